What follows belongs to an exercise in optimizing a design on an open flow for small area, a short achievable clock period and few clock cycles; a production flow would make more cautious choices.
Where RTL was checked, it was by simulation tests only, not by an equivalence proof against the original.
The runs stand in the order in which they began. Some may have run side by side, so a run need not build on the results above it, and the first need not be the original design.
Not every run is shown, and edits may drop behaviour that the tests do not exercise.
Only the layout flow was run in runs 3 to 15, 18 to 21 and 30 to 36; the RTL was not checked for function there.

==> flow/run.sh <==
#!/bin/bash
# synth_recipe.tcl (not shown) runs the flow's synth.tcl, then flattens the netlist and writes it again
# the make line also repeats each setting of config.mk as NAME=value (left out here)
make -C /OpenROAD-flow-scripts/flow DESIGN_CONFIG=/design/flow/config.mk WORK_HOME=/design/flow/orfs CLKGATE_MAP_FILE= SYNTH_SCRIPT=/design/flow/synth_recipe.tcl finish
==> flow/config.mk <==
export PLATFORM = sky130hd
export DESIGN_NAME = codex32_cks
export DESIGN_NICKNAME = codex32_cks
export VERILOG_FILES = /design/flow/design.v
export SDC_FILE = /design/flow/constraint.sdc
export NUM_CORES = 4
export LEC_CHECK = 0
export CAP_MARGIN = 20
export CORE_MARGIN = 2
export CORE_UTILIZATION = 40
export SLEW_MARGIN = 20
==> flow/constraint.sdc <==
create_clock -name core_clock -period 4.0 [get_ports {clk}]
set_input_delay 0.8000 -clock core_clock [delete_from_list [all_inputs] [get_ports {clk}]]
set_output_delay 0.8000 -clock core_clock [all_outputs]
set_load 0.01 [all_outputs]
==> flow/design.v <==
module codex32_cks (
    input  wire        clk,
    input  wire        rst,           
    input  wire        cmd_valid,
    output wire        cmd_ready,
    input  wire [15:0] cmd_word,
    input  wire        cmd_empty,     
    input  wire        in_valid,
    output wire        in_ready,
    input  wire [7:0]  in_data,
    input  wire        in_last,
    output wire        out_valid,
    input  wire        out_ready,
    output wire [7:0]  out_data,
    output wire        out_last,
    output wire [3:0]  out_status
);
    localparam [74:0] INIT     = 75'h23181b3;
    localparam [64:0] GEN_S0   = 65'h19dc500ce73fde210;
    localparam [64:0] GEN_S1   = 65'h1bfae00def77fe529;
    localparam [64:0] GEN_S2   = 65'h1fbd920fffe7bee52;
    localparam [64:0] GEN_S3   = 65'h1739640bdeee3fdad;
    localparam [64:0] GEN_S4   = 65'h07729a039cfc75f5a;
    localparam [64:0] TARGET_S = 65'h10ce0795c2fd1e62a;
    localparam [74:0] GEN_L0   = 75'h3d59d273535ea62d897;
    localparam [74:0] GEN_L1   = 75'h7a9becb6361c6c51507;
    localparam [74:0] GEN_L2   = 75'h543f9b7e6c38d8a2a0e;
    localparam [74:0] GEN_L3   = 75'h0c577eaeccf1990d13c;
    localparam [74:0] GEN_L4   = 75'h1887f74f8dc71b10651;
    localparam [74:0] TARGET_L = 75'h43381e570bf4798ab26;
    localparam [1:0] OP_PMODS  = 2'd0;
    localparam [1:0] OP_PMODL  = 2'd1;
    localparam [1:0] OP_CKSUM  = 2'd2;
    localparam [1:0] OP_VERIFY = 2'd3;
    localparam [3:0] ST_OK      = 4'd0;
    localparam [3:0] ST_ILLEGAL = 4'd1;
    localparam [3:0] ST_RANGE   = 4'd2;
    localparam [2:0] S_IDLE = 3'd0;
    localparam [2:0] S_RECV = 3'd1;
    localparam [2:0] S_PAD  = 3'd2;
    localparam [2:0] S_DONE = 3'd3;
    localparam [2:0] S_RESP = 3'd4;
    reg  [2:0]  state;
    reg  [1:0]  op;
    reg         illegal;      
    reg         bad;          
    reg  [64:0] res_s;        
    reg  [74:0] res_l;        
    reg  [6:0]  len;          
    reg  [3:0]  pad_cnt;      
    reg  [74:0] obuf;         
    reg  [3:0]  obeats;       
    reg  [3:0]  ostatus;
    reg        dec_legal;
    reg [1:0]  dec_op;
    always @(*) begin
        dec_legal = 1'b1;
        dec_op    = OP_PMODS;
        case (cmd_word)
            16'h4000: dec_op = OP_PMODS;
            16'h4001: dec_op = OP_PMODL;
            16'h5000: dec_op = OP_CKSUM;
            16'h6000: dec_op = OP_VERIFY;
            default:  dec_legal = 1'b0;
        endcase
    end
    wire        padding = (state == S_PAD);
    wire [4:0]  sym     = padding ? 5'd0 : in_data[4:0];
    wire [4:0]  top_s   = res_s[64:60];
    wire [64:0] step_s  = {res_s[59:0], sym}
                        ^ (top_s[0] ? GEN_S0 : 65'd0)
                        ^ (top_s[1] ? GEN_S1 : 65'd0)
                        ^ (top_s[2] ? GEN_S2 : 65'd0)
                        ^ (top_s[3] ? GEN_S3 : 65'd0)
                        ^ (top_s[4] ? GEN_S4 : 65'd0);
    wire [4:0]  top_l   = res_l[74:70];
    wire [74:0] step_l  = {res_l[69:0], sym}
                        ^ (top_l[0] ? GEN_L0 : 75'd0)
                        ^ (top_l[1] ? GEN_L1 : 75'd0)
                        ^ (top_l[2] ? GEN_L2 : 75'd0)
                        ^ (top_l[3] ? GEN_L3 : 75'd0)
                        ^ (top_l[4] ? GEN_L4 : 75'd0);
    wire cks_short    = (len <= 7'd80);                  
    wire ver_short    = (len <= 7'd93);                  
    wire ver_long     = (len >= 7'd96);
    wire verify_ok    = (ver_short && res_s == TARGET_S) ||
                        (ver_long  && res_l == TARGET_L);
    assign cmd_ready  = (state == S_IDLE);
    assign in_ready   = (state == S_RECV);
    assign out_valid  = (state == S_RESP);
    assign out_data   = {3'b000, obuf[74:70]};
    assign out_last   = (obeats == 4'd1);
    assign out_status = ostatus;
    wire cmd_fire = cmd_valid && cmd_ready;
    wire in_fire  = in_valid  && in_ready;
    wire out_fire = out_valid && out_ready;
    always @(posedge clk) begin
        if (rst) begin
            state   <= S_IDLE;
            op      <= OP_PMODS;
            illegal <= 1'b0;
            bad     <= 1'b0;
            res_s   <= 65'd0;
            res_l   <= 75'd0;
            len     <= 7'd0;
            pad_cnt <= 4'd0;
            obuf    <= 75'd0;
            obeats  <= 4'd0;
            ostatus <= ST_OK;
        end else begin
            case (state)
                S_IDLE: begin
                    if (cmd_fire) begin
                        op      <= dec_op;
                        illegal <= !dec_legal;
                        bad     <= 1'b0;
                        res_s   <= INIT[64:0];
                        res_l   <= INIT;
                        len     <= 7'd0;
                        pad_cnt <= 4'd13;    
                        if (!cmd_empty)
                            state <= S_RECV;
                        else if (dec_legal && dec_op == OP_CKSUM)
                            state <= S_PAD;
                        else
                            state <= S_DONE;
                    end
                end
                S_RECV: begin
                    if (in_fire) begin
                        res_s <= step_s;
                        res_l <= step_l;
                        if (in_data[7:5] != 3'b000)
                            bad <= 1'b1;
                        if (len != 7'd127)
                            len <= len + 7'd1;
                        if (in_last) begin
                            if (op == OP_CKSUM) begin
                                pad_cnt <= (len < 7'd80) ? 4'd13 : 4'd15;
                                state   <= S_PAD;
                            end else begin
                                state   <= S_DONE;
                            end
                        end
                    end
                end
                S_PAD: begin
                    if (cks_short)
                        res_s <= step_s;
                    else
                        res_l <= step_l;
                    pad_cnt <= pad_cnt - 4'd1;
                    if (pad_cnt == 4'd1)
                        state <= S_DONE;
                end
                S_DONE: begin
                    state <= S_RESP;
                    if (illegal) begin
                        ostatus <= ST_ILLEGAL;
                        obuf    <= 75'd0;
                        obeats  <= 4'd1;
                    end else if (bad) begin
                        ostatus <= ST_RANGE;
                        obuf    <= 75'd0;
                        obeats  <= 4'd1;
                    end else begin
                        ostatus <= ST_OK;
                        case (op)
                            OP_PMODS: begin
                                obuf   <= {res_s, 10'd0};
                                obeats <= 4'd13;
                            end
                            OP_PMODL: begin
                                obuf   <= res_l;
                                obeats <= 4'd15;
                            end
                            OP_CKSUM: begin
                                if (cks_short) begin
                                    obuf   <= {res_s ^ TARGET_S, 10'd0};
                                    obeats <= 4'd13;
                                end else begin
                                    obuf   <= res_l ^ TARGET_L;
                                    obeats <= 4'd15;
                                end
                            end
                            default: begin  
                                obuf   <= {4'd0, verify_ok, 70'd0};
                                obeats <= 4'd1;
                            end
                        endcase
                    end
                end
                S_RESP: begin
                    if (out_fire) begin
                        obuf   <= {obuf[69:0], 5'd0};
                        obeats <= obeats - 4'd1;
                        if (obeats == 4'd1)
                            state <= S_IDLE;
                    end
                end
                default: state <= S_IDLE;
            endcase
        end
    end
endmodule
==> impl_results.md, run 1 <==
- DR vias: 12,000
- Die height: 183 um
- Arr. time, crit path: 2.64 ns
- Max-cap violations: 0
- Worst setup SP type: flop
- Clk latency of the worst-skew pair: 0.55 ns
- Crit Path Max Fanout: 16
- Number of synthesized flops with an enable pin: 0
- Simple-gate share of the synthesized area: 24.6%
- RePlAce Congestion: 0.867
- DP HPWL: 28,700 um
- # rows: 65
- Area leader, netlist: dfxtp_1
- Compound-Gate Fraction of Synth Area: 17.4%
- Worst rel slew slack: 29.1%
- First-pass GRT wire length: 68,100 um
- FF/Latch Area: 4780 um2
- Delay-heaviest family, CP: buffers and inverters
- Slowest cell delay on critical path: 0.68 ns
- Wirelength per Cell: 22.1 um
- Outcome: finished clean
- Critical Path RT: 3.20 ns
- Fill count: 3,096
- Post-CTS Resized: 0
- Global router's overall resource usage: 26.1%
- Area of the multi-input gates: 7370 um2
- Hold Buf Count CTS: 0
- Initial Util: 40.6%
- Critical Path, Cell by Cell: or3b_1 > inv_1 > buf_4 > clkdlybuf4s50_1
- Area Overhead vs Synth: 12.1%
- Vias in the first global route: 11,200
- Fmax achieved: 290 MHz
- Setup violators final: 0
- Synthesized area: 12,800 um2
- Pre-antenna DRT Iters: 7
- Crit path buf inv count: 3
- Sequential fraction of the synthesis area: 37.4%
- Xor and xnor area share after synthesis: 13.7%
- CP Capture Type: output pin
- Syn Inst Count: 1,616
- Number of buffers created by CTS: 27
- Clk buf depth: 3
- Routed WL: 44,100 um
- Die ar.: 33,400 um2
- CTS tree: built
- Drt first-iter violations: 1,358
- Post-CTS setup buffers: 0
- Layout cell share with drive strength beyond 1: 6.52%
- RSZ-0062 raised after global routing: false
- Syn Area/Cell: 7.91 um2
- Largest family of logic cells by synthesized area: simple AND/OR/NAND/NOR gates
- Initial antenna violation count: 1
- Top cells by area, synth: dfxtp_1 37%, xnor2_1 9.4%, nand2_1 8.0%, nand3_1 7.7%, a21oi_1 6.1%
- Root buf cell: clkbuf_16
- Most common cell after layout, fill and taps aside: nand2_1
- Ys async rst share: 0%
- Width of the die: 183 um
- Slowest CP cell: dfxtp_1
- Adder-cell area share of the yosys netlist: 0.666%
- Period utilization: 86.1%
- Final setup TNS: 0 ns
- Top-level port count: 47
- Top-area cell type share of the netlist area: 37.4%
- Worst slew pin tran: 1.05 ns
- Largest net degree at the start of global routing: 165
- Top FF cell, synth: dfxtp_1
- Flops & latches, synth: 239
- NumNets Final: 1,612
- Critical Setup Path Class: flop to output pin
- # port buffers: 41
- Core Footprint: 31,500 um2
- Skew final: 0.0110 ns
- Tmin final: 3.44 ns
- Worst min-delay path category: flop to flop
- Final hold violation count: 0
- Post-DR vias/cell: 6.03
- Final core occ: 45.5%
- DR DRC count: 0
- H-Tree Depth: 1
- Most frequent cells in the layout: 273 x nand2_1, 239 x dfxtp_1, 196 x nand3_1
- ANT nets after route: 0
- Sink Count: 239
- Worst-path clk slew: 0.06 ns
- Pins Over Slew Limit: 0
- R2r setup slk: 1.02 ns
- Ys Warns: 1
- Synth unique cells: 69
- Post-synthesis mux area share: 0.519%
- Total global routing overflow: 0
[metrics by stage]
stage,hold WS [ns],std cells,setup slack [ns],area (um2)
after floorplan,0.432,1620,1.85,12800
after global placement,0.442,1948,0.576,13400
after detailed placement,0.449,1948,0.545,13400
after CTS,0.458,1996,0.521,14300
after global routing,0.485,1996,0.466,14300
final,0.452,1997,0.555,14300
[sequential cells by signal, indices dropped and copies added (netlist names)]
name,cells
bad,1
res_s,65
state,3
ostatus,2
pad_cnt,4
illegal,1
res_l,75
obuf,75
obeats,4
len,7
op,2
[worst reg2reg max path, stage by stage, from the launching register on]
cell     delay (ns)
dfxtp_1        0.68
and3b_1        0.41
nand4_1        0.42
buf_4          0.34
a21oi_4        0.10
buf_4          0.44
a22oi_1        0.30
a31oi_1        0.20
[layer usage]
| metal | up-vias | global-route usage (%) | share of wire (%) |
|---|---|---|---|
| met5 | - | 0 | 0 |
| met4 | 0 | 7.03 | 2.3 |
| li1 | 5629 | - | - |
| met1 | 5867 | 36.5 | 43 |
| met2 | 489 | 41.1 | 45 |
| met3 | 62 | 4.92 | 9.4 |
[layout make-up]
type	count	share of cell area (%)
Sequential cell	239	33.4
Tap cell	402	3.51
Clock buffer	33	5.01
Timing Repair Buffer	69	4.78
Inverter	23	0.603
Multi-Input combinational cell	1215	51.4
Clock inverter	15	1.26
Antenna cell	1	0.0175
[worst paths after layout]
| check | start | endpoint | cells after the start |
|---|---|---|---|
| hold reg to reg | obuf[2] | obuf[2] | 2 |
| setup / recovery | state[0] | in_ready | 4 |
| hold / removal | obuf[2] | obuf[2] | 2 |
| setup reg to reg | state[0] | obuf[57] | 7 |
[logic make-up (layout without fill, tap and decap cells)]
group | after synthesis | count (layout)
and+or+nand+nor | 664 | 664
AOI/OAI and AO/OA | 342 | 342
DFF | 239 | 239
xor gates and xnor gates | 191 | 191
buffers and inverters | 166 | 140
adders and majority gates | 7 | 7
muxes | 6 | 6
other | 1 | 6
[cells in the mapped netlist, drive strengths merged (6+ instances only)]
master / number
nand4: 13
inv: 23
dfxtp: 239
nand3: 196
nor2: 72
o21ai: 11
o32ai: 9
nand2: 274
ha: 6
xnor2: 145
a211o: 6
a211oi: 8
a221oi: 30
a22oi: 35
nand2b: 6
a31oi: 44
nor3: 41
nor4bb: 13
buf: 51
a21oi: 157
clkbuf: 92
xor2: 45
a311oi: 12
nor4b: 13
Testbench counts, summed over its fixed seeds: cycles 32,090.
Power of run 1 is not shown: the default activity estimate is doubtful for this run.
==> run 2: changes to the inputs <==
==> flow/design.v (replaced) <==
module codex32_cks (
    input  wire        clk,
    input  wire        rst,
    input  wire        cmd_valid,
    output wire        cmd_ready,
    input  wire [15:0] cmd_word,
    input  wire        cmd_empty,
    input  wire        in_valid,
    output wire        in_ready,
    input  wire [7:0]  in_data,
    input  wire        in_last,
    output wire        out_valid,
    input  wire        out_ready,
    output wire [7:0]  out_data,
    output wire        out_last,
    output wire [3:0]  out_status
);
    localparam [64:0] GS0 = 65'h19dc500ce73fde210;
    localparam [64:0] GS1 = 65'h1bfae00def77fe529;
    localparam [64:0] GS2 = 65'h1fbd920fffe7bee52;
    localparam [64:0] GS3 = 65'h1739640bdeee3fdad;
    localparam [64:0] GS4 = 65'h07729a039cfc75f5a;
    localparam [64:0] TS  = 65'h10ce0795c2fd1e62a;
    localparam [64:0] IS  = 65'h23181b3;
    localparam [64:0] IAS = 65'h11899c7f0c7127e48;    
    localparam [74:0] GL0 = 75'h3d59d273535ea62d897;
    localparam [74:0] GL1 = 75'h7a9becb6361c6c51507;
    localparam [74:0] GL2 = 75'h543f9b7e6c38d8a2a0e;
    localparam [74:0] GL3 = 75'h0c577eaeccf1990d13c;
    localparam [74:0] GL4 = 75'h1887f74f8dc71b10651;
    localparam [74:0] TL  = 75'h43381e570bf4798ab26;
    localparam [74:0] IL  = 75'h23181b3;
    localparam [74:0] IAL = 75'h6f4b3a330a74687026c;   
    localparam [1:0] OP_PMODS  = 2'd0;
    localparam [1:0] OP_PMODL  = 2'd1;
    localparam [1:0] OP_CKSUM  = 2'd2;
    localparam [1:0] OP_VERIFY = 2'd3;
    reg         cr;           
    reg         ir;           
    reg         ini;          
    reg         emp;          
    reg         fin;          
    reg         pv;           
    reg  [4:0]  psym;
    reg         pbig;         
    reg         plast;
    reg  [1:0]  op;
    reg         ill;
    reg         bad;
    reg  [6:0]  len;          
    reg  [64:0] res_s;
    reg  [74:0] res_l;
    reg         ov;           
    reg  [4:0]  od;           
    reg         olast;
    reg  [1:0]  ost;
    reg         olong;        
    reg         ocks;         
    reg  [3:0]  bi;           
    reg        dec_legal;
    reg [1:0]  dec_op;
    always @(*) begin
        dec_legal = 1'b1;
        dec_op    = OP_PMODS;
        case (cmd_word)
            16'h4000: dec_op = OP_PMODS;
            16'h4001: dec_op = OP_PMODL;
            16'h5000: dec_op = OP_CKSUM;
            16'h6000: dec_op = OP_VERIFY;
            default:  dec_legal = 1'b0;
        endcase
    end
    wire cmd_fire = cmd_valid && cr;
    wire in_fire  = in_valid  && ir;
    wire out_fire = ov && out_ready;
    wire        aug    = (op == OP_CKSUM);
    wire [4:0]  sym_lo = psym & {5{pv & ~aug}};
    wire [4:0]  sym_hi = psym & {5{pv &  aug}};
    wire [4:0]  fs     = (res_s[64:60] & {5{pv}}) ^ sym_hi;
    wire [4:0]  fl     = (res_l[74:70] & {5{pv}}) ^ sym_hi;
    wire [64:0] step_s = {res_s[59:0], sym_lo}
                       ^ (GS0 & {65{fs[0]}}) ^ (GS1 & {65{fs[1]}}) ^ (GS2 & {65{fs[2]}})
                       ^ (GS3 & {65{fs[3]}}) ^ (GS4 & {65{fs[4]}});
    wire [74:0] step_l = {res_l[69:0], sym_lo}
                       ^ (GL0 & {75{fl[0]}}) ^ (GL1 & {75{fl[1]}}) ^ (GL2 & {75{fl[2]}})
                       ^ (GL3 & {75{fl[3]}}) ^ (GL4 & {75{fl[4]}});
    wire fin_go   = fin && !ov;
    wire cks_short = (len <= 7'd80);
    wire ver_short = (len <= 7'd93);
    wire ver_long  = len[6] & len[5];            
    wire vok       = (ver_short && res_s == TS) || (ver_long && res_l == TL);
    wire fault     = ill | bad;
    wire f_long    = (op == OP_PMODL) || (aug && !cks_short);
    wire f_one     = fault || (op == OP_VERIFY);
    wire [3:0]  nbi    = fin_go ? 4'd0 : bi + 4'd1;
    wire        nlong  = fin_go ? f_long : olong;
    wire        ncks   = fin_go ? aug : ocks;
    reg  [4:0]  tgt;
    always @(*) begin
        tgt = 5'd0;
        if (nlong) begin
            case (nbi)
                4'd0:  tgt = TL[74:70];
                4'd1:  tgt = TL[69:65];
                4'd2:  tgt = TL[64:60];
                4'd3:  tgt = TL[59:55];
                4'd4:  tgt = TL[54:50];
                4'd5:  tgt = TL[49:45];
                4'd6:  tgt = TL[44:40];
                4'd7:  tgt = TL[39:35];
                4'd8:  tgt = TL[34:30];
                4'd9:  tgt = TL[29:25];
                4'd10: tgt = TL[24:20];
                4'd11: tgt = TL[19:15];
                4'd12: tgt = TL[14:10];
                4'd13: tgt = TL[9:5];
                default: tgt = TL[4:0];
            endcase
        end else begin
            case (nbi)
                4'd0:  tgt = TS[64:60];
                4'd1:  tgt = TS[59:55];
                4'd2:  tgt = TS[54:50];
                4'd3:  tgt = TS[49:45];
                4'd4:  tgt = TS[44:40];
                4'd5:  tgt = TS[39:35];
                4'd6:  tgt = TS[34:30];
                4'd7:  tgt = TS[29:25];
                4'd8:  tgt = TS[24:20];
                4'd9:  tgt = TS[19:15];
                4'd10: tgt = TS[14:10];
                4'd11: tgt = TS[9:5];
                default: tgt = TS[4:0];
            endcase
        end
    end
    wire [4:0] grp = (nlong ? res_l[74:70] : res_s[64:60]) ^ (tgt & {5{ncks}});
    wire       nlast = nlong ? (nbi == 4'd14) : (nbi == 4'd12);
    wire       adv   = out_fire && !olast;       
    wire       r_en  = pv || fin_go || adv;
    assign cmd_ready  = cr;
    assign in_ready   = ir;
    assign out_valid  = ov;
    assign out_data   = {3'b000, od};
    assign out_last   = olast;
    assign out_status = {2'b00, ost};
    always @(posedge clk) begin
        if (ini) begin
            res_s <= aug ? IAS : IS;
            res_l <= aug ? IAL : IL;
        end else if (r_en) begin
            res_s <= step_s;
            res_l <= step_l;
        end
        if (cmd_fire) begin
            op  <= dec_op;
            ill <= !dec_legal;
            emp <= cmd_empty;
        end
        if (ini) begin
            bad <= 1'b0;
            len <= 7'd0;
        end else if (pv) begin
            bad <= bad | pbig;
            if (!(len[6] & len[5]))
                len <= len + 7'd1;
        end
        if (in_fire) begin
            psym  <= in_data[4:0];
            pbig  <= |in_data[7:5];
            plast <= in_last;
        end
        if (fin_go) begin
            ost   <= ill ? 2'd1 : (bad ? 2'd2 : 2'd0);
            olong <= f_long;
            ocks  <= aug;
        end
        if (fin_go || adv) begin
            bi    <= nbi;
            if (fin_go && f_one) begin
                od    <= {4'd0, vok & !fault};
                olast <= 1'b1;
            end else begin
                od    <= grp;
                olast <= nlast;
            end
        end
        if (rst) begin
            cr  <= 1'b1;
            ir  <= 1'b0;
            ini <= 1'b0;
            fin <= 1'b0;
            pv  <= 1'b0;
            ov  <= 1'b0;
        end else begin
            ini <= cmd_fire;
            pv  <= in_fire;
            if (cmd_fire) begin
                cr <= 1'b0;
                if (!cmd_empty) ir <= 1'b1;
            end
            if (in_fire && in_last)
                ir <= 1'b0;
            if ((ini && emp) || (pv && plast))
                fin <= 1'b1;
            else if (fin_go)
                fin <= 1'b0;
            if (fin_go) begin
                ov <= 1'b1;
                if (f_one) cr <= 1'b1;
            end else if (adv) begin
                if (nlast) cr <= 1'b1;
            end else if (out_fire) begin
                ov <= 1'b0;
            end
        end
    end
endmodule
==> run 2 against run 1 <==
Still clean. Sequential share of layout area grew 14 points. Die area shrank 23%. Via count shrank 48%. Core utilization up 0.50 points. Register-to-register slack worse by 0.15 ns. Design area is 23% lower. Clock skew about the same. Non-clock buffer count is 13 lower. Global-route usage decreased by 7.3 points. Largest cell class is now flip-flops and latches. Highest routed layer unchanged.
==> impl_results.md, run 2 <==
- Die ar.: 25,600 um2 (was 33,400 um2)
- Layout cell share with drive strength beyond 1: 7.82% (was 6.52%)
- Initial Util: 40.4% (was 40.6%)
- Syn Inst Count: 838 (was 1,616)
- Skew final: 0.0114 ns (was 0.0110 ns)
- Post-CTS setup buffers: 0 (unchanged)
- Clk buf depth: 2 (was 3)
- Xor and xnor area share after synthesis: 20.4% (was 13.7%)
- Simple-gate share of the synthesized area: 13.1% (was 24.6%)
- RSZ-0062 raised after global routing: false (unchanged)
- DR vias: 6,226 (was 12,000)
- Fmax achieved: 319 MHz (was 290 MHz)
- Area Overhead vs Synth: 13.9% (was 12.1%)
- Core Footprint: 24,100 um2 (was 31,500 um2)
- Most frequent cells in the layout: 163 x edfxtp_1, 134 x xnor2_1, 92 x nor2_1 (was 273 x nand2_1, 239 x dfxtp_1, 196 x nand3_1)
- Max-cap violations: 0 (unchanged)
- Max reg flops: 75
- Area leader, netlist: edfxtp_1 (was dfxtp_1)
- Global router's overall resource usage: 18.7% (was 26.1%)
- Dpl cells: 1,174 (was 1,948)
- CP Capture Type: flop (was output pin)
- Sequential fraction of the synthesis area: 53.5% (was 37.4%)
- Drt first-iter violations: 524 (was 1,358)
- Flops & latches, synth: 179 (was 239)
- Period utilization: 78.3% (was 86.1%)
- H-Tree Depth: 4 (was 1)
- Pre-antenna DRT Iters: 5 (was 7)
- Tmin final: 3.13 ns (was 3.44 ns)
- Adder-cell area share of the yosys netlist: 1.16% (was 0.666%)
- Top FF cell, synth: edfxtp_1 (was dfxtp_1)
- Wirelength per Cell: 19.3 um (was 22.1 um)
- Post-DR vias/cell: 5.16 (was 6.03)
- Largest net degree at the start of global routing: 66 (was 165)
- Ys Warns: 1 (unchanged)
- Top-area cell type share of the netlist area: 50.2% (was 37.4%)
- First-pass GRT wire length: 36,900 um (was 68,100 um)
- Clk latency of the worst-skew pair: 0.44 ns (was 0.55 ns)
- Number of synthesized flops with an enable pin: 163 (was 0)
- DR DRC count: 0 (unchanged)
- Post-CTS Resized: 0 (unchanged)
- Ant diodes: 0 (was 1)
- Critical Setup Path Class: flop to flop (was flop to output pin)
- Outcome: finished clean (unchanged)
- Initial antenna violation count: 0 (was 1)
- Worst rel slew slack: 43.9% (was 29.1%)
- Top flop regs: res_l x75, res_s x65, len x7 (was obuf x75, res_l x75, res_s x65)
- Finished Layout Cells: 1,206 (was 1,997)
- # rows: 57 (was 65)
- Top-level port count: 47 (unchanged)
- Synth unique cells: 72 (was 69)
- # port buffers: 41 (unchanged)
- Synthesized area: 9740 um2 (was 12,800 um2)
- Most common cell after layout, fill and taps aside: edfxtp_1 (was nand2_1)
- Largest family of logic cells by synthesized area: XOR/XNOR gates (was simple AND/OR/NAND/NOR gates)
- Critical Path, Cell by Cell: nand2b_1 > clkinv_1 > nor2_1 > inv_1 > ha_1 > o22ai_1 > a31o_2 > a21oi_1 > a211oi_1 > xnor2_1 > o32ai_1 > a21o_1 (was or3b_1 > inv_1 > buf_4 > clkdlybuf4s50_1)
- Worst setup SP type: flop (unchanged)
- Arr. time, crit path: 3.33 ns (was 2.64 ns)
- Die height: 160 um (was 183 um)
- Pins Over Slew Limit: 0 (unchanged)
- Compound-Gate Fraction of Synth Area: 7.88% (was 17.4%)
- Syn Area/Cell: 11.6 um2 (was 7.91 um2)
- Ys async rst share: 0% (unchanged)
- NumNets Final: 909 (was 1,612)
- Biggest register: res_l
- RePlAce Congestion: 0.833 (was 0.867)
- ANT nets after route: 0 (unchanged)
- Critical Path RT: 4.19 ns (was 3.20 ns)
- Worst-path clk slew: 0.07 ns (was 0.06 ns)
- Width of the die: 160 um (was 183 um)
- CTS tree: built (unchanged)
- Worst slew pin tran: 0.836 ns (was 1.05 ns)
- Worst min-delay path category: flop to flop (unchanged)
- Hold Buf Count CTS: 0 (unchanged)
- Number of buffers created by CTS: 17 (was 27)
- Vias in the first global route: 6,257 (was 11,200)
- Sink Count: 179 (was 239)
- Top cells by area, synth: edfxtp_1 50%, xnor2_1 12%, xor2_1 6.2%, nor2_1 3.5%, dfxtp_1 3.3% (was dfxtp_1 37%, xnor2_1 9.4%, nand2_1 8.0%, nand3_1 7.7%, a21oi_1 6.1%)
- Root buf cell: clkbuf_16 (unchanged)
- Count leader, synth: edfxtp_1 (was nand2_1)
- DP HPWL: 16,300 um (was 28,700 um)
- Slowest CP cell: dfxtp_1 (unchanged)
- Setup violators final: 0 (unchanged)
- Post-synthesis mux area share: 0.873% (was 0.519%)
- Total global routing overflow: 0 (unchanged)
- Final setup TNS: 0 ns (unchanged)
- Post-synth top cells: 163 x edfxtp_1, 134 x xnor2_1, 92 x nor2_1, 69 x xor2_1, 50 x o21ai_0 (was 274 x nand2_1, 239 x dfxtp_1, 196 x nand3_1, 155 x a21oi_1, 137 x xnor2_1)
- Slowest cell delay on critical path: 0.40 ns (was 0.68 ns)
- Crit Path Max Fanout: 10 (was 16)
- Final hold violation count: 0 (unchanged)
- Routed WL: 23,300 um (was 44,100 um)
==> run 2: cell count changes after synthesis, sizes merged, moves of 58 or more <==
cell | before | now
nand3 | 196 | 10
clkbuf | 92 | 34
a21oi | 157 | 14
edfxtp | 0 | 163
nand2 | 274 | 39
dfxtp | 239 | 16
==> run 2: cell families (layout without fill, tap and decap cells) <==
kind of cell             after synthesis  count (layout)
AO/OA/AOI/OAI                        123             123
XOR/XNOR                             213             213
adder cells (fa/ha/maj)                9               9
buffers and inverters                 62             102
flip-flops                           179             179
multiplexers                           6               6
other                                  1               5
AND/OR/NAND/NOR                      245             245
==> run 2: area by class of cell <==
class	instances	area, um2
Timing Repair Buffer	56	548
Multi-Input combinational cell	601	4260
Tap cell	324	405
Fill cell	2288	13000
Inverter	14	52.6
Clock inverter	11	151
Clock buffer	21	460
Sequential cell	179	5220
==> run 2: path summary, 6_finish.rpt <==
check	start	endpoint	slack (ns)	depth (start not counted)
worst max-delay path	ov	od[0]	0.87	12
worst min-delay path	ill	ost[0]	0.50	0
worst max register to register	ov	od[0]	0.87	12
worst min register to register	ill	ost[0]	0.50	0
==> run 2: routing by layer <==
metal	up-vias	share of wire, %	track usage [%]
met5	-	0	0
met4	0	1.1	4.59
met3	15	2.8	2.26
met2	90	49	30.9
met1	3123	48	26.4
li1	2998	-	-
==> run 2: stage by stage <==
stage | utilization [%] | hold slack (ns) | cell area [um2] | worst slack (ns)
4_1_cts | 46.0 | 0.495 | 11100 | 0.919
2_1_floorplan | - | 0.451 | 9760 | 0.0584
3_5_place_dp | 43.5 | 0.480 | 10500 | 0.948
6_report | 46.0 | 0.504 | 11100 | 0.868
3_3_place_gp | 43.5 | 0.458 | 10500 | 1.03
5_1_grt | 46.0 | 0.511 | 11100 | 0.598
==> run 2: critical path: cells and delay by family (launching register included) <==
kind,cells,cell delay (ns)
AOI/OAI and AO/OA,6,0.88
xor gates and xnor gates,1,0.16
adders and majority gates,1,0.25
buffers and inverters,2,0.47
DFF,1,0.40
and+or+nand+nor,2,0.74
Testbench counts for the RTL of run 2, summed over its fixed seeds: cycles 30,363.
Power of run 2 is not shown: the default activity estimate is doubtful for this run.
==> run 3: changes to the inputs <==
--- a/flow/design.v
+++ b/flow/design.v
@@ -37,9 +37,9 @@
     localparam [1:0] OP_VERIFY = 2'd3;
     reg         cr;           
     reg         ir;           
-    reg         ini;          
-    reg         emp;          
+    reg         cur;          
     reg         fin;          
+    reg         crd;          
     reg         pv;           
     reg  [4:0]  psym;
     reg         pbig;         
@@ -56,35 +56,28 @@
     reg  [1:0]  ost;
     reg         olong;        
     reg         ocks;         
-    reg  [3:0]  bi;           
-    reg        dec_legal;
-    reg [1:0]  dec_op;
-    always @(*) begin
-        dec_legal = 1'b1;
-        dec_op    = OP_PMODS;
-        case (cmd_word)
-            16'h4000: dec_op = OP_PMODS;
-            16'h4001: dec_op = OP_PMODL;
-            16'h5000: dec_op = OP_CKSUM;
-            16'h6000: dec_op = OP_VERIFY;
-            default:  dec_legal = 1'b0;
-        endcase
-    end
+    reg  [3:0]  nx;           
+    wire dec_legal = (cmd_word == 16'h4000) || (cmd_word == 16'h4001) ||
+                     (cmd_word == 16'h5000) || (cmd_word == 16'h6000);
+    wire [1:0] dec_op = cmd_word[13] ? OP_VERIFY :
+                        cmd_word[12] ? OP_CKSUM  :
+                        cmd_word[0]  ? OP_PMODL  : OP_PMODS;
     wire cmd_fire = cmd_valid && cr;
     wire in_fire  = in_valid  && ir;
     wire out_fire = ov && out_ready;
+    wire pe       = pv && cur;                
     wire        aug    = (op == OP_CKSUM);
-    wire [4:0]  sym_lo = psym & {5{pv & ~aug}};
-    wire [4:0]  sym_hi = psym & {5{pv &  aug}};
-    wire [4:0]  fs     = (res_s[64:60] & {5{pv}}) ^ sym_hi;
-    wire [4:0]  fl     = (res_l[74:70] & {5{pv}}) ^ sym_hi;
+    wire [4:0]  sym_lo = psym & {5{pe & ~aug}};
+    wire [4:0]  sym_hi = psym & {5{pe &  aug}};
+    wire [4:0]  fs     = (res_s[64:60] & {5{pe}}) ^ sym_hi;
+    wire [4:0]  fl     = (res_l[74:70] & {5{pe}}) ^ sym_hi;
     wire [64:0] step_s = {res_s[59:0], sym_lo}
                        ^ (GS0 & {65{fs[0]}}) ^ (GS1 & {65{fs[1]}}) ^ (GS2 & {65{fs[2]}})
                        ^ (GS3 & {65{fs[3]}}) ^ (GS4 & {65{fs[4]}});
     wire [74:0] step_l = {res_l[69:0], sym_lo}
                        ^ (GL0 & {75{fl[0]}}) ^ (GL1 & {75{fl[1]}}) ^ (GL2 & {75{fl[2]}})
                        ^ (GL3 & {75{fl[3]}}) ^ (GL4 & {75{fl[4]}});
-    wire fin_go   = fin && !ov;
+    wire fin_go    = fin && !ov;
     wire cks_short = (len <= 7'd80);
     wire ver_short = (len <= 7'd93);
     wire ver_long  = len[6] & len[5];            
@@ -92,14 +85,13 @@
     wire fault     = ill | bad;
     wire f_long    = (op == OP_PMODL) || (aug && !cks_short);
     wire f_one     = fault || (op == OP_VERIFY);
-    wire [3:0]  nbi    = fin_go ? 4'd0 : bi + 4'd1;
-    wire        nlong  = fin_go ? f_long : olong;
-    wire        ncks   = fin_go ? aug : ocks;
+    wire        nlong  = fin ? f_long : olong;
+    wire        ncks   = fin ? aug : ocks;
     reg  [4:0]  tgt;
     always @(*) begin
         tgt = 5'd0;
         if (nlong) begin
-            case (nbi)
+            case (nx)
                 4'd0:  tgt = TL[74:70];
                 4'd1:  tgt = TL[69:65];
                 4'd2:  tgt = TL[64:60];
@@ -117,7 +109,7 @@
                 default: tgt = TL[4:0];
             endcase
         end else begin
-            case (nbi)
+            case (nx)
                 4'd0:  tgt = TS[64:60];
                 4'd1:  tgt = TS[59:55];
                 4'd2:  tgt = TS[54:50];
@@ -134,10 +126,16 @@
             endcase
         end
     end
-    wire [4:0] grp = (nlong ? res_l[74:70] : res_s[64:60]) ^ (tgt & {5{ncks}});
-    wire       nlast = nlong ? (nbi == 4'd14) : (nbi == 4'd12);
+    wire [4:0] grp   = (nlong ? res_l[74:70] : res_s[64:60]) ^ (tgt & {5{ncks}});
+    wire       nlast = nlong ? (nx == 4'd14) : (nx == 4'd12);
     wire       adv   = out_fire && !olast;       
-    wire       r_en  = pv || fin_go || adv;
+    wire       r_en  = pe || fin_go || adv;
+    wire       last_pe  = pe && plast;
+    wire       single   = ill || bad || pbig || (op == OP_VERIFY);
+    wire       ov_next  = fin_go || (ov && !(out_fire && olast));
+    wire       early_cr = last_pe && single && !ov_next;
+    wire       pv_next  = in_fire || (pv && !pe);
+    wire       cur_next = (cur && !last_pe) || (cmd_fire && !cmd_empty);
     assign cmd_ready  = cr;
     assign in_ready   = ir;
     assign out_valid  = ov;
@@ -145,9 +143,9 @@
     assign out_last   = olast;
     assign out_status = {2'b00, ost};
     always @(posedge clk) begin
-        if (ini) begin
-            res_s <= aug ? IAS : IS;
-            res_l <= aug ? IAL : IL;
+        if (cmd_fire) begin
+            res_s <= cmd_word[12] ? IAS : IS;
+            res_l <= cmd_word[12] ? IAL : IL;
         end else if (r_en) begin
             res_s <= step_s;
             res_l <= step_l;
@@ -155,12 +153,9 @@
         if (cmd_fire) begin
             op  <= dec_op;
             ill <= !dec_legal;
-            emp <= cmd_empty;
-        end
-        if (ini) begin
             bad <= 1'b0;
             len <= 7'd0;
-        end else if (pv) begin
+        end else if (pe) begin
             bad <= bad | pbig;
             if (!(len[6] & len[5]))
                 len <= len + 7'd1;
@@ -176,7 +171,6 @@
             ocks  <= aug;
         end
         if (fin_go || adv) begin
-            bi    <= nbi;
             if (fin_go && f_one) begin
                 od    <= {4'd0, vok & !fault};
                 olast <= 1'b1;
@@ -187,32 +181,31 @@
         end
         if (rst) begin
             cr  <= 1'b1;
-            ir  <= 1'b0;
-            ini <= 1'b0;
+            ir  <= 1'b1;
+            cur <= 1'b0;
             fin <= 1'b0;
+            crd <= 1'b0;
             pv  <= 1'b0;
             ov  <= 1'b0;
+            nx  <= 4'd0;
         end else begin
-            ini <= cmd_fire;
-            pv  <= in_fire;
-            if (cmd_fire) begin
+            pv  <= pv_next;
+            cur <= cur_next;
+            ir  <= !pv_next || cur_next;
+            fin <= last_pe || (cmd_fire && cmd_empty) || (fin && !fin_go);
+            ov  <= ov_next;
+            if (early_cr)
+                crd <= 1'b1;
+            else if (fin_go)
+                crd <= 1'b0;
+            if (early_cr || (fin_go && f_one && !crd) || (adv && nlast))
+                cr <= 1'b1;
+            else if (cmd_fire)
                 cr <= 1'b0;
-                if (!cmd_empty) ir <= 1'b1;
-            end
-            if (in_fire && in_last)
-                ir <= 1'b0;
-            if ((ini && emp) || (pv && plast))
-                fin <= 1'b1;
-            else if (fin_go)
-                fin <= 1'b0;
-            if (fin_go) begin
-                ov <= 1'b1;
-                if (f_one) cr <= 1'b1;
-            end else if (adv) begin
-                if (nlast) cr <= 1'b1;
-            end else if (out_fire) begin
-                ov <= 1'b0;
-            end
+            if (fin_go && f_one)
+                nx <= 4'd0;
+            else if (fin_go || adv)
+                nx <= nlast ? 4'd0 : nx + 4'd1;
         end
     end
 endmodule
==> run 3 against run 2 <==
Clock-buffer cell count down 4. Worst setup slack got worse by 0.40 ns. Die area rose by 7.8%. Largest cell class unchanged. Non-clock buffer count is 5 higher. Synthesized cell count is 7.8% higher. Core utilization about the same. Area after synthesis grew 8.0%. Critical path depth grew 1. Still clean on timing, DRC and antenna. Sequential share of layout area shrank 1.9 points.
==> impl_results.md, run 3 <==
- Largest net degree at the start of global routing: 141 (was 66)
- Worst setup SP type: flop (unchanged)
- Top flop regs: res_l x75, res_s x65, len x7 (unchanged)
- Post-synth top cells: 160 x edfxtp_1, 104 x xnor2_1, 91 x nor2_1, 73 x xor2_1, 68 x nand2_1 (was 163 x edfxtp_1, 134 x xnor2_1, 92 x nor2_1, 69 x xor2_1, 50 x o21ai_0)
- Critical Path, Cell by Cell: inv_1 > ha_1 > nor4b_2 > o311a_4 > nor2_1 > o311ai_2 > inv_1 > ha_1 > nand2b_1 > or4_1 > a31oi_1 > a2111oi_4 > or2_1 (was nand2b_1 > clkinv_1 > nor2_1 > inv_1 > ha_1 > o22ai_1 > a31o_2 > a21oi_1 > a211oi_1 > xnor2_1 > o32ai_1 > a21o_1)
- Drt first-iter violations: 665 (was 524)
- Worst rel slew slack: 32.4% (was 43.9%)
- DR vias: 6,987 (was 6,226)
- Fill count: 2,339 (was 2,288)
- Syn Area/Cell: 11.7 um2 (was 11.6 um2)
- Core Footprint: 25,900 um2 (was 24,100 um2)
- Root buf cell: clkbuf_16 (unchanged)
- Most common cell after layout, fill and taps aside: edfxtp_1 (unchanged)
- Skew final: 0.0139 ns (was 0.0114 ns)
- Max-cap violations: 0 (unchanged)
- Synth unique cells: 82 (was 72)
- Ys Warns: 1 (unchanged)
- Final hold violation count: 0 (unchanged)
- Die ar.: 27,600 um2 (was 25,600 um2)
- Max reg flops: 75 (unchanged)
- # port buffers: 41 (unchanged)
- Biggest register: res_l (unchanged)
- Worst slew pin tran: 0.988 ns (was 0.836 ns)
- Most frequent cells in the layout: 160 x edfxtp_1, 104 x xnor2_1, 90 x nor2_1 (was 163 x edfxtp_1, 134 x xnor2_1, 92 x nor2_1)
- Top-area cell type share of the netlist area: 45.7% (was 50.2%)
- Hold Buf Count CTS: 0 (unchanged)
- Crit Path Max Fanout: 5 (was 10)
- Worst-path clk slew: 0.08 ns (was 0.07 ns)
- Initial antenna violation count: 0 (unchanged)
- Fmax achieved: 283 MHz (was 319 MHz)
- Tmin final: 3.53 ns (was 3.13 ns)
- Clk latency of the worst-skew pair: 0.45 ns (was 0.44 ns)
- Count leader, synth: edfxtp_1 (unchanged)
- Wirelength per Cell: 20.1 um (was 19.3 um)
- CP Capture Type: flop (unchanged)
- Final setup TNS: 0 ns (unchanged)
- NumNets Final: 984 (was 909)
- Pre-antenna DRT Iters: 5 (unchanged)
- DP HPWL: 17,500 um (was 16,300 um)
- Syn Inst Count: 903 (was 838)
- Number of synthesized flops with an enable pin: 160 (was 163)
- Flops & latches, synth: 189 (was 179)
- Dpl cells: 1,259 (was 1,174)
- Initial Util: 40.6% (was 40.4%)
- RSZ-0062 raised after global routing: false (unchanged)
- H-Tree Depth: 4 (unchanged)
- Global router's overall resource usage: 19.1% (was 18.7%)
- Layout cell share with drive strength beyond 1: 11.1% (was 7.82%)
- RePlAce Congestion: 0.846 (was 0.833)
- # rows: 59 (was 57)
- Worst min-delay path category: flop to flop (unchanged)
- Pins Over Slew Limit: 0 (unchanged)
- Post-DR vias/cell: 5.41 (was 5.16)
- Vias in the first global route: 6,881 (was 6,257)
- Slowest CP cell: o311ai_2 (was dfxtp_1)
- Critical Setup Path Class: flop to flop (unchanged)
- Finished Layout Cells: 1,291 (was 1,206)
- Top FF cell, synth: edfxtp_1 (unchanged)
- Critical Path RT: 4.33 ns (was 4.19 ns)
- Top-level port count: 47 (unchanged)
- Top cells by area, synth: edfxtp_1 46%, xnor2_1 8.7%, xor2_1 6.1%, dfxtp_1 5.5%, nor2_1 3.2% (was edfxtp_1 50%, xnor2_1 12%, xor2_1 6.2%, nor2_1 3.5%, dfxtp_1 3.3%)
- Period utilization: 88.2% (was 78.3%)
- Width of the die: 166 um (was 160 um)
- Ant diodes: 0 (unchanged)
- Outcome: finished clean (unchanged)
- Slowest cell delay on critical path: 0.50 ns (was 0.40 ns)
- Post-CTS setup buffers: 0 (unchanged)
- Total global routing overflow: 0 (unchanged)
- Synthesized area: 10,500 um2 (was 9740 um2)
- Setup violators final: 0 (unchanged)
- CTS tree: built (unchanged)
- Post-CTS Resized: 0 (unchanged)
- Clk buf depth: 2 (unchanged)
- Number of buffers created by CTS: 17 (unchanged)
- Area leader, netlist: edfxtp_1 (unchanged)
- DR DRC count: 0 (unchanged)
- Ys async rst share: 0% (unchanged)
- Sequential fraction of the synthesis area: 51.2% (was 53.5%)
- Sink Count: 189 (was 179)
- First-pass GRT wire length: 40,800 um (was 36,900 um)
- Die height: 166 um (was 160 um)
- ANT nets after route: 0 (unchanged)
- Routed WL: 26,000 um (was 23,300 um)
- Area Overhead vs Synth: 13.4% (was 13.9%)
- Arr. time, crit path: 3.86 ns (was 3.33 ns)
[run 3: cells by family after synthesis]
group | count (synthesis) | synth area share, %
simple gates | 286 | 14.8
xor+xnor | 202 | 20.2
flops | 189 | 51.2
compound gates | 143 | 8.47
buf+inv | 62 | 2.87
fa+ha+maj | 10 | 1.19
mux | 10 | 1.34
other cells | 1 | 0.0356
[run 3: layout make-up]
class	instances	area, um2	area share (%)
sequential	189	5390	45.1
multi-input combinational	656	4870	40.8
timing repair buffer	61	586	4.91
clock buffer	17	425	3.57
tap	335	419	3.51
clock inverter	15	174	1.46
inverter	18	70.1	0.587
[run 3: critical path, delay by kind of cell, from the launching register on]
| family | cells | cell delay (ns) |
|---|---|---|
| simple gates | 5 | 1.23 |
| compound gates | 4 | 1.09 |
| fa+ha+maj | 2 | 0.44 |
| flops | 1 | 0.33 |
| buf+inv | 2 | 0.32 |
[run 3: through the flow]
step / util (%) / setup WS [ns] / cell area, um2 / hold slack, ns
finish: 46.0 / 0.470 / 11900 / 0.462
global route: 46.0 / 0.250 / 11900 / 0.499
CTS: 46.0 / 0.475 / 11900 / 0.462
detailed placement: 43.7 / 0.147 / 11300 / 0.450
global placement: 43.7 / 0.224 / 11300 / 0.447
floorplan: - / 0.668 / 10600 / 0.436
[run 3: path summary, 6_finish.rpt]
check	from	end	slack (ns)	depth (start not counted)
setup / recovery	len[1]	flop	0.47	13
hold reg to reg	crd	crd	0.46	2
hold / removal	crd	crd	0.46	2
setup reg to reg	len[1]	flop	0.47	13
[run 3: layer usage]
metal / vias up / wire length [um] / GRT usage, %
li1: 3281 / - / -
met1: 3454 / 12100 / 27.4
met2: 222 / 12000 / 29.5
met3: 30 / 1440 / 3.62
met4: 0 / 445 / 5.78
met5: - / 0 / 0
Power of run 3 is not shown: the default activity estimate is doubtful for this run.
==> run 4: changes to the inputs <==
--- a/flow/config.mk
+++ b/flow/config.mk
@@ -8,4 +8,5 @@
 export CAP_MARGIN = 20
 export CORE_MARGIN = 2
 export CORE_UTILIZATION = 40
+export SETUP_SLACK_MARGIN = 2.2
 export SLEW_MARGIN = 20
==> run 4 against run 3 <==
Design area grew 36%. Critical path depth stayed put. Still clean. Clock-buffer cell count increased by 1. Synthesized cell count unchanged. Worst setup slack improved by 0.61 ns. Area after synthesis stayed put. Via count up 22%.
==> impl_results.md, run 4 <==
- Crit Path Max Fanout: 4 (was 5)
- Initial Util: 40.6% (unchanged)
- Final hold violation count: 0 (unchanged)
- Worst-path clk slew: 0.08 ns (about the same)
- Max-cap violations: 0 (unchanged)
- Clk latency of the worst-skew pair: 0.45 ns (about the same)
- Total global routing overflow: 0 (unchanged)
- Tmin final: 2.92 ns (was 3.53 ns)
- Post-route cell area: 16,200 um2 (was 11,900 um2)
- Area leader, netlist: edfxtp_1 (unchanged)
- Number of synthesized flops with an enable pin: 160 (unchanged)
- Worst min-delay path category: flop to flop (unchanged)
- Top cells by area, synth: edfxtp_1 46%, xnor2_1 8.7%, xor2_1 6.1%, dfxtp_1 5.5%, nor2_1 3.2% (unchanged)
- DR DRC count: 0 (unchanged)
- Top-area cell type share of the netlist area: 45.7% (unchanged)
- Arr. time, crit path: 3.25 ns (was 3.86 ns)
- Top FF cell, synth: edfxtp_1 (unchanged)
- Core Footprint: 25,900 um2 (unchanged)
- R2r setup slk: 1.08 ns (was 0.47 ns)
- Clk buf depth: 2 (unchanged)
- Worst rel slew slack: 56.8% (was 32.4%)
- Most frequent cells in the layout: 160 x edfxtp_1, 90 x buf_6, 82 x nor2_1 (was 160 x edfxtp_1, 104 x xnor2_1, 90 x nor2_1)
- First-pass GRT wire length: 49,100 um (was 40,800 um)
- Largest family of logic cells by synthesized area: XOR/XNOR gates (unchanged)
- Count leader, synth: edfxtp_1 (unchanged)
- Most common cell after layout, fill and taps aside: edfxtp_1 (unchanged)
- Number of buffers created by CTS: 17 (unchanged)
- Layout cell share with drive strength beyond 1: 45.6% (was 11.1%)
- DR vias: 8,529 (was 6,987)
- Worst slew pin tran: 0.646 ns (was 0.988 ns)
- Min-Delay Startpoint: crd (unchanged)
- Syn Area/Cell: 11.7 um2 (unchanged)
- Sink Count: 189 (unchanged)
- Period utilization: 72.9% (was 88.2%)
- Critical Setup Path Class: flop to flop (unchanged)
- Setup violators final: 0 (unchanged)
- Skew final: 0.0135 ns (was 0.0139 ns)
- NumNets Final: 1,188 (was 984)
- Top-level port count: 47 (unchanged)
- Reg-to-Reg Start: len[0] (was len[1])
- H-Tree Depth: 4 (unchanged)
- Post-DR vias/cell: 5.71 (was 5.41)
- Synthesized area: 10,500 um2 (unchanged)
- Slowest CP cell: or4_4 (was o311ai_2)
- Min-Delay Path Depth: 2 (unchanged)
- RePlAce Congestion: 0.839 (was 0.846)
- Reg2reg path depth: 13 (unchanged)
- Simple-gate share of the synthesized area: 14.8% (unchanged)
- Largest net degree at the start of global routing: 52 (was 141)
- Ys Warns: 1 (unchanged)
- Routed WL: 36,100 um (was 26,000 um)
- Outcome: finished clean (unchanged)
- Post-synth top cells: 160 x edfxtp_1, 104 x xnor2_1, 91 x nor2_1, 73 x xor2_1, 68 x nand2_1 (unchanged)
- DP HPWL: 18,800 um (was 17,500 um)
- Biggest register: res_l (unchanged)
- Post-synthesis mux area share: 1.34% (unchanged)
- CP Capture Type: flop (unchanged)
- Adder-cell area share of the yosys netlist: 1.19% (unchanged)
- Wirelength per Cell: 24.2 um (was 20.1 um)
- Critical Path, Cell by Cell: inv_4 > ha_4 > nor4b_4 > o311a_4 > nor4b_4 > a211oi_4 > and2_4 > ha_4 > nand2b_4 > or4_4 > a31oi_4 > a2111oi_4 > or2_1 (was inv_1 > ha_1 > nor4b_2 > o311a_4 > nor2_1 > o311ai_2 > inv_1 > ha_1 > nand2b_1 > or4_1 > a31oi_1 > a2111oi_4 > or2_1)
- Sequential fraction of the synthesis area: 51.2% (unchanged)
- Final setup TNS: 0 ns (unchanged)
- DP Area: 11,800 um2 (was 11,300 um2)
- RSZ-0062 raised after global routing: true (was false)
- Compound-Gate Fraction of Synth Area: 8.47% (unchanged)
- Root buf cell: clkbuf_16 (unchanged)
- Global router's overall resource usage: 23.5% (was 19.1%)
- Pre-antenna DRT Iters: 6 (was 5)
- Top flop regs: res_l x75, res_s x65, len x7 (unchanged)
- Pins Over Slew Limit: 0 (unchanged)
- # rows: 59 (unchanged)
- Max reg flops: 75 (unchanged)
- Delay-heaviest family, CP: simple AND/OR/NAND/NOR gates (unchanged)
- Width of the die: 166 um (unchanged)
- Fmax achieved: 343 MHz (was 283 MHz)
- ANT nets after route: 0 (unchanged)
- Hold Path End: crd (unchanged)
- Vias in the first global route: 8,147 (was 6,881)
- Area Overhead vs Synth: 53.7% (was 13.4%)
- CTS tree: built (unchanged)
- Drt first-iter violations: 972 (was 665)
- Syn Inst Count: 903 (unchanged)
- Die ar.: 27,600 um2 (unchanged)
- Flops & latches, synth: 189 (unchanged)
- # port buffers: 41 (unchanged)
- Synth unique cells: 82 (unchanged)
- Crit path buf inv count: 1 (was 2)
- Worst setup SP type: flop (unchanged)
- Ant diodes: 0 (unchanged)
- Initial antenna violation count: 0 (unchanged)
- Ys async rst share: 0% (unchanged)
- Die height: 166 um (unchanged)
- Slowest cell delay on critical path: 0.43 ns (was 0.50 ns)
- Critical Path RT: 4.33 ns (about the same)
- Xor and xnor area share after synthesis: 20.2% (unchanged)
- Hold Buf Count CTS: 0 (unchanged)
==> run 4: repair_timing <==
action / CTS / global route
pin swaps: 91 / 127
setup buffers: 122 / 62
gates cloned: 8 / 13
setup endpoints to repair: 325 / 318
gates resized for setup: 276 / 175
==> run 4: metrics by stage <==
step / setup WS (ns) / utilization, % / cells / hold WS, ns
3_3_place_gp: 0.214 / 45.4 / 1258 / 0.444
3_5_place_dp: 0.193 / 45.4 / 1258 / 0.462
5_1_grt: 0.988 / 62.4 / 1495 / 0.512
4_1_cts: 1.01 / 56.1 / 1420 / 0.472
6_report: 1.08 / 62.4 / 1495 / 0.496
2_1_floorplan: 0.883 / - / 907 / 0.436
==> run 4: kinds of logic (layout without fill, tap and decap cells) <==
kind of cell	count (synthesis)	after routing
flip-flops	189	189
adder cells (fa/ha/maj)	10	10
other	1	5
AO/OA/AOI/OAI	143	143
buffers and inverters	62	308
XOR/XNOR	202	202
AND/OR/NAND/NOR	286	293
multiplexers	10	10
==> run 4: area by class of cell <==
class,instances,area (um2)
inverters,18,90.1
repair buffers,258,3010
flip-flops and latches,189,5410
multi-input cells,663,6680
fillers,1757,9740
clock buffers,18,429
well taps,335,419
clock inverters,14,151
==> run 4: layer usage <==
metal	global-route usage [%]	part of all wire [%]
met1	31.6	41
met2	37.4	48
met3	4.77	8.2
met4	9.19	3.0
met5	0	0
==> run 4: worst max-delay path by stage <==
stage               endpoint      start  depth (start not counted)
floorplan               flop  out_ready                         11
global placement        flop  out_ready                         12
detailed placement      flop  out_ready                         12
CTS                     flop     len[0]                         13
global route            flop     len[0]                         13
finish                  flop     len[0]                         13
==> run 4: worst min-delay path: cells and delay by family (launching register included) <==
kind / cells / cell delay [ns]
AOI/OAI and AO/OA: 1 / 0.06
DFF: 1 / 0.32
and+or+nand+nor: 1 / 0.07
Power of run 4 is not shown: the default activity estimate is doubtful for this run.
==> run 5: changes to the inputs <==
--- a/flow/design.v
+++ b/flow/design.v
@@ -54,9 +54,13 @@
     reg  [4:0]  od;           
     reg         olast;
     reg  [1:0]  ost;
-    reg         olong;        
-    reg         ocks;         
     reg  [3:0]  nx;           
+    reg         rlong;        
+    reg         rcks;         
+    reg         rone;         
+    reg         rfault;
+    reg  [1:0]  rst_;         
+    reg         rvs, rvl;     
     wire dec_legal = (cmd_word == 16'h4000) || (cmd_word == 16'h4001) ||
                      (cmd_word == 16'h5000) || (cmd_word == 16'h6000);
     wire [1:0] dec_op = cmd_word[13] ? OP_VERIFY :
@@ -78,15 +82,16 @@
                        ^ (GL0 & {75{fl[0]}}) ^ (GL1 & {75{fl[1]}}) ^ (GL2 & {75{fl[2]}})
                        ^ (GL3 & {75{fl[3]}}) ^ (GL4 & {75{fl[4]}});
     wire fin_go    = fin && !ov;
-    wire cks_short = (len <= 7'd80);
-    wire ver_short = (len <= 7'd93);
-    wire ver_long  = len[6] & len[5];            
-    wire vok       = (ver_short && res_s == TS) || (ver_long && res_l == TL);
-    wire fault     = ill | bad;
-    wire f_long    = (op == OP_PMODL) || (aug && !cks_short);
-    wire f_one     = fault || (op == OP_VERIFY);
-    wire        nlong  = fin ? f_long : olong;
-    wire        ncks   = fin ? aug : ocks;
+    wire vok       = (rvs && res_s == TS) || (rvl && res_l == TL);
+    wire nbad      = bad | pbig;
+    wire k_long    = (op == OP_PMODL) || (aug && (len >= 7'd80));
+    wire k_one     = ill || nbad || (op == OP_VERIFY);
+    wire k_vs      = (len <= 7'd92);
+    wire k_vl      = (len >= 7'd95);
+    wire e_long    = dec_legal && (cmd_word == 16'h4001);
+    wire e_one     = !dec_legal || (cmd_word == 16'h6000);
+    wire        nlong  = rlong;
+    wire        ncks   = rcks;
     reg  [4:0]  tgt;
     always @(*) begin
         tgt = 5'd0;
@@ -131,7 +136,7 @@
     wire       adv   = out_fire && !olast;       
     wire       r_en  = pe || fin_go || adv;
     wire       last_pe  = pe && plast;
-    wire       single   = ill || bad || pbig || (op == OP_VERIFY);
+    wire       single   = k_one;
     wire       ov_next  = fin_go || (ov && !(out_fire && olast));
     wire       early_cr = last_pe && single && !ov_next;
     wire       pv_next  = in_fire || (pv && !pe);
@@ -165,14 +170,28 @@
             pbig  <= |in_data[7:5];
             plast <= in_last;
         end
-        if (fin_go) begin
-            ost   <= ill ? 2'd1 : (bad ? 2'd2 : 2'd0);
-            olong <= f_long;
-            ocks  <= aug;
-        end
+        if (pe && plast) begin
+            rlong  <= k_long;
+            rcks   <= aug;
+            rone   <= k_one;
+            rfault <= ill || nbad;
+            rst_   <= ill ? 2'd1 : (nbad ? 2'd2 : 2'd0);
+            rvs    <= k_vs;
+            rvl    <= k_vl;
+        end else if (cmd_fire && cmd_empty) begin
+            rlong  <= e_long;
+            rcks   <= cmd_word[12];
+            rone   <= e_one;
+            rfault <= !dec_legal;
+            rst_   <= dec_legal ? 2'd0 : 2'd1;
+            rvs    <= 1'b1;
+            rvl    <= 1'b0;
+        end
+        if (fin_go)
+            ost   <= rst_;
         if (fin_go || adv) begin
-            if (fin_go && f_one) begin
-                od    <= {4'd0, vok & !fault};
+            if (fin_go && rone) begin
+                od    <= {4'd0, vok & !rfault};
                 olast <= 1'b1;
             end else begin
                 od    <= grp;
@@ -198,11 +217,11 @@
                 crd <= 1'b1;
             else if (fin_go)
                 crd <= 1'b0;
-            if (early_cr || (fin_go && f_one && !crd) || (adv && nlast))
+            if (early_cr || (fin_go && rone && !crd) || (adv && nlast))
                 cr <= 1'b1;
             else if (cmd_fire)
                 cr <= 1'b0;
-            if (fin_go && f_one)
+            if (fin_go && rone)
                 nx <= 4'd0;
             else if (fin_go || adv)
                 nx <= nlast ? 4'd0 : nx + 4'd1;
--- a/flow/config.mk
+++ b/flow/config.mk
@@ -5,8 +5,8 @@
 export SDC_FILE = /design/flow/constraint.sdc
 export NUM_CORES = 4
 export LEC_CHECK = 0
+export ABC_CLOCK_PERIOD_IN_PS = 1500
 export CAP_MARGIN = 20
 export CORE_MARGIN = 2
 export CORE_UTILIZATION = 40
-export SETUP_SLACK_MARGIN = 2.2
 export SLEW_MARGIN = 20
==> run 5 against run 4 <==
Highest routed layer unchanged. Global-route usage down 4.7 points. Critical path depth down 6. Final cell count down 14%.
==> impl_results.md, run 5 <==
- Arr. time, crit path: 3.32 ns (was 3.25 ns)
- Flops & latches, synth: 195 (was 189)
- Post-DR vias/cell: 5.32 (was 5.71)
- RSZ-0062 raised after global routing: false (was true)
- Top FF cell, synth: edfxtp_1 (unchanged)
- Sequential fraction of the synthesis area: 53.0% (was 51.2%)
- ANT nets after route: 0 (unchanged)
- Largest net degree at the start of global routing: 61 (was 52)
- Pre-antenna DRT Iters: 7 (was 6)
- Global router's overall resource usage: 18.7% (was 23.5%)
- Wirelength per Cell: 19.9 um (was 24.2 um)
- Xor and xnor area share after synthesis: 20.0% (was 20.2%)
- Fill count: 2,358 (was 1,757)
- Critical Path RT: 4.16 ns (was 4.33 ns)
- CP Capture Type: flop (unchanged)
- DR DRC count: 0 (unchanged)
- Worst rel slew slack: 36.4% (was 56.8%)
- Layout cell share with drive strength beyond 1: 9.42% (was 45.6%)
- Worst slew pin tran: 0.947 ns (was 0.646 ns)
- Post-synthesis mux area share: 1.44% (was 1.34%)
- Number of buffers created by CTS: 17 (unchanged)
- Top-area cell type share of the netlist area: 47.5% (was 45.7%)
- Fmax achieved: 316 MHz (was 343 MHz)
- Clk buf depth: 2 (unchanged)
- Root buf cell: clkbuf_16 (unchanged)
- Worst min-delay path category: flop to flop (unchanged)
- Syn Inst Count: 896 (was 903)
- DP HPWL: 17,600 um (was 18,800 um)
- Worst setup SP type: flop (unchanged)
- Pins Over Slew Limit: 0 (unchanged)
- Adder-cell area share of the yosys netlist: 1.07% (was 1.19%)
- Die height: 166 um (about the same)
- Routed WL: 25,500 um (was 36,100 um)
- Max-cap violations: 0 (unchanged)
- R2r setup slk: 0.84 ns (was 1.08 ns)
- Post-CTS setup buffers: 0 (was 122)
- Critical Setup Path Class: flop to flop (unchanged)
- Die ar.: 27,600 um2 (about the same)
- Tmin final: 3.16 ns (was 2.92 ns)
- Synthesized area: 10,500 um2 (about the same)
- # port buffers: 41 (unchanged)
- Worst-path clk slew: 0.08 ns (about the same)
- Skew final: 0.0143 ns (was 0.0135 ns)
- Sink Count: 195 (was 189)
- Hold Buf Count CTS: 0 (unchanged)
- Top cells by area, synth: edfxtp_1 47%, xnor2_1 8.4%, dfxtp_1 5.5%, xor2_1 5.3%, xnor3_1 4.1% (was edfxtp_1 46%, xnor2_1 8.7%, xor2_1 6.1%, dfxtp_1 5.5%, nor2_1 3.2%)
- Crit path launch: op[0] (was len[0])
- Reg-to-Reg Start: op[0] (was len[0])
- Post-synth top cells: 166 x edfxtp_1, 101 x xnor2_1, 89 x nor2_1, 72 x nand2_1, 63 x xor2_1 (was 160 x edfxtp_1, 104 x xnor2_1, 91 x nor2_1, 73 x xor2_1, 68 x nand2_1)
- # rows: 59 (unchanged)
- Core Footprint: 25,900 um2 (unchanged)
- Compound-Gate Fraction of Synth Area: 7.28% (was 8.47%)
- Crit Path Max Fanout: 10 (was 4)
- Width of the die: 166 um (about the same)
- Area Overhead vs Synth: 13.2% (was 53.7%)
- H-Tree Depth: 4 (unchanged)
- Top-level port count: 47 (unchanged)
- Most frequent cells in the layout: 166 x edfxtp_1, 101 x xnor2_1, 88 x nor2_1 (was 160 x edfxtp_1, 90 x buf_6, 82 x nor2_1)
- DR vias: 6,806 (was 8,529)
- Drt first-iter violations: 552 (was 972)
- Post-CTS Resized: 0 (was 276)
- First-pass GRT wire length: 39,600 um (was 49,100 um)
- Ant diodes: 0 (unchanged)
- Top flop regs: res_l x75, res_s x65, len x7 (unchanged)
- Largest family of logic cells by synthesized area: XOR/XNOR gates (unchanged)
- Biggest register: res_l (unchanged)
- Outcome: finished clean (unchanged)
- Simple-gate share of the synthesized area: 14.5% (was 14.8%)
- Setup violators final: 0 (unchanged)
- NumNets Final: 972 (was 1,188)
- Syn Area/Cell: 11.7 um2 (about the same)
- Period utilization: 79.1% (was 72.9%)
- Ys async rst share: 0% (unchanged)
- Initial Util: 40.5% (was 40.6%)
- Vias in the first global route: 6,630 (was 8,147)
- Min-Delay Startpoint: rst_[1] (was crd)
- Total global routing overflow: 0 (unchanged)
- Final hold violation count: 0 (unchanged)
- Synth unique cells: 67 (was 82)
- Area leader, netlist: edfxtp_1 (unchanged)
- CTS tree: built (unchanged)
- RePlAce Congestion: 0.816 (was 0.839)
- Count leader, synth: edfxtp_1 (unchanged)
- Number of synthesized flops with an enable pin: 166 (was 160)
- Max reg flops: 75 (unchanged)
- Final setup TNS: 0 ns (unchanged)
- Clk latency of the worst-skew pair: 0.44 ns (was 0.45 ns)
- Ys Warns: 1 (unchanged)
- Initial antenna violation count: 0 (unchanged)
- Most common cell after layout, fill and taps aside: edfxtp_1 (unchanged)
-- run 5: cell count changes after synthesis, moves of 5 or more --
cell | previous run | this run
a211oi_1 | 10 | 4
a21oi_1 | 67 | 55
a31oi_1 | 1 | 6
edfxtp_1 | 160 | 166
nor3_1 | 9 | 15
o21ai_0 | 31 | 39
or4b_2 | 0 | 5
xnor3_1 | 13 | 19
xor2_1 | 73 | 63
-- run 5: final timing paths --
kind | endpoint | depth (start not counted)
worst min register to register | ost[1] | 0
worst min-delay path | ost[1] | 0
worst max register to register | res_l[60] | 7
worst max-delay path | res_l[60] | 7
-- run 5: through the flow --
step                      instance area, um2  worst slack, ns  utilization (%)  cells  hold slack (ns)
final                                  11900            0.836             45.8   1280            0.432
after global routing                   11900            0.662             45.8   1280            0.439
after CTS                              11900            0.811             45.8   1280            0.435
after detailed placement               11300            0.622             43.7   1248            0.417
after global placement                 11300            0.631             43.7   1248            0.413
after floorplan                        10500            0.693                -    900            0.400
-- run 5: cell type report --
| class | count | area, um2 | share of cell area (%) |
|---|---|---|---|
| timing repair buffer | 60 | 591 | 4.97 |
| clock inverter | 13 | 123 | 1.03 |
| multi-input combinational | 643 | 4680 | 39.4 |
| sequential | 195 | 5570 | 46.9 |
| clock buffer | 19 | 443 | 3.73 |
| inverter | 15 | 56.3 | 0.474 |
| tap | 335 | 419 | 3.53 |
-- run 5: cell families (layout without fill, tap and decap cells) --
family,count (synthesis),count (layout)
multiplexers,11,11
buffers and inverters,62,107
AND/OR/NAND/NOR,293,293
flip-flops,195,195
other,1,5
AO/OA/AOI/OAI,132,132
adder cells (fa/ha/maj),9,9
XOR/XNOR,193,193
-- run 5: critical path, cell delays in order, from the launching register on --
cell	delay (ns)
edfxtp_1	0.46
nand3b_1	0.30
mux2i_4	0.34
xnor2_1	0.80
buf_4	0.29
xnor3_1	0.44
xor2_1	0.15
a21oi_1	0.10
-- run 5: layer usage --
metal | GRT usage [%] | wire, um | vias up | share of wire [%]
li1 | - | - | 3249 | -
met1 | 26.3 | 11600 | 3337 | 46
met2 | 30.2 | 12300 | 187 | 48
met3 | 2.91 | 1130 | 33 | 4.4
met4 | 5.22 | 446 | 0 | 1.8
met5 | 0 | 0 | - | 0
Power of run 5 is not shown: the default activity estimate is doubtful for this run.
==> run 6: changes to the inputs <==
--- a/flow/config.mk
+++ b/flow/config.mk
@@ -5,7 +5,6 @@
 export SDC_FILE = /design/flow/constraint.sdc
 export NUM_CORES = 4
 export LEC_CHECK = 0
-export ABC_CLOCK_PERIOD_IN_PS = 1500
 export CAP_MARGIN = 20
 export CORE_MARGIN = 2
 export CORE_UTILIZATION = 40
==> run 6 against run 5 <==
Still clean on timing, DRC and antenna. Largest cell class unchanged. Sequential share of layout area is the same. First-iteration DRC count is the same. Area after synthesis stayed put. Synthesized cell count is the same. Final cell count stayed put.
==> impl_results.md, run 6 <==
- Routed WL: 25,500 um (unchanged)
- Die height: 166 um (unchanged)
- Crit path buf inv count: 1 (unchanged)
- Clk latency of the worst-skew pair: 0.44 ns (about the same)
- Global router's overall resource usage: 18.7% (unchanged)
- Top flop regs: res_l x75, res_s x65, len x7 (unchanged)
- Flops & latches, synth: 195 (unchanged)
- Fmax achieved: 316 MHz (unchanged)
- Root buf cell: clkbuf_16 (unchanged)
- H-Tree Depth: 4 (unchanged)
- Final setup TNS: 0 ns (unchanged)
- Initial antenna violation count: 0 (unchanged)
- NumNets Final: 972 (unchanged)
- # port buffers: 41 (unchanged)
- Largest net degree at the start of global routing: 61 (unchanged)
- Syn Inst Count: 896 (unchanged)
- Pins Over Slew Limit: 0 (unchanged)
- Post-synth top cells: 166 x edfxtp_1, 101 x xnor2_1, 89 x nor2_1, 72 x nand2_1, 63 x xor2_1 (unchanged)
- Total global routing overflow: 0 (unchanged)
- Sink Count: 195 (unchanged)
- Critical Setup Path Class: flop to flop (unchanged)
- DR DRC count: 0 (unchanged)
- Area leader, netlist: edfxtp_1 (unchanged)
- Vias in the first global route: 6,630 (unchanged)
- Max reg flops: 75 (unchanged)
- Biggest register: res_l (unchanged)
- Synthesized area: 10,500 um2 (unchanged)
- Number of buffers created by CTS: 17 (unchanged)
- Delay-heaviest family, CP: XOR/XNOR gates (unchanged)
- CP Capture Type: flop (unchanged)
- Top-level port count: 47 (unchanged)
- Synth unique cells: 67 (unchanged)
- Clk buf depth: 2 (unchanged)
- Most frequent cells in the layout: 166 x edfxtp_1, 101 x xnor2_1, 88 x nor2_1 (unchanged)
- Post-CTS setup buffers: 0 (unchanged)
- Post-DR vias/cell: 5.32 (unchanged)
- Final hold violation count: 0 (unchanged)
- Die ar.: 27,600 um2 (unchanged)
- Worst min-delay path category: flop to flop (unchanged)
- CTS tree: built (unchanged)
- R2r setup slk: 0.84 ns (about the same)
- Ys async rst share: 0% (unchanged)
- RSZ-0062 raised after global routing: false (unchanged)
- Initial Util: 40.5% (unchanged)
- RePlAce Congestion: 0.816 (unchanged)
- Worst setup SP type: flop (unchanged)
- Crit Path Max Fanout: 10 (unchanged)
- Post-CTS Resized: 0 (unchanged)
- Fill count: 2,358 (unchanged)
- DR vias: 6,806 (unchanged)
- Outcome: finished clean (unchanged)
- Slowest CP cell: xnor2_1 (unchanged)
- First-pass GRT wire length: 39,600 um (unchanged)
- Arr. time, crit path: 3.32 ns (about the same)
- Top cells by area, synth: edfxtp_1 47%, xnor2_1 8.4%, dfxtp_1 5.5%, xor2_1 5.3%, xnor3_1 4.1% (unchanged)
- Setup violators final: 0 (unchanged)
- Width of the die: 166 um (unchanged)
- Ys Warns: 1 (unchanged)
- Hold Buf Count CTS: 0 (unchanged)
- Worst slew pin tran: 0.947 ns (unchanged)
- Area Overhead vs Synth: 13.2% (unchanged)
- Sequential fraction of the synthesis area: 53.0% (unchanged)
- Ant diodes: 0 (unchanged)
- Critical Path, Cell by Cell: nand3b_1 > mux2i_4 > xnor2_1 > buf_4 > xnor3_1 > xor2_1 > a21oi_1 (unchanged)
- Number of synthesized flops with an enable pin: 166 (unchanged)
- Wirelength per Cell: 19.9 um (unchanged)
- Most common cell after layout, fill and taps aside: edfxtp_1 (unchanged)
- Pre-antenna DRT Iters: 7 (unchanged)
- Worst-path clk slew: 0.08 ns (about the same)
- Max-cap violations: 0 (unchanged)
- Top FF cell, synth: edfxtp_1 (unchanged)
- Slowest cell delay on critical path: 0.80 ns (about the same)
- Critical Path RT: 4.16 ns (about the same)
- ANT nets after route: 0 (unchanged)
- Period utilization: 79.1% (unchanged)
- Count leader, synth: edfxtp_1 (unchanged)
- Tmin final: 3.16 ns (unchanged)
- DP HPWL: 17,600 um (unchanged)
- Layout cell share with drive strength beyond 1: 9.42% (unchanged)
- # rows: 59 (unchanged)
- Skew final: 0.0143 ns (unchanged)
- Worst rel slew slack: 36.4% (unchanged)
- Drt first-iter violations: 552 (unchanged)
- Syn Area/Cell: 11.7 um2 (unchanged)
- Top-area cell type share of the netlist area: 47.5% (unchanged)
- Core Footprint: 25,900 um2 (unchanged)
run 6: cell counts in the layout (fill, tap and decap cells not counted):
Identical to the previous run, type by type.
run 6: per-layer routing:
metal  track usage [%]  wire length (um)  vias up
li1                  -                 -     3249
met1              26.3             11600     3337
met2              30.2             12300      187
met3              2.91              1130       33
met4              5.22               446        0
met5                 0                 0        -
run 6: cell type report:
type                    count  area (um2)  share of cell area [%]
clock buffers              19         443                    3.73
clock inverters            13         123                    1.03
inverters                  15        56.3                   0.474
multi-input cells         643        4680                    39.4
flip-flops and latches    195        5570                    46.9
well taps                 335         419                    3.53
repair buffers             60         591                    4.97
run 6: final timing paths:
kind | startpoint | to | cells past startpoint
worst min register to register | rst_[1] | ost[1] | 0
worst max register to register | op[0] | res_l[60] | 7
worst max-delay path | op[0] | res_l[60] | 7
worst min-delay path | rst_[1] | ost[1] | 0
run 6: cells by family after synthesis:
family,after synthesis,share of synthesized area (%)
other,1,0.0357
muxes,11,1.44
buffers and inverters,62,2.68
DFF,195,53.0
AOI/OAI and AO/OA,132,7.28
adders and majority gates,9,1.07
xor gates and xnor gates,193,20.0
and+or+nand+nor,293,14.5
run 6: metrics by stage:
stage               hold slack (ns)  area [um2]  instances  worst slack, ns  util [%]
finish                        0.432       11900       1280            0.836      45.8
CTS                           0.435       11900       1280            0.811      45.8
floorplan                     0.400       10500        900            0.693         -
detailed placement            0.417       11300       1248            0.622      43.7
global placement              0.413       11300       1248            0.631      43.7
global route                  0.439       11900       1280            0.662      45.8
Power of run 6 is not shown: the default activity estimate is doubtful for this run.
==> run 7: changes to the inputs <==
--- a/flow/design.v
+++ b/flow/design.v
@@ -45,6 +45,7 @@
     reg         pbig;         
     reg         plast;
     reg  [1:0]  op;
+    reg         aug;          
     reg         ill;
     reg         bad;
     reg  [6:0]  len;          
@@ -70,7 +71,6 @@
     wire in_fire  = in_valid  && ir;
     wire out_fire = ov && out_ready;
     wire pe       = pv && cur;                
-    wire        aug    = (op == OP_CKSUM);
     wire [4:0]  sym_lo = psym & {5{pe & ~aug}};
     wire [4:0]  sym_hi = psym & {5{pe &  aug}};
     wire [4:0]  fs     = (res_s[64:60] & {5{pe}}) ^ sym_hi;
@@ -157,6 +157,7 @@
         end
         if (cmd_fire) begin
             op  <= dec_op;
+            aug <= cmd_word[12];
             ill <= !dec_legal;
             bad <= 1'b0;
             len <= 7'd0;
--- a/flow/config.mk
+++ b/flow/config.mk
@@ -8,4 +8,5 @@
 export CAP_MARGIN = 20
 export CORE_MARGIN = 2
 export CORE_UTILIZATION = 40
+export SETUP_SLACK_MARGIN = 2.0
 export SLEW_MARGIN = 20
==> run 7 against run 6 <==
Critical path depth is 3 higher. Highest routed layer unchanged. Core utilization grew 13 points. Hold slack is essentially flat. Final cell count is 10% higher. Critical endpoint is now res_l[23]. Clock-buffer cell count is 2 higher. Still clean on timing, DRC and antenna. Largest cell class is now multi-input combinational cells. Die area is 3.2% lower. Worst setup slack better by 0.64 ns. Critical path type unchanged. Area after synthesis fell by 3.3%. Wire length grew 19%.
==> impl_results.md, run 7 <==
- Outcome: finished clean (unchanged)
- Reg2reg path depth: 10 (was 7)
- Ant diodes: 0 (unchanged)
- Flops & latches, synth: 196 (was 195)
- Global router's overall resource usage: 22.4% (was 18.7%)
- Critical Setup Path Class: flop to flop (unchanged)
- # rows: 58 (was 59)
- Crit Path Max Fanout: 4 (was 10)
- Top cells by area, synth: edfxtp_1 49%, xnor2_1 11%, dfxtp_1 5.7%, xor2_1 5.2%, nor2_1 3.5% (was edfxtp_1 47%, xnor2_1 8.4%, dfxtp_1 5.5%, xor2_1 5.3%, xnor3_1 4.1%)
- Max-cap violations: 0 (unchanged)
- Ys async rst share: 0% (unchanged)
- Biggest register: res_l (unchanged)
- Met2 WL: 15,200 um (was 12,300 um)
- Count leader, synth: edfxtp_1 (unchanged)
- Skew final: 0.0131 ns (was 0.0143 ns)
- Number of buffers created by CTS: 17 (unchanged)
- CTS tree: built (unchanged)
- Top-area cell type share of the netlist area: 49.4% (was 47.5%)
- Number of synthesized flops with an enable pin: 167 (was 166)
- Initial antenna violation count: 0 (unchanged)
- DR DRC count: 0 (unchanged)
- Die height: 163 um (was 166 um)
- Reg-to-reg endpoint: res_l[23] (was res_l[60])
- Hold Slack: 0.432 ns (about the same)
- Layout cell share with drive strength beyond 1: 36.8% (was 9.42%)
- Most frequent cells in the layout: 167 x edfxtp_1, 94 x nor2_1, 70 x buf_4 (was 166 x edfxtp_1, 101 x xnor2_1, 88 x nor2_1)
- Critical Path, Cell by Cell: buf_6 > buf_2 > and3b_1 > o21ai_4 > buf_12 > xor2_4 > buf_12 > xor2_4 > xnor2_1 > o21ai_1 (was nand3b_1 > mux2i_4 > xnor2_1 > buf_4 > xnor3_1 > xor2_1 > a21oi_1)
- Worst slew pin tran: 0.599 ns (was 0.947 ns)
- Pre-antenna DRT Iters: 5 (was 7)
- Post-DR vias/cell: 5.41 (was 5.32)
- R2r setup slk: 1.48 ns (was 0.84 ns)
- Max layer used: met4 (unchanged)
- Arr. time, crit path: 2.71 ns (was 3.32 ns)
- Ys Warns: 1 (unchanged)
- Worst rel slew slack: 59.9% (was 36.4%)
- Dpl cells: 1,217 (was 1,248)
- RSZ-0062 raised after global routing: true (was false)
- Root buf cell: clkbuf_16 (unchanged)
- Clk buf depth: 2 (unchanged)
- Min-Delay Path Depth: 0 (unchanged)
- NumNets Final: 1,108 (was 972)
- H-Tree Depth: 4 (unchanged)
- Setup violators final: 0 (unchanged)
- Met3 Wirelength: 1840 um (was 1130 um)
- ANT nets after route: 0 (unchanged)
- Hold Buf Count CTS: 0 (unchanged)
- Most common cell after layout, fill and taps aside: edfxtp_1 (unchanged)
- Top flop regs: res_l x75, res_s x65, len x7 (unchanged)
- Wl on met1: 12,500 um (was 11,600 um)
- Initial Util: 40.5% (about the same)
- Sequential fraction of the synthesis area: 55.1% (was 53.0%)
- Min-Delay Startpoint: rst_[1] (unchanged)
- Vias in the first global route: 7,513 (was 6,630)
- Finished Layout Cells: 1,411 (was 1,280)
- Top-level port count: 47 (unchanged)
- Drt first-iter violations: 670 (was 552)
- Core Footprint: 25,000 um2 (was 25,900 um2)
- Syn Inst Count: 867 (was 896)
- Sink Count: 196 (was 195)
- Max reg flops: 75 (unchanged)
- Area Overhead vs Synth: 45.8% (was 13.2%)
- Synth unique cells: 68 (was 67)
- Synthesized area: 10,200 um2 (was 10,500 um2)
- Die ar.: 26,700 um2 (was 27,600 um2)
- DR vias: 7,631 (was 6,806)
- # port buffers: 41 (unchanged)
- Final setup TNS: 0 ns (unchanged)
- Slowest CP cell: edfxtp_1 (was xnor2_1)
- Largest net degree at the start of global routing: 64 (was 61)
- Slowest cell delay on critical path: 0.43 ns (was 0.80 ns)
- Hold Path End: ost[1] (unchanged)
- Wirelength per Cell: 21.5 um (was 19.9 um)
- Routed WL: 30,300 um (was 25,500 um)
- Fmax achieved: 397 MHz (was 316 MHz)
- Period utilization: 63.0% (was 79.1%)
- Area leader, netlist: edfxtp_1 (unchanged)
- Total global routing overflow: 0 (unchanged)
- Reg-to-Reg Start: aug (was op[0])
- CP Capture Type: flop (unchanged)
- First-pass GRT wire length: 44,700 um (was 39,600 um)
- Pins Over Slew Limit: 0 (unchanged)
- RePlAce Congestion: 0.843 (was 0.816)
- Post-synth top cells: 167 x edfxtp_1, 124 x xnor2_1, 96 x nor2_1, 60 x xor2_1, 57 x nand2_1 (was 166 x edfxtp_1, 101 x xnor2_1, 89 x nor2_1, 72 x nand2_1, 63 x xor2_1)
- Worst-path clk slew: 0.08 ns (about the same)
- DP HPWL: 17,700 um (was 17,600 um)
- Final hold violation count: 0 (unchanged)
- Syn Area/Cell: 11.7 um2 (about the same)
- Worst min-delay path category: flop to flop (unchanged)
- Width of the die: 163 um (was 166 um)
- Worst setup SP type: flop (unchanged)
- Tmin final: 2.52 ns (was 3.16 ns)
- Critical Path RT: 4.19 ns (was 4.16 ns)
- Clk latency of the worst-skew pair: 0.44 ns (about the same)
- Top FF cell, synth: edfxtp_1 (unchanged)
run 7: how the worst max path moves through the flow:
stage,end,depth (start not counted),start,slack [ns]
6_report,res_l[23],10,aug,1.48
4_1_cts,od[0],6,res_l[72],1.56
2_1_floorplan,res_l[0],4,out_ready,1.04
3_3_place_gp,res_s[30],6,aug,0.93
3_5_place_dp,res_s[30],6,aug,0.87
5_1_grt,res_l[23],10,aug,1.44
run 7: critical path: cells and delay by family (launching register included):
family / cells / cell delay, ns
XOR/XNOR: 3 / 0.66
buffers and inverters: 4 / 0.61
flip-flops: 1 / 0.43
AO/OA/AOI/OAI: 2 / 0.36
AND/OR/NAND/NOR: 1 / 0.20
run 7: timing repair:
item                                    CTS  global route
pin swaps                                75            94
setup buffers                           111            48
endpoints found under the setup margin  319           274
cloned                                    3             0
gates resized for setup                 187           143
run 7: cell families (layout without fill, tap and decap cells):
kind of cell / after synthesis / after routing / synth area share, %
adder cells (fa/ha/maj): 9 / 9 / 1.11
flip-flops: 196 / 196 / 55.1
buffers and inverters: 51 / 259 / 2.28
AO/OA/AOI/OAI: 152 / 152 / 9.28
multiplexers: 2 / 2 / 0.197
other: 1 / 5 / 0.0369
XOR/XNOR: 199 / 199 / 19.0
AND/OR/NAND/NOR: 257 / 259 / 13.0
run 7: layer usage:
layer	vias to the layer above	global-route usage (%)
met2	292	37.0
met1	3808	30.9
met3	51	3.53
met5	-	0
li1	3480	-
met4	0	5.75
run 7: stage by stage:
stage	area [um2]	setup slack (ns)	utilization (%)
floorplan	10500	1.04	-
global placement	11200	0.933	44.9
detailed placement	11200	0.869	44.9
CTS	13600	1.56	54.5
global route	14800	1.44	59.1
finish	14800	1.48	59.1
run 7: cell type report:
type | count | area [um2]
clock buffers | 21 | 450
clock inverters | 11 | 97.6
fillers | 1893 | 10200
inverters | 14 | 66.3
multi-input cells | 626 | 5870
flip-flops and latches | 196 | 5600
well taps | 330 | 413
repair buffers | 213 | 2310
Power of run 7 is not shown: the default activity estimate is doubtful for this run.
==> run 8: changes to the inputs <==
--- a/flow/config.mk
+++ b/flow/config.mk
@@ -8,5 +8,5 @@
 export CAP_MARGIN = 20
 export CORE_MARGIN = 2
 export CORE_UTILIZATION = 40
-export SETUP_SLACK_MARGIN = 2.0
+export SETUP_SLACK_MARGIN = 1.5
 export SLEW_MARGIN = 20
==> run 8 against run 7 <==
Clock skew rose by 0.0044 ns. Synthesized cell count did not move. Critical path depth fell by 2.
==> impl_results.md, run 8 <==
- Outcome: finished clean (unchanged)
- Routed WL: 26,000 um (was 30,300 um)
- # port buffers: 41 (unchanged)
- Setup violators final: 0 (unchanged)
- Reg-to-Reg Start: aug (unchanged)
- Syn Area/Cell: 11.7 um2 (unchanged)
- Most common cell after layout, fill and taps aside: edfxtp_1 (unchanged)
- Ys async rst share: 0% (unchanged)
- First-pass GRT wire length: 40,000 um (was 44,700 um)
- Arr. time, crit path: 2.64 ns (was 2.71 ns)
- Sink Count: 196 (unchanged)
- Die ar.: 26,700 um2 (unchanged)
- Global router's overall resource usage: 20.0% (was 22.4%)
- Drt first-iter violations: 654 (was 670)
- CP Capture Type: flop (unchanged)
- Largest net degree at the start of global routing: 112 (was 64)
- Most frequent cells in the layout: 167 x edfxtp_1, 120 x xnor2_1, 94 x nor2_1 (was 167 x edfxtp_1, 94 x nor2_1, 70 x buf_4)
- Top FF cell, synth: edfxtp_1 (unchanged)
- Post-DR vias/cell: 5.36 (was 5.41)
- Reg-to-reg endpoint: res_s[24] (was res_l[23])
- Count leader, synth: edfxtp_1 (unchanged)
- Worst min-delay path category: flop to flop (unchanged)
- Area leader, netlist: edfxtp_1 (unchanged)
- Pins Over Slew Limit: 0 (unchanged)
- Skew final: 0.0175 ns (was 0.0131 ns)
- Tmin final: 2.46 ns (was 2.52 ns)
- Width of the die: 163 um (unchanged)
- Clk latency of the worst-skew pair: 0.45 ns (was 0.44 ns)
- ANT nets after route: 0 (unchanged)
- Top-level port count: 47 (unchanged)
- Ant diodes: 0 (unchanged)
- Die height: 163 um (unchanged)
- Sequential fraction of the synthesis area: 55.1% (unchanged)
- Post-synth top cells: 167 x edfxtp_1, 124 x xnor2_1, 96 x nor2_1, 60 x xor2_1, 57 x nand2_1 (unchanged)
- RSZ-0062 raised after global routing: true (unchanged)
- Vias in the first global route: 6,653 (was 7,513)
- Final setup TNS: 0 ns (unchanged)
- Worst setup SP type: flop (unchanged)
- Layout cell share with drive strength beyond 1: 15.8% (was 36.8%)
- Core Footprint: 25,000 um2 (unchanged)
- R2r setup slk: 1.54 ns (was 1.48 ns)
- Initial antenna violation count: 0 (unchanged)
- Min-Delay Startpoint: rst_[1] (unchanged)
- Initial Util: 40.5% (unchanged)
- Min-Delay Path Depth: 0 (unchanged)
- Max reg flops: 75 (unchanged)
- Wirelength per Cell: 20.0 um (was 21.5 um)
- Worst-path clk slew: 0.08 ns (about the same)
- Fmax achieved: 407 MHz (was 397 MHz)
- Max-cap violations: 0 (unchanged)
- Critical Setup Path Class: flop to flop (unchanged)
- Final hold violation count: 0 (unchanged)
- Top flop regs: res_l x75, res_s x65, len x7 (unchanged)
- Ys Warns: 1 (unchanged)
- CTS tree: built (unchanged)
- Crit Path Max Fanout: 12 (was 4)
- Worst rel slew slack: 53.3% (was 59.9%)
- Top-area cell type share of the netlist area: 49.4% (unchanged)
- Flops & latches, synth: 196 (unchanged)
- Top cells by area, synth: edfxtp_1 49%, xnor2_1 11%, dfxtp_1 5.7%, xor2_1 5.2%, nor2_1 3.5% (unchanged)
- Biggest register: res_l (unchanged)
- Period utilization: 61.5% (was 63.0%)
- Number of buffers created by CTS: 17 (unchanged)
- Worst slew pin tran: 0.699 ns (was 0.599 ns)
- H-Tree Depth: 4 (unchanged)
- Number of synthesized flops with an enable pin: 167 (unchanged)
- Reg2reg path depth: 8 (was 10)
- Critical Path RT: 4.18 ns (was 4.19 ns)
- Syn Inst Count: 867 (unchanged)
- Root buf cell: clkbuf_16 (unchanged)
- # rows: 58 (unchanged)
- Synthesized area: 10,200 um2 (unchanged)
- Clk buf depth: 2 (unchanged)
- Hold Path End: ost[1] (unchanged)
- Place WS: 0.808 ns (was 0.869 ns)
- DP HPWL: 17,200 um (was 17,700 um)
- NumNets Final: 997 (was 1,108)
- Total global routing overflow: 0 (unchanged)
- Fin worst setup slack: 1.54 ns (was 1.48 ns)
- DR vias: 6,971 (was 7,631)
- Synth unique cells: 68 (unchanged)
- Area Overhead vs Synth: 21.3% (was 45.8%)
- DR DRC count: 0 (unchanged)
- RePlAce Congestion: 0.888 (was 0.843)
- Pre-antenna DRT Iters: 5 (unchanged)
run 8: cell counts after synthesis:
Identical to the previous run, type by type.
run 8: cell type report:
cell class	instances	area [um2]
Fill cell	2212	12700
Sequential cell	196	5600
Multi-Input combinational cell	625	4550
Timing Repair Buffer	103	1040
Clock buffer	21	526
Tap cell	330	413
Clock inverter	11	124
Inverter	14	60.1
run 8: repair_timing:
action,CTS,global route
resized for setup,20,21
hold buffers,0,0
setup buffers,19,27
setup endpoints to repair,212,176
gates cloned,1,0
pin swaps,8,9
run 8: per-layer routing:
layer | vias to the layer above | track usage (%) | routed length (um) | part of all wire, %
li1 | 3246 | - | - | -
met1 | 3499 | 29.0 | 12000 | 46
met2 | 195 | 31.5 | 12200 | 47
met3 | 31 | 3.10 | 1390 | 5.3
met4 | 0 | 5.23 | 381 | 1.5
met5 | - | 0 | 0 | 0
run 8: worst max-delay path by stage:
stage	endpoint	slack (ns)	startpoint	cells after the start
CTS	res_l[42]	1.48	aug	7
global placement	flop	0.86	out_ready	9
finish	res_s[24]	1.54	aug	8
floorplan	res_l[0]	1.04	out_ready	4
global route	res_s[16]	1.41	aug	8
detailed placement	flop	0.81	out_ready	9
run 8: kinds of logic after synthesis:
kind of cell / after synthesis / share of synthesized area [%]
DFF: 196 / 55.1
adders and majority gates: 9 / 1.11
buffers and inverters: 51 / 2.28
and+or+nand+nor: 257 / 13.0
xor gates and xnor gates: 199 / 19.0
AOI/OAI and AO/OA: 152 / 9.28
other: 1 / 0.0369
muxes: 2 / 0.197
run 8: per-stage QoR:
step / hold slack (ns) / instance area, um2 / util, % / std cells
finish: 0.431 / 12300 / 49.2 / 1300
global route: 0.442 / 12300 / 49.2 / 1300
CTS: 0.438 / 12000 / 47.8 / 1273
detailed placement: 0.417 / 11000 / 44.0 / 1221
global placement: 0.402 / 11000 / 44.0 / 1221
floorplan: 0.400 / 10200 / - / 871
run 8: worst max-delay path, stage by stage (launching register included):
cell and delay [ns]:
edfxtp_1 0.45, buf_12 0.18, and3b_1 0.20, o21ai_4 0.27, buf_4 0.21, xor2_1 0.37, xnor2_1 0.28, xnor2_1 0.17
a21oi_1 0.08
Power of run 8 is not shown: the default activity estimate is doubtful for this run.
==> run 9: changes to the inputs <==
--- a/flow/design.v
+++ b/flow/design.v
@@ -42,6 +42,8 @@
     reg         crd;          
     reg         pv;           
     reg  [4:0]  psym;
+    reg  [4:0]  shs, shl;     
+    reg  [4:0]  slo;          
     reg         pbig;         
     reg         plast;
     reg  [1:0]  op;
@@ -71,14 +73,12 @@
     wire in_fire  = in_valid  && ir;
     wire out_fire = ov && out_ready;
     wire pe       = pv && cur;                
-    wire [4:0]  sym_lo = psym & {5{pe & ~aug}};
-    wire [4:0]  sym_hi = psym & {5{pe &  aug}};
-    wire [4:0]  fs     = (res_s[64:60] & {5{pe}}) ^ sym_hi;
-    wire [4:0]  fl     = (res_l[74:70] & {5{pe}}) ^ sym_hi;
-    wire [64:0] step_s = {res_s[59:0], sym_lo}
+    wire [4:0]  fs     = res_s[64:60] ^ shs;
+    wire [4:0]  fl     = res_l[74:70] ^ shl;
+    wire [64:0] step_s = {res_s[59:0], slo}
                        ^ (GS0 & {65{fs[0]}}) ^ (GS1 & {65{fs[1]}}) ^ (GS2 & {65{fs[2]}})
                        ^ (GS3 & {65{fs[3]}}) ^ (GS4 & {65{fs[4]}});
-    wire [74:0] step_l = {res_l[69:0], sym_lo}
+    wire [74:0] step_l = {res_l[69:0], slo}
                        ^ (GL0 & {75{fl[0]}}) ^ (GL1 & {75{fl[1]}}) ^ (GL2 & {75{fl[2]}})
                        ^ (GL3 & {75{fl[3]}}) ^ (GL4 & {75{fl[4]}});
     wire fin_go    = fin && !ov;
@@ -131,16 +131,21 @@
             endcase
         end
     end
-    wire [4:0] grp   = (nlong ? res_l[74:70] : res_s[64:60]) ^ (tgt & {5{ncks}});
+    wire [4:0] src_s = fin ? res_s[64:60] : res_s[59:55];
+    wire [4:0] src_l = fin ? res_l[74:70] : res_l[69:65];
+    wire [4:0] grp   = (nlong ? src_l : src_s) ^ (tgt & {5{ncks}});
     wire       nlast = nlong ? (nx == 4'd14) : (nx == 4'd12);
     wire       adv   = out_fire && !olast;       
-    wire       r_en  = pe || fin_go || adv;
+    wire       r_en  = pe || adv;
     wire       last_pe  = pe && plast;
     wire       single   = k_one;
     wire       ov_next  = fin_go || (ov && !(out_fire && olast));
     wire       early_cr = last_pe && single && !ov_next;
     wire       pv_next  = in_fire || (pv && !pe);
     wire       cur_next = (cur && !last_pe) || (cmd_fire && !cmd_empty);
+    wire       pe_next  = pv_next && cur_next;
+    wire [4:0] psym_nx  = in_fire ? in_data[4:0] : psym;
+    wire       aug_nx   = cmd_fire ? cmd_word[12] : aug;
     assign cmd_ready  = cr;
     assign in_ready   = ir;
     assign out_valid  = ov;
@@ -166,6 +171,17 @@
             if (!(len[6] & len[5]))
                 len <= len + 7'd1;
         end
+        if (pe_next) begin
+            shs <= psym_nx & {5{aug_nx}};
+            shl <= psym_nx & {5{aug_nx}};
+        end else if (adv) begin
+            shs <= res_s[59:55];
+            shl <= res_l[69:65];
+        end else begin
+            shs <= res_s[64:60];
+            shl <= res_l[74:70];
+        end
+        slo <= psym_nx & {5{pe_next & !aug_nx}};
         if (in_fire) begin
             psym  <= in_data[4:0];
             pbig  <= |in_data[7:5];
==> run 9 against run 8 <==
Still clean on timing, DRC and antenna. Hold slack hardly changed. Final cell count is 2.6% higher. Worst setup slack better by 0.043 ns. Fmax is 1.8% higher. Design area is 2.2% higher. First-iteration DRC count is 2.3% lower. Global-route usage is 1.4 points lower. Clock skew is 0.0011 ns higher. Highest routed layer unchanged.
==> impl_results.md, run 9 <==
- Clk latency of the worst-skew pair: 0.52 ns (was 0.45 ns)
- Vias in the first global route: 6,860 (was 6,653)
- Final setup TNS: 0 ns (unchanged)
- # rows: 59 (was 58)
- Biggest register: res_l (unchanged)
- DR vias: 7,071 (was 6,971)
- Worst-path clk slew: 0.06 ns (was 0.08 ns)
- Pins Over Slew Limit: 0 (unchanged)
- Worst setup SP type: flop (unchanged)
- Number of synthesized flops with an enable pin: 161 (was 167)
- Top-level port count: 47 (unchanged)
- Drt first-iter violations: 639 (was 654)
- Ys Warns: 1 (unchanged)
- Top FF cell, synth: edfxtp_1 (unchanged)
- DP HPWL: 17,800 um (was 17,200 um)
- Count leader, synth: edfxtp_1 (unchanged)
- Initial Util: 40.9% (was 40.5%)
- Critical Path RT: 4.25 ns (was 4.18 ns)
- Sink Count: 211 (was 196)
- NumNets Final: 1,022 (was 997)
- Post-synthesis mux area share: 2.46% (was 0.197%)
- Largest net degree at the start of global routing: 70 (was 112)
- Crit path buf inv count: 0 (was 2)
- CTS tree: built (unchanged)
- Critical Setup Path Class: flop to flop (unchanged)
- Syn Area/Cell: 11.6 um2 (was 11.7 um2)
- Top-area cell type share of the netlist area: 45.2% (was 49.4%)
- Period utilization: 60.4% (was 61.5%)
- Area leader, netlist: edfxtp_1 (unchanged)
- Setup violators final: 0 (unchanged)
- Synthesized area: 10,700 um2 (was 10,200 um2)
- Post-synth top cells: 161 x edfxtp_1, 102 x xor2_1, 97 x nand2_1, 76 x nor2_1, 64 x o21ai_0 (was 167 x edfxtp_1, 124 x xnor2_1, 96 x nor2_1, 60 x xor2_1, 57 x nand2_1)
- H-Tree Depth: 1 (was 4)
- First-pass GRT wire length: 40,800 um (was 40,000 um)
- Root buf cell: clkbuf_16 (unchanged)
- Fmax achieved: 414 MHz (was 407 MHz)
- Flops & latches, synth: 211 (was 196)
- Synth unique cells: 70 (was 68)
- Sequential fraction of the synthesis area: 54.6% (was 55.1%)
- Worst min-delay path category: flop to flop (unchanged)
- Slowest cell delay on critical path: 0.58 ns (was 0.45 ns)
- Slowest CP cell: xor2_2 (was edfxtp_1)
- RePlAce Congestion: 0.842 (was 0.888)
- Top flop regs: res_l x75, res_s x65, len x7 (unchanged)
- Most common cell after layout, fill and taps aside: edfxtp_1 (unchanged)
- Outcome: finished clean (unchanged)
- # port buffers: 41 (unchanged)
- Skew final: 0.0186 ns (was 0.0175 ns)
- Die height: 167 um (was 163 um)
- Width of the die: 167 um (was 163 um)
- Number of buffers created by CTS: 23 (was 17)
- Adder-cell area share of the yosys netlist: 1.05% (was 1.11%)
- Layout cell share with drive strength beyond 1: 13.0% (was 15.8%)
- Fill count: 2,386 (was 2,212)
- Reg2reg path depth: 5 (was 8)
- Wirelength per Cell: 19.8 um (was 20.0 um)
- Worst rel slew slack: 55.1% (was 53.3%)
- Total global routing overflow: 0 (unchanged)
- Xor and xnor area share after synthesis: 17.9% (was 19.0%)
- Die ar.: 28,100 um2 (was 26,700 um2)
- Compound-Gate Fraction of Synth Area: 7.34% (was 9.28%)
- Syn Inst Count: 920 (was 867)
- Worst slew pin tran: 0.671 ns (was 0.699 ns)
- Ys async rst share: 0% (unchanged)
- Max reg flops: 75 (unchanged)
- Clk buf depth: 3 (was 2)
- Critical Path, Cell by Cell: xnor2_4 > xor2_2 > xnor2_2 > xnor2_1 > o21ai_0 (was buf_12 > and3b_1 > o21ai_4 > buf_4 > xor2_1 > xnor2_1 > xnor2_1 > a21oi_1)
- Tmin final: 2.42 ns (was 2.46 ns)
- Final hold violation count: 0 (unchanged)
- Arr. time, crit path: 2.66 ns (was 2.64 ns)
- Simple-gate share of the synthesized area: 14.2% (was 13.0%)
- CP Capture Type: flop (unchanged)
- Top cells by area, synth: edfxtp_1 45%, dfxtp_1 9.4%, xor2_1 8.4%, xnor2_1 4.4%, nand2_1 3.4% (was edfxtp_1 49%, xnor2_1 11%, dfxtp_1 5.7%, xor2_1 5.2%, nor2_1 3.5%)
- Min-Delay Path Depth: 0 (unchanged)
- Initial antenna violation count: 0 (unchanged)
- DR DRC count: 0 (unchanged)
- Max-cap violations: 0 (unchanged)
- Hold Buf Count CTS: 0 (unchanged)
- Most frequent cells in the layout: 161 x edfxtp_1, 99 x xor2_1, 93 x nand2_1 (was 167 x edfxtp_1, 120 x xnor2_1, 94 x nor2_1)
- Largest family of logic cells by synthesized area: XOR/XNOR gates (unchanged)
- Routed WL: 26,400 um (was 26,000 um)
- Global router's overall resource usage: 18.6% (was 20.0%)
- Post-DR vias/cell: 5.30 (was 5.36)
- ANT nets after route: 0 (unchanged)
- Pre-antenna DRT Iters: 16 (was 5)
- Delay-heaviest family, CP: XOR/XNOR gates (unchanged)
- CP Depth: 5 (was 8)
- Core Footprint: 26,100 um2 (was 25,000 um2)
- RSZ-0062 raised after global routing: true (unchanged)
- Ant diodes: 0 (unchanged)
- Area Overhead vs Synth: 17.7% (was 21.3%)
- Crit Path Max Fanout: 7 (was 12)
[run 9: final cells by class]
class | count | area [um2] | area share (%)
Sequential cell | 211 | 5840 | 46.4
Multi-Input combinational cell | 653 | 4820 | 38.3
Timing Repair Buffer | 75 | 738 | 5.87
Clock buffer | 35 | 641 | 5.09
Tap cell | 335 | 419 | 3.33
Inverter | 18 | 68.8 | 0.547
Clock inverter | 7 | 60.1 | 0.477
[run 9: logic make-up after synthesis]
| logic type | after synthesis |
|---|---|
| and+or+nand+nor | 302 |
| DFF | 211 |
| xor gates and xnor gates | 182 |
| AOI/OAI and AO/OA | 134 |
| buffers and inverters | 62 |
| muxes | 19 |
| adders and majority gates | 9 |
| other | 1 |
[run 9: timing repair]
item                       4_1_cts  5_1_grt
pin swaps                        4        5
setup buffers                    7       15
cloned                           1        1
hold endpoints to repair         0        0
gates resized for setup          9       22
setup endpoints to repair      137       70
[run 9: path summary, 6_finish.rpt]
| kind | slack [ns] | from | to |
|---|---|---|---|
| max | 1.58 | res_l[72] | res_l[32] |
| min | 0.43 | rst_[1] | ost[1] |
| max reg2reg | 1.58 | res_l[72] | res_l[32] |
| min reg2reg | 0.43 | rst_[1] | ost[1] |
[run 9: per-stage QoR]
step	utilization (%)	std cells	hold slack, ns	setup WS, ns	area, um2
floorplan	-	924	0.400	1.17	10700
global placement	44.0	1268	0.406	0.775	11500
detailed placement	44.0	1268	0.415	0.773	11500
CTS	47.2	1318	0.431	1.43	12300
global route	48.1	1334	0.435	1.48	12600
finish	48.1	1334	0.431	1.58	12600
[run 9: metal layers]
layer	wire, um	up-vias	GRT usage, %	part of all wire (%)
met5	0	-	0	0
met4	440	0	4.54	1.7
met3	1500	32	2.65	5.7
met2	12300	199	29.8	46
met1	12200	3455	26.9	46
li1	-	3385	-	-
Power of run 9 is not shown: default switching activity piles up to over one toggle a cycle in this logic, so the estimate is an artifact.
==> run 10: changes to the inputs <==
--- a/flow/design.v
+++ b/flow/design.v
@@ -42,10 +42,9 @@
     reg         crd;          
     reg         pv;           
     reg  [4:0]  psym;
-    reg  [4:0]  shs, shl;     
-    reg  [4:0]  slo;          
     reg         pbig;         
     reg         plast;
+    reg  [4:0]  sh;           
     reg  [1:0]  op;
     reg         aug;          
     reg         ill;
@@ -59,11 +58,7 @@
     reg  [1:0]  ost;
     reg  [3:0]  nx;           
     reg         rlong;        
-    reg         rcks;         
     reg         rone;         
-    reg         rfault;
-    reg  [1:0]  rst_;         
-    reg         rvs, rvl;     
     wire dec_legal = (cmd_word == 16'h4000) || (cmd_word == 16'h4001) ||
                      (cmd_word == 16'h5000) || (cmd_word == 16'h6000);
     wire [1:0] dec_op = cmd_word[13] ? OP_VERIFY :
@@ -73,8 +68,9 @@
     wire in_fire  = in_valid  && ir;
     wire out_fire = ov && out_ready;
     wire pe       = pv && cur;                
-    wire [4:0]  fs     = res_s[64:60] ^ shs;
-    wire [4:0]  fl     = res_l[74:70] ^ shl;
+    wire [4:0]  slo    = psym & {5{pe & ~aug}};
+    wire [4:0]  fs     = res_s[64:60] ^ sh;
+    wire [4:0]  fl     = res_l[74:70] ^ sh;
     wire [64:0] step_s = {res_s[59:0], slo}
                        ^ (GS0 & {65{fs[0]}}) ^ (GS1 & {65{fs[1]}}) ^ (GS2 & {65{fs[2]}})
                        ^ (GS3 & {65{fs[3]}}) ^ (GS4 & {65{fs[4]}});
@@ -82,20 +78,18 @@
                        ^ (GL0 & {75{fl[0]}}) ^ (GL1 & {75{fl[1]}}) ^ (GL2 & {75{fl[2]}})
                        ^ (GL3 & {75{fl[3]}}) ^ (GL4 & {75{fl[4]}});
     wire fin_go    = fin && !ov;
-    wire vok       = (rvs && res_s == TS) || (rvl && res_l == TL);
+    wire fault     = ill | bad;
+    wire vok       = !fault && (((len <= 7'd93) && res_s == TS) ||
+                                (len[6] && len[5] && res_l == TL));
     wire nbad      = bad | pbig;
     wire k_long    = (op == OP_PMODL) || (aug && (len >= 7'd80));
     wire k_one     = ill || nbad || (op == OP_VERIFY);
-    wire k_vs      = (len <= 7'd92);
-    wire k_vl      = (len >= 7'd95);
     wire e_long    = dec_legal && (cmd_word == 16'h4001);
     wire e_one     = !dec_legal || (cmd_word == 16'h6000);
-    wire        nlong  = rlong;
-    wire        ncks   = rcks;
     reg  [4:0]  tgt;
     always @(*) begin
         tgt = 5'd0;
-        if (nlong) begin
+        if (rlong) begin
             case (nx)
                 4'd0:  tgt = TL[74:70];
                 4'd1:  tgt = TL[69:65];
@@ -133,19 +127,20 @@
     end
     wire [4:0] src_s = fin ? res_s[64:60] : res_s[59:55];
     wire [4:0] src_l = fin ? res_l[74:70] : res_l[69:65];
-    wire [4:0] grp   = (nlong ? src_l : src_s) ^ (tgt & {5{ncks}});
-    wire       nlast = nlong ? (nx == 4'd14) : (nx == 4'd12);
+    wire [4:0] grp   = (rlong ? src_l : src_s) ^ (tgt & {5{aug}});
+    wire       nlast = rlong ? (nx == 4'd14) : (nx == 4'd12);
     wire       adv   = out_fire && !olast;       
     wire       r_en  = pe || adv;
     wire       last_pe  = pe && plast;
-    wire       single   = k_one;
     wire       ov_next  = fin_go || (ov && !(out_fire && olast));
-    wire       early_cr = last_pe && single && !ov_next;
+    wire       early_cr = last_pe && k_one && !ov_next;
     wire       pv_next  = in_fire || (pv && !pe);
     wire       cur_next = (cur && !last_pe) || (cmd_fire && !cmd_empty);
     wire       pe_next  = pv_next && cur_next;
     wire [4:0] psym_nx  = in_fire ? in_data[4:0] : psym;
     wire       aug_nx   = cmd_fire ? cmd_word[12] : aug;
+    wire [4:0] top_r    = rlong ? res_l[74:70] : res_s[64:60];
+    wire [4:0] sec_r    = rlong ? res_l[69:65] : res_s[59:55];
     assign cmd_ready  = cr;
     assign in_ready   = ir;
     assign out_valid  = ov;
@@ -160,6 +155,12 @@
             res_s <= step_s;
             res_l <= step_l;
         end
+        if (pe_next)
+            sh <= psym_nx & {5{aug_nx}};
+        else if (adv)
+            sh <= sec_r;
+        else
+            sh <= top_r;
         if (cmd_fire) begin
             op  <= dec_op;
             aug <= cmd_word[12];
@@ -167,48 +168,27 @@
             bad <= 1'b0;
             len <= 7'd0;
         end else if (pe) begin
-            bad <= bad | pbig;
+            bad <= nbad;
             if (!(len[6] & len[5]))
                 len <= len + 7'd1;
         end
-        if (pe_next) begin
-            shs <= psym_nx & {5{aug_nx}};
-            shl <= psym_nx & {5{aug_nx}};
-        end else if (adv) begin
-            shs <= res_s[59:55];
-            shl <= res_l[69:65];
-        end else begin
-            shs <= res_s[64:60];
-            shl <= res_l[74:70];
-        end
-        slo <= psym_nx & {5{pe_next & !aug_nx}};
         if (in_fire) begin
             psym  <= in_data[4:0];
             pbig  <= |in_data[7:5];
             plast <= in_last;
         end
-        if (pe && plast) begin
-            rlong  <= k_long;
-            rcks   <= aug;
-            rone   <= k_one;
-            rfault <= ill || nbad;
-            rst_   <= ill ? 2'd1 : (nbad ? 2'd2 : 2'd0);
-            rvs    <= k_vs;
-            rvl    <= k_vl;
+        if (last_pe) begin
+            rlong <= k_long;
+            rone  <= k_one;
         end else if (cmd_fire && cmd_empty) begin
-            rlong  <= e_long;
-            rcks   <= cmd_word[12];
-            rone   <= e_one;
-            rfault <= !dec_legal;
-            rst_   <= dec_legal ? 2'd0 : 2'd1;
-            rvs    <= 1'b1;
-            rvl    <= 1'b0;
+            rlong <= e_long;
+            rone  <= e_one;
         end
         if (fin_go)
-            ost   <= rst_;
+            ost <= ill ? 2'd1 : (bad ? 2'd2 : 2'd0);
         if (fin_go || adv) begin
             if (fin_go && rone) begin
-                od    <= {4'd0, vok & !rfault};
+                od    <= {4'd0, vok};
                 olast <= 1'b1;
             end else begin
                 od    <= grp;
--- a/flow/config.mk
+++ b/flow/config.mk
@@ -8,5 +8,5 @@
 export CAP_MARGIN = 20
 export CORE_MARGIN = 2
 export CORE_UTILIZATION = 40
-export SETUP_SLACK_MARGIN = 1.5
+export SETUP_SLACK_MARGIN = 1.8
 export SLEW_MARGIN = 20
==> run 10 against run 9 <==
Fmax is 6.9% higher. Synthesized cell count is 6.7% lower. Area after synthesis is 5.6% lower. Clock skew is 0.0086 ns lower. Wire length is 2.8% lower. Non-clock buffer count is 46 higher. Global-route usage is 1.0 points higher. Design area is 1.8% higher. Flip-flop and latch count is 16 lower. Clock-buffer cell count is 17 lower. Critical path depth is 4 higher. Final cell count is 1.9% lower.
==> impl_results.md, run 10 <==
- Root buf cell: clkbuf_16 (unchanged)
- Post-synth top cells: 155 x edfxtp_1, 108 x xnor2_1, 86 x nand2_1, 71 x nor2_1, 69 x xor2_1 (was 161 x edfxtp_1, 102 x xor2_1, 97 x nand2_1, 76 x nor2_1, 64 x o21ai_0)
- Flops & latches, synth: 195 (was 211)
- Pins Over Slew Limit: 0 (unchanged)
- Worst-path clk slew: 0.07 ns (was 0.06 ns)
- Wirelength per Cell: 19.6 um (was 19.8 um)
- Synthesized area: 10,100 um2 (was 10,700 um2)
- Number of synthesized flops with an enable pin: 155 (was 161)
- Setup violators final: 0 (unchanged)
- Largest net degree at the start of global routing: 105 (was 70)
- DP HPWL: 16,900 um (was 17,800 um)
- CTS tree: built (unchanged)
- DR vias: 6,909 (was 7,071)
- Final setup TNS: 0 ns (unchanged)
- Initial antenna violation count: 0 (unchanged)
- Global router's overall resource usage: 19.7% (was 18.6%)
- Die ar.: 26,500 um2 (was 28,100 um2)
- ANT nets after route: 0 (unchanged)
- Syn Area/Cell: 11.8 um2 (was 11.6 um2)
- Pre-antenna DRT Iters: 4 (was 16)
- Top-area cell type share of the netlist area: 46.1% (was 45.2%)
- Area Overhead vs Synth: 26.8% (was 17.7%)
- Top cells by area, synth: edfxtp_1 46%, xnor2_1 9.4%, dfxtp_1 7.9%, xor2_1 6.0%, nand2_1 3.2% (was edfxtp_1 45%, dfxtp_1 9.4%, xor2_1 8.4%, xnor2_1 4.4%, nand2_1 3.4%)
- Area leader, netlist: edfxtp_1 (unchanged)
- Crit Path Max Fanout: 4 (was 7)
- Final hold violation count: 0 (unchanged)
- Hold Path End: crd (was ost[1])
- Number of buffers created by CTS: 17 (was 23)
- Tmin final: 2.26 ns (was 2.42 ns)
- RSZ-0062 raised after global routing: true (unchanged)
- Ys async rst share: 0% (unchanged)
- Reg2reg path depth: 8 (was 5)
- Drt first-iter violations: 662 (was 639)
- Min-Delay Path Depth: 2 (was 0)
- Most frequent cells in the layout: 155 x edfxtp_1, 92 x xnor2_1, 83 x nand2_1 (was 161 x edfxtp_1, 99 x xor2_1, 93 x nand2_1)
- H-Tree Depth: 4 (was 1)
- Ys Warns: 1 (unchanged)
- # port buffers: 41 (unchanged)
- Sink Count: 195 (was 211)
- Worst rel slew slack: 56.5% (was 55.1%)
- Worst slew pin tran: 0.652 ns (was 0.671 ns)
- Layout cell share with drive strength beyond 1: 22.5% (was 13.0%)
- Min-Delay Startpoint: crd (was rst_[1])
- Post-route cell area: 12,800 um2 (was 12,600 um2)
- Top flop regs: res_l x75, res_s x65, len x7 (unchanged)
- Most common cell after layout, fill and taps aside: edfxtp_1 (unchanged)
- Top-level port count: 47 (unchanged)
- Fmax achieved: 442 MHz (was 414 MHz)
- Ant diodes: 0 (unchanged)
- Worst min-delay path category: flop to flop (unchanged)
- Clk buf depth: 2 (was 3)
- Hold Slack: 0.459 ns (was 0.431 ns)
- Width of the die: 163 um (was 167 um)
- Top FF cell, synth: edfxtp_1 (unchanged)
- Arr. time, crit path: 2.63 ns (was 2.66 ns)
- Clk latency of the worst-skew pair: 0.44 ns (was 0.52 ns)
- Routed WL: 25,600 um (was 26,400 um)
- R2r setup slk: 1.77 ns (was 1.58 ns)
- Count leader, synth: edfxtp_1 (unchanged)
- Skew final: 0.0101 ns (was 0.0186 ns)
- Die height: 163 um (was 167 um)
- Hold Buf Count CTS: 0 (unchanged)
- # rows: 58 (was 59)
- Period utilization: 56.5% (was 60.4%)
- DP Area: 11,100 um2 (was 11,500 um2)
- NumNets Final: 1,006 (was 1,022)
- Synth unique cells: 61 (was 70)
- Vias in the first global route: 6,763 (was 6,860)
- Syn Inst Count: 858 (was 920)
- Outcome: finished clean (unchanged)
- DR DRC count: 0 (unchanged)
- Reg-to-Reg Start: rone (was res_l[72])
- Critical Setup Path Class: primary input to flop (was flop to flop)
- Post-DR vias/cell: 5.28 (was 5.30)
- First-pass GRT wire length: 39,000 um (was 40,800 um)
- Initial Util: 40.4% (was 40.9%)
- Max-cap violations: 0 (unchanged)
- Core Footprint: 25,000 um2 (was 26,100 um2)
- Max reg flops: 75 (unchanged)
- Worst setup SP type: primary input (was flop)
- Critical Path RT: 4.37 ns (was 4.25 ns)
- CP Capture Type: flop (unchanged)
- Sequential fraction of the synthesis area: 54.0% (was 54.6%)
- Total global routing overflow: 0 (unchanged)
- Biggest register: res_l (unchanged)
- RePlAce Congestion: 0.855 (was 0.842)
## run 10: through the flow
step                      cells  worst slack (ns)  utilization, %
final                      1308              1.74            51.3
after detailed placement   1211             0.578            44.5
after floorplan             862              1.25               -
after CTS                  1279              1.69            49.3
after global routing       1308              1.71            51.3
after global placement     1211             0.633            44.5
## run 10: timing repair
action	4_1_cts	5_1_grt
gates resized for setup	61	46
endpoints found under the setup margin	257	70
pin swaps	20	18
setup buffers	36	29
## run 10: kinds of logic after synthesis
logic type	count (synthesis)	share of synthesized area (%)
compound gates	110	6.52
mux	29	4.19
flops	195	54.0
simple gates	263	13.3
other cells	1	0.0371
fa+ha+maj	10	1.24
xor+xnor	194	18.4
buf+inv	56	2.33
## run 10: worst max path at each step
stage | from | to | slack, ns | depth (start not counted)
finish | out_ready | flop | 1.74 | 9
global route | res_l[73] | res_l[49] | 1.71 | 5
global placement | out_ready | flop | 0.63 | 9
CTS | res_s[62] | res_s[21] | 1.69 | 6
detailed placement | out_ready | flop | 0.58 | 9
floorplan | out_ready | res_l[0] | 1.25 | 2
## run 10: critical path, cell delays in order
cell	delay, ns
buf_8	0.10
and3b_2	0.23
o2111a_2	0.28
or4b_4	0.57
inv_8	0.10
ha_4	0.14
inv_2	0.04
mux2_4	0.25
mux2i_1	0.12
## run 10: layer usage
metal	part of all wire [%]	track usage [%]	wire length, um	vias up
li1	-	-	-	3245
met1	45	26.8	11500	3404
met2	47	31.2	12000	227
met3	5.7	3.90	1460	33
met4	2.5	7.24	634	0
met5	0	0	0	-
## run 10: cell type report
type / instances / area [um2]
Clock buffer: 18 / 429
Clock inverter: 14 / 118
Fill cell: 2127 / 12200
Inverter: 19 / 87.6
Multi-Input combinational cell: 611 / 5090
Sequential cell: 195 / 5460
Tap cell: 330 / 413
Timing Repair Buffer: 121 / 1210
Power of run 10 is left out for the same reason.
==> run 11: changes to the inputs <==
--- a/flow/config.mk
+++ b/flow/config.mk
@@ -8,5 +8,5 @@
 export CAP_MARGIN = 20
 export CORE_MARGIN = 2
 export CORE_UTILIZATION = 40
-export SETUP_SLACK_MARGIN = 1.8
+export SETUP_SLACK_MARGIN = 1.5
 export SLEW_MARGIN = 20
==> run 11 against run 10 <==
Hold slack better by 0.011 ns. Clock-buffer cell count is 1 lower. Final cell count is 3.2% lower. Non-clock buffer count is 43 lower. Synthesized cell count stayed put. Sequential share of layout area is 3.0 points higher. Core utilization is 3.4 points lower. Via count is 2.2% lower.
==> impl_results.md, run 11 <==
- Root buf cell: clkbuf_16 (unchanged)
- Pre-antenna DRT Iters: 5 (was 4)
- Post-DR vias/cell: 5.33 (was 5.28)
- Worst rel slew slack: 42.6% (was 56.5%)
- Critical Setup Path Class: flop to flop (was primary input to flop)
- Largest net degree at the start of global routing: 101 (was 105)
- Final setup TNS: 0 ns (unchanged)
- RSZ-0062 raised after global routing: true (unchanged)
- Die height: 163 um (unchanged)
- Top FF cell, synth: edfxtp_1 (unchanged)
- Core Footprint: 25,000 um2 (unchanged)
- CTS tree: built (unchanged)
- Top-area cell type share of the netlist area: 46.1% (unchanged)
- Drt first-iter violations: 537 (was 662)
- ANT nets after route: 0 (unchanged)
- Global router's overall resource usage: 19.4% (was 19.7%)
- Skew final: 0.0136 ns (was 0.0101 ns)
- Clk latency of the worst-skew pair: 0.44 ns (about the same)
- Arr. time, crit path: 2.66 ns (was 2.63 ns)
- Ys Warns: 1 (unchanged)
- Post-route cell area: 11,900 um2 (was 12,800 um2)
- Sink Count: 195 (unchanged)
- Wirelength per Cell: 19.9 um (was 19.6 um)
- Worst-path clk slew: 0.08 ns (was 0.07 ns)
- Initial Util: 40.4% (unchanged)
- Sequential fraction of the synthesis area: 54.0% (unchanged)
- Tmin final: 2.47 ns (was 2.26 ns)
- Worst slew pin tran: 0.854 ns (was 0.652 ns)
- Final hold violation count: 0 (unchanged)
- # port buffers: 41 (unchanged)
- Crit Path Max Fanout: 6 (was 4)
- # rows: 58 (unchanged)
- Routed WL: 25,200 um (was 25,600 um)
- Total global routing overflow: 0 (unchanged)
- Synth unique cells: 61 (unchanged)
- Clk buf depth: 2 (unchanged)
- Delay-heaviest family, CP: XOR/XNOR gates (was simple AND/OR/NAND/NOR gates)
- DR vias: 6,754 (was 6,909)
- Pins Over Slew Limit: 0 (unchanged)
- Ant diodes: 0 (unchanged)
- Top-level port count: 47 (unchanged)
- First-pass GRT wire length: 38,500 um (was 39,000 um)
- Crit path buf inv count: 1 (was 3)
- Flops & latches, synth: 195 (unchanged)
- Ys async rst share: 0% (unchanged)
- Syn Area/Cell: 11.8 um2 (unchanged)
- Setup violators final: 0 (unchanged)
- Vias in the first global route: 6,506 (was 6,763)
- Worst min-delay path category: flop to flop (unchanged)
- DR DRC count: 0 (unchanged)
- Place WS: 0.585 ns (was 0.578 ns)
- Max-cap violations: 0 (unchanged)
- Slowest CP cell: xor3_1 (was or4b_4)
- Worst setup SP type: flop (was primary input)
- Number of buffers created by CTS: 17 (unchanged)
- Fmax achieved: 404 MHz (was 442 MHz)
- Number of synthesized flops with an enable pin: 155 (unchanged)
- RePlAce Congestion: 0.794 (was 0.855)
- DP HPWL: 17,000 um (was 16,900 um)
- Syn Inst Count: 858 (unchanged)
- Outcome: finished clean (unchanged)
- Most frequent cells in the layout: 155 x edfxtp_1, 105 x xnor2_1, 83 x nand2_1 (was 155 x edfxtp_1, 92 x xnor2_1, 83 x nand2_1)
- Area Overhead vs Synth: 18.3% (was 26.8%)
- Final core occ: 47.8% (was 51.3%)
- Layout cell share with drive strength beyond 1: 14.9% (was 22.5%)
- Top cells by area, synth: edfxtp_1 46%, xnor2_1 9.4%, dfxtp_1 7.9%, xor2_1 6.0%, nand2_1 3.2% (unchanged)
- Critical Path RT: 4.19 ns (was 4.37 ns)
- Fin worst setup slack: 1.53 ns (was 1.74 ns)
- Initial antenna violation count: 0 (unchanged)
- Critical Path, Cell by Cell: xnor2_2 > buf_4 > xor3_1 > xnor2_1 > xor2_1 > a21o_1 (was buf_8 > and3b_2 > o2111a_2 > or4b_4 > inv_8 > ha_4 > inv_2 > mux2_4 > mux2i_1)
- Synthesized area: 10,100 um2 (unchanged)
- Width of the die: 163 um (unchanged)
- Max reg flops: 75 (unchanged)
- Period utilization: 61.8% (was 56.5%)
- CP Capture Type: flop (unchanged)
- H-Tree Depth: 4 (unchanged)
- Biggest register: res_l (unchanged)
- NumNets Final: 964 (was 1,006)
- Slowest cell delay on critical path: 0.56 ns (was 0.57 ns)
- Area leader, netlist: edfxtp_1 (unchanged)
- Top flop regs: res_l x75, res_s x65, len x7 (unchanged)
- Most common cell after layout, fill and taps aside: edfxtp_1 (unchanged)
- Die ar.: 26,500 um2 (unchanged)
- Post-synth top cells: 155 x edfxtp_1, 108 x xnor2_1, 86 x nand2_1, 71 x nor2_1, 69 x xor2_1 (unchanged)
- DP Area: 11,100 um2 (about the same)
- Count leader, synth: edfxtp_1 (unchanged)
run 11: worst paths after layout:
check | startpoint | end | slack [ns] | cells after the start
max reg2reg | res_l[73] | res_l[71] | 1.53 | 6
min | crd | crd | 0.47 | 2
min reg2reg | crd | crd | 0.47 | 2
max | res_l[73] | res_l[71] | 1.53 | 6
run 11: metal layers:
layer / GRT usage [%] / vias to the layer above / wire (um)
met5: 0 / - / 0
met2: 30.7 / 196 / 11800
met3: 3.72 / 18 / 1440
li1: - / 3167 / -
met1: 27.7 / 3373 / 11700
met4: 4.59 / 0 / 257
run 11: stage by stage:
| stage | cells | hold slack (ns) |
|---|---|---|
| after floorplan | 862 | 0.431 |
| after global placement | 1216 | 0.445 |
| after detailed placement | 1216 | 0.455 |
| after CTS | 1257 | 0.466 |
| after global routing | 1266 | 0.508 |
| final | 1266 | 0.471 |
run 11: worst register-to-register path, cell delays in order, from the launching register on:
cell and delay [ns]:
edfxtp_1 0.52, xnor2_2 0.16, buf_4 0.23, xor3_1 0.56
xnor2_1 0.43, xor2_1 0.14, a21o_1 0.20
run 11: area by class of cell:
| class | count | area, um2 |
|---|---|---|
| Sequential cell | 195 | 5460 |
| Clock buffer | 17 | 425 |
| Inverter | 19 | 85.1 |
| Fill cell | 2246 | 13000 |
| Clock inverter | 15 | 161 |
| Timing Repair Buffer | 78 | 732 |
| Multi-Input combinational cell | 612 | 4670 |
| Tap cell | 330 | 413 |
run 11: cells by family after synthesis:
logic type | synth area share, %
and+or+nand+nor | 13.3
muxes | 4.19
DFF | 54.0
AOI/OAI and AO/OA | 6.52
other | 0.0371
xor gates and xnor gates | 18.4
adders and majority gates | 1.24
buffers and inverters | 2.33
run 11: what timing repair did:
action | 4_1_cts | 5_1_grt
setup buffers | 8 | 9
pin swaps | 4 | 4
resized for setup | 17 | 12
hold buffers | 0 | 0
endpoints found under the setup margin | 176 | 51
cloned | 1 | 0
Power of run 11 is left out for the same reason.
==> run 12: changes to the inputs <==
--- a/flow/config.mk
+++ b/flow/config.mk
@@ -8,5 +8,5 @@
 export CAP_MARGIN = 20
 export CORE_MARGIN = 2
 export CORE_UTILIZATION = 40
-export SETUP_SLACK_MARGIN = 1.5
+export SETUP_SLACK_MARGIN = 2.0
 export SLEW_MARGIN = 20
==> run 12 against run 11 <==
Still clean on timing, DRC and antenna. Wire length increased by 14%. Flip-flop and latch count unchanged. Worst setup slack improved by 0.24 ns. Register-to-register slack improved by 0.24 ns. Design area increased by 16%. Global-route usage increased by 2.1 points. First-iteration DRC count increased by 38%. Fmax increased by 11%. Area after synthesis unchanged. Synthesized cell count unchanged. Die area unchanged.
==> impl_results.md, run 12 <==
- Outcome: finished clean (unchanged)
- Wirelength per Cell: 21.0 um (was 19.9 um)
- Xor and xnor area share after synthesis: 18.4% (unchanged)
- Number of buffers created by CTS: 17 (unchanged)
- Flops & latches, synth: 195 (unchanged)
- Count leader, synth: edfxtp_1 (unchanged)
- Syn Area/Cell: 11.8 um2 (unchanged)
- Post-synth top cells: 155 x edfxtp_1, 108 x xnor2_1, 86 x nand2_1, 71 x nor2_1, 69 x xor2_1 (unchanged)
- Post-synthesis mux area share: 4.19% (unchanged)
- Simple-gate share of the synthesized area: 13.3% (unchanged)
- Largest net degree at the start of global routing: 68 (was 101)
- Area Overhead vs Synth: 36.9% (was 18.3%)
- Arr. time, crit path: 2.42 ns (was 2.66 ns)
- Skew final: 0.0117 ns (was 0.0136 ns)
- Fmax achieved: 447 MHz (was 404 MHz)
- Die ar.: 26,500 um2 (unchanged)
- Worst-path clk slew: 0.07 ns (was 0.08 ns)
- Largest family of logic cells by synthesized area: XOR/XNOR gates (unchanged)
- DR DRC count: 0 (unchanged)
- Final hold violation count: 0 (unchanged)
- Biggest register: res_l (unchanged)
- Drt first-iter violations: 741 (was 537)
- Final setup TNS: 0 ns (unchanged)
- Synth unique cells: 61 (unchanged)
- Vias in the first global route: 7,121 (was 6,506)
- Sequential fraction of the synthesis area: 54.0% (unchanged)
- Top FF cell, synth: edfxtp_1 (unchanged)
- Root buf cell: clkbuf_16 (unchanged)
- DR vias: 7,288 (was 6,754)
- Die height: 163 um (unchanged)
- Critical Path, Cell by Cell: xnor2_4 > xnor3_4 > xnor2_4 > buf_12 > xnor2_2 > a21o_1 (was xnor2_2 > buf_4 > xor3_1 > xnor2_1 > xor2_1 > a21o_1)
- Setup violators final: 0 (unchanged)
- Sink Count: 195 (unchanged)
- Width of the die: 163 um (unchanged)
- Max-cap violations: 0 (unchanged)
- Number of synthesized flops with an enable pin: 155 (unchanged)
- # rows: 58 (unchanged)
- Core Footprint: 25,000 um2 (unchanged)
- Pre-antenna DRT Iters: 5 (unchanged)
- Routed WL: 28,600 um (was 25,200 um)
- Delay-heaviest family, CP: XOR/XNOR gates (unchanged)
- Most common cell after layout, fill and taps aside: edfxtp_1 (unchanged)
- Period utilization: 55.9% (was 61.8%)
- DP HPWL: 17,300 um (was 17,000 um)
- Slowest CP cell: xnor3_4 (was xor3_1)
- RePlAce Congestion: 0.855 (was 0.794)
- H-Tree Depth: 4 (unchanged)
- RSZ-0062 raised after global routing: true (unchanged)
- Worst slew pin tran: 0.669 ns (was 0.854 ns)
- Area leader, netlist: edfxtp_1 (unchanged)
- Total global routing overflow: 0 (unchanged)
- Crit Path Max Fanout: 4 (was 6)
- Tmin final: 2.24 ns (was 2.47 ns)
- Ant diodes: 0 (unchanged)
- Initial Util: 40.4% (unchanged)
- Worst rel slew slack: 55.1% (was 42.6%)
- Top-area cell type share of the netlist area: 46.1% (unchanged)
- Worst min-delay path category: flop to flop (unchanged)
- Ys Warns: 1 (unchanged)
- Worst setup SP type: flop (unchanged)
- # port buffers: 41 (unchanged)
- Synthesized area: 10,100 um2 (unchanged)
- Compound-Gate Fraction of Synth Area: 6.52% (unchanged)
- Critical Path RT: 4.19 ns (about the same)
- Clk buf depth: 2 (unchanged)
- Pins Over Slew Limit: 0 (unchanged)
- Slowest cell delay on critical path: 0.59 ns (was 0.56 ns)
- Post-DR vias/cell: 5.35 (was 5.33)
- Ys async rst share: 0% (unchanged)
- Top-level port count: 47 (unchanged)
- Initial antenna violation count: 0 (unchanged)
- Critical Setup Path Class: flop to flop (unchanged)
- Syn Inst Count: 858 (unchanged)
- Most frequent cells in the layout: 155 x edfxtp_1, 84 x buf_4, 83 x nand2_1 (was 155 x edfxtp_1, 105 x xnor2_1, 83 x nand2_1)
- NumNets Final: 1,061 (was 964)
- CTS tree: built (unchanged)
- First-pass GRT wire length: 42,800 um (was 38,500 um)
- ANT nets after route: 0 (unchanged)
- Top flop regs: res_l x75, res_s x65, len x7 (unchanged)
- Max reg flops: 75 (unchanged)
- Clk latency of the worst-skew pair: 0.44 ns (about the same)
- Crit path buf inv count: 1 (unchanged)
- Most used cell, CP: xnor2_4
- Layout cell share with drive strength beyond 1: 30.8% (was 14.9%)
- Top cells by area, synth: edfxtp_1 46%, xnor2_1 9.4%, dfxtp_1 7.9%, xor2_1 6.0%, nand2_1 3.2% (unchanged)
- Adder-cell area share of the yosys netlist: 1.24% (unchanged)
- Global router's overall resource usage: 21.5% (was 19.4%)
- CP Capture Type: flop (unchanged)
[run 12: area by class of cell]
cell class	instances	area, um2
clock buffer	18	429
multi-input combinational	613	5510
tap	330	413
inverter	19	83.8
clock inverter	14	143
sequential	195	5470
fill	2002	11100
timing repair buffer	174	1770
[run 12: metrics by stage]
step                std cells  util [%]  cell area, um2  setup WS (ns)  hold slack, ns
floorplan                 862         -           10500           1.25           0.431
global placement         1211      45.1           11300          0.616           0.446
detailed placement       1211      45.1           11300          0.572           0.454
CTS                      1331      52.7           13200           1.78           0.464
global route             1363      55.4           13800           1.72           0.487
finish                   1363      55.4           13800           1.76           0.464
[run 12: routing by layer]
| layer | GRT usage [%] | part of all wire [%] |
|---|---|---|
| met1 | 29.6 | 43 |
| met2 | 35.0 | 50 |
| met3 | 3.18 | 5.1 |
| met4 | 7.16 | 2.2 |
| met5 | 0 | 0 |
[run 12: repair_timing]
item,CTS,global route
setup endpoints to repair,324,102
hold endpoints to repair,0,0
gates cloned,2,1
resized for setup,114,91
pin swaps,48,52
setup buffers,86,31
hold buffers,0,0
[run 12: tightest hold or removal path, cell delays in order (launching register included)]
cell and delay, ns:
dfxtp_1 0.31, nand2_1 0.05, a21oi_1 0.05
[run 12: final timing paths]
| kind | startpoint | endpoint | slack (ns) | cells after the start |
|---|---|---|---|---|
| setup / recovery | res_s[60] | res_s[21] | 1.76 | 6 |
| hold / removal | crd | crd | 0.46 | 2 |
| setup reg to reg | res_s[60] | res_s[21] | 1.76 | 6 |
| hold reg to reg | crd | crd | 0.46 | 2 |
[run 12: cell families after synthesis]
family,count (synthesis)
DFF,195
xor gates and xnor gates,194
buffers and inverters,56
muxes,29
other,1
and+or+nand+nor,263
adders and majority gates,10
AOI/OAI and AO/OA,110
Power of run 12 is left out for the same reason.
==> run 13: changes to the inputs <==
--- a/flow/config.mk
+++ b/flow/config.mk
@@ -7,6 +7,6 @@
 export LEC_CHECK = 0
 export CAP_MARGIN = 20
 export CORE_MARGIN = 2
-export CORE_UTILIZATION = 40
-export SETUP_SLACK_MARGIN = 2.0
+export CORE_UTILIZATION = 60
+export SETUP_SLACK_MARGIN = 1.8
 export SLEW_MARGIN = 20
==> run 13 against run 12 <==
Still clean on timing, DRC and antenna. Non-clock buffer count fell by 51. Core utilization rose by 21 points. Wire length fell by 6.6%.
==> impl_results.md, run 13 <==
- Outcome: finished clean (unchanged)
- FF/Latch Area: 5470 um2 (about the same)
- Setup violators final: 0 (unchanged)
- DP HPWL: 16,600 um (was 17,300 um)
- Slowest CP cell: or4b_4 (was xnor3_4)
- Number of buffers created by CTS: 17 (unchanged)
- DP Area: 10,900 um2 (was 11,300 um2)
- Routed WL: 26,700 um (was 28,600 um)
- Post-DR vias/cell: 5.99 (was 5.35)
- Number of synthesized flops with an enable pin: 155 (unchanged)
- Worst slew pin tran: 0.684 ns (was 0.669 ns)
- NumNets Final: 1,010 (was 1,061)
- # port buffers: 41 (unchanged)
- Most frequent cells in the layout: 155 x edfxtp_1, 93 x xnor2_1, 84 x nand2_1 (was 155 x edfxtp_1, 84 x buf_4, 83 x nand2_1)
- H-Tree Depth: 4 (unchanged)
- CP Capture Type: flop (unchanged)
- Sink Count: 195 (unchanged)
- Tmin final: 2.22 ns (was 2.24 ns)
- DR vias: 7,205 (was 7,288)
- Top flop regs: res_l x75, res_s x65, len x7 (unchanged)
- Final setup TNS: 0 ns (unchanged)
- Top FF cell, synth: edfxtp_1 (unchanged)
- Most common cell after layout, fill and taps aside: edfxtp_1 (unchanged)
- Width of the die: 134 um (was 163 um)
- Global router's overall resource usage: 30.8% (was 21.5%)
- Synthesized area: 10,100 um2 (unchanged)
- Post-synthesis mux area share: 4.19% (unchanged)
- CTS tree: built (unchanged)
- Worst rel slew slack: 54.4% (was 55.1%)
- Wirelength per Cell: 22.2 um (was 21.0 um)
- RSZ-0062 raised after global routing: true (unchanged)
- Slowest cell delay on critical path: 0.61 ns (was 0.59 ns)
- Count leader, synth: edfxtp_1 (unchanged)
- Critical Path RT: 4.37 ns (was 4.19 ns)
- Top-area cell type share of the netlist area: 46.1% (unchanged)
- Top cells by area, synth: edfxtp_1 46%, xnor2_1 9.4%, dfxtp_1 7.9%, xor2_1 6.0%, nand2_1 3.2% (unchanged)
- Sequential fraction of the synthesis area: 54.0% (unchanged)
- Die height: 134 um (was 163 um)
- Largest family of logic cells by synthesized area: XOR/XNOR gates (unchanged)
- Ys Warns: 1 (unchanged)
- Synth unique cells: 61 (unchanged)
- Ant diodes: 0 (unchanged)
- Layout cell share with drive strength beyond 1: 21.9% (was 30.8%)
- Drt first-iter violations: 833 (was 741)
- Crit Path Max Fanout: 7 (was 4)
- First-pass GRT wire length: 40,900 um (was 42,800 um)
- Final hold violation count: 0 (unchanged)
- Worst setup SP type: primary input (was flop)
- Top-level port count: 47 (unchanged)
- Worst-path clk slew: 0.08 ns (was 0.07 ns)
- ANT nets after route: 0 (unchanged)
- Flops & latches, synth: 195 (unchanged)
- DR DRC count: 0 (unchanged)
- Critical Setup Path Class: primary input to flop (was flop to flop)
- Met3 Wirelength: 1890 um (was 1460 um)
- Clk buf depth: 2 (unchanged)
- Fmax achieved: 450 MHz (was 447 MHz)
- Critical Path, Cell by Cell: clkdlybuf4s15_2 > or2_4 > or4b_4 > inv_8 > ha_4 > inv_2 > mux2_2 > mux2i_1 (was xnor2_4 > xnor3_4 > xnor2_4 > buf_12 > xnor2_2 > a21o_1)
- Max reg flops: 75 (unchanged)
- Max-cap violations: 0 (unchanged)
- Period utilization: 55.6% (was 55.9%)
- Largest net degree at the start of global routing: 66 (was 68)
- Fill count: 1,062 (was 2,002)
- # rows: 47 (was 58)
- Xor and xnor area share after synthesis: 18.4% (unchanged)
- Pre-antenna DRT Iters: 5 (unchanged)
- Initial Util: 61.1% (was 40.4%)
- Pins Over Slew Limit: 0 (unchanged)
- Met2 WL: 13,400 um (was 14,200 um)
- Wl on met1: 10,600 um (was 12,300 um)
- Area leader, netlist: edfxtp_1 (unchanged)
- Worst min-delay path category: flop to flop (unchanged)
- Root buf cell: clkbuf_16 (unchanged)
- Syn Inst Count: 858 (unchanged)
- Adder-cell area share of the yosys netlist: 1.24% (unchanged)
- Hold Slack: 0.474 ns (was 0.464 ns)
- Simple-gate share of the synthesized area: 13.3% (unchanged)
- RePlAce Congestion: 0.840 (was 0.855)
- Die ar.: 17,900 um2 (was 26,500 um2)
- Initial antenna violation count: 0 (unchanged)
- Area Overhead vs Synth: 24.6% (was 36.9%)
- Skew final: 0.00981 ns (was 0.0117 ns)
- Post-route cell area: 12,600 um2 (was 13,800 um2)
- Compound-Gate Fraction of Synth Area: 6.52% (unchanged)
- Total global routing overflow: 0 (unchanged)
- Core Footprint: 16,500 um2 (was 25,000 um2)
- Clk latency of the worst-skew pair: 0.44 ns (about the same)
- Syn Area/Cell: 11.8 um2 (unchanged)
- Arr. time, crit path: 2.59 ns (was 2.42 ns)
- Post-synth top cells: 155 x edfxtp_1, 108 x xnor2_1, 86 x nand2_1, 71 x nor2_1, 69 x xor2_1 (unchanged)
- Hold Buf Count CTS: 0 (unchanged)
- Vias in the first global route: 7,163 (was 7,121)
- Ys async rst share: 0% (unchanged)
- Max layer used: met4 (unchanged)
- Biggest register: res_l (unchanged)
- Area of the multi-input gates: 4990 um2 (was 5510 um2)
run 13: changes by cell type in the layout (fill, tap and decap cells not counted), sizes merged:
cell / previous run / this run
dlygate4sd2: 11 / 3
buf: 134 / 82
clkbuf: 19 / 17
clkinvlp: 3 / 1
dlymetal6s2s: 2 / 1
bufbuf: 0 / 1
clkinv: 5 / 7
clkdlybuf4s15: 2 / 1
bufinv: 1 / 2
clkdlybuf4s50: 24 / 35
run 13: per-stage QoR:
step	utilization, %	setup slack [ns]	instances
floorplan	-	1.25	862
global placement	66.0	0.612	1095
detailed placement	66.0	0.458	1095
CTS	74.2	1.78	1179
global route	76.1	1.71	1202
finish	76.1	1.78	1202
run 13: path summary, 6_finish.rpt:
check | start | end | slack [ns] | depth (start not counted)
hold / removal | crd | crd | 0.47 | 2
hold reg to reg | crd | crd | 0.47 | 2
setup reg to reg | res_s[62] | res_s[55] | 1.78 | 6
setup / recovery | rst | flop | 1.78 | 8
run 13: timing repair:
item / in CTS / in global routing
cloned: 3 / 0
gates resized for setup: 63 / 22
pin swaps: 25 / 13
endpoints found under the setup margin: 276 / 56
setup buffers: 49 / 23
run 13: cell families (layout without fill, tap and decap cells):
logic type | count (synthesis) | count (layout)
xor gates and xnor gates | 194 | 194
other | 1 | 5
buffers and inverters | 56 | 174
adders and majority gates | 10 | 10
muxes | 29 | 29
DFF | 195 | 195
and+or+nand+nor | 263 | 265
AOI/OAI and AO/OA | 110 | 110
run 13: layout make-up:
class / count / share of cell area [%]
multi-input cells: 613 / 39.7
repair buffers: 123 / 9.24
clock buffers: 17 / 3.38
clock inverters: 15 / 1.39
flip-flops and latches: 195 / 43.5
inverters: 19 / 0.666
well taps: 220 / 2.19
run 13: metal layers:
layer  vias up  track usage [%]
met4         0             13.9
met5         -                0
met2       315             49.4
li1       3260                -
met3        59             6.62
met1      3571             40.4
run 13: worst max-delay path, delay by kind of cell:
kind,cells,cell delay [ns]
adders and majority gates,1,0.13
buffers and inverters,3,0.38
muxes,2,0.39
and+or+nand+nor,2,0.89
Power of run 13 is left out for the same reason.
==> run 14: changes to the inputs <==
--- a/flow/design.v
+++ b/flow/design.v
@@ -40,6 +40,7 @@
     reg         cur;          
     reg         fin;          
     reg         crd;          
+    reg         efin;         
     reg         pv;           
     reg  [4:0]  psym;
     reg         pbig;         
@@ -84,8 +85,8 @@
     wire nbad      = bad | pbig;
     wire k_long    = (op == OP_PMODL) || (aug && (len >= 7'd80));
     wire k_one     = ill || nbad || (op == OP_VERIFY);
-    wire e_long    = dec_legal && (cmd_word == 16'h4001);
-    wire e_one     = !dec_legal || (cmd_word == 16'h6000);
+    wire e_long    = !ill && (op == OP_PMODL);
+    wire e_one     = ill || (op == OP_VERIFY);
     reg  [4:0]  tgt;
     always @(*) begin
         tgt = 5'd0;
@@ -136,7 +137,10 @@
     wire       early_cr = last_pe && k_one && !ov_next;
     wire       pv_next  = in_fire || (pv && !pe);
     wire       cur_next = (cur && !last_pe) || (cmd_fire && !cmd_empty);
-    wire       pe_next  = pv_next && cur_next;
+    wire       om       = (fin && !rone) || (ov && !olast);
+    wire       ld       = fin_go || adv;         
+    wire       clr      = nlast || (fin && rone);
+    wire [4:0] od_new   = (fin && rone) ? {4'd0, vok} : grp;
     wire [4:0] psym_nx  = in_fire ? in_data[4:0] : psym;
     wire       aug_nx   = cmd_fire ? cmd_word[12] : aug;
     wire [4:0] top_r    = rlong ? res_l[74:70] : res_s[64:60];
@@ -155,7 +159,7 @@
             res_s <= step_s;
             res_l <= step_l;
         end
-        if (pe_next)
+        if (!om)
             sh <= psym_nx & {5{aug_nx}};
         else if (adv)
             sh <= sec_r;
@@ -180,20 +184,15 @@
         if (last_pe) begin
             rlong <= k_long;
             rone  <= k_one;
-        end else if (cmd_fire && cmd_empty) begin
+        end else if (efin) begin
             rlong <= e_long;
             rone  <= e_one;
         end
         if (fin_go)
             ost <= ill ? 2'd1 : (bad ? 2'd2 : 2'd0);
-        if (fin_go || adv) begin
-            if (fin_go && rone) begin
-                od    <= {4'd0, vok};
-                olast <= 1'b1;
-            end else begin
-                od    <= grp;
-                olast <= nlast;
-            end
+        if (ld) begin
+            od    <= od_new;
+            olast <= clr;
         end
         if (rst) begin
             cr  <= 1'b1;
@@ -201,6 +200,7 @@
             cur <= 1'b0;
             fin <= 1'b0;
             crd <= 1'b0;
+            efin <= 1'b0;
             pv  <= 1'b0;
             ov  <= 1'b0;
             nx  <= 4'd0;
@@ -208,7 +208,8 @@
             pv  <= pv_next;
             cur <= cur_next;
             ir  <= !pv_next || cur_next;
-            fin <= last_pe || (cmd_fire && cmd_empty) || (fin && !fin_go);
+            efin <= cmd_fire && cmd_empty;
+            fin <= last_pe || efin || (fin && !fin_go);
             ov  <= ov_next;
             if (early_cr)
                 crd <= 1'b1;
@@ -218,10 +219,8 @@
                 cr <= 1'b1;
             else if (cmd_fire)
                 cr <= 1'b0;
-            if (fin_go && rone)
-                nx <= 4'd0;
-            else if (fin_go || adv)
-                nx <= nlast ? 4'd0 : nx + 4'd1;
+            if (ld)
+                nx <= clr ? 4'd0 : nx + 4'd1;
         end
     end
 endmodule
--- a/flow/config.mk
+++ b/flow/config.mk
@@ -7,6 +7,6 @@
 export LEC_CHECK = 0
 export CAP_MARGIN = 20
 export CORE_MARGIN = 2
-export CORE_UTILIZATION = 60
+export CORE_UTILIZATION = 40
 export SETUP_SLACK_MARGIN = 1.8
 export SLEW_MARGIN = 20
==> run 14 against run 13 <==
Still clean on timing, DRC and antenna. Wire length grew 5.7%. Worst setup slack gained 0.032 ns. Sequential share of layout area shrank 1.6 points. Clock skew grew 0.0026 ns. Core utilization shrank 24 points. Non-clock buffer count grew 13. Synthesized cell count grew 4.9%. Design area grew 4.0%. Critical path depth shrank 2. Area after synthesis grew 1.9%.
==> impl_results.md, run 14 <==
- Most common cell after layout, fill and taps aside: edfxtp_1 (unchanged)
- Critical Path RT: 4.19 ns (was 4.37 ns)
- Sequential fraction of the synthesis area: 53.2% (was 54.0%)
- H-Tree Depth: 4 (unchanged)
- Critical Setup Path Class: flop to flop (was primary input to flop)
- Crit Path Max Fanout: 5 (was 7)
- Sink Count: 196 (was 195)
- Global router's overall resource usage: 21.2% (was 30.8%)
- Die height: 164 um (was 134 um)
- Clk buf depth: 2 (unchanged)
- Area Overhead vs Synth: 27.2% (was 24.6%)
- Wl on met1: 12,400 um (was 10,600 um)
- Top cells by area, synth: edfxtp_1 45%, xnor2_1 9.1%, dfxtp_1 8.0%, xor2_1 6.0%, nand2_1 3.5% (was edfxtp_1 46%, xnor2_1 9.4%, dfxtp_1 7.9%, xor2_1 6.0%, nand2_1 3.2%)
- Tmin final: 2.19 ns (was 2.22 ns)
- Final setup TNS: 0 ns (unchanged)
- Flops & latches, synth: 196 (was 195)
- Met3 Wirelength: 1740 um (was 1890 um)
- RSZ-0062 raised after global routing: true (unchanged)
- CP Capture Type: flop (unchanged)
- Final hold violation count: 0 (unchanged)
- DR DRC count: 0 (unchanged)
- Wirelength per Cell: 20.7 um (was 22.2 um)
- Max-cap violations: 0 (unchanged)
- Top-area cell type share of the netlist area: 45.2% (was 46.1%)
- Hold Buf Count CTS: 0 (unchanged)
- Root buf cell: clkbuf_16 (unchanged)
- Skew final: 0.0125 ns (was 0.00981 ns)
- Ant diodes: 0 (unchanged)
- Largest net degree at the start of global routing: 54 (was 66)
- Worst rel slew slack: 50.9% (was 54.4%)
- Core Footprint: 25,200 um2 (was 16,500 um2)
- Count leader, synth: edfxtp_1 (unchanged)
- Worst setup SP type: flop (was primary input)
- Most frequent cells in the layout: 155 x edfxtp_1, 92 x nand2_1, 90 x xnor2_1 (was 155 x edfxtp_1, 93 x xnor2_1, 84 x nand2_1)
- Pins Over Slew Limit: 0 (unchanged)
- # rows: 58 (was 47)
- Top-level port count: 47 (unchanged)
- Synth unique cells: 68 (was 61)
- Die ar.: 27,000 um2 (was 17,900 um2)
- DP HPWL: 18,100 um (was 16,600 um)
- Ys async rst share: 0% (unchanged)
- CTS tree: built (unchanged)
- # port buffers: 41 (unchanged)
- Biggest register: res_l (unchanged)
- Ys Warns: 1 (unchanged)
- Number of buffers created by CTS: 17 (unchanged)
- Fill count: 2,143 (was 1,062)
- Area leader, netlist: edfxtp_1 (unchanged)
- Arr. time, crit path: 2.39 ns (was 2.59 ns)
- Setup violators final: 0 (unchanged)
- Syn Area/Cell: 11.4 um2 (was 11.8 um2)
- Initial antenna violation count: 0 (unchanged)
- Period utilization: 54.8% (was 55.6%)
- Post-synth top cells: 155 x edfxtp_1, 107 x xnor2_1, 95 x nand2_1, 71 x xor2_1, 60 x o21ai_0 (was 155 x edfxtp_1, 108 x xnor2_1, 86 x nand2_1, 71 x nor2_1, 69 x xor2_1)
- Drt first-iter violations: 727 (was 833)
- Clk latency of the worst-skew pair: 0.44 ns (about the same)
- Initial Util: 40.8% (was 61.1%)
- Total global routing overflow: 0 (unchanged)
- Max reg flops: 75 (unchanged)
- Layout cell share with drive strength beyond 1: 23.8% (was 21.9%)
- Fmax achieved: 456 MHz (was 450 MHz)
- Number of synthesized flops with an enable pin: 155 (unchanged)
- Post-DR vias/cell: 5.37 (was 5.99)
- Vias in the first global route: 7,158 (was 7,163)
- NumNets Final: 1,062 (was 1,010)
- Pre-antenna DRT Iters: 7 (was 5)
- Width of the die: 164 um (was 134 um)
- Syn Inst Count: 900 (was 858)
- ANT nets after route: 0 (unchanged)
- Routed WL: 28,200 um (was 26,700 um)
- Worst slew pin tran: 0.737 ns (was 0.684 ns)
- Outcome: finished clean (unchanged)
- Worst-path clk slew: 0.07 ns (was 0.08 ns)
- Max layer used: met4 (unchanged)
- DR vias: 7,320 (was 7,205)
- Top flop regs: res_l x75, res_s x65, len x7 (unchanged)
- First-pass GRT wire length: 42,300 um (was 40,900 um)
- Met2 WL: 13,600 um (was 13,400 um)
- RePlAce Congestion: 0.849 (was 0.840)
- Top FF cell, synth: edfxtp_1 (unchanged)
- Synthesized area: 10,300 um2 (was 10,100 um2)
- R2r setup slk: 1.81 ns (was 1.78 ns)
- Worst min-delay path category: flop to flop (unchanged)
==> run 14: critical path, cell delays in order (launching register included) <==
cell	delay, ns
edfxtp_1	0.49
xor2_4	0.26
xnor3_2	0.55
xnor2_4	0.20
buf_12	0.17
xnor2_2	0.12
a21o_1	0.17
==> run 14: path summary, 6_finish.rpt <==
| kind | startpoint | endpoint | cells past startpoint |
|---|---|---|---|
| min | crd | crd | 2 |
| min reg2reg | crd | crd | 2 |
| max reg2reg | res_s[63] | res_s[17] | 6 |
| max | res_s[63] | res_s[17] | 6 |
==> run 14: area by class of cell <==
class,instances,area [um2],share of cell area (%)
Clock buffer,17,425,3.25
Timing Repair Buffer,136,1300,9.91
Multi-Input combinational cell,652,5210,39.8
Inverter,18,91.3,0.698
Tap cell,330,413,3.15
Clock inverter,15,168,1.28
Sequential cell,196,5490,41.9
==> run 14: logic make-up after synthesis <==
group                      synth area share, %
AOI/OAI and AO/OA                         7.66
xor gates and xnor gates                  18.4
adders and majority gates                 1.22
buffers and inverters                     2.29
DFF                                       53.2
muxes                                     2.70
other                                   0.0365
and+or+nand+nor                           14.4
==> run 14: repair_timing <==
action	CTS	global route
cloned	2	0
gates resized for setup	61	39
endpoints found under the setup margin	240	86
pin swaps	19	24
setup buffers	48	30
==> run 14: per-layer routing <==
metal	GRT usage [%]	vias up
li1	-	3423
met1	28.7	3639
met2	34.3	225
met3	3.86	33
met4	7.06	0
met5	0	-
==> run 14: per-stage QoR <==
stage	hold WS [ns]	instance area [um2]	cells	util, %	setup slack (ns)
2_1_floorplan	0.431	10500	904	-	1.23
3_3_place_gp	0.441	11300	1252	44.8	0.895
3_5_place_dp	0.449	11300	1252	44.8	0.863
4_1_cts	0.459	12700	1334	50.3	1.77
5_1_grt	0.491	13100	1364	52.0	1.76
6_report	0.456	13100	1364	52.0	1.81
Power of run 14 is not shown: the default activity estimate is doubtful for this run.
==> run 15: changes to the inputs <==
--- a/flow/config.mk
+++ b/flow/config.mk
@@ -8,5 +8,5 @@
 export CAP_MARGIN = 20
 export CORE_MARGIN = 2
 export CORE_UTILIZATION = 40
-export SETUP_SLACK_MARGIN = 1.8
+export SETUP_SLACK_MARGIN = 2.0
 export SLEW_MARGIN = 20
==> run 15 against run 14 <==
Clock-buffer cell count is the same. Hold slack gained 0.0063 ns. First-iteration DRC count down 13%. Critical endpoint is now res_l[2]. Critical path type unchanged. Critical path depth up 2. Non-clock buffer count grew 45. Fmax is 1.4% lower.
==> impl_results.md, run 15 <==
- Outcome: finished clean (unchanged)
- Ant diodes: 0 (unchanged)
- Skew final: 0.0108 ns (was 0.0125 ns)
- RSZ-0062 raised after global routing: true (unchanged)
- Top flop regs: res_l x75, res_s x65, len x7 (unchanged)
- Die ar.: 27,000 um2 (unchanged)
- Crit Path Max Fanout: 4 (was 5)
- DR vias: 7,734 (was 7,320)
- Width of the die: 164 um (unchanged)
- Reg-to-reg endpoint: res_l[2] (was res_s[17])
- Count leader, synth: edfxtp_1 (unchanged)
- Initial Util: 40.8% (unchanged)
- Period utilization: 55.6% (was 54.8%)
- Critical Path RT: 4.18 ns (was 4.19 ns)
- Top FF cell, synth: edfxtp_1 (unchanged)
- Top-area cell type share of the netlist area: 45.2% (unchanged)
- Root buf cell: clkbuf_16 (unchanged)
- Fmax achieved: 450 MHz (was 456 MHz)
- Synth unique cells: 68 (unchanged)
- Total global routing overflow: 0 (unchanged)
- Reg-to-Reg Start: res_l[72] (was res_s[63])
- R2r setup slk: 1.78 ns (was 1.81 ns)
- Top-level port count: 47 (unchanged)
- Ys Warns: 1 (unchanged)
- ANT nets after route: 0 (unchanged)
- Ys async rst share: 0% (unchanged)
- Biggest register: res_l (unchanged)
- Vias in the first global route: 7,561 (was 7,158)
- Post-DR vias/cell: 5.49 (was 5.37)
- DR DRC count: 0 (unchanged)
- Met2 WL: 14,500 um (was 13,600 um)
- Pins Over Slew Limit: 0 (unchanged)
- Most common cell after layout, fill and taps aside: edfxtp_1 (unchanged)
- Arr. time, crit path: 2.40 ns (was 2.39 ns)
- Max reg flops: 75 (unchanged)
- Sink Count: 196 (unchanged)
- Pre-antenna DRT Iters: 5 (was 7)
- Sequential fraction of the synthesis area: 53.2% (unchanged)
- Reg2reg path depth: 8 (was 6)
- RePlAce Congestion: 0.812 (was 0.849)
- Crit path launch: res_l[72] (was res_s[63])
- CP Capture Type: flop (unchanged)
- Initial antenna violation count: 0 (unchanged)
- # port buffers: 41 (unchanged)
- Worst rel slew slack: 55.3% (was 50.9%)
- Core Footprint: 25,200 um2 (unchanged)
- Routed WL: 30,800 um (was 28,200 um)
- Flops & latches, synth: 196 (unchanged)
- Die height: 164 um (unchanged)
- Drt first-iter violations: 635 (was 727)
- Wl on met1: 13,100 um (was 12,400 um)
- Post-synth top cells: 155 x edfxtp_1, 107 x xnor2_1, 95 x nand2_1, 71 x xor2_1, 60 x o21ai_0 (unchanged)
- Final setup TNS: 0 ns (unchanged)
- CTS tree: built (unchanged)
- Syn Inst Count: 900 (unchanged)
- Met3 Wirelength: 2310 um (was 1740 um)
- Worst-path clk slew: 0.07 ns (about the same)
- Final core occ: 57.1% (was 52.0%)
- Worst setup path end: res_l[2] (was res_s[17])
- Hold Buf Count CTS: 0 (unchanged)
- Clk buf depth: 2 (unchanged)
- Critical Setup Path Class: flop to flop (unchanged)
- Layout cell share with drive strength beyond 1: 32.7% (was 23.8%)
- Clk latency of the worst-skew pair: 0.45 ns (was 0.44 ns)
- Max layer used: met4 (unchanged)
- Worst min-delay path category: flop to flop (unchanged)
- Syn Area/Cell: 11.4 um2 (unchanged)
- Setup violators final: 0 (unchanged)
- Largest net degree at the start of global routing: 52 (was 54)
- H-Tree Depth: 4 (unchanged)
- Tmin final: 2.22 ns (was 2.19 ns)
- Number of synthesized flops with an enable pin: 155 (unchanged)
- Number of buffers created by CTS: 17 (unchanged)
- DP HPWL: 18,000 um (was 18,100 um)
- Area leader, netlist: edfxtp_1 (unchanged)
- Area Overhead vs Synth: 39.7% (was 27.2%)
- Post-route cell area: 14,400 um2 (was 13,100 um2)
- DP Area: 11,500 um2 (was 11,300 um2)
- Wirelength per Cell: 21.8 um (was 20.7 um)
- # rows: 58 (unchanged)
- Synthesized area: 10,300 um2 (unchanged)
- Top cells by area, synth: edfxtp_1 45%, xnor2_1 9.1%, dfxtp_1 8.0%, xor2_1 6.0%, nand2_1 3.5% (unchanged)
- First-pass GRT wire length: 45,300 um (was 42,300 um)
- Worst setup SP type: flop (unchanged)
- Final hold violation count: 0 (unchanged)
- Most frequent cells in the layout: 155 x edfxtp_1, 89 x nand2_1, 88 x buf_4 (was 155 x edfxtp_1, 92 x nand2_1, 90 x xnor2_1)
- NumNets Final: 1,108 (was 1,062)
- Global router's overall resource usage: 22.7% (was 21.2%)
- Worst slew pin tran: 0.666 ns (was 0.737 ns)
- Max-cap violations: 0 (unchanged)
-- run 15: layout make-up --
class / count / area [um2]
fillers: 1999 / 10800
clock inverters: 15 / 141
clock buffers: 17 / 425
flip-flops and latches: 196 / 5490
inverters: 18 / 97.6
well taps: 330 / 413
multi-input cells: 652 / 5870
repair inverters: 1 / 8.76
repair buffers: 181 / 1920
-- run 15: worst min path at each step --
stage / startpoint / cells past startpoint / endpoint / slack [ns]
5_1_grt: crd / 2 / crd / 0.49
4_1_cts: crd / 2 / crd / 0.46
6_report: crd / 2 / crd / 0.46
3_3_place_gp: crd / 2 / crd / 0.45
3_5_place_dp: crd / 2 / crd / 0.45
2_1_floorplan: crd / 2 / crd / 0.43
-- run 15: cells by family (layout without fill, tap and decap cells) --
family	after synthesis	count (layout)	share of synthesized area, %
AND/OR/NAND/NOR	286	287	14.4
flip-flops	196	196	53.2
XOR/XNOR	195	195	18.4
AO/OA/AOI/OAI	131	131	7.66
buffers and inverters	57	232	2.29
multiplexers	24	24	2.70
adder cells (fa/ha/maj)	10	10	1.22
other	1	5	0.0365
-- run 15: metal layers --
layer / vias up / global-route usage [%]
met4: 0 / 8.05
met1: 3827 / 30.8
li1: 3523 / -
met2: 320 / 35.8
met3: 64 / 5.23
met5: - / 0
-- run 15: worst max-delay path, stage by stage (launching register included) --
cell and delay (ns):
edfxtp_1 0.51, xor2_4 0.22, buf_6 0.14, buf_12 0.11
buf_12 0.14, xnor2_4 0.27, xor2_4 0.31, xnor2_2 0.16
o21ai_0 0.10
-- run 15: through the flow --
stage | std cells | worst slack (ns) | hold slack, ns
floorplan | 904 | 1.23 | 0.431
global placement | 1247 | 0.874 | 0.446
detailed placement | 1247 | 0.819 | 0.450
CTS | 1379 | 1.81 | 0.462
global route | 1410 | 1.73 | 0.490
finish | 1410 | 1.78 | 0.462
-- run 15: what timing repair did --
action / 4_1_cts / 5_1_grt
pin swaps: 48 / 52
cloned: 5 / 2
setup endpoints to repair: 305 / 235
resized for setup: 136 / 90
setup buffers: 95 / 29
Power of run 15 is not shown: the default activity estimate is doubtful for this run.
==> run 16: changes to the inputs <==
--- a/flow/design.v
+++ b/flow/design.v
@@ -87,45 +87,35 @@
     wire k_one     = ill || nbad || (op == OP_VERIFY);
     wire e_long    = !ill && (op == OP_PMODL);
     wire e_one     = ill || (op == OP_VERIFY);
-    reg  [4:0]  tgt;
-    always @(*) begin
-        tgt = 5'd0;
-        if (rlong) begin
-            case (nx)
-                4'd0:  tgt = TL[74:70];
-                4'd1:  tgt = TL[69:65];
-                4'd2:  tgt = TL[64:60];
-                4'd3:  tgt = TL[59:55];
-                4'd4:  tgt = TL[54:50];
-                4'd5:  tgt = TL[49:45];
-                4'd6:  tgt = TL[44:40];
-                4'd7:  tgt = TL[39:35];
-                4'd8:  tgt = TL[34:30];
-                4'd9:  tgt = TL[29:25];
-                4'd10: tgt = TL[24:20];
-                4'd11: tgt = TL[19:15];
-                4'd12: tgt = TL[14:10];
-                4'd13: tgt = TL[9:5];
-                default: tgt = TL[4:0];
-            endcase
-        end else begin
-            case (nx)
-                4'd0:  tgt = TS[64:60];
-                4'd1:  tgt = TS[59:55];
-                4'd2:  tgt = TS[54:50];
-                4'd3:  tgt = TS[49:45];
-                4'd4:  tgt = TS[44:40];
-                4'd5:  tgt = TS[39:35];
-                4'd6:  tgt = TS[34:30];
-                4'd7:  tgt = TS[29:25];
-                4'd8:  tgt = TS[24:20];
-                4'd9:  tgt = TS[19:15];
-                4'd10: tgt = TS[14:10];
-                4'd11: tgt = TS[9:5];
-                default: tgt = TS[4:0];
-            endcase
-        end
-    end
+    wire [4:0] tgt_l = ({5{nx == 4'd0}} & 5'd16)
+                     | ({5{nx == 4'd1}} & 5'd25)
+                     | ({5{nx == 4'd2}} & 5'd24)
+                     | ({5{nx == 4'd3}} & 5'd3)
+                     | ({5{nx == 4'd4}} & 5'd25)
+                     | ({5{nx == 4'd5}} & 5'd11)
+                     | ({5{nx == 4'd6}} & 5'd16)
+                     | ({5{nx == 4'd7}} & 5'd23)
+                     | ({5{nx == 4'd8}} & 5'd29)
+                     | ({5{nx == 4'd9}} & 5'd3)
+                     | ({5{nx == 4'd10}} & 5'd25)
+                     | ({5{nx == 4'd11}} & 5'd17)
+                     | ({5{nx == 4'd12}} & 5'd10)
+                     | ({5{nx == 4'd13}} & 5'd25)
+                     | ({5{nx == 4'd14}} & 5'd6);
+    wire [4:0] tgt_s = ({5{nx == 4'd0}} & 5'd16)
+                     | ({5{nx == 4'd1}} & 5'd25)
+                     | ({5{nx == 4'd2}} & 5'd24)
+                     | ({5{nx == 4'd3}} & 5'd3)
+                     | ({5{nx == 4'd4}} & 5'd25)
+                     | ({5{nx == 4'd5}} & 5'd11)
+                     | ({5{nx == 4'd6}} & 5'd16)
+                     | ({5{nx == 4'd7}} & 5'd23)
+                     | ({5{nx == 4'd8}} & 5'd29)
+                     | ({5{nx == 4'd9}} & 5'd3)
+                     | ({5{nx == 4'd10}} & 5'd25)
+                     | ({5{nx == 4'd11}} & 5'd17)
+                     | ({5{nx == 4'd12}} & 5'd10);
+    wire [4:0] tgt   = rlong ? tgt_l : tgt_s;
     wire [4:0] src_s = fin ? res_s[64:60] : res_s[59:55];
     wire [4:0] src_l = fin ? res_l[74:70] : res_l[69:65];
     wire [4:0] grp   = (rlong ? src_l : src_s) ^ (tgt & {5{aug}});
--- a/flow/config.mk
+++ b/flow/config.mk
@@ -7,6 +7,6 @@
 export LEC_CHECK = 0
 export CAP_MARGIN = 20
 export CORE_MARGIN = 2
-export CORE_UTILIZATION = 40
+export CORE_UTILIZATION = 60
 export SETUP_SLACK_MARGIN = 2.0
 export SLEW_MARGIN = 20
==> run 16 against run 15 <==
Register-to-register slack better by 0.06 ns. Still clean. Non-clock buffer count is 4 lower. Core utilization is 29 points higher. Via count is 0.37% higher. Die area is 36% lower.
==> impl_results.md, run 16 <==
- Ys async rst share: 0% (unchanged)
- CTS tree: built (unchanged)
- FF/Latch Area: 5280 um2 (was 5490 um2)
- DR DRC count: 0 (unchanged)
- Worst min-delay path category: flop to flop (unchanged)
- Reg-to-Reg Start: res_s[63] (was res_l[72])
- Critical Path, Cell by Cell: xor2_4 > buf_12 > xnor2_4 > buf_12 > xor2_4 > buf_12 > xnor2_1 > o21ai_1 (was xor2_4 > buf_6 > buf_12 > buf_12 > xnor2_4 > xor2_4 > xnor2_2 > o21ai_0)
- Clk buf depth: 2 (unchanged)
- Post-DR vias/cell: 6.36 (was 5.49)
- # port buffers: 41 (unchanged)
- Top FF cell, synth: edfxtp_1 (unchanged)
- DP Area: 10,600 um2 (was 11,500 um2)
- Initial antenna violation count: 0 (unchanged)
- Wirelength per Cell: 26.3 um (was 21.8 um)
- Width of the die: 132 um (was 164 um)
- # rows: 46 (was 58)
- Top cells by area, synth: edfxtp_1 48%, xnor2_1 11%, dfxtp_1 6.3%, xor2_1 5.9%, o21ai_0 3.8% (was edfxtp_1 45%, xnor2_1 9.1%, dfxtp_1 8.0%, xor2_1 6.0%, nand2_1 3.5%)
- Routed WL: 32,100 um (was 30,800 um)
- Flops & latches, synth: 186 (was 196)
- Fill count: 770 (was 1,999)
- Most common cell after layout, fill and taps aside: edfxtp_1 (unchanged)
- First-pass GRT wire length: 42,700 um (was 45,300 um)
- Biggest register: res_l (unchanged)
- Min-Delay Startpoint: efin (was crd)
- Sequential fraction of the synthesis area: 54.0% (was 53.2%)
- Count leader, synth: edfxtp_1 (unchanged)
- Top-level port count: 47 (unchanged)
- Area leader, netlist: edfxtp_1 (unchanged)
- Final setup TNS: 0 ns (unchanged)
- Post-route cell area: 13,600 um2 (was 14,400 um2)
- Skew final: 0.0116 ns (was 0.0108 ns)
- Die height: 132 um (was 164 um)
- Ant diodes: 0 (unchanged)
- Post-synth top cells: 155 x edfxtp_1, 119 x xnor2_1, 75 x nor2_1, 74 x o21ai_0, 66 x xor2_1 (was 155 x edfxtp_1, 107 x xnor2_1, 95 x nand2_1, 71 x xor2_1, 60 x o21ai_0)
- H-Tree Depth: 4 (unchanged)
- Core Footprint: 15,900 um2 (was 25,200 um2)
- Crit Path Max Fanout: 4 (unchanged)
- Vias in the first global route: 7,283 (was 7,561)
- Final hold violation count: 0 (unchanged)
- Crit path buf inv count: 3 (unchanged)
- Hold Buf Count CTS: 0 (unchanged)
- Number of synthesized flops with an enable pin: 155 (unchanged)
- Worst slew pin tran: 0.794 ns (was 0.666 ns)
- Critical Path RT: 4.17 ns (was 4.18 ns)
- Top-area cell type share of the netlist area: 47.6% (was 45.2%)
- Max reg flops: 75 (unchanged)
- Root buf cell: clkbuf_16 (unchanged)
- NumNets Final: 1,029 (was 1,108)
- Most used cell, CP: buf_12
- Clk latency of the worst-skew pair: 0.45 ns (about the same)
- Worst-path clk slew: 0.07 ns (about the same)
- Most frequent cells in the layout: 155 x edfxtp_1, 75 x xnor2_1, 71 x nor2_1 (was 155 x edfxtp_1, 89 x nand2_1, 88 x buf_4)
- DR vias: 7,763 (was 7,734)
- Tmin final: 2.17 ns (was 2.22 ns)
- Sink Count: 186 (was 196)
- Total global routing overflow: 0 (unchanged)
- Worst setup SP type: flop (unchanged)
- Worst rel slew slack: 46.7% (was 55.3%)
- Critical Setup Path Class: flop to flop (unchanged)
- Syn Area/Cell: 11.9 um2 (was 11.4 um2)
- Crit path launch: res_s[63] (was res_l[72])
- RSZ-0062 raised after global routing: true (unchanged)
- Area of the multi-input gates: 5410 um2 (was 5870 um2)
- Top flop regs: res_l x75, res_s x65, len x7 (unchanged)
- ANT nets after route: 0 (unchanged)
- Delay-heaviest family, CP: XOR/XNOR gates (unchanged)
- Die ar.: 17,300 um2 (was 27,000 um2)
- Setup violators final: 0 (unchanged)
- Layout cell share with drive strength beyond 1: 31.2% (was 32.7%)
- DP HPWL: 16,300 um (was 18,000 um)
- Outcome: finished clean (unchanged)
- Initial Util: 61.5% (was 40.8%)
- Synth unique cells: 54 (was 68)
- Global router's overall resource usage: 32.9% (was 22.7%)
- Synthesized area: 9780 um2 (was 10,300 um2)
- Area Overhead vs Synth: 39.1% (was 39.7%)
- Largest net degree at the start of global routing: 53 (was 52)
- Slowest cell delay on critical path: 0.52 ns (was 0.51 ns)
- Syn Inst Count: 824 (was 900)
- Fmax achieved: 462 MHz (was 450 MHz)
- Number of buffers created by CTS: 17 (unchanged)
- Pre-antenna DRT Iters: 5 (unchanged)
- Period utilization: 54.1% (was 55.6%)
- CP Capture Type: flop (unchanged)
- Drt first-iter violations: 1,065 (was 635)
- RePlAce Congestion: 0.896 (was 0.812)
- Ys Warns: 1 (unchanged)
- Slowest CP cell: edfxtp_1 (unchanged)
- Max-cap violations: 0 (unchanged)
- Pins Over Slew Limit: 0 (unchanged)
- Arr. time, crit path: 2.34 ns (was 2.40 ns)
-- run 16: cell types whose count changed after synthesis, moves of 8 or more --
cell / change
dfxtp_1: -10
nand2_1: -31
nand3_1: -8
nor2_1: +17
o21ai_0: +14
o21ai_1: +9
or2_2: -11
or3_1: -8
xnor2_1: +12
-- run 16: kinds of logic after synthesis --
family | Yosys count | share of synthesized area, %
compound gates | 129 | 7.17
xor+xnor | 208 | 21.7
fa+ha+maj | 7 | 0.896
buf+inv | 52 | 2.24
flops | 186 | 54.0
mux | 19 | 2.75
other cells | 1 | 0.0384
simple gates | 222 | 11.3
-- run 16: final cells by class --
| cell class | instances | area share (%) |
|---|---|---|
| clock buffer | 22 | 3.41 |
| clock inverter | 10 | 0.497 |
| inverter | 16 | 0.534 |
| multi-input combinational | 592 | 39.8 |
| sequential | 186 | 38.9 |
| tap | 216 | 1.99 |
| timing repair buffer | 177 | 14.9 |
| timing repair inverter | 1 | 0.0368 |
-- run 16: tightest hold or removal path, cell delays in order (launching register included) --
cell and delay (ns):
dfxtp_1 0.30, inv_1 0.06, a31oi_1 0.07
-- run 16: what timing repair did --
| item | CTS | global route |
|---|---|---|
| setup buffers | 84 | 39 |
| pin swaps | 40 | 69 |
| resized for setup | 100 | 125 |
| endpoints found under the setup margin | 304 | 248 |
| gates cloned | 6 | 1 |
-- run 16: path summary, 6_finish.rpt --
| check | endpoint | slack [ns] | cells after the start |
|---|---|---|---|
| min reg2reg | fin | 0.46 | 2 |
| max | res_s[15] | 1.83 | 8 |
| min | fin | 0.46 | 2 |
| max reg2reg | res_s[15] | 1.83 | 8 |
-- run 16: metrics by stage --
| stage | hold WS, ns | util [%] | setup slack [ns] | std cells |
|---|---|---|---|---|
| finish | 0.463 | 85.6 | 1.83 | 1220 |
| global route | 0.500 | 85.6 | 1.77 | 1220 |
| CTS | 0.466 | 79.5 | 1.87 | 1180 |
| detailed placement | 0.460 | 66.6 | 0.941 | 1058 |
| global placement | 0.439 | 66.6 | 0.988 | 1058 |
| floorplan | 0.431 | - | 1.04 | 828 |
-- run 16: routing by layer --
| layer | global-route usage (%) | wire length, um | vias to the layer above |
|---|---|---|---|
| li1 | - | - | 3218 |
| met1 | 41.6 | 11000 | 3860 |
| met2 | 54.4 | 16100 | 535 |
| met3 | 6.48 | 2720 | 150 |
| met4 | 16.0 | 2320 | 0 |
| met5 | 0 | 0 | - |
Testbench counts for the RTL of run 16, summed over its fixed seeds: cycles 29,847.
Power of run 16 is not shown: default switching activity piles up to over one toggle a cycle in this logic, so the estimate is an artifact.
==> run 17: changes to the inputs <==
--- a/flow/config.mk
+++ b/flow/config.mk
@@ -8,5 +8,5 @@
 export CAP_MARGIN = 20
 export CORE_MARGIN = 2
 export CORE_UTILIZATION = 60
-export SETUP_SLACK_MARGIN = 2.0
+export SETUP_SLACK_MARGIN = 1.8
 export SLEW_MARGIN = 20
==> run 17 against run 16 <==
Non-clock buffer count down 57. Flip-flop and latch count stayed put. Clock skew down 0.0046 ns. First-iteration DRC count shrank 32%. Largest cell class is now flip-flops and latches. Hold slack better by 0.016 ns. Global-route usage fell by 3.2 points. Sequential share of layout area increased by 4.4 points. Register-to-register slack got worse by 0.04 ns. Critical endpoint is now od[0]. Critical path depth fell by 4. Design area down 10%. Clock-buffer cell count shrank 2. Die area stayed put.
==> impl_results.md, run 17 <==
- Outcome: finished clean (unchanged)
- Arr. time, crit path: 2.42 ns (was 2.34 ns)
- Ant diodes: 0 (unchanged)
- Biggest register: res_l (unchanged)
- RSZ-0062 raised after global routing: true (unchanged)
- Final hold violation count: 0 (unchanged)
- Post-route cell area: 12,200 um2 (was 13,600 um2)
- Area leader, netlist: edfxtp_1 (unchanged)
- Count leader, synth: edfxtp_1 (unchanged)
- Root buf cell: clkbuf_16 (unchanged)
- Max-cap violations: 0 (unchanged)
- Max reg flops: 75 (unchanged)
- Period utilization: 55.0% (was 54.1%)
- Clk latency of the worst-skew pair: 0.43 ns (was 0.45 ns)
- Top-level port count: 47 (unchanged)
- Hold Buf Count CTS: 0 (unchanged)
- Drt first-iter violations: 728 (was 1,065)
- Met3 Wirelength: 1660 um (was 2720 um)
- Top flop regs: res_l x75, res_s x65, len x7 (unchanged)
- Worst-path clk slew: 0.07 ns (about the same)
- Area Overhead vs Synth: 24.7% (was 39.1%)
- Reg2reg path depth: 4 (was 8)
- Pre-antenna DRT Iters: 5 (unchanged)
- Layout cell share with drive strength beyond 1: 19.1% (was 31.2%)
- Pins Over Slew Limit: 0 (unchanged)
- Crit Path Max Fanout: 2 (was 4)
- Vias in the first global route: 6,665 (was 7,283)
- Max layer used: met4 (unchanged)
- DP HPWL: 15,900 um (was 16,300 um)
- Syn Inst Count: 824 (unchanged)
- Final setup TNS: 0 ns (unchanged)
- Width of the die: 132 um (unchanged)
- Worst rel slew slack: 50.8% (was 46.7%)
- NumNets Final: 969 (was 1,029)
- Number of buffers created by CTS: 17 (unchanged)
- Wl on met1: 10,500 um (was 11,000 um)
- DP Area: 10,400 um2 (was 10,600 um2)
- Most common cell after layout, fill and taps aside: edfxtp_1 (unchanged)
- First-pass GRT wire length: 38,700 um (was 42,700 um)
- Die ar.: 17,300 um2 (unchanged)
- Met2 WL: 13,300 um (was 16,100 um)
- Most frequent cells in the layout: 155 x edfxtp_1, 110 x xnor2_1, 75 x nor2_1 (was 155 x edfxtp_1, 75 x xnor2_1, 71 x nor2_1)
- Synth unique cells: 54 (unchanged)
- Global router's overall resource usage: 29.7% (was 32.9%)
- Initial antenna violation count: 0 (unchanged)
- Wirelength per Cell: 22.8 um (was 26.3 um)
- Finished Layout Cells: 1,160 (was 1,220)
- Initial Util: 61.5% (unchanged)
- Top-area cell type share of the netlist area: 47.6% (unchanged)
- Fmax achieved: 454 MHz (was 462 MHz)
- Synthesized area: 9780 um2 (unchanged)
- Skew final: 0.00703 ns (was 0.0116 ns)
- # rows: 46 (unchanged)
- Ys Warns: 1 (unchanged)
- H-Tree Depth: 4 (unchanged)
- Top cells by area, synth: edfxtp_1 48%, xnor2_1 11%, dfxtp_1 6.3%, xor2_1 5.9%, o21ai_0 3.8% (unchanged)
- DR vias: 6,972 (was 7,763)
- Top FF cell, synth: edfxtp_1 (unchanged)
- Min-Delay Path Depth: 2 (unchanged)
- # port buffers: 41 (unchanged)
- Syn Area/Cell: 11.9 um2 (unchanged)
- Number of synthesized flops with an enable pin: 155 (unchanged)
- Dpl cells: 1,058 (unchanged)
- Largest net degree at the start of global routing: 102 (was 53)
- CP Capture Type: flop (unchanged)
- Post-synth top cells: 155 x edfxtp_1, 119 x xnor2_1, 75 x nor2_1, 74 x o21ai_0, 66 x xor2_1 (unchanged)
- Critical Path RT: 4.22 ns (was 4.17 ns)
- Sequential fraction of the synthesis area: 54.0% (unchanged)
- Post-DR vias/cell: 6.01 (was 6.36)
- Setup violators final: 0 (unchanged)
- Worst min-delay path category: flop to flop (unchanged)
- Worst slew pin tran: 0.733 ns (was 0.794 ns)
- DR DRC count: 0 (unchanged)
- Critical Setup Path Class: flop to flop (unchanged)
- Clk buf depth: 2 (unchanged)
- Sink Count: 186 (unchanged)
- ANT nets after route: 0 (unchanged)
- Die height: 132 um (unchanged)
- Core Footprint: 15,900 um2 (unchanged)
- Tmin final: 2.20 ns (was 2.17 ns)
- Flops & latches, synth: 186 (unchanged)
- Total global routing overflow: 0 (unchanged)
- Ys async rst share: 0% (unchanged)
- CTS tree: built (unchanged)
- Worst setup SP type: flop (unchanged)
- Routed WL: 26,400 um (was 32,100 um)
- RePlAce Congestion: 0.872 (was 0.896)
run 17: cell counts after synthesis:
Identical to the previous run, type by type.
run 17: repair_timing:
item                                    CTS  global route
gates resized for setup                  43            26
gates cloned                              1             3
endpoints found under the setup margin  267           233
pin swaps                                14            23
setup buffers                            44            22
run 17: kinds of logic after synthesis:
logic type               count (synthesis)  share of synthesized area (%)
AO/OA/AOI/OAI                          129                           7.17
XOR/XNOR                               208                           21.7
adder cells (fa/ha/maj)                  7                          0.896
buffers and inverters                   52                           2.24
flip-flops                             186                           54.0
multiplexers                            19                           2.75
other                                    1                         0.0384
AND/OR/NAND/NOR                        222                           11.3
run 17: path summary, 6_finish.rpt:
path | endpoint | slack, ns | from
max | od[0] | 1.80 | res_l[66]
min | fin | 0.48 | efin
max reg2reg | od[0] | 1.80 | res_l[66]
min reg2reg | fin | 0.48 | efin
run 17: metrics by stage:
step                util (%)  hold WS [ns]  setup WS (ns)
global route            76.7         0.499           1.75
floorplan                  -         0.431           1.04
detailed placement      65.6         0.466          0.890
finish                  76.7         0.480           1.80
global placement        65.6         0.440          0.945
CTS                     73.8         0.475           1.79
run 17: routing by layer:
metal,global-route usage [%],up-vias
met5,0,-
met4,11.8,0
met3,5.48,68
met2,49.9,297
met1,38.2,3503
li1,-,3104
run 17: layout make-up:
class	instances	area (um2)
clock buffers	20	437
clock inverters	12	101
fillers	1016	3700
inverters	16	67.6
multi-input cells	590	4720
flip-flops and latches	186	5280
well taps	216	270
repair buffers	120	1310
run 17: critical path, cell delays in order (launching register included):
cell and delay (ns):
edfxtp_1 0.43, or4_1 0.56, nor4_2 0.35, a32oi_2 0.25
o41ai_2 0.40
Power of run 17 is not shown: the default activity estimate is doubtful for this run.
==> run 18: changes to the inputs <==
--- a/flow/design.v
+++ b/flow/design.v
@@ -36,6 +36,10 @@
     localparam [1:0] OP_CKSUM  = 2'd2;
     localparam [1:0] OP_VERIFY = 2'd3;
     reg         cr;           
+    reg         sv;           
+    reg  [1:0]  s_op;
+    reg         s_aug, s_ill, s_emp;
+    reg         fr;           
     reg         ir;           
     reg         cur;          
     reg         fin;          
@@ -66,6 +70,7 @@
                         cmd_word[12] ? OP_CKSUM  :
                         cmd_word[0]  ? OP_PMODL  : OP_PMODS;
     wire cmd_fire = cmd_valid && cr;
+    wire start    = sv && fr;                 
     wire in_fire  = in_valid  && ir;
     wire out_fire = ov && out_ready;
     wire pe       = pv && cur;                
@@ -124,15 +129,15 @@
     wire       r_en  = pe || adv;
     wire       last_pe  = pe && plast;
     wire       ov_next  = fin_go || (ov && !(out_fire && olast));
-    wire       early_cr = last_pe && k_one && !ov_next;
+    wire       early_fr = last_pe && k_one && !ov_next;
     wire       pv_next  = in_fire || (pv && !pe);
-    wire       cur_next = (cur && !last_pe) || (cmd_fire && !cmd_empty);
+    wire       cur_next = (cur && !last_pe) || (start && !s_emp);
     wire       om       = (fin && !rone) || (ov && !olast);
     wire       ld       = fin_go || adv;         
     wire       clr      = nlast || (fin && rone);
     wire [4:0] od_new   = (fin && rone) ? {4'd0, vok} : grp;
     wire [4:0] psym_nx  = in_fire ? in_data[4:0] : psym;
-    wire       aug_nx   = cmd_fire ? cmd_word[12] : aug;
+    wire       aug_nx   = start ? s_aug : aug;
     wire [4:0] top_r    = rlong ? res_l[74:70] : res_s[64:60];
     wire [4:0] sec_r    = rlong ? res_l[69:65] : res_s[59:55];
     assign cmd_ready  = cr;
@@ -142,9 +147,9 @@
     assign out_last   = olast;
     assign out_status = {2'b00, ost};
     always @(posedge clk) begin
-        if (cmd_fire) begin
-            res_s <= cmd_word[12] ? IAS : IS;
-            res_l <= cmd_word[12] ? IAL : IL;
+        if (start) begin
+            res_s <= s_aug ? IAS : IS;
+            res_l <= s_aug ? IAL : IL;
         end else if (r_en) begin
             res_s <= step_s;
             res_l <= step_l;
@@ -156,9 +161,15 @@
         else
             sh <= top_r;
         if (cmd_fire) begin
-            op  <= dec_op;
-            aug <= cmd_word[12];
-            ill <= !dec_legal;
+            s_op  <= dec_op;
+            s_aug <= cmd_word[12];
+            s_ill <= !dec_legal;
+            s_emp <= cmd_empty;
+        end
+        if (start) begin
+            op  <= s_op;
+            aug <= s_aug;
+            ill <= s_ill;
             bad <= 1'b0;
             len <= 7'd0;
         end else if (pe) begin
@@ -186,6 +197,8 @@
         end
         if (rst) begin
             cr  <= 1'b1;
+            sv  <= 1'b0;
+            fr  <= 1'b1;
             ir  <= 1'b1;
             cur <= 1'b0;
             fin <= 1'b0;
@@ -198,17 +211,19 @@
             pv  <= pv_next;
             cur <= cur_next;
             ir  <= !pv_next || cur_next;
-            efin <= cmd_fire && cmd_empty;
+            efin <= start && s_emp;
+            sv   <= (sv && !start) || cmd_fire;
+            cr   <= !((sv && !start) || cmd_fire);
             fin <= last_pe || efin || (fin && !fin_go);
             ov  <= ov_next;
-            if (early_cr)
+            if (early_fr)
                 crd <= 1'b1;
             else if (fin_go)
                 crd <= 1'b0;
-            if (early_cr || (fin_go && rone && !crd) || (adv && nlast))
-                cr <= 1'b1;
-            else if (cmd_fire)
-                cr <= 1'b0;
+            if (early_fr || (fin_go && rone && !crd) || (adv && nlast))
+                fr <= 1'b1;
+            else if (start)
+                fr <= 1'b0;
             if (ld)
                 nx <= clr ? 4'd0 : nx + 4'd1;
         end
==> run 18 against run 17 <==
Final cell count shrank 0.26%. Worst setup slack lost 0.16 ns. Clock-buffer cell count grew 4. Fmax shrank 6.9%. Critical endpoint unchanged. Non-clock buffer count shrank 8. Wire length shrank 4.5%. Core utilization shrank 0.36 points. First-iteration DRC count grew 1.8%. Synthesized cell count grew 0.36%. Still clean on timing, DRC and antenna. Via count shrank 1.8%. Register-to-register slack lost 0.16 ns.
==> impl_results.md, run 18 <==
- Fmax achieved: 423 MHz (was 454 MHz)
- Die height: 132 um (about the same)
- Critical Path RT: 4.25 ns (was 4.22 ns)
- Fin worst setup slack: 1.64 ns (was 1.80 ns)
- Synthesized area: 9900 um2 (was 9780 um2)
- First-pass GRT wire length: 37,700 um (was 38,700 um)
- Final hold violation count: 0 (unchanged)
- Drt first-iter violations: 741 (was 728)
- Place WS: 1.22 ns (was 0.890 ns)
- Routed WL: 25,200 um (was 26,400 um)
- Sequential fraction of the synthesis area: 55.2% (was 54.0%)
- Top FF cell, synth: edfxtp_1 (unchanged)
- Top flop regs: res_l x75, res_s x65, len x7 (unchanged)
- Area of the multi-input gates: 4700 um2 (was 4720 um2)
- Adder-cell area share of the yosys netlist: 0.885% (was 0.896%)
- Syn Inst Count: 827 (was 824)
- Initial antenna violation count: 0 (unchanged)
- Biggest register: res_l (unchanged)
- Worst rel slew slack: 48.7% (was 50.8%)
- # port buffers: 41 (unchanged)
- Most frequent cells in the layout: 160 x edfxtp_1, 91 x xnor2_1, 84 x nor2_1 (was 155 x edfxtp_1, 110 x xnor2_1, 75 x nor2_1)
- Max-cap violations: 0 (unchanged)
- Arr. time, crit path: 2.61 ns (was 2.42 ns)
- Top-level port count: 47 (unchanged)
- DP HPWL: 16,000 um (was 15,900 um)
- CP Capture Type: flop (unchanged)
- Top-area cell type share of the netlist area: 48.5% (was 47.6%)
- Clk buf depth: 2 (unchanged)
- RePlAce Congestion: 0.905 (was 0.872)
- Pins Over Slew Limit: 0 (unchanged)
- Worst min-delay path category: flop to flop (unchanged)
- Xor and xnor area share after synthesis: 21.1% (was 21.7%)
- DR DRC count: 0 (unchanged)
- Sink Count: 193 (was 186)
- Largest net degree at the start of global routing: 143 (was 102)
- Post-DR vias/cell: 5.92 (was 6.01)
- FF/Latch Area: 5470 um2 (was 5280 um2)
- Tmin final: 2.36 ns (was 2.20 ns)
- Number of buffers created by CTS: 17 (unchanged)
- Die ar.: 17,500 um2 (was 17,300 um2)
- Core Footprint: 16,000 um2 (was 15,900 um2)
- # rows: 46 (unchanged)
- Max reg flops: 75 (unchanged)
- Worst setup SP type: flop (unchanged)
- CTS tree: built (unchanged)
- Ys Warns: 1 (unchanged)
- NumNets Final: 965 (was 969)
- Width of the die: 132 um (about the same)
- Hold Slack: 0.414 ns (was 0.480 ns)
- Pre-antenna DRT Iters: 6 (was 5)
- Crit Path Max Fanout: 2 (unchanged)
- Compound-Gate Fraction of Synth Area: 7.15% (was 7.17%)
- Ys async rst share: 0% (unchanged)
- Worst-path clk slew: 0.07 ns (about the same)
- Fill count: 1,033 (was 1,016)
- Period utilization: 59.1% (was 55.0%)
- Wirelength per Cell: 21.8 um (was 22.8 um)
- Flops & latches, synth: 193 (was 186)
- ANT nets after route: 0 (unchanged)
- Number of synthesized flops with an enable pin: 160 (was 155)
- Skew final: 0.0112 ns (was 0.00703 ns)
- Synth unique cells: 51 (was 54)
- Largest family of logic cells by synthesized area: XOR/XNOR gates (unchanged)
- Total global routing overflow: 0 (unchanged)
- Layout cell share with drive strength beyond 1: 18.0% (was 19.1%)
- Outcome: finished clean (unchanged)
- Global router's overall resource usage: 28.7% (was 29.7%)
- Area Overhead vs Synth: 23.4% (was 24.7%)
- Worst slew pin tran: 0.762 ns (was 0.733 ns)
- Setup violators final: 0 (unchanged)
- RSZ-0062 raised after global routing: true (unchanged)
- H-Tree Depth: 4 (unchanged)
- Final setup TNS: 0 ns (unchanged)
- Top cells by area, synth: edfxtp_1 49%, xnor2_1 8.9%, xor2_1 7.0%, dfxtp_1 6.7%, o21ai_0 4.2% (was edfxtp_1 48%, xnor2_1 11%, dfxtp_1 6.3%, xor2_1 5.9%, o21ai_0 3.8%)
- Root buf cell: clkbuf_16 (unchanged)
- Initial Util: 61.9% (was 61.5%)
- Count leader, synth: edfxtp_1 (unchanged)
- Most common cell after layout, fill and taps aside: edfxtp_1 (unchanged)
- Clk latency of the worst-skew pair: 0.44 ns (was 0.43 ns)
- Area leader, netlist: edfxtp_1 (unchanged)
- Critical Setup Path Class: flop to flop (unchanged)
- Vias in the first global route: 6,588 (was 6,665)
- Post-synth top cells: 160 x edfxtp_1, 101 x xnor2_1, 84 x nor2_1, 83 x o21ai_0, 79 x xor2_1 (was 155 x edfxtp_1, 119 x xnor2_1, 75 x nor2_1, 74 x o21ai_0, 66 x xor2_1)
- Post-synthesis mux area share: 2.76% (was 2.75%)
- Syn Area/Cell: 12.0 um2 (was 11.9 um2)
- DR vias: 6,845 (was 6,972)
- Simple-gate share of the synthesized area: 10.6% (was 11.3%)
[run 18: changes by cell type after synthesis, sizes merged, moves of 3 or more]
cell / change
a21oi: -3
edfxtp: +5
nand2: -8
nand3: +3
nor2: +9
nor3: -6
o21ai: +3
or4: +3
xnor2: -12
xor2: +10
[run 18: timing repair]
action | 4_1_cts | 5_1_grt
setup buffers | 36 | 27
resized for setup | 34 | 35
gates cloned | 1 | 0
endpoints found under the setup margin | 221 | 64
hold endpoints to repair | 0 | 0
pin swaps | 15 | 19
hold buffers | 0 | 0
[run 18: per-stage QoR]
step | instance area, um2 | util, % | std cells
3_5_place_dp | 10600 | 66.0 | 1060
5_1_grt | 12200 | 76.4 | 1156
4_1_cts | 11800 | 73.5 | 1129
6_report | 12200 | 76.4 | 1157
2_1_floorplan | 9950 | - | 831
3_3_place_gp | 10600 | 66.0 | 1060
[run 18: layer usage]
layer	share of wire (%)	vias up	wire, um	GRT usage, %
met1	40	3379	10000	37.3
met5	0	-	0	0
met2	50	299	12600	48.1
li1	-	3105	-	-
met3	6.5	62	1640	6.25
met4	3.8	0	951	10.1
[run 18: final timing paths]
kind / startpoint / end / slack, ns / cells past startpoint
hold reg to reg: s_ill / ill / 0.41 / 0
setup reg to reg: res_s[30] / od[0] / 1.64 / 6
hold / removal: s_ill / ill / 0.41 / 0
setup / recovery: res_s[30] / od[0] / 1.64 / 6
[run 18: worst max-delay path: stages, from the launching register on]
cell,delay (ns)
edfxtp_1,0.43
nor4bb_4,0.37
nand4_1,0.13
or4_1,0.56
nor4_2,0.25
a32oi_1,0.15
o41ai_1,0.28
[run 18: cell type report]
type	instances	share of cell area, %
Timing Repair Buffer	112	9.54
Antenna cell	1	0.0205
Clock buffer	24	4.03
Multi-Input combinational cell	585	38.5
Inverter	18	0.563
Tap cell	216	2.21
Clock inverter	8	0.410
Sequential cell	193	44.7
[run 18: kinds of logic (layout without fill, tap and decap cells)]
kind of cell    after synthesis  in the layout
compound gates              130            130
xor+xnor                    206            206
fa+ha+maj                     7              7
buf+inv                      54            162
flops                       193            193
mux                          19             19
other cells                   1              6
simple gates                217            218
Power of run 18 is not shown: the default activity estimate is doubtful for this run.
==> run 19: changes to the inputs <==
--- a/flow/config.mk
+++ b/flow/config.mk
@@ -8,5 +8,5 @@
 export CAP_MARGIN = 20
 export CORE_MARGIN = 2
 export CORE_UTILIZATION = 60
-export SETUP_SLACK_MARGIN = 1.8
+export SETUP_SLACK_MARGIN = 2.0
 export SLEW_MARGIN = 20
==> run 19 against run 18 <==
Fmax up 3.2%. Clock skew down 0.0020 ns. Critical path depth down 1. Die area did not move. First-iteration DRC count grew 26%. Via count up 11%.
==> impl_results.md, run 19 <==
- Outcome: finished clean (unchanged)
- Top cells by area, synth: edfxtp_1 49%, xnor2_1 8.9%, xor2_1 7.0%, dfxtp_1 6.7%, o21ai_0 4.2% (unchanged)
- Worst min-delay path category: flop to flop (unchanged)
- Number of synthesized flops with an enable pin: 160 (unchanged)
- Core Footprint: 16,000 um2 (unchanged)
- Top flop regs: res_l x75, res_s x65, len x7 (unchanged)
- Worst-path clk slew: 0.07 ns (about the same)
- Global router's overall resource usage: 31.0% (was 28.7%)
- Top-level port count: 47 (unchanged)
- Area leader, netlist: edfxtp_1 (unchanged)
- Routed WL: 30,600 um (was 25,200 um)
- Wirelength per Cell: 25.2 um (was 21.8 um)
- Vias in the first global route: 7,061 (was 6,588)
- Syn Inst Count: 827 (unchanged)
- Top FF cell, synth: edfxtp_1 (unchanged)
- First-pass GRT wire length: 40,600 um (was 37,700 um)
- Arr. time, crit path: 2.54 ns (was 2.61 ns)
- # port buffers: 41 (unchanged)
- Area Overhead vs Synth: 36.1% (was 23.4%)
- Tmin final: 2.29 ns (was 2.36 ns)
- Worst setup SP type: flop (unchanged)
- # rows: 46 (unchanged)
- Fmax achieved: 437 MHz (was 423 MHz)
- Sink Count: 193 (unchanged)
- Fill count: 804 (was 1,033)
- RePlAce Congestion: 0.903 (was 0.905)
- Synthesized area: 9900 um2 (unchanged)
- Number of buffers created by CTS: 17 (unchanged)
- Most frequent cells in the layout: 160 x edfxtp_1, 83 x nor2_1, 80 x buf_4 (was 160 x edfxtp_1, 91 x xnor2_1, 84 x nor2_1)
- DP HPWL: 16,300 um (was 16,000 um)
- Synth unique cells: 51 (unchanged)
- Crit Path Max Fanout: 4 (was 2)
- RSZ-0062 raised after global routing: true (unchanged)
- Worst slew pin tran: 0.800 ns (was 0.762 ns)
- ANT nets after route: 0 (unchanged)
- Pins Over Slew Limit: 0 (unchanged)
- Total global routing overflow: 0 (unchanged)
- Pre-antenna DRT Iters: 5 (was 6)
- Ys async rst share: 0% (unchanged)
- CTS tree: built (unchanged)
- Most common cell after layout, fill and taps aside: edfxtp_1 (unchanged)
- Die height: 132 um (unchanged)
- Syn Area/Cell: 12.0 um2 (unchanged)
- Finished Layout Cells: 1,218 (was 1,157)
- Clk latency of the worst-skew pair: 0.45 ns (was 0.44 ns)
- Width of the die: 132 um (unchanged)
- Dpl cells: 1,060 (unchanged)
- Post-DR vias/cell: 6.26 (was 5.92)
- Final hold violation count: 0 (unchanged)
- DR DRC count: 0 (unchanged)
- Period utilization: 57.2% (was 59.1%)
- Ant diodes: 0 (was 1)
- Critical Path RT: 4.25 ns (about the same)
- Hold Slack: 0.422 ns (was 0.414 ns)
- Post-synth top cells: 160 x edfxtp_1, 101 x xnor2_1, 84 x nor2_1, 83 x o21ai_0, 79 x xor2_1 (unchanged)
- Setup violators final: 0 (unchanged)
- CP Capture Type: flop (unchanged)
- Skew final: 0.00913 ns (was 0.0112 ns)
- Ys Warns: 1 (unchanged)
- Biggest register: res_l (unchanged)
- Final setup TNS: 0 ns (unchanged)
- Count leader, synth: edfxtp_1 (unchanged)
- Initial Util: 61.9% (unchanged)
- Layout cell share with drive strength beyond 1: 28.9% (was 18.0%)
- NumNets Final: 1,027 (was 965)
- Root buf cell: clkbuf_16 (unchanged)
- Flops & latches, synth: 193 (unchanged)
- Final core occ: 84.2% (was 76.4%)
- H-Tree Depth: 4 (unchanged)
- Die ar.: 17,500 um2 (unchanged)
- Max reg flops: 75 (unchanged)
- Max-cap violations: 0 (unchanged)
- Sequential fraction of the synthesis area: 55.2% (unchanged)
- Drt first-iter violations: 937 (was 741)
- Critical Setup Path Class: flop to flop (unchanged)
- Initial antenna violation count: 0 (unchanged)
- DR vias: 7,622 (was 6,845)
- Worst rel slew slack: 46.3% (was 48.7%)
- Largest net degree at the start of global routing: 82 (was 143)
- Top-area cell type share of the netlist area: 48.5% (unchanged)
- Clk buf depth: 2 (unchanged)
[run 19: repair_timing]
action                     in CTS  in global routing
cloned                          2                  2
resized for setup              84                123
setup endpoints to repair     270                195
setup buffers                  75                 47
pin swaps                      36                 64
hold buffers                    0                  0
[run 19: critical path: stages, from the launching register on]
cell and delay (ns):
edfxtp_1 0.60, nor4bb_1 0.41, nand4_1 0.25, nor4_1 0.47
a32oi_2 0.13, o41ai_2 0.25
[run 19: final timing paths]
path / depth (start not counted) / slack (ns) / to / from
min reg2reg: 0 / 0.42 / ill / s_ill
max reg2reg: 5 / 1.71 / od[0] / res_s[56]
max: 5 / 1.71 / od[0] / res_s[56]
min: 0 / 0.42 / ill / s_ill
[run 19: layer usage]
metal  part of all wire (%)  GRT usage, %  wire length (um)  up-vias
li1                       -             -                 -     3223
met4                    6.0          12.8              1840        0
met2                     50          51.1             15500      494
met3                    7.5          6.05              2290      139
met5                      0             0                 0        -
met1                     36          40.6             11100     3766
[run 19: cells by family (layout without fill, tap and decap cells)]
family / Yosys count / after routing / share of synthesized area [%]
other: 1 / 5 / 0.0379
buffers and inverters: 54 / 224 / 2.25
AOI/OAI and AO/OA: 130 / 130 / 7.15
muxes: 19 / 19 / 2.76
adders and majority gates: 7 / 7 / 0.885
DFF: 193 / 193 / 55.2
and+or+nand+nor: 217 / 218 / 10.6
xor gates and xnor gates: 206 / 206 / 21.1
[run 19: layout make-up]
cell class	count	area, um2	share of cell area [%]
multi-input cells	585	5220	38.8
clock buffers	20	457	3.39
repair buffers	174	1850	13.8
clock inverters	12	130	0.966
well taps	216	270	2.01
flip-flops and latches	193	5470	40.6
inverters	18	68.8	0.511
[run 19: stage by stage]
stage	area [um2]	worst slack, ns
floorplan	10100	1.24
global placement	10700	1.31
detailed placement	10700	1.29
CTS	12500	1.69
global route	13500	1.67
finish	13500	1.71
Power of run 19 is not shown: the default activity estimate is doubtful for this run.
==> run 20: changes to the inputs <==
--- a/flow/design.v
+++ b/flow/design.v
@@ -44,6 +44,9 @@
     reg         cur;          
     reg         fin;          
     reg         crd;          
+    reg         pre;          
+    reg         vok_r;
+    reg  [1:0]  st_r;
     reg         efin;         
     reg         pv;           
     reg  [4:0]  psym;
@@ -135,7 +138,7 @@
     wire       om       = (fin && !rone) || (ov && !olast);
     wire       ld       = fin_go || adv;         
     wire       clr      = nlast || (fin && rone);
-    wire [4:0] od_new   = (fin && rone) ? {4'd0, vok} : grp;
+    wire [4:0] od_new   = (fin && rone) ? {4'd0, vok_r} : grp;
     wire [4:0] psym_nx  = in_fire ? in_data[4:0] : psym;
     wire       aug_nx   = start ? s_aug : aug;
     wire [4:0] top_r    = rlong ? res_l[74:70] : res_s[64:60];
@@ -189,8 +192,12 @@
             rlong <= e_long;
             rone  <= e_one;
         end
+        if (pre) begin
+            vok_r <= vok;
+            st_r  <= ill ? 2'd1 : (bad ? 2'd2 : 2'd0);
+        end
         if (fin_go)
-            ost <= ill ? 2'd1 : (bad ? 2'd2 : 2'd0);
+            ost <= rone ? st_r : 2'd0;    
         if (ld) begin
             od    <= od_new;
             olast <= clr;
@@ -204,6 +211,7 @@
             fin <= 1'b0;
             crd <= 1'b0;
             efin <= 1'b0;
+            pre  <= 1'b0;
             pv  <= 1'b0;
             ov  <= 1'b0;
             nx  <= 4'd0;
@@ -214,7 +222,8 @@
             efin <= start && s_emp;
             sv   <= (sv && !start) || cmd_fire;
             cr   <= !((sv && !start) || cmd_fire);
-            fin <= last_pe || efin || (fin && !fin_go);
+            pre <= (last_pe && k_one) || efin;
+            fin <= (last_pe && !k_one) || pre || (fin && !fin_go);
             ov  <= ov_next;
             if (early_fr)
                 crd <= 1'b1;
==> run 20 against run 19 <==
Clock-buffer cell count increased by 2. Synthesized cell count grew 4.8%. Non-clock buffer count fell by 19. Sequential share of layout area increased by 1.2 points. Hold slack better by 0.0046 ns. Register-to-register slack improved by 0.03 ns. Die area grew 3.4%.
==> impl_results.md, run 20 <==
- Min-Delay Path Depth: 0 (unchanged)
- Biggest register: res_l (unchanged)
- Crit path buf inv count: 2 (was 0)
- Final hold violation count: 0 (unchanged)
- NumNets Final: 1,051 (was 1,027)
- Fin worst setup slack: 1.74 ns (was 1.71 ns)
- Most used cell, CP: xnor2_4
- Ys async rst share: 0% (unchanged)
- Setup violators final: 0 (unchanged)
- Fmax achieved: 442 MHz (was 437 MHz)
- Area Overhead vs Synth: 30.6% (was 36.1%)
- CP Capture Type: flop (unchanged)
- Routed WL: 29,400 um (was 30,600 um)
- Pre-antenna DRT Iters: 7 (was 5)
- Critical Path, Cell by Cell: xnor2_4 > xnor3_2 > xnor2_4 > buf_12 > buf_6 > or3_1 > nand2_1 (was nor4bb_1 > nand4_1 > nor4_1 > a32oi_2 > o41ai_2)
- Fill count: 923 (was 804)
- Root buf cell: clkbuf_16 (unchanged)
- Tmin final: 2.26 ns (was 2.29 ns)
- H-Tree Depth: 4 (unchanged)
- Number of buffers created by CTS: 17 (unchanged)
- Period utilization: 56.6% (was 57.2%)
- Slowest CP cell: edfxtp_1 (unchanged)
- Vias in the first global route: 7,435 (was 7,061)
- Die height: 135 um (was 132 um)
- Width of the die: 135 um (was 132 um)
- # port buffers: 41 (unchanged)
- Drt first-iter violations: 809 (was 937)
- Max reg flops: 75 (unchanged)
- RePlAce Congestion: 0.851 (was 0.903)
- # rows: 47 (was 46)
- ANT nets after route: 0 (unchanged)
- Max-cap violations: 0 (unchanged)
- Largest net degree at the start of global routing: 78 (was 82)
- Syn Inst Count: 867 (was 827)
- Initial antenna violation count: 0 (unchanged)
- Place WS: 0.888 ns (was 1.29 ns)
- Arr. time, crit path: 2.58 ns (was 2.54 ns)
- Post-synth top cells: 163 x edfxtp_1, 84 x xor2_1, 81 x nand2_1, 69 x xnor2_1, 68 x nor2_1 (was 160 x edfxtp_1, 101 x xnor2_1, 84 x nor2_1, 83 x o21ai_0, 79 x xor2_1)
- Critical Setup Path Class: flop to flop (unchanged)
- Ant diodes: 0 (unchanged)
- Area of the multi-input gates: 5240 um2 (was 5220 um2)
- Sink Count: 197 (was 193)
- DR vias: 7,620 (was 7,622)
- Most frequent cells in the layout: 163 x edfxtp_1, 78 x nand2_1, 71 x buf_4 (was 160 x edfxtp_1, 83 x nor2_1, 80 x buf_4)
- Wirelength per Cell: 23.6 um (was 25.2 um)
- Die ar.: 18,100 um2 (was 17,500 um2)
- Total global routing overflow: 0 (unchanged)
- Critical Path RT: 4.32 ns (was 4.25 ns)
- DP HPWL: 17,000 um (was 16,300 um)
- Post-route cell area: 13,400 um2 (was 13,500 um2)
- Worst setup SP type: flop (unchanged)
- Synthesized area: 10,200 um2 (was 9900 um2)
- Most common cell after layout, fill and taps aside: edfxtp_1 (unchanged)
- Delay-heaviest family, CP: XOR/XNOR gates (was simple AND/OR/NAND/NOR gates)
- Final setup TNS: 0 ns (unchanged)
- Count leader, synth: edfxtp_1 (unchanged)
- Top flop regs: res_l x75, res_s x65, len x7 (unchanged)
- Flops & latches, synth: 197 (was 193)
- Worst-path clk slew: 0.07 ns (about the same)
- Worst slew pin tran: 0.631 ns (was 0.800 ns)
- Worst rel slew slack: 57.7% (was 46.3%)
- CP Depth: 7 (was 5)
- Worst min-delay path category: flop to flop (unchanged)
- DR DRC count: 0 (unchanged)
- FF/Latch Area: 5590 um2 (was 5470 um2)
- Top-area cell type share of the netlist area: 47.8% (was 48.5%)
- Core Footprint: 16,600 um2 (was 16,000 um2)
- DP Area: 11,000 um2 (was 10,700 um2)
- Number of synthesized flops with an enable pin: 163 (was 160)
- Top FF cell, synth: edfxtp_1 (unchanged)
- Outcome: finished clean (unchanged)
- Slowest cell delay on critical path: 0.53 ns (was 0.60 ns)
- Pins Over Slew Limit: 0 (unchanged)
- Crit Path Max Fanout: 6 (was 4)
- Skew final: 0.0131 ns (was 0.00913 ns)
- Syn Area/Cell: 11.8 um2 (was 12.0 um2)
- Layout cell share with drive strength beyond 1: 26.9% (was 28.9%)
- Top-level port count: 47 (unchanged)
- Global router's overall resource usage: 31.4% (was 31.0%)
- Post-DR vias/cell: 6.12 (was 6.26)
- RSZ-0062 raised after global routing: true (unchanged)
- Area leader, netlist: edfxtp_1 (unchanged)
- Clk buf depth: 2 (unchanged)
- Top cells by area, synth: edfxtp_1 48%, xor2_1 7.2%, dfxtp_1 6.6%, xnor2_1 5.9%, nand2_1 3.0% (was edfxtp_1 49%, xnor2_1 8.9%, xor2_1 7.0%, dfxtp_1 6.7%, o21ai_0 4.2%)
- Reg2reg path depth: 7 (was 5)
- Clk latency of the worst-skew pair: 0.45 ns (about the same)
- Final core occ: 80.4% (was 84.2%)
- CTS tree: built (unchanged)
- Synth unique cells: 60 (was 51)
- Ys Warns: 1 (unchanged)
- Initial Util: 61.5% (was 61.9%)
- First-pass GRT wire length: 42,000 um (was 40,600 um)
- Sequential fraction of the synthesis area: 54.4% (was 55.2%)
==> run 20: cell types whose count changed in the layout (fill, tap and decap cells not counted), sizes merged, moves of 5 or more <==
cell   change
or3        +5
nor2      -16
or2       +14
a21oi      +8
and3       +5
xor2       +6
nor3      +13
a21o       +8
o21ai     -19
nand2     +25
xnor2     -32
buf       -19
and2       +8
mux2i      -5
==> run 20: repair_timing <==
action,CTS,global route
hold buffers,0,0
gates resized for setup,69,66
cloned,3,1
setup endpoints to repair,290,133
setup buffers,76,27
pin swaps,33,44
==> run 20: final timing paths <==
check             startpoint        end  slack [ns]
hold / removal       s_op[0]      op[0]        0.43
setup / recovery   res_s[63]  res_s[61]        1.74
hold reg to reg      s_op[0]      op[0]        0.43
setup reg to reg   res_s[63]  res_s[61]        1.74
==> run 20: through the flow <==
stage	hold WS, ns	std cells
after detailed placement	0.407	1107
after global placement	0.405	1107
after global routing	0.428	1246
after floorplan	0.400	871
final	0.426	1246
after CTS	0.424	1218
==> run 20: layout make-up <==
class | instances | share of cell area (%)
Clock buffer | 22 | 3.82
Clock inverter | 10 | 0.580
Inverter | 17 | 0.515
Multi-Input combinational cell | 625 | 39.2
Sequential cell | 197 | 41.8
Tap cell | 220 | 2.06
Timing Repair Buffer | 155 | 12.1
==> run 20: logic make-up after synthesis <==
logic type / synth area share (%)
AO/OA/AOI/OAI: 6.94
other: 0.0366
flip-flops: 54.4
multiplexers: 2.58
XOR/XNOR: 18.8
AND/OR/NAND/NOR: 14.3
buffers and inverters: 2.10
adder cells (fa/ha/maj): 0.855
==> run 20: per-layer routing <==
layer	up-vias	wire length, um	GRT usage [%]
met5	-	0	0
met4	0	1370	15.0
met3	91	1990	5.78
met2	397	14900	52.5
met1	3779	11100	39.7
li1	3353	-	-
Power of run 20 is not shown: the default activity estimate is doubtful for this run.
==> run 21: changes to the inputs <==
--- a/flow/config.mk
+++ b/flow/config.mk
@@ -8,5 +8,5 @@
 export CAP_MARGIN = 20
 export CORE_MARGIN = 2
 export CORE_UTILIZATION = 60
-export SETUP_SLACK_MARGIN = 2.0
+export SETUP_SLACK_MARGIN = 1.8
 export SLEW_MARGIN = 20
==> run 21 against run 20 <==
Final cell count fell by 4.3%. Critical path type unchanged. Non-clock buffer count decreased by 51. Critical path depth unchanged. Still clean on timing, DRC and antenna. Largest cell class unchanged.
==> impl_results.md, run 21 <==
- DR vias: 7,160 (was 7,620)
- Global router's overall resource usage: 29.9% (was 31.4%)
- Period utilization: 55.3% (was 56.6%)
- Top FF cell, synth: edfxtp_1 (unchanged)
- Delay-heaviest family, CP: XOR/XNOR gates (unchanged)
- Root buf cell: clkbuf_16 (unchanged)
- Sequential fraction of the synthesis area: 54.4% (unchanged)
- Worst-path clk slew: 0.08 ns (was 0.07 ns)
- Total global routing overflow: 0 (unchanged)
- Crit path buf inv count: 2 (unchanged)
- Max reg flops: 75 (unchanged)
- Biggest register: res_l (unchanged)
- First-pass GRT wire length: 40,200 um (was 42,000 um)
- # rows: 47 (unchanged)
- Wirelength per Cell: 22.4 um (was 23.6 um)
- Worst slew pin tran: 0.668 ns (was 0.631 ns)
- RSZ-0062 raised after global routing: true (unchanged)
- H-Tree Depth: 4 (unchanged)
- Fill count: 1,079 (was 923)
- Clk buf depth: 2 (unchanged)
- Post-DR vias/cell: 6.01 (was 6.12)
- Post-route cell area: 12,400 um2 (was 13,400 um2)
- Clk latency of the worst-skew pair: 0.45 ns (about the same)
- Ys Warns: 1 (unchanged)
- Layout cell share with drive strength beyond 1: 18.1% (was 26.9%)
- Drt first-iter violations: 769 (was 809)
- Initial Util: 61.5% (unchanged)
- Sink Count: 197 (unchanged)
- Syn Area/Cell: 11.8 um2 (unchanged)
- Tmin final: 2.21 ns (was 2.26 ns)
- Most common cell after layout, fill and taps aside: edfxtp_1 (unchanged)
- Final core occ: 74.6% (was 80.4%)
- Skew final: 0.0114 ns (was 0.0131 ns)
- Hold Buf Count CTS: 0 (unchanged)
- Initial antenna violation count: 0 (unchanged)
- CP Capture Type: flop (unchanged)
- Number of buffers created by CTS: 17 (unchanged)
- Max layer used: met4 (unchanged)
- Synthesized area: 10,200 um2 (unchanged)
- Critical Setup Path Class: flop to flop (unchanged)
- Pre-antenna DRT Iters: 8 (was 7)
- Slowest CP cell: edfxtp_1 (unchanged)
- Arr. time, crit path: 2.38 ns (was 2.58 ns)
- Area leader, netlist: edfxtp_1 (unchanged)
- Worst setup SP type: flop (unchanged)
- Crit Path Max Fanout: 11 (was 6)
- Critical Path RT: 4.17 ns (was 4.32 ns)
- Largest net degree at the start of global routing: 51 (was 78)
- Met2 WL: 13,400 um (was 14,900 um)
- Met3 Wirelength: 1700 um (was 1990 um)
- Worst rel slew slack: 54.3% (was 57.7%)
- Area Overhead vs Synth: 21.3% (was 30.6%)
- DR DRC count: 0 (unchanged)
- Vias in the first global route: 7,048 (was 7,435)
- Final hold violation count: 0 (unchanged)
- Most frequent cells in the layout: 163 x edfxtp_1, 80 x nand2_1, 80 x xor2_1 (was 163 x edfxtp_1, 78 x nand2_1, 71 x buf_4)
- Flops & latches, synth: 197 (unchanged)
- Outcome: finished clean (unchanged)
- Fmax achieved: 452 MHz (was 442 MHz)
- Slowest cell delay on critical path: 0.51 ns (was 0.53 ns)
- DP HPWL: 17,100 um (was 17,000 um)
- NumNets Final: 997 (was 1,051)
- Ant diodes: 0 (unchanged)
- Top-area cell type share of the netlist area: 47.8% (unchanged)
- Count leader, synth: edfxtp_1 (unchanged)
- Ys async rst share: 0% (unchanged)
- Top-level port count: 47 (unchanged)
- RePlAce Congestion: 0.897 (was 0.851)
- CTS tree: built (unchanged)
- Worst min-delay path category: flop to flop (unchanged)
- Critical Path, Cell by Cell: xor2_2 > buf_12 > xor2_4 > buf_12 > xor3_2 > xnor2_2 > o21ai_1 (was xnor2_4 > xnor3_2 > xnor2_4 > buf_12 > buf_6 > or3_1 > nand2_1)
- Syn Inst Count: 867 (unchanged)
- Routed WL: 26,800 um (was 29,400 um)
- Wl on met1: 10,700 um (was 11,100 um)
- Top cells by area, synth: edfxtp_1 48%, xor2_1 7.2%, dfxtp_1 6.6%, xnor2_1 5.9%, nand2_1 3.0% (unchanged)
- Max-cap violations: 0 (unchanged)
- Top flop regs: res_l x75, res_s x65, len x7 (unchanged)
- Synth unique cells: 60 (unchanged)
- Die ar.: 18,100 um2 (unchanged)
- Final setup TNS: 0 ns (unchanged)
- Core Footprint: 16,600 um2 (unchanged)
- Die height: 135 um (unchanged)
- Width of the die: 135 um (unchanged)
- Post-synth top cells: 163 x edfxtp_1, 84 x xor2_1, 81 x nand2_1, 69 x xnor2_1, 68 x nor2_1 (unchanged)
- DP Area: 10,900 um2 (was 11,000 um2)
- Number of synthesized flops with an enable pin: 163 (unchanged)
- Most used cell, CP: buf_12 (was xnor2_4)
- # port buffers: 41 (unchanged)
- Pins Over Slew Limit: 0 (unchanged)
- Setup violators final: 0 (unchanged)
- Hold Slack: 0.425 ns (was 0.426 ns)
- ANT nets after route: 0 (unchanged)
## run 21: cell types whose count changed in the layout (fill, tap and decap cells not counted), sizes merged, moves of 2 or more
cell / before / now
buf: 113 / 62
clkdlybuf4s50: 30 / 39
dlygate4sd2: 11 / 2
clkbuf: 23 / 17
clkinvlp: 0 / 2
nand3: 15 / 13
## run 21: routing by layer
metal	GRT usage (%)	vias to the layer above
met4	8.83	0
li1	-	3243
met5	0	-
met3	5.82	76
met2	50.2	329
met1	39.8	3512
## run 21: kinds of logic after synthesis
kind of cell | Yosys count | synth area share [%]
XOR/XNOR | 182 | 18.8
AO/OA/AOI/OAI | 126 | 6.94
adder cells (fa/ha/maj) | 7 | 0.855
other | 1 | 0.0366
flip-flops | 197 | 54.4
buffers and inverters | 52 | 2.10
AND/OR/NAND/NOR | 284 | 14.3
multiplexers | 18 | 2.58
## run 21: final timing paths
path                   from   endpoint  slack (ns)  cells past startpoint
setup / recovery  res_l[72]  res_l[45]        1.79                      7
hold reg to reg     s_op[1]      op[1]        0.42                      0
hold / removal      s_op[1]      op[1]        0.42                      0
setup reg to reg  res_l[72]  res_l[45]        1.79                      7
## run 21: final cells by class
type	count	area, um2	share of cell area [%]
Clock buffer	17	425	3.42
Clock inverter	15	159	1.28
Inverter	17	68.8	0.554
Multi-Input combinational cell	622	4830	38.9
Sequential cell	197	5580	44.9
Tap cell	220	275	2.22
Timing Repair Buffer	104	1080	8.72
## run 21: stage by stage
stage	worst slack [ns]	cells
3_5_place_dp	1.30	1105
5_1_grt	1.77	1192
6_report	1.79	1192
3_3_place_gp	1.32	1105
2_1_floorplan	1.14	871
4_1_cts	1.73	1172
## run 21: timing repair
| item | in CTS | in global routing |
|---|---|---|
| pin swaps | 17 | 11 |
| setup buffers | 34 | 20 |
| cloned | 1 | 0 |
| gates resized for setup | 32 | 22 |
| endpoints found under the setup margin | 187 | 62 |
Power of run 21 is not shown: the default activity estimate is doubtful for this run.
==> run 22: changes to the inputs <==
--- a/flow/design.v
+++ b/flow/design.v
@@ -52,7 +52,7 @@
     reg  [4:0]  psym;
     reg         pbig;         
     reg         plast;
-    reg  [4:0]  sh;           
+    reg  [4:0]  fsr, flr;     
     reg  [1:0]  op;
     reg         aug;          
     reg         ill;
@@ -78,8 +78,8 @@
     wire out_fire = ov && out_ready;
     wire pe       = pv && cur;                
     wire [4:0]  slo    = psym & {5{pe & ~aug}};
-    wire [4:0]  fs     = res_s[64:60] ^ sh;
-    wire [4:0]  fl     = res_l[74:70] ^ sh;
+    wire [4:0]  fs     = fsr;
+    wire [4:0]  fl     = flr;
     wire [64:0] step_s = {res_s[59:0], slo}
                        ^ (GS0 & {65{fs[0]}}) ^ (GS1 & {65{fs[1]}}) ^ (GS2 & {65{fs[2]}})
                        ^ (GS3 & {65{fs[3]}}) ^ (GS4 & {65{fs[4]}});
@@ -141,6 +141,11 @@
     wire [4:0] od_new   = (fin && rone) ? {4'd0, vok_r} : grp;
     wire [4:0] psym_nx  = in_fire ? in_data[4:0] : psym;
     wire       aug_nx   = start ? s_aug : aug;
+    wire       olast_nx = ld ? clr : olast;
+    wire [4:0] tops_nx  = start ? (s_aug ? IAS[64:60] : IS[64:60]) :
+                          r_en  ? step_s[64:60] : res_s[64:60];
+    wire [4:0] topl_nx  = start ? (s_aug ? IAL[74:70] : IL[74:70]) :
+                          r_en  ? step_l[74:70] : res_l[74:70];
     wire [4:0] top_r    = rlong ? res_l[74:70] : res_s[64:60];
     wire [4:0] sec_r    = rlong ? res_l[69:65] : res_s[59:55];
     assign cmd_ready  = cr;
@@ -157,12 +162,13 @@
             res_s <= step_s;
             res_l <= step_l;
         end
-        if (!om)
-            sh <= psym_nx & {5{aug_nx}};
-        else if (adv)
-            sh <= sec_r;
-        else
-            sh <= top_r;
+        if (ov_next && !olast_nx) begin
+            fsr <= 5'd0;
+            flr <= 5'd0;
+        end else begin
+            fsr <= tops_nx ^ (psym_nx & {5{aug_nx}});
+            flr <= topl_nx ^ (psym_nx & {5{aug_nx}});
+        end
         if (cmd_fire) begin
             s_op  <= dec_op;
             s_aug <= cmd_word[12];
==> run 22 against run 21 <==
Fmax increased by 2.8%. Die area increased by 2.3%. Area after synthesis increased by 2.4%. Register-to-register slack improved by 0.09 ns. Hold slack got worse by 0.010 ns. Via count about the same. Wire length decreased by 2.4%. Synthesized cell count increased by 5.9%. Sequential share of layout area increased by 2.7 points. Clock skew decreased by 0.0019 ns. Critical path depth decreased by 6. Core utilization decreased by 5.2 points. Critical endpoint is now out_data[0].
==> impl_results.md, run 22 <==
- Outcome: finished clean (unchanged)
- Top flop regs: res_l x75, res_s x65, len x7 (unchanged)
- Drt first-iter violations: 651 (was 769)
- Wirelength per Cell: 21.9 um (was 22.4 um)
- Clk buf depth: 3 (was 2)
- Max reg flops: 75 (unchanged)
- Critical Setup Path Class: flop to output pin (was flop to flop)
- Arr. time, crit path: 1.35 ns (was 2.38 ns)
- Hold Buf Count CTS: 0 (unchanged)
- Worst-path clk slew: 0.06 ns (was 0.08 ns)
- Critical Path RT: 3.20 ns (was 4.17 ns)
- Pins Over Slew Limit: 0 (unchanged)
- Top FF cell, synth: edfxtp_1 (unchanged)
- Top cells by area, synth: edfxtp_1 46%, xnor2_1 8.4%, dfxtp_1 7.6%, xor2_1 5.5%, nor2_1 3.3% (was edfxtp_1 48%, xor2_1 7.2%, dfxtp_1 6.6%, xnor2_1 5.9%, nand2_1 3.0%)
- Pre-antenna DRT Iters: 6 (was 8)
- RePlAce Congestion: 0.873 (was 0.897)
- Post-synth top cells: 162 x edfxtp_1, 101 x xnor2_1, 93 x nor2_1, 91 x nand2_1, 66 x xor2_1 (was 163 x edfxtp_1, 84 x xor2_1, 81 x nand2_1, 69 x xnor2_1, 68 x nor2_1)
- DR DRC count: 0 (unchanged)
- Top-area cell type share of the netlist area: 46.4% (was 47.8%)
- Most common cell after layout, fill and taps aside: edfxtp_1 (unchanged)
- Syn Area/Cell: 11.4 um2 (was 11.8 um2)
- Post-DR vias/cell: 5.99 (was 6.01)
- Setup violators final: 0 (unchanged)
- Tmin final: 2.15 ns (was 2.21 ns)
- Slowest CP cell: clkdlybuf4s50_1 (was edfxtp_1)
- Core Footprint: 17,200 um2 (was 16,600 um2)
- ANT nets after route: 0 (unchanged)
- Count leader, synth: edfxtp_1 (unchanged)
- Sequential fraction of the synthesis area: 54.0% (was 54.4%)
- Top-level port count: 47 (unchanged)
- Fmax achieved: 465 MHz (was 452 MHz)
- Biggest register: res_l (unchanged)
- Clk latency of the worst-skew pair: 0.50 ns (was 0.45 ns)
- Crit Path Max Fanout: 1 (was 11)
- # port buffers: 41 (unchanged)
- DR vias: 7,156 (was 7,160)
- Max-cap violations: 0 (unchanged)
- # rows: 48 (was 47)
- Die ar.: 18,600 um2 (was 18,100 um2)
- Number of buffers created by CTS: 23 (was 17)
- Worst slew pin tran: 0.771 ns (was 0.668 ns)
- Final hold violation count: 0 (unchanged)
- Die height: 136 um (was 135 um)
- Skew final: 0.00953 ns (was 0.0114 ns)
- Routed WL: 26,100 um (was 26,800 um)
- Sink Count: 202 (was 197)
- Global router's overall resource usage: 28.5% (was 29.9%)
- First-pass GRT wire length: 39,700 um (was 40,200 um)
- Synth unique cells: 67 (was 60)
- Ys async rst share: 0% (unchanged)
- Vias in the first global route: 7,001 (was 7,048)
- Period utilization: 53.8% (was 55.3%)
- Worst setup SP type: flop (unchanged)
- Largest net degree at the start of global routing: 76 (was 51)
- CTS tree: built (unchanged)
- Root buf cell: clkbuf_16 (unchanged)
- Number of synthesized flops with an enable pin: 162 (was 163)
- Syn Inst Count: 918 (was 867)
- Synthesized area: 10,500 um2 (was 10,200 um2)
- Area Overhead vs Synth: 13.7% (was 21.3%)
- Width of the die: 136 um (was 135 um)
- CP Capture Type: output pin (was flop)
- Layout cell share with drive strength beyond 1: 10.8% (was 18.1%)
- Total global routing overflow: 0 (unchanged)
- RSZ-0062 raised after global routing: true (unchanged)
- Initial antenna violation count: 0 (unchanged)
- Worst min-delay path category: flop to flop (unchanged)
- Most frequent cells in the layout: 162 x edfxtp_1, 98 x xnor2_1, 91 x nor2_1 (was 163 x edfxtp_1, 80 x nand2_1, 80 x xor2_1)
- Critical Path, Cell by Cell: clkdlybuf4s50_1 (was xor2_2 > buf_12 > xor2_4 > buf_12 > xor3_2 > xnor2_2 > o21ai_1)
- Ant diodes: 0 (unchanged)
- Delay-heaviest family, CP: buffers and inverters (was XOR/XNOR gates)
- DP HPWL: 17,800 um (was 17,100 um)
- Slowest cell delay on critical path: 0.53 ns (was 0.51 ns)
- Flops & latches, synth: 202 (was 197)
- Area leader, netlist: edfxtp_1 (unchanged)
- Worst rel slew slack: 48.6% (was 54.3%)
- NumNets Final: 991 (was 997)
- Final setup TNS: 0 ns (unchanged)
- H-Tree Depth: 1 (was 4)
- Ys Warns: 1 (unchanged)
- Initial Util: 61.1% (was 61.5%)
- Crit path buf inv count: 1 (was 2)
[run 22: layout make-up]
cell class,count,area [um2]
fill,1278,5250
clock inverter,13,92.6
sequential,202,5680
clock buffer,28,614
tap,225,282
timing repair buffer,57,564
multi-input combinational,650,4620
inverter,19,73.8
[run 22: path summary, 6_finish.rpt]
check           from     endpoint  slack [ns]  cells after the start
max reg2reg       sv       flr[1]        1.88                      7
max            od[0]  out_data[0]        1.85                      1
min          s_op[1]        op[1]        0.41                      0
min reg2reg  s_op[1]        op[1]        0.41                      0
[run 22: timing repair]
action,4_1_cts,5_1_grt
pin swaps,2,4
cloned,1,1
setup endpoints to repair,157,104
setup buffers,2,5
resized for setup,20,18
[run 22: routing by layer]
| metal | share of wire (%) | global-route usage (%) |
|---|---|---|
| met5 | 0 | 0 |
| met4 | 3.1 | 10.7 |
| met3 | 6.8 | 4.29 |
| met2 | 47 | 45.1 |
| met1 | 43 | 40.2 |
[run 22: kinds of logic after synthesis]
logic type / synth area share (%)
buffers and inverters: 3.55
flip-flops: 54.0
AO/OA/AOI/OAI: 6.95
adder cells (fa/ha/maj): 0.835
AND/OR/NAND/NOR: 14.9
other: 0.0358
XOR/XNOR: 17.9
multiplexers: 1.85
[run 22: through the flow]
| step | utilization (%) | worst slack (ns) | hold WS (ns) | instances | cell area [um2] |
|---|---|---|---|---|---|
| detailed placement | 64.1 | 1.01 | 0.410 | 1144 | 11000 |
| finish | 69.4 | 1.85 | 0.415 | 1194 | 11900 |
| global route | 69.4 | 1.78 | 0.441 | 1194 | 11900 |
| CTS | 68.8 | 1.80 | 0.417 | 1188 | 11800 |
| global placement | 64.1 | 1.07 | 0.409 | 1144 | 11000 |
| floorplan | - | 1.84 | 0.400 | 922 | 10500 |
Testbench counts for the RTL of run 22, summed over its fixed seeds: cycles 29,858.
Power of run 22 is not shown: the default activity estimate is doubtful for this run.
==> run 23: changes to the inputs <==
--- a/flow/config.mk
+++ b/flow/config.mk
@@ -8,5 +8,5 @@
 export CAP_MARGIN = 20
 export CORE_MARGIN = 2
 export CORE_UTILIZATION = 60
-export SETUP_SLACK_MARGIN = 1.8
+export SETUP_SLACK_MARGIN = 2.4
 export SLEW_MARGIN = 20
==> run 23 against run 22 <==
Final cell count increased by 12%. Hold slack improved by 0.0085 ns. Register-to-register slack better by 0.04 ns. Critical endpoint is now vok_r. Sequential share of layout area decreased by 8.2 points.
==> impl_results.md, run 23 <==
- Biggest register: res_l (unchanged)
- Sink Count: 202 (unchanged)
- Critical Setup Path Class: flop to flop (was flop to output pin)
- Post-DR vias/cell: 6.37 (was 5.99)
- Max layer used: met4 (unchanged)
- Pins Over Slew Limit: 0 (unchanged)
- Ys Warns: 1 (unchanged)
- Count leader, synth: edfxtp_1 (unchanged)
- Setup violators final: 0 (unchanged)
- Slowest cell delay on critical path: 0.47 ns (was 0.53 ns)
- Width of the die: 136 um (unchanged)
- Skew final: 0.0260 ns (was 0.00953 ns)
- Crit path buf inv count: 0 (was 1)
- Number of synthesized flops with an enable pin: 162 (unchanged)
- Global router's overall resource usage: 33.1% (was 28.5%)
- Ys async rst share: 0% (unchanged)
- Top-area cell type share of the netlist area: 46.4% (unchanged)
- Layout cell share with drive strength beyond 1: 33.3% (was 10.8%)
- Initial Util: 61.1% (unchanged)
- Synth unique cells: 67 (unchanged)
- First-pass GRT wire length: 45,600 um (was 39,700 um)
- Initial antenna violation count: 0 (unchanged)
- Area Overhead vs Synth: 38.7% (was 13.7%)
- Worst-path clk slew: 0.06 ns (about the same)
- Die ar.: 18,600 um2 (unchanged)
- Worst rel slew slack: 56.3% (was 48.6%)
- Synthesized area: 10,500 um2 (unchanged)
- Crit Path Max Fanout: 3 (was 1)
- Top flop regs: res_l x75, res_s x65, len x7 (unchanged)
- NumNets Final: 1,135 (was 991)
- Die height: 136 um (unchanged)
- Arr. time, crit path: 2.43 ns (was 1.35 ns)
- Final hold violation count: 0 (unchanged)
- Delay-heaviest family, CP: simple AND/OR/NAND/NOR gates (was buffers and inverters)
- Max reg flops: 75 (unchanged)
- Hold Buf Count CTS: 0 (unchanged)
- RePlAce Congestion: 0.890 (was 0.873)
- # rows: 48 (unchanged)
- Most common cell after layout, fill and taps aside: edfxtp_1 (unchanged)
- Worst setup SP type: flop (unchanged)
- Fmax achieved: 481 MHz (was 465 MHz)
- Clk latency of the worst-skew pair: 0.53 ns (was 0.50 ns)
- Period utilization: 52.0% (was 53.8%)
- Total global routing overflow: 0 (unchanged)
- Largest net degree at the start of global routing: 60 (was 76)
- Slowest CP cell: edfxtp_1 (was clkdlybuf4s50_1)
- Clk buf depth: 3 (unchanged)
- Critical Path, Cell by Cell: nor4bb_1 > nand4_1 > nor3_1 > nand4_1 > a211oi_1 (was clkdlybuf4s50_1)
- Root buf cell: clkbuf_16 (unchanged)
- Vias in the first global route: 7,894 (was 7,001)
- Number of buffers created by CTS: 22 (was 23)
- Sequential fraction of the synthesis area: 54.0% (unchanged)
- Critical Path RT: 4.35 ns (was 3.20 ns)
- # port buffers: 41 (unchanged)
- Tmin final: 2.08 ns (was 2.15 ns)
- Worst min-delay path category: flop to flop (unchanged)
- Most used cell, CP: nand4_1
- Syn Area/Cell: 11.4 um2 (unchanged)
- ANT nets after route: 0 (unchanged)
- Final setup TNS: 0 ns (unchanged)
- Top cells by area, synth: edfxtp_1 46%, xnor2_1 8.4%, dfxtp_1 7.6%, xor2_1 5.5%, nor2_1 3.3% (unchanged)
- DR DRC count: 0 (unchanged)
- H-Tree Depth: 1 (unchanged)
- Core Footprint: 17,200 um2 (unchanged)
- DP HPWL: 18,000 um (was 17,800 um)
- Top FF cell, synth: edfxtp_1 (unchanged)
- Max-cap violations: 0 (unchanged)
- Met2 WL: 16,500 um (was 12,400 um)
- Post-synth top cells: 162 x edfxtp_1, 101 x xnor2_1, 93 x nor2_1, 91 x nand2_1, 66 x xor2_1 (unchanged)
- Area leader, netlist: edfxtp_1 (unchanged)
- Wl on met1: 12,600 um (was 11,100 um)
- Fill count: 839 (was 1,278)
- Pre-antenna DRT Iters: 5 (was 6)
- Most frequent cells in the layout: 162 x edfxtp_1, 88 x nor2_1, 86 x buf_4 (was 162 x edfxtp_1, 98 x xnor2_1, 91 x nor2_1)
- Wirelength per Cell: 25.4 um (was 21.9 um)
- Met3 Wirelength: 2940 um (was 1790 um)
- Flops & latches, synth: 202 (unchanged)
- Drt first-iter violations: 991 (was 651)
- RSZ-0062 raised after global routing: true (unchanged)
- DR vias: 8,521 (was 7,156)
- Ant diodes: 0 (unchanged)
- CTS tree: built (unchanged)
- Top-level port count: 47 (unchanged)
- Syn Inst Count: 918 (unchanged)
- CP Capture Type: flop (was output pin)
- Routed WL: 33,900 um (was 26,100 um)
- Worst slew pin tran: 0.645 ns (was 0.771 ns)
- Outcome: finished clean (unchanged)
==> run 23: metrics by stage <==
step / instances / hold WS (ns) / instance area [um2] / util [%] / setup slack (ns)
floorplan: 922 / 0.400 / 10800 / - / 1.85
global placement: 1145 / 0.406 / 11200 / 65.2 / 1.11
detailed placement: 1145 / 0.413 / 11200 / 65.2 / 1.08
CTS: 1285 / 0.426 / 13500 / 78.4 / 2.11
global route: 1338 / 0.437 / 14500 / 84.7 / 1.87
finish: 1338 / 0.423 / 14500 / 84.7 / 1.92
==> run 23: cells by family after synthesis <==
family,share of synthesized area [%]
simple gates,14.9
xor+xnor,17.9
flops,54.0
fa+ha+maj,0.835
compound gates,6.95
other cells,0.0358
mux,1.85
buf+inv,3.55
==> run 23: what timing repair did <==
item | in CTS | in global routing
resized for setup | 203 | 108
cloned | 5 | 10
pin swaps | 56 | 81
setup buffers | 95 | 43
endpoints found under the setup margin | 320 | 206
==> run 23: cell type report <==
| class | instances | area, um2 | area share (%) |
|---|---|---|---|
| Sequential cell | 202 | 5730 | 39.4 |
| Multi-Input combinational cell | 653 | 5510 | 37.9 |
| Timing Repair Buffer | 199 | 2190 | 15.0 |
| Clock buffer | 25 | 583 | 4.01 |
| Tap cell | 225 | 282 | 1.94 |
| Clock inverter | 15 | 155 | 1.07 |
| Inverter | 19 | 88.8 | 0.611 |
==> run 23: per-layer routing <==
layer  up-vias  GRT usage (%)
li1       3596              -
met1      4224           44.4
met2       557           55.1
met3       144           4.29
met4         0           13.0
met5         -              0
==> run 23: final timing paths <==
path	depth (start not counted)	endpoint	slack (ns)	from
max	5	vok_r	1.92	res_s[58]
min	0	ill	0.42	s_ill
max reg2reg	5	vok_r	1.92	res_s[58]
min reg2reg	0	ill	0.42	s_ill
Power of run 23 is not shown: the default activity estimate is doubtful for this run.
==> run 24: changes to the inputs <==
--- a/flow/config.mk
+++ b/flow/config.mk
@@ -8,5 +8,5 @@
 export CAP_MARGIN = 20
 export CORE_MARGIN = 2
 export CORE_UTILIZATION = 60
-export SETUP_SLACK_MARGIN = 2.4
+export SETUP_SLACK_MARGIN = 2.2
 export SLEW_MARGIN = 20
==> run 24 against run 23 <==
Still clean on timing, DRC and antenna. Fmax rose by 5.2%. Critical path depth unchanged. Sequential share of layout area increased by 4.1 points.
==> impl_results.md, run 24 <==
- Biggest register: res_l (unchanged)
- Post-synth top cells: 162 x edfxtp_1, 101 x xnor2_1, 93 x nor2_1, 91 x nand2_1, 66 x xor2_1 (unchanged)
- Width of the die: 136 um (unchanged)
- Synth unique cells: 67 (unchanged)
- Count leader, synth: edfxtp_1 (unchanged)
- Critical Path RT: 4.36 ns (was 4.35 ns)
- Most frequent cells in the layout: 162 x edfxtp_1, 92 x xnor2_1, 89 x nor2_1 (was 162 x edfxtp_1, 88 x nor2_1, 86 x buf_4)
- Slowest cell delay on critical path: 0.48 ns (was 0.47 ns)
- # port buffers: 41 (unchanged)
- Hold Buf Count CTS: 0 (unchanged)
- Final setup TNS: 0 ns (unchanged)
- Number of synthesized flops with an enable pin: 162 (unchanged)
- Worst min-delay path category: flop to flop (unchanged)
- Fmax achieved: 506 MHz (was 481 MHz)
- Top flop regs: res_l x75, res_s x65, len x7 (unchanged)
- Crit path launch: res_l[71] (was res_s[58])
- Ant diodes: 0 (unchanged)
- Ys Warns: 1 (unchanged)
- CTS tree: built (unchanged)
- NumNets Final: 1,059 (was 1,135)
- Crit Path Max Fanout: 3 (unchanged)
- Pre-antenna DRT Iters: 5 (unchanged)
- Number of buffers created by CTS: 23 (was 22)
- Clk buf depth: 3 (unchanged)
- DR vias: 7,716 (was 8,521)
- Worst slew pin tran: 0.601 ns (was 0.645 ns)
- Worst rel slew slack: 58.9% (was 56.3%)
- Area Overhead vs Synth: 25.4% (was 38.7%)
- Most common cell after layout, fill and taps aside: edfxtp_1 (unchanged)
- Syn Inst Count: 918 (unchanged)
- Synthesized area: 10,500 um2 (unchanged)
- Max reg flops: 75 (unchanged)
- Die height: 136 um (unchanged)
- Post-DR vias/cell: 6.11 (was 6.37)
- Slowest CP cell: edfxtp_1 (unchanged)
- Initial Util: 61.1% (unchanged)
- Top FF cell, synth: edfxtp_1 (unchanged)
- Pins Over Slew Limit: 0 (unchanged)
- Critical Setup Path Class: flop to flop (unchanged)
- Largest net degree at the start of global routing: 56 (was 60)
- Arr. time, crit path: 2.33 ns (was 2.43 ns)
- Final hold violation count: 0 (unchanged)
- Sink Count: 202 (unchanged)
- Clk latency of the worst-skew pair: 0.52 ns (was 0.53 ns)
- DP HPWL: 17,600 um (was 18,000 um)
- Tmin final: 1.98 ns (was 2.08 ns)
- Initial antenna violation count: 0 (unchanged)
- Routed WL: 29,800 um (was 33,900 um)
- Setup violators final: 0 (unchanged)
- Max-cap violations: 0 (unchanged)
- Critical Path, Cell by Cell: nor4b_2 > nand4_1 > nor4_2 > nand3_2 > a211oi_2 (was nor4bb_1 > nand4_1 > nor3_1 > nand4_1 > a211oi_1)
- Vias in the first global route: 7,598 (was 7,894)
- Worst setup SP type: flop (unchanged)
- Die ar.: 18,600 um2 (unchanged)
- Layout cell share with drive strength beyond 1: 24.9% (was 33.3%)
- H-Tree Depth: 1 (unchanged)
- DR DRC count: 0 (unchanged)
- Syn Area/Cell: 11.4 um2 (unchanged)
- Fill count: 1,092 (was 839)
- Root buf cell: clkbuf_16 (unchanged)
- Area leader, netlist: edfxtp_1 (unchanged)
- Top cells by area, synth: edfxtp_1 46%, xnor2_1 8.4%, dfxtp_1 7.6%, xor2_1 5.5%, nor2_1 3.3% (unchanged)
- CP Capture Type: flop (unchanged)
- RePlAce Congestion: 0.858 (was 0.890)
- # rows: 48 (unchanged)
- Drt first-iter violations: 760 (was 991)
- Period utilization: 49.4% (was 52.0%)
- ANT nets after route: 0 (unchanged)
- RSZ-0062 raised after global routing: true (unchanged)
- Skew final: 0.00712 ns (was 0.0260 ns)
- Top-level port count: 47 (unchanged)
- Core Footprint: 17,200 um2 (unchanged)
- Reg-to-Reg Start: res_l[71] (was res_s[58])
- Sequential fraction of the synthesis area: 54.0% (unchanged)
- Ys async rst share: 0% (unchanged)
- Outcome: finished clean (unchanged)
- Global router's overall resource usage: 31.7% (was 33.1%)
- Flops & latches, synth: 202 (unchanged)
- Worst-path clk slew: 0.06 ns (about the same)
- R2r setup slk: 2.02 ns (was 1.92 ns)
- Total global routing overflow: 0 (unchanged)
- Wirelength per Cell: 23.6 um (was 25.4 um)
- Min-Delay Startpoint: s_op[0] (was s_ill)
- First-pass GRT wire length: 43,700 um (was 45,600 um)
- Top-area cell type share of the netlist area: 46.4% (unchanged)
-- run 24: path summary, 6_finish.rpt --
check,cells past startpoint,end
hold reg to reg,0,op[0]
setup reg to reg,5,vok_r
setup / recovery,5,vok_r
hold / removal,0,op[0]
-- run 24: timing repair --
action,4_1_cts,5_1_grt
setup buffers,49,18
pin swaps,23,16
resized for setup,152,49
endpoints found under the setup margin,283,77
cloned,6,2
-- run 24: layout make-up --
type / instances / area, um2 / share of cell area, %
sequential: 202 / 5720 / 43.5
tap: 225 / 282 / 2.14
multi-input combinational: 651 / 5060 / 38.5
clock buffer: 31 / 678 / 5.16
inverter: 19 / 73.8 / 0.561
clock inverter: 11 / 86.3 / 0.656
timing repair buffer: 124 / 1250 / 9.51
-- run 24: critical path: cells and delay by family (launching register included) --
family | cells | cell delay, ns
and+or+nand+nor | 4 | 1.06
DFF | 1 | 0.48
AOI/OAI and AO/OA | 1 | 0.27
-- run 24: kinds of logic after synthesis --
logic type | synth area share [%]
adders and majority gates | 0.835
AOI/OAI and AO/OA | 6.95
buffers and inverters | 3.55
other | 0.0358
muxes | 1.85
xor gates and xnor gates | 17.9
DFF | 54.0
and+or+nand+nor | 14.9
-- run 24: per-layer routing --
layer  part of all wire (%)  global-route usage, %
met5                      0                      0
met4                    4.1                   13.3
met3                    8.4                   6.04
met2                     49                   51.8
met1                     39                   41.7
-- run 24: metrics by stage --
stage                     setup slack (ns)  hold WS [ns]  std cells  cell area (um2)  utilization [%]
after floorplan                       1.85         0.400        922            10600                -
after global placement                1.09         0.406       1146            11000             64.2
after detailed placement              1.06         0.413       1146            11000             64.2
after CTS                             2.10         0.427       1243            12700             74.2
after global routing                  1.96         0.450       1263            13200             76.6
final                                 2.02         0.426       1263            13200             76.6
Power of run 24 is not shown: the default activity estimate is doubtful for this run.
==> run 25: changes to the inputs <==
--- a/flow/config.mk
+++ b/flow/config.mk
@@ -8,5 +8,5 @@
 export CAP_MARGIN = 20
 export CORE_MARGIN = 2
 export CORE_UTILIZATION = 60
-export SETUP_SLACK_MARGIN = 2.2
+export SETUP_SLACK_MARGIN = 2.0
 export SLEW_MARGIN = 20
==> run 25 against run 24 <==
Sequential share of layout area grew 2.6 points. Worst setup slack lost 0.066 ns. Critical path type unchanged. Via count shrank 3.8%. Flip-flop and latch count did not move. Synthesized cell count is the same. Wire length fell by 9.0%. First-iteration DRC count fell by 8.7%. Area after synthesis is the same. Final cell count decreased by 3.1%. Design area decreased by 6.1%. Non-clock buffer count down 37. Still clean.
==> impl_results.md, run 25 <==
- Outcome: finished clean (unchanged)
- Fill count: 1,255 (was 1,092)
- Worst setup path end: vok_r (unchanged)
- Die height: 136 um (unchanged)
- # port buffers: 41 (unchanged)
- Sink Count: 202 (unchanged)
- Die ar.: 18,600 um2 (unchanged)
- Worst-path clk slew: 0.06 ns (about the same)
- Biggest register: res_l (unchanged)
- Ant diodes: 0 (unchanged)
- Global router's overall resource usage: 29.3% (was 31.7%)
- Critical Setup Path Class: flop to flop (unchanged)
- Most frequent cells in the layout: 162 x edfxtp_1, 95 x xnor2_1, 91 x nor2_1 (was 162 x edfxtp_1, 92 x xnor2_1, 89 x nor2_1)
- Reg-to-reg endpoint: vok_r (unchanged)
- Reg2reg path depth: 5 (unchanged)
- Worst setup SP type: flop (unchanged)
- ANT nets after route: 0 (unchanged)
- Final setup TNS: 0 ns (unchanged)
- Width of the die: 136 um (unchanged)
- Dpl cells: 1,143 (was 1,146)
- Finished Layout Cells: 1,224 (was 1,263)
- Clk buf depth: 3 (unchanged)
- Max-cap violations: 0 (unchanged)
- Drt first-iter violations: 694 (was 760)
- Worst slew pin tran: 0.732 ns (was 0.601 ns)
- Fmax achieved: 490 MHz (was 506 MHz)
- Post-DR vias/cell: 6.07 (was 6.11)
- Layout cell share with drive strength beyond 1: 16.4% (was 24.9%)
- R2r setup slk: 1.96 ns (was 2.02 ns)
- Top FF cell, synth: edfxtp_1 (unchanged)
- Top flop regs: res_l x75, res_s x65, len x7 (unchanged)
- RePlAce Congestion: 0.889 (was 0.858)
- Total global routing overflow: 0 (unchanged)
- DR DRC count: 0 (unchanged)
- FF/Latch Area: 5690 um2 (was 5720 um2)
- Hold Slack: 0.414 ns (was 0.426 ns)
- Period utilization: 51.0% (was 49.4%)
- Largest family of logic cells by synthesized area: XOR/XNOR gates (unchanged)
- Max reg flops: 75 (unchanged)
- Number of buffers created by CTS: 23 (unchanged)
- Area Overhead vs Synth: 17.8% (was 25.4%)
- Synth unique cells: 67 (unchanged)
- Top-area cell type share of the netlist area: 46.4% (unchanged)
- Xor and xnor area share after synthesis: 17.9% (unchanged)
- Area leader, netlist: edfxtp_1 (unchanged)
- Initial Util: 61.1% (unchanged)
- # rows: 48 (unchanged)
- Vias in the first global route: 7,086 (was 7,598)
- Largest net degree at the start of global routing: 86 (was 56)
- Ys Warns: 1 (unchanged)
- Syn Area/Cell: 11.4 um2 (unchanged)
- DR vias: 7,424 (was 7,716)
- Syn Inst Count: 918 (unchanged)
- Post-synth top cells: 162 x edfxtp_1, 101 x xnor2_1, 93 x nor2_1, 91 x nand2_1, 66 x xor2_1 (unchanged)
- Most common cell after layout, fill and taps aside: edfxtp_1 (unchanged)
- DP HPWL: 17,300 um (was 17,600 um)
- Root buf cell: clkbuf_16 (unchanged)
- Adder-cell area share of the yosys netlist: 0.835% (unchanged)
- CP Capture Type: flop (unchanged)
- Count leader, synth: edfxtp_1 (unchanged)
- Top cells by area, synth: edfxtp_1 46%, xnor2_1 8.4%, dfxtp_1 7.6%, xor2_1 5.5%, nor2_1 3.3% (unchanged)
- Area of the multi-input gates: 4800 um2 (was 5060 um2)
- Pre-antenna DRT Iters: 6 (was 5)
- Hold Buf Count CTS: 0 (unchanged)
- Post-synthesis mux area share: 1.85% (unchanged)
- Final hold violation count: 0 (unchanged)
- H-Tree Depth: 1 (unchanged)
- Setup violators final: 0 (unchanged)
- Fin worst setup slack: 1.96 ns (was 2.02 ns)
- Wirelength per Cell: 22.1 um (was 23.6 um)
- Arr. time, crit path: 2.37 ns (was 2.33 ns)
- First-pass GRT wire length: 40,800 um (was 43,700 um)
- Ys async rst share: 0% (unchanged)
- Simple-gate share of the synthesized area: 14.9% (unchanged)
- Core Footprint: 17,200 um2 (unchanged)
- CTS tree: built (unchanged)
- Critical Path RT: 4.33 ns (was 4.36 ns)
- NumNets Final: 1,022 (was 1,059)
- Synthesized area: 10,500 um2 (unchanged)
- Pins Over Slew Limit: 0 (unchanged)
- Crit path launch: res_l[21] (was res_l[71])
- Worst min-delay path category: flop to flop (unchanged)
- Worst rel slew slack: 50.8% (was 58.9%)
- RSZ-0062 raised after global routing: true (unchanged)
- Place WS: 1.00 ns (was 1.06 ns)
- Crit Path Max Fanout: 2 (was 3)
- Skew final: 0.00754 ns (was 0.00712 ns)
- Initial antenna violation count: 0 (unchanged)
- Sequential fraction of the synthesis area: 54.0% (unchanged)
- Tmin final: 2.04 ns (was 1.98 ns)
- Reg-to-Reg Start: res_l[21] (was res_l[71])
- Number of synthesized flops with an enable pin: 162 (unchanged)
- Compound-Gate Fraction of Synth Area: 6.95% (unchanged)
- Flops & latches, synth: 202 (unchanged)
- Routed WL: 27,100 um (was 29,800 um)
- Top-level port count: 47 (unchanged)
- Clk latency of the worst-skew pair: 0.50 ns (was 0.52 ns)
==> run 25: cell types whose count changed in the layout (fill, tap and decap cells not counted), moves of 4 or more <==
| cell | before | now |
|---|---|---|
| buf_2 | 11 | 0 |
| buf_4 | 62 | 37 |
| clkbuf_1 | 3 | 11 |
| clkbuf_16 | 27 | 23 |
| dfxtp_1 | 19 | 27 |
| dfxtp_4 | 11 | 5 |
| dlygate4sd2_1 | 0 | 11 |
| nor4_1 | 3 | 7 |
| nor4_2 | 7 | 3 |
==> run 25: critical path: stages, from the launching register on <==
cell and delay (ns):
edfxtp_1 0.41, nor4b_1 0.49, nand2_1 0.09, nor3_1 0.41, nand3_2 0.21, a211oi_2 0.27
==> run 25: kinds of logic after synthesis <==
| kind of cell | count (synthesis) |
|---|---|
| AND/OR/NAND/NOR | 313 |
| multiplexers | 13 |
| adder cells (fa/ha/maj) | 7 |
| flip-flops | 202 |
| buffers and inverters | 72 |
| XOR/XNOR | 184 |
| AO/OA/AOI/OAI | 126 |
| other | 1 |
==> run 25: per-stage QoR <==
step | instance area [um2] | utilization [%]
3_3_place_gp | 11000 | 64.0
5_1_grt | 12400 | 71.9
6_report | 12400 | 71.9
3_5_place_dp | 11000 | 64.0
4_1_cts | 12100 | 70.3
2_1_floorplan | 10500 | -
==> run 25: worst min-delay path by stage <==
stage / startpoint / end / slack [ns] / depth (start not counted)
final: s_op[0] / op[0] / 0.41 / 0
after global routing: s_op[0] / op[0] / 0.43 / 0
after CTS: s_op[0] / op[0] / 0.42 / 0
after detailed placement: s_op[0] / op[0] / 0.41 / 0
after global placement: s_ill / ill / 0.41 / 0
after floorplan: s_ill / ill / 0.40 / 0
==> run 25: what timing repair did <==
action                     CTS  global route
pin swaps                    9             8
resized for setup           59            32
setup endpoints to repair  283            37
setup buffers               20            18
cloned                       3             0
==> run 25: layout make-up <==
class	instances	area share (%)
clock inverters	3	0.152
repair buffers	87	6.70
clock buffers	37	5.33
well taps	225	2.28
multi-input cells	651	38.8
inverters	19	0.598
flip-flops and latches	202	46.1
==> run 25: metal layers <==
layer | vias up | track usage (%) | wire length, um | share of wire (%)
li1 | 3356 | - | - | -
met1 | 3657 | 40.0 | 11100 | 41
met2 | 338 | 46.9 | 13000 | 48
met3 | 73 | 4.81 | 1930 | 7.1
met4 | 0 | 11.9 | 1070 | 4.0
met5 | - | 0 | 0 | 0
Power of run 25 is not shown: the default activity estimate is doubtful for this run.
==> run 26: changes to the inputs <==
==> flow/flow/run.sh (new file) <==
#!/bin/bash
# The standard layout, with the port buffers made from buf_4 cells instead of
# the library's smallest buffer (a slow delay cell), so the input and output
# paths are not slowed by them. Synthesis and everything else is unchanged.
set -euo pipefail
export BUFFER_PORTS_ARGS="-buffer_cell sky130_fd_sc_hd__buf_4"
bash standard.sh > standard_flow.log 2>&1
==> flow/standard.sh (new file) <==
#!/bin/bash
# synth_recipe.tcl (not shown) runs the flow's synth.tcl, then flattens the netlist and writes it again
# the make line also repeats each setting of config.mk as NAME=value (left out here)
make -C /OpenROAD-flow-scripts/flow DESIGN_CONFIG=/design/flow/config.mk WORK_HOME=/design/flow/orfs CLKGATE_MAP_FILE= SYNTH_SCRIPT=/design/flow/synth_recipe.tcl "${@:-finish}"
removed: flow/run.sh
==> run 26 against run 25 <==
Still clean. Global-route usage down 0.55 points. First-iteration DRC count is 17% lower. Hold slack gained 0.0091 ns. Sequential share of layout area grew 1.2 points. Via count shrank 2.5%. Core utilization decreased by 1.8 points. Critical path depth decreased by 4. Register-to-register slack gained 0.09 ns. Synthesized cell count unchanged. Final cell count shrank 1.6%. Clock-buffer cell count shrank 5. Wire length is 2.3% lower. Critical path type is now flop to output pin. Largest cell class unchanged.
==> impl_results.md, run 26 <==
- Outcome: finished clean (unchanged)
- Biggest register: res_l (unchanged)
- Ys Warns: 1 (unchanged)
- Worst min-delay path category: flop to flop (unchanged)
- Layout cell share with drive strength beyond 1: 17.9% (was 16.4%)
- Tmin final: 1.96 ns (was 2.04 ns)
- Root buf cell: clkbuf_16 (unchanged)
- Number of synthesized flops with an enable pin: 162 (unchanged)
- FF/Latch Area: 5690 um2 (unchanged)
- Number of buffers created by CTS: 23 (unchanged)
- Top cells by area, synth: edfxtp_1 46%, xnor2_1 8.4%, dfxtp_1 7.6%, xor2_1 5.5%, nor2_1 3.3% (unchanged)
- DR DRC count: 0 (unchanged)
- Post-synth top cells: 162 x edfxtp_1, 101 x xnor2_1, 93 x nor2_1, 91 x nand2_1, 66 x xor2_1 (unchanged)
- Flops & latches, synth: 202 (unchanged)
- Core Footprint: 17,200 um2 (unchanged)
- Ys async rst share: 0% (unchanged)
- RePlAce Congestion: 0.883 (was 0.889)
- Post-synthesis mux area share: 1.85% (unchanged)
- Final core occ: 70.1% (was 71.9%)
- Ant diodes: 0 (unchanged)
- Crit Path Max Fanout: 8 (was 2)
- Final setup TNS: 0 ns (unchanged)
- DR vias: 7,237 (was 7,424)
- Adder-cell area share of the yosys netlist: 0.835% (unchanged)
- Crit path launch: ov (was res_l[21])
- CTS tree: built (unchanged)
- Reg-to-reg endpoint: vok_r (unchanged)
- Final hold violation count: 0 (unchanged)
- Max reg flops: 75 (unchanged)
- Worst-path clk slew: 0.06 ns (about the same)
- Slowest CP cell: dfxtp_1 (was nor4b_1)
- # rows: 48 (unchanged)
- Die ar.: 18,600 um2 (unchanged)
- Skew final: 0.0110 ns (was 0.00754 ns)
- Top flop regs: res_l x75, res_s x65, len x7 (unchanged)
- Max-cap violations: 0 (unchanged)
- Compound-Gate Fraction of Synth Area: 6.95% (unchanged)
- H-Tree Depth: 1 (unchanged)
- Critical Setup Path Class: flop to output pin (was flop to flop)
- R2r setup slk: 2.05 ns (was 1.96 ns)
- Xor and xnor area share after synthesis: 17.9% (unchanged)
- Reg-to-Reg Start: res_l[58] (was res_l[21])
- ANT nets after route: 0 (unchanged)
- Total global routing overflow: 0 (unchanged)
- DP HPWL: 17,400 um (was 17,300 um)
- Synthesized area: 10,500 um2 (unchanged)
- Arr. time, crit path: 1.16 ns (was 2.37 ns)
- Reg2reg path depth: 5 (unchanged)
- Worst rel slew slack: 51.4% (was 50.8%)
- Synth unique cells: 67 (unchanged)
- Global router's overall resource usage: 28.7% (was 29.3%)
- Width of the die: 136 um (unchanged)
- Top-level port count: 47 (unchanged)
- Min-Delay Startpoint: s_op[1] (was s_op[0])
- Pre-antenna DRT Iters: 5 (was 6)
- Setup violators final: 0 (unchanged)
- Hold Slack: 0.423 ns (was 0.414 ns)
- Post-DR vias/cell: 6.01 (was 6.07)
- CP Depth: 1 (was 5)
- Worst setup path end: out_valid (was vok_r)
- RSZ-0062 raised after global routing: true (unchanged)
- Drt first-iter violations: 573 (was 694)
- Clk buf depth: 3 (unchanged)
- Area of the multi-input gates: 4690 um2 (was 4800 um2)
- Place WS: 1.41 ns (was 1.00 ns)
- Slowest cell delay on critical path: 0.48 ns (was 0.49 ns)
- Sequential fraction of the synthesis area: 54.0% (unchanged)
- Count leader, synth: edfxtp_1 (unchanged)
- Hold Buf Count CTS: 0 (unchanged)
- Largest family of logic cells by synthesized area: XOR/XNOR gates (unchanged)
- Clk latency of the worst-skew pair: 0.50 ns (about the same)
- Critical Path RT: 3.20 ns (was 4.33 ns)
- Vias in the first global route: 7,186 (was 7,086)
- Fmax achieved: 511 MHz (was 490 MHz)
- Fin worst setup slack: 2.04 ns (was 1.96 ns)
- Die height: 136 um (unchanged)
- Pins Over Slew Limit: 0 (unchanged)
- Top-area cell type share of the netlist area: 46.4% (unchanged)
- Crit path buf inv count: 1 (was 0)
- Initial antenna violation count: 0 (unchanged)
- Most frequent cells in the layout: 162 x edfxtp_1, 99 x xnor2_1, 91 x nor2_1 (was 162 x edfxtp_1, 95 x xnor2_1, 91 x nor2_1)
- Worst slew pin tran: 0.724 ns (was 0.732 ns)
- Largest net degree at the start of global routing: 71 (was 86)
- Fill count: 1,261 (was 1,255)
- Sink Count: 202 (unchanged)
- Syn Inst Count: 918 (unchanged)
- Area Overhead vs Synth: 14.8% (was 17.8%)
- Simple-gate share of the synthesized area: 14.9% (unchanged)
- NumNets Final: 1,001 (was 1,022)
- Wirelength per Cell: 22.0 um (was 22.1 um)
- Worst setup SP type: flop (unchanged)
- Initial Util: 61.1% (unchanged)
- Critical Path, Cell by Cell: buf_4 (was nor4b_1 > nand2_1 > nor3_1 > nand3_2 > a211oi_2)
- First-pass GRT wire length: 40,100 um (was 40,800 um)
- # port buffers: 41 (unchanged)
- Period utilization: 48.9% (was 51.0%)
- Delay-heaviest family, CP: flip-flops (was simple AND/OR/NAND/NOR gates)
- Routed WL: 26,500 um (was 27,100 um)
- CP Capture Type: output pin (was flop)
- Top FF cell, synth: edfxtp_1 (unchanged)
- Area leader, netlist: edfxtp_1 (unchanged)
- Most common cell after layout, fill and taps aside: edfxtp_1 (unchanged)
- Syn Area/Cell: 11.4 um2 (unchanged)
==> run 26: layout make-up <==
| cell class | instances | area share [%] |
|---|---|---|
| sequential | 202 | 47.3 |
| multi-input combinational | 649 | 39.0 |
| timing repair buffer | 68 | 4.67 |
| clock buffer | 32 | 5.32 |
| inverter | 19 | 0.654 |
| clock inverter | 9 | 0.769 |
| tap | 225 | 2.34 |
==> run 26: stage by stage <==
step | cells | instance area [um2]
floorplan | 922 | 10500
global placement | 1140 | 10900
detailed placement | 1140 | 10900
CTS | 1190 | 11800
global route | 1204 | 12000
finish | 1204 | 12000
==> run 26: worst min path at each step <==
stage | end | cells after the start
finish | op[1] | 0
detailed placement | op[1] | 0
global route | op[0] | 0
global placement | op[1] | 0
CTS | op[1] | 0
floorplan | ill | 0
==> run 26: layer usage <==
layer / wire length (um) / GRT usage (%)
met5: 0 / 0
met4: 1010 / 10.2
met3: 1780 / 3.88
met2: 12900 / 47.7
met1: 10800 / 38.9
==> run 26: logic make-up (layout without fill, tap and decap cells) <==
family | count (synthesis) | count (layout)
simple gates | 313 | 314
flops | 202 | 202
xor+xnor | 184 | 184
compound gates | 126 | 126
buf+inv | 72 | 128
mux | 13 | 13
fa+ha+maj | 7 | 7
other cells | 1 | 5
==> run 26: what timing repair did <==
action / CTS / global route
setup endpoints to repair: 252 / 65
cloned: 1 / 0
gates resized for setup: 39 / 26
pin swaps: 7 / 6
setup buffers: 8 / 14
Power of run 26 is not shown: the default activity estimate is doubtful for this run.
==> run 27: changes to the inputs <==
--- a/flow/config.mk
+++ b/flow/config.mk
@@ -8,5 +8,5 @@
 export CAP_MARGIN = 20
 export CORE_MARGIN = 2
 export CORE_UTILIZATION = 60
-export SETUP_SLACK_MARGIN = 2.0
+export SETUP_SLACK_MARGIN = 2.2
 export SLEW_MARGIN = 20
==> run 27 against run 26 <==
Flip-flop and latch count is the same. Clock skew fell by 0.0039 ns. Synthesized cell count is the same. Non-clock buffer count rose by 35. Final cell count up 3.2%. First-iteration DRC count up 33%. Area after synthesis unchanged.
==> impl_results.md, run 27 <==
- Clk latency of the worst-skew pair: 0.51 ns (was 0.50 ns)
- Root buf cell: clkbuf_16 (unchanged)
- Pre-antenna DRT Iters: 5 (unchanged)
- Synth unique cells: 67 (unchanged)
- RePlAce Congestion: 0.904 (was 0.883)
- Largest net degree at the start of global routing: 71 (unchanged)
- Vias in the first global route: 7,459 (was 7,186)
- Number of synthesized flops with an enable pin: 162 (unchanged)
- Final hold violation count: 0 (unchanged)
- RSZ-0062 raised after global routing: true (unchanged)
- Die height: 136 um (unchanged)
- Fill count: 1,159 (was 1,261)
- Worst-path clk slew: 0.06 ns (about the same)
- Period utilization: 48.8% (was 48.9%)
- Global router's overall resource usage: 31.2% (was 28.7%)
- Routed WL: 28,800 um (was 26,500 um)
- Top flop regs: res_l x75, res_s x65, len x7 (unchanged)
- Core Footprint: 17,200 um2 (unchanged)
- Area of the multi-input gates: 5020 um2 (was 4690 um2)
- Sink Count: 202 (unchanged)
- Most common cell after layout, fill and taps aside: edfxtp_1 (unchanged)
- DR DRC count: 0 (unchanged)
- Initial Util: 61.1% (unchanged)
- Layout cell share with drive strength beyond 1: 24.1% (was 17.9%)
- ANT nets after route: 0 (unchanged)
- Top FF cell, synth: edfxtp_1 (unchanged)
- H-Tree Depth: 1 (unchanged)
- Busiest grt layer: met2 (unchanged)
- DR vias: 7,564 (was 7,237)
- NumNets Final: 1,039 (was 1,001)
- Worst setup SP type: flop (unchanged)
- Ys async rst share: 0% (unchanged)
- Biggest register: res_l (unchanged)
- CP Capture Type: flop (was output pin)
- Pins Over Slew Limit: 0 (unchanged)
- Fmax achieved: 513 MHz (was 511 MHz)
- Outcome: finished clean (unchanged)
- Sequential fraction of the synthesis area: 54.0% (unchanged)
- # rows: 48 (unchanged)
- DP HPWL: 17,700 um (was 17,400 um)
- Count leader, synth: edfxtp_1 (unchanged)
- Ant diodes: 0 (unchanged)
- Post-DR vias/cell: 6.09 (was 6.01)
- # port buffers: 41 (unchanged)
- Final setup TNS: 0 ns (unchanged)
- Syn Area/Cell: 11.4 um2 (unchanged)
- Width of the die: 136 um (unchanged)
- Global-route met2 utilization: 50.9% (was 47.7%)
- Drt first-iter violations: 761 (was 573)
- Clk buf depth: 3 (unchanged)
- Initial antenna violation count: 0 (unchanged)
- Syn Inst Count: 918 (unchanged)
- Top-area cell type share of the netlist area: 46.4% (unchanged)
- Worst min-delay path category: flop to flop (unchanged)
- Skew final: 0.00711 ns (was 0.0110 ns)
- Setup violators final: 0 (unchanged)
- Area Overhead vs Synth: 21.8% (was 14.8%)
- Ys Warns: 1 (unchanged)
- Top cells by area, synth: edfxtp_1 46%, xnor2_1 8.4%, dfxtp_1 7.6%, xor2_1 5.5%, nor2_1 3.3% (unchanged)
- Hold Buf Count CTS: 0 (unchanged)
- Die ar.: 18,600 um2 (unchanged)
- Total global routing overflow: 0 (unchanged)
- Critical Setup Path Class: flop to flop (was flop to output pin)
- Worst rel slew slack: 57.4% (was 51.4%)
- Most frequent cells in the layout: 162 x edfxtp_1, 93 x xnor2_1, 90 x nor2_1 (was 162 x edfxtp_1, 99 x xnor2_1, 91 x nor2_1)
- FF/Latch Area: 5730 um2 (was 5690 um2)
- Critical Path RT: 4.35 ns (was 3.20 ns)
- Flops & latches, synth: 202 (unchanged)
- Synthesized area: 10,500 um2 (unchanged)
- Max reg flops: 75 (unchanged)
- Crit Path Max Fanout: 2 (was 8)
- Tmin final: 1.95 ns (was 1.96 ns)
- Max-cap violations: 0 (unchanged)
- M3 GR Usage: 4.10% (was 3.88%)
- Top-level port count: 47 (unchanged)
- Area leader, netlist: edfxtp_1 (unchanged)
- CTS tree: built (unchanged)
- Arr. time, crit path: 2.30 ns (was 1.16 ns)
- Grt met1 use: 42.1% (was 38.9%)
- Wirelength per Cell: 23.2 um (was 22.0 um)
- Worst slew pin tran: 0.631 ns (was 0.724 ns)
- First-pass GRT wire length: 43,400 um (was 40,100 um)
- Post-synth top cells: 162 x edfxtp_1, 101 x xnor2_1, 93 x nor2_1, 91 x nand2_1, 66 x xor2_1 (unchanged)
- Number of buffers created by CTS: 23 (unchanged)
==> run 27: final cells by class <==
class	instances	share of cell area, %
inverters	19	0.705
repair buffers	103	7.69
multi-input cells	652	39.3
clock buffers	28	4.65
clock inverters	13	0.636
flip-flops and latches	202	44.8
well taps	225	2.20
==> run 27: timing repair <==
| item | CTS | global route |
|---|---|---|
| pin swaps | 22 | 14 |
| setup endpoints to repair | 302 | 164 |
| endpoints found under the hold margin | 0 | 0 |
| resized for setup | 98 | 38 |
| setup buffers | 39 | 18 |
| gates cloned | 3 | 2 |
==> run 27: kinds of logic (layout without fill, tap and decap cells) <==
family | count (synthesis) | in the layout | share of synthesized area [%]
AO/OA/AOI/OAI | 126 | 126 | 6.95
XOR/XNOR | 184 | 184 | 17.9
adder cells (fa/ha/maj) | 7 | 7 | 0.835
buffers and inverters | 72 | 163 | 3.55
flip-flops | 202 | 202 | 54.0
multiplexers | 13 | 13 | 1.85
other | 1 | 5 | 0.0358
AND/OR/NAND/NOR | 313 | 317 | 14.9
==> run 27: final timing paths <==
path / slack (ns) / to / start / cells past startpoint
max reg2reg: 2.05 / vok_r / res_s[56] / 5
min: 0.43 / op[1] / s_op[1] / 0
max: 2.05 / vok_r / res_s[56] / 5
min reg2reg: 0.43 / op[1] / s_op[1] / 0
==> run 27: per-layer routing <==
| layer | routed length [um] | up-vias |
|---|---|---|
| li1 | - | 3391 |
| met1 | 11500 | 3721 |
| met2 | 13800 | 365 |
| met3 | 2090 | 87 |
| met4 | 1400 | 0 |
| met5 | 0 | - |
==> run 27: through the flow <==
stage | cells | hold WS, ns | setup WS (ns) | util, % | instance area, um2
floorplan | 922 | 0.400 | 1.85 | - | 10600
global placement | 1139 | 0.409 | 1.42 | 63.3 | 10900
detailed placement | 1139 | 0.409 | 1.39 | 63.3 | 10900
CTS | 1222 | 0.423 | 2.11 | 71.9 | 12400
global route | 1242 | 0.437 | 1.99 | 74.4 | 12800
finish | 1242 | 0.425 | 2.05 | 74.4 | 12800
==> run 27: worst max-delay path: stages, from the launching register on <==
cell and delay [ns]:
edfxtp_1 0.49, nor4b_4 0.34, nand4_1 0.19, nor4_2 0.26
nand4_1 0.27, a211oi_2 0.23
Power of run 27 is not shown: the default activity estimate is doubtful for this run.
==> run 28: changes to the inputs <==
--- a/flow/config.mk
+++ b/flow/config.mk
@@ -8,5 +8,6 @@
 export CAP_MARGIN = 20
 export CORE_MARGIN = 2
 export CORE_UTILIZATION = 60
-export SETUP_SLACK_MARGIN = 2.2
+export CTS_BUF_LIST = sky130_fd_sc_hd__clkbuf_8
+export SETUP_SLACK_MARGIN = 2.0
 export SLEW_MARGIN = 20
==> run 28 against run 27 <==
Die area did not move. Hold slack worse by 0.0076 ns. Clock skew increased by 0.0085 ns. Core utilization is 3.6 points lower. Register-to-register slack worse by 0.02 ns. Still clean. Via count down 3.1%. Critical endpoint is now out_valid. Critical path depth shrank 4.
==> impl_results.md, run 28 <==
- Post-synthesis mux area share: 1.85% (unchanged)
- Delay-heaviest family, CP: flip-flops (was simple AND/OR/NAND/NOR gates)
- Root buf cell: clkbuf_8 (was clkbuf_16)
- Layout cell share with drive strength beyond 1: 20.0% (was 24.1%)
- # rows: 48 (unchanged)
- Crit path buf inv count: 1 (was 0)
- Ys Warns: 1 (unchanged)
- Adder-cell area share of the yosys netlist: 0.835% (unchanged)
- Total global routing overflow: 0 (unchanged)
- Syn Area/Cell: 11.4 um2 (unchanged)
- Worst slew pin tran: 0.724 ns (was 0.631 ns)
- Clk latency of the worst-skew pair: 0.53 ns (was 0.51 ns)
- Initial Util: 61.1% (unchanged)
- Routed WL: 26,800 um (was 28,800 um)
- Width of the die: 136 um (unchanged)
- Crit Path Max Fanout: 8 (was 2)
- Period utilization: 49.5% (was 48.8%)
- Slowest CP cell: dfxtp_1 (was edfxtp_1)
- Worst setup SP type: flop (unchanged)
- Critical Path RT: 3.20 ns (was 4.35 ns)
- Count leader, synth: edfxtp_1 (unchanged)
- Top-level port count: 47 (unchanged)
- DR vias: 7,330 (was 7,564)
- Die ar.: 18,600 um2 (unchanged)
- Compound-Gate Fraction of Synth Area: 6.95% (unchanged)
- Arr. time, crit path: 1.18 ns (was 2.30 ns)
- Max-cap violations: 0 (unchanged)
- H-Tree Depth: 2 (was 1)
- Drt first-iter violations: 667 (was 761)
- Max reg flops: 75 (unchanged)
- Wirelength per Cell: 21.7 um (was 23.2 um)
- Most common cell after layout, fill and taps aside: edfxtp_1 (unchanged)
- Top FF cell, synth: edfxtp_1 (unchanged)
- Sequential fraction of the synthesis area: 54.0% (unchanged)
- CTS tree: built (unchanged)
- Post-synth top cells: 162 x edfxtp_1, 101 x xnor2_1, 93 x nor2_1, 91 x nand2_1, 66 x xor2_1 (unchanged)
- Final hold violation count: 0 (unchanged)
- Crit path launch: ov (was res_s[56])
- Number of buffers created by CTS: 36 (was 23)
- Ys async rst share: 0% (unchanged)
- Critical Setup Path Class: flop to output pin (was flop to flop)
- Area Overhead vs Synth: 15.9% (was 21.8%)
- Simple-gate share of the synthesized area: 14.9% (unchanged)
- Synthesized area: 10,500 um2 (unchanged)
- DR DRC count: 0 (unchanged)
- Flops & latches, synth: 202 (unchanged)
- Min-Delay Startpoint: s_op[1] (unchanged)
- RePlAce Congestion: 0.883 (was 0.904)
- Worst rel slew slack: 51.4% (was 57.4%)
- Critical Path, Cell by Cell: buf_4 (was nor4b_4 > nand4_1 > nor4_2 > nand4_1 > a211oi_2)
- Pins Over Slew Limit: 0 (unchanged)
- Core Footprint: 17,200 um2 (unchanged)
- Number of synthesized flops with an enable pin: 162 (unchanged)
- Slowest cell delay on critical path: 0.47 ns (was 0.49 ns)
- Top-area cell type share of the netlist area: 46.4% (unchanged)
- First-pass GRT wire length: 40,200 um (was 43,400 um)
- Setup violators final: 0 (unchanged)
- ANT nets after route: 0 (unchanged)
- Final setup TNS: 0 ns (unchanged)
- Synth unique cells: 67 (unchanged)
- NumNets Final: 1,022 (was 1,039)
- Vias in the first global route: 7,272 (was 7,459)
- Largest family of logic cells by synthesized area: XOR/XNOR gates (unchanged)
- Post-DR vias/cell: 5.94 (was 6.09)
- Ant diodes: 0 (unchanged)
- Area leader, netlist: edfxtp_1 (unchanged)
- Clk buf depth: 3 (unchanged)
- Pre-antenna DRT Iters: 5 (unchanged)
- Xor and xnor area share after synthesis: 17.9% (unchanged)
- CP Capture Type: output pin (was flop)
- Fmax achieved: 505 MHz (was 513 MHz)
- DP HPWL: 17,400 um (was 17,700 um)
- RSZ-0062 raised after global routing: true (unchanged)
- Outcome: finished clean (unchanged)
- Most frequent cells in the layout: 162 x edfxtp_1, 98 x xnor2_1, 91 x nor2_1 (was 162 x edfxtp_1, 93 x xnor2_1, 90 x nor2_1)
- Tmin final: 1.98 ns (was 1.95 ns)
- Syn Inst Count: 918 (unchanged)
- Global router's overall resource usage: 29.0% (was 31.2%)
- Skew final: 0.0156 ns (was 0.00711 ns)
- Reg-to-Reg Start: res_l[4] (was res_s[56])
- Top cells by area, synth: edfxtp_1 46%, xnor2_1 8.4%, dfxtp_1 7.6%, xor2_1 5.5%, nor2_1 3.3% (unchanged)
- Top flop regs: res_l x75, res_s x65, len x7 (unchanged)
- Biggest register: res_l (unchanged)
- Worst-path clk slew: 0.06 ns (about the same)
- Worst min-delay path category: flop to flop (unchanged)
- # port buffers: 41 (unchanged)
- Initial antenna violation count: 0 (unchanged)
- Hold Buf Count CTS: 0 (unchanged)
- Die height: 136 um (unchanged)
- Sink Count: 202 (unchanged)
- Largest net degree at the start of global routing: 71 (unchanged)
==> run 28: cell counts after synthesis <==
No cell type changed its count.
==> run 28: final timing paths <==
kind / to / slack, ns / depth (start not counted)
worst max-delay path: out_valid / 2.02 / 1
worst min-delay path: op[1] / 0.42 / 0
worst max register to register: vok_r / 2.03 / 4
worst min register to register: op[1] / 0.42 / 0
==> run 28: worst register-to-register path: stages, from the launching register on <==
cell	delay, ns
edfxtp_1	0.43
or4_4	0.60
nor4_4	0.35
nand3_2	0.19
a211oi_2	0.25
==> run 28: layer usage <==
metal  wire, um  vias up  track usage [%]  part of all wire, %
met4       1150        0             13.6                  4.3
met2      13000      314             47.0                   48
met1      10700     3584             37.9                   40
met3       1910       79             5.52                  7.2
met5          0        -                0                    0
li1           -     3353                -                    -
==> run 28: per-stage QoR <==
stage / std cells / area, um2 / util (%) / worst slack (ns) / hold WS, ns
finish: 1234 / 12200 / 70.7 / 2.02 / 0.417
global route: 1234 / 12200 / 70.7 / 1.96 / 0.438
detailed placement: 1140 / 10900 / 63.2 / 1.41 / 0.415
floorplan: 922 / 10500 / - / 1.85 / 0.400
CTS: 1212 / 11800 / 68.9 / 1.90 / 0.427
global placement: 1140 / 10900 / 63.2 / 1.44 / 0.409
==> run 28: timing repair <==
item                                    in CTS  in global routing
setup buffers                                8                 22
pin swaps                                    9                 10
cloned                                       1                  0
endpoints found under the hold margin        0                  0
endpoints found under the setup margin     253                 64
gates resized for setup                     40                 30
==> run 28: kinds of logic after synthesis <==
| logic type | count (synthesis) |
|---|---|
| AO/OA/AOI/OAI | 126 |
| XOR/XNOR | 184 |
| multiplexers | 13 |
| other | 1 |
| flip-flops | 202 |
| buffers and inverters | 72 |
| AND/OR/NAND/NOR | 313 |
| adder cells (fa/ha/maj) | 7 |
==> run 28: cell type report <==
cell class / instances / area [um2]
Fill cell: 1255 / 5020
Clock buffer: 44 / 606
Tap cell: 225 / 282
Multi-Input combinational cell: 649 / 4730
Timing Repair Buffer: 76 / 648
Clock inverter: 19 / 108
Sequential cell: 202 / 5700
Inverter: 19 / 78.8
Power of run 28 is not shown: the default activity estimate is doubtful for this run.
==> run 29: changes to the inputs <==
--- a/flow/config.mk
+++ b/flow/config.mk
@@ -7,7 +7,6 @@
 export LEC_CHECK = 0
 export CAP_MARGIN = 20
 export CORE_MARGIN = 2
-export CORE_UTILIZATION = 60
-export CTS_BUF_LIST = sky130_fd_sc_hd__clkbuf_8
-export SETUP_SLACK_MARGIN = 2.0
+export CORE_UTILIZATION = 70
+export SETUP_SLACK_MARGIN = 2.1
 export SLEW_MARGIN = 20
==> run 29 against run 28 <==
Still clean on timing, DRC and antenna. Synthesized cell count is the same. Clock-buffer cell count shrank 12. Wire length grew 2.8%. Die area shrank 14%. Register-to-register slack gained 0.05 ns. Largest cell class unchanged.
==> impl_results.md, run 29 <==
- Skew final: 0.00933 ns (was 0.0156 ns)
- Most used cell, CP: buf_4
- DR vias: 7,692 (was 7,330)
- Initial antenna violation count: 0 (unchanged)
- Wl on met1: 10,400 um (was 10,700 um)
- Outcome: finished clean (unchanged)
- Total global routing overflow: 0 (unchanged)
- Met2 WL: 13,200 um (was 13,000 um)
- Die ar.: 16,000 um2 (was 18,600 um2)
- Crit path buf inv count: 2 (was 1)
- Max layer used: met4 (unchanged)
- Drt first-iter violations: 875 (was 667)
- Arr. time, crit path: 2.14 ns (was 1.18 ns)
- Ys async rst share: 0% (unchanged)
- CTS tree: built (unchanged)
- Synthesized area: 10,500 um2 (unchanged)
- H-Tree Depth: 1 (was 2)
- Fmax achieved: 522 MHz (was 505 MHz)
- DR DRC count: 0 (unchanged)
- Largest family of logic cells by synthesized area: XOR/XNOR gates (unchanged)
- Pins Over Slew Limit: 0 (unchanged)
- Delay-heaviest family, CP: XOR/XNOR gates (was flip-flops)
- Met3 Wirelength: 2460 um (was 1910 um)
- Dpl cells: 1,099 (was 1,140)
- Most frequent cells in the layout: 162 x edfxtp_1, 93 x xnor2_1, 90 x nor2_1 (was 162 x edfxtp_1, 98 x xnor2_1, 91 x nor2_1)
- Xor and xnor area share after synthesis: 17.9% (unchanged)
- Critical Path RT: 4.23 ns (was 3.20 ns)
- Count leader, synth: edfxtp_1 (unchanged)
- # rows: 44 (was 48)
- Max reg flops: 75 (unchanged)
- Top-area cell type share of the netlist area: 46.4% (unchanged)
- Area leader, netlist: edfxtp_1 (unchanged)
- Clk latency of the worst-skew pair: 0.50 ns (was 0.53 ns)
- # port buffers: 41 (unchanged)
- Worst rel slew slack: 56.6% (was 51.4%)
- Number of synthesized flops with an enable pin: 162 (unchanged)
- Slowest cell delay on critical path: 0.42 ns (was 0.47 ns)
- Finished Layout Cells: 1,185 (was 1,234)
- Ys Warns: 1 (unchanged)
- Die height: 126 um (was 136 um)
- Routed WL: 27,500 um (was 26,800 um)
- DP HPWL: 16,800 um (was 17,400 um)
- Area of the multi-input gates: 4880 um2 (was 4730 um2)
- Compound-Gate Fraction of Synth Area: 6.95% (unchanged)
- Pre-antenna DRT Iters: 5 (unchanged)
- Syn Area/Cell: 11.4 um2 (unchanged)
- Crit Path Max Fanout: 10 (was 8)
- Post-synthesis mux area share: 1.85% (unchanged)
- Most common cell after layout, fill and taps aside: edfxtp_1 (unchanged)
- Vias in the first global route: 7,204 (was 7,272)
- NumNets Final: 1,024 (was 1,022)
- Top-level port count: 47 (unchanged)
- Layout cell share with drive strength beyond 1: 21.8% (was 20.0%)
- Post-DR vias/cell: 6.49 (was 5.94)
- Tmin final: 1.92 ns (was 1.98 ns)
- R2r setup slk: 2.08 ns (was 2.03 ns)
- Adder-cell area share of the yosys netlist: 0.835% (unchanged)
- Worst-path clk slew: 0.07 ns (was 0.06 ns)
- Fill count: 744 (was 1,255)
- Worst min-delay path category: flop to flop (unchanged)
- Largest net degree at the start of global routing: 71 (unchanged)
- Wirelength per Cell: 23.2 um (was 21.7 um)
- RSZ-0062 raised after global routing: true (unchanged)
- Area Overhead vs Synth: 16.9% (was 15.9%)
- Sink Count: 202 (unchanged)
- ANT nets after route: 0 (unchanged)
- Fin worst setup slack: 2.08 ns (was 2.02 ns)
- Global router's overall resource usage: 32.5% (was 29.0%)
- Flops & latches, synth: 202 (unchanged)
- Number of buffers created by CTS: 22 (was 36)
- RePlAce Congestion: 0.908 (was 0.883)
- Critical Setup Path Class: flop to flop (was flop to output pin)
- Slowest CP cell: dfxtp_4 (was dfxtp_1)
- Period utilization: 47.9% (was 49.5%)
- Final setup TNS: 0 ns (unchanged)
- Sequential fraction of the synthesis area: 54.0% (unchanged)
- Syn Inst Count: 918 (unchanged)
- Initial Util: 71.9% (was 61.1%)
- CP Capture Type: flop (was output pin)
- Biggest register: res_l (unchanged)
- Top flop regs: res_l x75, res_s x65, len x7 (unchanged)
- Worst slew pin tran: 0.646 ns (was 0.724 ns)
- Place WS: 1.42 ns (was 1.41 ns)
- First-pass GRT wire length: 40,200 um (about the same)
- Simple-gate share of the synthesized area: 14.9% (unchanged)
- Top FF cell, synth: edfxtp_1 (unchanged)
- Max-cap violations: 0 (unchanged)
- Final hold violation count: 0 (unchanged)
- Root buf cell: clkbuf_16 (was clkbuf_8)
- Setup violators final: 0 (unchanged)
- Ant diodes: 0 (unchanged)
- FF/Latch Area: 5700 um2 (about the same)
- Clk buf depth: 3 (unchanged)
- Top cells by area, synth: edfxtp_1 46%, xnor2_1 8.4%, dfxtp_1 7.6%, xor2_1 5.5%, nor2_1 3.3% (unchanged)
- Worst setup SP type: flop (unchanged)
- Post-synth top cells: 162 x edfxtp_1, 101 x xnor2_1, 93 x nor2_1, 91 x nand2_1, 66 x xor2_1 (unchanged)
- Width of the die: 126 um (was 136 um)
- Critical Path, Cell by Cell: xor2_4 > buf_4 > buf_4 > xnor2_4 > xor2_1 > o21ai_0 (was buf_4)
- Core Footprint: 14,600 um2 (was 17,200 um2)
- Synth unique cells: 67 (unchanged)
[run 29: worst paths after layout]
path | from | end | cells after the start
worst min-delay path | s_op[1] | op[1] | 0
worst max register to register | flr[1] | res_l[2] | 6
worst max-delay path | flr[1] | res_l[2] | 6
worst min register to register | s_op[1] | op[1] | 0
[run 29: final cells by class]
type                       instances  area share, %
timing repair buffer              89           5.81
sequential                       202           46.5
clock buffer                      32           5.13
tap                              184           1.88
inverter                          19          0.622
multi-input combinational        652           39.8
clock inverter                     7          0.245
[run 29: stage by stage]
step	hold WS, ns	cell area, um2	util, %
floorplan	0.400	10500	-
global placement	0.406	10800	74.1
detailed placement	0.405	10800	74.1
CTS	0.419	11900	81.6
global route	0.426	12300	84.1
finish	0.418	12300	84.1
[run 29: kinds of logic (layout without fill, tap and decap cells)]
| group | Yosys count | in the layout |
|---|---|---|
| fa+ha+maj | 7 | 7 |
| xor+xnor | 184 | 184 |
| other cells | 1 | 5 |
| buf+inv | 72 | 147 |
| mux | 13 | 13 |
| simple gates | 313 | 317 |
| flops | 202 | 202 |
| compound gates | 126 | 126 |
[run 29: timing repair]
item,4_1_cts,5_1_grt
setup endpoints to repair,272,174
gates cloned,2,2
hold buffers,0,0
endpoints found under the hold margin,0,0
gates resized for setup,55,35
pin swaps,17,12
setup buffers,22,21
[run 29: per-layer routing]
metal / global-route usage (%) / vias to the layer above
met4: 12.5 / 0
met1: 44.2 / 3719
li1: - / 3363
met2: 52.8 / 502
met3: 5.65 / 108
met5: 0 / -
Power of run 29 is not shown: the default activity estimate is doubtful for this run.
==> run 30: changes to the inputs <==
--- a/flow/design.v
+++ b/flow/design.v
@@ -45,7 +45,7 @@
     reg         fin;          
     reg         crd;          
     reg         pre;          
-    reg         vok_r;
+    reg         vs_r, vl_r;   
     reg  [1:0]  st_r;
     reg         efin;         
     reg         pv;           
@@ -88,8 +88,6 @@
                        ^ (GL3 & {75{fl[3]}}) ^ (GL4 & {75{fl[4]}});
     wire fin_go    = fin && !ov;
     wire fault     = ill | bad;
-    wire vok       = !fault && (((len <= 7'd93) && res_s == TS) ||
-                                (len[6] && len[5] && res_l == TL));
     wire nbad      = bad | pbig;
     wire k_long    = (op == OP_PMODL) || (aug && (len >= 7'd80));
     wire k_one     = ill || nbad || (op == OP_VERIFY);
@@ -138,7 +136,7 @@
     wire       om       = (fin && !rone) || (ov && !olast);
     wire       ld       = fin_go || adv;         
     wire       clr      = nlast || (fin && rone);
-    wire [4:0] od_new   = (fin && rone) ? {4'd0, vok_r} : grp;
+    wire [4:0] od_new   = (fin && rone) ? {4'd0, vs_r | vl_r} : grp;
     wire [4:0] psym_nx  = in_fire ? in_data[4:0] : psym;
     wire       aug_nx   = start ? s_aug : aug;
     wire       olast_nx = ld ? clr : olast;
@@ -199,7 +197,8 @@
             rone  <= e_one;
         end
         if (pre) begin
-            vok_r <= vok;
+            vs_r <= !fault && (len <= 7'd93) && (res_s == TS);
+            vl_r <= !fault && len[6] && len[5] && (res_l == TL);
             st_r  <= ill ? 2'd1 : (bad ? 2'd2 : 2'd0);
         end
         if (fin_go)
--- a/flow/config.mk
+++ b/flow/config.mk
@@ -7,6 +7,6 @@
 export LEC_CHECK = 0
 export CAP_MARGIN = 20
 export CORE_MARGIN = 2
-export CORE_UTILIZATION = 70
-export SETUP_SLACK_MARGIN = 2.1
+export CORE_UTILIZATION = 60
+export SETUP_SLACK_MARGIN = 2.0
 export SLEW_MARGIN = 20
==> run 30 against run 29 <==
Still clean. Die area is 14% higher. Worst setup slack worse by 0.058 ns. Register-to-register slack worse by 0.06 ns. Core utilization is 12 points lower. Design area is 2.3% lower. Fmax is 2.9% lower. Critical path type unchanged. Largest cell class unchanged.
==> impl_results.md, run 30 <==
- Worst min-delay path category: flop to flop (unchanged)
- Top-area cell type share of the netlist area: 47.4% (was 46.4%)
- Core Footprint: 16,700 um2 (was 14,600 um2)
- Min-Delay Path Depth: 0 (unchanged)
- Worst rel slew slack: 53.3% (was 56.6%)
- Synthesized area: 10,300 um2 (was 10,500 um2)
- NumNets Final: 981 (was 1,024)
- Worst-path clk slew: 0.06 ns (was 0.07 ns)
- DR DRC count: 0 (unchanged)
- Drt first-iter violations: 749 (was 875)
- Syn Inst Count: 883 (was 918)
- Total global routing overflow: 0 (unchanged)
- Critical Path RT: 4.35 ns (was 4.23 ns)
- Vias in the first global route: 6,846 (was 7,204)
- Simple-gate share of the synthesized area: 12.8% (was 14.9%)
- CTS tree: built (unchanged)
- Wirelength per Cell: 22.2 um (was 23.2 um)
- Initial Util: 61.9% (was 71.9%)
- Syn Area/Cell: 11.7 um2 (was 11.4 um2)
- Skew final: 0.0119 ns (was 0.00933 ns)
- Final setup TNS: 0 ns (unchanged)
- H-Tree Depth: 1 (unchanged)
- Hold Path End: op[0] (was op[1])
- ANT nets after route: 0 (unchanged)
- Width of the die: 135 um (was 126 um)
- Sink Count: 203 (was 202)
- Reg-to-reg endpoint: vl_r (was res_l[2])
- Top cells by area, synth: edfxtp_1 47%, xnor2_1 9.5%, dfxtp_1 7.7%, xor2_1 6.4%, nor2_1 3.5% (was edfxtp_1 46%, xnor2_1 8.4%, dfxtp_1 7.6%, xor2_1 5.5%, nor2_1 3.3%)
- DP HPWL: 17,000 um (was 16,800 um)
- Root buf cell: clkbuf_16 (unchanged)
- Slowest CP cell: or4b_4 (was dfxtp_4)
- Setup violators final: 0 (unchanged)
- Top flop regs: res_l x75, res_s x65, len x7 (unchanged)
- Critical Setup Path Class: flop to flop (unchanged)
- Post-DR vias/cell: 6.03 (was 6.49)
- Most common cell after layout, fill and taps aside: edfxtp_1 (unchanged)
- Global router's overall resource usage: 28.7% (was 32.5%)
- Synth unique cells: 61 (was 67)
- Adder-cell area share of the yosys netlist: 0.847% (was 0.835%)
- Fill count: 1,218 (was 744)
- Ant diodes: 0 (unchanged)
- Largest net degree at the start of global routing: 71 (unchanged)
- Delay-heaviest family, CP: simple AND/OR/NAND/NOR gates (was XOR/XNOR gates)
- Number of synthesized flops with an enable pin: 163 (was 162)
- Clk latency of the worst-skew pair: 0.51 ns (was 0.50 ns)
- Pre-antenna DRT Iters: 5 (unchanged)
- Max-cap violations: 0 (unchanged)
- Reg-to-Reg Start: res_l[0] (was flr[1])
- Fmax achieved: 507 MHz (was 522 MHz)
- RSZ-0062 raised after global routing: true (unchanged)
- Biggest register: res_l (unchanged)
- Count leader, synth: edfxtp_1 (unchanged)
- Hold Slack: 0.418 ns (about the same)
- DR vias: 7,106 (was 7,692)
- Xor and xnor area share after synthesis: 18.7% (was 17.9%)
- Most frequent cells in the layout: 163 x edfxtp_1, 109 x xnor2_1, 93 x nor2_1 (was 162 x edfxtp_1, 93 x xnor2_1, 90 x nor2_1)
- Compound-Gate Fraction of Synth Area: 7.30% (was 6.95%)
- # rows: 47 (was 44)
- Final core occ: 71.8% (was 84.1%)
- Crit Path Max Fanout: 2 (was 10)
- Ys async rst share: 0% (unchanged)
- DP Area: 10,700 um2 (was 10,800 um2)
- Ys Warns: 1 (unchanged)
- Worst setup SP type: flop (unchanged)
- Slowest cell delay on critical path: 0.57 ns (was 0.42 ns)
- Flops & latches, synth: 203 (was 202)
- Worst slew pin tran: 0.698 ns (was 0.646 ns)
- Top FF cell, synth: edfxtp_1 (unchanged)
- Final hold violation count: 0 (unchanged)
- Area of the multi-input gates: 4580 um2 (was 4880 um2)
- Routed WL: 26,200 um (was 27,500 um)
- Tmin final: 1.97 ns (was 1.92 ns)
- Max reg flops: 75 (unchanged)
- Period utilization: 49.3% (was 47.9%)
- Clk buf depth: 3 (unchanged)
- First-pass GRT wire length: 39,600 um (was 40,200 um)
- Die height: 135 um (was 126 um)
- Area Overhead vs Synth: 16.0% (was 16.9%)
- RePlAce Congestion: 0.902 (was 0.908)
- Area leader, netlist: edfxtp_1 (unchanged)
- Initial antenna violation count: 0 (unchanged)
- Reg2reg path depth: 5 (was 6)
- Largest family of logic cells by synthesized area: XOR/XNOR gates (unchanged)
- Die ar.: 18,300 um2 (was 16,000 um2)
- Post-synthesis mux area share: 2.09% (was 1.85%)
- Min-Delay Startpoint: s_op[0] (was s_op[1])
- R2r setup slk: 2.03 ns (was 2.08 ns)
- Number of buffers created by CTS: 22 (unchanged)
- Pins Over Slew Limit: 0 (unchanged)
- Sequential fraction of the synthesis area: 55.1% (was 54.0%)
- # port buffers: 41 (unchanged)
- Post-synth top cells: 163 x edfxtp_1, 112 x xnor2_1, 95 x nor2_1, 75 x xor2_1, 59 x a21oi_1 (was 162 x edfxtp_1, 101 x xnor2_1, 93 x nor2_1, 91 x nand2_1, 66 x xor2_1)
- Critical Path, Cell by Cell: or4b_4 > nor4_4 > nand4_1 > or4_4 > nor3_2 (was xor2_4 > buf_4 > buf_4 > xnor2_4 > xor2_1 > o21ai_0)
- Outcome: finished clean (unchanged)
- CP Capture Type: flop (unchanged)
- Layout cell share with drive strength beyond 1: 18.5% (was 21.8%)
- Arr. time, crit path: 2.33 ns (was 2.14 ns)
- Top-level port count: 47 (unchanged)
- FF/Latch Area: 5720 um2 (was 5700 um2)
- Post-route cell area: 12,000 um2 (was 12,300 um2)
- Crit path buf inv count: 0 (was 2)
## run 30: logic make-up after synthesis
kind of cell	Yosys count
XOR/XNOR	201
buffers and inverters	69
AO/OA/AOI/OAI	134
multiplexers	15
other	1
AND/OR/NAND/NOR	253
flip-flops	203
adder cells (fa/ha/maj)	7
## run 30: layout make-up
type | count | area share [%]
well taps | 220 | 2.30
clock buffers | 29 | 4.99
inverters | 16 | 0.543
flip-flops and latches | 203 | 47.7
clock inverters | 11 | 0.814
repair buffers | 83 | 5.40
multi-input cells | 617 | 38.2
## run 30: metal layers
layer	GRT usage [%]	wire, um	vias up
met3	4.86	1680	57
met2	47.0	12700	315
li1	-	-	3242
met1	39.3	10900	3492
met4	10.0	870	0
met5	0	0	-
## run 30: how the worst max path moves through the flow
stage	from	to	slack, ns	depth (start not counted)
CTS	sv	fsr[4]	1.93	6
global placement	out_ready	res_l[19]	1.42	4
floorplan	out_ready	res_l[0]	1.81	4
global route	res_l[0]	vl_r	1.95	5
finish	res_l[0]	vl_r	2.03	5
detailed placement	out_ready	res_l[19]	1.38	4
## run 30: worst reg2reg max path, cell delays in order, from the launching register on
cell and delay (ns):
edfxtp_1 0.38, or4b_4 0.57, nor4_4 0.18, nand4_1 0.13, or4_4 0.44, nor3_2 0.13
## run 30: what timing repair did
item	in CTS	in global routing
gates resized for setup	36	23
setup endpoints to repair	228	189
setup buffers	10	27
pin swaps	7	9
hold buffers	0	0
gates cloned	2	0
## run 30: metrics by stage
step	setup slack, ns	cells
after floorplan	1.81	887
after global placement	1.42	1100
after detailed placement	1.38	1100
after CTS	1.93	1152
after global routing	1.95	1179
final	2.03	1179
Power of run 30 is not shown: the default activity estimate is doubtful for this run.
==> run 31: changes to the inputs <==
--- a/flow/config.mk
+++ b/flow/config.mk
@@ -7,6 +7,6 @@
 export LEC_CHECK = 0
 export CAP_MARGIN = 20
 export CORE_MARGIN = 2
-export CORE_UTILIZATION = 60
-export SETUP_SLACK_MARGIN = 2.0
+export CORE_UTILIZATION = 70
+export SETUP_SLACK_MARGIN = 2.1
 export SLEW_MARGIN = 20
==> run 31 against run 30 <==
Still clean. Sequential share of layout area is 0.67 points lower. Non-clock buffer count up 5. First-iteration DRC count increased by 30%. Clock skew rose by 0.0066 ns. Via count increased by 5.9%. Critical path type unchanged.
==> impl_results.md, run 31 <==
- H-Tree Depth: 1 (unchanged)
- Worst min-delay path category: flop to flop (unchanged)
- Area Overhead vs Synth: 17.9% (was 16.0%)
- Ys async rst share: 0% (unchanged)
- Max-cap violations: 0 (unchanged)
- Worst slew pin tran: 0.784 ns (was 0.698 ns)
- R2r setup slk: 1.99 ns (was 2.03 ns)
- Top cells by area, synth: edfxtp_1 47%, xnor2_1 9.5%, dfxtp_1 7.7%, xor2_1 6.4%, nor2_1 3.5% (unchanged)
- Initial antenna violation count: 0 (unchanged)
- Synthesized area: 10,300 um2 (unchanged)
- DR vias: 7,525 (was 7,106)
- NumNets Final: 986 (was 981)
- DR DRC count: 0 (unchanged)
- Area leader, netlist: edfxtp_1 (unchanged)
- Worst setup path end: vs_r (was vl_r)
- Final hold violation count: 0 (unchanged)
- CTS tree: built (unchanged)
- Reg-to-Reg Start: res_s[19] (was res_l[0])
- Width of the die: 126 um (was 135 um)
- Hold Slack: 0.420 ns (was 0.418 ns)
- Reg-to-reg endpoint: vs_r (was vl_r)
- RSZ-0062 raised after global routing: true (unchanged)
- Drt first-iter violations: 974 (was 749)
- Fmax achieved: 497 MHz (was 507 MHz)
- Fill count: 771 (was 1,218)
- Top flop regs: res_l x75, res_s x65, len x7 (unchanged)
- DP HPWL: 17,100 um (was 17,000 um)
- Worst setup SP type: flop (unchanged)
- Ys Warns: 1 (unchanged)
- Flops & latches, synth: 203 (unchanged)
- Max reg flops: 75 (unchanged)
- Pins Over Slew Limit: 0 (unchanged)
- Reg2reg path depth: 4 (was 5)
- Setup violators final: 0 (unchanged)
- Die height: 126 um (was 135 um)
- Skew final: 0.0185 ns (was 0.0119 ns)
- Number of buffers created by CTS: 22 (unchanged)
- Arr. time, crit path: 2.36 ns (was 2.33 ns)
- Critical Path RT: 4.35 ns (about the same)
- Layout cell share with drive strength beyond 1: 20.6% (was 18.5%)
- Most common cell after layout, fill and taps aside: edfxtp_1 (unchanged)
- CP Capture Type: flop (unchanged)
- Crit Path Max Fanout: 2 (unchanged)
- Clk buf depth: 3 (unchanged)
- First-pass GRT wire length: 41,200 um (was 39,600 um)
- Synth unique cells: 61 (unchanged)
- Largest net degree at the start of global routing: 71 (unchanged)
- Most frequent cells in the layout: 163 x edfxtp_1, 108 x xnor2_1, 93 x nor2_1 (was 163 x edfxtp_1, 109 x xnor2_1, 93 x nor2_1)
- Vias in the first global route: 7,174 (was 6,846)
- Sink Count: 203 (unchanged)
- Core Footprint: 14,500 um2 (was 16,700 um2)
- Biggest register: res_l (unchanged)
- Worst-path clk slew: 0.06 ns (about the same)
- Ant diodes: 0 (unchanged)
- Post-synth top cells: 163 x edfxtp_1, 112 x xnor2_1, 95 x nor2_1, 75 x xor2_1, 59 x a21oi_1 (unchanged)
- Min-Delay Startpoint: s_ill (was s_op[0])
- Top-level port count: 47 (unchanged)
- Final setup TNS: 0 ns (unchanged)
- Outcome: finished clean (unchanged)
- Period utilization: 50.3% (was 49.3%)
- Worst rel slew slack: 47.7% (was 53.3%)
- Count leader, synth: edfxtp_1 (unchanged)
- Number of synthesized flops with an enable pin: 163 (unchanged)
- Wirelength per Cell: 24.3 um (was 22.2 um)
- Top FF cell, synth: edfxtp_1 (unchanged)
- ANT nets after route: 0 (unchanged)
- Area of the multi-input gates: 4650 um2 (was 4580 um2)
- RePlAce Congestion: 0.948 (was 0.902)
- Total global routing overflow: 0 (unchanged)
- Critical Setup Path Class: flop to flop (unchanged)
- Sequential fraction of the synthesis area: 55.1% (unchanged)
- Die ar.: 15,800 um2 (was 18,300 um2)
- Global router's overall resource usage: 33.9% (was 28.7%)
- Min-Delay Path Depth: 0 (unchanged)
- Tmin final: 2.01 ns (was 1.97 ns)
- Routed WL: 27,900 um (was 26,200 um)
- Top-area cell type share of the netlist area: 47.4% (unchanged)
- FF/Latch Area: 5740 um2 (was 5720 um2)
- # port buffers: 41 (unchanged)
- Syn Area/Cell: 11.7 um2 (unchanged)
- # rows: 44 (was 47)
- Clk latency of the worst-skew pair: 0.52 ns (was 0.51 ns)
- Pre-antenna DRT Iters: 5 (unchanged)
- Initial Util: 71.4% (was 61.9%)
- Syn Inst Count: 883 (unchanged)
- Root buf cell: clkbuf_16 (unchanged)
- Post-DR vias/cell: 6.55 (was 6.03)
- Crit path launch: res_s[19] (was res_l[0])
==> run 31: cells by family (layout without fill, tap and decap cells) <==
group / after synthesis / after routing / share of synthesized area [%]
xor+xnor: 201 / 201 / 18.7
other cells: 1 / 5 / 0.0363
fa+ha+maj: 7 / 7 / 0.847
buf+inv: 69 / 144 / 3.14
mux: 15 / 15 / 2.09
compound gates: 134 / 134 / 7.30
simple gates: 253 / 255 / 12.8
flops: 203 / 203 / 55.1
==> run 31: through the flow <==
stage          util (%)  instances  cell area [um2]  setup slack [ns]
2_1_floorplan         -        887            10400              1.81
3_3_place_gp       74.0       1065            10700              1.44
3_5_place_dp       74.0       1065            10700              1.41
4_1_cts            81.9       1131            11900              2.00
5_1_grt            84.2       1148            12200              1.97
6_report           84.2       1148            12200              1.99
==> run 31: final cells by class <==
type                    instances  share of cell area, %
inverters                      16                  0.595
multi-input cells             617                   38.1
clock buffers                  30                   5.18
clock inverters                10                   1.03
well taps                     184                   1.89
flip-flops and latches        203                   47.1
repair buffers                 88                   6.10
==> run 31: worst max-delay path, stage by stage, from the launching register on <==
cell and delay [ns]:
edfxtp_1 0.53, nor4bb_4 0.37, nand4_1 0.14, or4_1 0.57, nor4_2 0.23
==> run 31: how the worst min path moves through the flow <==
| stage | to | slack, ns |
|---|---|---|
| after floorplan | ill | 0.40 |
| after global placement | ill | 0.40 |
| after detailed placement | ill | 0.41 |
| after CTS | ill | 0.42 |
| after global routing | ill | 0.44 |
| final | ill | 0.42 |
==> run 31: routing by layer <==
layer | vias to the layer above | routed length, um | track usage, %
met5 | - | 0 | 0
met4 | 0 | 1820 | 15.2
met3 | 115 | 2500 | 4.88
met2 | 480 | 13300 | 55.6
met1 | 3678 | 10200 | 45.3
li1 | 3252 | - | -
==> run 31: repair_timing <==
action / in CTS / in global routing
hold buffers: 0 / 0
setup endpoints to repair: 292 / 198
gates cloned: 1 / 1
setup buffers: 25 / 16
gates resized for setup: 43 / 38
pin swaps: 14 / 9
endpoints found under the hold margin: 0 / 0
Power of run 31 is not shown: the default activity estimate is doubtful for this run.
==> run 32: changes to the inputs <==
--- a/flow/config.mk
+++ b/flow/config.mk
@@ -7,6 +7,6 @@
 export LEC_CHECK = 0
 export CAP_MARGIN = 20
 export CORE_MARGIN = 2
-export CORE_UTILIZATION = 70
-export SETUP_SLACK_MARGIN = 2.1
+export CORE_UTILIZATION = 60
+export SETUP_SLACK_MARGIN = 1.9
 export SLEW_MARGIN = 20
==> run 32 against run 31 <==
Still clean. Area after synthesis is the same. Die area rose by 16%. Global-route usage is 5.5 points lower. Wire length down 7.1%. Sequential share of layout area grew 1.8 points. Flip-flop and latch count did not move. Worst setup slack worse by 0.053 ns. Critical path depth increased by 2. Core utilization shrank 14 points. Critical path type unchanged. Critical endpoint is now res_s[56]. Largest cell class unchanged.
==> impl_results.md, run 32 <==
- Outcome: finished clean (unchanged)
- Hold Buf Count CTS: 0 (unchanged)
- Fill count: 1,255 (was 771)
- Ant diodes: 0 (unchanged)
- Ys async rst share: 0% (unchanged)
- Sink Count: 203 (unchanged)
- Number of synthesized flops with an enable pin: 163 (unchanged)
- Critical Path RT: 4.24 ns (was 4.35 ns)
- Flops & latches, synth: 203 (unchanged)
- Vias in the first global route: 6,765 (was 7,174)
- Worst rel slew slack: 53.9% (was 47.7%)
- NumNets Final: 954 (was 986)
- Hold Slack: 0.418 ns (was 0.420 ns)
- Crit Path Max Fanout: 6 (was 2)
- Worst min-delay path category: flop to flop (unchanged)
- DR DRC count: 0 (unchanged)
- Top FF cell, synth: edfxtp_1 (unchanged)
- Synthesized area: 10,300 um2 (unchanged)
- Routed WL: 25,900 um (was 27,900 um)
- Syn Inst Count: 883 (unchanged)
- Max reg flops: 75 (unchanged)
- Setup violators final: 0 (unchanged)
- Global-route met2 utilization: 47.5% (was 55.6%)
- Global router's overall resource usage: 28.3% (was 33.9%)
- Top cells by area, synth: edfxtp_1 47%, xnor2_1 9.5%, dfxtp_1 7.7%, xor2_1 6.4%, nor2_1 3.5% (unchanged)
- First-pass GRT wire length: 39,200 um (was 41,200 um)
- Sequential fraction of the synthesis area: 55.1% (unchanged)
- Syn Area/Cell: 11.7 um2 (unchanged)
- Root buf cell: clkbuf_16 (unchanged)
- Core Footprint: 16,700 um2 (was 14,500 um2)
- Ys Warns: 1 (unchanged)
- Top flop regs: res_l x75, res_s x65, len x7 (unchanged)
- Top-area cell type share of the netlist area: 47.4% (unchanged)
- Pins Over Slew Limit: 0 (unchanged)
- Top-level port count: 47 (unchanged)
- Die height: 135 um (was 126 um)
- Layout cell share with drive strength beyond 1: 15.1% (was 20.6%)
- Most common cell after layout, fill and taps aside: edfxtp_1 (unchanged)
- Pre-antenna DRT Iters: 5 (unchanged)
- Post-synth top cells: 163 x edfxtp_1, 112 x xnor2_1, 95 x nor2_1, 75 x xor2_1, 59 x a21oi_1 (unchanged)
- Die ar.: 18,300 um2 (was 15,800 um2)
- # port buffers: 41 (unchanged)
- Clk latency of the worst-skew pair: 0.50 ns (was 0.52 ns)
- CTS tree: built (unchanged)
- Clk buf depth: 3 (unchanged)
- Initial Util: 61.9% (was 71.4%)
- Finished Layout Cells: 1,152 (was 1,148)
- Worst slew pin tran: 0.689 ns (was 0.784 ns)
- Wirelength per Cell: 22.5 um (was 24.3 um)
- Largest net degree at the start of global routing: 71 (unchanged)
- DP HPWL: 17,000 um (was 17,100 um)
- Worst-path clk slew: 0.06 ns (about the same)
- RSZ-0062 raised after global routing: true (unchanged)
- CP Capture Type: flop (unchanged)
- Tmin final: 2.06 ns (was 2.01 ns)
- Final setup TNS: 0 ns (unchanged)
- Final hold violation count: 0 (unchanged)
- Period utilization: 51.6% (was 50.3%)
- Max-cap violations: 0 (unchanged)
- ANT nets after route: 0 (unchanged)
- H-Tree Depth: 1 (unchanged)
- Width of the die: 135 um (was 126 um)
- Most frequent cells in the layout: 163 x edfxtp_1, 111 x xnor2_1, 93 x nor2_1 (was 163 x edfxtp_1, 108 x xnor2_1, 93 x nor2_1)
- Dpl cells: 1,100 (was 1,065)
- # rows: 47 (was 44)
- DR vias: 6,988 (was 7,525)
- Area leader, netlist: edfxtp_1 (unchanged)
- Total global routing overflow: 0 (unchanged)
- Busiest grt layer: met2 (unchanged)
- Synth unique cells: 61 (unchanged)
- Arr. time, crit path: 2.30 ns (was 2.36 ns)
- Worst setup SP type: flop (unchanged)
- M3 GR Usage: 4.71% (was 4.88%)
- Drt first-iter violations: 648 (was 974)
- Critical Setup Path Class: flop to flop (unchanged)
- Grt met1 use: 38.6% (was 45.3%)
- Area Overhead vs Synth: 13.3% (was 17.9%)
- RePlAce Congestion: 0.902 (was 0.948)
- Post-DR vias/cell: 6.07 (was 6.55)
- Count leader, synth: edfxtp_1 (unchanged)
- Initial antenna violation count: 0 (unchanged)
- Number of buffers created by CTS: 22 (unchanged)
- Biggest register: res_l (unchanged)
- Fmax achieved: 484 MHz (was 497 MHz)
- Skew final: 0.0101 ns (was 0.0185 ns)
==> run 32: kinds of logic after synthesis <==
kind of cell | Yosys count | share of synthesized area [%]
AOI/OAI and AO/OA | 134 | 7.30
xor gates and xnor gates | 201 | 18.7
adders and majority gates | 7 | 0.847
buffers and inverters | 69 | 3.14
DFF | 203 | 55.1
muxes | 15 | 2.09
other | 1 | 0.0363
and+or+nand+nor | 253 | 12.8
==> run 32: final cells by class <==
| cell class | instances | area [um2] | area share, % |
|---|---|---|---|
| sequential | 203 | 5720 | 48.8 |
| multi-input combinational | 617 | 4520 | 38.6 |
| clock buffer | 29 | 598 | 5.11 |
| timing repair buffer | 56 | 440 | 3.76 |
| tap | 220 | 275 | 2.35 |
| clock inverter | 11 | 97.6 | 0.833 |
| inverter | 16 | 65.1 | 0.555 |
==> run 32: repair_timing <==
action,4_1_cts,5_1_grt
setup endpoints to repair,197,33
setup buffers,6,4
gates cloned,1,1
pin swaps,3,6
gates resized for setup,22,22
==> run 32: layer usage <==
layer  vias up  share of wire (%)
met5         -                  0
met4         0                2.8
met3        51                7.2
met2       324                 49
met1      3427                 41
li1       3186                  -
==> run 32: path summary, 6_finish.rpt <==
check	slack, ns	cells past startpoint	start	to
setup / recovery	1.94	6	fsr[0]	res_s[56]
hold / removal	0.42	0	s_op[0]	op[0]
setup reg to reg	1.94	6	fsr[0]	res_s[56]
hold reg to reg	0.42	0	s_op[0]	op[0]
==> run 32: worst max-delay path, cell delays in order (launching register included) <==
cell,delay (ns)
dfxtp_2,0.48
xor2_4,0.36
xnor2_1,0.28
xor2_2,0.20
buf_4,0.18
xor2_1,0.23
nor2_1,0.07
==> run 32: per-stage QoR <==
stage	util, %	instance area, um2	worst slack (ns)
after global routing	70.1	11700	1.86
after floorplan	-	10400	1.81
after detailed placement	64.3	10700	1.38
after CTS	69.5	11600	1.85
final	70.1	11700	1.94
after global placement	64.3	10700	1.42
Power of run 32 is not shown: the default activity estimate is doubtful for this run.
==> run 33: changes to the inputs <==
--- a/flow/config.mk
+++ b/flow/config.mk
@@ -7,6 +7,7 @@
 export LEC_CHECK = 0
 export CAP_MARGIN = 20
 export CORE_MARGIN = 2
-export CORE_UTILIZATION = 60
-export SETUP_SLACK_MARGIN = 1.9
+export CORE_UTILIZATION = 70
+export PLACE_DENSITY = 0.75
+export SETUP_SLACK_MARGIN = 2.0
 export SLEW_MARGIN = 20
==> run 33 against run 32 <==
Still clean. Area after synthesis unchanged. Final cell count is 1.9% lower. Hold slack improved by 0.0030 ns. Critical path depth grew 1. Core utilization up 12 points. Fmax grew 1.9%.
==> impl_results.md, run 33 <==
- Arr. time, crit path: 2.42 ns (was 2.30 ns)
- Simple-gate share of the synthesized area: 12.8% (unchanged)
- Vias in the first global route: 7,074 (was 6,765)
- Delay-heaviest family, CP: flip-flops (was XOR/XNOR gates)
- Compound-Gate Fraction of Synth Area: 7.30% (unchanged)
- Post-synthesis mux area share: 2.09% (unchanged)
- Biggest register: res_l (unchanged)
- Critical Setup Path Class: flop to flop (unchanged)
- Ys async rst share: 0% (unchanged)
- Worst min-delay path category: flop to flop (unchanged)
- CTS tree: built (unchanged)
- Reg2reg path depth: 7 (was 6)
- Worst-path clk slew: 0.06 ns (about the same)
- Ys Warns: 1 (unchanged)
- Total global routing overflow: 0 (unchanged)
- Number of synthesized flops with an enable pin: 163 (unchanged)
- Largest family of logic cells by synthesized area: XOR/XNOR gates (unchanged)
- Post-DR vias/cell: 6.49 (was 6.07)
- Routed WL: 26,700 um (was 25,900 um)
- # rows: 44 (was 47)
- Skew final: 0.00805 ns (was 0.0101 ns)
- ANT nets after route: 0 (unchanged)
- Outcome: finished clean (unchanged)
- Synthesized area: 10,300 um2 (unchanged)
- CP Depth: 7 (was 6)
- Tmin final: 2.03 ns (was 2.06 ns)
- Pins Over Slew Limit: 0 (unchanged)
- Syn Area/Cell: 11.7 um2 (unchanged)
- Final core occ: 82.1% (was 70.1%)
- Ant diodes: 0 (unchanged)
- Area Overhead vs Synth: 15.0% (was 13.3%)
- Period utilization: 50.6% (was 51.6%)
- Number of buffers created by CTS: 22 (unchanged)
- Die height: 126 um (was 135 um)
- H-Tree Depth: 1 (unchanged)
- Reg-to-reg endpoint: flr[3] (was res_s[56])
- Syn Inst Count: 883 (unchanged)
- Top FF cell, synth: edfxtp_1 (unchanged)
- Max-cap violations: 0 (unchanged)
- Slowest CP cell: dfxtp_2 (unchanged)
- Flops & latches, synth: 203 (unchanged)
- Fmax achieved: 494 MHz (was 484 MHz)
- Largest net degree at the start of global routing: 71 (unchanged)
- Critical Path, Cell by Cell: nand2_8 > inv_6 > buf_12 > nor4_1 > a311oi_2 > xnor2_1 > nor2_1 (was xor2_4 > xnor2_1 > xor2_2 > buf_4 > xor2_1 > nor2_1)
- Clk latency of the worst-skew pair: 0.51 ns (was 0.50 ns)
- Die ar.: 15,800 um2 (was 18,300 um2)
- Wirelength per Cell: 23.6 um (was 22.5 um)
- Worst rel slew slack: 50.4% (was 53.9%)
- Initial Util: 71.4% (was 61.9%)
- Most common cell after layout, fill and taps aside: edfxtp_1 (unchanged)
- Count leader, synth: edfxtp_1 (unchanged)
- R2r setup slk: 1.97 ns (was 1.94 ns)
- DR DRC count: 0 (unchanged)
- Setup violators final: 0 (unchanged)
- Top-level port count: 47 (unchanged)
- DR vias: 7,336 (was 6,988)
- Width of the die: 126 um (was 135 um)
- Top-area cell type share of the netlist area: 47.4% (unchanged)
- Final hold violation count: 0 (unchanged)
- Synth unique cells: 61 (unchanged)
- DP HPWL: 16,800 um (was 17,000 um)
- Clk buf depth: 3 (unchanged)
- Reg-to-Reg Start: sv (was fsr[0])
- First-pass GRT wire length: 39,800 um (was 39,200 um)
- Sequential fraction of the synthesis area: 55.1% (unchanged)
- Crit path launch: sv (was fsr[0])
- Pre-antenna DRT Iters: 5 (unchanged)
- Xor and xnor area share after synthesis: 18.7% (unchanged)
- Post-synth top cells: 163 x edfxtp_1, 112 x xnor2_1, 95 x nor2_1, 75 x xor2_1, 59 x a21oi_1 (unchanged)
- Hold Buf Count CTS: 0 (unchanged)
- Most frequent cells in the layout: 163 x edfxtp_1, 110 x xnor2_1, 93 x nor2_1 (was 163 x edfxtp_1, 111 x xnor2_1, 93 x nor2_1)
- Layout cell share with drive strength beyond 1: 17.5% (was 15.1%)
- Adder-cell area share of the yosys netlist: 0.847% (unchanged)
- Top flop regs: res_l x75, res_s x65, len x7 (unchanged)
- Crit Path Max Fanout: 50 (was 6)
- Initial antenna violation count: 0 (unchanged)
- RePlAce Congestion: 0.955 (was 0.902)
- RSZ-0062 raised after global routing: true (unchanged)
- Hold Slack: 0.421 ns (was 0.418 ns)
- # port buffers: 41 (unchanged)
- Area leader, netlist: edfxtp_1 (unchanged)
- Top cells by area, synth: edfxtp_1 47%, xnor2_1 9.5%, dfxtp_1 7.7%, xor2_1 6.4%, nor2_1 3.5% (unchanged)
- Worst slew pin tran: 0.733 ns (was 0.689 ns)
- Worst setup path end: flr[3] (was res_s[56])
- CP Capture Type: flop (unchanged)
- NumNets Final: 968 (was 954)
- Root buf cell: clkbuf_16 (unchanged)
- Global router's overall resource usage: 32.4% (was 28.3%)
- Sink Count: 203 (unchanged)
- Worst setup SP type: flop (unchanged)
- Final setup TNS: 0 ns (unchanged)
- Slowest cell delay on critical path: 0.46 ns (was 0.48 ns)
- Max reg flops: 75 (unchanged)
- Core Footprint: 14,500 um2 (was 16,700 um2)
- Drt first-iter violations: 840 (was 648)
- Fill count: 810 (was 1,255)
- Critical Path RT: 4.39 ns (was 4.24 ns)
- Crit path buf inv count: 2 (was 1)
[run 33: stage by stage]
stage,cell area (um2),worst slack [ns],instances
global placement,10700,1.44,1066
detailed placement,10700,1.39,1066
floorplan,10400,1.81,887
finish,11900,1.97,1130
CTS,11700,1.97,1115
global route,11900,1.92,1130
[run 33: how the worst min path moves through the flow]
stage	startpoint	end	slack (ns)	cells past startpoint
floorplan	s_ill	ill	0.40	0
CTS	s_op[0]	op[0]	0.42	0
finish	s_op[0]	op[0]	0.42	0
detailed placement	s_op[0]	op[0]	0.41	0
global route	s_op[0]	op[0]	0.42	0
global placement	s_ill	ill	0.40	0
[run 33: cell type report]
class | count | area [um2] | share of cell area, %
multi-input combinational | 617 | 4570 | 38.5
clock buffer | 30 | 664 | 5.59
timing repair buffer | 70 | 558 | 4.69
clock inverter | 10 | 73.8 | 0.621
inverter | 16 | 65.1 | 0.547
sequential | 203 | 5720 | 48.1
tap | 184 | 230 | 1.94
[run 33: kinds of logic after synthesis]
logic type	Yosys count
AO/OA/AOI/OAI	134
XOR/XNOR	201
AND/OR/NAND/NOR	253
multiplexers	15
flip-flops	203
adder cells (fa/ha/maj)	7
other	1
buffers and inverters	69
[run 33: worst reg2reg max path, cell delays in order, from the launching register on]
cell and delay, ns:
dfxtp_2 0.46, nand2_8 0.20, inv_6 0.19, buf_12 0.24, nor4_1 0.13, a311oi_2 0.42, xnor2_1 0.21, nor2_1 0.07
[run 33: timing repair]
action / 4_1_cts / 5_1_grt
endpoints found under the setup margin: 276 / 32
pin swaps: 5 / 11
setup buffers: 8 / 14
resized for setup: 37 / 21
cloned: 1 / 1
[run 33: per-layer routing]
| layer | vias to the layer above | wire [um] | GRT usage (%) |
|---|---|---|---|
| met1 | 3588 | 10100 | 43.8 |
| met3 | 79 | 2330 | 4.92 |
| met4 | 0 | 1150 | 10.9 |
| met5 | - | 0 | 0 |
| met2 | 463 | 13200 | 54.2 |
| li1 | 3206 | - | - |
Power of run 33 is not shown: the default activity estimate is doubtful for this run.
==> run 34: changes to the inputs <==
==> flow/flow/run.sh (replaced) <==
#!/bin/bash
# The standard layout, with the port buffers made from buf_4 cells instead of
# the library's smallest buffer (a slow delay cell), and ORFS's power recovery
# (downsizing gates off the critical paths) after global routing.
set -euo pipefail
export BUFFER_PORTS_ARGS="-buffer_cell sky130_fd_sc_hd__buf_4"
export RECOVER_POWER=50
bash standard.sh > standard_flow.log 2>&1
--- a/flow/config.mk
+++ b/flow/config.mk
@@ -7,7 +7,6 @@
 export LEC_CHECK = 0
 export CAP_MARGIN = 20
 export CORE_MARGIN = 2
-export CORE_UTILIZATION = 70
-export PLACE_DENSITY = 0.75
+export CORE_UTILIZATION = 60
 export SETUP_SLACK_MARGIN = 2.0
 export SLEW_MARGIN = 20
==> run 34 against run 33 <==
Clock skew increased by 0.0033 ns. Critical path type unchanged. Clock-buffer cell count decreased by 1. Critical path depth decreased by 1. Die area increased by 16%. Sequential share of layout area increased by 0.42 points. Fmax decreased by 27%. Global-route usage decreased by 3.7 points. Non-clock buffer count increased by 13. Now fails the layout checks on max-capacitance violations, max-slew violations. Synthesized cell count unchanged. Worst setup slack got worse by 0.76 ns. Core utilization decreased by 12 points.
==> impl_results.md, run 34 <==
- Drt first-iter violations: 694 (was 840)
- Core Footprint: 16,700 um2 (was 14,500 um2)
- Failed Checks: max-capacitance violations, max-slew violations
- Largest net degree at the start of global routing: 71 (unchanged)
- Synth unique cells: 61 (unchanged)
- Critical Path RT: 4.42 ns (was 4.39 ns)
- Worst min-delay path category: flop to flop (unchanged)
- Count leader, synth: edfxtp_1 (unchanged)
- Initial Util: 61.9% (was 71.4%)
- Most frequent cells in the layout: 163 x edfxtp_1, 110 x xnor2_1, 95 x nor2_1 (was 163 x edfxtp_1, 110 x xnor2_1, 93 x nor2_1)
- Setup violators final: 0 (unchanged)
- # rows: 47 (was 44)
- Ys Warns: 1 (unchanged)
- Slowest cell delay on critical path: 0.98 ns (was 0.46 ns)
- Clk buf depth: 3 (unchanged)
- Ant diodes: 0 (unchanged)
- NumNets Final: 981 (was 968)
- Max-cap violations: 2 (was 0)
- Crit path buf inv count: 2 (unchanged)
- Synthesized area: 10,300 um2 (unchanged)
- Post-synth top cells: 163 x edfxtp_1, 112 x xnor2_1, 95 x nor2_1, 75 x xor2_1, 59 x a21oi_1 (unchanged)
- DR DRC count: 0 (unchanged)
- Period utilization: 69.7% (was 50.6%)
- Syn Inst Count: 883 (unchanged)
- Worst setup SP type: flop (unchanged)
- Worst rel slew slack: -15.6% (was 50.4%)
- Area Overhead vs Synth: 13.8% (was 15.0%)
- Initial antenna violation count: 0 (unchanged)
- Vias in the first global route: 6,846 (was 7,074)
- Final core occ: 70.4% (was 82.1%)
- Sequential fraction of the synthesis area: 55.1% (unchanged)
- First-pass GRT wire length: 39,600 um (was 39,800 um)
- Worst-path clk slew: 0.06 ns (about the same)
- Total global routing overflow: 0 (unchanged)
- Biggest register: res_l (unchanged)
- Delay-heaviest family, CP: buffers and inverters (was flip-flops)
- Max reg flops: 75 (unchanged)
- Fin worst setup slack: 1.21 ns (was 1.97 ns)
- H-Tree Depth: 1 (unchanged)
- CP Capture Type: flop (unchanged)
- Sink Count: 203 (unchanged)
- Flops & latches, synth: 203 (unchanged)
- Number of buffers created by CTS: 22 (unchanged)
- Wirelength per Cell: 22.2 um (was 23.6 um)
- Final hold violation count: 0 (unchanged)
- Slowest CP cell: clkbuf_1 (was dfxtp_2)
- Top-level port count: 47 (unchanged)
- Fmax achieved: 359 MHz (was 494 MHz)
- Skew final: 0.0113 ns (was 0.00805 ns)
- Post-DR vias/cell: 6.09 (was 6.49)
- Clk latency of the worst-skew pair: 0.51 ns (about the same)
- Critical Setup Path Class: flop to flop (unchanged)
- Critical Path, Cell by Cell: nand2_1 > inv_6 > clkbuf_1 > nand2b_2 > a21o_1 > a21oi_1 (was nand2_8 > inv_6 > buf_12 > nor4_1 > a311oi_2 > xnor2_1 > nor2_1)
- Top cells by area, synth: edfxtp_1 47%, xnor2_1 9.5%, dfxtp_1 7.7%, xor2_1 6.4%, nor2_1 3.5% (unchanged)
- Top-area cell type share of the netlist area: 47.4% (unchanged)
- Area leader, netlist: edfxtp_1 (unchanged)
- Root buf cell: clkbuf_16 (unchanged)
- Number of synthesized flops with an enable pin: 163 (unchanged)
- # port buffers: 41 (unchanged)
- Worst slew pin tran: 1.73 ns (was 0.733 ns)
- Global router's overall resource usage: 28.7% (was 32.4%)
- Die height: 135 um (was 126 um)
- Top FF cell, synth: edfxtp_1 (unchanged)
- ANT nets after route: 0 (unchanged)
- Tmin final: 2.79 ns (was 2.03 ns)
- Fill count: 1,266 (was 810)
- Routed WL: 26,200 um (was 26,700 um)
- Die ar.: 18,300 um2 (was 15,800 um2)
- Top flop regs: res_l x75, res_s x65, len x7 (unchanged)
- Width of the die: 135 um (was 126 um)
- Crit Path Max Fanout: 46 (was 50)
- CTS tree: built (unchanged)
- Arr. time, crit path: 3.21 ns (was 2.42 ns)
- Outcome: complete, but fails checks (was finished clean)
- Place WS: 1.38 ns (was 1.39 ns)
- Hold Buf Count CTS: 0 (unchanged)
- RSZ-0062 raised after global routing: true (unchanged)
- DR vias: 7,181 (was 7,336)
- Syn Area/Cell: 11.7 um2 (unchanged)
- Pins Over Slew Limit: 50 (was 0)
- Layout cell share with drive strength beyond 1: 14.1% (was 17.5%)
- DP HPWL: 17,000 um (was 16,800 um)
- Pre-antenna DRT Iters: 5 (unchanged)
- RePlAce Congestion: 0.902 (was 0.955)
- Final setup TNS: 0 ns (unchanged)
- Ys async rst share: 0% (unchanged)
- Most common cell after layout, fill and taps aside: edfxtp_1 (unchanged)
-- run 34: repair_timing --
item	4_1_cts	5_1_grt
setup buffers	10	27
resized for setup	36	23
cloned	2	0
endpoints found under the setup margin	228	189
pin swaps	7	9
-- run 34: area by class of cell --
class | count | area [um2] | area share, %
clock inverters | 11 | 97.6 | 0.830
repair buffers | 83 | 552 | 4.69
flip-flops and latches | 203 | 5710 | 48.6
clock buffers | 29 | 598 | 5.08
inverters | 16 | 65.1 | 0.553
well taps | 220 | 275 | 2.34
multi-input cells | 617 | 4460 | 37.9
-- run 34: worst reg2reg max path: stages, from the launching register on --
cell and delay, ns:
dfxtp_1 0.37, nand2_1 0.17, inv_6 0.32, clkbuf_1 1.01
nand2b_2 0.44, a21o_1 0.27, a21oi_1 0.12
-- run 34: through the flow --
stage	hold slack, ns	area [um2]	std cells
6_report	0.418	11800	1179
5_1_grt	0.438	11800	1179
4_1_cts	0.420	11700	1152
3_5_place_dp	0.406	10700	1100
3_3_place_gp	0.402	10700	1100
2_1_floorplan	0.400	10400	887
-- run 34: cells by family (layout without fill, tap and decap cells) --
logic type | Yosys count | count (layout) | share of synthesized area (%)
AOI/OAI and AO/OA | 134 | 134 | 7.30
and+or+nand+nor | 253 | 255 | 12.8
muxes | 15 | 15 | 2.09
other | 1 | 5 | 0.0363
xor gates and xnor gates | 201 | 201 | 18.7
adders and majority gates | 7 | 7 | 0.847
buffers and inverters | 69 | 139 | 3.14
DFF | 203 | 203 | 55.1
-- run 34: metal layers --
layer  track usage [%]  vias to the layer above  share of wire, %
met5                 0                        -                 0
met4              10.0                        0               3.5
met3              4.86                       69               7.2
met2              47.0                      369                49
met1              39.3                     3498                41
li1                  -                     3245                 -
-- run 34: worst paths after layout --
kind	depth (start not counted)	slack (ns)	from	to
max reg2reg	6	1.21	fr	fsr[4]
min	0	0.42	s_op[0]	op[0]
min reg2reg	0	0.42	s_op[0]	op[0]
max	6	1.21	fr	fsr[4]
Power of run 34 is not shown: the default activity estimate is doubtful for this run.
==> run 35: changes to the inputs <==
==> flow/flow/run.sh (replaced) <==
#!/bin/bash
# The standard layout, with the port buffers made from buf_4 cells instead of
# the library's smallest buffer (a slow delay cell), so the input and output
# paths are not slowed by them. Synthesis and everything else is unchanged.
set -euo pipefail
export BUFFER_PORTS_ARGS="-buffer_cell sky130_fd_sc_hd__buf_4"
bash standard.sh > standard_flow.log 2>&1
--- a/flow/config.mk
+++ b/flow/config.mk
@@ -7,6 +7,7 @@
 export LEC_CHECK = 0
 export CAP_MARGIN = 20
 export CORE_MARGIN = 2
-export CORE_UTILIZATION = 60
-export SETUP_SLACK_MARGIN = 2.0
+export CORE_UTILIZATION = 70
+export GPL_ROUTABILITY_DRIVEN = 0
+export SETUP_SLACK_MARGIN = 2.1
 export SLEW_MARGIN = 20
==> run 35 against run 34 <==
Now clean on timing, DRC and antenna. Critical endpoint is now vl_r. Die area fell by 14%. Design area rose by 3.2%. Largest cell class unchanged. Core utilization rose by 13 points.
==> impl_results.md, run 35 <==
- Drt first-iter violations: 868 (was 694)
- Max reg flops: 75 (unchanged)
- NumNets Final: 984 (was 981)
- Biggest register: res_l (unchanged)
- Final setup TNS: 0 ns (unchanged)
- Area Overhead vs Synth: 17.4% (was 13.8%)
- Worst slew pin tran: 0.739 ns (was 1.73 ns)
- Synth unique cells: 61 (unchanged)
- ANT nets after route: 0 (unchanged)
- Width of the die: 126 um (was 135 um)
- Initial antenna violation count: 0 (unchanged)
- Pins Over Slew Limit: 0 (was 50)
- Synthesized area: 10,300 um2 (unchanged)
- Die ar.: 15,800 um2 (was 18,300 um2)
- DP HPWL: 16,600 um (was 17,000 um)
- Area of the multi-input gates: 4660 um2 (was 4460 um2)
- Core Footprint: 14,500 um2 (was 16,700 um2)
- Ys Warns: 1 (unchanged)
- Fmax achieved: 483 MHz (was 359 MHz)
- Top FF cell, synth: edfxtp_1 (unchanged)
- Largest net degree at the start of global routing: 71 (unchanged)
- Sink Count: 203 (unchanged)
- Sequential fraction of the synthesis area: 55.1% (unchanged)
- # rows: 44 (was 47)
- DR DRC count: 0 (unchanged)
- Clk buf depth: 3 (unchanged)
- Initial Util: 71.4% (was 61.9%)
- RSZ-0062 raised after global routing: true (unchanged)
- Critical Setup Path Class: flop to flop (unchanged)
- Routed WL: 27,100 um (was 26,200 um)
- Worst min-delay path category: flop to flop (unchanged)
- Count leader, synth: edfxtp_1 (unchanged)
- Vias in the first global route: 7,068 (was 6,846)
- Area leader, netlist: edfxtp_1 (unchanged)
- Ant diodes: 0 (unchanged)
- Worst-path clk slew: 0.06 ns (about the same)
- Flops & latches, synth: 203 (unchanged)
- Finished Layout Cells: 1,146 (was 1,179)
- Number of buffers created by CTS: 22 (unchanged)
- Top cells by area, synth: edfxtp_1 47%, xnor2_1 9.5%, dfxtp_1 7.7%, xor2_1 6.4%, nor2_1 3.5% (unchanged)
- Max-cap violations: 0 (was 2)
- Most frequent cells in the layout: 163 x edfxtp_1, 107 x xnor2_1, 93 x nor2_1 (was 163 x edfxtp_1, 110 x xnor2_1, 95 x nor2_1)
- Arr. time, crit path: 2.43 ns (was 3.21 ns)
- Worst setup SP type: flop (unchanged)
- Root buf cell: clkbuf_16 (unchanged)
- Total global routing overflow: 0 (unchanged)
- Most common cell after layout, fill and taps aside: edfxtp_1 (unchanged)
- Syn Inst Count: 883 (unchanged)
- FF/Latch Area: 5740 um2 (was 5710 um2)
- Number of synthesized flops with an enable pin: 163 (unchanged)
- Top-level port count: 47 (unchanged)
- Critical Path RT: 4.36 ns (was 4.42 ns)
- Post-synth top cells: 163 x edfxtp_1, 112 x xnor2_1, 95 x nor2_1, 75 x xor2_1, 59 x a21oi_1 (unchanged)
- Global router's overall resource usage: 33.1% (was 28.7%)
- Ys async rst share: 0% (unchanged)
- Hold Buf Count CTS: 0 (unchanged)
- Worst rel slew slack: 50.5% (was -15.6%)
- # port buffers: 41 (unchanged)
- Clk latency of the worst-skew pair: 0.51 ns (about the same)
- Crit Path Max Fanout: 2 (was 46)
- Final hold violation count: 0 (unchanged)
- DR vias: 7,399 (was 7,181)
- Fill count: 776 (was 1,266)
- CTS tree: built (unchanged)
- R2r setup slk: 1.93 ns (was 1.21 ns)
- CP Capture Type: flop (unchanged)
- Tmin final: 2.07 ns (was 2.79 ns)
- Layout cell share with drive strength beyond 1: 20.9% (was 14.1%)
- Pre-antenna DRT Iters: 5 (unchanged)
- Wirelength per Cell: 23.7 um (was 22.2 um)
- Skew final: 0.0103 ns (was 0.0113 ns)
- Setup violators final: 0 (unchanged)
- Post-DR vias/cell: 6.46 (was 6.09)
- First-pass GRT wire length: 40,000 um (was 39,600 um)
- Top-area cell type share of the netlist area: 47.4% (unchanged)
- Top flop regs: res_l x75, res_s x65, len x7 (unchanged)
- Dpl cells: 1,064 (was 1,100)
- Outcome: finished clean (was complete, but fails checks)
- Die height: 126 um (was 135 um)
- H-Tree Depth: 1 (unchanged)
- Period utilization: 51.8% (was 69.7%)
- Syn Area/Cell: 11.7 um2 (unchanged)
-- run 35: cell counts after synthesis --
Identical to the previous run, type by type.
-- run 35: layer usage --
metal / wire [um] / up-vias / GRT usage [%] / part of all wire, %
met5: 0 / - / 0 / 0
met4: 1710 / 0 / 16.7 / 6.3
met3: 2320 / 106 / 4.84 / 8.5
met2: 12900 / 436 / 52.6 / 48
met1: 10200 / 3616 / 45.0 / 38
li1: - / 3241 / - / -
-- run 35: worst max-delay path, stage by stage, from the launching register on --
cell and delay [ns]:
edfxtp_1 0.42, or4b_1 0.53, nor4_2 0.22, nand4_1 0.15
or4_1 0.44, nor3_2 0.17
-- run 35: final cells by class --
type / count / area share [%]
Multi-Input combinational cell: 617 / 38.4
Sequential cell: 203 / 47.3
Tap cell: 184 / 1.90
Timing Repair Buffer: 86 / 6.34
Clock inverter: 11 / 0.567
Clock buffer: 29 / 5.00
Inverter: 16 / 0.557
-- run 35: through the flow --
step           worst slack [ns]  hold WS [ns]  util [%]  instance area [um2]
4_1_cts                    2.01         0.418      81.5                11800
6_report                   1.93         0.418      83.8                12100
5_1_grt                    1.90         0.439      83.8                12100
2_1_floorplan              1.81         0.400         -                10400
3_5_place_dp               1.40         0.408      73.9                10700
3_3_place_gp               1.44         0.402      73.9                10700
-- run 35: final timing paths --
path | from | end | cells past startpoint
hold reg to reg | s_op[0] | op[0] | 0
setup reg to reg | res_l[62] | vl_r | 5
setup / recovery | res_l[62] | vl_r | 5
hold / removal | s_op[0] | op[0] | 0
-- run 35: cell families after synthesis --
| kind of cell | Yosys count | share of synthesized area (%) |
|---|---|---|
| other | 1 | 0.0363 |
| buffers and inverters | 69 | 3.14 |
| XOR/XNOR | 201 | 18.7 |
| flip-flops | 203 | 55.1 |
| adder cells (fa/ha/maj) | 7 | 0.847 |
| multiplexers | 15 | 2.09 |
| AND/OR/NAND/NOR | 253 | 12.8 |
| AO/OA/AOI/OAI | 134 | 7.30 |
-- run 35: repair_timing --
item / in CTS / in global routing
endpoints found under the hold margin: 0 / 0
pin swaps: 13 / 6
setup buffers: 22 / 18
gates cloned: 1 / 1
setup endpoints to repair: 277 / 182
resized for setup: 47 / 33
Power of run 35 is not shown: the default activity estimate is doubtful for this run.
==> run 36: changes to the inputs <==
--- a/flow/config.mk
+++ b/flow/config.mk
@@ -7,7 +7,6 @@
 export LEC_CHECK = 0
 export CAP_MARGIN = 20
 export CORE_MARGIN = 2
-export CORE_UTILIZATION = 70
-export GPL_ROUTABILITY_DRIVEN = 0
-export SETUP_SLACK_MARGIN = 2.1
+export CORE_UTILIZATION = 80
+export SETUP_SLACK_MARGIN = 2.0
 export SLEW_MARGIN = 20
==> run 36 against run 35 <==
Still clean. Design area decreased by 2.4%. Core utilization grew 10 points. Global-route usage grew 9.6 points. Fmax decreased by 16%.
==> impl_results.md, run 36 <==
- Delay-heaviest family, CP: simple AND/OR/NAND/NOR gates (unchanged)
- Vias in the first global route: 7,743 (was 7,068)
- Worst rel slew slack: 42.6% (was 50.5%)
- Tmin final: 2.46 ns (was 2.07 ns)
- Critical Setup Path Class: flop to flop (unchanged)
- Synth unique cells: 61 (unchanged)
- Count leader, synth: edfxtp_1 (unchanged)
- Top flop regs: res_l x75, res_s x65, len x7 (unchanged)
- Slowest CP cell: nor4bb_1 (was or4b_1)
- Hold Slack: 0.420 ns (was 0.418 ns)
- Layout cell share with drive strength beyond 1: 18.0% (was 20.9%)
- Critical Path RT: 4.35 ns (was 4.36 ns)
- Final setup TNS: 0 ns (unchanged)
- Outcome: finished clean (unchanged)
- Hold Path End: ill (was op[0])
- Total global routing overflow: 0 (unchanged)
- Top FF cell, synth: edfxtp_1 (unchanged)
- Pre-antenna DRT Iters: 6 (was 5)
- Biggest register: res_l (unchanged)
- Min-Delay Startpoint: s_ill (was s_op[0])
- Final hold violation count: 0 (unchanged)
- Most frequent cells in the layout: 163 x edfxtp_1, 109 x xnor2_1, 93 x nor2_1 (was 163 x edfxtp_1, 107 x xnor2_1, 93 x nor2_1)
- R2r setup slk: 1.54 ns (was 1.93 ns)
- Reg-to-reg endpoint: vl_r (unchanged)
- Clk buf depth: 3 (unchanged)
- Reg2reg path depth: 4 (was 5)
- # rows: 41 (was 44)
- Hold Buf Count CTS: 0 (unchanged)
- Worst slew pin tran: 0.859 ns (was 0.739 ns)
- Die ar.: 13,800 um2 (was 15,800 um2)
- Syn Inst Count: 883 (unchanged)
- Core Footprint: 12,600 um2 (was 14,500 um2)
- First-pass GRT wire length: 44,800 um (was 40,000 um)
- Reg-to-Reg Start: res_l[69] (was res_l[62])
- Crit Path Max Fanout: 3 (was 2)
- Number of synthesized flops with an enable pin: 163 (unchanged)
- Critical Path, Cell by Cell: nor4bb_1 > nand4_1 > or4_1 > nor3_2 (was or4b_1 > nor4_2 > nand4_1 > or4_1 > nor3_2)
- Top-level port count: 47 (unchanged)
- Most common cell after layout, fill and taps aside: edfxtp_1 (unchanged)
- Initial Util: 81.9% (was 71.4%)
- Width of the die: 118 um (was 126 um)
- Ant diodes: 0 (unchanged)
- Fill count: 371 (was 776)
- Period utilization: 61.4% (was 51.8%)
- Clk latency of the worst-skew pair: 0.52 ns (was 0.51 ns)
- Setup violators final: 0 (unchanged)
- ANT nets after route: 0 (unchanged)
- DR DRC count: 0 (unchanged)
- RSZ-0062 raised after global routing: true (unchanged)
- Sequential fraction of the synthesis area: 55.1% (unchanged)
- Max reg flops: 75 (unchanged)
- Initial antenna violation count: 0 (unchanged)
- Drt first-iter violations: 1,624 (was 868)
- Worst setup SP type: flop (unchanged)
- Root buf cell: clkbuf_16 (unchanged)
- Area Overhead vs Synth: 14.7% (was 17.4%)
- Skew final: 0.0205 ns (was 0.0103 ns)
- Worst min-delay path category: flop to flop (unchanged)
- Largest net degree at the start of global routing: 71 (unchanged)
- CP Capture Type: flop (unchanged)
- RePlAce Congestion: 0.966
- Top-area cell type share of the netlist area: 47.4% (unchanged)
- Die height: 118 um (was 126 um)
- Syn Area/Cell: 11.7 um2 (unchanged)
- NumNets Final: 973 (was 984)
- Area leader, netlist: edfxtp_1 (unchanged)
- H-Tree Depth: 1 (unchanged)
- Post-DR vias/cell: 7.47 (was 6.46)
- Crit path buf inv count: 0 (unchanged)
- Top cells by area, synth: edfxtp_1 47%, xnor2_1 9.5%, dfxtp_1 7.7%, xor2_1 6.4%, nor2_1 3.5% (unchanged)
- CTS tree: built (unchanged)
- Post-synth top cells: 163 x edfxtp_1, 112 x xnor2_1, 95 x nor2_1, 75 x xor2_1, 59 x a21oi_1 (unchanged)
- Fmax achieved: 407 MHz (was 483 MHz)
- Min-Delay Path Depth: 0 (unchanged)
- # port buffers: 41 (unchanged)
- Routed WL: 34,100 um (was 27,100 um)
- Pins Over Slew Limit: 0 (unchanged)
- Sink Count: 203 (unchanged)
- Max-cap violations: 0 (unchanged)
- Arr. time, crit path: 2.81 ns (was 2.43 ns)
- Number of buffers created by CTS: 21 (was 22)
- Ys async rst share: 0% (unchanged)
- Flops & latches, synth: 203 (unchanged)
- Wirelength per Cell: 30.4 um (was 23.7 um)
- Worst-path clk slew: 0.06 ns (about the same)
- DR vias: 8,380 (was 7,399)
- Ys Warns: 1 (unchanged)
- DP HPWL: 17,600 um (was 16,600 um)
- Synthesized area: 10,300 um2 (unchanged)
- Global router's overall resource usage: 42.7% (was 33.1%)
- Slowest cell delay on critical path: 0.78 ns (was 0.53 ns)
==> run 36: worst register-to-register path, stage by stage (launching register included) <==
cell,delay (ns)
edfxtp_1,0.53
nor4bb_1,0.78
nand4_1,0.25
or4_1,0.54
nor3_2,0.19
==> run 36: cell type report <==
cell class	count	area, um2	share of cell area (%)
inverter	16	72.6	0.612
multi-input combinational	618	4620	39.0
tap	172	215	1.82
timing repair buffer	75	579	4.89
sequential	203	5730	48.3
clock buffer	29	596	5.03
clock inverter	9	45.0	0.380
==> run 36: logic make-up (layout without fill, tap and decap cells) <==
kind of cell	after synthesis	in the layout	share of synthesized area, %
DFF	203	203	55.1
other	1	5	0.0363
buffers and inverters	69	129	3.14
and+or+nand+nor	253	256	12.8
adders and majority gates	7	7	0.847
AOI/OAI and AO/OA	134	134	7.30
muxes	15	15	2.09
xor gates and xnor gates	201	201	18.7
==> run 36: timing repair <==
item	4_1_cts	5_1_grt
setup buffers	13	15
cloned	1	2
setup endpoints to repair	285	91
pin swaps	6	8
resized for setup	31	30
endpoints found under the hold margin	0	0
==> run 36: stage by stage <==
step           area, um2  util, %  instances  worst slack [ns]
5_1_grt            11900     93.9       1122              1.52
3_5_place_dp       10700     84.7       1053              1.44
2_1_floorplan      10400        -        887              1.81
3_3_place_gp       10700     84.7       1053              1.48
4_1_cts            11500     91.5       1105              1.96
6_report           11900     93.9       1122              1.54
==> run 36: per-layer routing <==
layer	vias to the layer above	GRT usage (%)	part of all wire, %
met5	-	1.47	0
met4	0	21.3	11
met2	981	71.1	45
met3	332	7.22	14
li1	3223	-	-
met1	3844	54.6	30
==> run 36: worst max path at each step <==
stage	endpoint	cells past startpoint	from	slack, ns
3_3_place_gp	res_l[56]	4	out_ready	1.48
6_report	vl_r	4	res_l[69]	1.54
3_5_place_dp	res_l[47]	4	out_ready	1.44
5_1_grt	vl_r	4	res_l[69]	1.52
2_1_floorplan	res_l[0]	4	out_ready	1.81
4_1_cts	res_s[6]	5	sv	1.96
Power of run 36 is not shown: the default activity estimate is doubtful for this run.

-- port drivers added, routing unchanged --
The flow's constraints put no driver on any port. The routed layouts listed below were extracted and timed again, unchanged, in two steps.
Step 1: set_driving_cell puts a clkbuf_16 on clk and a buf_2 on each other input, an assumption about the parent block.
Step 2, shift: input delay + t, output delay - t, t = (earliest + latest rising clock arrival at the registers) / 2. This alone moves slack from input paths to output paths.
Three values: no drivers, after step 1, after step 2; two values: the first two.
run | shift t [ns] | setup slack, ns | latest minus earliest clock arrival (ns)
run 1 | 0.599 | 0.555 / 0.502 / 0.530 | 0.011 / 0.012
run 2 | 0.479 | 0.868 / 0.868 / 0.868 | 0.015 / 0.015
run 3 | 0.489 | 0.470 / 0.470 / 0.115 | 0.016 / 0.015
run 4 | 0.488 | 1.082 / 1.082 / 0.796 | 0.015 / 0.015
run 5 | 0.484 | 0.836 / 0.836 / 0.617 | 0.014 / 0.015
run 6 | 0.484 | 0.836 / 0.836 / 0.617 | 0.014 / 0.015
run 7 | 0.485 | 1.481 / 1.481 / 1.481 | 0.015 / 0.015
run 8 | 0.484 | 1.541 / 1.541 / 1.146 | 0.017 / 0.018
run 9 | 0.555 | 1.584 / 1.561 / 1.050 | 0.019 / 0.019
run 10 | 0.478 | 1.740 / 1.749 / 1.271 | 0.013 / 0.013
run 11 | 0.480 | 1.526 / 1.526 / 1.145 | 0.014 / 0.014
run 12 | 0.487 | 1.762 / 1.762 / 1.313 | 0.012 / 0.011
run 13 | 0.482 | 1.776 / 1.785 / 1.309 | 0.010 / 0.010
run 14 | 0.481 | 1.808 / 1.797 / 1.381 | 0.012 / 0.012
run 15 | 0.487 | 1.777 / 1.777 / 1.434 | 0.011 / 0.011
run 16 | 0.488 | 1.834 / 1.834 / 1.528 | 0.012 / 0.012
run 17 | 0.476 | 1.799 / 1.798 / 1.373 | 0.007 / 0.007
run 18 | 0.473 | 1.637 / 1.637 / 1.422 | 0.012 / 0.011
run 19 | 0.482 | 1.710 / 1.710 / 1.551 | 0.010 / 0.011
run 20 | 0.483 | 1.738 / 1.738 / 1.570 | 0.014 / 0.014
run 21 | 0.487 | 1.788 / 1.788 / 1.532 | 0.011 / 0.011
run 22 | 0.540 | 1.849 / 1.805 / 1.348 | 0.010 / 0.010
run 23 | 0.554 | 1.922 / 1.922 / 1.746 | 0.026 / 0.026
run 24 | 0.565 | 2.024 / 2.024 / 1.782 | 0.007 / 0.007
run 25 | 0.537 | 1.959 / 1.959 / 1.569 | 0.008 / 0.008
run 26 | 0.539 | 2.043 / 2.000 / 1.602 | 0.011 / 0.012
run 27 | 0.548 | 2.050 / 2.050 / 1.577 | 0.008 / 0.009
run 28 | 0.554 | 2.021 / 1.984 / 1.601 | 0.016 / 0.016
run 29 | 0.540 | 2.084 / 2.084 / 1.650 | 0.009 / 0.009
run 30 | 0.549 | 2.026 / 2.026 / 1.603 | 0.012 / 0.012
run 31 | 0.552 | 1.988 / 1.988 / 1.601 | 0.019 / 0.018
run 32 | 0.546 | 1.936 / 1.936 / 1.590 | 0.010 / 0.011
run 33 | 0.546 | 1.974 / 1.974 / 1.620 | 0.010 / 0.010
run 34 | 0.550 | 1.211 / 1.211 / 1.211 | 0.011 / 0.012
run 35 | 0.548 | 1.928 / 1.928 / 1.730 | 0.010 / 0.010
run 36 | 0.561 | 1.543 / 1.543 / 1.543 | 0.023 / 0.023
The setup slack of run 9, which loses most, moves by -0.023 ns with the drivers and by -0.534 ns with both steps.
